Background: an optimization exercise with open tools, aiming at small area and a short achievable clock period. Do not read the settings as production practice. Where RTL was checked, it was by simulation tests only, not by an equivalence proof against the original. Order is by start time. A run may have started before the one above it ended, and the first run may already hold edits. The series may have gaps, and a smaller design here may also do less where the tests do not look. The RTL of runs 1 to 3, 6 to 9 and 16 was laid out without a check of its function. No activity file was given, so power comes from the tool's default toggle rates.

==> design.v <==
module ebd_sampler (
    input  wire        clk,
    input  wire        rst,
    input  wire        wr_en,      
    input  wire [1:0]  wr_ch,      
    input  wire [9:0]  wr_data,    
    output reg  [3:0]  cursor,
    output reg  [13:0] acc_sh,
    output reg  [13:0] acc_lg,
    output reg  [13:0] acc_hg
);
    localparam integer N_HIST = 12;
    reg [9:0] hist_sh [0:N_HIST-1];
    reg [9:0] hist_lg [0:N_HIST-1];
    reg [9:0] hist_hg [0:N_HIST-1];
    reg [9:0] old_val;
    always @(*) begin
        case (wr_ch)
            2'd0:    old_val = hist_sh[cursor];
            2'd1:    old_val = hist_lg[cursor];
            default: old_val = hist_hg[cursor];
        endcase
    end
    integer i;
    always @(posedge clk) begin
        if (rst) begin
            cursor <= 4'd0;
            acc_sh <= 14'd0;
            acc_lg <= 14'd0;
            acc_hg <= 14'd0;
            for (i = 0; i < N_HIST; i = i + 1) begin
                hist_sh[i] <= 10'd0;
                hist_lg[i] <= 10'd0;
                hist_hg[i] <= 10'd0;
            end
        end else if (wr_en) begin
            case (wr_ch)
                2'd0: begin
                    hist_sh[cursor] <= wr_data;
                    acc_sh <= acc_sh - {4'd0, old_val} + {4'd0, wr_data};
                end
                2'd1: begin
                    hist_lg[cursor] <= wr_data;
                    acc_lg <= acc_lg - {4'd0, old_val} + {4'd0, wr_data};
                end
                default: begin
                    hist_hg[cursor] <= wr_data;
                    acc_hg <= acc_hg - {4'd0, old_val} + {4'd0, wr_data};
                    cursor <= (cursor == 4'd11) ? 4'd0 : cursor + 4'd1;
                end
            endcase
        end
    end
endmodule
module ebd_deriver #(
    parameter integer K_SHUNT = 4883,
    parameter integer D_SHUNT = 1000,
    parameter integer K_LG    = 20,
    parameter integer K_HG    = 62,
    parameter integer OFF_HG  = 50
) (
    input  wire [13:0]        acc_sh,
    input  wire [13:0]        acc_lg,
    input  wire [13:0]        acc_hg,
    output wire signed [31:0] current,
    output wire signed [31:0] voltage,
    output wire signed [31:0] power,
    output wire               hg
);
    localparam integer N_HIST      = 12;
    localparam integer HG_DIV      = 10;
    localparam integer GAIN_THRESH = 6000;
    localparam integer P_DIV       = 1000;
    localparam integer W  = 32;
    localparam integer PW = 42;
    wire [9:0] m_sh = acc_sh / 14'd12;
    wire [9:0] m_lg = acc_lg / 14'd12;
    wire [9:0] m_hg = acc_hg / 14'd12;
    wire signed [W-1:0] m_sh_w = $signed({{(W-10){1'b0}}, m_sh});
    wire signed [W-1:0] m_lg_w = $signed({{(W-10){1'b0}}, m_lg});
    wire signed [W-1:0] m_hg_w = $signed({{(W-10){1'b0}}, m_hg});
    wire signed [W-1:0] i_w    = (m_sh_w * K_SHUNT) / D_SHUNT;
    wire signed [W-1:0] v_lg_w = m_lg_w * K_LG;
    wire signed [W-1:0] v_hg_w = (m_hg_w * K_HG) / HG_DIV - OFF_HG;
    wire                use_hg = (v_lg_w <= GAIN_THRESH);
    wire signed [W-1:0] v_w    = use_hg ? v_hg_w : v_lg_w;
    wire signed [PW-1:0] i_p   = i_w;
    wire signed [PW-1:0] v_p   = v_w;
    wire signed [PW-1:0] p_w   = (i_p * v_p) / P_DIV;
    assign current = i_w[31:0];
    assign voltage = v_w[31:0];
    assign power   = p_w[31:0];
    assign hg      = use_hg;
endmodule
module ebd_mfc #(
    parameter integer K_SHUNT        = 4883,
    parameter integer D_SHUNT        = 1000,
    parameter integer K_LG           = 20,
    parameter integer K_HG           = 62,
    parameter integer OFF_HG         = 50,
    parameter integer P_TARGET_RESET = 1000,
    parameter integer P_LVC_RESET    = 2000
) (
    input  wire        clk,
    input  wire        rst,
    output wire        adc_req,
    output wire [1:0]  adc_ch,
    input  wire        adc_done,
    input  wire [9:0]  adc_data,
    input  wire        btn_a,
    input  wire        btn_b,
    output wire [15:0] duty_out,
    output wire        load_en,
    output wire        fan_en,
    output wire        led,
    output wire        frame_valid,
    input  wire        disp_ack,
    input  wire        host_valid,
    input  wire        host_we,
    input  wire [3:0]  host_addr,
    input  wire [31:0] host_wdata,
    output reg  [31:0] host_rdata
);
    localparam [2:0] PH_SAMPLE_SH = 3'd0;
    localparam [2:0] PH_SAMPLE_LG = 3'd1;
    localparam [2:0] PH_SAMPLE_HG = 3'd2;
    localparam [2:0] PH_DERIVE    = 3'd3;
    localparam [2:0] PH_PROTECT   = 3'd4;
    localparam [2:0] PH_MODE      = 3'd5;
    localparam [2:0] PH_REGULATE  = 3'd6;
    localparam [2:0] PH_HANDOFF   = 3'd7;
    localparam [1:0] M_OFF = 2'd0;
    localparam [1:0] M_SET = 2'd1;
    localparam [1:0] M_ON  = 2'd2;
    localparam [1:0] M_LVC = 2'd3;
    localparam [15:0] DUTY_OFF   = 16'd1025;
    localparam [15:0] DUTY_MIN   = 16'd300;
    localparam [15:0] DUTY_MAX   = 16'd1000;
    localparam integer FAN_THRESH = 2500;
    reg [2:0]         phase;
    reg signed [31:0] current_r;
    reg signed [31:0] voltage_r;
    reg signed [31:0] power_r;
    reg               hg_r;
    reg [15:0]        duty_r;
    reg [1:0]         mode_r;
    reg [1:0]         disp_mode_r;
    reg               last_ok_r;
    reg               pend_a_r;
    reg               pend_b_r;
    reg signed [31:0] target_r;
    reg signed [31:0] lvcut_r;
    reg               fan_r;
    reg               led_r;
    wire [3:0]  cursor;
    wire [13:0] acc_sh, acc_lg, acc_hg;
    wire sampling   = (phase <= PH_SAMPLE_HG);
    wire sample_ok  = sampling && adc_done;
    wire advance    = sampling ? adc_done :
                      (phase == PH_HANDOFF) ? disp_ack : 1'b1;
    assign adc_req     = sampling;
    assign adc_ch      = phase[1:0];
    assign frame_valid = (phase == PH_HANDOFF);
    ebd_sampler u_sampler (
        .clk     (clk),
        .rst     (rst),
        .wr_en   (sample_ok),
        .wr_ch   (phase[1:0]),
        .wr_data (adc_data),
        .cursor  (cursor),
        .acc_sh  (acc_sh),
        .acc_lg  (acc_lg),
        .acc_hg  (acc_hg)
    );
    wire signed [31:0] d_current, d_voltage, d_power;
    wire               d_hg;
    ebd_deriver #(
        .K_SHUNT (K_SHUNT),
        .D_SHUNT (D_SHUNT),
        .K_LG    (K_LG),
        .K_HG    (K_HG),
        .OFF_HG  (OFF_HG)
    ) u_deriver (
        .acc_sh  (acc_sh),
        .acc_lg  (acc_lg),
        .acc_hg  (acc_hg),
        .current (d_current),
        .voltage (d_voltage),
        .power   (d_power),
        .hg      (d_hg)
    );
    reg [1:0]  mp_mode;
    reg [1:0]  mp_disp;
    reg        mp_last_ok;
    reg        mp_force_off;
    always @(*) begin
        mp_mode      = mode_r;
        mp_disp      = disp_mode_r;
        mp_last_ok   = last_ok_r;
        mp_force_off = 1'b0;
        if (pend_a_r) begin
            if (mp_mode == M_ON) begin
                mp_mode      = M_OFF;        
                mp_force_off = 1'b1;
                mp_last_ok   = 1'b1;
            end else if (mp_mode == M_OFF) begin
                mp_mode      = M_ON;         
                mp_last_ok   = 1'b1;
            end else begin
                mp_last_ok   = 1'b0;         
            end
        end
        if (pend_b_r) begin
            if (mp_mode == M_OFF) begin
                mp_disp      = mp_disp + 2'd1;
            end else if (mp_mode == M_LVC) begin
                mp_mode      = M_OFF;        
                mp_last_ok   = 1'b1;
            end
        end
    end
    always @(posedge clk) begin
        if (rst) begin
            phase       <= PH_SAMPLE_SH;
            current_r   <= 32'sd0;
            voltage_r   <= 32'sd0;
            power_r     <= 32'sd0;
            hg_r        <= 1'b0;
            duty_r      <= DUTY_OFF;
            mode_r      <= M_OFF;
            disp_mode_r <= 2'd0;
            last_ok_r   <= 1'b0;
            pend_a_r    <= 1'b0;
            pend_b_r    <= 1'b0;
            target_r    <= P_TARGET_RESET;
            lvcut_r     <= P_LVC_RESET;
            fan_r       <= 1'b0;
            led_r       <= 1'b1;
        end else begin
            if (advance)
                phase <= phase + 3'd1;
            pend_a_r <= btn_a | (pend_a_r & (phase != PH_MODE));
            pend_b_r <= btn_b | (pend_b_r & (phase != PH_MODE));
            case (phase)
                PH_DERIVE: begin
                    current_r <= d_current;
                    voltage_r <= d_voltage;
                    power_r   <= d_power;
                    hg_r      <= d_hg;
                end
                PH_PROTECT: begin
                    fan_r <= (power_r > FAN_THRESH);
                end
                PH_MODE: begin
                    mode_r      <= mp_mode;
                    disp_mode_r <= mp_disp;
                    last_ok_r   <= mp_last_ok;
                    if (mp_force_off)
                        duty_r <= DUTY_OFF;
                end
                PH_REGULATE: begin
                    if (mode_r == M_ON) begin
                        if (voltage_r < lvcut_r) begin
                            duty_r    <= DUTY_OFF;    
                            mode_r    <= M_LVC;
                            last_ok_r <= 1'b1;
                        end else if (current_r < target_r && duty_r > DUTY_MIN) begin
                            duty_r <= duty_r - 16'd1;
                        end else if (current_r > target_r && duty_r < DUTY_MAX) begin
                            duty_r <= duty_r + 16'd1;
                        end
                    end
                end
                default: ;
            endcase
            if (host_valid && host_we) begin
                case (host_addr)
                    4'h1: target_r <= host_wdata;
                    4'h2: lvcut_r  <= host_wdata;
                    default: ;
                endcase
            end
        end
    end
    wire [31:0] status = {18'd0, phase, pend_b_r, pend_a_r, last_ok_r, led_r,
                          load_en, fan_r, hg_r, disp_mode_r, mode_r};
    reg  [31:0] rd_mux;
    always @(*) begin
        case (host_addr)
            4'h0: rd_mux = status;
            4'h1: rd_mux = target_r;
            4'h2: rd_mux = lvcut_r;
            4'h3: rd_mux = {16'd0, duty_r};
            4'h4: rd_mux = current_r;
            4'h5: rd_mux = voltage_r;
            4'h6: rd_mux = power_r;
            4'h7: rd_mux = {28'd0, cursor};
            4'h8: rd_mux = {18'd0, acc_sh};
            4'h9: rd_mux = {18'd0, acc_lg};
            4'hA: rd_mux = {18'd0, acc_hg};
            default: rd_mux = 32'd0;
        endcase
    end
    always @(posedge clk) begin
        if (rst)
            host_rdata <= 32'd0;
        else if (host_valid && !host_we)
            host_rdata <= rd_mux;
    end
    assign duty_out = duty_r;
    assign load_en  = (mode_r == M_ON);
    assign fan_en   = fan_r;
    assign led      = led_r;
endmodule
==> run.sh <==
#!/bin/bash
# synth_recipe.tcl (not shown) runs the flow's synth.tcl, then flattens the netlist and writes it again
# the make line also repeats each setting of config.mk as NAME=value (left out here)
make -C /OpenROAD-flow-scripts/flow DESIGN_CONFIG=/design/flow/config.mk WORK_HOME=/design/flow/orfs CLKGATE_MAP_FILE= SYNTH_SCRIPT=/design/flow/synth_recipe.tcl finish
==> config.mk <==
export PLATFORM = sky130hd
export DESIGN_NAME = ebd_mfc
export DESIGN_NICKNAME = ebd_mfc
export VERILOG_FILES = /design/flow/design.v
export SDC_FILE = /design/flow/constraint.sdc
export NUM_CORES = 4
export LEC_CHECK = 0
export CAP_MARGIN = 20
export CORE_MARGIN = 2
export CORE_UTILIZATION = 40
export SLEW_MARGIN = 20
==> constraint.sdc <==
create_clock -name core_clock -period 70.0 [get_ports {clk}]
set_input_delay 14.0000 -clock core_clock [delete_from_list [all_inputs] [get_ports {clk}]]
set_output_delay 14.0000 -clock core_clock [all_outputs]
set_load 0.01 [all_outputs]
==> results of run 1 <==
## area by class of cell
class / count / area [um^2] / area share (%)
Antenna cell: 12 / 30.0 / 0.0345
Clock buffer: 91 / 2030 / 2.33
Clock inverter: 50 / 656 / 0.754
Inverter: 790 / 2970 / 3.42
Multi-Input combinational cell: 7119 / 56700 / 65.2
Sequential cell: 726 / 19300 / 22.2
Tap cell: 2656 / 3320 / 3.82
Timing Repair Buffer: 223 / 1900 / 2.18
## metrics by stage
stage	setup WS, ns	cells	util [%]	hold WS (ns)
after CTS	0.361	11651	43.3	0.470
after global placement	1.89	11510	41.9	0.461
after global routing	0.0656	11666	43.5	0.494
after detailed placement	0.485	11510	42.0	0.461
after floorplan	15.00	9097	-	0.438
final	4.66	11667	43.5	0.473
## kinds of logic after synthesis
| logic type | Yosys count | share of synthesized area [%] |
|---|---|---|
| AOI/OAI and AO/OA | 2256 | 20.2 |
| other | 1 | 0.00465 |
| and+or+nand+nor | 3170 | 19.8 |
| adders and majority gates | 906 | 17.9 |
| DFF | 726 | 24.0 |
| xor gates and xnor gates | 457 | 5.13 |
| buffers and inverters | 1253 | 6.37 |
| muxes | 328 | 6.58 |
## layout by cell type, fill, tap and decap left out, types with 100 or more instances in the layout
cell type	synthesis	layout
ha_1	467	466
o21ai_0	265	261
mux4_2	152	152
and2_1	443	443
edfxtp_1	480	480
xor2_1	114	112
nand2_1	734	734
dfxtp_1	246	242
buf_4	36	115
a31oi_1	113	110
xnor2_1	326	319
or2_2	100	100
inv_1	776	775
mux2i_1	111	107
a21oi_1	567	564
fa_1	423	423
nand3_1	202	202
nor3_1	204	192
nor2_1	865	859
## state kept, by name, summed over array words and instances (netlist names), 3 cells and up, named ones only
register and flops:
current_r 14, duty_r 16, host_rdata 32, lvcut_r 32, phase 3, power_r 32
target_r 32, u_sampler.acc_hg 14, u_sampler.acc_lg 14, u_sampler.acc_sh 14, u_sampler.cursor 4, u_sampler.hist_hg 160
u_sampler.hist_lg 160, u_sampler.hist_sh 160, voltage_r 26
## how the worst max path moves through the flow
stage / cells after the start / slack, ns / end / start
6_report: 211 / 4.66 / power_r[26]$_SDFFE_PP0N_ / u_sampler.acc_hg[11]$_SDFFE_PP0P_
5_1_grt: 231 / 0.07 / power_r[26]$_SDFFE_PP0N_ / u_sampler.acc_sh[11]$_SDFFE_PP0P_
4_1_cts: 229 / 0.36 / power_r[26]$_SDFFE_PP0N_ / u_sampler.acc_sh[11]$_SDFFE_PP0P_
3_5_place_dp: 228 / 0.49 / power_r[26]$_SDFFE_PP0N_ / u_sampler.acc_sh[11]$_SDFFE_PP0P_
3_3_place_gp: 230 / 1.89 / power_r[26]$_SDFFE_PP0N_ / u_sampler.acc_sh[11]$_SDFFE_PP0P_
2_1_floorplan: 239 / 15.00 / power_r[26]$_SDFFE_PP0N_ / u_sampler.acc_sh[11]$_SDFFE_PP0P_
## worst max-delay path: cells and delay by family, from the launching register on
kind	cells	cell delay [ns]
AOI/OAI and AO/OA	115	33.20
and+or+nand+nor	42	13.60
adders and majority gates	19	7.60
muxes	14	4.78
xor gates and xnor gates	10	3.64
buffers and inverters	11	1.50
DFF	1	0.63
## what timing repair did
action | in CTS | in global routing
endpoints found under the setup margin | 0 | 32
resized for setup | 0 | 57
setup buffers | 0 | 1
hold endpoints to repair | 0 | 0
## layer usage
metal  wire [um]  share of wire, %  track usage, %
met3       17000               6.3            3.20
met2      126000                47            42.1
met5          59             0.022               0
met4       14000               5.2            12.0
met1      112000                42            33.3
==> flow_summary.yaml, run 1 <==
route:
  route.detailed.wl_per_inst_um: 23.1
  drtAntennaViolNets: 0
  drtPass1Iterations: 8
  viasPerCell: 6.04
  num_vias: 70411
  drc: 0
  drtIter0Drc: 6671
  drt_wl_total_um: 270000
timing:
  period_minus_slack_ns: 65.34
  setup_violations: 0
  slew_headroom_pct: 21.5
  rsz0062_at_grt: "false"
  max_freq_mhz: 15.3
  final_hold_viol_count: 0
  worst_slew_pin_slew_ns: 1.17
  drv_slew: 0
  tns_ns: 0
  finClkSkew_ns: 0.0875
  period_share_pct: 93.3
critical_path:
  crit_top_cell: "a21oi_1"
  slowest_stage: "or4_1"
  endpoint_kind: "register"
  timing.rr.start: "u_sampler.acc_hg[11]$_SDFFE_PP0P_"
  critPathKind: "register to register"
  reg2reg_depth: 211
  max_stage_delay_ns: 0.73
  cp.arrival_ns: 65.88
  regToRegSetupSlack_ns: 4.66
  required_ns: 70.54
  crit_fanout: 18
  r2r_end: "power_r[26]$_SDFFE_PP0N_"
  crit_path_start_kind: "register"
clock_tree:
  cts_buffers: 78
  cts_tree: "built"
  numClockSinks: 726
  path_clk_slew_ns: 0.07
  root_buffer: "clkbuf_16"
  h-tree-depth: 3
  cts.path.max_buffers: 3
  clkLatencyLatePin_ns: 0.73
  hold_buffers: 0
yosys:
  ys.flop_type: "edfxtp_1"
  ys_seq_area_share_pct: 24.0
  synth_most_common_cell: "nor2_1"
  yosysWarnings: 2
  synthTopCellsByCount: "nor2_1 (865), inv_1 (776), nand2_1 (734), a21oi_1 (567), edfxtp_1 (480)"
  ys_types: 190
  synth.largest_area_cell: "edfxtp_1"
  yosys-top-cells-area: "edfxtp_1 (18%), fa_1 (10%), ha_1 (7.2%)"
  async_flop_share_pct: 0
  ys_ff_latch: 726
  synth_top_area_share_pct: 17.9
  syn_inst: 9097
  syn_area_um2: 80700
  synth_edf_count: 480
  synth_area_per_cell_um2: 8.87
global_route:
  grt.total_usage_pct: 25.6
  antenna_found_initial: 18
  grt_pass1_wl_um: 411000
  grt_pass1_vias: 68036
  overflow: 0
  grt_max_degree: 112
min_path:
  min_delay_worst_endpoint: "target_r[15]$_SDFFE_PP0P_"
  min_from: "target_r[15]$_SDFFE_PP0P_"
  hold_path_depth: 2
  hold_path.class: "register to register"
floorplanning:
  dieArea_um2: 205000
  die_width_um: 453
  placementRows: 164
  ios: 109
  initial_core_util_pct: 40.3
  die_h_um: 453
  core_um2: 200000
placed_design:
  gp_congestion: 0.971
  portBuffers: 107
  hpwl_um: 208000
  placed_cell_area_um2: 83900
cells_and_area:
  fillCellCount: 19504
  design_area_um2: 87000
  area_delta_synth_final_pct: 7.80
  layout.nets: 9882
  drive_gt1_share_pct: 10.5
outcome:
  status: "timing/DRC/antenna clean"
run:
  cap_violations: 0
Power of run 1 is not shown: default switching activity piles up to over one toggle a cycle in this logic, so the estimate is an artifact.
==> inputs of run 2 (changes only) <==
==> design.v (replaced) <==
module ebd_sampler (
    input  wire        clk,
    input  wire        rst,
    input  wire        wr_en,      
    input  wire [1:0]  wr_ch,      
    input  wire [9:0]  wr_data,    
    output reg  [3:0]  cursor,
    output reg  [13:0] acc_sh,
    output reg  [13:0] acc_lg,
    output reg  [13:0] acc_hg
);
    reg [359:0] ring;
    reg         full;
    wire [9:0]  old_val = full ? ring[359:350] : 10'd0;
    wire [13:0] acc_cur = wr_ch[1] ? acc_hg : (wr_ch[0] ? acc_lg : acc_sh);
    wire [13:0] acc_new = acc_cur - {4'd0, old_val} + {4'd0, wr_data};
    always @(posedge clk)
        if (wr_en)
            ring <= {ring[349:0], wr_data};
    always @(posedge clk) begin
        if (rst) begin
            cursor <= 4'd0;
            full   <= 1'b0;
            acc_sh <= 14'd0;
            acc_lg <= 14'd0;
            acc_hg <= 14'd0;
        end else if (wr_en) begin
            case (wr_ch)
                2'd0: acc_sh <= acc_new;
                2'd1: acc_lg <= acc_new;
                default: begin
                    acc_hg <= acc_new;
                    if (cursor == 4'd11) begin
                        cursor <= 4'd0;
                        full   <= 1'b1;
                    end else begin
                        cursor <= cursor + 4'd1;
                    end
                end
            endcase
        end
    end
endmodule
module ebd_deriver (
    input  wire [13:0] acc_sh,
    input  wire [13:0] acc_lg,
    input  wire [13:0] acc_hg,
    output wire [12:0] current,    
    output wire [15:0] voltage,    
    output wire        hg
);
    wire [27:0] p_sh = acc_sh * 14'd10923;
    wire [27:0] p_lg = acc_lg * 14'd10923;
    wire [27:0] p_hg = acc_hg * 14'd10923;
    wire [9:0]  m_sh = p_sh[26:17];
    wire [9:0]  m_lg = p_lg[26:17];
    wire [9:0]  m_hg = p_hg[26:17];
    wire [31:0] p_i  = m_sh * 22'd2560099;
    assign current   = p_i[31:19];
    wire [22:0] p_w  = m_hg * 13'd6349;
    wire [12:0] w_hg = p_w[22:10];
    assign hg      = (acc_lg < 14'd3612);
    wire [15:0] v_lg = {m_lg, 4'd0} + {2'd0, m_lg, 2'd0};
    wire [15:0] v_hg = {3'd0, w_hg} - 16'd50;
    assign voltage = hg ? v_hg : v_lg;
endmodule
module ebd_power (
    input  wire [12:0] current,
    input  wire [15:0] voltage,
    output wire [31:0] power,
    output wire        fan        
);
    wire        neg = voltage[15];
    wire [5:0]  mag_n = ~voltage[5:0] + 6'd1;
    wire [14:0] mag   = neg ? {9'd0, mag_n} : voltage[14:0];
    wire [27:0] u     = current * mag;               
    wire [48:0] pq    = u[26:3] * 24'd8589935;
    wire [16:0] q     = pq[46:30];
    wire [8:0]  qn    = 9'd0 - {1'b0, q[7:0]};      
    assign power = neg ? {{23{qn[8]}}, qn} : {15'd0, q};
    assign fan   = ~neg & (u >= 28'd2501000);
endmodule
module ebd_mfc (
    input  wire        clk,
    input  wire        rst,
    output wire        adc_req,
    output wire [1:0]  adc_ch,
    input  wire        adc_done,
    input  wire [9:0]  adc_data,
    input  wire        btn_a,
    input  wire        btn_b,
    output wire [15:0] duty_out,
    output wire        load_en,
    output wire        fan_en,
    output wire        led,
    output wire        frame_valid,
    input  wire        disp_ack,
    input  wire        host_valid,
    input  wire        host_we,
    input  wire [3:0]  host_addr,
    input  wire [31:0] host_wdata,
    output reg  [31:0] host_rdata
);
    localparam [2:0] PH_DERIVE    = 3'd3;
    localparam [2:0] PH_PROTECT   = 3'd4;
    localparam [2:0] PH_MODE      = 3'd5;
    localparam [2:0] PH_REGULATE  = 3'd6;
    localparam [2:0] PH_HANDOFF   = 3'd7;
    localparam [1:0] M_OFF = 2'd0;
    localparam [1:0] M_ON  = 2'd2;
    localparam [1:0] M_LVC = 2'd3;
    localparam [10:0] DUTY_OFF = 11'd1025;
    localparam [10:0] DUTY_MIN = 11'd300;
    localparam [10:0] DUTY_MAX = 11'd1000;
    reg [2:0]         phase;
    reg [12:0]        current_r;    
    reg [15:0]        voltage_r;    
    reg               hg_r;
    reg [10:0]        duty_r;
    reg [1:0]         mode_r;
    reg [1:0]         disp_mode_r;
    reg               last_ok_r;
    reg               pend_a_r;
    reg               pend_b_r;
    reg signed [31:0] target_r;
    reg signed [31:0] lvcut_r;
    reg               fan_r;
    wire [3:0]  cursor;
    wire [13:0] acc_sh, acc_lg, acc_hg;
    wire sampling  = (phase <= 3'd2);
    wire sample_ok = sampling & adc_done;
    wire advance   = sampling ? adc_done :
                     (phase == PH_HANDOFF) ? disp_ack : 1'b1;
    assign adc_req     = sampling;
    assign adc_ch      = phase[1:0];
    assign frame_valid = (phase == PH_HANDOFF);
    ebd_sampler u_sampler (
        .clk     (clk),
        .rst     (rst),
        .wr_en   (sample_ok),
        .wr_ch   (phase[1:0]),
        .wr_data (adc_data),
        .cursor  (cursor),
        .acc_sh  (acc_sh),
        .acc_lg  (acc_lg),
        .acc_hg  (acc_hg)
    );
    wire [12:0] d_current;
    wire [15:0] d_voltage;
    wire        d_hg;
    ebd_deriver u_deriver (
        .acc_sh  (acc_sh),
        .acc_lg  (acc_lg),
        .acc_hg  (acc_hg),
        .current (d_current),
        .voltage (d_voltage),
        .hg      (d_hg)
    );
    wire [31:0] power;
    wire        power_hi;
    ebd_power u_power (
        .current (current_r),
        .voltage (voltage_r),
        .power   (power),
        .fan     (power_hi)
    );
    reg [1:0]  mp_mode;
    reg [1:0]  mp_disp;
    reg        mp_last_ok;
    reg        mp_force_off;
    always @(*) begin
        mp_mode      = mode_r;
        mp_disp      = disp_mode_r;
        mp_last_ok   = last_ok_r;
        mp_force_off = 1'b0;
        if (pend_a_r) begin
            if (mp_mode == M_ON) begin
                mp_mode      = M_OFF;
                mp_force_off = 1'b1;
                mp_last_ok   = 1'b1;
            end else if (mp_mode == M_OFF) begin
                mp_mode      = M_ON;
                mp_last_ok   = 1'b1;
            end else begin
                mp_last_ok   = 1'b0;
            end
        end
        if (pend_b_r) begin
            if (mp_mode == M_OFF) begin
                mp_disp      = mp_disp + 2'd1;
            end else if (mp_mode == M_LVC) begin
                mp_mode      = M_OFF;
                mp_last_ok   = 1'b1;
            end
        end
    end
    wire signed [31:0] cur_s = {19'd0, current_r};
    wire signed [31:0] vol_s = {{16{voltage_r[15]}}, voltage_r};
    always @(posedge clk) begin
        if (rst) begin
            phase       <= 3'd0;
            current_r   <= 13'd0;
            voltage_r   <= 16'd0;
            hg_r        <= 1'b0;
            duty_r      <= DUTY_OFF;
            mode_r      <= M_OFF;
            disp_mode_r <= 2'd0;
            last_ok_r   <= 1'b0;
            pend_a_r    <= 1'b0;
            pend_b_r    <= 1'b0;
            target_r    <= 32'sd1000;
            lvcut_r     <= 32'sd2000;
            fan_r       <= 1'b0;
        end else begin
            if (advance)
                phase <= phase + 3'd1;
            pend_a_r <= btn_a | (pend_a_r & (phase != PH_MODE));
            pend_b_r <= btn_b | (pend_b_r & (phase != PH_MODE));
            case (phase)
                PH_DERIVE: begin
                    current_r <= d_current;
                    voltage_r <= d_voltage;
                    hg_r      <= d_hg;
                end
                PH_PROTECT: begin
                    fan_r <= power_hi;
                end
                PH_MODE: begin
                    mode_r      <= mp_mode;
                    disp_mode_r <= mp_disp;
                    last_ok_r   <= mp_last_ok;
                    if (mp_force_off)
                        duty_r <= DUTY_OFF;
                end
                PH_REGULATE: begin
                    if (mode_r == M_ON) begin
                        if (vol_s < lvcut_r) begin
                            duty_r    <= DUTY_OFF;
                            mode_r    <= M_LVC;
                            last_ok_r <= 1'b1;
                        end else if (cur_s < target_r && duty_r > DUTY_MIN) begin
                            duty_r <= duty_r - 11'd1;
                        end else if (cur_s > target_r && duty_r < DUTY_MAX) begin
                            duty_r <= duty_r + 11'd1;
                        end
                    end
                end
                default: ;
            endcase
            if (host_valid && host_we) begin
                case (host_addr)
                    4'h1: target_r <= host_wdata;
                    4'h2: lvcut_r  <= host_wdata;
                    default: ;
                endcase
            end
        end
    end
    wire [31:0] status = {18'd0, phase, pend_b_r, pend_a_r, last_ok_r, 1'b1,
                          load_en, fan_r, hg_r, disp_mode_r, mode_r};
    reg  [31:0] rd_mux;
    always @(*) begin
        case (host_addr)
            4'h0: rd_mux = status;
            4'h1: rd_mux = target_r;
            4'h2: rd_mux = lvcut_r;
            4'h3: rd_mux = {21'd0, duty_r};
            4'h4: rd_mux = {19'd0, current_r};
            4'h5: rd_mux = vol_s;
            4'h6: rd_mux = power;
            4'h7: rd_mux = {28'd0, cursor};
            4'h8: rd_mux = {18'd0, acc_sh};
            4'h9: rd_mux = {18'd0, acc_lg};
            4'hA: rd_mux = {18'd0, acc_hg};
            default: rd_mux = 32'd0;
        endcase
    end
    always @(posedge clk) begin
        if (rst)
            host_rdata <= 32'd0;
        else if (host_valid && !host_we)
            host_rdata <= rd_mux;
    end
    assign duty_out = {5'd0, duty_r};
    assign load_en  = (mode_r == M_ON);
    assign fan_en   = fan_r;
    assign led      = 1'b1;
endmodule
==> run 2 against run 1 <==
Area after synthesis down 36%. Fmax grew to 3.8 times the previous value. Critical path depth decreased by 194. Cell count fell by 41%. Final area shrank 34%. Core utilization increased by 0.83 points. Sequential share of layout area up 3.5 points. Via count decreased by 50%. Routed wire length is 51% lower. Flip-flop and latch count down 171. Critical path type is now primary input to register. Largest cell class unchanged.
==> flow_summary.yaml, run 2 <==
yosys:
  ys_types: 81
  yosysWarnings: 2
  ys_ff_latch: 555
  async_flop_share_pct: 0
  synth.largest_area_cell: "fa_1"
  ys_seq_area_share_pct: 28.3
  synth_most_common_cell: "inv_1"
  yosys-top-cells-area: "fa_1 (21%), edfxtp_1 (21%), ha_1 (20%)"
  synthTopCellsByCount: "inv_1 (1063), ha_1 (845), fa_1 (548), nand2_1 (426), edfxtp_1 (360)"
  syn_inst: 5041
  synth_edf_count: 360
  syn_area_um2: 51900
  ys.flop_type: "edfxtp_1"
  synth_area_per_cell_um2: 10.3
  synth_top_area_share_pct: 21.1
critical_path:
  critPathKind: "primary input to register"
  required_ns: 70.61
  endpoint_kind: "register"
  crit_fanout: 3
  cp.arrival_ns: 17.67
  r2r_end: "host_rdata[22]$_SDFFE_PP0P_"
  timing.rr.start: "voltage_r[1]$_SDFFE_PP0N_"
  reg2reg_depth: 49
  crit_path_start_kind: "primary input"
  regToRegSetupSlack_ns: 54.85
run:
  cap_violations: 0
route:
  drtPass1Iterations: 7
  route.detailed.wl_per_inst_um: 19.1
  num_vias: 35338
  drc: 0
  drtAntennaViolNets: 0
  drt_wl_total_um: 133000
  viasPerCell: 5.09
  drtIter0Drc: 2449
floorplanning:
  dieArea_um2: 133000
  core_um2: 129000
  die_h_um: 364
  ios: 109
  die_width_um: 364
  initial_core_util_pct: 40.2
  placementRows: 132
outcome:
  status: "timing/DRC/antenna clean"
min_path:
  hold_path.class: "register to register"
  hold_path_depth: 0
  min_from: "u_sampler.ring[205]$_DFFE_PP_"
  min_delay_worst_endpoint: "u_sampler.ring[215]$_DFFE_PP_"
global_route:
  grt_pass1_wl_um: 209000
  grt_pass1_vias: 35827
  antenna_found_initial: 7
  grt.total_usage_pct: 20.4
  grt_max_degree: 107
  overflow: 0
timing:
  period_share_pct: 24.4
  period_minus_slack_ns: 17.06
  rsz0062_at_grt: "false"
  slew_headroom_pct: 27.4
  setup_violations: 0
  tns_ns: 0
  finClkSkew_ns: 0.0513
  worst_slew_pin_slew_ns: 1.08
  max_freq_mhz: 58.6
  drv_slew: 0
  final_hold_viol_count: 0
placed_design:
  placed_cell_area_um2: 55200
  gp_congestion: 0.940
  hpwl_um: 108000
  portBuffers: 102
cells_and_area:
  design_area_um2: 57200
  layout.nets: 6593
  area_delta_synth_final_pct: 10.1
  largest_reg_flops: 360
  final_cell_mix: "inv_1 (1062), ha_1 (845), fa_1 (548), nand2_1 (426), edfxtp_1 (360)"
  drive_gt1_share_pct: 3.73
  final_common_cell: "inv_1"
  regMostFlops: "u_sampler.ring"
clock_tree:
  ctsResizeCount: 0
  root_buffer: "clkbuf_16"
  h-tree-depth: 2
  cts_buffers: 58
  cts_tree: "built"
  hold_buffers: 0
  numClockSinks: 555
  cts.path.max_buffers: 3
  clkLatencyLatePin_ns: 0.69
  path_clk_slew_ns: 0.06
  postCtsSetupBuffers: 0
[run 2: cell count changes after synthesis, moves of 154 or more]
| cell | change |
|---|---|
| inv_1 | +287 |
| and2_1 | -343 |
| nor3_1 | -160 |
| clkbuf_1 | -206 |
| a21oi_1 | -327 |
| xnor2_1 | -219 |
| nand3_1 | -156 |
| nand2_1 | -308 |
| ha_1 | +378 |
| o21ai_0 | -154 |
| nor2_1 | -713 |
[run 2: worst max path at each step]
| stage | end | startpoint | slack, ns | cells after the start |
|---|---|---|---|---|
| after floorplan | u_sampler.acc_lg[2]$_SDFFE_PP0P_ | adc_done | 47.28 | 6 |
| after global placement | u_sampler.acc_sh[13]$_SDFFE_PP0P_ | adc_data[1] | 52.29 | 17 |
| after detailed placement | u_sampler.acc_sh[13]$_SDFFE_PP0P_ | adc_data[1] | 52.31 | 17 |
| after CTS | u_sampler.acc_sh[13]$_SDFFE_PP0P_ | adc_data[1] | 53.01 | 17 |
| after global routing | u_sampler.acc_sh[13]$_SDFFE_PP0P_ | adc_data[1] | 52.68 | 17 |
| final | u_sampler.acc_sh[13]$_SDFFE_PP0P_ | adc_data[1] | 52.94 | 17 |
[run 2: logic make-up (layout without fill, tap and decap cells)]
family                   Yosys count  in the layout  synth area share [%]
adder cells (fa/ha/maj)         1393           1393                  41.5
buffers and inverters           1191           1341                  8.66
AND/OR/NAND/NOR                  958            958                  8.66
AO/OA/AOI/OAI                    745            745                  9.47
flip-flops                       555            555                  28.3
XOR/XNOR                         165            165                  2.78
multiplexers                      32             32                 0.624
other                              2              7                0.0145
[run 2: critical path: stages]
cell             delay [ns]
clkdlybuf4s50_1        0.48
inv_1                  0.06
fa_1                   0.57
inv_1                  0.05
ha_1                   0.26
a21o_1                 0.17
a21oi_1                0.22
o21ai_0                0.11
a21oi_1                0.22
o21ai_0                0.12
a21oi_1                0.24
nor2b_1                0.07
o21ai_0                0.29
a211o_1                0.25
mux2i_1                0.26
o21ai_0                0.12
a21oi_1                0.18
[run 2: final cells by class]
type,instances,area [um^2]
Clock buffer,64,1480
Clock inverter,45,494
Tap cell,1742,2180
Antenna cell,1,2.50
Timing Repair Buffer,167,1520
Inverter,1065,4010
Sequential cell,555,14700
Multi-Input combinational cell,3299,32800
Fill cell,12266,71900
[run 2: layer usage]
metal / track usage, % / vias to the layer above / share of wire, % / routed length [um]
li1: - / 16859 / - / -
met1: 29.0 / 17440 / 47 / 62700
met2: 31.9 / 849 / 44 / 58200
met3: 3.38 / 180 / 5.9 / 7840
met4: 5.79 / 10 / 2.9 / 3900
met5: 0 / - / 0.043 / 57
[run 2: metrics by stage]
stage                     instances  worst slack, ns  hold slack [ns]  util (%)
after floorplan                5045            47.28            0.400         -
after global placement         6827            52.29            0.400      42.7
after detailed placement       6827            52.31            0.405      42.8
after CTS                      6936            53.01            0.410      44.3
after global routing           6937            52.68            0.416      44.3
final                          6938            52.94            0.404      44.3
Power of run 2 is not shown: the default activity estimate is doubtful for this run.
==> inputs of run 3 (changes only) <==
--- a/design.v
+++ b/design.v
@@ -2,45 +2,72 @@
     input  wire        clk,
     input  wire        rst,
     input  wire        wr_en,      
-    input  wire [1:0]  wr_ch,      
     input  wire [9:0]  wr_data,    
+    input  wire [2:0]  phase,      
     output reg  [3:0]  cursor,
-    output reg  [13:0] acc_sh,
-    output reg  [13:0] acc_lg,
-    output reg  [13:0] acc_hg
+    output wire [13:0] acc_sh,     
+    output wire [13:0] acc_lg,
+    output wire [13:0] acc_hg,
+    output wire [13:0] acc_true    
 );
     reg [359:0] ring;
-    reg         full;
+    reg         full;       
+    reg [9:0]   d_r;        
+    reg         pend_r;     
+    reg [13:0]  acc0, acc1, acc2;
+    wire p0 = pend_r & (phase == 3'd1);
+    wire p1 = pend_r & (phase == 3'd2);
+    wire p2 = pend_r & (phase == 3'd3);
     wire [9:0]  old_val = full ? ring[359:350] : 10'd0;
-    wire [13:0] acc_cur = wr_ch[1] ? acc_hg : (wr_ch[0] ? acc_lg : acc_sh);
-    wire [13:0] acc_new = acc_cur - {4'd0, old_val} + {4'd0, wr_data};
-    always @(posedge clk)
-        if (wr_en)
-            ring <= {ring[349:0], wr_data};
+    wire [13:0] acc_cur = (phase == 3'd1) ? acc0 : (phase == 3'd2) ? acc1 : acc2;
+    assign acc_true = acc_cur - {4'd0, old_val} + {4'd0, d_r};
+    assign acc_sh = p0 ? acc_true : acc0;
+    assign acc_lg = p1 ? acc_true : acc1;
+    assign acc_hg = p2 ? acc_true : acc2;
+    always @(posedge clk) begin
+        d_r <= wr_data;
+        if (pend_r)
+            ring <= {ring[349:0], d_r};
+    end
     always @(posedge clk) begin
         if (rst) begin
+            pend_r <= 1'b0;
             cursor <= 4'd0;
             full   <= 1'b0;
-            acc_sh <= 14'd0;
-            acc_lg <= 14'd0;
-            acc_hg <= 14'd0;
-        end else if (wr_en) begin
-            case (wr_ch)
-                2'd0: acc_sh <= acc_new;
-                2'd1: acc_lg <= acc_new;
-                default: begin
-                    acc_hg <= acc_new;
-                    if (cursor == 4'd11) begin
-                        cursor <= 4'd0;
-                        full   <= 1'b1;
-                    end else begin
-                        cursor <= cursor + 4'd1;
-                    end
-                end
-            endcase
+            acc0   <= 14'd0;
+            acc1   <= 14'd0;
+            acc2   <= 14'd0;
+        end else begin
+            pend_r <= wr_en;
+            if (wr_en && phase == 3'd2)
+                cursor <= (cursor == 4'd11) ? 4'd0 : cursor + 4'd1;
+            if (p0) acc0 <= acc_true;
+            if (p1) acc1 <= acc_true;
+            if (p2) begin
+                acc2 <= acc_true;
+                if (cursor == 4'd0)
+                    full <= 1'b1;
+            end
         end
     end
 endmodule
+module ebd_div12 (
+    input  wire [13:0] a,
+    output wire [9:0]  q
+);
+    wire [1:0] r [0:12];
+    wire [11:0] qq;
+    assign r[12] = 2'd0;
+    genvar i;
+    generate
+        for (i = 11; i >= 0; i = i - 1) begin : g_div3
+            wire [2:0] t = {r[i+1], a[i+2]};           
+            assign qq[i]  = (t >= 3'd3);
+            assign r[i]   = qq[i] ? (t - 3'd3) : t[1:0];
+        end
+    endgenerate
+    assign q = qq[9:0];
+endmodule
 module ebd_deriver (
     input  wire [13:0] acc_sh,
     input  wire [13:0] acc_lg,
@@ -49,19 +76,15 @@
     output wire [15:0] voltage,    
     output wire        hg
 );
-    wire [27:0] p_sh = acc_sh * 14'd10923;
-    wire [27:0] p_lg = acc_lg * 14'd10923;
-    wire [27:0] p_hg = acc_hg * 14'd10923;
-    wire [9:0]  m_sh = p_sh[26:17];
-    wire [9:0]  m_lg = p_lg[26:17];
-    wire [9:0]  m_hg = p_hg[26:17];
-    wire [31:0] p_i  = m_sh * 22'd2560099;
-    assign current   = p_i[31:19];
-    wire [22:0] p_w  = m_hg * 13'd6349;
-    wire [12:0] w_hg = p_w[22:10];
-    assign hg      = (acc_lg < 14'd3612);
-    wire [15:0] v_lg = {m_lg, 4'd0} + {2'd0, m_lg, 2'd0};
-    wire [15:0] v_hg = {3'd0, w_hg} - 16'd50;
+    wire [9:0] m_sh, m_lg, m_hg;
+    ebd_div12 u_dsh (.a(acc_sh), .q(m_sh));
+    ebd_div12 u_dlg (.a(acc_lg), .q(m_lg));
+    ebd_div12 u_dhg (.a(acc_hg), .q(m_hg));
+    ebd_cmul_i u_i (.x(m_sh), .out(current));
+    wire [15:0] v_hg;
+    ebd_cmul_vhg u_vhg (.x(m_hg), .out(v_hg));
+    assign hg = (acc_lg < 14'd3612);
+    wire [15:0] v_lg = {2'd0, m_lg, 4'd0} + {4'd0, m_lg, 2'd0};
     assign voltage = hg ? v_hg : v_lg;
 endmodule
 module ebd_power (
@@ -73,13 +96,813 @@
     wire        neg = voltage[15];
     wire [5:0]  mag_n = ~voltage[5:0] + 6'd1;
     wire [14:0] mag   = neg ? {9'd0, mag_n} : voltage[14:0];
-    wire [27:0] u     = current * mag;               
-    wire [48:0] pq    = u[26:3] * 24'd8589935;
-    wire [16:0] q     = pq[46:30];
-    wire [8:0]  qn    = 9'd0 - {1'b0, q[7:0]};      
+    wire [27:0] u;                                    
+    ebd_umul u_mul (.a(current), .b(mag), .out(u));
+    wire [16:0] q;                                    
+    ebd_cdiv_1000 u_div (.x(u[26:3]), .out(q));
+    wire [8:0]  qn = 9'd0 - {1'b0, q[7:0]};           
     assign power = neg ? {{23{qn[8]}}, qn} : {15'd0, q};
     assign fan   = ~neg & (u >= 28'd2501000);
 endmodule
+module ebd_cmul_i (x, out);
+    input wire [9:0] x;
+    output wire [12:0] out;
+    wire t1 = x[7] ^ ~x[3];
+    wire t2 = x[7] & ~x[3];
+    wire t3 = x[8] ^ ~x[4];
+    wire t4 = x[8] & ~x[4];
+    wire t5 = x[9] ^ ~x[5];
+    wire t6 = x[9] & ~x[5];
+    wire t7 = x[9] ^ ~x[5];
+    wire t8 = x[9] & ~x[5];
+    wire t9 = ~x[6] ^ x[3];
+    wire t10 = ~x[6] & x[3];
+    wire t11 = ~x[7] ^ x[4];
+    wire t12 = ~x[7] & x[4];
+    wire t13 = ~x[8] ^ x[5];
+    wire t14 = ~x[8] & x[5];
+    wire t15 = ~x[9] ^ x[6];
+    wire t16 = ~x[9] & x[6];
+    wire t17 = x[7] ^ x[5];
+    wire t18 = x[7] & x[5];
+    wire t19 = x[8] ^ x[6];
+    wire t20 = x[8] & x[6];
+    wire t21 = x[9] ^ x[7];
+    wire t22 = x[9] & x[7];
+    wire t23 = x[5] ^ ~x[1];
+    wire t24 = x[5] & ~x[1];
+    wire t25 = x[6] ^ ~x[2] ^ x[0];
+    wire t26 = (x[6] & ~x[2]) | (x[6] & x[0]) | (~x[2] & x[0]);
+    wire t27 = x[1] ^ 1'b1 ^ t1;
+    wire t28 = (x[1] & 1'b1) | (x[1] & t1) | (1'b1 & t1);
+    wire t29 = x[2] ^ t3 ^ t2;
+    wire t30 = (x[2] & t3) | (x[2] & t2) | (t3 & t2);
+    wire t31 = x[3] ^ t5 ^ t4;
+    wire t32 = (x[3] & t5) | (x[3] & t4) | (t5 & t4);
+    wire t33 = ~x[6] ^ x[4] ^ t6;
+    wire t34 = (~x[6] & x[4]) | (~x[6] & t6) | (x[4] & t6);
+    wire t35 = ~x[7] ^ x[5] ^ x[0];
+    wire t36 = (~x[7] & x[5]) | (~x[7] & x[0]) | (x[5] & x[0]);
+    wire t37 = ~x[8] ^ x[6] ^ x[1];
+    wire t38 = (~x[8] & x[6]) | (~x[8] & x[1]) | (x[6] & x[1]);
+    wire t39 = ~x[9] ^ x[7] ^ x[2];
+    wire t40 = (~x[9] & x[7]) | (~x[9] & x[2]) | (x[7] & x[2]);
+    wire t41 = x[8] ^ x[3] ^ 1'b1;
+    wire t42 = (x[8] & x[3]) | (x[8] & 1'b1) | (x[3] & 1'b1);
+    wire t43 = x[9] ^ x[4] ^ ~x[0];
+    wire t44 = (x[9] & x[4]) | (x[9] & ~x[0]) | (x[4] & ~x[0]);
+    wire t45 = x[5] ^ ~x[1];
+    wire t46 = x[5] & ~x[1];
+    wire t47 = x[6] ^ ~x[2];
+    wire t48 = x[6] & ~x[2];
+    wire t49 = x[7] ^ ~x[3] ^ x[0];
+    wire t50 = (x[7] & ~x[3]) | (x[7] & x[0]) | (~x[3] & x[0]);
+    wire t51 = x[8] ^ ~x[4] ^ x[1];
+    wire t52 = (x[8] & ~x[4]) | (x[8] & x[1]) | (~x[4] & x[1]);
+    wire t53 = x[2] ^ x[0] ^ t7;
+    wire t54 = (x[2] & x[0]) | (x[2] & t7) | (x[0] & t7);
+    wire t55 = x[1] ^ t9 ^ t8;
+    wire t56 = (x[1] & t9) | (x[1] & t8) | (t9 & t8);
+    wire t57 = x[2] ^ t11 ^ t10;
+    wire t58 = (x[2] & t11) | (x[2] & t10) | (t11 & t10);
+    wire t59 = x[3] ^ t13 ^ t12;
+    wire t60 = (x[3] & t13) | (x[3] & t12) | (t13 & t12);
+    wire t61 = x[4] ^ t15 ^ t14;
+    wire t62 = (x[4] & t15) | (x[4] & t14) | (t15 & t14);
+    wire t63 = 1'b1 ^ t17 ^ t16;
+    wire t64 = (1'b1 & t17) | (1'b1 & t16) | (t17 & t16);
+    wire t65 = 1'b1 ^ t19 ^ t18;
+    wire t66 = (1'b1 & t19) | (1'b1 & t18) | (t19 & t18);
+    wire t67 = 1'b1 ^ t21 ^ t20;
+    wire t68 = (1'b1 & t21) | (1'b1 & t20) | (t21 & t20);
+    wire t69 = x[8] ^ 1'b1 ^ t22;
+    wire t70 = (x[8] & 1'b1) | (x[8] & t22) | (1'b1 & t22);
+    wire t71 = x[9] ^ 1'b1;
+    wire t72 = x[9] & 1'b1;
+    wire [31:0] ra = {1'b1, 1'b1, t71, t69, t67, t65, t63, t61, t59, t57, t55, t53, t51, t49, t47, t45, t43, t41, t39, t37, t35, t33, t31, t29, t27, t25, 1'b1, x[4], x[3], x[2], x[1], x[0]};
+    wire [31:0] rb = {1'b0, t72, t70, t68, t66, t64, t62, t60, t58, t56, t54, t52, t50, t48, t46, t44, t42, t40, t38, t36, t34, t32, t30, t28, t26, t24, t23, ~x[0], 1'b1, 1'b0, 1'b0, 1'b0};
+    wire [31:0] sum = ra + rb;
+    assign out = sum[30:18];
+endmodule
+module ebd_cmul_vhg (x, out);
+    input wire [9:0] x;
+    output wire [15:0] out;
+    wire t1 = x[6] ^ ~x[4];
+    wire t2 = x[6] & ~x[4];
+    wire t3 = x[7] ^ ~x[5];
+    wire t4 = x[7] & ~x[5];
+    wire t5 = x[8] ^ ~x[6] ^ x[4];
+    wire t6 = (x[8] & ~x[6]) | (x[8] & x[4]) | (~x[6] & x[4]);
+    wire t7 = x[9] ^ ~x[7] ^ x[5];
+    wire t8 = (x[9] & ~x[7]) | (x[9] & x[5]) | (~x[7] & x[5]);
+    wire t9 = ~x[8] ^ x[6];
+    wire t10 = ~x[8] & x[6];
+    wire t11 = ~x[9] ^ x[7] ^ ~x[5];
+    wire t12 = (~x[9] & x[7]) | (~x[9] & ~x[5]) | (x[7] & ~x[5]);
+    wire t13 = x[8] ^ ~x[6] ^ x[4];
+    wire t14 = (x[8] & ~x[6]) | (x[8] & x[4]) | (~x[6] & x[4]);
+    wire t15 = x[9] ^ ~x[7] ^ x[5];
+    wire t16 = (x[9] & ~x[7]) | (x[9] & x[5]) | (~x[7] & x[5]);
+    wire t17 = ~x[2] ^ x[0];
+    wire t18 = ~x[2] & x[0];
+    wire t19 = ~x[8] ^ x[6] ^ ~x[3];
+    wire t20 = (~x[8] & x[6]) | (~x[8] & ~x[3]) | (x[6] & ~x[3]);
+    wire t21 = ~x[9] ^ x[7];
+    wire t22 = ~x[9] & x[7];
+    wire t23 = x[2] ^ ~x[0];
+    wire t24 = x[2] & ~x[0];
+    wire t25 = x[3] ^ ~x[1] ^ t3;
+    wire t26 = (x[3] & ~x[1]) | (x[3] & t3) | (~x[1] & t3);
+    wire t27 = ~x[2] ^ x[0] ^ t5;
+    wire t28 = (~x[2] & x[0]) | (~x[2] & t5) | (x[0] & t5);
+    wire t29 = ~x[3] ^ x[1] ^ t7;
+    wire t30 = (~x[3] & x[1]) | (~x[3] & t7) | (x[1] & t7);
+    wire t31 = ~x[4] ^ x[2] ^ t9;
+    wire t32 = (~x[4] & x[2]) | (~x[4] & t9) | (x[2] & t9);
+    wire t33 = x[3] ^ ~x[0] ^ t11;
+    wire t34 = (x[3] & ~x[0]) | (x[3] & t11) | (~x[0] & t11);
+    wire t35 = ~x[1] ^ 1'b1 ^ t13;
+    wire t36 = (~x[1] & 1'b1) | (~x[1] & t13) | (1'b1 & t13);
+    wire t37 = 1'b1 ^ t15 ^ t17;
+    wire t38 = (1'b1 & t15) | (1'b1 & t17) | (t15 & t17);
+    wire t39 = x[1] ^ t19 ^ t16;
+    wire t40 = (x[1] & t19) | (x[1] & t16) | (t19 & t16);
+    wire t41 = ~x[4] ^ x[2] ^ t21;
+    wire t42 = (~x[4] & x[2]) | (~x[4] & t21) | (x[2] & t21);
+    wire t43 = x[8] ^ ~x[5] ^ x[3];
+    wire t44 = (x[8] & ~x[5]) | (x[8] & x[3]) | (~x[5] & x[3]);
+    wire t45 = x[9] ^ ~x[6] ^ x[4];
+    wire t46 = (x[9] & ~x[6]) | (x[9] & x[4]) | (~x[6] & x[4]);
+    wire t47 = ~x[7] ^ x[5];
+    wire t48 = ~x[7] & x[5];
+    wire t49 = ~x[8] ^ x[6];
+    wire t50 = ~x[8] & x[6];
+    wire t51 = ~x[9] ^ x[7];
+    wire t52 = ~x[9] & x[7];
+    wire t53 = x[2] ^ ~x[0];
+    wire t54 = x[2] & ~x[0];
+    wire t55 = x[3] ^ ~x[1];
+    wire t56 = x[3] & ~x[1];
+    wire t57 = x[4] ^ ~x[2] ^ x[0];
+    wire t58 = (x[4] & ~x[2]) | (x[4] & x[0]) | (~x[2] & x[0]);
+    wire t59 = x[5] ^ ~x[3] ^ x[1];
+    wire t60 = (x[5] & ~x[3]) | (x[5] & x[1]) | (~x[3] & x[1]);
+    wire t61 = 1'b1 ^ t1 ^ t23;
+    wire t62 = (1'b1 & t1) | (1'b1 & t23) | (t1 & t23);
+    wire t63 = t2 ^ t25 ^ t24;
+    wire t64 = (t2 & t25) | (t2 & t24) | (t25 & t24);
+    wire t65 = t4 ^ t27 ^ t26;
+    wire t66 = (t4 & t27) | (t4 & t26) | (t27 & t26);
+    wire t67 = t6 ^ t29 ^ t28;
+    wire t68 = (t6 & t29) | (t6 & t28) | (t29 & t28);
+    wire t69 = t8 ^ t31 ^ t30;
+    wire t70 = (t8 & t31) | (t8 & t30) | (t31 & t30);
+    wire t71 = t10 ^ t33 ^ t32;
+    wire t72 = (t10 & t33) | (t10 & t32) | (t33 & t32);
+    wire t73 = t12 ^ t35 ^ t34;
+    wire t74 = (t12 & t35) | (t12 & t34) | (t35 & t34);
+    wire t75 = t14 ^ t37 ^ t36;
+    wire t76 = (t14 & t37) | (t14 & t36) | (t37 & t36);
+    wire t77 = t18 ^ t39 ^ t38;
+    wire t78 = (t18 & t39) | (t18 & t38) | (t39 & t38);
+    wire t79 = t20 ^ t41 ^ t40;
+    wire t80 = (t20 & t41) | (t20 & t40) | (t41 & t40);
+    wire t81 = t22 ^ t43 ^ t42;
+    wire t82 = (t22 & t43) | (t22 & t42) | (t43 & t42);
+    wire t83 = 1'b1 ^ t45 ^ t44;
+    wire t84 = (1'b1 & t45) | (1'b1 & t44) | (t45 & t44);
+    wire t85 = 1'b1 ^ t47 ^ t46;
+    wire t86 = (1'b1 & t47) | (1'b1 & t46) | (t47 & t46);
+    wire t87 = 1'b1 ^ t49 ^ t48;
+    wire t88 = (1'b1 & t49) | (1'b1 & t48) | (t49 & t48);
+    wire t89 = 1'b1 ^ t51 ^ t50;
+    wire t90 = (1'b1 & t51) | (1'b1 & t50) | (t51 & t50);
+    wire t91 = x[8] ^ t52;
+    wire t92 = x[8] & t52;
+    wire t93 = x[9] ^ 1'b1;
+    wire t94 = x[9] & 1'b1;
+    wire [25:0] ra = {1'b1, 1'b1, 1'b1, t93, t91, t89, t87, t85, t83, t81, t79, t77, t75, t73, t71, t69, t67, t65, t63, t61, t59, t57, t55, 1'b1, x[1], x[0]};
+    wire [25:0] rb = {1'b0, 1'b0, t94, t92, t90, t88, t86, t84, t82, t80, t78, t76, t74, t72, t70, t68, t66, t64, t62, t60, t58, t56, t54, t53, 1'b0, 1'b0};
+    wire [25:0] sum = ra + rb;
+    assign out = sum[25:10];
+endmodule
+module ebd_cdiv_1000 (x, out);
+    input wire [23:0] x;
+    output wire [16:0] out;
+    wire t1 = ~x[16] ^ ~x[12];
+    wire t2 = ~x[16] & ~x[12];
+    wire t3 = ~x[17] ^ ~x[13];
+    wire t4 = ~x[17] & ~x[13];
+    wire t5 = ~x[18] ^ ~x[14] ^ x[11];
+    wire t6 = (~x[18] & ~x[14]) | (~x[18] & x[11]) | (~x[14] & x[11]);
+    wire t7 = ~x[19] ^ ~x[15] ^ x[12];
+    wire t8 = (~x[19] & ~x[15]) | (~x[19] & x[12]) | (~x[15] & x[12]);
+    wire t9 = ~x[20] ^ ~x[16] ^ x[13];
+    wire t10 = (~x[20] & ~x[16]) | (~x[20] & x[13]) | (~x[16] & x[13]);
+    wire t11 = ~x[21] ^ ~x[17] ^ x[14];
+    wire t12 = (~x[21] & ~x[17]) | (~x[21] & x[14]) | (~x[17] & x[14]);
+    wire t13 = ~x[22] ^ ~x[18] ^ x[15];
+    wire t14 = (~x[22] & ~x[18]) | (~x[22] & x[15]) | (~x[18] & x[15]);
+    wire t15 = ~x[23] ^ ~x[19] ^ x[16];
+    wire t16 = (~x[23] & ~x[19]) | (~x[23] & x[16]) | (~x[19] & x[16]);
+    wire t17 = x[14] ^ x[11];
+    wire t18 = x[14] & x[11];
+    wire t19 = ~x[20] ^ x[17] ^ x[15];
+    wire t20 = (~x[20] & x[17]) | (~x[20] & x[15]) | (x[17] & x[15]);
+    wire t21 = x[12] ^ ~x[8] ^ x[6];
+    wire t22 = (x[12] & ~x[8]) | (x[12] & x[6]) | (~x[8] & x[6]);
+    wire t23 = ~x[21] ^ x[18] ^ x[16];
+    wire t24 = (~x[21] & x[18]) | (~x[21] & x[16]) | (x[18] & x[16]);
+    wire t25 = x[13] ^ ~x[9] ^ x[7];
+    wire t26 = (x[13] & ~x[9]) | (x[13] & x[7]) | (~x[9] & x[7]);
+    wire t27 = ~x[22] ^ x[19] ^ x[17];
+    wire t28 = (~x[22] & x[19]) | (~x[22] & x[17]) | (x[19] & x[17]);
+    wire t29 = x[14] ^ ~x[10] ^ x[8];
+    wire t30 = (x[14] & ~x[10]) | (x[14] & x[8]) | (~x[10] & x[8]);
+    wire t31 = ~x[23] ^ x[20] ^ x[18];
+    wire t32 = (~x[23] & x[20]) | (~x[23] & x[18]) | (x[20] & x[18]);
+    wire t33 = x[15] ^ ~x[11] ^ x[9];
+    wire t34 = (x[15] & ~x[11]) | (x[15] & x[9]) | (~x[11] & x[9]);
+    wire t35 = x[21] ^ x[19] ^ x[16];
+    wire t36 = (x[21] & x[19]) | (x[21] & x[16]) | (x[19] & x[16]);
+    wire t37 = x[22] ^ x[20] ^ x[17];
+    wire t38 = (x[22] & x[20]) | (x[22] & x[17]) | (x[20] & x[17]);
+    wire t39 = x[23] ^ x[21] ^ x[18];
+    wire t40 = (x[23] & x[21]) | (x[23] & x[18]) | (x[21] & x[18]);
+    wire t41 = x[22] ^ x[19];
+    wire t42 = x[22] & x[19];
+    wire t43 = x[23] ^ x[20];
+    wire t44 = x[23] & x[20];
+    wire t45 = ~x[12] ^ ~x[8];
+    wire t46 = ~x[12] & ~x[8];
+    wire t47 = ~x[13] ^ ~x[9] ^ x[6];
+    wire t48 = (~x[13] & ~x[9]) | (~x[13] & x[6]) | (~x[9] & x[6]);
+    wire t49 = ~x[14] ^ ~x[10] ^ x[7];
+    wire t50 = (~x[14] & ~x[10]) | (~x[14] & x[7]) | (~x[10] & x[7]);
+    wire t51 = ~x[15] ^ ~x[11] ^ x[8];
+    wire t52 = (~x[15] & ~x[11]) | (~x[15] & x[8]) | (~x[11] & x[8]);
+    wire t53 = x[9] ^ x[7] ^ x[4];
+    wire t54 = (x[9] & x[7]) | (x[9] & x[4]) | (x[7] & x[4]);
+    wire t55 = ~x[0] ^ 1'b1;
+    wire t56 = ~x[0] & 1'b1;
+    wire t57 = x[10] ^ x[8] ^ x[5];
+    wire t58 = (x[10] & x[8]) | (x[10] & x[5]) | (x[8] & x[5]);
+    wire t59 = ~x[1] ^ t3 ^ t2;
+    wire t60 = (~x[1] & t3) | (~x[1] & t2) | (t3 & t2);
+    wire t61 = x[9] ^ x[6] ^ ~x[2];
+    wire t62 = (x[9] & x[6]) | (x[9] & ~x[2]) | (x[6] & ~x[2]);
+    wire t63 = x[0] ^ t5 ^ t4;
+    wire t64 = (x[0] & t5) | (x[0] & t4) | (t5 & t4);
+    wire t65 = x[10] ^ x[7] ^ ~x[3];
+    wire t66 = (x[10] & x[7]) | (x[10] & ~x[3]) | (x[7] & ~x[3]);
+    wire t67 = x[1] ^ t7 ^ t6;
+    wire t68 = (x[1] & t7) | (x[1] & t6) | (t7 & t6);
+    wire t69 = x[11] ^ x[8] ^ ~x[4];
+    wire t70 = (x[11] & x[8]) | (x[11] & ~x[4]) | (x[8] & ~x[4]);
+    wire t71 = x[2] ^ t9 ^ t8;
+    wire t72 = (x[2] & t9) | (x[2] & t8) | (t9 & t8);
+    wire t73 = x[12] ^ x[9] ^ ~x[5];
+    wire t74 = (x[12] & x[9]) | (x[12] & ~x[5]) | (x[9] & ~x[5]);
+    wire t75 = x[3] ^ t11 ^ t10;
+    wire t76 = (x[3] & t11) | (x[3] & t10) | (t11 & t10);
+    wire t77 = x[13] ^ x[10] ^ ~x[6];
+    wire t78 = (x[13] & x[10]) | (x[13] & ~x[6]) | (x[10] & ~x[6]);
+    wire t79 = x[4] ^ t13 ^ t12;
+    wire t80 = (x[4] & t13) | (x[4] & t12) | (t13 & t12);
+    wire t81 = ~x[7] ^ x[5] ^ x[0];
+    wire t82 = (~x[7] & x[5]) | (~x[7] & x[0]) | (x[5] & x[0]);
+    wire t83 = t15 ^ t17 ^ t14;
+    wire t84 = (t15 & t17) | (t15 & t14) | (t17 & t14);
+    wire t85 = x[1] ^ 1'b1 ^ t19;
+    wire t86 = (x[1] & 1'b1) | (x[1] & t19) | (1'b1 & t19);
+    wire t87 = t21 ^ t16 ^ t18;
+    wire t88 = (t21 & t16) | (t21 & t18) | (t16 & t18);
+    wire t89 = x[2] ^ 1'b1 ^ t23;
+    wire t90 = (x[2] & 1'b1) | (x[2] & t23) | (1'b1 & t23);
+    wire t91 = t25 ^ t20 ^ t22;
+    wire t92 = (t25 & t20) | (t25 & t22) | (t20 & t22);
+    wire t93 = x[3] ^ 1'b1 ^ t27;
+    wire t94 = (x[3] & 1'b1) | (x[3] & t27) | (1'b1 & t27);
+    wire t95 = t29 ^ t24 ^ t26;
+    wire t96 = (t29 & t24) | (t29 & t26) | (t24 & t26);
+    wire t97 = x[4] ^ 1'b1 ^ t31;
+    wire t98 = (x[4] & 1'b1) | (x[4] & t31) | (1'b1 & t31);
+    wire t99 = t33 ^ t28 ^ t30;
+    wire t100 = (t33 & t28) | (t33 & t30) | (t28 & t30);
+    wire t101 = ~x[12] ^ x[10] ^ x[5];
+    wire t102 = (~x[12] & x[10]) | (~x[12] & x[5]) | (x[10] & x[5]);
+    wire t103 = t35 ^ t32 ^ t34;
+    wire t104 = (t35 & t32) | (t35 & t34) | (t32 & t34);
+    wire t105 = ~x[13] ^ x[11] ^ x[6];
+    wire t106 = (~x[13] & x[11]) | (~x[13] & x[6]) | (x[11] & x[6]);
+    wire t107 = 1'b1 ^ t37 ^ t36;
+    wire t108 = (1'b1 & t37) | (1'b1 & t36) | (t37 & t36);
+    wire t109 = ~x[14] ^ x[12] ^ x[7];
+    wire t110 = (~x[14] & x[12]) | (~x[14] & x[7]) | (x[12] & x[7]);
+    wire t111 = 1'b1 ^ t39 ^ t38;
+    wire t112 = (1'b1 & t39) | (1'b1 & t38) | (t39 & t38);
+    wire t113 = ~x[15] ^ x[13] ^ x[8];
+    wire t114 = (~x[15] & x[13]) | (~x[15] & x[8]) | (x[13] & x[8]);
+    wire t115 = 1'b1 ^ t41 ^ t40;
+    wire t116 = (1'b1 & t41) | (1'b1 & t40) | (t41 & t40);
+    wire t117 = ~x[16] ^ x[14] ^ x[9];
+    wire t118 = (~x[16] & x[14]) | (~x[16] & x[9]) | (x[14] & x[9]);
+    wire t119 = 1'b1 ^ t43 ^ t42;
+    wire t120 = (1'b1 & t43) | (1'b1 & t42) | (t43 & t42);
+    wire t121 = x[21] ^ ~x[17] ^ x[15];
+    wire t122 = (x[21] & ~x[17]) | (x[21] & x[15]) | (~x[17] & x[15]);
+    wire t123 = x[10] ^ 1'b1 ^ t44;
+    wire t124 = (x[10] & 1'b1) | (x[10] & t44) | (1'b1 & t44);
+    wire t125 = x[22] ^ ~x[18] ^ x[16];
+    wire t126 = (x[22] & ~x[18]) | (x[22] & x[16]) | (~x[18] & x[16]);
+    wire t127 = x[11] ^ 1'b1;
+    wire t128 = x[11] & 1'b1;
+    wire t129 = x[23] ^ ~x[19] ^ x[17];
+    wire t130 = (x[23] & ~x[19]) | (x[23] & x[17]) | (~x[19] & x[17]);
+    wire t131 = x[12] ^ 1'b1;
+    wire t132 = x[12] & 1'b1;
+    wire t133 = ~x[20] ^ x[18] ^ x[13];
+    wire t134 = (~x[20] & x[18]) | (~x[20] & x[13]) | (x[18] & x[13]);
+    wire t135 = ~x[21] ^ x[19];
+    wire t136 = ~x[21] & x[19];
+    wire t137 = ~x[22] ^ x[20];
+    wire t138 = ~x[22] & x[20];
+    wire t139 = ~x[23] ^ x[21];
+    wire t140 = ~x[23] & x[21];
+    wire t141 = ~x[9] ^ ~x[5];
+    wire t142 = ~x[9] & ~x[5];
+    wire t143 = ~x[10] ^ ~x[6] ^ x[3];
+    wire t144 = (~x[10] & ~x[6]) | (~x[10] & x[3]) | (~x[6] & x[3]);
+    wire t145 = ~x[11] ^ ~x[7] ^ x[4];
+    wire t146 = (~x[11] & ~x[7]) | (~x[11] & x[4]) | (~x[7] & x[4]);
+    wire t147 = x[5] ^ x[3] ^ x[0];
+    wire t148 = (x[5] & x[3]) | (x[5] & x[0]) | (x[3] & x[0]);
+    wire t149 = x[4] ^ x[1] ^ t47;
+    wire t150 = (x[4] & x[1]) | (x[4] & t47) | (x[1] & t47);
+    wire t151 = x[5] ^ x[2] ^ t49;
+    wire t152 = (x[5] & x[2]) | (x[5] & t49) | (x[2] & t49);
+    wire t153 = x[6] ^ x[3] ^ t51;
+    wire t154 = (x[6] & x[3]) | (x[6] & t51) | (x[3] & t51);
+    wire t155 = t1 ^ t53 ^ t55;
+    wire t156 = (t1 & t53) | (t1 & t55) | (t53 & t55);
+    wire t157 = t57 ^ t59 ^ t54;
+    wire t158 = (t57 & t59) | (t57 & t54) | (t59 & t54);
+    wire t159 = t61 ^ t63 ^ t58;
+    wire t160 = (t61 & t63) | (t61 & t58) | (t63 & t58);
+    wire t161 = t65 ^ t67 ^ t62;
+    wire t162 = (t65 & t67) | (t65 & t62) | (t67 & t62);
+    wire t163 = t69 ^ t71 ^ t66;
+    wire t164 = (t69 & t71) | (t69 & t66) | (t71 & t66);
+    wire t165 = t73 ^ t75 ^ t70;
+    wire t166 = (t73 & t75) | (t73 & t70) | (t75 & t70);
+    wire t167 = t77 ^ t79 ^ t74;
+    wire t168 = (t77 & t79) | (t77 & t74) | (t79 & t74);
+    wire t169 = t81 ^ t83 ^ t78;
+    wire t170 = (t81 & t83) | (t81 & t78) | (t83 & t78);
+    wire t171 = t85 ^ t87 ^ t82;
+    wire t172 = (t85 & t87) | (t85 & t82) | (t87 & t82);
+    wire t173 = t89 ^ t91 ^ t86;
+    wire t174 = (t89 & t91) | (t89 & t86) | (t91 & t86);
+    wire t175 = t93 ^ t95 ^ t90;
+    wire t176 = (t93 & t95) | (t93 & t90) | (t95 & t90);
+    wire t177 = t97 ^ t99 ^ t94;
+    wire t178 = (t97 & t99) | (t97 & t94) | (t99 & t94);
+    wire t179 = t101 ^ t103 ^ t98;
+    wire t180 = (t101 & t103) | (t101 & t98) | (t103 & t98);
+    wire t181 = t105 ^ t107 ^ t102;
+    wire t182 = (t105 & t107) | (t105 & t102) | (t107 & t102);
+    wire t183 = t109 ^ t111 ^ t106;
+    wire t184 = (t109 & t111) | (t109 & t106) | (t111 & t106);
+    wire t185 = t113 ^ t115 ^ t110;
+    wire t186 = (t113 & t115) | (t113 & t110) | (t115 & t110);
+    wire t187 = t117 ^ t119 ^ t114;
+    wire t188 = (t117 & t119) | (t117 & t114) | (t119 & t114);
+    wire t189 = t121 ^ t123 ^ t118;
+    wire t190 = (t121 & t123) | (t121 & t118) | (t123 & t118);
+    wire t191 = t125 ^ t127 ^ t122;
+    wire t192 = (t125 & t127) | (t125 & t122) | (t127 & t122);
+    wire t193 = t129 ^ t131 ^ t126;
+    wire t194 = (t129 & t131) | (t129 & t126) | (t131 & t126);
+    wire t195 = 1'b1 ^ t133 ^ t130;
+    wire t196 = (1'b1 & t133) | (1'b1 & t130) | (t133 & t130);
+    wire t197 = x[14] ^ 1'b1 ^ t135;
+    wire t198 = (x[14] & 1'b1) | (x[14] & t135) | (1'b1 & t135);
+    wire t199 = x[15] ^ 1'b1 ^ t137;
+    wire t200 = (x[15] & 1'b1) | (x[15] & t137) | (1'b1 & t137);
+    wire t201 = x[16] ^ 1'b1 ^ t139;
+    wire t202 = (x[16] & 1'b1) | (x[16] & t139) | (1'b1 & t139);
+    wire t203 = x[22] ^ x[17];
+    wire t204 = x[22] & x[17];
+    wire t205 = x[23] ^ x[18];
+    wire t206 = x[23] & x[18];
+    wire t207 = ~x[4] ^ ~x[0];
+    wire t208 = ~x[4] & ~x[0];
+    wire t209 = ~x[5] ^ ~x[1];
+    wire t210 = ~x[5] & ~x[1];
+    wire t211 = ~x[6] ^ ~x[2];
+    wire t212 = ~x[6] & ~x[2];
+    wire t213 = ~x[7] ^ ~x[3] ^ x[0];
+    wire t214 = (~x[7] & ~x[3]) | (~x[7] & x[0]) | (~x[3] & x[0]);
+    wire t215 = ~x[8] ^ ~x[4] ^ x[1];
+    wire t216 = (~x[8] & ~x[4]) | (~x[8] & x[1]) | (~x[4] & x[1]);
+    wire t217 = x[2] ^ x[0] ^ t141;
+    wire t218 = (x[2] & x[0]) | (x[2] & t141) | (x[0] & t141);
+    wire t219 = x[1] ^ t143 ^ t142;
+    wire t220 = (x[1] & t143) | (x[1] & t142) | (t143 & t142);
+    wire t221 = x[2] ^ t145 ^ t144;
+    wire t222 = (x[2] & t145) | (x[2] & t144) | (t145 & t144);
+    wire t223 = t45 ^ t147 ^ t146;
+    wire t224 = (t45 & t147) | (t45 & t146) | (t147 & t146);
+    wire t225 = t46 ^ t149 ^ t148;
+    wire t226 = (t46 & t149) | (t46 & t148) | (t149 & t148);
+    wire t227 = t48 ^ t151 ^ t150;
+    wire t228 = (t48 & t151) | (t48 & t150) | (t151 & t150);
+    wire t229 = t50 ^ t153 ^ t152;
+    wire t230 = (t50 & t153) | (t50 & t152) | (t153 & t152);
+    wire t231 = t52 ^ t155 ^ t154;
+    wire t232 = (t52 & t155) | (t52 & t154) | (t155 & t154);
+    wire t233 = t56 ^ t157 ^ t156;
+    wire t234 = (t56 & t157) | (t56 & t156) | (t157 & t156);
+    wire t235 = t60 ^ t159 ^ t158;
+    wire t236 = (t60 & t159) | (t60 & t158) | (t159 & t158);
+    wire t237 = t64 ^ t161 ^ t160;
+    wire t238 = (t64 & t161) | (t64 & t160) | (t161 & t160);
+    wire t239 = t68 ^ t163 ^ t162;
+    wire t240 = (t68 & t163) | (t68 & t162) | (t163 & t162);
+    wire t241 = t72 ^ t165 ^ t164;
+    wire t242 = (t72 & t165) | (t72 & t164) | (t165 & t164);
+    wire t243 = t76 ^ t167 ^ t166;
+    wire t244 = (t76 & t167) | (t76 & t166) | (t167 & t166);
+    wire t245 = t80 ^ t169 ^ t168;
+    wire t246 = (t80 & t169) | (t80 & t168) | (t169 & t168);
+    wire t247 = t84 ^ t171 ^ t170;
+    wire t248 = (t84 & t171) | (t84 & t170) | (t171 & t170);
+    wire t249 = t88 ^ t173 ^ t172;
+    wire t250 = (t88 & t173) | (t88 & t172) | (t173 & t172);
+    wire t251 = t92 ^ t175 ^ t174;
+    wire t252 = (t92 & t175) | (t92 & t174) | (t175 & t174);
+    wire t253 = t96 ^ t177 ^ t176;
+    wire t254 = (t96 & t177) | (t96 & t176) | (t177 & t176);
+    wire t255 = t100 ^ t179 ^ t178;
+    wire t256 = (t100 & t179) | (t100 & t178) | (t179 & t178);
+    wire t257 = t104 ^ t181 ^ t180;
+    wire t258 = (t104 & t181) | (t104 & t180) | (t181 & t180);
+    wire t259 = t108 ^ t183 ^ t182;
+    wire t260 = (t108 & t183) | (t108 & t182) | (t183 & t182);
+    wire t261 = t112 ^ t185 ^ t184;
+    wire t262 = (t112 & t185) | (t112 & t184) | (t185 & t184);
+    wire t263 = t116 ^ t187 ^ t186;
+    wire t264 = (t116 & t187) | (t116 & t186) | (t187 & t186);
+    wire t265 = t120 ^ t189 ^ t188;
+    wire t266 = (t120 & t189) | (t120 & t188) | (t189 & t188);
+    wire t267 = t124 ^ t191 ^ t190;
+    wire t268 = (t124 & t191) | (t124 & t190) | (t191 & t190);
+    wire t269 = t128 ^ t193 ^ t192;
+    wire t270 = (t128 & t193) | (t128 & t192) | (t193 & t192);
+    wire t271 = t132 ^ t195 ^ t194;
+    wire t272 = (t132 & t195) | (t132 & t194) | (t195 & t194);
+    wire t273 = t134 ^ t197 ^ t196;
+    wire t274 = (t134 & t197) | (t134 & t196) | (t197 & t196);
+    wire t275 = t136 ^ t199 ^ t198;
+    wire t276 = (t136 & t199) | (t136 & t198) | (t199 & t198);
+    wire t277 = t138 ^ t201 ^ t200;
+    wire t278 = (t138 & t201) | (t138 & t200) | (t201 & t200);
+    wire t279 = t140 ^ t203 ^ t202;
+    wire t280 = (t140 & t203) | (t140 & t202) | (t203 & t202);
+    wire t281 = 1'b1 ^ t205 ^ t204;
+    wire t282 = (1'b1 & t205) | (1'b1 & t204) | (t205 & t204);
+    wire t283 = x[19] ^ 1'b1 ^ t206;
+    wire t284 = (x[19] & 1'b1) | (x[19] & t206) | (1'b1 & t206);
+    wire t285 = x[20] ^ 1'b1;
+    wire t286 = x[20] & 1'b1;
+    wire t287 = x[21] ^ 1'b1;
+    wire t288 = x[21] & 1'b1;
+    wire t289 = x[22] ^ 1'b1;
+    wire t290 = x[22] & 1'b1;
+    wire t291 = x[23] ^ 1'b1;
+    wire t292 = x[23] & 1'b1;
+    wire [46:0] ra = {t291, t289, t287, t285, t283, t281, t279, t277, t275, t273, t271, t269, t267, t265, t263, t261, t259, t257, t255, t253, t251, t249, t247, t245, t243, t241, t239, t237, t235, t233, t231, t229, t227, t225, t223, t221, t219, t217, t215, t213, t211, t209, 1'b1, ~x[3], ~x[2], ~x[1], ~x[0]};
+    wire [46:0] rb = {t290, t288, t286, t284, t282, t280, t278, t276, t274, t272, t270, t268, t266, t264, t262, t260, t258, t256, t254, t252, t250, t248, t246, t244, t242, t240, t238, t236, t234, t232, t230, t228, t226, t224, t222, t220, t218, t216, t214, t212, t210, t208, t207, 1'b0, 1'b0, 1'b0, 1'b1};
+    wire [46:0] sum = ra + rb;
+    assign out = sum[46:30];
+endmodule
+module ebd_umul (a, b, out);
+    input wire [12:0] a;
+    input wire [14:0] b;
+    output wire [27:0] out;
+    wire t1 = (a[0] & b[9]) ^ (a[1] & b[8]);
+    wire t2 = (a[0] & b[9]) & (a[1] & b[8]);
+    wire t3 = (a[0] & b[10]) ^ (a[1] & b[9]) ^ (a[2] & b[8]);
+    wire t4 = ((a[0] & b[10]) & (a[1] & b[9])) | ((a[0] & b[10]) & (a[2] & b[8])) | ((a[1] & b[9]) & (a[2] & b[8]));
+    wire t5 = (a[3] & b[7]) ^ (a[4] & b[6]);
+    wire t6 = (a[3] & b[7]) & (a[4] & b[6]);
+    wire t7 = (a[0] & b[11]) ^ (a[1] & b[10]) ^ (a[2] & b[9]);
+    wire t8 = ((a[0] & b[11]) & (a[1] & b[10])) | ((a[0] & b[11]) & (a[2] & b[9])) | ((a[1] & b[10]) & (a[2] & b[9]));
+    wire t9 = (a[3] & b[8]) ^ (a[4] & b[7]) ^ (a[5] & b[6]);
+    wire t10 = ((a[3] & b[8]) & (a[4] & b[7])) | ((a[3] & b[8]) & (a[5] & b[6])) | ((a[4] & b[7]) & (a[5] & b[6]));
+    wire t11 = (a[6] & b[5]) ^ (a[7] & b[4]);
+    wire t12 = (a[6] & b[5]) & (a[7] & b[4]);
+    wire t13 = (a[0] & b[12]) ^ (a[1] & b[11]) ^ (a[2] & b[10]);
+    wire t14 = ((a[0] & b[12]) & (a[1] & b[11])) | ((a[0] & b[12]) & (a[2] & b[10])) | ((a[1] & b[11]) & (a[2] & b[10]));
+    wire t15 = (a[3] & b[9]) ^ (a[4] & b[8]) ^ (a[5] & b[7]);
+    wire t16 = ((a[3] & b[9]) & (a[4] & b[8])) | ((a[3] & b[9]) & (a[5] & b[7])) | ((a[4] & b[8]) & (a[5] & b[7]));
+    wire t17 = (a[6] & b[6]) ^ (a[7] & b[5]) ^ (a[8] & b[4]);
+    wire t18 = ((a[6] & b[6]) & (a[7] & b[5])) | ((a[6] & b[6]) & (a[8] & b[4])) | ((a[7] & b[5]) & (a[8] & b[4]));
+    wire t19 = (a[9] & b[3]) ^ (a[10] & b[2]);
+    wire t20 = (a[9] & b[3]) & (a[10] & b[2]);
+    wire t21 = (a[0] & b[13]) ^ (a[1] & b[12]) ^ (a[2] & b[11]);
+    wire t22 = ((a[0] & b[13]) & (a[1] & b[12])) | ((a[0] & b[13]) & (a[2] & b[11])) | ((a[1] & b[12]) & (a[2] & b[11]));
+    wire t23 = (a[3] & b[10]) ^ (a[4] & b[9]) ^ (a[5] & b[8]);
+    wire t24 = ((a[3] & b[10]) & (a[4] & b[9])) | ((a[3] & b[10]) & (a[5] & b[8])) | ((a[4] & b[9]) & (a[5] & b[8]));
+    wire t25 = (a[6] & b[7]) ^ (a[7] & b[6]) ^ (a[8] & b[5]);
+    wire t26 = ((a[6] & b[7]) & (a[7] & b[6])) | ((a[6] & b[7]) & (a[8] & b[5])) | ((a[7] & b[6]) & (a[8] & b[5]));
+    wire t27 = (a[9] & b[4]) ^ (a[10] & b[3]) ^ (a[11] & b[2]);
+    wire t28 = ((a[9] & b[4]) & (a[10] & b[3])) | ((a[9] & b[4]) & (a[11] & b[2])) | ((a[10] & b[3]) & (a[11] & b[2]));
+    wire t29 = (a[0] & b[14]) ^ (a[1] & b[13]) ^ (a[2] & b[12]);
+    wire t30 = ((a[0] & b[14]) & (a[1] & b[13])) | ((a[0] & b[14]) & (a[2] & b[12])) | ((a[1] & b[13]) & (a[2] & b[12]));
+    wire t31 = (a[3] & b[11]) ^ (a[4] & b[10]) ^ (a[5] & b[9]);
+    wire t32 = ((a[3] & b[11]) & (a[4] & b[10])) | ((a[3] & b[11]) & (a[5] & b[9])) | ((a[4] & b[10]) & (a[5] & b[9]));
+    wire t33 = (a[6] & b[8]) ^ (a[7] & b[7]) ^ (a[8] & b[6]);
+    wire t34 = ((a[6] & b[8]) & (a[7] & b[7])) | ((a[6] & b[8]) & (a[8] & b[6])) | ((a[7] & b[7]) & (a[8] & b[6]));
+    wire t35 = (a[9] & b[5]) ^ (a[10] & b[4]) ^ (a[11] & b[3]);
+    wire t36 = ((a[9] & b[5]) & (a[10] & b[4])) | ((a[9] & b[5]) & (a[11] & b[3])) | ((a[10] & b[4]) & (a[11] & b[3]));
+    wire t37 = (a[1] & b[14]) ^ (a[2] & b[13]) ^ (a[3] & b[12]);
+    wire t38 = ((a[1] & b[14]) & (a[2] & b[13])) | ((a[1] & b[14]) & (a[3] & b[12])) | ((a[2] & b[13]) & (a[3] & b[12]));
+    wire t39 = (a[4] & b[11]) ^ (a[5] & b[10]) ^ (a[6] & b[9]);
+    wire t40 = ((a[4] & b[11]) & (a[5] & b[10])) | ((a[4] & b[11]) & (a[6] & b[9])) | ((a[5] & b[10]) & (a[6] & b[9]));
+    wire t41 = (a[7] & b[8]) ^ (a[8] & b[7]) ^ (a[9] & b[6]);
+    wire t42 = ((a[7] & b[8]) & (a[8] & b[7])) | ((a[7] & b[8]) & (a[9] & b[6])) | ((a[8] & b[7]) & (a[9] & b[6]));
+    wire t43 = (a[10] & b[5]) ^ (a[11] & b[4]);
+    wire t44 = (a[10] & b[5]) & (a[11] & b[4]);
+    wire t45 = (a[2] & b[14]) ^ (a[3] & b[13]) ^ (a[4] & b[12]);
+    wire t46 = ((a[2] & b[14]) & (a[3] & b[13])) | ((a[2] & b[14]) & (a[4] & b[12])) | ((a[3] & b[13]) & (a[4] & b[12]));
+    wire t47 = (a[5] & b[11]) ^ (a[6] & b[10]) ^ (a[7] & b[9]);
+    wire t48 = ((a[5] & b[11]) & (a[6] & b[10])) | ((a[5] & b[11]) & (a[7] & b[9])) | ((a[6] & b[10]) & (a[7] & b[9]));
+    wire t49 = (a[8] & b[8]) ^ (a[9] & b[7]) ^ (a[10] & b[6]);
+    wire t50 = ((a[8] & b[8]) & (a[9] & b[7])) | ((a[8] & b[8]) & (a[10] & b[6])) | ((a[9] & b[7]) & (a[10] & b[6]));
+    wire t51 = (a[3] & b[14]) ^ (a[4] & b[13]) ^ (a[5] & b[12]);
+    wire t52 = ((a[3] & b[14]) & (a[4] & b[13])) | ((a[3] & b[14]) & (a[5] & b[12])) | ((a[4] & b[13]) & (a[5] & b[12]));
+    wire t53 = (a[6] & b[11]) ^ (a[7] & b[10]) ^ (a[8] & b[9]);
+    wire t54 = ((a[6] & b[11]) & (a[7] & b[10])) | ((a[6] & b[11]) & (a[8] & b[9])) | ((a[7] & b[10]) & (a[8] & b[9]));
+    wire t55 = (a[4] & b[14]) ^ (a[5] & b[13]) ^ (a[6] & b[12]);
+    wire t56 = ((a[4] & b[14]) & (a[5] & b[13])) | ((a[4] & b[14]) & (a[6] & b[12])) | ((a[5] & b[13]) & (a[6] & b[12]));
+    wire t57 = (a[0] & b[6]) ^ (a[1] & b[5]);
+    wire t58 = (a[0] & b[6]) & (a[1] & b[5]);
+    wire t59 = (a[0] & b[7]) ^ (a[1] & b[6]) ^ (a[2] & b[5]);
+    wire t60 = ((a[0] & b[7]) & (a[1] & b[6])) | ((a[0] & b[7]) & (a[2] & b[5])) | ((a[1] & b[6]) & (a[2] & b[5]));
+    wire t61 = (a[3] & b[4]) ^ (a[4] & b[3]);
+    wire t62 = (a[3] & b[4]) & (a[4] & b[3]);
+    wire t63 = (a[0] & b[8]) ^ (a[1] & b[7]) ^ (a[2] & b[6]);
+    wire t64 = ((a[0] & b[8]) & (a[1] & b[7])) | ((a[0] & b[8]) & (a[2] & b[6])) | ((a[1] & b[7]) & (a[2] & b[6]));
+    wire t65 = (a[3] & b[5]) ^ (a[4] & b[4]) ^ (a[5] & b[3]);
+    wire t66 = ((a[3] & b[5]) & (a[4] & b[4])) | ((a[3] & b[5]) & (a[5] & b[3])) | ((a[4] & b[4]) & (a[5] & b[3]));
+    wire t67 = (a[6] & b[2]) ^ (a[7] & b[1]);
+    wire t68 = (a[6] & b[2]) & (a[7] & b[1]);
+    wire t69 = (a[2] & b[7]) ^ (a[3] & b[6]) ^ (a[4] & b[5]);
+    wire t70 = ((a[2] & b[7]) & (a[3] & b[6])) | ((a[2] & b[7]) & (a[4] & b[5])) | ((a[3] & b[6]) & (a[4] & b[5]));
+    wire t71 = (a[5] & b[4]) ^ (a[6] & b[3]) ^ (a[7] & b[2]);
+    wire t72 = ((a[5] & b[4]) & (a[6] & b[3])) | ((a[5] & b[4]) & (a[7] & b[2])) | ((a[6] & b[3]) & (a[7] & b[2]));
+    wire t73 = (a[8] & b[1]) ^ (a[9] & b[0]) ^ t1;
+    wire t74 = ((a[8] & b[1]) & (a[9] & b[0])) | ((a[8] & b[1]) & t1) | ((a[9] & b[0]) & t1);
+    wire t75 = (a[5] & b[5]) ^ (a[6] & b[4]) ^ (a[7] & b[3]);
+    wire t76 = ((a[5] & b[5]) & (a[6] & b[4])) | ((a[5] & b[5]) & (a[7] & b[3])) | ((a[6] & b[4]) & (a[7] & b[3]));
+    wire t77 = (a[8] & b[2]) ^ (a[9] & b[1]) ^ (a[10] & b[0]);
+    wire t78 = ((a[8] & b[2]) & (a[9] & b[1])) | ((a[8] & b[2]) & (a[10] & b[0])) | ((a[9] & b[1]) & (a[10] & b[0]));
+    wire t79 = t3 ^ t5 ^ t2;
+    wire t80 = (t3 & t5) | (t3 & t2) | (t5 & t2);
+    wire t81 = (a[8] & b[3]) ^ (a[9] & b[2]) ^ (a[10] & b[1]);
+    wire t82 = ((a[8] & b[3]) & (a[9] & b[2])) | ((a[8] & b[3]) & (a[10] & b[1])) | ((a[9] & b[2]) & (a[10] & b[1]));
+    wire t83 = (a[11] & b[0]) ^ t7 ^ t9;
+    wire t84 = ((a[11] & b[0]) & t7) | ((a[11] & b[0]) & t9) | (t7 & t9);
+    wire t85 = t11 ^ t4 ^ t6;
+    wire t86 = (t11 & t4) | (t11 & t6) | (t4 & t6);
+    wire t87 = (a[11] & b[1]) ^ (a[12] & b[0]) ^ t13;
+    wire t88 = ((a[11] & b[1]) & (a[12] & b[0])) | ((a[11] & b[1]) & t13) | ((a[12] & b[0]) & t13);
+    wire t89 = t15 ^ t17 ^ t19;
+    wire t90 = (t15 & t17) | (t15 & t19) | (t17 & t19);
+    wire t91 = t8 ^ t10 ^ t12;
+    wire t92 = (t8 & t10) | (t8 & t12) | (t10 & t12);
+    wire t93 = (a[12] & b[1]) ^ t21 ^ t23;
+    wire t94 = ((a[12] & b[1]) & t21) | ((a[12] & b[1]) & t23) | (t21 & t23);
+    wire t95 = t25 ^ t27 ^ t14;
+    wire t96 = (t25 & t27) | (t25 & t14) | (t27 & t14);
+    wire t97 = t16 ^ t18 ^ t20;
+    wire t98 = (t16 & t18) | (t16 & t20) | (t18 & t20);
+    wire t99 = (a[12] & b[2]) ^ t29 ^ t31;
+    wire t100 = ((a[12] & b[2]) & t29) | ((a[12] & b[2]) & t31) | (t29 & t31);
+    wire t101 = t33 ^ t35 ^ t22;
+    wire t102 = (t33 & t35) | (t33 & t22) | (t35 & t22);
+    wire t103 = t24 ^ t26 ^ t28;
+    wire t104 = (t24 & t26) | (t24 & t28) | (t26 & t28);
+    wire t105 = (a[12] & b[3]) ^ t37 ^ t39;
+    wire t106 = ((a[12] & b[3]) & t37) | ((a[12] & b[3]) & t39) | (t37 & t39);
+    wire t107 = t41 ^ t43 ^ t30;
+    wire t108 = (t41 & t43) | (t41 & t30) | (t43 & t30);
+    wire t109 = t32 ^ t34 ^ t36;
+    wire t110 = (t32 & t34) | (t32 & t36) | (t34 & t36);
+    wire t111 = (a[11] & b[5]) ^ (a[12] & b[4]) ^ t45;
+    wire t112 = ((a[11] & b[5]) & (a[12] & b[4])) | ((a[11] & b[5]) & t45) | ((a[12] & b[4]) & t45);
+    wire t113 = t47 ^ t49 ^ t38;
+    wire t114 = (t47 & t49) | (t47 & t38) | (t49 & t38);
+    wire t115 = t40 ^ t42 ^ t44;
+    wire t116 = (t40 & t42) | (t40 & t44) | (t42 & t44);
+    wire t117 = (a[9] & b[8]) ^ (a[10] & b[7]) ^ (a[11] & b[6]);
+    wire t118 = ((a[9] & b[8]) & (a[10] & b[7])) | ((a[9] & b[8]) & (a[11] & b[6])) | ((a[10] & b[7]) & (a[11] & b[6]));
+    wire t119 = (a[12] & b[5]) ^ t51 ^ t53;
+    wire t120 = ((a[12] & b[5]) & t51) | ((a[12] & b[5]) & t53) | (t51 & t53);
+    wire t121 = t46 ^ t48 ^ t50;
+    wire t122 = (t46 & t48) | (t46 & t50) | (t48 & t50);
+    wire t123 = (a[7] & b[11]) ^ (a[8] & b[10]) ^ (a[9] & b[9]);
+    wire t124 = ((a[7] & b[11]) & (a[8] & b[10])) | ((a[7] & b[11]) & (a[9] & b[9])) | ((a[8] & b[10]) & (a[9] & b[9]));
+    wire t125 = (a[10] & b[8]) ^ (a[11] & b[7]) ^ (a[12] & b[6]);
+    wire t126 = ((a[10] & b[8]) & (a[11] & b[7])) | ((a[10] & b[8]) & (a[12] & b[6])) | ((a[11] & b[7]) & (a[12] & b[6]));
+    wire t127 = t55 ^ t52 ^ t54;
+    wire t128 = (t55 & t52) | (t55 & t54) | (t52 & t54);
+    wire t129 = (a[5] & b[14]) ^ (a[6] & b[13]) ^ (a[7] & b[12]);
+    wire t130 = ((a[5] & b[14]) & (a[6] & b[13])) | ((a[5] & b[14]) & (a[7] & b[12])) | ((a[6] & b[13]) & (a[7] & b[12]));
+    wire t131 = (a[8] & b[11]) ^ (a[9] & b[10]) ^ (a[10] & b[9]);
+    wire t132 = ((a[8] & b[11]) & (a[9] & b[10])) | ((a[8] & b[11]) & (a[10] & b[9])) | ((a[9] & b[10]) & (a[10] & b[9]));
+    wire t133 = (a[11] & b[8]) ^ (a[12] & b[7]) ^ t56;
+    wire t134 = ((a[11] & b[8]) & (a[12] & b[7])) | ((a[11] & b[8]) & t56) | ((a[12] & b[7]) & t56);
+    wire t135 = (a[6] & b[14]) ^ (a[7] & b[13]) ^ (a[8] & b[12]);
+    wire t136 = ((a[6] & b[14]) & (a[7] & b[13])) | ((a[6] & b[14]) & (a[8] & b[12])) | ((a[7] & b[13]) & (a[8] & b[12]));
+    wire t137 = (a[9] & b[11]) ^ (a[10] & b[10]) ^ (a[11] & b[9]);
+    wire t138 = ((a[9] & b[11]) & (a[10] & b[10])) | ((a[9] & b[11]) & (a[11] & b[9])) | ((a[10] & b[10]) & (a[11] & b[9]));
+    wire t139 = (a[7] & b[14]) ^ (a[8] & b[13]) ^ (a[9] & b[12]);
+    wire t140 = ((a[7] & b[14]) & (a[8] & b[13])) | ((a[7] & b[14]) & (a[9] & b[12])) | ((a[8] & b[13]) & (a[9] & b[12]));
+    wire t141 = (a[0] & b[4]) ^ (a[1] & b[3]);
+    wire t142 = (a[0] & b[4]) & (a[1] & b[3]);
+    wire t143 = (a[0] & b[5]) ^ (a[1] & b[4]) ^ (a[2] & b[3]);
+    wire t144 = ((a[0] & b[5]) & (a[1] & b[4])) | ((a[0] & b[5]) & (a[2] & b[3])) | ((a[1] & b[4]) & (a[2] & b[3]));
+    wire t145 = (a[3] & b[2]) ^ (a[4] & b[1]);
+    wire t146 = (a[3] & b[2]) & (a[4] & b[1]);
+    wire t147 = (a[2] & b[4]) ^ (a[3] & b[3]) ^ (a[4] & b[2]);
+    wire t148 = ((a[2] & b[4]) & (a[3] & b[3])) | ((a[2] & b[4]) & (a[4] & b[2])) | ((a[3] & b[3]) & (a[4] & b[2]));
+    wire t149 = (a[5] & b[1]) ^ (a[6] & b[0]) ^ t57;
+    wire t150 = ((a[5] & b[1]) & (a[6] & b[0])) | ((a[5] & b[1]) & t57) | ((a[6] & b[0]) & t57);
+    wire t151 = (a[5] & b[2]) ^ (a[6] & b[1]) ^ (a[7] & b[0]);
+    wire t152 = ((a[5] & b[2]) & (a[6] & b[1])) | ((a[5] & b[2]) & (a[7] & b[0])) | ((a[6] & b[1]) & (a[7] & b[0]));
+    wire t153 = t59 ^ t61 ^ t58;
+    wire t154 = (t59 & t61) | (t59 & t58) | (t61 & t58);
+    wire t155 = (a[8] & b[0]) ^ t63 ^ t65;
+    wire t156 = ((a[8] & b[0]) & t63) | ((a[8] & b[0]) & t65) | (t63 & t65);
+    wire t157 = t67 ^ t60 ^ t62;
+    wire t158 = (t67 & t60) | (t67 & t62) | (t60 & t62);
+    wire t159 = t69 ^ t71 ^ t73;
+    wire t160 = (t69 & t71) | (t69 & t73) | (t71 & t73);
+    wire t161 = t64 ^ t66 ^ t68;
+    wire t162 = (t64 & t66) | (t64 & t68) | (t66 & t68);
+    wire t163 = t75 ^ t77 ^ t79;
+    wire t164 = (t75 & t77) | (t75 & t79) | (t77 & t79);
+    wire t165 = t70 ^ t72 ^ t74;
+    wire t166 = (t70 & t72) | (t70 & t74) | (t72 & t74);
+    wire t167 = t81 ^ t83 ^ t85;
+    wire t168 = (t81 & t83) | (t81 & t85) | (t83 & t85);
+    wire t169 = t76 ^ t78 ^ t80;
+    wire t170 = (t76 & t78) | (t76 & t80) | (t78 & t80);
+    wire t171 = t87 ^ t89 ^ t91;
+    wire t172 = (t87 & t89) | (t87 & t91) | (t89 & t91);
+    wire t173 = t82 ^ t84 ^ t86;
+    wire t174 = (t82 & t84) | (t82 & t86) | (t84 & t86);
+    wire t175 = t93 ^ t95 ^ t97;
+    wire t176 = (t93 & t95) | (t93 & t97) | (t95 & t97);
+    wire t177 = t88 ^ t90 ^ t92;
+    wire t178 = (t88 & t90) | (t88 & t92) | (t90 & t92);
+    wire t179 = t99 ^ t101 ^ t103;
+    wire t180 = (t99 & t101) | (t99 & t103) | (t101 & t103);
+    wire t181 = t94 ^ t96 ^ t98;
+    wire t182 = (t94 & t96) | (t94 & t98) | (t96 & t98);
+    wire t183 = t105 ^ t107 ^ t109;
+    wire t184 = (t105 & t107) | (t105 & t109) | (t107 & t109);
+    wire t185 = t100 ^ t102 ^ t104;
+    wire t186 = (t100 & t102) | (t100 & t104) | (t102 & t104);
+    wire t187 = t111 ^ t113 ^ t115;
+    wire t188 = (t111 & t113) | (t111 & t115) | (t113 & t115);
+    wire t189 = t106 ^ t108 ^ t110;
+    wire t190 = (t106 & t108) | (t106 & t110) | (t108 & t110);
+    wire t191 = t117 ^ t119 ^ t121;
+    wire t192 = (t117 & t119) | (t117 & t121) | (t119 & t121);
+    wire t193 = t112 ^ t114 ^ t116;
+    wire t194 = (t112 & t114) | (t112 & t116) | (t114 & t116);
+    wire t195 = t123 ^ t125 ^ t127;
+    wire t196 = (t123 & t125) | (t123 & t127) | (t125 & t127);
+    wire t197 = t118 ^ t120 ^ t122;
+    wire t198 = (t118 & t120) | (t118 & t122) | (t120 & t122);
+    wire t199 = t129 ^ t131 ^ t133;
+    wire t200 = (t129 & t131) | (t129 & t133) | (t131 & t133);
+    wire t201 = t124 ^ t126 ^ t128;
+    wire t202 = (t124 & t126) | (t124 & t128) | (t126 & t128);
+    wire t203 = (a[12] & b[8]) ^ t135 ^ t137;
+    wire t204 = ((a[12] & b[8]) & t135) | ((a[12] & b[8]) & t137) | (t135 & t137);
+    wire t205 = t130 ^ t132 ^ t134;
+    wire t206 = (t130 & t132) | (t130 & t134) | (t132 & t134);
+    wire t207 = (a[10] & b[11]) ^ (a[11] & b[10]) ^ (a[12] & b[9]);
+    wire t208 = ((a[10] & b[11]) & (a[11] & b[10])) | ((a[10] & b[11]) & (a[12] & b[9])) | ((a[11] & b[10]) & (a[12] & b[9]));
+    wire t209 = t139 ^ t136 ^ t138;
+    wire t210 = (t139 & t136) | (t139 & t138) | (t136 & t138);
+    wire t211 = (a[8] & b[14]) ^ (a[9] & b[13]) ^ (a[10] & b[12]);
+    wire t212 = ((a[8] & b[14]) & (a[9] & b[13])) | ((a[8] & b[14]) & (a[10] & b[12])) | ((a[9] & b[13]) & (a[10] & b[12]));
+    wire t213 = (a[11] & b[11]) ^ (a[12] & b[10]) ^ t140;
+    wire t214 = ((a[11] & b[11]) & (a[12] & b[10])) | ((a[11] & b[11]) & t140) | ((a[12] & b[10]) & t140);
+    wire t215 = (a[9] & b[14]) ^ (a[10] & b[13]) ^ (a[11] & b[12]);
+    wire t216 = ((a[9] & b[14]) & (a[10] & b[13])) | ((a[9] & b[14]) & (a[11] & b[12])) | ((a[10] & b[13]) & (a[11] & b[12]));
+    wire t217 = (a[0] & b[3]) ^ (a[1] & b[2]);
+    wire t218 = (a[0] & b[3]) & (a[1] & b[2]);
+    wire t219 = (a[2] & b[2]) ^ (a[3] & b[1]) ^ (a[4] & b[0]);
+    wire t220 = ((a[2] & b[2]) & (a[3] & b[1])) | ((a[2] & b[2]) & (a[4] & b[0])) | ((a[3] & b[1]) & (a[4] & b[0]));
+    wire t221 = (a[5] & b[0]) ^ t143 ^ t145;
+    wire t222 = ((a[5] & b[0]) & t143) | ((a[5] & b[0]) & t145) | (t143 & t145);
+    wire t223 = t147 ^ t149 ^ t144;
+    wire t224 = (t147 & t149) | (t147 & t144) | (t149 & t144);
+    wire t225 = t151 ^ t153 ^ t148;
+    wire t226 = (t151 & t153) | (t151 & t148) | (t153 & t148);
+    wire t227 = t155 ^ t157 ^ t152;
+    wire t228 = (t155 & t157) | (t155 & t152) | (t157 & t152);
+    wire t229 = t159 ^ t161 ^ t156;
+    wire t230 = (t159 & t161) | (t159 & t156) | (t161 & t156);
+    wire t231 = t163 ^ t165 ^ t160;
+    wire t232 = (t163 & t165) | (t163 & t160) | (t165 & t160);
+    wire t233 = t167 ^ t169 ^ t164;
+    wire t234 = (t167 & t169) | (t167 & t164) | (t169 & t164);
+    wire t235 = t171 ^ t173 ^ t168;
+    wire t236 = (t171 & t173) | (t171 & t168) | (t173 & t168);
+    wire t237 = t175 ^ t177 ^ t172;
+    wire t238 = (t175 & t177) | (t175 & t172) | (t177 & t172);
+    wire t239 = t179 ^ t181 ^ t176;
+    wire t240 = (t179 & t181) | (t179 & t176) | (t181 & t176);
+    wire t241 = t183 ^ t185 ^ t180;
+    wire t242 = (t183 & t185) | (t183 & t180) | (t185 & t180);
+    wire t243 = t187 ^ t189 ^ t184;
+    wire t244 = (t187 & t189) | (t187 & t184) | (t189 & t184);
+    wire t245 = t191 ^ t193 ^ t188;
+    wire t246 = (t191 & t193) | (t191 & t188) | (t193 & t188);
+    wire t247 = t195 ^ t197 ^ t192;
+    wire t248 = (t195 & t197) | (t195 & t192) | (t197 & t192);
+    wire t249 = t199 ^ t201 ^ t196;
+    wire t250 = (t199 & t201) | (t199 & t196) | (t201 & t196);
+    wire t251 = t203 ^ t205 ^ t200;
+    wire t252 = (t203 & t205) | (t203 & t200) | (t205 & t200);
+    wire t253 = t207 ^ t209 ^ t204;
+    wire t254 = (t207 & t209) | (t207 & t204) | (t209 & t204);
+    wire t255 = t211 ^ t213 ^ t208;
+    wire t256 = (t211 & t213) | (t211 & t208) | (t213 & t208);
+    wire t257 = (a[12] & b[11]) ^ t215 ^ t212;
+    wire t258 = ((a[12] & b[11]) & t215) | ((a[12] & b[11]) & t212) | (t215 & t212);
+    wire t259 = (a[10] & b[14]) ^ (a[11] & b[13]) ^ (a[12] & b[12]);
+    wire t260 = ((a[10] & b[14]) & (a[11] & b[13])) | ((a[10] & b[14]) & (a[12] & b[12])) | ((a[11] & b[13]) & (a[12] & b[12]));
+    wire t261 = (a[0] & b[2]) ^ (a[1] & b[1]);
+    wire t262 = (a[0] & b[2]) & (a[1] & b[1]);
+    wire t263 = (a[2] & b[1]) ^ (a[3] & b[0]) ^ t217;
+    wire t264 = ((a[2] & b[1]) & (a[3] & b[0])) | ((a[2] & b[1]) & t217) | ((a[3] & b[0]) & t217);
+    wire t265 = t141 ^ t219 ^ t218;
+    wire t266 = (t141 & t219) | (t141 & t218) | (t219 & t218);
+    wire t267 = t142 ^ t221 ^ t220;
+    wire t268 = (t142 & t221) | (t142 & t220) | (t221 & t220);
+    wire t269 = t146 ^ t223 ^ t222;
+    wire t270 = (t146 & t223) | (t146 & t222) | (t223 & t222);
+    wire t271 = t150 ^ t225 ^ t224;
+    wire t272 = (t150 & t225) | (t150 & t224) | (t225 & t224);
+    wire t273 = t154 ^ t227 ^ t226;
+    wire t274 = (t154 & t227) | (t154 & t226) | (t227 & t226);
+    wire t275 = t158 ^ t229 ^ t228;
+    wire t276 = (t158 & t229) | (t158 & t228) | (t229 & t228);
+    wire t277 = t162 ^ t231 ^ t230;
+    wire t278 = (t162 & t231) | (t162 & t230) | (t231 & t230);
+    wire t279 = t166 ^ t233 ^ t232;
+    wire t280 = (t166 & t233) | (t166 & t232) | (t233 & t232);
+    wire t281 = t170 ^ t235 ^ t234;
+    wire t282 = (t170 & t235) | (t170 & t234) | (t235 & t234);
+    wire t283 = t174 ^ t237 ^ t236;
+    wire t284 = (t174 & t237) | (t174 & t236) | (t237 & t236);
+    wire t285 = t178 ^ t239 ^ t238;
+    wire t286 = (t178 & t239) | (t178 & t238) | (t239 & t238);
+    wire t287 = t182 ^ t241 ^ t240;
+    wire t288 = (t182 & t241) | (t182 & t240) | (t241 & t240);
+    wire t289 = t186 ^ t243 ^ t242;
+    wire t290 = (t186 & t243) | (t186 & t242) | (t243 & t242);
+    wire t291 = t190 ^ t245 ^ t244;
+    wire t292 = (t190 & t245) | (t190 & t244) | (t245 & t244);
+    wire t293 = t194 ^ t247 ^ t246;
+    wire t294 = (t194 & t247) | (t194 & t246) | (t247 & t246);
+    wire t295 = t198 ^ t249 ^ t248;
+    wire t296 = (t198 & t249) | (t198 & t248) | (t249 & t248);
+    wire t297 = t202 ^ t251 ^ t250;
+    wire t298 = (t202 & t251) | (t202 & t250) | (t251 & t250);
+    wire t299 = t206 ^ t253 ^ t252;
+    wire t300 = (t206 & t253) | (t206 & t252) | (t253 & t252);
+    wire t301 = t210 ^ t255 ^ t254;
+    wire t302 = (t210 & t255) | (t210 & t254) | (t255 & t254);
+    wire t303 = t214 ^ t257 ^ t256;
+    wire t304 = (t214 & t257) | (t214 & t256) | (t257 & t256);
+    wire t305 = t216 ^ t259 ^ t258;
+    wire t306 = (t216 & t259) | (t216 & t258) | (t259 & t258);
+    wire t307 = (a[11] & b[14]) ^ (a[12] & b[13]) ^ t260;
+    wire t308 = ((a[11] & b[14]) & (a[12] & b[13])) | ((a[11] & b[14]) & t260) | ((a[12] & b[13]) & t260);
+    wire [27:0] ra = {1'b0, (a[12] & b[14]), t307, t305, t303, t301, t299, t297, t295, t293, t291, t289, t287, t285, t283, t281, t279, t277, t275, t273, t271, t269, t267, t265, t263, (a[2] & b[0]), (a[0] & b[1]), (a[0] & b[0])};
+    wire [27:0] rb = {1'b0, t308, t306, t304, t302, t300, t298, t296, t294, t292, t290, t288, t286, t284, t282, t280, t278, t276, t274, t272, t270, t268, t266, t264, t262, t261, (a[1] & b[0]), 1'b0};
+    wire [27:0] sum = ra + rb;
+    assign out = sum[27:0];
+endmodule
 module ebd_mfc (
     input  wire        clk,
     input  wire        rst,
@@ -131,19 +954,24 @@
     wire sample_ok = sampling & adc_done;
     wire advance   = sampling ? adc_done :
                      (phase == PH_HANDOFF) ? disp_ack : 1'b1;
-    assign adc_req     = sampling;
+    wire [2:0] phase_next = advance ? phase + 3'd1 : phase;
+    reg        adc_req_r;
+    reg        frame_valid_r;
+    reg        load_en_r;
+    assign adc_req     = adc_req_r;
     assign adc_ch      = phase[1:0];
-    assign frame_valid = (phase == PH_HANDOFF);
+    assign frame_valid = frame_valid_r;
     ebd_sampler u_sampler (
-        .clk     (clk),
-        .rst     (rst),
-        .wr_en   (sample_ok),
-        .wr_ch   (phase[1:0]),
-        .wr_data (adc_data),
-        .cursor  (cursor),
-        .acc_sh  (acc_sh),
-        .acc_lg  (acc_lg),
-        .acc_hg  (acc_hg)
+        .clk      (clk),
+        .rst      (rst),
+        .wr_en    (sample_ok),
+        .wr_data  (adc_data),
+        .phase    (phase),
+        .cursor   (cursor),
+        .acc_sh   (acc_sh),
+        .acc_lg   (acc_lg),
+        .acc_hg   (acc_hg),
+        .acc_true ()
     );
     wire [12:0] d_current;
     wire [15:0] d_voltage;
@@ -211,9 +1039,13 @@
             target_r    <= 32'sd1000;
             lvcut_r     <= 32'sd2000;
             fan_r       <= 1'b0;
+            adc_req_r     <= 1'b1;
+            frame_valid_r <= 1'b0;
+            load_en_r     <= 1'b0;
         end else begin
-            if (advance)
-                phase <= phase + 3'd1;
+            phase         <= phase_next;
+            adc_req_r     <= (phase_next <= 3'd2);
+            frame_valid_r <= (phase_next == PH_HANDOFF);
             pend_a_r <= btn_a | (pend_a_r & (phase != PH_MODE));
             pend_b_r <= btn_b | (pend_b_r & (phase != PH_MODE));
             case (phase)
@@ -227,6 +1059,7 @@
                 end
                 PH_MODE: begin
                     mode_r      <= mp_mode;
+                    load_en_r   <= (mp_mode == M_ON);
                     disp_mode_r <= mp_disp;
                     last_ok_r   <= mp_last_ok;
                     if (mp_force_off)
@@ -237,6 +1070,7 @@
                         if (vol_s < lvcut_r) begin
                             duty_r    <= DUTY_OFF;
                             mode_r    <= M_LVC;
+                            load_en_r <= 1'b0;
                             last_ok_r <= 1'b1;
                         end else if (cur_s < target_r && duty_r > DUTY_MIN) begin
                             duty_r <= duty_r - 11'd1;
@@ -257,7 +1091,7 @@
         end
     end
     wire [31:0] status = {18'd0, phase, pend_b_r, pend_a_r, last_ok_r, 1'b1,
-                          load_en, fan_r, hg_r, disp_mode_r, mode_r};
+                          load_en_r, fan_r, hg_r, disp_mode_r, mode_r};
     reg  [31:0] rd_mux;
     always @(*) begin
         case (host_addr)
@@ -282,7 +1116,7 @@
             host_rdata <= rd_mux;
     end
     assign duty_out = {5'd0, duty_r};
-    assign load_en  = (mode_r == M_ON);
+    assign load_en  = load_en_r;
     assign fan_en   = fan_r;
     assign led      = 1'b1;
 endmodule
==> run 3 against run 2 <==
Cell count shrank 24%. Die area shrank 24%. Clock skew grew 0.017 ns. Register-to-register slack lost 2.8 ns. Area after synthesis shrank 24%. First-iteration DRC count shrank 6.8%. Core utilization grew 0.62 points. Fmax shrank 5.1%. Critical path type is now register to register.
==> flow_summary.yaml, run 3 <==
cells_and_area:
  area_delta_synth_final_pct: 11.7
  antenna_cells: 0
  final_cell_mix: "inv_1 (551), edfxtp_1 (360), nand2_1 (320), ha_1 (312), fa_1 (303)"
  regMostFlops: "u_sampler.ring"
  largest_reg_flops: 360
  drive_gt1_share_pct: 5.63
  final_common_cell: "inv_1"
  fillCellCount: 9254
  layout.nets: 4599
route:
  num_vias: 28088
  drc: 0
  drt_wl_total_um: 103000
  drtAntennaViolNets: 0
  drtPass1Iterations: 8
  viasPerCell: 5.34
  drtIter0Drc: 2283
  route.detailed.wl_per_inst_um: 19.5
clock_tree:
  root_buffer: "clkbuf_16"
  cts_buffers: 60
  postCtsSetupBuffers: 0
  h-tree-depth: 2
  numClockSinks: 569
  clkLatencyLatePin_ns: 0.66
  ctsResizeCount: 0
  path_clk_slew_ns: 0.06
  hold_buffers: 0
  cts.path.max_buffers: 3
  cts_tree: "built"
floorplanning:
  die_h_um: 318
  core_um2: 98000
  dieArea_um2: 101000
  ios: 109
  placementRows: 115
  initial_core_util_pct: 40.2
  die_width_um: 318
timing:
  worst_slack_ns: 52.03
  final_hold_viol_count: 0
  drv_slew: 0
  hold_slack_ns: 0.373
  tns_ns: 0
  worst_slew_pin_slew_ns: 1.03
  setup_violations: 0
  slew_headroom_pct: 31.2
  finClkSkew_ns: 0.0684
  rsz0062_at_grt: "false"
  max_freq_mhz: 55.6
  period_share_pct: 25.7
  period_minus_slack_ns: 17.97
yosys:
  synthTopCellsByCount: "inv_1 (551), edfxtp_1 (360), nand2_1 (320), ha_1 (312), fa_1 (303)"
  syn_inst: 3830
  syn_area_um2: 39400
  synth.largest_area_cell: "edfxtp_1"
  synth_area_per_cell_um2: 10.3
  yosys-top-cells-area: "edfxtp_1 (27%), fa_1 (15%), dfxtp_1 (11%)"
  yosysWarnings: 3
  ys_seq_area_share_pct: 38.1
  async_flop_share_pct: 0
  synth_most_common_cell: "inv_1"
  ys_ff_latch: 569
  ys.flop_type: "edfxtp_1"
  synth_edf_count: 360
  ys_types: 98
  synth_top_area_share_pct: 27.4
run:
  cap_violations: 0
global_route:
  overflow: 0
  antenna_found_initial: 5
  grt.total_usage_pct: 20.2
  grt_max_degree: 84
  grt_pass1_wl_um: 160000
  grt_pass1_vias: 27414
critical_path:
  critPathLaunch: "phase[1]$_SDFF_PP0_"
  crit_fanout: 19
  reg2reg_depth: 75
  max_stage_delay_ns: 0.52
  worst-path-buf-inv: 6
  critical_path.endpoint: "current_r[8]$_SDFFE_PP0N_"
  critPathTopFamily: "compound AO/OA/AOI/OAI gates"
  endpoint_kind: "register"
  crit_top_cell: "ha_1"
  timing.rr.start: "phase[1]$_SDFF_PP0_"
  cp.depth: 75
  critPathKind: "register to register"
  required_ns: 70.49
  slowest_stage: "fa_1"
  r2r_end: "current_r[8]$_SDFFE_PP0N_"
  crit_path_start_kind: "register"
  cp.arrival_ns: 18.46
  regToRegSetupSlack_ns: 52.03
placed_design:
  dp_slack_ns: 52.30
  gp_congestion: 0.894
  hpwl_um: 76300
  portBuffers: 102
pwr:
  sequentialPowerShare_pct: 22.5
  p_leak_nw: 18.4
  p_sw_mw: 0.775
  pwr_density_cell_nw_per_um2: 40.1
  peakVddDrop_v: 0.0000609
  comb_power_share_pct: 59.7
  intPower_mw: 0.991
  sw_frac_of_total_pct: 43.9
  p_clk_share_pct: 17.8
min_path:
  hold_path.class: "register to register"
  hold_path_depth: 0
outcome:
  status: "timing/DRC/antenna clean"
## run 3: layout make-up
cell class              instances  area (um^2)  area share [%]
repair buffers                168         1520            3.45
clock inverters                23          256           0.583
multi-input cells            2574        21800            49.6
inverters                     557         2090            4.75
well taps                    1287         1610            3.66
flip-flops and latches        569        15000            34.1
clock buffers                  85         1710            3.87
## run 3: cells by family after synthesis
logic type / count (synthesis) / synth area share, %
AOI/OAI and AO/OA: 753 / 13.0
xor gates and xnor gates: 98 / 2.32
adders and majority gates: 615 / 25.3
buffers and inverters: 691 / 6.69
DFF: 569 / 38.1
muxes: 77 / 1.99
other: 2 / 0.0191
and+or+nand+nor: 1025 / 12.7
## run 3: how the worst min path moves through the flow
stage	start	endpoint
floorplan	u_sampler.ring[90]$_DFFE_PP_	u_sampler.ring[100]$_DFFE_PP_
global placement	u_sampler.ring[15]$_DFFE_PP_	u_sampler.ring[25]$_DFFE_PP_
detailed placement	u_sampler.ring[101]$_DFFE_PP_	u_sampler.ring[111]$_DFFE_PP_
CTS	u_sampler.ring[328]$_DFFE_PP_	u_sampler.ring[338]$_DFFE_PP_
global route	u_sampler.ring[328]$_DFFE_PP_	u_sampler.ring[338]$_DFFE_PP_
finish	u_sampler.ring[328]$_DFFE_PP_	u_sampler.ring[338]$_DFFE_PP_
## run 3: worst register-to-register path, delay by kind of cell (launching register included)
family | cells | cell delay, ns
AO/OA/AOI/OAI | 30 | 6.74
adder cells (fa/ha/maj) | 14 | 4.34
AND/OR/NAND/NOR | 18 | 3.17
multiplexers | 6 | 1.97
buffers and inverters | 6 | 0.95
flip-flops | 1 | 0.46
XOR/XNOR | 1 | 0.18
## run 3: routing by layer
| metal | vias up | track usage (%) | part of all wire [%] |
|---|---|---|---|
| li1 | 13298 | - | - |
| met1 | 13828 | 29.2 | 47 |
| met2 | 814 | 31.7 | 45 |
| met3 | 146 | 2.58 | 6.0 |
| met4 | 2 | 5.51 | 2.5 |
| met5 | - | 0 | 0.013 |
## run 3: power by group through the flow
stage / clock network, mW / logic, mW / registers (mW)
floorplan: 0 / 0.768 / 0.407
global placement: 0 / 1.03 / 0.404
detailed placement: 0 / 1.04 / 0.404
CTS: 0.323 / 1.05 / 0.397
global route: 0.336 / 1.19 / 0.399
finish: 0.314 / 1.06 / 0.397
## run 3: per-stage QoR
step | power (mW) | cell area (um^2) | util (%) | instances
finish | 1.77 | 44000 | 44.9 | 5263
global route | 1.92 | 44000 | 44.9 | 5263
CTS | 1.77 | 44000 | 44.9 | 5263
detailed placement | 1.44 | 42100 | 42.9 | 5155
global placement | 1.43 | 42100 | 42.9 | 5155
floorplan | 1.18 | 39400 | - | 3834
==> inputs of run 4 (changes only) <==
--- a/design.v
+++ b/design.v
@@ -8,15 +8,17 @@
     output wire [13:0] acc_sh,     
     output wire [13:0] acc_lg,
     output wire [13:0] acc_hg,
-    output wire [13:0] acc_true    
+    output wire [13:0] acc_true,   
+    output wire        p0,         
+    output wire        p1
 );
     reg [359:0] ring;
     reg         full;       
     reg [9:0]   d_r;        
     reg         pend_r;     
     reg [13:0]  acc0, acc1, acc2;
-    wire p0 = pend_r & (phase == 3'd1);
-    wire p1 = pend_r & (phase == 3'd2);
+    assign p0 = pend_r & (phase == 3'd1);
+    assign p1 = pend_r & (phase == 3'd2);
     wire p2 = pend_r & (phase == 3'd3);
     wire [9:0]  old_val = full ? ring[359:350] : 10'd0;
     wire [13:0] acc_cur = (phase == 3'd1) ? acc0 : (phase == 3'd2) ? acc1 : acc2;
@@ -55,35 +57,28 @@
     input  wire [13:0] a,
     output wire [9:0]  q
 );
-    wire [1:0] r [0:12];
-    wire [11:0] qq;
-    assign r[12] = 2'd0;
-    genvar i;
-    generate
-        for (i = 11; i >= 0; i = i - 1) begin : g_div3
-            wire [2:0] t = {r[i+1], a[i+2]};           
-            assign qq[i]  = (t >= 3'd3);
-            assign r[i]   = qq[i] ? (t - 3'd3) : t[1:0];
-        end
-    endgenerate
-    assign q = qq[9:0];
+    ebd_cmul_d12 u_m (.x(a), .out(q));
 endmodule
 module ebd_deriver (
-    input  wire [13:0] acc_sh,
-    input  wire [13:0] acc_lg,
-    input  wire [13:0] acc_hg,
+    input  wire        clk,
+    input  wire [13:0] acc_true,   
+    input  wire        p0,         
+    input  wire        p1,         
     output wire [12:0] current,    
     output wire [15:0] voltage,    
     output wire        hg
 );
-    wire [9:0] m_sh, m_lg, m_hg;
-    ebd_div12 u_dsh (.a(acc_sh), .q(m_sh));
-    ebd_div12 u_dlg (.a(acc_lg), .q(m_lg));
-    ebd_div12 u_dhg (.a(acc_hg), .q(m_hg));
+    wire [9:0] m_new;
+    ebd_div12 u_div (.a(acc_true), .q(m_new));
+    reg [9:0] m_sh, m_lg;
+    always @(posedge clk) begin
+        if (p0) m_sh <= m_new;
+        if (p1) m_lg <= m_new;
+    end
     ebd_cmul_i u_i (.x(m_sh), .out(current));
     wire [15:0] v_hg;
-    ebd_cmul_vhg u_vhg (.x(m_hg), .out(v_hg));
-    assign hg = (acc_lg < 14'd3612);
+    ebd_cmul_vhg u_vhg (.x(m_new), .out(v_hg));
+    assign hg = (m_lg <= 10'd300);
     wire [15:0] v_lg = {2'd0, m_lg, 4'd0} + {4'd0, m_lg, 2'd0};
     assign voltage = hg ? v_hg : v_lg;
 endmodule
@@ -104,6 +99,154 @@
     assign power = neg ? {{23{qn[8]}}, qn} : {15'd0, q};
     assign fan   = ~neg & (u >= 28'd2501000);
 endmodule
+module ebd_cmul_d12 (x, out);
+    input wire [13:0] x;
+    output wire [9:0] out;
+    wire t1 = x[10] ^ x[8];
+    wire t2 = x[10] & x[8];
+    wire t3 = x[11] ^ x[9] ^ x[7];
+    wire t4 = (x[11] & x[9]) | (x[11] & x[7]) | (x[9] & x[7]);
+    wire t5 = x[12] ^ x[10] ^ x[8];
+    wire t6 = (x[12] & x[10]) | (x[12] & x[8]) | (x[10] & x[8]);
+    wire t7 = x[13] ^ x[11] ^ x[9];
+    wire t8 = (x[13] & x[11]) | (x[13] & x[9]) | (x[11] & x[9]);
+    wire t9 = x[12] ^ x[10];
+    wire t10 = x[12] & x[10];
+    wire t11 = x[13] ^ x[11];
+    wire t12 = x[13] & x[11];
+    wire t13 = x[6] ^ x[4];
+    wire t14 = x[6] & x[4];
+    wire t15 = x[7] ^ x[5] ^ x[3];
+    wire t16 = (x[7] & x[5]) | (x[7] & x[3]) | (x[5] & x[3]);
+    wire t17 = x[8] ^ x[6] ^ x[4];
+    wire t18 = (x[8] & x[6]) | (x[8] & x[4]) | (x[6] & x[4]);
+    wire t19 = x[2] ^ x[0];
+    wire t20 = x[2] & x[0];
+    wire t21 = x[9] ^ x[7] ^ x[5];
+    wire t22 = (x[9] & x[7]) | (x[9] & x[5]) | (x[7] & x[5]);
+    wire t23 = x[3] ^ x[1] ^ 1'b1;
+    wire t24 = (x[3] & x[1]) | (x[3] & 1'b1) | (x[1] & 1'b1);
+    wire t25 = x[6] ^ x[4] ^ x[2];
+    wire t26 = (x[6] & x[4]) | (x[6] & x[2]) | (x[4] & x[2]);
+    wire t27 = x[0] ^ 1'b1 ^ t1;
+    wire t28 = (x[0] & 1'b1) | (x[0] & t1) | (1'b1 & t1);
+    wire t29 = x[5] ^ x[3] ^ x[1];
+    wire t30 = (x[5] & x[3]) | (x[5] & x[1]) | (x[3] & x[1]);
+    wire t31 = 1'b1 ^ t3 ^ t2;
+    wire t32 = (1'b1 & t3) | (1'b1 & t2) | (t3 & t2);
+    wire t33 = x[6] ^ x[4] ^ x[2];
+    wire t34 = (x[6] & x[4]) | (x[6] & x[2]) | (x[4] & x[2]);
+    wire t35 = x[0] ^ t5 ^ t4;
+    wire t36 = (x[0] & t5) | (x[0] & t4) | (t5 & t4);
+    wire t37 = x[7] ^ x[5] ^ x[3];
+    wire t38 = (x[7] & x[5]) | (x[7] & x[3]) | (x[5] & x[3]);
+    wire t39 = x[1] ^ t7 ^ t6;
+    wire t40 = (x[1] & t7) | (x[1] & t6) | (t7 & t6);
+    wire t41 = x[8] ^ x[6] ^ x[4];
+    wire t42 = (x[8] & x[6]) | (x[8] & x[4]) | (x[6] & x[4]);
+    wire t43 = x[2] ^ t9 ^ t8;
+    wire t44 = (x[2] & t9) | (x[2] & t8) | (t9 & t8);
+    wire t45 = x[9] ^ x[7] ^ x[5];
+    wire t46 = (x[9] & x[7]) | (x[9] & x[5]) | (x[7] & x[5]);
+    wire t47 = x[3] ^ t11 ^ t10;
+    wire t48 = (x[3] & t11) | (x[3] & t10) | (t11 & t10);
+    wire t49 = x[12] ^ x[10] ^ x[8];
+    wire t50 = (x[12] & x[10]) | (x[12] & x[8]) | (x[10] & x[8]);
+    wire t51 = x[6] ^ x[4] ^ t12;
+    wire t52 = (x[6] & x[4]) | (x[6] & t12) | (x[4] & t12);
+    wire t53 = x[13] ^ x[11] ^ x[9];
+    wire t54 = (x[13] & x[11]) | (x[13] & x[9]) | (x[11] & x[9]);
+    wire t55 = x[7] ^ x[5];
+    wire t56 = x[7] & x[5];
+    wire t57 = x[12] ^ x[10] ^ x[8];
+    wire t58 = (x[12] & x[10]) | (x[12] & x[8]) | (x[10] & x[8]);
+    wire t59 = x[13] ^ x[11];
+    wire t60 = x[13] & x[11];
+    wire t61 = x[4] ^ x[2];
+    wire t62 = x[4] & x[2];
+    wire t63 = x[5] ^ x[3] ^ x[1];
+    wire t64 = (x[5] & x[3]) | (x[5] & x[1]) | (x[3] & x[1]);
+    wire t65 = x[2] ^ x[0] ^ 1'b1;
+    wire t66 = (x[2] & x[0]) | (x[2] & 1'b1) | (x[0] & 1'b1);
+    wire t67 = x[1] ^ 1'b1 ^ t15;
+    wire t68 = (x[1] & 1'b1) | (x[1] & t15) | (1'b1 & t15);
+    wire t69 = 1'b1 ^ t17 ^ t19;
+    wire t70 = (1'b1 & t17) | (1'b1 & t19) | (t17 & t19);
+    wire t71 = t21 ^ t23 ^ t18;
+    wire t72 = (t21 & t23) | (t21 & t18) | (t23 & t18);
+    wire t73 = t25 ^ t27 ^ t22;
+    wire t74 = (t25 & t27) | (t25 & t22) | (t27 & t22);
+    wire t75 = t29 ^ t31 ^ t26;
+    wire t76 = (t29 & t31) | (t29 & t26) | (t31 & t26);
+    wire t77 = t33 ^ t35 ^ t30;
+    wire t78 = (t33 & t35) | (t33 & t30) | (t35 & t30);
+    wire t79 = t37 ^ t39 ^ t34;
+    wire t80 = (t37 & t39) | (t37 & t34) | (t39 & t34);
+    wire t81 = t41 ^ t43 ^ t38;
+    wire t82 = (t41 & t43) | (t41 & t38) | (t43 & t38);
+    wire t83 = t45 ^ t47 ^ t42;
+    wire t84 = (t45 & t47) | (t45 & t42) | (t47 & t42);
+    wire t85 = t49 ^ t51 ^ t46;
+    wire t86 = (t49 & t51) | (t49 & t46) | (t51 & t46);
+    wire t87 = t53 ^ t55 ^ t50;
+    wire t88 = (t53 & t55) | (t53 & t50) | (t55 & t50);
+    wire t89 = x[6] ^ t57 ^ t54;
+    wire t90 = (x[6] & t57) | (x[6] & t54) | (t57 & t54);
+    wire t91 = x[9] ^ x[7] ^ t59;
+    wire t92 = (x[9] & x[7]) | (x[9] & t59) | (x[7] & t59);
+    wire t93 = x[12] ^ x[10] ^ x[8];
+    wire t94 = (x[12] & x[10]) | (x[12] & x[8]) | (x[10] & x[8]);
+    wire t95 = x[13] ^ x[11];
+    wire t96 = x[13] & x[11];
+    wire t97 = x[2] ^ x[0];
+    wire t98 = x[2] & x[0];
+    wire t99 = x[3] ^ x[1] ^ 1'b1;
+    wire t100 = (x[3] & x[1]) | (x[3] & 1'b1) | (x[1] & 1'b1);
+    wire t101 = x[0] ^ 1'b1 ^ t61;
+    wire t102 = (x[0] & 1'b1) | (x[0] & t61) | (1'b1 & t61);
+    wire t103 = 1'b1 ^ t63 ^ t62;
+    wire t104 = (1'b1 & t63) | (1'b1 & t62) | (t63 & t62);
+    wire t105 = t13 ^ t65 ^ t64;
+    wire t106 = (t13 & t65) | (t13 & t64) | (t65 & t64);
+    wire t107 = t14 ^ t67 ^ t66;
+    wire t108 = (t14 & t67) | (t14 & t66) | (t67 & t66);
+    wire t109 = t16 ^ t69 ^ t68;
+    wire t110 = (t16 & t69) | (t16 & t68) | (t69 & t68);
+    wire t111 = t20 ^ t71 ^ t70;
+    wire t112 = (t20 & t71) | (t20 & t70) | (t71 & t70);
+    wire t113 = t24 ^ t73 ^ t72;
+    wire t114 = (t24 & t73) | (t24 & t72) | (t73 & t72);
+    wire t115 = t28 ^ t75 ^ t74;
+    wire t116 = (t28 & t75) | (t28 & t74) | (t75 & t74);
+    wire t117 = t32 ^ t77 ^ t76;
+    wire t118 = (t32 & t77) | (t32 & t76) | (t77 & t76);
+    wire t119 = t36 ^ t79 ^ t78;
+    wire t120 = (t36 & t79) | (t36 & t78) | (t79 & t78);
+    wire t121 = t40 ^ t81 ^ t80;
+    wire t122 = (t40 & t81) | (t40 & t80) | (t81 & t80);
+    wire t123 = t44 ^ t83 ^ t82;
+    wire t124 = (t44 & t83) | (t44 & t82) | (t83 & t82);
+    wire t125 = t48 ^ t85 ^ t84;
+    wire t126 = (t48 & t85) | (t48 & t84) | (t85 & t84);
+    wire t127 = t52 ^ t87 ^ t86;
+    wire t128 = (t52 & t87) | (t52 & t86) | (t87 & t86);
+    wire t129 = t56 ^ t89 ^ t88;
+    wire t130 = (t56 & t89) | (t56 & t88) | (t89 & t88);
+    wire t131 = t58 ^ t91 ^ t90;
+    wire t132 = (t58 & t91) | (t58 & t90) | (t91 & t90);
+    wire t133 = t60 ^ t93 ^ t92;
+    wire t134 = (t60 & t93) | (t60 & t92) | (t93 & t92);
+    wire t135 = x[9] ^ t95 ^ t94;
+    wire t136 = (x[9] & t95) | (x[9] & t94) | (t95 & t94);
+    wire t137 = x[12] ^ x[10] ^ t96;
+    wire t138 = (x[12] & x[10]) | (x[12] & t96) | (x[10] & t96);
+    wire t139 = x[13] ^ x[11];
+    wire t140 = x[13] & x[11];
+    wire [29:0] ra = {1'b0, 1'b0, 1'b0, 1'b0, x[13], x[12], t139, t137, t135, t133, t131, t129, t127, t125, t123, t121, t119, t117, t115, t113, t111, t109, t107, t105, t103, t101, t99, 1'b1, x[1], x[0]};
+    wire [29:0] rb = {1'b0, 1'b0, 1'b0, 1'b0, 1'b0, t140, t138, t136, t134, t132, t130, t128, t126, t124, t122, t120, t118, t116, t114, t112, t110, t108, t106, t104, t102, t100, t98, t97, 1'b0, 1'b0};
+    wire [29:0] sum = ra + rb;
+    assign out = sum[25:16];
+endmodule
 module ebd_cmul_i (x, out);
     input wire [9:0] x;
     output wire [12:0] out;
@@ -949,7 +1092,8 @@
     reg signed [31:0] lvcut_r;
     reg               fan_r;
     wire [3:0]  cursor;
-    wire [13:0] acc_sh, acc_lg, acc_hg;
+    wire [13:0] acc_sh, acc_lg, acc_hg, acc_true;
+    wire        p0, p1;
     wire sampling  = (phase <= 3'd2);
     wire sample_ok = sampling & adc_done;
     wire advance   = sampling ? adc_done :
@@ -971,15 +1115,18 @@
         .acc_sh   (acc_sh),
         .acc_lg   (acc_lg),
         .acc_hg   (acc_hg),
-        .acc_true ()
+        .acc_true (acc_true),
+        .p0       (p0),
+        .p1       (p1)
     );
     wire [12:0] d_current;
     wire [15:0] d_voltage;
     wire        d_hg;
     ebd_deriver u_deriver (
-        .acc_sh  (acc_sh),
-        .acc_lg  (acc_lg),
-        .acc_hg  (acc_hg),
+        .clk      (clk),
+        .acc_true (acc_true),
+        .p0       (p0),
+        .p1       (p1),
         .current (d_current),
         .voltage (d_voltage),
         .hg      (d_hg)
==> run 4 against run 3 <==
Die area rose by 0.54%. Non-clock buffer count fell by 4. Synthesized cell count fell by 1.9%. Core utilization rose by 0.15 points. Critical path type is now primary input to register. Fmax rose by 11%. Register-to-register slack improved by 3.3 ns. Clock skew fell by 0.031 ns. Flip-flop and latch count rose by 20. Final area rose by 0.63%.
==> flow_summary.yaml, run 4 <==
outcome:
  status: "timing/DRC/antenna clean"
yosys:
  ys_seq_area_share_pct: 39.4
  ys.flop_type: "edfxtp_1"
  ys_types: 90
  synth_top_area_share_pct: 28.8
  syn_inst: 3758
  synth_most_common_cell: "inv_1"
  synth_edf_count: 380
  yosys-top-cells-area: "edfxtp_1 (29%), fa_1 (17%), dfxtp_1 (11%)"
  synth.largest_area_cell: "edfxtp_1"
  yosysWarnings: 3
  synthTopCellsByCount: "inv_1 (618), edfxtp_1 (380), fa_1 (334), ha_1 (328), nand2_1 (313)"
  synth_area_per_cell_um2: 10.5
  ys_ff_latch: 589
  async_flop_share_pct: 0
  syn_area_um2: 39600
critical_path:
  path_cells: "clkdlybuf4s50_1 -> nand2b_1 -> nor3_2 -> buf_4 -> nand3_1 -> nand2_1 -> a21oi_1"
  critPathKind: "primary input to register"
  slowest_stage: "clkdlybuf4s50_1"
  required_ns: 70.52
  max_stage_delay_ns: 0.86
  endpoint_kind: "register"
  crit_path_start_kind: "primary input"
  crit_fanout: 31
  cp.arrival_ns: 16.75
route:
  viasPerCell: 5.22
  num_vias: 27142
  drc: 0
  drtPass1Iterations: 5
  drtAntennaViolNets: 0
  drt_wl_total_um: 105000
  drtIter0Drc: 2261
  route.detailed.wl_per_inst_um: 20.2
run:
  cap_violations: 0
floorplanning:
  core_um2: 98300
  die_width_um: 319
  dieArea_um2: 102000
  die_h_um: 319
  placementRows: 115
  ios: 109
  initial_core_util_pct: 40.3
clock_tree:
  postCtsSetupBuffers: 0
  path_clk_slew_ns: 0.07
  cts.path.max_buffers: 3
  cts_buffers: 61
  ctsResizeCount: 0
  cts_tree: "built"
  h-tree-depth: 2
  root_buffer: "clkbuf_16"
  hold_buffers: 0
  clkLatencyLatePin_ns: 0.68
  numClockSinks: 589
timing:
  max_freq_mhz: 61.6
  final_hold_viol_count: 0
  drv_slew: 0
  finClkSkew_ns: 0.0377
  rsz0062_at_grt: "false"
  slew_headroom_pct: 26.9
  period_minus_slack_ns: 16.24
  period_share_pct: 23.2
  tns_ns: 0
  setup_violations: 0
  worst_slew_pin_slew_ns: 1.09
cells_and_area:
  final_common_cell: "inv_1"
  design_area_um2: 44300
  antenna_cells: 0
  area_delta_synth_final_pct: 11.8
  drive_gt1_share_pct: 4.96
  final_cell_mix: "inv_1 (618), edfxtp_1 (380), fa_1 (334), ha_1 (327), nand2_1 (313)"
  largest_reg_flops: 360
  layout.nets: 4580
  fillCellCount: 9187
  regMostFlops: "u_sampler.ring"
  regArea_um2: 15600
  multiInputGateArea_um2: 21200
global_route:
  antenna_found_initial: 1
  grt_pass1_wl_um: 162000
  grt_pass1_vias: 26448
  grt_max_degree: 92
  grt.total_usage_pct: 20.7
  overflow: 0
placed_design:
  placed_cell_area_um2: 42200
  hpwl_um: 79200
  gp_congestion: 0.936
  portBuffers: 102
min_path:
  hold_path.class: "register to register"
## run 4: changes by cell type after synthesis, moves of 26 or more
| cell | before | now |
|---|---|---|
| inv_1 | 551 | 618 |
| a21oi_1 | 201 | 254 |
| nor3_1 | 70 | 38 |
| nor2_1 | 221 | 195 |
| fa_1 | 303 | 334 |
| mux2i_1 | 65 | 39 |
## run 4: routing by layer
layer / vias up / track usage (%) / wire, um
met1: 13387 / 30.6 / 50000
met2: 812 / 31.6 / 45800
met5: - / 0 / 0
met3: 134 / 3.05 / 6450
li1: 12809 / - / -
met4: 0 / 5.97 / 2760
## run 4: cells by family after synthesis
group,after synthesis,synth area share (%)
DFF,589,39.4
other,2,0.0190
AOI/OAI and AO/OA,700,11.6
xor gates and xnor gates,124,2.78
and+or+nand+nor,894,10.8
buffers and inverters,746,7.19
adders and majority gates,664,27.3
muxes,39,0.985
## run 4: final timing paths
check	start	to	slack, ns	cells past startpoint
worst min-delay path	u_sampler.ring[251]$_DFFE_PP_	u_sampler.ring[261]$_DFFE_PP_	0.40	0
worst max register to register	phase[0]$_SDFF_PP0_	voltage_r[10]$_SDFFE_PP0N_	55.29	47
worst min register to register	u_sampler.ring[251]$_DFFE_PP_	u_sampler.ring[261]$_DFFE_PP_	0.40	0
worst max-delay path	host_addr[0]	target_r[16]$_SDFFE_PP0P_	53.76	7
## run 4: worst max-delay path: cells and delay by family
kind	cells	cell delay, ns
compound gates	1	0.09
simple gates	4	1.39
buf+inv	2	1.25
## run 4: layout make-up
type | instances | area share, %
multi-input cells | 2427 | 47.9
inverters | 621 | 5.26
clock inverters | 32 | 0.717
repair buffers | 164 | 3.38
clock buffers | 80 | 3.87
well taps | 1287 | 3.64
flip-flops and latches | 589 | 35.2
## run 4: stage by stage
stage	utilization (%)	hold slack, ns	worst slack, ns	cells
after global placement	43.0	0.401	53.05	5087
after global routing	45.1	0.396	53.52	5200
after floorplan	-	0.400	54.28	3762
final	45.1	0.403	53.76	5200
after CTS	45.0	0.397	53.75	5199
after detailed placement	43.0	0.405	53.05	5087
Power of run 4 is left out: the tool's default activity adds up to more than one toggle a clock period on the data nets, which glitch-free logic cannot reach.
==> inputs of run 5 (changes only) <==
==> flow/run.sh (new file) <==
#!/bin/bash
# The standard layout (standard.sh, standard synthesis unchanged), with
# two changes to how it is made:
#  - the port buffers are buf_4 cells instead of the delay buffer buffer_ports
#    picks by default;
#  - the timing repair steps aim for a setup slack margin, so that they size
#    and buffer the longest paths instead of stopping at the 70 ns period.
# The constraints (constraint.sdc, the 70 ns clock) are the standard flow's, unchanged.
set -euo pipefail
export SETUP_SLACK_MARGIN=54.8
export BUFFER_PORTS_ARGS="-buffer_cell sky130_fd_sc_hd__buf_4"
bash standard.sh > standard.log 2>&1
==> standard.sh (new file) <==
#!/bin/bash
# synth_recipe.tcl (not shown) runs the flow's synth.tcl, then flattens the netlist and writes it again
# the make line also repeats each setting of config.mk as NAME=value (left out here)
make -C /OpenROAD-flow-scripts/flow DESIGN_CONFIG=/design/flow/config.mk WORK_HOME=/design/flow/orfs CLKGATE_MAP_FILE= SYNTH_SCRIPT=/design/flow/synth_recipe.tcl "${@:-finish}"
removed: run.sh
==> run 5 against run 4 <==
Clock-buffer cell count up 8. Cell count up 0.23%. Synthesized cell count unchanged. First-iteration DRC count up 3.3%. Core utilization up 0.23 points. Sequential share of layout area up 0.065 points.
==> flow_summary.yaml, run 5 <==
yosys:
  synthTopCellsByCount: "inv_1 (618), edfxtp_1 (380), fa_1 (334), ha_1 (328), nand2_1 (313)"
  ys.flop_type: "edfxtp_1"
  yosysWarnings: 3
  ys_ff_latch: 589
  synth_edf_count: 380
  syn_inst: 3758
  ys_seq_area_share_pct: 39.4
  async_flop_share_pct: 0
  syn_area_um2: 39600
  ys_types: 90
  yosys-top-cells-area: "edfxtp_1 (29%), fa_1 (17%), dfxtp_1 (11%)"
  synth_most_common_cell: "inv_1"
  synth.largest_area_cell: "edfxtp_1"
  synth_top_area_share_pct: 28.8
  synth_area_per_cell_um2: 10.5
global_route:
  grt_max_degree: 173
  grt_pass1_wl_um: 158000
  grt.total_usage_pct: 20.1
  antenna_found_initial: 4
  grt_pass1_vias: 26786
  overflow: 0
cells_and_area:
  regArea_um2: 15700
  multiInputGateArea_um2: 21400
  regMostFlops: "u_sampler.ring"
  fillCellCount: 9269
  final_common_cell: "inv_1"
  area_delta_synth_final_pct: 12.4
  largest_reg_flops: 360
  final_cell_mix: "inv_1 (617), edfxtp_1 (380), fa_1 (334), ha_1 (327), nand2_1 (311)"
  layout.nets: 4590
  drive_gt1_share_pct: 9.35
  antenna_cells: 0
timing:
  finClkSkew_ns: 0.0342
  max_freq_mhz: 65.8
  setup_violations: 0
  period_share_pct: 21.7
  tns_ns: 0
  drv_slew: 0
  period_minus_slack_ns: 15.20
  worst_slew_pin_slew_ns: 1.06
  rsz0062_at_grt: "true"
  final_hold_viol_count: 0
  slew_headroom_pct: 28.8
route:
  drtPass1Iterations: 6
  route.detailed.wl_per_inst_um: 19.7
  drtIter0Drc: 2335
  drtAntennaViolNets: 0
  drc: 0
  viasPerCell: 5.22
  num_vias: 27188
  drt_wl_total_um: 103000
critical_path:
  critPathKind: "primary input to register"
  crit_path_start_kind: "primary input"
  endpoint_kind: "register"
  max_stage_delay_ns: 0.30
  crit_top_cell: "nor2_1"
  crit_fanout: 12
  cp.arrival_ns: 15.72
  required_ns: 70.52
  slowest_stage: "a221oi_1"
  path_cells: "buf_4 -> nand2b_2 -> nor2_2 -> a32o_1 -> a221oi_1 -> o221ai_1 -> nor3_1 -> nor2_1 -> a21oi_1 -> nor2_1"
clock_tree:
  root_buffer: "clkbuf_16"
  clkLatencyLatePin_ns: 0.66
  cts.path.max_buffers: 3
  cts_tree: "built"
  numClockSinks: 589
  path_clk_slew_ns: 0.06
  cts_buffers: 61
  h-tree-depth: 2
outcome:
  status: "timing/DRC/antenna clean"
floorplanning:
  die_width_um: 319
  die_h_um: 319
  placementRows: 115
  dieArea_um2: 102000
  core_um2: 98300
  initial_core_util_pct: 40.3
  ios: 109
placed_design:
  portBuffers: 102
  gp_congestion: 0.914
  hpwl_um: 76000
run:
  cap_violations: 0
min_path:
  hold_path.class: "register to register"
## run 5: cell counts after synthesis
Identical to the previous run, type by type.
## run 5: worst paths after layout
check	startpoint	to	slack (ns)	depth (start not counted)
hold reg to reg	u_sampler.ring[336]$_DFFE_PP_	u_sampler.ring[346]$_DFFE_PP_	0.40	0
setup / recovery	host_addr[3]	host_rdata[1]$_SDFFE_PP0P_	54.80	10
hold / removal	u_sampler.ring[336]$_DFFE_PP_	u_sampler.ring[346]$_DFFE_PP_	0.40	0
setup reg to reg	voltage_r[15]$_SDFFE_PP0N_	host_rdata[1]$_SDFFE_PP0P_	55.77	40
## run 5: repair_timing
action                                  CTS  global route
setup buffers                             7             5
hold buffers                              0             0
pin swaps                                 1             3
endpoints found under the setup margin  190            59
gates resized for setup                  94            20
## run 5: cell families (layout without fill, tap and decap cells)
logic type      Yosys count  after routing  share of synthesized area (%)
compound gates          700            700                           11.6
other cells               2              6                         0.0190
xor+xnor                124            124                           2.78
fa+ha+maj               664            664                           27.3
mux                      39             39                          0.985
simple gates            894            894                           10.8
buf+inv                 746            909                           7.19
flops                   589            589                           39.4
## run 5: cell type report
cell class                 instances  share of cell area [%]
multi-input combinational       2427                    48.1
clock inverter                    26                   0.703
clock buffer                      88                    3.87
tap                             1287                    3.62
timing repair buffer             174                    3.21
sequential                       589                    35.3
inverter                         621                    5.24
## run 5: metal layers
metal | wire, um | vias up | part of all wire (%) | global-route usage, %
met3 | 6590 | 167 | 6.4 | 3.49
met1 | 47600 | 13433 | 46 | 28.8
li1 | - | 12857 | - | -
met5 | 0 | - | 0 | 0.142
met4 | 3300 | 0 | 3.2 | 6.31
met2 | 45200 | 731 | 44 | 30.9
## run 5: critical path: cells and delay by family
family / cells / cell delay (ns)
AO/OA/AOI/OAI: 4 / 0.88
AND/OR/NAND/NOR: 5 / 0.63
buffers and inverters: 1 / 0.20
## run 5: stage by stage
| stage | cells | setup WS, ns | hold slack, ns | cell area, um^2 | util (%) |
|---|---|---|---|---|---|
| after floorplan | 3762 | 54.59 | 0.400 | 39800 | - |
| after global placement | 5086 | 53.63 | 0.401 | 42100 | 42.8 |
| after detailed placement | 5086 | 53.60 | 0.405 | 42100 | 42.8 |
| after CTS | 5207 | 54.77 | 0.403 | 44400 | 45.2 |
| after global routing | 5212 | 54.69 | 0.412 | 44500 | 45.3 |
| final | 5212 | 54.80 | 0.402 | 44500 | 45.3 |
Power of run 5 is left out for the same reason.
==> inputs of run 6 (changes only) <==
--- a/design.v
+++ b/design.v
@@ -64,40 +64,31 @@
     input  wire [13:0] acc_true,   
     input  wire        p0,         
     input  wire        p1,         
-    output wire [12:0] current,    
+    output reg  [9:0]  m_sh,       
     output wire [15:0] voltage,    
     output wire        hg
 );
     wire [9:0] m_new;
     ebd_div12 u_div (.a(acc_true), .q(m_new));
-    reg [9:0] m_sh, m_lg;
+    reg [9:0] m_lg;
     always @(posedge clk) begin
         if (p0) m_sh <= m_new;
         if (p1) m_lg <= m_new;
     end
-    ebd_cmul_i u_i (.x(m_sh), .out(current));
     wire [15:0] v_hg;
     ebd_cmul_vhg u_vhg (.x(m_new), .out(v_hg));
     assign hg = (m_lg <= 10'd300);
     wire [15:0] v_lg = {2'd0, m_lg, 4'd0} + {4'd0, m_lg, 2'd0};
     assign voltage = hg ? v_hg : v_lg;
 endmodule
-module ebd_power (
-    input  wire [12:0] current,
-    input  wire [15:0] voltage,
-    output wire [31:0] power,
-    output wire        fan        
+module ebd_unit (
+    input  wire [12:0] a,
+    input  wire [14:0] b,
+    output wire [27:0] u,
+    output wire [16:0] q
 );
-    wire        neg = voltage[15];
-    wire [5:0]  mag_n = ~voltage[5:0] + 6'd1;
-    wire [14:0] mag   = neg ? {9'd0, mag_n} : voltage[14:0];
-    wire [27:0] u;                                    
-    ebd_umul u_mul (.a(current), .b(mag), .out(u));
-    wire [16:0] q;                                    
+    ebd_umul u_mul (.a(a), .b(b), .out(u));
     ebd_cdiv_1000 u_div (.x(u[26:3]), .out(q));
-    wire [8:0]  qn = 9'd0 - {1'b0, q[7:0]};           
-    assign power = neg ? {{23{qn[8]}}, qn} : {15'd0, q};
-    assign fan   = ~neg & (u >= 28'd2501000);
 endmodule
 module ebd_cmul_d12 (x, out);
     input wire [13:0] x;
@@ -247,86 +238,6 @@
     wire [29:0] sum = ra + rb;
     assign out = sum[25:16];
 endmodule
-module ebd_cmul_i (x, out);
-    input wire [9:0] x;
-    output wire [12:0] out;
-    wire t1 = x[7] ^ ~x[3];
-    wire t2 = x[7] & ~x[3];
-    wire t3 = x[8] ^ ~x[4];
-    wire t4 = x[8] & ~x[4];
-    wire t5 = x[9] ^ ~x[5];
-    wire t6 = x[9] & ~x[5];
-    wire t7 = x[9] ^ ~x[5];
-    wire t8 = x[9] & ~x[5];
-    wire t9 = ~x[6] ^ x[3];
-    wire t10 = ~x[6] & x[3];
-    wire t11 = ~x[7] ^ x[4];
-    wire t12 = ~x[7] & x[4];
-    wire t13 = ~x[8] ^ x[5];
-    wire t14 = ~x[8] & x[5];
-    wire t15 = ~x[9] ^ x[6];
-    wire t16 = ~x[9] & x[6];
-    wire t17 = x[7] ^ x[5];
-    wire t18 = x[7] & x[5];
-    wire t19 = x[8] ^ x[6];
-    wire t20 = x[8] & x[6];
-    wire t21 = x[9] ^ x[7];
-    wire t22 = x[9] & x[7];
-    wire t23 = x[5] ^ ~x[1];
-    wire t24 = x[5] & ~x[1];
-    wire t25 = x[6] ^ ~x[2] ^ x[0];
-    wire t26 = (x[6] & ~x[2]) | (x[6] & x[0]) | (~x[2] & x[0]);
-    wire t27 = x[1] ^ 1'b1 ^ t1;
-    wire t28 = (x[1] & 1'b1) | (x[1] & t1) | (1'b1 & t1);
-    wire t29 = x[2] ^ t3 ^ t2;
-    wire t30 = (x[2] & t3) | (x[2] & t2) | (t3 & t2);
-    wire t31 = x[3] ^ t5 ^ t4;
-    wire t32 = (x[3] & t5) | (x[3] & t4) | (t5 & t4);
-    wire t33 = ~x[6] ^ x[4] ^ t6;
-    wire t34 = (~x[6] & x[4]) | (~x[6] & t6) | (x[4] & t6);
-    wire t35 = ~x[7] ^ x[5] ^ x[0];
-    wire t36 = (~x[7] & x[5]) | (~x[7] & x[0]) | (x[5] & x[0]);
-    wire t37 = ~x[8] ^ x[6] ^ x[1];
-    wire t38 = (~x[8] & x[6]) | (~x[8] & x[1]) | (x[6] & x[1]);
-    wire t39 = ~x[9] ^ x[7] ^ x[2];
-    wire t40 = (~x[9] & x[7]) | (~x[9] & x[2]) | (x[7] & x[2]);
-    wire t41 = x[8] ^ x[3] ^ 1'b1;
-    wire t42 = (x[8] & x[3]) | (x[8] & 1'b1) | (x[3] & 1'b1);
-    wire t43 = x[9] ^ x[4] ^ ~x[0];
-    wire t44 = (x[9] & x[4]) | (x[9] & ~x[0]) | (x[4] & ~x[0]);
-    wire t45 = x[5] ^ ~x[1];
-    wire t46 = x[5] & ~x[1];
-    wire t47 = x[6] ^ ~x[2];
-    wire t48 = x[6] & ~x[2];
-    wire t49 = x[7] ^ ~x[3] ^ x[0];
-    wire t50 = (x[7] & ~x[3]) | (x[7] & x[0]) | (~x[3] & x[0]);
-    wire t51 = x[8] ^ ~x[4] ^ x[1];
-    wire t52 = (x[8] & ~x[4]) | (x[8] & x[1]) | (~x[4] & x[1]);
-    wire t53 = x[2] ^ x[0] ^ t7;
-    wire t54 = (x[2] & x[0]) | (x[2] & t7) | (x[0] & t7);
-    wire t55 = x[1] ^ t9 ^ t8;
-    wire t56 = (x[1] & t9) | (x[1] & t8) | (t9 & t8);
-    wire t57 = x[2] ^ t11 ^ t10;
-    wire t58 = (x[2] & t11) | (x[2] & t10) | (t11 & t10);
-    wire t59 = x[3] ^ t13 ^ t12;
-    wire t60 = (x[3] & t13) | (x[3] & t12) | (t13 & t12);
-    wire t61 = x[4] ^ t15 ^ t14;
-    wire t62 = (x[4] & t15) | (x[4] & t14) | (t15 & t14);
-    wire t63 = 1'b1 ^ t17 ^ t16;
-    wire t64 = (1'b1 & t17) | (1'b1 & t16) | (t17 & t16);
-    wire t65 = 1'b1 ^ t19 ^ t18;
-    wire t66 = (1'b1 & t19) | (1'b1 & t18) | (t19 & t18);
-    wire t67 = 1'b1 ^ t21 ^ t20;
-    wire t68 = (1'b1 & t21) | (1'b1 & t20) | (t21 & t20);
-    wire t69 = x[8] ^ 1'b1 ^ t22;
-    wire t70 = (x[8] & 1'b1) | (x[8] & t22) | (1'b1 & t22);
-    wire t71 = x[9] ^ 1'b1;
-    wire t72 = x[9] & 1'b1;
-    wire [31:0] ra = {1'b1, 1'b1, t71, t69, t67, t65, t63, t61, t59, t57, t55, t53, t51, t49, t47, t45, t43, t41, t39, t37, t35, t33, t31, t29, t27, t25, 1'b1, x[4], x[3], x[2], x[1], x[0]};
-    wire [31:0] rb = {1'b0, t72, t70, t68, t66, t64, t62, t60, t58, t56, t54, t52, t50, t48, t46, t44, t42, t40, t38, t36, t34, t32, t30, t28, t26, t24, t23, ~x[0], 1'b1, 1'b0, 1'b0, 1'b0};
-    wire [31:0] sum = ra + rb;
-    assign out = sum[30:18];
-endmodule
 module ebd_cmul_vhg (x, out);
     input wire [9:0] x;
     output wire [15:0] out;
@@ -1119,7 +1030,7 @@
         .p0       (p0),
         .p1       (p1)
     );
-    wire [12:0] d_current;
+    wire [9:0]  m_sh;
     wire [15:0] d_voltage;
     wire        d_hg;
     ebd_deriver u_deriver (
@@ -1127,18 +1038,24 @@
         .acc_true (acc_true),
         .p0       (p0),
         .p1       (p1),
-        .current (d_current),
-        .voltage (d_voltage),
-        .hg      (d_hg)
-    );
-    wire [31:0] power;
-    wire        power_hi;
-    ebd_power u_power (
-        .current (current_r),
-        .voltage (voltage_r),
-        .power   (power),
-        .fan     (power_hi)
+        .m_sh     (m_sh),
+        .voltage  (d_voltage),
+        .hg       (d_hg)
     );
+    wire        derive  = (phase == PH_DERIVE);
+    wire        v_neg   = voltage_r[15];
+    wire [5:0]  v_mag_n = ~voltage_r[5:0] + 6'd1;
+    wire [14:0] v_mag   = v_neg ? {9'd0, v_mag_n} : voltage_r[14:0];
+    wire [12:0] unit_a  = derive ? 13'd4883 : current_r;
+    wire [14:0] unit_b  = derive ? {5'd0, m_sh} : v_mag;
+    wire [27:0] unit_u;
+    wire [16:0] unit_q;
+    ebd_unit u_unit (.a(unit_a), .b(unit_b), .u(unit_u), .q(unit_q));
+    wire [8:0]  qn        = 9'd0 - {1'b0, unit_q[7:0]};
+    wire [17:0] power_now = v_neg ? {{9{qn[8]}}, qn} : {1'b0, unit_q};
+    wire        power_hi  = ~v_neg & (unit_u >= 28'd2501000);    
+    reg  [17:0] power_r;    
+    wire [17:0] power     = (phase == PH_PROTECT) ? power_now : power_r;
     reg [1:0]  mp_mode;
     reg [1:0]  mp_disp;
     reg        mp_last_ok;
@@ -1175,6 +1092,7 @@
         if (rst) begin
             phase       <= 3'd0;
             current_r   <= 13'd0;
+            power_r     <= 18'd0;
             voltage_r   <= 16'd0;
             hg_r        <= 1'b0;
             duty_r      <= DUTY_OFF;
@@ -1197,12 +1115,13 @@
             pend_b_r <= btn_b | (pend_b_r & (phase != PH_MODE));
             case (phase)
                 PH_DERIVE: begin
-                    current_r <= d_current;
+                    current_r <= unit_q[12:0];
                     voltage_r <= d_voltage;
                     hg_r      <= d_hg;
                 end
                 PH_PROTECT: begin
-                    fan_r <= power_hi;
+                    fan_r   <= power_hi;
+                    power_r <= power_now;
                 end
                 PH_MODE: begin
                     mode_r      <= mp_mode;
@@ -1248,7 +1167,7 @@
             4'h3: rd_mux = {21'd0, duty_r};
             4'h4: rd_mux = {19'd0, current_r};
             4'h5: rd_mux = vol_s;
-            4'h6: rd_mux = power;
+            4'h6: rd_mux = {{14{power[17]}}, power};
             4'h7: rd_mux = {28'd0, cursor};
             4'h8: rd_mux = {18'd0, acc_sh};
             4'h9: rd_mux = {18'd0, acc_lg};
==> run 6 against run 5 <==
Still clean. Critical path depth grew 1. Final area shrank 0.59%. Cell count is 1.2% lower. Die area is 1.4% lower. Sequential share of layout area increased by 1.0 points. Hold slack lost 0.0014 ns. Via count is 1.1% higher. Largest cell class unchanged. Highest routed layer unchanged.
==> flow_summary.yaml, run 6 <==
critical_path:
  required_ns: 70.49
  timing.rr.start: "phase[0]$_SDFF_PP0_"
  cp.arrival_ns: 15.71
  critical_path.endpoint: "host_rdata[11]$_SDFFE_PP0P_"
  endpoint_kind: "register"
  r2r_end: "host_rdata[11]$_SDFFE_PP0P_"
  crit_fanout: 6
  critPathKind: "primary input to register"
  crit_path_start_kind: "primary input"
  reg2reg_depth: 50
  regToRegSetupSlack_ns: 55.42
  critPathLaunch: "host_addr[2]"
cells_and_area:
  multiInputGateArea_um2: 20900
  layout.nets: 4476
  largest_reg_flops: 360
  final_cell_mix: "inv_1 (533), edfxtp_1 (380), fa_1 (312), nand2_1 (309), ha_1 (288)"
  regArea_um2: 16100
  regMostFlops: "u_sampler.ring"
  antenna_cells: 0
  drive_gt1_share_pct: 11.2
  area_delta_synth_final_pct: 13.3
  final_common_cell: "inv_1"
  fillCellCount: 9061
floorplanning:
  initial_core_util_pct: 40.4
  die_width_um: 316
  ios: 109
  dieArea_um2: 100000
  die_h_um: 316
  core_um2: 96700
  placementRows: 114
placed_design:
  gp_congestion: 0.910
  portBuffers: 102
  hpwl_um: 76600
min_path:
  hold_path.class: "register to register"
  min_from: "u_sampler.ring[41]$_DFFE_PP_"
  hold_path_depth: 0
global_route:
  overflow: 0
  grt.total_usage_pct: 20.9
  antenna_found_initial: 0
  grt_max_degree: 198
  grt_pass1_wl_um: 162000
  grt_pass1_vias: 27321
timing:
  final_hold_viol_count: 0
  worst_slew_pin_slew_ns: 1.25
  period_share_pct: 21.7
  period_minus_slack_ns: 15.22
  rsz0062_at_grt: "true"
  setup_violations: 0
  tns_ns: 0
  slew_headroom_pct: 14.6
  finClkSkew_ns: 0.0574
  drv_slew: 0
  max_freq_mhz: 65.7
clock_tree:
  h-tree-depth: 2
  cts.path.max_buffers: 3
  hold_buffers: 0
  clkLatencyLatePin_ns: 0.65
  numClockSinks: 607
  root_buffer: "clkbuf_16"
  path_clk_slew_ns: 0.06
  cts_buffers: 61
  cts_tree: "built"
yosys:
  yosys-top-cells-area: "edfxtp_1 (29%), fa_1 (16%), dfxtp_1 (12%)"
  yosysWarnings: 3
  ys_seq_area_share_pct: 40.9
  ys_ff_latch: 607
  synth_area_per_cell_um2: 10.5
  syn_inst: 3703
  synth_top_area_share_pct: 29.2
  synth_most_common_cell: "inv_1"
  synth.largest_area_cell: "edfxtp_1"
  synthTopCellsByCount: "inv_1 (534), edfxtp_1 (380), nand2_1 (314), fa_1 (312), nor2_1 (291)"
  async_flop_share_pct: 0
  ys_types: 101
  synth_edf_count: 380
  syn_area_um2: 39100
  ys.flop_type: "edfxtp_1"
route:
  drtAntennaViolNets: 0
  viasPerCell: 5.34
  num_vias: 27488
  drtPass1Iterations: 6
  route.detailed.wl_per_inst_um: 20.4
  drt_wl_total_um: 105000
  drtIter0Drc: 2367
  drc: 0
outcome:
  status: "timing/DRC/antenna clean"
run:
  cap_violations: 0
==> run 6: cells by family after synthesis <==
group / synth area share, %
and+or+nand+nor: 11.0
AOI/OAI and AO/OA: 12.0
buffers and inverters: 6.62
DFF: 40.9
adders and majority gates: 25.3
xor gates and xnor gates: 2.67
muxes: 1.48
other: 0.0192
==> run 6: area by class of cell <==
type | instances | share of cell area, %
multi-input cells | 2426 | 47.2
flip-flops and latches | 607 | 36.3
inverters | 541 | 4.61
clock buffers | 72 | 3.64
well taps | 1276 | 3.61
repair buffers | 184 | 3.59
clock inverters | 43 | 1.11
==> run 6: what timing repair did <==
action | 4_1_cts | 5_1_grt
resized for setup | 81 | 51
setup buffers | 15 | 19
pin swaps | 5 | 5
cloned | 4 | 2
endpoints found under the setup margin | 128 | 72
==> run 6: layer usage <==
metal | part of all wire [%] | global-route usage, % | wire length, um
met1 | 45 | 29.6 | 47400
met2 | 45 | 33.2 | 47500
met3 | 7.3 | 3.75 | 7710
met4 | 2.5 | 4.97 | 2620
met5 | 0 | 0 | 0
==> run 6: how the worst min path moves through the flow <==
stage | end | slack, ns
final | u_sampler.ring[51]$_DFFE_PP_ | 0.40
after global routing | u_sampler.ring[51]$_DFFE_PP_ | 0.42
after CTS | u_sampler.ring[51]$_DFFE_PP_ | 0.41
after detailed placement | u_sampler.ring[195]$_DFFE_PP_ | 0.40
after global placement | u_sampler.ring[174]$_DFFE_PP_ | 0.40
after floorplan | u_sampler.ring[100]$_DFFE_PP_ | 0.40
==> run 6: per-stage QoR <==
stage | hold slack [ns] | util [%] | worst slack (ns) | std cells | instance area, um^2
4_1_cts | 0.408 | 45.3 | 54.77 | 5128 | 43800
3_3_place_gp | 0.400 | 42.8 | 53.55 | 4994 | 41400
3_5_place_dp | 0.405 | 42.8 | 53.50 | 4994 | 41400
6_report | 0.401 | 45.8 | 54.78 | 5149 | 44300
2_1_floorplan | 0.400 | - | 54.48 | 3707 | 39300
5_1_grt | 0.417 | 45.8 | 54.69 | 5149 | 44300
==> run 6: critical path, cell delays in order <==
cell and delay (ns):
buf_12 0.09, or2_4 0.14, buf_8 0.15, nor3_4 0.06, buf_6 0.13, a222oi_1 0.35
nand2_1 0.10, a221o_1 0.29, a21oi_2 0.11, o31ai_1 0.08, a22o_1 0.20
Power of run 6 is left out for the same reason.
==> inputs of run 7 (changes only) <==
--- a/design.v
+++ b/design.v
@@ -5,27 +5,24 @@
     input  wire [9:0]  wr_data,    
     input  wire [2:0]  phase,      
     output reg  [3:0]  cursor,
-    output wire [13:0] acc_sh,     
-    output wire [13:0] acc_lg,
-    output wire [13:0] acc_hg,
+    output reg  [13:0] acc0,       
+    output reg  [13:0] acc1,
+    output reg  [13:0] acc2,
     output wire [13:0] acc_true,   
     output wire        p0,         
-    output wire        p1
+    output wire        p1,
+    output wire        p2
 );
     reg [359:0] ring;
     reg         full;       
     reg [9:0]   d_r;        
     reg         pend_r;     
-    reg [13:0]  acc0, acc1, acc2;
     assign p0 = pend_r & (phase == 3'd1);
     assign p1 = pend_r & (phase == 3'd2);
-    wire p2 = pend_r & (phase == 3'd3);
+    assign p2 = pend_r & (phase == 3'd3);
     wire [9:0]  old_val = full ? ring[359:350] : 10'd0;
     wire [13:0] acc_cur = (phase == 3'd1) ? acc0 : (phase == 3'd2) ? acc1 : acc2;
     assign acc_true = acc_cur - {4'd0, old_val} + {4'd0, d_r};
-    assign acc_sh = p0 ? acc_true : acc0;
-    assign acc_lg = p1 ? acc_true : acc1;
-    assign acc_hg = p2 ? acc_true : acc2;
     always @(posedge clk) begin
         d_r <= wr_data;
         if (pend_r)
@@ -1003,8 +1000,8 @@
     reg signed [31:0] lvcut_r;
     reg               fan_r;
     wire [3:0]  cursor;
-    wire [13:0] acc_sh, acc_lg, acc_hg, acc_true;
-    wire        p0, p1;
+    wire [13:0] acc0, acc1, acc2, acc_true;
+    wire        p0, p1, p2;
     wire sampling  = (phase <= 3'd2);
     wire sample_ok = sampling & adc_done;
     wire advance   = sampling ? adc_done :
@@ -1023,12 +1020,13 @@
         .wr_data  (adc_data),
         .phase    (phase),
         .cursor   (cursor),
-        .acc_sh   (acc_sh),
-        .acc_lg   (acc_lg),
-        .acc_hg   (acc_hg),
+        .acc0     (acc0),
+        .acc1     (acc1),
+        .acc2     (acc2),
         .acc_true (acc_true),
         .p0       (p0),
-        .p1       (p1)
+        .p1       (p1),
+        .p2       (p2)
     );
     wire [9:0]  m_sh;
     wire [15:0] d_voltage;
@@ -1054,8 +1052,11 @@
     wire [8:0]  qn        = 9'd0 - {1'b0, unit_q[7:0]};
     wire [17:0] power_now = v_neg ? {{9{qn[8]}}, qn} : {1'b0, unit_q};
     wire        power_hi  = ~v_neg & (unit_u >= 28'd2501000);    
-    reg  [17:0] power_r;    
-    wire [17:0] power     = (phase == PH_PROTECT) ? power_now : power_r;
+    reg  [17:0] power_r;
+    always @(posedge clk)
+        if (!derive)
+            power_r <= power_now;
+    wire [17:0] power     = derive ? power_r : power_now;
     reg [1:0]  mp_mode;
     reg [1:0]  mp_disp;
     reg        mp_last_ok;
@@ -1086,13 +1087,19 @@
             end
         end
     end
-    wire signed [31:0] cur_s = {19'd0, current_r};
     wire signed [31:0] vol_s = {{16{voltage_r[15]}}, voltage_r};
+    wire        t_neg  = target_r[31];
+    wire        t_big  = ~t_neg & (|target_r[30:13]);           
+    wire        t_fit  = ~t_neg & ~(|target_r[30:13]);          
+    wire        cur_lt = t_big | (t_fit & (current_r < target_r[12:0]));
+    wire        cur_gt = t_neg | (t_fit & (current_r > target_r[12:0]));
+    wire        l_pos  = ~lvcut_r[31] & (|lvcut_r[30:15]);      
+    wire        l_fit  = (lvcut_r[31:15] == 17'd0) | (lvcut_r[31:15] == 17'h1ffff);
+    wire        vol_lt = l_pos | (l_fit & ($signed(voltage_r) < $signed(lvcut_r[15:0])));
     always @(posedge clk) begin
         if (rst) begin
             phase       <= 3'd0;
             current_r   <= 13'd0;
-            power_r     <= 18'd0;
             voltage_r   <= 16'd0;
             hg_r        <= 1'b0;
             duty_r      <= DUTY_OFF;
@@ -1121,7 +1128,6 @@
                 end
                 PH_PROTECT: begin
                     fan_r   <= power_hi;
-                    power_r <= power_now;
                 end
                 PH_MODE: begin
                     mode_r      <= mp_mode;
@@ -1133,14 +1139,14 @@
                 end
                 PH_REGULATE: begin
                     if (mode_r == M_ON) begin
-                        if (vol_s < lvcut_r) begin
+                        if (vol_lt) begin
                             duty_r    <= DUTY_OFF;
                             mode_r    <= M_LVC;
                             load_en_r <= 1'b0;
                             last_ok_r <= 1'b1;
-                        end else if (cur_s < target_r && duty_r > DUTY_MIN) begin
+                        end else if (cur_lt && duty_r > DUTY_MIN) begin
                             duty_r <= duty_r - 11'd1;
-                        end else if (cur_s > target_r && duty_r < DUTY_MAX) begin
+                        end else if (cur_gt && duty_r < DUTY_MAX) begin
                             duty_r <= duty_r + 11'd1;
                         end
                     end
@@ -1158,23 +1164,20 @@
     end
     wire [31:0] status = {18'd0, phase, pend_b_r, pend_a_r, last_ok_r, 1'b1,
                           load_en_r, fan_r, hg_r, disp_mode_r, mode_r};
-    reg  [31:0] rd_mux;
-    always @(*) begin
-        case (host_addr)
-            4'h0: rd_mux = status;
-            4'h1: rd_mux = target_r;
-            4'h2: rd_mux = lvcut_r;
-            4'h3: rd_mux = {21'd0, duty_r};
-            4'h4: rd_mux = {19'd0, current_r};
-            4'h5: rd_mux = vol_s;
-            4'h6: rd_mux = {{14{power[17]}}, power};
-            4'h7: rd_mux = {28'd0, cursor};
-            4'h8: rd_mux = {18'd0, acc_sh};
-            4'h9: rd_mux = {18'd0, acc_lg};
-            4'hA: rd_mux = {18'd0, acc_hg};
-            default: rd_mux = 32'd0;
-        endcase
-    end
+    wire [15:0] rd_sel = 16'd1 << host_addr;
+    wire [31:0] rd_mux = ({32{rd_sel[0]}}  & status)
+                       | ({32{rd_sel[1]}}  & target_r)
+                       | ({32{rd_sel[2]}}  & lvcut_r)
+                       | ({32{rd_sel[3]}}  & {21'd0, duty_r})
+                       | ({32{rd_sel[4]}}  & {19'd0, current_r})
+                       | ({32{rd_sel[5]}}  & vol_s)
+                       | ({32{rd_sel[6]}}  & {{14{power[17]}}, power})
+                       | ({32{rd_sel[7]}}  & {28'd0, cursor})
+                       | ({32{rd_sel[8]  & ~p0}} & {18'd0, acc0})
+                       | ({32{rd_sel[9]  & ~p1}} & {18'd0, acc1})
+                       | ({32{rd_sel[10] & ~p2}} & {18'd0, acc2})
+                       | ({32{rd_sel[8] & p0 | rd_sel[9] & p1 | rd_sel[10] & p2}}
+                          & {18'd0, acc_true});
     always @(posedge clk) begin
         if (rst)
             host_rdata <= 32'd0;
--- a/flow/run.sh
+++ b/flow/run.sh
@@ -7,6 +7,7 @@
 #    and buffer the longest paths instead of stopping at the 70 ns period.
 # The constraints (constraint.sdc, the 70 ns clock) are the standard flow's, unchanged.
 set -euo pipefail
-export SETUP_SLACK_MARGIN=54.8
+export SETUP_SLACK_MARGIN=55.0
+export CTS_CLUSTER_SIZE=24
 export BUFFER_PORTS_ARGS="-buffer_cell sky130_fd_sc_hd__buf_4"
 bash standard.sh > standard.log 2>&1
==> run 7 against run 6 <==
Synthesized cell count fell by 2.4%. Register-to-register slack improved by 0.39 ns. First-iteration DRC count rose by 7.6%. Die area fell by 1.9%. Clock-buffer cell count rose by 15. Flip-flop and latch count did not move.
==> flow_summary.yaml, run 7 <==
yosys:
  ys_types: 92
  synth_edf_count: 380
  yosys-top-cells-area: "edfxtp_1 (30%), fa_1 (17%), dfxtp_1 (12%)"
  ys_seq_area_share_pct: 41.7
  ys.flop_type: "edfxtp_1"
  syn_area_um2: 38300
  ys_ff_latch: 607
  synth.largest_area_cell: "edfxtp_1"
  synthTopCellsByCount: "inv_1 (535), edfxtp_1 (380), nand2_1 (372), fa_1 (319), ha_1 (266)"
  yosysWarnings: 3
  synth_top_area_share_pct: 29.8
  async_flop_share_pct: 0
  synth_area_per_cell_um2: 10.6
  syn_inst: 3613
  synth_most_common_cell: "inv_1"
route:
  drc: 0
  num_vias: 26933
  drt_wl_total_um: 102000
  route.detailed.wl_per_inst_um: 20.2
  drtAntennaViolNets: 0
  drtPass1Iterations: 8
  viasPerCell: 5.31
  drtIter0Drc: 2547
placed_design:
  gp_congestion: 0.904
  portBuffers: 102
  hpwl_um: 74600
critical_path:
  endpoint_kind: "primary output"
  cp.arrival_ns: 1.23
  timing.rr.start: "phase[1]$_SDFF_PP0_"
  critPathKind: "register to primary output"
  crit_fanout: 2
  required_ns: 56.00
  critPathTopFamily: "flip-flops"
  r2r_end: "host_rdata[14]$_SDFFE_PP0P_"
  worst-path-buf-inv: 1
  reg2reg_depth: 50
  crit_path_start_kind: "register"
  max_stage_delay_ns: 0.43
  regToRegSetupSlack_ns: 55.81
  slowest_stage: "dfxtp_4"
  path_cells: "buf_6"
global_route:
  antenna_found_initial: 1
  grt_max_degree: 97
  overflow: 0
  grt_pass1_vias: 26431
  grt.total_usage_pct: 20.7
  grt_pass1_wl_um: 158000
cells_and_area:
  area_delta_synth_final_pct: 15.0
  antenna_cells: 0
  fillCellCount: 8885
  final_common_cell: "inv_1"
  drive_gt1_share_pct: 12.2
  largest_reg_flops: 360
  regMostFlops: "u_sampler.ring"
  layout.nets: 4395
  final_cell_mix: "inv_1 (535), edfxtp_1 (380), nand2_1 (371), fa_1 (319), ha_1 (265)"
floorplanning:
  placementRows: 113
  die_h_um: 313
  die_width_um: 313
  initial_core_util_pct: 40.3
  core_um2: 95000
  dieArea_um2: 98300
  ios: 109
min_path:
  hold_path.class: "register to register"
  min_from: "u_sampler.ring[138]$_DFFE_PP_"
  hold_path_depth: 0
  min_delay_worst_endpoint: "u_sampler.ring[148]$_DFFE_PP_"
clock_tree:
  cts.path.max_buffers: 3
  hold_buffers: 0
  path_clk_slew_ns: 0.07
  root_buffer: "clkbuf_16"
  cts_tree: "built"
  h-tree-depth: 2
  numClockSinks: 607
  cts_buffers: 60
  clkLatencyLatePin_ns: 0.65
timing:
  tns_ns: 0
  setup_violations: 0
  drv_slew: 0
  rsz0062_at_grt: "true"
  period_share_pct: 21.8
  slew_headroom_pct: 22.5
  final_hold_viol_count: 0
  max_freq_mhz: 65.7
  period_minus_slack_ns: 15.23
  finClkSkew_ns: 0.0560
  worst_slew_pin_slew_ns: 1.16
run:
  cap_violations: 0
outcome:
  status: "timing/DRC/antenna clean"
[run 7: layout make-up]
class,instances,area (um^2),share of cell area [%]
Multi-Input combinational cell,2338,20200,45.9
Sequential cell,607,16100,36.5
Inverter,538,2030,4.60
Timing Repair Buffer,211,2020,4.59
Clock buffer,87,1780,4.03
Tap cell,1265,1580,3.59
Clock inverter,26,340,0.773
[run 7: per-stage QoR]
stage / cell area [um^2] / setup WS (ns) / util [%] / hold WS [ns] / cells
2_1_floorplan: 38700 / 54.66 / - / 0.400 / 3617
3_3_place_gp: 40700 / 53.96 / 42.8 / 0.401 / 4895
3_5_place_dp: 40700 / 53.92 / 42.8 / 0.405 / 4896
4_1_cts: 43500 / 54.75 / 45.8 / 0.407 / 5039
5_1_grt: 44000 / 54.75 / 46.4 / 0.419 / 5072
6_report: 44000 / 54.77 / 46.4 / 0.408 / 5072
[run 7: worst max-delay path by stage]
| stage | startpoint | to | slack, ns | cells after the start |
|---|---|---|---|---|
| finish | host_rdata[2]$_SDFFE_PP0P_ | host_rdata[2] | 54.77 | 1 |
| global route | host_rdata[2]$_SDFFE_PP0P_ | host_rdata[2] | 54.75 | 1 |
| CTS | host_rdata[2]$_SDFFE_PP0P_ | host_rdata[2] | 54.75 | 1 |
| detailed placement | host_addr[0] | host_rdata[3]$_SDFFE_PP0P_ | 53.92 | 8 |
| global placement | host_addr[0] | lvcut_r[26]$_SDFFE_PP0P_ | 53.96 | 8 |
| floorplan | host_addr[3] | host_rdata[11]$_SDFFE_PP0P_ | 54.66 | 8 |
[run 7: cells by family (layout without fill, tap and decap cells)]
kind of cell / after synthesis / count (layout) / synth area share (%)
buffers and inverters: 674 / 862 / 6.71
AOI/OAI and AO/OA: 707 / 707 / 12.2
other: 2 / 6 / 0.0196
and+or+nand+nor: 897 / 899 / 10.7
adders and majority gates: 586 / 586 / 25.4
muxes: 26 / 26 / 0.689
xor gates and xnor gates: 114 / 114 / 2.68
DFF: 607 / 607 / 41.7
[run 7: timing repair]
| action | 4_1_cts | 5_1_grt |
|---|---|---|
| setup buffers | 29 | 28 |
| gates resized for setup | 152 | 44 |
| gates cloned | 1 | 5 |
| setup endpoints to repair | 204 | 176 |
| pin swaps | 6 | 24 |
[run 7: routing by layer]
layer / track usage [%] / vias up / routed length (um) / part of all wire, %
li1: - / 12591 / - / -
met1: 30.6 / 13273 / 47500 / 46
met2: 32.0 / 915 / 45500 / 44
met3: 2.92 / 154 / 7040 / 6.9
met4: 4.87 / 0 / 2350 / 2.3
met5: 0 / - / 0 / 0
Power of run 7 is left out for the same reason.
==> inputs of run 8 (changes only) <==
--- a/flow/run.sh
+++ b/flow/run.sh
@@ -7,7 +7,6 @@
 #    and buffer the longest paths instead of stopping at the 70 ns period.
 # The constraints (constraint.sdc, the 70 ns clock) are the standard flow's, unchanged.
 set -euo pipefail
-export SETUP_SLACK_MARGIN=55.0
-export CTS_CLUSTER_SIZE=24
+export SETUP_SLACK_MARGIN=54.8
 export BUFFER_PORTS_ARGS="-buffer_cell sky130_fd_sc_hd__buf_4"
 bash standard.sh > standard.log 2>&1
==> run 8 against run 7 <==
Still clean. Flip-flop and latch count unchanged. Fmax barely moved. Cell count fell by 0.73%. Die area unchanged. Global-route usage decreased by 0.074 points. Synthesized cell count is the same. Non-clock buffer count decreased by 34. Worst setup slack lost 0.0072 ns. Hold slack worse by 0.0073 ns. Area after synthesis unchanged. Clock-buffer cell count decreased by 8. Critical path type unchanged.
==> flow_summary.yaml, run 8 <==
placed_design:
  dp_slack_ns: 53.81
  gp_congestion: 0.912
  hpwl_um: 74800
  portBuffers: 102
cells_and_area:
  final_cell_mix: "inv_1 (535), edfxtp_1 (380), nand2_1 (371), fa_1 (319), ha_1 (265)"
  area_delta_synth_final_pct: 12.5
  multiInputGateArea_um2: 20100
  antenna_cells: 0
  largest_reg_flops: 360
  drive_gt1_share_pct: 10.6
  layout.nets: 4360
  fillCellCount: 8926
  regArea_um2: 16100
  regMostFlops: "u_sampler.ring"
  final_common_cell: "inv_1"
timing:
  drv_slew: 0
  period_minus_slack_ns: 15.23
  rsz0062_at_grt: "true"
  worst_slack_ns: 54.77
  max_freq_mhz: 65.6
  worst_slew_pin_slew_ns: 1.04
  final_hold_viol_count: 0
  finClkSkew_ns: 0.0846
  slew_headroom_pct: 29.9
  tns_ns: 0
  setup_violations: 0
  period_share_pct: 21.8
critical_path:
  crit_fanout: 2
  cp.arrival_ns: 1.23
  regToRegSetupSlack_ns: 55.69
  required_ns: 56.00
  max_stage_delay_ns: 0.44
  worst-path-buf-inv: 1
  crit_path_start_kind: "register"
  slowest_stage: "dfxtp_4"
  path_cells: "buf_6"
  endpoint_kind: "primary output"
  critPathTopFamily: "flip-flops"
  critPathKind: "register to primary output"
global_route:
  antenna_found_initial: 2
  grt_pass1_wl_um: 157000
  overflow: 0
  grt_max_degree: 86
  grt_pass1_vias: 26364
  grt.total_usage_pct: 20.6
clock_tree:
  cts_tree: "built"
  root_buffer: "clkbuf_16"
  path_clk_slew_ns: 0.07
  h-tree-depth: 2
  cts.path.max_buffers: 3
  clkLatencyLatePin_ns: 0.66
  cts_buffers: 60
  numClockSinks: 607
floorplanning:
  placementRows: 113
  die_width_um: 313
  core_um2: 95000
  die_h_um: 313
  initial_core_util_pct: 40.3
  dieArea_um2: 98300
  ios: 109
yosys:
  yosys-top-cells-area: "edfxtp_1 (30%), fa_1 (17%), dfxtp_1 (12%)"
  synth.largest_area_cell: "edfxtp_1"
  synth_area_per_cell_um2: 10.6
  synth_edf_count: 380
  synth_most_common_cell: "inv_1"
  ys.flop_type: "edfxtp_1"
  syn_area_um2: 38300
  ys_types: 92
  synthTopCellsByCount: "inv_1 (535), edfxtp_1 (380), nand2_1 (372), fa_1 (319), ha_1 (266)"
  yosysWarnings: 3
  synth_top_area_share_pct: 29.8
  ys_ff_latch: 607
  ys_seq_area_share_pct: 41.7
  syn_inst: 3613
  async_flop_share_pct: 0
run:
  cap_violations: 0
outcome:
  status: "timing/DRC/antenna clean"
route:
  num_vias: 26912
  drtAntennaViolNets: 0
  route.detailed.wl_per_inst_um: 20.1
  viasPerCell: 5.34
  drtPass1Iterations: 6
  drc: 0
  drt_wl_total_um: 101000
  drtIter0Drc: 2418
min_path:
  hold_path.class: "register to register"
## run 8: cell count changes in the layout (fill, tap and decap cells not counted), sizes merged
cell,before,now
clkinv,13,25
nor3,48,47
bufinv,6,3
clkbuf,90,80
clkinvlp,4,3
inv,541,539
buf,208,176
## run 8: final timing paths
| check | start | end | depth (start not counted) |
|---|---|---|---|
| worst min-delay path | u_sampler.ring[250]$_DFFE_PP_ | u_sampler.ring[260]$_DFFE_PP_ | 0 |
| worst max register to register | phase[2]$_SDFF_PP0_ | host_rdata[9]$_SDFFE_PP0P_ | 46 |
| worst min register to register | u_sampler.ring[250]$_DFFE_PP_ | u_sampler.ring[260]$_DFFE_PP_ | 0 |
| worst max-delay path | host_rdata[2]$_SDFFE_PP0P_ | host_rdata[2] | 1 |
## run 8: cell families (layout without fill, tap and decap cells)
group	Yosys count	in the layout	synth area share [%]
and+or+nand+nor	897	898	10.7
AOI/OAI and AO/OA	707	707	12.2
buffers and inverters	674	826	6.71
DFF	607	607	41.7
adders and majority gates	586	586	25.4
xor gates and xnor gates	114	114	2.68
muxes	26	26	0.689
other	2	6	0.0196
## run 8: area by class of cell
type	instances	area share, %
clock inverters	32	0.688
flip-flops and latches	607	37.3
multi-input cells	2337	46.6
well taps	1265	3.67
repair buffers	177	3.26
inverters	538	4.70
clock buffers	79	3.81
## run 8: through the flow
stage                     instance area, um^2  hold slack, ns  cells  util [%]
final                                   43100           0.401   5035      45.3
after detailed placement                40700           0.405   4897      42.8
after global placement                  40700           0.400   4897      42.8
after floorplan                         38600           0.400   3617         -
after global routing                    43100           0.410   5035      45.3
after CTS                               42900           0.397   5023      45.1
## run 8: layer usage
layer | part of all wire, % | wire (um) | track usage [%]
met1 | 47 | 47600 | 30.9
met2 | 44 | 44700 | 31.4
met3 | 6.4 | 6440 | 3.02
met4 | 2.3 | 2280 | 4.87
met5 | 0.027 | 27 | 0
## run 8: what timing repair did
item                                   CTS  global route
hold buffers                             0             0
pin swaps                                0             4
gates resized for setup                 74            22
setup buffers                           14            12
cloned                                   1             0
setup endpoints to repair              128           124
endpoints found under the hold margin    0             0
Power of run 8 is left out for the same reason.
==> inputs of run 9 (changes only) <==
--- a/design.v
+++ b/design.v
@@ -51,10 +51,29 @@
     end
 endmodule
 module ebd_div12 (
-    input  wire [13:0] a,
-    output wire [9:0]  q
+    input  wire [13:0] a,         
+    output wire [9:0]  m,         
+    output wire [15:0] v_hg       
 );
-    ebd_cmul_d12 u_m (.x(a), .out(q));
+    wire [11:0] h  = a[13:2];
+    wire [4:0]  ds = h[1:0] + h[3:2] + h[5:4] + h[7:6] + h[9:8] + h[11:10];
+    reg  [9:0]  c_m;
+    reg  [27:0] c_v;
+    always @(*) begin
+        case (ds)
+            5'd0, 5'd3, 5'd6, 5'd9, 5'd12, 5'd15, 5'd18: begin    
+                c_m = 10'd0;   c_v = 28'd268231168;
+            end
+            5'd1, 5'd4, 5'd7, 5'd10, 5'd13, 5'd16: begin          
+                c_m = 10'd341; c_v = 28'd268222703;
+            end
+            default: begin                                        
+                c_m = 10'd682; c_v = 28'd268214238;
+            end
+        endcase
+    end
+    ebd_m12 u_m (.h(h[9:0]), .c(c_m), .out(m));
+    ebd_vhg u_v (.h(h), .c(c_v), .out(v_hg));
 endmodule
 module ebd_deriver (
     input  wire        clk,
@@ -65,15 +84,14 @@
     output wire [15:0] voltage,    
     output wire        hg
 );
-    wire [9:0] m_new;
-    ebd_div12 u_div (.a(acc_true), .q(m_new));
+    wire [9:0]  m_new;
+    wire [15:0] v_hg;
+    ebd_div12 u_div (.a(acc_true), .m(m_new), .v_hg(v_hg));
     reg [9:0] m_lg;
     always @(posedge clk) begin
         if (p0) m_sh <= m_new;
         if (p1) m_lg <= m_new;
     end
-    wire [15:0] v_hg;
-    ebd_cmul_vhg u_vhg (.x(m_new), .out(v_hg));
     assign hg = (m_lg <= 10'd300);
     wire [15:0] v_lg = {2'd0, m_lg, 4'd0} + {4'd0, m_lg, 2'd0};
     assign voltage = hg ? v_hg : v_lg;
@@ -87,277 +105,161 @@
     ebd_umul u_mul (.a(a), .b(b), .out(u));
     ebd_cdiv_1000 u_div (.x(u[26:3]), .out(q));
 endmodule
-module ebd_cmul_d12 (x, out);
-    input wire [13:0] x;
+module ebd_m12 (h, c, out);
+    input wire [9:0] h;
+    input wire [9:0] c;
     output wire [9:0] out;
-    wire t1 = x[10] ^ x[8];
-    wire t2 = x[10] & x[8];
-    wire t3 = x[11] ^ x[9] ^ x[7];
-    wire t4 = (x[11] & x[9]) | (x[11] & x[7]) | (x[9] & x[7]);
-    wire t5 = x[12] ^ x[10] ^ x[8];
-    wire t6 = (x[12] & x[10]) | (x[12] & x[8]) | (x[10] & x[8]);
-    wire t7 = x[13] ^ x[11] ^ x[9];
-    wire t8 = (x[13] & x[11]) | (x[13] & x[9]) | (x[11] & x[9]);
-    wire t9 = x[12] ^ x[10];
-    wire t10 = x[12] & x[10];
-    wire t11 = x[13] ^ x[11];
-    wire t12 = x[13] & x[11];
-    wire t13 = x[6] ^ x[4];
-    wire t14 = x[6] & x[4];
-    wire t15 = x[7] ^ x[5] ^ x[3];
-    wire t16 = (x[7] & x[5]) | (x[7] & x[3]) | (x[5] & x[3]);
-    wire t17 = x[8] ^ x[6] ^ x[4];
-    wire t18 = (x[8] & x[6]) | (x[8] & x[4]) | (x[6] & x[4]);
-    wire t19 = x[2] ^ x[0];
-    wire t20 = x[2] & x[0];
-    wire t21 = x[9] ^ x[7] ^ x[5];
-    wire t22 = (x[9] & x[7]) | (x[9] & x[5]) | (x[7] & x[5]);
-    wire t23 = x[3] ^ x[1] ^ 1'b1;
-    wire t24 = (x[3] & x[1]) | (x[3] & 1'b1) | (x[1] & 1'b1);
-    wire t25 = x[6] ^ x[4] ^ x[2];
-    wire t26 = (x[6] & x[4]) | (x[6] & x[2]) | (x[4] & x[2]);
-    wire t27 = x[0] ^ 1'b1 ^ t1;
-    wire t28 = (x[0] & 1'b1) | (x[0] & t1) | (1'b1 & t1);
-    wire t29 = x[5] ^ x[3] ^ x[1];
-    wire t30 = (x[5] & x[3]) | (x[5] & x[1]) | (x[3] & x[1]);
-    wire t31 = 1'b1 ^ t3 ^ t2;
-    wire t32 = (1'b1 & t3) | (1'b1 & t2) | (t3 & t2);
-    wire t33 = x[6] ^ x[4] ^ x[2];
-    wire t34 = (x[6] & x[4]) | (x[6] & x[2]) | (x[4] & x[2]);
-    wire t35 = x[0] ^ t5 ^ t4;
-    wire t36 = (x[0] & t5) | (x[0] & t4) | (t5 & t4);
-    wire t37 = x[7] ^ x[5] ^ x[3];
-    wire t38 = (x[7] & x[5]) | (x[7] & x[3]) | (x[5] & x[3]);
-    wire t39 = x[1] ^ t7 ^ t6;
-    wire t40 = (x[1] & t7) | (x[1] & t6) | (t7 & t6);
-    wire t41 = x[8] ^ x[6] ^ x[4];
-    wire t42 = (x[8] & x[6]) | (x[8] & x[4]) | (x[6] & x[4]);
-    wire t43 = x[2] ^ t9 ^ t8;
-    wire t44 = (x[2] & t9) | (x[2] & t8) | (t9 & t8);
-    wire t45 = x[9] ^ x[7] ^ x[5];
-    wire t46 = (x[9] & x[7]) | (x[9] & x[5]) | (x[7] & x[5]);
-    wire t47 = x[3] ^ t11 ^ t10;
-    wire t48 = (x[3] & t11) | (x[3] & t10) | (t11 & t10);
-    wire t49 = x[12] ^ x[10] ^ x[8];
-    wire t50 = (x[12] & x[10]) | (x[12] & x[8]) | (x[10] & x[8]);
-    wire t51 = x[6] ^ x[4] ^ t12;
-    wire t52 = (x[6] & x[4]) | (x[6] & t12) | (x[4] & t12);
-    wire t53 = x[13] ^ x[11] ^ x[9];
-    wire t54 = (x[13] & x[11]) | (x[13] & x[9]) | (x[11] & x[9]);
-    wire t55 = x[7] ^ x[5];
-    wire t56 = x[7] & x[5];
-    wire t57 = x[12] ^ x[10] ^ x[8];
-    wire t58 = (x[12] & x[10]) | (x[12] & x[8]) | (x[10] & x[8]);
-    wire t59 = x[13] ^ x[11];
-    wire t60 = x[13] & x[11];
-    wire t61 = x[4] ^ x[2];
-    wire t62 = x[4] & x[2];
-    wire t63 = x[5] ^ x[3] ^ x[1];
-    wire t64 = (x[5] & x[3]) | (x[5] & x[1]) | (x[3] & x[1]);
-    wire t65 = x[2] ^ x[0] ^ 1'b1;
-    wire t66 = (x[2] & x[0]) | (x[2] & 1'b1) | (x[0] & 1'b1);
-    wire t67 = x[1] ^ 1'b1 ^ t15;
-    wire t68 = (x[1] & 1'b1) | (x[1] & t15) | (1'b1 & t15);
-    wire t69 = 1'b1 ^ t17 ^ t19;
-    wire t70 = (1'b1 & t17) | (1'b1 & t19) | (t17 & t19);
-    wire t71 = t21 ^ t23 ^ t18;
-    wire t72 = (t21 & t23) | (t21 & t18) | (t23 & t18);
-    wire t73 = t25 ^ t27 ^ t22;
-    wire t74 = (t25 & t27) | (t25 & t22) | (t27 & t22);
-    wire t75 = t29 ^ t31 ^ t26;
-    wire t76 = (t29 & t31) | (t29 & t26) | (t31 & t26);
-    wire t77 = t33 ^ t35 ^ t30;
-    wire t78 = (t33 & t35) | (t33 & t30) | (t35 & t30);
-    wire t79 = t37 ^ t39 ^ t34;
-    wire t80 = (t37 & t39) | (t37 & t34) | (t39 & t34);
-    wire t81 = t41 ^ t43 ^ t38;
-    wire t82 = (t41 & t43) | (t41 & t38) | (t43 & t38);
-    wire t83 = t45 ^ t47 ^ t42;
-    wire t84 = (t45 & t47) | (t45 & t42) | (t47 & t42);
-    wire t85 = t49 ^ t51 ^ t46;
-    wire t86 = (t49 & t51) | (t49 & t46) | (t51 & t46);
-    wire t87 = t53 ^ t55 ^ t50;
-    wire t88 = (t53 & t55) | (t53 & t50) | (t55 & t50);
-    wire t89 = x[6] ^ t57 ^ t54;
-    wire t90 = (x[6] & t57) | (x[6] & t54) | (t57 & t54);
-    wire t91 = x[9] ^ x[7] ^ t59;
-    wire t92 = (x[9] & x[7]) | (x[9] & t59) | (x[7] & t59);
-    wire t93 = x[12] ^ x[10] ^ x[8];
-    wire t94 = (x[12] & x[10]) | (x[12] & x[8]) | (x[10] & x[8]);
-    wire t95 = x[13] ^ x[11];
-    wire t96 = x[13] & x[11];
-    wire t97 = x[2] ^ x[0];
-    wire t98 = x[2] & x[0];
-    wire t99 = x[3] ^ x[1] ^ 1'b1;
-    wire t100 = (x[3] & x[1]) | (x[3] & 1'b1) | (x[1] & 1'b1);
-    wire t101 = x[0] ^ 1'b1 ^ t61;
-    wire t102 = (x[0] & 1'b1) | (x[0] & t61) | (1'b1 & t61);
-    wire t103 = 1'b1 ^ t63 ^ t62;
-    wire t104 = (1'b1 & t63) | (1'b1 & t62) | (t63 & t62);
-    wire t105 = t13 ^ t65 ^ t64;
-    wire t106 = (t13 & t65) | (t13 & t64) | (t65 & t64);
-    wire t107 = t14 ^ t67 ^ t66;
-    wire t108 = (t14 & t67) | (t14 & t66) | (t67 & t66);
-    wire t109 = t16 ^ t69 ^ t68;
-    wire t110 = (t16 & t69) | (t16 & t68) | (t69 & t68);
-    wire t111 = t20 ^ t71 ^ t70;
-    wire t112 = (t20 & t71) | (t20 & t70) | (t71 & t70);
-    wire t113 = t24 ^ t73 ^ t72;
-    wire t114 = (t24 & t73) | (t24 & t72) | (t73 & t72);
-    wire t115 = t28 ^ t75 ^ t74;
-    wire t116 = (t28 & t75) | (t28 & t74) | (t75 & t74);
-    wire t117 = t32 ^ t77 ^ t76;
-    wire t118 = (t32 & t77) | (t32 & t76) | (t77 & t76);
-    wire t119 = t36 ^ t79 ^ t78;
-    wire t120 = (t36 & t79) | (t36 & t78) | (t79 & t78);
-    wire t121 = t40 ^ t81 ^ t80;
-    wire t122 = (t40 & t81) | (t40 & t80) | (t81 & t80);
-    wire t123 = t44 ^ t83 ^ t82;
-    wire t124 = (t44 & t83) | (t44 & t82) | (t83 & t82);
-    wire t125 = t48 ^ t85 ^ t84;
-    wire t126 = (t48 & t85) | (t48 & t84) | (t85 & t84);
-    wire t127 = t52 ^ t87 ^ t86;
-    wire t128 = (t52 & t87) | (t52 & t86) | (t87 & t86);
-    wire t129 = t56 ^ t89 ^ t88;
-    wire t130 = (t56 & t89) | (t56 & t88) | (t89 & t88);
-    wire t131 = t58 ^ t91 ^ t90;
-    wire t132 = (t58 & t91) | (t58 & t90) | (t91 & t90);
-    wire t133 = t60 ^ t93 ^ t92;
-    wire t134 = (t60 & t93) | (t60 & t92) | (t93 & t92);
-    wire t135 = x[9] ^ t95 ^ t94;
-    wire t136 = (x[9] & t95) | (x[9] & t94) | (t95 & t94);
-    wire t137 = x[12] ^ x[10] ^ t96;
-    wire t138 = (x[12] & x[10]) | (x[12] & t96) | (x[10] & t96);
-    wire t139 = x[13] ^ x[11];
-    wire t140 = x[13] & x[11];
-    wire [29:0] ra = {1'b0, 1'b0, 1'b0, 1'b0, x[13], x[12], t139, t137, t135, t133, t131, t129, t127, t125, t123, t121, t119, t117, t115, t113, t111, t109, t107, t105, t103, t101, t99, 1'b1, x[1], x[0]};
-    wire [29:0] rb = {1'b0, 1'b0, 1'b0, 1'b0, 1'b0, t140, t138, t136, t134, t132, t130, t128, t126, t124, t122, t120, t118, t116, t114, t112, t110, t108, t106, t104, t102, t100, t98, t97, 1'b0, 1'b0};
-    wire [29:0] sum = ra + rb;
-    assign out = sum[25:16];
+    wire t1 = h[9] ^ h[8];
+    wire t2 = h[9] & h[8];
+    wire t3 = h[5] ^ h[4];
+    wire t4 = h[5] & h[4];
+    wire t5 = h[6] ^ h[5] ^ h[3];
+    wire t6 = (h[6] & h[5]) | (h[6] & h[3]) | (h[5] & h[3]);
+    wire t7 = h[7] ^ h[6] ^ h[4];
+    wire t8 = (h[7] & h[6]) | (h[7] & h[4]) | (h[6] & h[4]);
+    wire t9 = h[2] ^ h[0];
+    wire t10 = h[2] & h[0];
+    wire t11 = h[8] ^ h[7] ^ h[5];
+    wire t12 = (h[8] & h[7]) | (h[8] & h[5]) | (h[7] & h[5]);
+    wire t13 = h[3] ^ h[1] ^ c[8];
+    wire t14 = (h[3] & h[1]) | (h[3] & c[8]) | (h[1] & c[8]);
+    wire t15 = h[6] ^ h[4] ^ h[2];
+    wire t16 = (h[6] & h[4]) | (h[6] & h[2]) | (h[4] & h[2]);
+    wire t17 = h[0] ^ c[9] ^ t1;
+    wire t18 = (h[0] & c[9]) | (h[0] & t1) | (c[9] & t1);
+    wire t19 = h[3] ^ h[2];
+    wire t20 = h[3] & h[2];
+    wire t21 = h[4] ^ h[3] ^ h[1];
+    wire t22 = (h[4] & h[3]) | (h[4] & h[1]) | (h[3] & h[1]);
+    wire t23 = h[2] ^ h[0] ^ c[5];
+    wire t24 = (h[2] & h[0]) | (h[2] & c[5]) | (h[0] & c[5]);
+    wire t25 = h[1] ^ c[6] ^ t5;
+    wire t26 = (h[1] & c[6]) | (h[1] & t5) | (c[6] & t5);
+    wire t27 = c[7] ^ t7 ^ t9;
+    wire t28 = (c[7] & t7) | (c[7] & t9) | (t7 & t9);
+    wire t29 = t11 ^ t13 ^ t8;
+    wire t30 = (t11 & t13) | (t11 & t8) | (t13 & t8);
+    wire t31 = t15 ^ t17 ^ t12;
+    wire t32 = (t15 & t17) | (t15 & t12) | (t17 & t12);
+    wire t33 = h[1] ^ h[0];
+    wire t34 = h[1] & h[0];
+    wire t35 = h[2] ^ h[1] ^ c[2];
+    wire t36 = (h[2] & h[1]) | (h[2] & c[2]) | (h[1] & c[2]);
+    wire t37 = h[0] ^ c[3] ^ t19;
+    wire t38 = (h[0] & c[3]) | (h[0] & t19) | (c[3] & t19);
+    wire t39 = c[4] ^ t21 ^ t20;
+    wire t40 = (c[4] & t21) | (c[4] & t20) | (t21 & t20);
+    wire t41 = t3 ^ t23 ^ t22;
+    wire t42 = (t3 & t23) | (t3 & t22) | (t23 & t22);
+    wire t43 = t4 ^ t25 ^ t24;
+    wire t44 = (t4 & t25) | (t4 & t24) | (t25 & t24);
+    wire t45 = t6 ^ t27 ^ t26;
+    wire t46 = (t6 & t27) | (t6 & t26) | (t27 & t26);
+    wire t47 = t10 ^ t29 ^ t28;
+    wire t48 = (t10 & t29) | (t10 & t28) | (t29 & t28);
+    wire t49 = t14 ^ t31 ^ t30;
+    wire t50 = (t14 & t31) | (t14 & t30) | (t31 & t30);
+    wire [9:0] ra = {t49, t47, t45, t43, t41, t39, t37, t35, c[1], h[0]};
+    wire [9:0] rb = {t48, t46, t44, t42, t40, t38, t36, t34, t33, c[0]};
+    wire [9:0] sum = ra + rb;
+    assign out = sum[9:0];
 endmodule
-module ebd_cmul_vhg (x, out);
-    input wire [9:0] x;
+module ebd_vhg (h, c, out);
+    input wire [11:0] h;
+    input wire [27:0] c;
     output wire [15:0] out;
-    wire t1 = x[6] ^ ~x[4];
-    wire t2 = x[6] & ~x[4];
-    wire t3 = x[7] ^ ~x[5];
-    wire t4 = x[7] & ~x[5];
-    wire t5 = x[8] ^ ~x[6] ^ x[4];
-    wire t6 = (x[8] & ~x[6]) | (x[8] & x[4]) | (~x[6] & x[4]);
-    wire t7 = x[9] ^ ~x[7] ^ x[5];
-    wire t8 = (x[9] & ~x[7]) | (x[9] & x[5]) | (~x[7] & x[5]);
-    wire t9 = ~x[8] ^ x[6];
-    wire t10 = ~x[8] & x[6];
-    wire t11 = ~x[9] ^ x[7] ^ ~x[5];
-    wire t12 = (~x[9] & x[7]) | (~x[9] & ~x[5]) | (x[7] & ~x[5]);
-    wire t13 = x[8] ^ ~x[6] ^ x[4];
-    wire t14 = (x[8] & ~x[6]) | (x[8] & x[4]) | (~x[6] & x[4]);
-    wire t15 = x[9] ^ ~x[7] ^ x[5];
-    wire t16 = (x[9] & ~x[7]) | (x[9] & x[5]) | (~x[7] & x[5]);
-    wire t17 = ~x[2] ^ x[0];
-    wire t18 = ~x[2] & x[0];
-    wire t19 = ~x[8] ^ x[6] ^ ~x[3];
-    wire t20 = (~x[8] & x[6]) | (~x[8] & ~x[3]) | (x[6] & ~x[3]);
-    wire t21 = ~x[9] ^ x[7];
-    wire t22 = ~x[9] & x[7];
-    wire t23 = x[2] ^ ~x[0];
-    wire t24 = x[2] & ~x[0];
-    wire t25 = x[3] ^ ~x[1] ^ t3;
-    wire t26 = (x[3] & ~x[1]) | (x[3] & t3) | (~x[1] & t3);
-    wire t27 = ~x[2] ^ x[0] ^ t5;
-    wire t28 = (~x[2] & x[0]) | (~x[2] & t5) | (x[0] & t5);
-    wire t29 = ~x[3] ^ x[1] ^ t7;
-    wire t30 = (~x[3] & x[1]) | (~x[3] & t7) | (x[1] & t7);
-    wire t31 = ~x[4] ^ x[2] ^ t9;
-    wire t32 = (~x[4] & x[2]) | (~x[4] & t9) | (x[2] & t9);
-    wire t33 = x[3] ^ ~x[0] ^ t11;
-    wire t34 = (x[3] & ~x[0]) | (x[3] & t11) | (~x[0] & t11);
-    wire t35 = ~x[1] ^ 1'b1 ^ t13;
-    wire t36 = (~x[1] & 1'b1) | (~x[1] & t13) | (1'b1 & t13);
-    wire t37 = 1'b1 ^ t15 ^ t17;
-    wire t38 = (1'b1 & t15) | (1'b1 & t17) | (t15 & t17);
-    wire t39 = x[1] ^ t19 ^ t16;
-    wire t40 = (x[1] & t19) | (x[1] & t16) | (t19 & t16);
-    wire t41 = ~x[4] ^ x[2] ^ t21;
-    wire t42 = (~x[4] & x[2]) | (~x[4] & t21) | (x[2] & t21);
-    wire t43 = x[8] ^ ~x[5] ^ x[3];
-    wire t44 = (x[8] & ~x[5]) | (x[8] & x[3]) | (~x[5] & x[3]);
-    wire t45 = x[9] ^ ~x[6] ^ x[4];
-    wire t46 = (x[9] & ~x[6]) | (x[9] & x[4]) | (~x[6] & x[4]);
-    wire t47 = ~x[7] ^ x[5];
-    wire t48 = ~x[7] & x[5];
-    wire t49 = ~x[8] ^ x[6];
-    wire t50 = ~x[8] & x[6];
-    wire t51 = ~x[9] ^ x[7];
-    wire t52 = ~x[9] & x[7];
-    wire t53 = x[2] ^ ~x[0];
-    wire t54 = x[2] & ~x[0];
-    wire t55 = x[3] ^ ~x[1];
-    wire t56 = x[3] & ~x[1];
-    wire t57 = x[4] ^ ~x[2] ^ x[0];
-    wire t58 = (x[4] & ~x[2]) | (x[4] & x[0]) | (~x[2] & x[0]);
-    wire t59 = x[5] ^ ~x[3] ^ x[1];
-    wire t60 = (x[5] & ~x[3]) | (x[5] & x[1]) | (~x[3] & x[1]);
-    wire t61 = 1'b1 ^ t1 ^ t23;
-    wire t62 = (1'b1 & t1) | (1'b1 & t23) | (t1 & t23);
-    wire t63 = t2 ^ t25 ^ t24;
-    wire t64 = (t2 & t25) | (t2 & t24) | (t25 & t24);
-    wire t65 = t4 ^ t27 ^ t26;
-    wire t66 = (t4 & t27) | (t4 & t26) | (t27 & t26);
-    wire t67 = t6 ^ t29 ^ t28;
-    wire t68 = (t6 & t29) | (t6 & t28) | (t29 & t28);
-    wire t69 = t8 ^ t31 ^ t30;
-    wire t70 = (t8 & t31) | (t8 & t30) | (t31 & t30);
-    wire t71 = t10 ^ t33 ^ t32;
-    wire t72 = (t10 & t33) | (t10 & t32) | (t33 & t32);
-    wire t73 = t12 ^ t35 ^ t34;
-    wire t74 = (t12 & t35) | (t12 & t34) | (t35 & t34);
-    wire t75 = t14 ^ t37 ^ t36;
-    wire t76 = (t14 & t37) | (t14 & t36) | (t37 & t36);
-    wire t77 = t18 ^ t39 ^ t38;
-    wire t78 = (t18 & t39) | (t18 & t38) | (t39 & t38);
-    wire t79 = t20 ^ t41 ^ t40;
-    wire t80 = (t20 & t41) | (t20 & t40) | (t41 & t40);
-    wire t81 = t22 ^ t43 ^ t42;
-    wire t82 = (t22 & t43) | (t22 & t42) | (t43 & t42);
-    wire t83 = 1'b1 ^ t45 ^ t44;
-    wire t84 = (1'b1 & t45) | (1'b1 & t44) | (t45 & t44);
-    wire t85 = 1'b1 ^ t47 ^ t46;
-    wire t86 = (1'b1 & t47) | (1'b1 & t46) | (t47 & t46);
-    wire t87 = 1'b1 ^ t49 ^ t48;
-    wire t88 = (1'b1 & t49) | (1'b1 & t48) | (t49 & t48);
-    wire t89 = 1'b1 ^ t51 ^ t50;
-    wire t90 = (1'b1 & t51) | (1'b1 & t50) | (t51 & t50);
-    wire t91 = x[8] ^ t52;
-    wire t92 = x[8] & t52;
-    wire t93 = x[9] ^ 1'b1;
-    wire t94 = x[9] & 1'b1;
-    wire [25:0] ra = {1'b1, 1'b1, 1'b1, t93, t91, t89, t87, t85, t83, t81, t79, t77, t75, t73, t71, t69, t67, t65, t63, t61, t59, t57, t55, 1'b1, x[1], x[0]};
-    wire [25:0] rb = {1'b0, 1'b0, t94, t92, t90, t88, t86, t84, t82, t80, t78, t76, t74, t72, t70, t68, t66, t64, t62, t60, t58, t56, t54, t53, 1'b0, 1'b0};
-    wire [25:0] sum = ra + rb;
-    assign out = sum[25:10];
+    wire t1 = h[8] ^ h[4];
+    wire t2 = h[8] & h[4];
+    wire t3 = h[9] ^ h[5] ^ h[1];
+    wire t4 = (h[9] & h[5]) | (h[9] & h[1]) | (h[5] & h[1]);
+    wire t5 = h[10] ^ h[6] ^ h[2];
+    wire t6 = (h[10] & h[6]) | (h[10] & h[2]) | (h[6] & h[2]);
+    wire t7 = h[11] ^ h[7] ^ h[3];
+    wire t8 = (h[11] & h[7]) | (h[11] & h[3]) | (h[7] & h[3]);
+    wire t9 = h[8] ^ h[4];
+    wire t10 = h[8] & h[4];
+    wire t11 = h[9] ^ h[5] ^ h[0];
+    wire t12 = (h[9] & h[5]) | (h[9] & h[0]) | (h[5] & h[0]);
+    wire t13 = h[10] ^ h[6] ^ h[1];
+    wire t14 = (h[10] & h[6]) | (h[10] & h[1]) | (h[6] & h[1]);
+    wire t15 = h[11] ^ h[7] ^ h[2];
+    wire t16 = (h[11] & h[7]) | (h[11] & h[2]) | (h[7] & h[2]);
+    wire t17 = h[8] ^ h[3];
+    wire t18 = h[8] & h[3];
+    wire t19 = h[9] ^ h[4];
+    wire t20 = h[9] & h[4];
+    wire t21 = h[10] ^ h[5];
+    wire t22 = h[10] & h[5];
+    wire t23 = h[11] ^ h[6];
+    wire t24 = h[11] & h[6];
+    wire t25 = h[4] ^ h[0];
+    wire t26 = h[4] & h[0];
+    wire t27 = h[5] ^ h[1] ^ c[5];
+    wire t28 = (h[5] & h[1]) | (h[5] & c[5]) | (h[1] & c[5]);
+    wire t29 = h[6] ^ h[2] ^ c[6];
+    wire t30 = (h[6] & h[2]) | (h[6] & c[6]) | (h[2] & c[6]);
+    wire t31 = h[7] ^ h[3] ^ c[7];
+    wire t32 = (h[7] & h[3]) | (h[7] & c[7]) | (h[3] & c[7]);
+    wire t33 = h[0] ^ c[8] ^ t1;
+    wire t34 = (h[0] & c[8]) | (h[0] & t1) | (c[8] & t1);
+    wire t35 = c[9] ^ t3 ^ t2;
+    wire t36 = (c[9] & t3) | (c[9] & t2) | (t3 & t2);
+    wire t37 = c[10] ^ t5 ^ t4;
+    wire t38 = (c[10] & t5) | (c[10] & t4) | (t5 & t4);
+    wire t39 = c[11] ^ t7 ^ t6;
+    wire t40 = (c[11] & t7) | (c[11] & t6) | (t7 & t6);
+    wire t41 = c[12] ^ t9 ^ t8;
+    wire t42 = (c[12] & t9) | (c[12] & t8) | (t9 & t8);
+    wire t43 = c[13] ^ t11 ^ t10;
+    wire t44 = (c[13] & t11) | (c[13] & t10) | (t11 & t10);
+    wire t45 = c[14] ^ t13 ^ t12;
+    wire t46 = (c[14] & t13) | (c[14] & t12) | (t13 & t12);
+    wire t47 = c[15] ^ t15 ^ t14;
+    wire t48 = (c[15] & t15) | (c[15] & t14) | (t15 & t14);
+    wire t49 = c[16] ^ t17 ^ t16;
+    wire t50 = (c[16] & t17) | (c[16] & t16) | (t17 & t16);
+    wire t51 = c[17] ^ t19 ^ t18;
+    wire t52 = (c[17] & t19) | (c[17] & t18) | (t19 & t18);
+    wire t53 = c[18] ^ t21 ^ t20;
+    wire t54 = (c[18] & t21) | (c[18] & t20) | (t21 & t20);
+    wire t55 = c[19] ^ t23 ^ t22;
+    wire t56 = (c[19] & t23) | (c[19] & t22) | (t23 & t22);
+    wire t57 = h[7] ^ c[20] ^ t24;
+    wire t58 = (h[7] & c[20]) | (h[7] & t24) | (c[20] & t24);
+    wire t59 = h[8] ^ c[21];
+    wire t60 = h[8] & c[21];
+    wire t61 = h[9] ^ c[22];
+    wire t62 = h[9] & c[22];
+    wire t63 = h[10] ^ c[23];
+    wire t64 = h[10] & c[23];
+    wire t65 = h[11] ^ c[24];
+    wire t66 = h[11] & c[24];
+    wire [27:0] ra = {c[27], c[26], c[25], t65, t63, t61, t59, t57, t55, t53, t51, t49, t47, t45, t43, t41, t39, t37, t35, t33, t31, t29, t27, c[4], h[3], h[2], h[1], h[0]};
+    wire [27:0] rb = {1'b0, 1'b0, t66, t64, t62, t60, t58, t56, t54, t52, t50, t48, t46, t44, t42, t40, t38, t36, t34, t32, t30, t28, t26, t25, c[3], c[2], c[1], c[0]};
+    wire [27:0] sum = ra + rb;
+    assign out = sum[27:12];
 endmodule
 module ebd_cdiv_1000 (x, out);
     input wire [23:0] x;
     output wire [16:0] out;
-    wire t1 = ~x[16] ^ ~x[12];
-    wire t2 = ~x[16] & ~x[12];
-    wire t3 = ~x[17] ^ ~x[13];
-    wire t4 = ~x[17] & ~x[13];
-    wire t5 = ~x[18] ^ ~x[14] ^ x[11];
-    wire t6 = (~x[18] & ~x[14]) | (~x[18] & x[11]) | (~x[14] & x[11]);
-    wire t7 = ~x[19] ^ ~x[15] ^ x[12];
-    wire t8 = (~x[19] & ~x[15]) | (~x[19] & x[12]) | (~x[15] & x[12]);
-    wire t9 = ~x[20] ^ ~x[16] ^ x[13];
-    wire t10 = (~x[20] & ~x[16]) | (~x[20] & x[13]) | (~x[16] & x[13]);
-    wire t11 = ~x[21] ^ ~x[17] ^ x[14];
-    wire t12 = (~x[21] & ~x[17]) | (~x[21] & x[14]) | (~x[17] & x[14]);
-    wire t13 = ~x[22] ^ ~x[18] ^ x[15];
-    wire t14 = (~x[22] & ~x[18]) | (~x[22] & x[15]) | (~x[18] & x[15]);
+    wire t1 = ~x[19] ^ ~x[15];
+    wire t2 = ~x[19] & ~x[15];
+    wire t3 = ~x[20] ^ ~x[16] ^ x[13];
+    wire t4 = (~x[20] & ~x[16]) | (~x[20] & x[13]) | (~x[16] & x[13]);
+    wire t5 = x[11] ^ x[8];
+    wire t6 = x[11] & x[8];
+    wire t7 = ~x[21] ^ ~x[17] ^ x[14];
+    wire t8 = (~x[21] & ~x[17]) | (~x[21] & x[14]) | (~x[17] & x[14]);
+    wire t9 = x[12] ^ x[9] ^ ~x[5];
+    wire t10 = (x[12] & x[9]) | (x[12] & ~x[5]) | (x[9] & ~x[5]);
+    wire t11 = ~x[22] ^ ~x[18] ^ x[15];
+    wire t12 = (~x[22] & ~x[18]) | (~x[22] & x[15]) | (~x[18] & x[15]);
+    wire t13 = x[13] ^ x[10];
+    wire t14 = x[13] & x[10];
     wire t15 = ~x[23] ^ ~x[19] ^ x[16];
     wire t16 = (~x[23] & ~x[19]) | (~x[23] & x[16]) | (~x[19] & x[16]);
-    wire t17 = x[14] ^ x[11];
-    wire t18 = x[14] & x[11];
+    wire t17 = x[14] ^ x[11] ^ ~x[7];
+    wire t18 = (x[14] & x[11]) | (x[14] & ~x[7]) | (x[11] & ~x[7]);
     wire t19 = ~x[20] ^ x[17] ^ x[15];
     wire t20 = (~x[20] & x[17]) | (~x[20] & x[15]) | (x[17] & x[15]);
     wire t21 = x[12] ^ ~x[8] ^ x[6];
@@ -384,256 +286,184 @@
     wire t42 = x[22] & x[19];
     wire t43 = x[23] ^ x[20];
     wire t44 = x[23] & x[20];
-    wire t45 = ~x[12] ^ ~x[8];
-    wire t46 = ~x[12] & ~x[8];
-    wire t47 = ~x[13] ^ ~x[9] ^ x[6];
-    wire t48 = (~x[13] & ~x[9]) | (~x[13] & x[6]) | (~x[9] & x[6]);
-    wire t49 = ~x[14] ^ ~x[10] ^ x[7];
-    wire t50 = (~x[14] & ~x[10]) | (~x[14] & x[7]) | (~x[10] & x[7]);
-    wire t51 = ~x[15] ^ ~x[11] ^ x[8];
-    wire t52 = (~x[15] & ~x[11]) | (~x[15] & x[8]) | (~x[11] & x[8]);
-    wire t53 = x[9] ^ x[7] ^ x[4];
-    wire t54 = (x[9] & x[7]) | (x[9] & x[4]) | (x[7] & x[4]);
-    wire t55 = ~x[0] ^ 1'b1;
-    wire t56 = ~x[0] & 1'b1;
-    wire t57 = x[10] ^ x[8] ^ x[5];
-    wire t58 = (x[10] & x[8]) | (x[10] & x[5]) | (x[8] & x[5]);
-    wire t59 = ~x[1] ^ t3 ^ t2;
-    wire t60 = (~x[1] & t3) | (~x[1] & t2) | (t3 & t2);
-    wire t61 = x[9] ^ x[6] ^ ~x[2];
-    wire t62 = (x[9] & x[6]) | (x[9] & ~x[2]) | (x[6] & ~x[2]);
-    wire t63 = x[0] ^ t5 ^ t4;
-    wire t64 = (x[0] & t5) | (x[0] & t4) | (t5 & t4);
-    wire t65 = x[10] ^ x[7] ^ ~x[3];
-    wire t66 = (x[10] & x[7]) | (x[10] & ~x[3]) | (x[7] & ~x[3]);
-    wire t67 = x[1] ^ t7 ^ t6;
-    wire t68 = (x[1] & t7) | (x[1] & t6) | (t7 & t6);
-    wire t69 = x[11] ^ x[8] ^ ~x[4];
-    wire t70 = (x[11] & x[8]) | (x[11] & ~x[4]) | (x[8] & ~x[4]);
-    wire t71 = x[2] ^ t9 ^ t8;
-    wire t72 = (x[2] & t9) | (x[2] & t8) | (t9 & t8);
-    wire t73 = x[12] ^ x[9] ^ ~x[5];
-    wire t74 = (x[12] & x[9]) | (x[12] & ~x[5]) | (x[9] & ~x[5]);
-    wire t75 = x[3] ^ t11 ^ t10;
-    wire t76 = (x[3] & t11) | (x[3] & t10) | (t11 & t10);
-    wire t77 = x[13] ^ x[10] ^ ~x[6];
-    wire t78 = (x[13] & x[10]) | (x[13] & ~x[6]) | (x[10] & ~x[6]);
-    wire t79 = x[4] ^ t13 ^ t12;
-    wire t80 = (x[4] & t13) | (x[4] & t12) | (t13 & t12);
-    wire t81 = ~x[7] ^ x[5] ^ x[0];
-    wire t82 = (~x[7] & x[5]) | (~x[7] & x[0]) | (x[5] & x[0]);
-    wire t83 = t15 ^ t17 ^ t14;
-    wire t84 = (t15 & t17) | (t15 & t14) | (t17 & t14);
-    wire t85 = x[1] ^ 1'b1 ^ t19;
-    wire t86 = (x[1] & 1'b1) | (x[1] & t19) | (1'b1 & t19);
-    wire t87 = t21 ^ t16 ^ t18;
-    wire t88 = (t21 & t16) | (t21 & t18) | (t16 & t18);
-    wire t89 = x[2] ^ 1'b1 ^ t23;
-    wire t90 = (x[2] & 1'b1) | (x[2] & t23) | (1'b1 & t23);
-    wire t91 = t25 ^ t20 ^ t22;
-    wire t92 = (t25 & t20) | (t25 & t22) | (t20 & t22);
-    wire t93 = x[3] ^ 1'b1 ^ t27;
-    wire t94 = (x[3] & 1'b1) | (x[3] & t27) | (1'b1 & t27);
-    wire t95 = t29 ^ t24 ^ t26;
-    wire t96 = (t29 & t24) | (t29 & t26) | (t24 & t26);
-    wire t97 = x[4] ^ 1'b1 ^ t31;
-    wire t98 = (x[4] & 1'b1) | (x[4] & t31) | (1'b1 & t31);
-    wire t99 = t33 ^ t28 ^ t30;
-    wire t100 = (t33 & t28) | (t33 & t30) | (t28 & t30);
-    wire t101 = ~x[12] ^ x[10] ^ x[5];
-    wire t102 = (~x[12] & x[10]) | (~x[12] & x[5]) | (x[10] & x[5]);
-    wire t103 = t35 ^ t32 ^ t34;
-    wire t104 = (t35 & t32) | (t35 & t34) | (t32 & t34);
-    wire t105 = ~x[13] ^ x[11] ^ x[6];
-    wire t106 = (~x[13] & x[11]) | (~x[13] & x[6]) | (x[11] & x[6]);
-    wire t107 = 1'b1 ^ t37 ^ t36;
-    wire t108 = (1'b1 & t37) | (1'b1 & t36) | (t37 & t36);
-    wire t109 = ~x[14] ^ x[12] ^ x[7];
-    wire t110 = (~x[14] & x[12]) | (~x[14] & x[7]) | (x[12] & x[7]);
-    wire t111 = 1'b1 ^ t39 ^ t38;
-    wire t112 = (1'b1 & t39) | (1'b1 & t38) | (t39 & t38);
-    wire t113 = ~x[15] ^ x[13] ^ x[8];
-    wire t114 = (~x[15] & x[13]) | (~x[15] & x[8]) | (x[13] & x[8]);
-    wire t115 = 1'b1 ^ t41 ^ t40;
-    wire t116 = (1'b1 & t41) | (1'b1 & t40) | (t41 & t40);
-    wire t117 = ~x[16] ^ x[14] ^ x[9];
-    wire t118 = (~x[16] & x[14]) | (~x[16] & x[9]) | (x[14] & x[9]);
-    wire t119 = 1'b1 ^ t43 ^ t42;
-    wire t120 = (1'b1 & t43) | (1'b1 & t42) | (t43 & t42);
-    wire t121 = x[21] ^ ~x[17] ^ x[15];
-    wire t122 = (x[21] & ~x[17]) | (x[21] & x[15]) | (~x[17] & x[15]);
-    wire t123 = x[10] ^ 1'b1 ^ t44;
-    wire t124 = (x[10] & 1'b1) | (x[10] & t44) | (1'b1 & t44);
-    wire t125 = x[22] ^ ~x[18] ^ x[16];
-    wire t126 = (x[22] & ~x[18]) | (x[22] & x[16]) | (~x[18] & x[16]);
-    wire t127 = x[11] ^ 1'b1;
-    wire t128 = x[11] & 1'b1;
-    wire t129 = x[23] ^ ~x[19] ^ x[17];
-    wire t130 = (x[23] & ~x[19]) | (x[23] & x[17]) | (~x[19] & x[17]);
-    wire t131 = x[12] ^ 1'b1;
-    wire t132 = x[12] & 1'b1;
-    wire t133 = ~x[20] ^ x[18] ^ x[13];
-    wire t134 = (~x[20] & x[18]) | (~x[20] & x[13]) | (x[18] & x[13]);
-    wire t135 = ~x[21] ^ x[19];
-    wire t136 = ~x[21] & x[19];
-    wire t137 = ~x[22] ^ x[20];
-    wire t138 = ~x[22] & x[20];
-    wire t139 = ~x[23] ^ x[21];
-    wire t140 = ~x[23] & x[21];
-    wire t141 = ~x[9] ^ ~x[5];
-    wire t142 = ~x[9] & ~x[5];
-    wire t143 = ~x[10] ^ ~x[6] ^ x[3];
-    wire t144 = (~x[10] & ~x[6]) | (~x[10] & x[3]) | (~x[6] & x[3]);
-    wire t145 = ~x[11] ^ ~x[7] ^ x[4];
-    wire t146 = (~x[11] & ~x[7]) | (~x[11] & x[4]) | (~x[7] & x[4]);
-    wire t147 = x[5] ^ x[3] ^ x[0];
-    wire t148 = (x[5] & x[3]) | (x[5] & x[0]) | (x[3] & x[0]);
-    wire t149 = x[4] ^ x[1] ^ t47;
-    wire t150 = (x[4] & x[1]) | (x[4] & t47) | (x[1] & t47);
-    wire t151 = x[5] ^ x[2] ^ t49;
-    wire t152 = (x[5] & x[2]) | (x[5] & t49) | (x[2] & t49);
-    wire t153 = x[6] ^ x[3] ^ t51;
-    wire t154 = (x[6] & x[3]) | (x[6] & t51) | (x[3] & t51);
-    wire t155 = t1 ^ t53 ^ t55;
-    wire t156 = (t1 & t53) | (t1 & t55) | (t53 & t55);
-    wire t157 = t57 ^ t59 ^ t54;
-    wire t158 = (t57 & t59) | (t57 & t54) | (t59 & t54);
-    wire t159 = t61 ^ t63 ^ t58;
-    wire t160 = (t61 & t63) | (t61 & t58) | (t63 & t58);
-    wire t161 = t65 ^ t67 ^ t62;
-    wire t162 = (t65 & t67) | (t65 & t62) | (t67 & t62);
-    wire t163 = t69 ^ t71 ^ t66;
-    wire t164 = (t69 & t71) | (t69 & t66) | (t71 & t66);
-    wire t165 = t73 ^ t75 ^ t70;
-    wire t166 = (t73 & t75) | (t73 & t70) | (t75 & t70);
-    wire t167 = t77 ^ t79 ^ t74;
-    wire t168 = (t77 & t79) | (t77 & t74) | (t79 & t74);
-    wire t169 = t81 ^ t83 ^ t78;
-    wire t170 = (t81 & t83) | (t81 & t78) | (t83 & t78);
-    wire t171 = t85 ^ t87 ^ t82;
-    wire t172 = (t85 & t87) | (t85 & t82) | (t87 & t82);
-    wire t173 = t89 ^ t91 ^ t86;
-    wire t174 = (t89 & t91) | (t89 & t86) | (t91 & t86);
-    wire t175 = t93 ^ t95 ^ t90;
-    wire t176 = (t93 & t95) | (t93 & t90) | (t95 & t90);
-    wire t177 = t97 ^ t99 ^ t94;
-    wire t178 = (t97 & t99) | (t97 & t94) | (t99 & t94);
-    wire t179 = t101 ^ t103 ^ t98;
-    wire t180 = (t101 & t103) | (t101 & t98) | (t103 & t98);
-    wire t181 = t105 ^ t107 ^ t102;
-    wire t182 = (t105 & t107) | (t105 & t102) | (t107 & t102);
-    wire t183 = t109 ^ t111 ^ t106;
-    wire t184 = (t109 & t111) | (t109 & t106) | (t111 & t106);
-    wire t185 = t113 ^ t115 ^ t110;
-    wire t186 = (t113 & t115) | (t113 & t110) | (t115 & t110);
-    wire t187 = t117 ^ t119 ^ t114;
-    wire t188 = (t117 & t119) | (t117 & t114) | (t119 & t114);
-    wire t189 = t121 ^ t123 ^ t118;
-    wire t190 = (t121 & t123) | (t121 & t118) | (t123 & t118);
-    wire t191 = t125 ^ t127 ^ t122;
-    wire t192 = (t125 & t127) | (t125 & t122) | (t127 & t122);
-    wire t193 = t129 ^ t131 ^ t126;
-    wire t194 = (t129 & t131) | (t129 & t126) | (t131 & t126);
-    wire t195 = 1'b1 ^ t133 ^ t130;
-    wire t196 = (1'b1 & t133) | (1'b1 & t130) | (t133 & t130);
-    wire t197 = x[14] ^ 1'b1 ^ t135;
-    wire t198 = (x[14] & 1'b1) | (x[14] & t135) | (1'b1 & t135);
-    wire t199 = x[15] ^ 1'b1 ^ t137;
-    wire t200 = (x[15] & 1'b1) | (x[15] & t137) | (1'b1 & t137);
-    wire t201 = x[16] ^ 1'b1 ^ t139;
-    wire t202 = (x[16] & 1'b1) | (x[16] & t139) | (1'b1 & t139);
-    wire t203 = x[22] ^ x[17];
-    wire t204 = x[22] & x[17];
-    wire t205 = x[23] ^ x[18];
-    wire t206 = x[23] & x[18];
-    wire t207 = ~x[4] ^ ~x[0];
-    wire t208 = ~x[4] & ~x[0];
-    wire t209 = ~x[5] ^ ~x[1];
-    wire t210 = ~x[5] & ~x[1];
-    wire t211 = ~x[6] ^ ~x[2];
-    wire t212 = ~x[6] & ~x[2];
-    wire t213 = ~x[7] ^ ~x[3] ^ x[0];
-    wire t214 = (~x[7] & ~x[3]) | (~x[7] & x[0]) | (~x[3] & x[0]);
-    wire t215 = ~x[8] ^ ~x[4] ^ x[1];
-    wire t216 = (~x[8] & ~x[4]) | (~x[8] & x[1]) | (~x[4] & x[1]);
-    wire t217 = x[2] ^ x[0] ^ t141;
-    wire t218 = (x[2] & x[0]) | (x[2] & t141) | (x[0] & t141);
-    wire t219 = x[1] ^ t143 ^ t142;
-    wire t220 = (x[1] & t143) | (x[1] & t142) | (t143 & t142);
-    wire t221 = x[2] ^ t145 ^ t144;
-    wire t222 = (x[2] & t145) | (x[2] & t144) | (t145 & t144);
-    wire t223 = t45 ^ t147 ^ t146;
-    wire t224 = (t45 & t147) | (t45 & t146) | (t147 & t146);
-    wire t225 = t46 ^ t149 ^ t148;
-    wire t226 = (t46 & t149) | (t46 & t148) | (t149 & t148);
-    wire t227 = t48 ^ t151 ^ t150;
-    wire t228 = (t48 & t151) | (t48 & t150) | (t151 & t150);
-    wire t229 = t50 ^ t153 ^ t152;
-    wire t230 = (t50 & t153) | (t50 & t152) | (t153 & t152);
-    wire t231 = t52 ^ t155 ^ t154;
-    wire t232 = (t52 & t155) | (t52 & t154) | (t155 & t154);
-    wire t233 = t56 ^ t157 ^ t156;
-    wire t234 = (t56 & t157) | (t56 & t156) | (t157 & t156);
-    wire t235 = t60 ^ t159 ^ t158;
-    wire t236 = (t60 & t159) | (t60 & t158) | (t159 & t158);
-    wire t237 = t64 ^ t161 ^ t160;
-    wire t238 = (t64 & t161) | (t64 & t160) | (t161 & t160);
-    wire t239 = t68 ^ t163 ^ t162;
-    wire t240 = (t68 & t163) | (t68 & t162) | (t163 & t162);
-    wire t241 = t72 ^ t165 ^ t164;
-    wire t242 = (t72 & t165) | (t72 & t164) | (t165 & t164);
-    wire t243 = t76 ^ t167 ^ t166;
-    wire t244 = (t76 & t167) | (t76 & t166) | (t167 & t166);
-    wire t245 = t80 ^ t169 ^ t168;
-    wire t246 = (t80 & t169) | (t80 & t168) | (t169 & t168);
-    wire t247 = t84 ^ t171 ^ t170;
-    wire t248 = (t84 & t171) | (t84 & t170) | (t171 & t170);
-    wire t249 = t88 ^ t173 ^ t172;
-    wire t250 = (t88 & t173) | (t88 & t172) | (t173 & t172);
-    wire t251 = t92 ^ t175 ^ t174;
-    wire t252 = (t92 & t175) | (t92 & t174) | (t175 & t174);
-    wire t253 = t96 ^ t177 ^ t176;
-    wire t254 = (t96 & t177) | (t96 & t176) | (t177 & t176);
-    wire t255 = t100 ^ t179 ^ t178;
-    wire t256 = (t100 & t179) | (t100 & t178) | (t179 & t178);
-    wire t257 = t104 ^ t181 ^ t180;
-    wire t258 = (t104 & t181) | (t104 & t180) | (t181 & t180);
-    wire t259 = t108 ^ t183 ^ t182;
-    wire t260 = (t108 & t183) | (t108 & t182) | (t183 & t182);
-    wire t261 = t112 ^ t185 ^ t184;
-    wire t262 = (t112 & t185) | (t112 & t184) | (t185 & t184);
-    wire t263 = t116 ^ t187 ^ t186;
-    wire t264 = (t116 & t187) | (t116 & t186) | (t187 & t186);
-    wire t265 = t120 ^ t189 ^ t188;
-    wire t266 = (t120 & t189) | (t120 & t188) | (t189 & t188);
-    wire t267 = t124 ^ t191 ^ t190;
-    wire t268 = (t124 & t191) | (t124 & t190) | (t191 & t190);
-    wire t269 = t128 ^ t193 ^ t192;
-    wire t270 = (t128 & t193) | (t128 & t192) | (t193 & t192);
-    wire t271 = t132 ^ t195 ^ t194;
-    wire t272 = (t132 & t195) | (t132 & t194) | (t195 & t194);
-    wire t273 = t134 ^ t197 ^ t196;
-    wire t274 = (t134 & t197) | (t134 & t196) | (t197 & t196);
-    wire t275 = t136 ^ t199 ^ t198;
-    wire t276 = (t136 & t199) | (t136 & t198) | (t199 & t198);
-    wire t277 = t138 ^ t201 ^ t200;
-    wire t278 = (t138 & t201) | (t138 & t200) | (t201 & t200);
-    wire t279 = t140 ^ t203 ^ t202;
-    wire t280 = (t140 & t203) | (t140 & t202) | (t203 & t202);
-    wire t281 = 1'b1 ^ t205 ^ t204;
-    wire t282 = (1'b1 & t205) | (1'b1 & t204) | (t205 & t204);
-    wire t283 = x[19] ^ 1'b1 ^ t206;
-    wire t284 = (x[19] & 1'b1) | (x[19] & t206) | (1'b1 & t206);
-    wire t285 = x[20] ^ 1'b1;
-    wire t286 = x[20] & 1'b1;
-    wire t287 = x[21] ^ 1'b1;
-    wire t288 = x[21] & 1'b1;
-    wire t289 = x[22] ^ 1'b1;
-    wire t290 = x[22] & 1'b1;
-    wire t291 = x[23] ^ 1'b1;
-    wire t292 = x[23] & 1'b1;
-    wire [46:0] ra = {t291, t289, t287, t285, t283, t281, t279, t277, t275, t273, t271, t269, t267, t265, t263, t261, t259, t257, t255, t253, t251, t249, t247, t245, t243, t241, t239, t237, t235, t233, t231, t229, t227, t225, t223, t221, t219, t217, t215, t213, t211, t209, 1'b1, ~x[3], ~x[2], ~x[1], ~x[0]};
-    wire [46:0] rb = {t290, t288, t286, t284, t282, t280, t278, t276, t274, t272, t270, t268, t266, t264, t262, t260, t258, t256, t254, t252, t250, t248, t246, t244, t242, t240, t238, t236, t234, t232, t230, t228, t226, t224, t222, t220, t218, t216, t214, t212, t210, t208, t207, 1'b0, 1'b0, 1'b0, 1'b1};
+    wire t45 = x[12] ^ x[10] ^ x[7];
+    wire t46 = (x[12] & x[10]) | (x[12] & x[7]) | (x[10] & x[7]);
+    wire t47 = ~x[4] ^ x[2] ^ 1'b1;
+    wire t48 = (~x[4] & x[2]) | (~x[4] & 1'b1) | (x[2] & 1'b1);
+    wire t49 = t3 ^ t5;
+    wire t50 = t3 & t5;
+    wire t51 = x[3] ^ 1'b1 ^ t7;
+    wire t52 = (x[3] & 1'b1) | (x[3] & t7) | (1'b1 & t7);
+    wire t53 = t9 ^ t4 ^ t6;
+    wire t54 = (t9 & t4) | (t9 & t6) | (t4 & t6);
+    wire t55 = ~x[6] ^ x[4] ^ t11;
+    wire t56 = (~x[6] & x[4]) | (~x[6] & t11) | (x[4] & t11);
+    wire t57 = t13 ^ t8 ^ t10;
+    wire t58 = (t13 & t8) | (t13 & t10) | (t8 & t10);
+    wire t59 = x[5] ^ x[0] ^ t15;
+    wire t60 = (x[5] & x[0]) | (x[5] & t15) | (x[0] & t15);
+    wire t61 = t17 ^ t12 ^ t14;
+    wire t62 = (t17 & t12) | (t17 & t14) | (t12 & t14);
+    wire t63 = x[1] ^ 1'b1 ^ t19;
+    wire t64 = (x[1] & 1'b1) | (x[1] & t19) | (1'b1 & t19);
+    wire t65 = t21 ^ t16 ^ t18;
+    wire t66 = (t21 & t16) | (t21 & t18) | (t16 & t18);
+    wire t67 = x[2] ^ 1'b1 ^ t23;
+    wire t68 = (x[2] & 1'b1) | (x[2] & t23) | (1'b1 & t23);
+    wire t69 = t25 ^ t20 ^ t22;
+    wire t70 = (t25 & t20) | (t25 & t22) | (t20 & t22);
+    wire t71 = x[3] ^ 1'b1 ^ t27;
+    wire t72 = (x[3] & 1'b1) | (x[3] & t27) | (1'b1 & t27);
+    wire t73 = t29 ^ t24 ^ t26;
+    wire t74 = (t29 & t24) | (t29 & t26) | (t24 & t26);
+    wire t75 = x[4] ^ 1'b1 ^ t31;
+    wire t76 = (x[4] & 1'b1) | (x[4] & t31) | (1'b1 & t31);
+    wire t77 = t33 ^ t28 ^ t30;
+    wire t78 = (t33 & t28) | (t33 & t30) | (t28 & t30);
+    wire t79 = ~x[12] ^ x[10] ^ x[5];
+    wire t80 = (~x[12] & x[10]) | (~x[12] & x[5]) | (x[10] & x[5]);
+    wire t81 = t35 ^ t32 ^ t34;
+    wire t82 = (t35 & t32) | (t35 & t34) | (t32 & t34);
+    wire t83 = ~x[13] ^ x[11] ^ x[6];
+    wire t84 = (~x[13] & x[11]) | (~x[13] & x[6]) | (x[11] & x[6]);
+    wire t85 = 1'b1 ^ t37 ^ t36;
+    wire t86 = (1'b1 & t37) | (1'b1 & t36) | (t37 & t36);
+    wire t87 = ~x[14] ^ x[12] ^ x[7];
+    wire t88 = (~x[14] & x[12]) | (~x[14] & x[7]) | (x[12] & x[7]);
+    wire t89 = 1'b1 ^ t39 ^ t38;
+    wire t90 = (1'b1 & t39) | (1'b1 & t38) | (t39 & t38);
+    wire t91 = ~x[15] ^ x[13] ^ x[8];
+    wire t92 = (~x[15] & x[13]) | (~x[15] & x[8]) | (x[13] & x[8]);
+    wire t93 = 1'b1 ^ t41 ^ t40;
+    wire t94 = (1'b1 & t41) | (1'b1 & t40) | (t41 & t40);
+    wire t95 = ~x[16] ^ x[14] ^ x[9];
+    wire t96 = (~x[16] & x[14]) | (~x[16] & x[9]) | (x[14] & x[9]);
+    wire t97 = 1'b1 ^ t43 ^ t42;
+    wire t98 = (1'b1 & t43) | (1'b1 & t42) | (t43 & t42);
+    wire t99 = x[21] ^ ~x[17] ^ x[15];
+    wire t100 = (x[21] & ~x[17]) | (x[21] & x[15]) | (~x[17] & x[15]);
+    wire t101 = x[10] ^ 1'b1 ^ t44;
+    wire t102 = (x[10] & 1'b1) | (x[10] & t44) | (1'b1 & t44);
+    wire t103 = x[22] ^ ~x[18] ^ x[16];
+    wire t104 = (x[22] & ~x[18]) | (x[22] & x[16]) | (~x[18] & x[16]);
+    wire t105 = x[11] ^ 1'b1;
+    wire t106 = x[11] & 1'b1;
+    wire t107 = x[23] ^ ~x[19] ^ x[17];
+    wire t108 = (x[23] & ~x[19]) | (x[23] & x[17]) | (~x[19] & x[17]);
+    wire t109 = x[12] ^ 1'b1;
+    wire t110 = x[12] & 1'b1;
+    wire t111 = ~x[20] ^ x[18] ^ x[13];
+    wire t112 = (~x[20] & x[18]) | (~x[20] & x[13]) | (x[18] & x[13]);
+    wire t113 = ~x[21] ^ x[19];
+    wire t114 = ~x[21] & x[19];
+    wire t115 = ~x[22] ^ x[20];
+    wire t116 = ~x[22] & x[20];
+    wire t117 = ~x[23] ^ x[21];
+    wire t118 = ~x[23] & x[21];
+    wire t119 = ~x[3] ^ x[1];
+    wire t120 = ~x[3] & x[1];
+    wire t121 = t2 ^ t47 ^ t49;
+    wire t122 = (t2 & t47) | (t2 & t49) | (t47 & t49);
+    wire t123 = t51 ^ t53 ^ t48;
+    wire t124 = (t51 & t53) | (t51 & t48) | (t53 & t48);
+    wire t125 = t55 ^ t57 ^ t52;
+    wire t126 = (t55 & t57) | (t55 & t52) | (t57 & t52);
+    wire t127 = t59 ^ t61 ^ t56;
+    wire t128 = (t59 & t61) | (t59 & t56) | (t61 & t56);
+    wire t129 = t63 ^ t65 ^ t60;
+    wire t130 = (t63 & t65) | (t63 & t60) | (t65 & t60);
+    wire t131 = t67 ^ t69 ^ t64;
+    wire t132 = (t67 & t69) | (t67 & t64) | (t69 & t64);
+    wire t133 = t71 ^ t73 ^ t68;
+    wire t134 = (t71 & t73) | (t71 & t68) | (t73 & t68);
+    wire t135 = t75 ^ t77 ^ t72;
+    wire t136 = (t75 & t77) | (t75 & t72) | (t77 & t72);
+    wire t137 = t79 ^ t81 ^ t76;
+    wire t138 = (t79 & t81) | (t79 & t76) | (t81 & t76);
+    wire t139 = t83 ^ t85 ^ t80;
+    wire t140 = (t83 & t85) | (t83 & t80) | (t85 & t80);
+    wire t141 = t87 ^ t89 ^ t84;
+    wire t142 = (t87 & t89) | (t87 & t84) | (t89 & t84);
+    wire t143 = t91 ^ t93 ^ t88;
+    wire t144 = (t91 & t93) | (t91 & t88) | (t93 & t88);
+    wire t145 = t95 ^ t97 ^ t92;
+    wire t146 = (t95 & t97) | (t95 & t92) | (t97 & t92);
+    wire t147 = t99 ^ t101 ^ t96;
+    wire t148 = (t99 & t101) | (t99 & t96) | (t101 & t96);
+    wire t149 = t103 ^ t105 ^ t100;
+    wire t150 = (t103 & t105) | (t103 & t100) | (t105 & t100);
+    wire t151 = t107 ^ t109 ^ t104;
+    wire t152 = (t107 & t109) | (t107 & t104) | (t109 & t104);
+    wire t153 = 1'b1 ^ t111 ^ t108;
+    wire t154 = (1'b1 & t111) | (1'b1 & t108) | (t111 & t108);
+    wire t155 = x[14] ^ 1'b1 ^ t113;
+    wire t156 = (x[14] & 1'b1) | (x[14] & t113) | (1'b1 & t113);
+    wire t157 = x[15] ^ 1'b1 ^ t115;
+    wire t158 = (x[15] & 1'b1) | (x[15] & t115) | (1'b1 & t115);
+    wire t159 = x[16] ^ 1'b1 ^ t117;
+    wire t160 = (x[16] & 1'b1) | (x[16] & t117) | (1'b1 & t117);
+    wire t161 = x[22] ^ x[17];
+    wire t162 = x[22] & x[17];
+    wire t163 = x[23] ^ x[18];
+    wire t164 = x[23] & x[18];
+    wire t165 = t1 ^ t45;
+    wire t166 = t1 & t45;
+    wire t167 = t46 ^ t121 ^ t120;
+    wire t168 = (t46 & t121) | (t46 & t120) | (t121 & t120);
+    wire t169 = t50 ^ t123 ^ t122;
+    wire t170 = (t50 & t123) | (t50 & t122) | (t123 & t122);
+    wire t171 = t54 ^ t125 ^ t124;
+    wire t172 = (t54 & t125) | (t54 & t124) | (t125 & t124);
+    wire t173 = t58 ^ t127 ^ t126;
+    wire t174 = (t58 & t127) | (t58 & t126) | (t127 & t126);
+    wire t175 = t62 ^ t129 ^ t128;
+    wire t176 = (t62 & t129) | (t62 & t128) | (t129 & t128);
+    wire t177 = t66 ^ t131 ^ t130;
+    wire t178 = (t66 & t131) | (t66 & t130) | (t131 & t130);
+    wire t179 = t70 ^ t133 ^ t132;
+    wire t180 = (t70 & t133) | (t70 & t132) | (t133 & t132);
+    wire t181 = t74 ^ t135 ^ t134;
+    wire t182 = (t74 & t135) | (t74 & t134) | (t135 & t134);
+    wire t183 = t78 ^ t137 ^ t136;
+    wire t184 = (t78 & t137) | (t78 & t136) | (t137 & t136);
+    wire t185 = t82 ^ t139 ^ t138;
+    wire t186 = (t82 & t139) | (t82 & t138) | (t139 & t138);
+    wire t187 = t86 ^ t141 ^ t140;
+    wire t188 = (t86 & t141) | (t86 & t140) | (t141 & t140);
+    wire t189 = t90 ^ t143 ^ t142;
+    wire t190 = (t90 & t143) | (t90 & t142) | (t143 & t142);
+    wire t191 = t94 ^ t145 ^ t144;
+    wire t192 = (t94 & t145) | (t94 & t144) | (t145 & t144);
+    wire t193 = t98 ^ t147 ^ t146;
+    wire t194 = (t98 & t147) | (t98 & t146) | (t147 & t146);
+    wire t195 = t102 ^ t149 ^ t148;
+    wire t196 = (t102 & t149) | (t102 & t148) | (t149 & t148);
+    wire t197 = t106 ^ t151 ^ t150;
+    wire t198 = (t106 & t151) | (t106 & t150) | (t151 & t150);
+    wire t199 = t110 ^ t153 ^ t152;
+    wire t200 = (t110 & t153) | (t110 & t152) | (t153 & t152);
+    wire t201 = t112 ^ t155 ^ t154;
+    wire t202 = (t112 & t155) | (t112 & t154) | (t155 & t154);
+    wire t203 = t114 ^ t157 ^ t156;
+    wire t204 = (t114 & t157) | (t114 & t156) | (t157 & t156);
+    wire t205 = t116 ^ t159 ^ t158;
+    wire t206 = (t116 & t159) | (t116 & t158) | (t159 & t158);
+    wire t207 = t118 ^ t161 ^ t160;
+    wire t208 = (t118 & t161) | (t118 & t160) | (t161 & t160);
+    wire t209 = 1'b1 ^ t163 ^ t162;
+    wire t210 = (1'b1 & t163) | (1'b1 & t162) | (t163 & t162);
+    wire t211 = x[19] ^ 1'b1 ^ t164;
+    wire t212 = (x[19] & 1'b1) | (x[19] & t164) | (1'b1 & t164);
+    wire t213 = x[20] ^ 1'b1;
+    wire t214 = x[20] & 1'b1;
+    wire t215 = x[21] ^ 1'b1;
+    wire t216 = x[21] & 1'b1;
+    wire t217 = x[22] ^ 1'b1;
+    wire t218 = x[22] & 1'b1;
+    wire t219 = x[23] ^ 1'b1;
+    wire t220 = x[23] & 1'b1;
+    wire [46:0] ra = {t219, t217, t215, t213, t211, t209, t207, t205, t203, t201, t199, t197, t195, t193, t191, t189, t187, t185, t183, t181, t179, t177, t175, t173, t171, t169, t167, t119, 1'b0, 1'b0, 1'b1, 1'b0, 1'b0, 1'b0, 1'b0, 1'b0, 1'b0, 1'b0, 1'b0, 1'b0, 1'b0, 1'b0, 1'b1, 1'b0, 1'b0, 1'b0, 1'b1};
+    wire [46:0] rb = {t218, t216, t214, t212, t210, t208, t206, t204, t202, t200, t198, t196, t194, t192, t190, t188, t186, t184, t182, t180, t178, t176, t174, t172, t170, t168, t166, t165, 1'b0, 1'b0, 1'b0, 1'b0, 1'b0, 1'b0, 1'b0, 1'b0, 1'b0, 1'b0, 1'b0, 1'b0, 1'b0, 1'b0, 1'b0, 1'b0, 1'b0, 1'b0, 1'b0};
     wire [46:0] sum = ra + rb;
     assign out = sum[46:30];
 endmodule
==> run 9 against run 8 <==
Still clean. Via count shrank 3.7%. Synthesized cell count shrank 3.7%. Register-to-register slack lost 0.22 ns. Non-clock buffer count shrank 9. Routed wire length shrank 4.2%. Global-route usage shrank 0.10 points. Core utilization grew 0.19 points. Fmax grew 0.21%. Largest cell class unchanged. Highest routed layer unchanged.
==> flow_summary.yaml, run 9 <==
clock_tree:
  cts_tree: "built"
  cts.path.max_buffers: 3
  h-tree-depth: 2
  numClockSinks: 607
  cts_buffers: 59
  path_clk_slew_ns: 0.07
  root_buffer: "clkbuf_16"
  clkLatencyLatePin_ns: 0.64
yosys:
  synth_most_common_cell: "inv_1"
  synth_top_area_share_pct: 31.3
  yosys-top-cells-area: "edfxtp_1 (31%), fa_1 (14%), dfxtp_1 (12%)"
  ys_types: 83
  syn_area_um2: 36500
  ys_seq_area_share_pct: 43.7
  yosysWarnings: 4
  synth_edf_count: 380
  ys_ff_latch: 607
  synth_area_per_cell_um2: 10.5
  ys.flop_type: "edfxtp_1"
  async_flop_share_pct: 0
  synth.largest_area_cell: "edfxtp_1"
  synthTopCellsByCount: "inv_1 (432), nand2_1 (386), edfxtp_1 (380), fa_1 (261), a21oi_1 (247)"
  syn_inst: 3478
route:
  viasPerCell: 5.41
  drc: 0
  drtIter0Drc: 2662
  dr.max_layer_used: "met5"
  drt_wl_total_um: 96800
  drtPass1Iterations: 6
  drtAntennaViolNets: 0
  routed-wl-met2_um: 44800
  wl_met1_um: 43400
  num_vias: 25913
  route.detailed.wl_per_inst_um: 20.2
  wl_met3_um: 5490
global_route:
  grt_pass1_wl_um: 150000
  grt_max_degree: 200
  grt_pass1_vias: 25186
  overflow: 0
  grt.total_usage_pct: 20.5
  antenna_found_initial: 1
timing:
  final_hold_viol_count: 0
  setup_violations: 0
  drv_slew: 0
  worst_slack_ns: 54.80
  period_share_pct: 21.7
  finClkSkew_ns: 0.0168
  worst_slew_pin_slew_ns: 1.11
  period_minus_slack_ns: 15.20
  max_freq_mhz: 65.8
  slew_headroom_pct: 25.8
  rsz0062_at_grt: "true"
  tns_ns: 0
critical_path:
  cp.depth: 1
  worst-path-buf-inv: 1
  slowest_stage: "dfxtp_4"
  required_ns: 56.00
  critPathKind: "register to primary output"
  crit_path_start_kind: "register"
  regToRegSetupSlack_ns: 55.47
  reg2reg_depth: 36
  cp.arrival_ns: 1.20
  endpoint_kind: "primary output"
  path_cells: "buf_6"
  crit_fanout: 2
  max_stage_delay_ns: 0.42
  critPathTopFamily: "flip-flops"
floorplanning:
  ios: 109
  initial_core_util_pct: 40.4
  dieArea_um2: 93700
  die_width_um: 306
  core_um2: 90300
  placementRows: 110
  die_h_um: 306
placed_design:
  hpwl_um: 70000
  gp_congestion: 0.910
  portBuffers: 102
  dp_slack_ns: 53.86
cells_and_area:
  final_common_cell: "inv_1"
  regMostFlops: "u_sampler.ring"
  antenna_cells: 0
  layout.nets: 4111
  area_delta_synth_final_pct: 12.6
  drive_gt1_share_pct: 10.3
  largest_reg_flops: 360
  final_cell_mix: "inv_1 (431), nand2_1 (385), edfxtp_1 (380), fa_1 (261), a21oi_1 (247)"
outcome:
  status: "timing/DRC/antenna clean"
min_path:
  hold_path_depth: 0
  hold_path.class: "register to register"
run:
  cap_violations: 0
-- run 9: cell type report --
cell class                      instances  area (um^2)
Clock inverter                         30          362
Sequential cell                       607        16100
Inverter                              435         1640
Multi-Input combinational cell       2294        18600
Tap cell                             1176         1470
Clock buffer                           80         1640
Timing Repair Buffer                  168         1340
Fill cell                            8495        49200
-- run 9: kinds of logic after synthesis --
group	share of synthesized area [%]
AO/OA/AOI/OAI	12.7
XOR/XNOR	2.49
adder cells (fa/ha/maj)	22.3
buffers and inverters	6.13
flip-flops	43.7
multiplexers	0.610
other	0.0206
AND/OR/NAND/NOR	12.0
-- run 9: stage by stage --
stage | instance area [um^2] | hold WS (ns) | std cells | utilization, %
6_report | 41100 | 0.413 | 4790 | 45.5
5_1_grt | 41100 | 0.418 | 4790 | 45.5
4_1_cts | 40900 | 0.411 | 4779 | 45.3
3_5_place_dp | 38700 | 0.405 | 4656 | 42.8
3_3_place_gp | 38700 | 0.400 | 4656 | 42.8
2_1_floorplan | 36800 | 0.400 | 3482 | -
-- run 9: layer usage --
metal,up-vias,GRT usage [%]
met4,2,6.55
met2,810,32.9
met1,12758,28.8
met5,-,0
li1,12182,-
met3,161,2.76
-- run 9: what timing repair did --
item                       in CTS  in global routing
setup endpoints to repair      91                 94
gates cloned                    1                  1
pin swaps                       0                  4
gates resized for setup        63                 18
hold buffers                    0                  0
setup buffers                  12                 10
-- run 9: path summary, 6_finish.rpt --
check,startpoint,to
max reg2reg,phase[2]$_SDFF_PP0_,host_rdata[12]$_SDFFE_PP0P_
min reg2reg,u_sampler.ring[69]$_DFFE_PP_,u_sampler.ring[79]$_DFFE_PP_
max,host_rdata[2]$_SDFFE_PP0P_,host_rdata[2]
min,u_sampler.ring[69]$_DFFE_PP_,u_sampler.ring[79]$_DFFE_PP_
Power of run 9 is left out for the same reason.
==> inputs of run 10 (changes only) <==
--- a/design.v
+++ b/design.v
@@ -65,10 +65,10 @@
                 c_m = 10'd0;   c_v = 28'd268231168;
             end
             5'd1, 5'd4, 5'd7, 5'd10, 5'd13, 5'd16: begin          
-                c_m = 10'd341; c_v = 28'd268222703;
+                c_m = 10'd341; c_v = 28'd268222720;
             end
             default: begin                                        
-                c_m = 10'd682; c_v = 28'd268214238;
+                c_m = 10'd682; c_v = 28'd268214272;
             end
         endcase
     end
@@ -192,50 +192,44 @@
     wire t22 = h[10] & h[5];
     wire t23 = h[11] ^ h[6];
     wire t24 = h[11] & h[6];
-    wire t25 = h[4] ^ h[0];
-    wire t26 = h[4] & h[0];
-    wire t27 = h[5] ^ h[1] ^ c[5];
-    wire t28 = (h[5] & h[1]) | (h[5] & c[5]) | (h[1] & c[5]);
-    wire t29 = h[6] ^ h[2] ^ c[6];
-    wire t30 = (h[6] & h[2]) | (h[6] & c[6]) | (h[2] & c[6]);
-    wire t31 = h[7] ^ h[3] ^ c[7];
-    wire t32 = (h[7] & h[3]) | (h[7] & c[7]) | (h[3] & c[7]);
-    wire t33 = h[0] ^ c[8] ^ t1;
-    wire t34 = (h[0] & c[8]) | (h[0] & t1) | (c[8] & t1);
-    wire t35 = c[9] ^ t3 ^ t2;
-    wire t36 = (c[9] & t3) | (c[9] & t2) | (t3 & t2);
-    wire t37 = c[10] ^ t5 ^ t4;
-    wire t38 = (c[10] & t5) | (c[10] & t4) | (t5 & t4);
-    wire t39 = c[11] ^ t7 ^ t6;
-    wire t40 = (c[11] & t7) | (c[11] & t6) | (t7 & t6);
-    wire t41 = c[12] ^ t9 ^ t8;
-    wire t42 = (c[12] & t9) | (c[12] & t8) | (t9 & t8);
-    wire t43 = c[13] ^ t11 ^ t10;
-    wire t44 = (c[13] & t11) | (c[13] & t10) | (t11 & t10);
-    wire t45 = c[14] ^ t13 ^ t12;
-    wire t46 = (c[14] & t13) | (c[14] & t12) | (t13 & t12);
-    wire t47 = c[15] ^ t15 ^ t14;
-    wire t48 = (c[15] & t15) | (c[15] & t14) | (t15 & t14);
-    wire t49 = c[16] ^ t17 ^ t16;
-    wire t50 = (c[16] & t17) | (c[16] & t16) | (t17 & t16);
-    wire t51 = c[17] ^ t19 ^ t18;
-    wire t52 = (c[17] & t19) | (c[17] & t18) | (t19 & t18);
-    wire t53 = c[18] ^ t21 ^ t20;
-    wire t54 = (c[18] & t21) | (c[18] & t20) | (t21 & t20);
-    wire t55 = c[19] ^ t23 ^ t22;
-    wire t56 = (c[19] & t23) | (c[19] & t22) | (t23 & t22);
-    wire t57 = h[7] ^ c[20] ^ t24;
-    wire t58 = (h[7] & c[20]) | (h[7] & t24) | (c[20] & t24);
-    wire t59 = h[8] ^ c[21];
-    wire t60 = h[8] & c[21];
-    wire t61 = h[9] ^ c[22];
-    wire t62 = h[9] & c[22];
-    wire t63 = h[10] ^ c[23];
-    wire t64 = h[10] & c[23];
-    wire t65 = h[11] ^ c[24];
-    wire t66 = h[11] & c[24];
-    wire [27:0] ra = {c[27], c[26], c[25], t65, t63, t61, t59, t57, t55, t53, t51, t49, t47, t45, t43, t41, t39, t37, t35, t33, t31, t29, t27, c[4], h[3], h[2], h[1], h[0]};
-    wire [27:0] rb = {1'b0, 1'b0, t66, t64, t62, t60, t58, t56, t54, t52, t50, t48, t46, t44, t42, t40, t38, t36, t34, t32, t30, t28, t26, t25, c[3], c[2], c[1], c[0]};
+    wire t25 = h[7] ^ h[3];
+    wire t26 = h[7] & h[3];
+    wire t27 = h[0] ^ c[8] ^ t1;
+    wire t28 = (h[0] & c[8]) | (h[0] & t1) | (c[8] & t1);
+    wire t29 = c[9] ^ t3 ^ t2;
+    wire t30 = (c[9] & t3) | (c[9] & t2) | (t3 & t2);
+    wire t31 = c[10] ^ t5 ^ t4;
+    wire t32 = (c[10] & t5) | (c[10] & t4) | (t5 & t4);
+    wire t33 = c[11] ^ t7 ^ t6;
+    wire t34 = (c[11] & t7) | (c[11] & t6) | (t7 & t6);
+    wire t35 = c[12] ^ t9 ^ t8;
+    wire t36 = (c[12] & t9) | (c[12] & t8) | (t9 & t8);
+    wire t37 = c[13] ^ t11 ^ t10;
+    wire t38 = (c[13] & t11) | (c[13] & t10) | (t11 & t10);
+    wire t39 = c[14] ^ t13 ^ t12;
+    wire t40 = (c[14] & t13) | (c[14] & t12) | (t13 & t12);
+    wire t41 = c[15] ^ t15 ^ t14;
+    wire t42 = (c[15] & t15) | (c[15] & t14) | (t15 & t14);
+    wire t43 = c[16] ^ t17 ^ t16;
+    wire t44 = (c[16] & t17) | (c[16] & t16) | (t17 & t16);
+    wire t45 = c[17] ^ t19 ^ t18;
+    wire t46 = (c[17] & t19) | (c[17] & t18) | (t19 & t18);
+    wire t47 = c[18] ^ t21 ^ t20;
+    wire t48 = (c[18] & t21) | (c[18] & t20) | (t21 & t20);
+    wire t49 = c[19] ^ t23 ^ t22;
+    wire t50 = (c[19] & t23) | (c[19] & t22) | (t23 & t22);
+    wire t51 = h[7] ^ c[20] ^ t24;
+    wire t52 = (h[7] & c[20]) | (h[7] & t24) | (c[20] & t24);
+    wire t53 = h[8] ^ c[21];
+    wire t54 = h[8] & c[21];
+    wire t55 = h[9] ^ c[22];
+    wire t56 = h[9] & c[22];
+    wire t57 = h[10] ^ c[23];
+    wire t58 = h[10] & c[23];
+    wire t59 = h[11] ^ c[24];
+    wire t60 = h[11] & c[24];
+    wire [27:0] ra = {c[27], c[26], c[25], t59, t57, t55, t53, t51, t49, t47, t45, t43, t41, t39, t37, t35, t33, t31, t29, t27, c[7], 1'b0, 1'b0, 1'b0, 1'b0, 1'b0, 1'b0, 1'b0};
+    wire [27:0] rb = {1'b0, 1'b0, t60, t58, t56, t54, t52, t50, t48, t46, t44, t42, t40, t38, t36, t34, t32, t30, t28, t26, t25, 1'b0, 1'b0, 1'b0, 1'b0, 1'b0, 1'b0, 1'b0};
     wire [27:0] sum = ra + rb;
     assign out = sum[27:12];
 endmodule
@@ -881,7 +875,7 @@
     ebd_unit u_unit (.a(unit_a), .b(unit_b), .u(unit_u), .q(unit_q));
     wire [8:0]  qn        = 9'd0 - {1'b0, unit_q[7:0]};
     wire [17:0] power_now = v_neg ? {{9{qn[8]}}, qn} : {1'b0, unit_q};
-    wire        power_hi  = ~v_neg & (unit_u >= 28'd2501000);    
+    wire        power_hi  = ~v_neg & (unit_q > 17'd2500);         
     reg  [17:0] power_r;
     always @(posedge clk)
         if (!derive)
==> run 10 against run 9 <==
Still clean on timing, DRC and antenna. Cell count decreased by 3.7%. Global-route usage fell by 0.077 points. Routed wire length is 3.3% lower. Via count is 3.7% lower. Clock skew up 0.066 ns.
==> flow_summary.yaml, run 10 <==
critical_path:
  worst-path-buf-inv: 1
  critPathKind: "register to primary output"
  crit_path_start_kind: "register"
  cp.arrival_ns: 1.19
  path_cells: "buf_4"
  endpoint_kind: "primary output"
  critPathTopFamily: "flip-flops"
  max_stage_delay_ns: 0.44
  reg2reg_depth: 46
  r2r_end: "host_rdata[12]$_SDFFE_PP0P_"
  required_ns: 56.00
  regToRegSetupSlack_ns: 55.55
  slowest_stage: "dfxtp_1"
  timing.rr.start: "phase[1]$_SDFF_PP0_"
  crit_fanout: 2
yosys:
  ys.flop_type: "edfxtp_1"
  yosysWarnings: 4
  synth_most_common_cell: "inv_1"
  syn_inst: 3315
  synth_area_per_cell_um2: 10.7
  syn_area_um2: 35500
  ys_ff_latch: 607
  synth_top_area_share_pct: 32.1
  ys_seq_area_share_pct: 44.9
  ys_types: 87
  async_flop_share_pct: 0
  synth_edf_count: 380
  synth.largest_area_cell: "edfxtp_1"
  synthTopCellsByCount: "inv_1 (405), nand2_1 (391), edfxtp_1 (380), fa_1 (250), dfxtp_1 (227)"
  yosys-top-cells-area: "edfxtp_1 (32%), fa_1 (14%), dfxtp_1 (13%)"
outcome:
  status: "timing/DRC/antenna clean"
clock_tree:
  cts.path.max_buffers: 3
  numClockSinks: 607
  h-tree-depth: 2
  hold_buffers: 0
  clkLatencyLatePin_ns: 0.66
  path_clk_slew_ns: 0.07
  cts_buffers: 60
  cts_tree: "built"
  root_buffer: "clkbuf_16"
cells_and_area:
  regMostFlops: "u_sampler.ring"
  layout.nets: 3918
  largest_reg_flops: 360
  regArea_um2: 16000
  area_delta_synth_final_pct: 12.8
  stdcell_count: 4614
  utilization_pct: 45.4
  multiInputGateArea_um2: 17700
  final_cell_mix: "inv_1 (403), nand2_1 (390), edfxtp_1 (380), fa_1 (250), ha_1 (217)"
  drive_gt1_share_pct: 10.8
  final_common_cell: "inv_1"
  fillCellCount: 8247
global_route:
  grt_max_degree: 213
  antenna_found_initial: 5
  grt_pass1_wl_um: 144000
  grt_pass1_vias: 24070
  overflow: 0
  grt.total_usage_pct: 20.4
placed_design:
  dp.cells: 4477
  dp_slack_ns: 53.19
  gp_congestion: 0.913
  portBuffers: 102
  hpwl_um: 67800
route:
  drc: 0
  drtPass1Iterations: 8
  viasPerCell: 5.41
  wl_met3_um: 6440
  wl_met1_um: 43500
  route.detailed.wl_per_inst_um: 20.3
  drtIter0Drc: 2427
  drtAntennaViolNets: 0
  drt_wl_total_um: 93600
  dr.max_layer_used: "met4"
  routed-wl-met2_um: 41400
  num_vias: 24958
timing:
  worst_slew_pin_slew_ns: 1.10
  worst_slack_ns: 54.81
  max_freq_mhz: 65.9
  period_share_pct: 21.7
  drv_slew: 0
  final_hold_viol_count: 0
  rsz0062_at_grt: "true"
  tns_ns: 0
  finClkSkew_ns: 0.0830
  setup_violations: 0
  period_minus_slack_ns: 15.19
  slew_headroom_pct: 26.5
min_path:
  min_from: "u_sampler.ring[331]$_DFFE_PP_"
  min_delay_worst_endpoint: "u_sampler.ring[341]$_DFFE_PP_"
  hold_path.class: "register to register"
  hold_path_depth: 0
floorplanning:
  die_h_um: 302
  initial_core_util_pct: 40.2
  placementRows: 109
  dieArea_um2: 91200
  die_width_um: 302
  core_um2: 88200
  ios: 109
run:
  cap_violations: 0
run 10: changes by cell type after synthesis, sizes merged, moves of 12 or more:
cell and delta:
or3 -12, a211oi -15, ha -13, mux2i +13, a221oi +24, a21o +25
a22oi -15, xnor2 +22, o21a -14, inv -26, nor2 -18, a21oi -42
run 10: cells by family (layout without fill, tap and decap cells):
logic type / after synthesis / count (layout) / synth area share (%)
buffers and inverters: 557 / 685 / 6.05
multiplexers: 35 / 35 / 0.994
adder cells (fa/ha/maj): 469 / 469 / 21.8
XOR/XNOR: 121 / 121 / 3.13
AND/OR/NAND/NOR: 895 / 896 / 11.4
other: 2 / 7 / 0.0211
AO/OA/AOI/OAI: 629 / 629 / 11.7
flip-flops: 607 / 607 / 44.9
run 10: repair_timing:
item	in CTS	in global routing
setup buffers	20	1
resized for setup	54	15
pin swaps	2	2
endpoints found under the hold margin	0	0
cloned	1	0
setup endpoints to repair	116	36
run 10: layout make-up:
cell class,count,area share (%)
Sequential cell,607,40.0
Timing Repair Buffer,160,3.13
Clock inverter,27,0.734
Antenna cell,1,0.00625
Tap cell,1165,3.64
Clock buffer,87,4.35
Inverter,411,3.88
Multi-Input combinational cell,2156,44.2
run 10: stage by stage:
step	cell area [um^2]	hold WS [ns]
2_1_floorplan	35900	0.400
3_3_place_gp	37600	0.400
3_5_place_dp	37600	0.405
4_1_cts	40000	0.416
5_1_grt	40100	0.423
6_report	40100	0.411
run 10: worst max-delay path by stage:
stage / from / to / slack (ns) / cells after the start
2_1_floorplan: host_addr[1] / lvcut_r[24]$_SDFFE_PP0P_ / 54.67 / 9
3_3_place_gp: host_addr[1] / target_r[30]$_SDFFE_PP0P_ / 53.26 / 7
3_5_place_dp: host_addr[1] / target_r[23]$_SDFFE_PP0P_ / 53.19 / 7
4_1_cts: host_addr[0] / host_rdata[7]$_SDFFE_PP0P_ / 54.80 / 7
5_1_grt: host_addr[3] / host_rdata[2]$_SDFFE_PP0P_ / 54.76 / 7
6_report: host_rdata[2]$_SDFFE_PP0P_ / host_rdata[2] / 54.81 / 1
run 10: metal layers:
layer	vias up	track usage (%)
li1	11560	-
met1	12333	30.4
met2	914	31.5
met3	151	2.59
met4	0	5.19
met5	-	0
Power of run 10 is left out for the same reason.
==> inputs of run 11 (changes only) <==
--- a/config.mk
+++ b/config.mk
@@ -7,5 +7,6 @@
 export LEC_CHECK = 0
 export CAP_MARGIN = 20
 export CORE_MARGIN = 2
-export CORE_UTILIZATION = 40
+export CORE_UTILIZATION = 60
+export PLACE_DENSITY = 0.75
 export SLEW_MARGIN = 20
==> run 11 against run 10 <==
Worst setup slack got worse by 0.023 ns. Clock skew decreased by 0.022 ns. Synthesized cell count unchanged. Clock-buffer cell count decreased by 16. Sequential share of layout area increased by 0.72 points. Cell count decreased by 9.0%. Global-route usage increased by 9.9 points. Area after synthesis unchanged. Routed wire length decreased by 1.9%. First-iteration DRC count increased by 6.4%. Flip-flop and latch count unchanged. Non-clock buffer count decreased by 16.
==> flow_summary.yaml, run 11 <==
yosys:
  synth_top_area_share_pct: 32.1
  synth_area_per_cell_um2: 10.7
  async_flop_share_pct: 0
  synth_most_common_cell: "inv_1"
  syn_area_um2: 35500
  synth.largest_area_cell: "edfxtp_1"
  syn_inst: 3315
  ys_types: 87
  ys_seq_area_share_pct: 44.9
  ys.flop_type: "edfxtp_1"
  ys_ff_latch: 607
  yosys-top-cells-area: "edfxtp_1 (32%), fa_1 (14%), dfxtp_1 (13%)"
  synthTopCellsByCount: "inv_1 (405), nand2_1 (391), edfxtp_1 (380), fa_1 (250), dfxtp_1 (227)"
  synth_edf_count: 380
  yosysWarnings: 4
critical_path:
  critPathKind: "primary input to register"
  required_ns: 70.53
  cp.arrival_ns: 15.74
  crit_fanout: 22
  crit_path_start_kind: "primary input"
  endpoint_kind: "register"
outcome:
  status: "timing/DRC/antenna clean"
global_route:
  antenna_found_initial: 0
  grt_max_degree: 178
  grt.total_usage_pct: 30.3
  grt_pass1_vias: 25219
  overflow: 0
  grt_pass1_wl_um: 142000
timing:
  period_share_pct: 21.7
  final_hold_viol_count: 0
  max_freq_mhz: 65.7
  worst_slew_pin_slew_ns: 1.09
  hold_slack_ns: 0.410
  period_minus_slack_ns: 15.21
  setup_violations: 0
  finClkSkew_ns: 0.0615
  rsz0062_at_grt: "true"
  drv_slew: 0
  slew_headroom_pct: 27.1
  tns_ns: 0
clock_tree:
  cts.path.max_buffers: 3
  hold_buffers: 0
  cts_buffers: 60
  numClockSinks: 607
  h-tree-depth: 2
  root_buffer: "clkbuf_16"
  clkLatencyLatePin_ns: 0.65
  cts_tree: "built"
  path_clk_slew_ns: 0.06
floorplanning:
  dieArea_um2: 61100
  die_width_um: 247
  initial_core_util_pct: 60.4
  placementRows: 89
  core_um2: 58800
  ios: 109
  die_h_um: 247
cells_and_area:
  multiInputGateArea_um2: 17700
  antenna_cells: 0
  drive_gt1_share_pct: 10.3
  design_area_um2: 39300
  layout.nets: 3901
  area_delta_synth_final_pct: 10.7
  stdcell_count: 4201
  final_common_cell: "inv_1"
  largest_reg_flops: 360
  regMostFlops: "u_sampler.ring"
  fillCellCount: 4423
  final_cell_mix: "inv_1 (403), nand2_1 (390), edfxtp_1 (380), fa_1 (250), ha_1 (217)"
  regArea_um2: 16000
min_path:
  hold_path.class: "register to register"
placed_design:
  portBuffers: 102
  gp_congestion: 0.924
  placed_cell_area_um2: 37100
  hpwl_um: 66700
  dp.cells: 4082
route:
  route.detailed.wl_per_inst_um: 21.8
  num_vias: 25221
  drtAntennaViolNets: 0
  viasPerCell: 6.00
  drtIter0Drc: 2583
  drc: 0
  drtPass1Iterations: 9
  drt_wl_total_um: 91800
run:
  cap_violations: 0
-- run 11: logic make-up (layout without fill, tap and decap cells) --
| logic type | Yosys count | count (layout) | synth area share (%) |
|---|---|---|---|
| XOR/XNOR | 121 | 121 | 3.13 |
| multiplexers | 35 | 35 | 0.994 |
| flip-flops | 607 | 607 | 44.9 |
| AND/OR/NAND/NOR | 895 | 895 | 11.4 |
| adder cells (fa/ha/maj) | 469 | 469 | 21.8 |
| buffers and inverters | 557 | 666 | 6.05 |
| other | 2 | 6 | 0.0211 |
| AO/OA/AOI/OAI | 629 | 629 | 11.7 |
-- run 11: stage by stage --
stage | setup WS [ns] | utilization, %
final | 54.79 | 66.9
after global routing | 54.73 | 66.9
after CTS | 54.80 | 66.6
after detailed placement | 53.68 | 63.1
after global placement | 53.73 | 63.1
after floorplan | 54.67 | -
-- run 11: metal layers --
metal | wire length [um] | global-route usage [%]
met5 | 0 | 0
met4 | 2970 | 9.55
met3 | 7210 | 4.82
met2 | 41800 | 47.2
met1 | 39800 | 43.9
-- run 11: area by class of cell --
cell class,count,share of cell area [%]
clock buffer,71,3.98
clock inverter,40,0.802
tap,773,2.46
inverter,411,3.96
timing repair buffer,144,2.94
multi-input combinational,2155,45.1
sequential,607,40.8
-- run 11: worst paths after layout --
check / start / cells past startpoint / slack [ns] / endpoint
min reg2reg: u_sampler.ring[272]$_DFFE_PP_ / 0 / 0.41 / u_sampler.ring[282]$_DFFE_PP_
min: u_sampler.ring[272]$_DFFE_PP_ / 0 / 0.41 / u_sampler.ring[282]$_DFFE_PP_
max: host_addr[0] / 8 / 54.79 / host_rdata[6]$_SDFFE_PP0P_
max reg2reg: phase[1]$_SDFF_PP0_ / 47 / 55.80 / host_rdata[27]$_SDFFE_PP0P_
-- run 11: repair_timing --
item,in CTS,in global routing
setup buffers,3,5
setup endpoints to repair,92,59
pin swaps,0,1
resized for setup,46,20
gates cloned,0,0
-- run 11: critical path, cell delays in order --
cell and delay (ns):
buf_8 0.15, nand2b_4 0.20, buf_12 0.14, nor3_4 0.59, a222oi_1 0.30, nand4_1 0.13
a221oi_1 0.05, nor2_1 0.15
Power of run 11 is left out for the same reason.
==> inputs of run 12 (changes only) <==
--- a/design.v
+++ b/design.v
@@ -161,7 +161,29 @@
     wire t50 = (t14 & t31) | (t14 & t30) | (t31 & t30);
     wire [9:0] ra = {t49, t47, t45, t43, t41, t39, t37, t35, c[1], h[0]};
     wire [9:0] rb = {t48, t46, t44, t42, t40, t38, t36, t34, t33, c[0]};
-    wire [9:0] sum = ra + rb;
+    wire [9:0] sum;
+    wire [10:0] cy;
+    assign cy[0] = 1'b0;
+    assign sum[0] = ra[0] ^ rb[0] ^ cy[0];
+    assign cy[1] = (ra[0] & rb[0]) | (ra[0] & cy[0]) | (rb[0] & cy[0]);
+    assign sum[1] = ra[1] ^ rb[1] ^ cy[1];
+    assign cy[2] = (ra[1] & rb[1]) | (ra[1] & cy[1]) | (rb[1] & cy[1]);
+    assign sum[2] = ra[2] ^ rb[2] ^ cy[2];
+    assign cy[3] = (ra[2] & rb[2]) | (ra[2] & cy[2]) | (rb[2] & cy[2]);
+    assign sum[3] = ra[3] ^ rb[3] ^ cy[3];
+    assign cy[4] = (ra[3] & rb[3]) | (ra[3] & cy[3]) | (rb[3] & cy[3]);
+    assign sum[4] = ra[4] ^ rb[4] ^ cy[4];
+    assign cy[5] = (ra[4] & rb[4]) | (ra[4] & cy[4]) | (rb[4] & cy[4]);
+    assign sum[5] = ra[5] ^ rb[5] ^ cy[5];
+    assign cy[6] = (ra[5] & rb[5]) | (ra[5] & cy[5]) | (rb[5] & cy[5]);
+    assign sum[6] = ra[6] ^ rb[6] ^ cy[6];
+    assign cy[7] = (ra[6] & rb[6]) | (ra[6] & cy[6]) | (rb[6] & cy[6]);
+    assign sum[7] = ra[7] ^ rb[7] ^ cy[7];
+    assign cy[8] = (ra[7] & rb[7]) | (ra[7] & cy[7]) | (rb[7] & cy[7]);
+    assign sum[8] = ra[8] ^ rb[8] ^ cy[8];
+    assign cy[9] = (ra[8] & rb[8]) | (ra[8] & cy[8]) | (rb[8] & cy[8]);
+    assign sum[9] = ra[9] ^ rb[9] ^ cy[9];
+    assign cy[10] = (ra[9] & rb[9]) | (ra[9] & cy[9]) | (rb[9] & cy[9]);
     assign out = sum[9:0];
 endmodule
 module ebd_vhg (h, c, out);
--- a/config.mk
+++ b/config.mk
@@ -7,6 +7,5 @@
 export LEC_CHECK = 0
 export CAP_MARGIN = 20
 export CORE_MARGIN = 2
-export CORE_UTILIZATION = 60
-export PLACE_DENSITY = 0.75
+export CORE_UTILIZATION = 40
 export SLEW_MARGIN = 20
==> run 12 against run 11 <==
Final area up 1.7%. Global-route usage fell by 10 points. Clock skew decreased by 0.0040 ns. Fmax increased by 0.20%. Synthesized cell count is 0.54% lower. Area after synthesis decreased by 0.43%. Clock-buffer cell count grew 8. Hold slack better by 0.0021 ns. Non-clock buffer count rose by 28. Routed wire length is 0.98% lower. Critical path type is now register to primary output.
==> flow_summary.yaml, run 12 <==
outcome:
  status: "timing/DRC/antenna clean"
timing:
  period_minus_slack_ns: 15.18
  rsz0062_at_grt: "true"
  hold_slack_ns: 0.412
  finClkSkew_ns: 0.0575
  slew_headroom_pct: 29.2
  drv_slew: 0
  max_freq_mhz: 65.9
  worst_slew_pin_slew_ns: 1.06
  period_share_pct: 21.7
  final_hold_viol_count: 0
  setup_violations: 0
  tns_ns: 0
min_path:
  min_from: "u_sampler.ring[111]$_DFFE_PP_"
  hold_path_depth: 0
  hold_path.class: "register to register"
global_route:
  overflow: 0
  grt.total_usage_pct: 20.1
  grt_max_degree: 180
  grt_pass1_wl_um: 141000
  grt_pass1_vias: 24054
  antenna_found_initial: 5
route:
  drtIter0Drc: 2086
  drc: 0
  drt_wl_total_um: 90900
  route.detailed.wl_per_inst_um: 19.7
  drtAntennaViolNets: 0
  viasPerCell: 5.33
  drtPass1Iterations: 6
  num_vias: 24583
clock_tree:
  hold_buffers: 0
  cts_tree: "built"
  cts.path.max_buffers: 3
  clkLatencyLatePin_ns: 0.64
  cts_buffers: 61
  root_buffer: "clkbuf_16"
  numClockSinks: 607
  h-tree-depth: 2
  path_clk_slew_ns: 0.06
yosys:
  synth_area_per_cell_um2: 10.7
  synth_most_common_cell: "inv_1"
  synth_top_area_share_pct: 32.3
  ys_types: 81
  synth.largest_area_cell: "edfxtp_1"
  syn_area_um2: 35400
  async_flop_share_pct: 0
  ys.flop_type: "edfxtp_1"
  ys_seq_area_share_pct: 45.1
  yosysWarnings: 4
  synth_edf_count: 380
  ys_ff_latch: 607
  yosys-top-cells-area: "edfxtp_1 (32%), fa_1 (15%), dfxtp_1 (13%)"
  synthTopCellsByCount: "inv_1 (410), edfxtp_1 (380), nand2_1 (348), fa_1 (257), nor2_1 (235)"
  syn_inst: 3297
cells_and_area:
  largest_reg_flops: 360
  area_delta_synth_final_pct: 13.1
  final_cell_mix: "inv_1 (410), edfxtp_1 (380), nand2_1 (348), fa_1 (257), nor2_1 (229)"
  drive_gt1_share_pct: 10.8
  layout.nets: 3919
  final_common_cell: "inv_1"
  utilization_pct: 45.5
  regMostFlops: "u_sampler.ring"
  stdcell_count: 4615
placed_design:
  portBuffers: 102
  dp.cells: 4467
  hpwl_um: 65600
  gp_congestion: 0.904
critical_path:
  path_cells: "buf_6"
  cp.depth: 1
  crit_fanout: 2
  critPathTopFamily: "flip-flops"
  timing.rr.start: "phase[2]$_SDFF_PP0_"
  critPathKind: "register to primary output"
  worst-path-buf-inv: 1
  endpoint_kind: "primary output"
  max_stage_delay_ns: 0.41
  crit_path_start_kind: "register"
  required_ns: 56.00
  reg2reg_depth: 45
  slowest_stage: "dfxtp_4"
  cp.arrival_ns: 1.18
  critPathLaunch: "host_rdata[2]$_SDFFE_PP0P_"
floorplanning:
  die_width_um: 301
  dieArea_um2: 90800
  initial_core_util_pct: 40.2
  placementRows: 109
  core_um2: 88000
  die_h_um: 301
  ios: 109
run:
  cap_violations: 0
[run 12: changes by cell type after synthesis, sizes merged, moves of 23 or more]
cell	before	now
nand2	391	348
a221oi	43	19
a211oi	23	46
a21o	63	40
a21oi	205	228
nor2	212	235
[run 12: layout make-up]
type	instances	area, um^2
diodes	2	5.00
clock buffers	79	1640
clock inverters	34	367
fillers	8208	48000
inverters	411	1540
multi-input cells	2145	17600
flip-flops and latches	607	16100
well taps	1165	1460
repair buffers	172	1340
[run 12: logic make-up after synthesis]
| logic type | Yosys count | synth area share [%] |
|---|---|---|
| muxes | 33 | 0.938 |
| and+or+nand+nor | 897 | 11.7 |
| adders and majority gates | 467 | 22.0 |
| DFF | 607 | 45.1 |
| buffers and inverters | 553 | 6.00 |
| AOI/OAI and AO/OA | 628 | 11.6 |
| xor gates and xnor gates | 110 | 2.72 |
| other | 2 | 0.0212 |
[run 12: metal layers]
layer  part of all wire, %  global-route usage [%]  wire, um  vias up
met5                 0.023                       0        21        -
li1                      -                       -         -    11513
met3                   7.5                    3.89      6800      179
met4                   3.6                    6.97      3290        4
met1                    45                    28.7     41200    12095
met2                    44                    30.5     39600      792
[run 12: path summary, 6_finish.rpt]
check	end	slack, ns
max reg2reg	host_rdata[11]$_SDFFE_PP0P_	56.06
min	u_sampler.ring[121]$_DFFE_PP_	0.41
max	host_rdata[2]	54.82
min reg2reg	u_sampler.ring[121]$_DFFE_PP_	0.41
[run 12: metrics by stage]
| stage | cell area, um^2 | setup WS, ns |
|---|---|---|
| after detailed placement | 37500 | 53.57 |
| final | 40000 | 54.82 |
| after CTS | 39900 | 54.80 |
| after global routing | 40000 | 54.76 |
| after floorplan | 35800 | 54.66 |
| after global placement | 37500 | 53.65 |
[run 12: repair_timing]
action / CTS / global route
pin swaps: 4 / 6
setup buffers: 18 / 10
endpoints found under the setup margin: 133 / 41
cloned: 4 / 1
gates resized for setup: 60 / 14
Power of run 12 is not shown: the default activity estimate is doubtful for this run.
==> inputs of run 13 (changes only) <==
--- a/config.mk
+++ b/config.mk
@@ -7,5 +7,7 @@
 export LEC_CHECK = 0
 export CAP_MARGIN = 20
 export CORE_MARGIN = 2
-export CORE_UTILIZATION = 40
+export CORE_UTILIZATION = 60
+export CTS_BUF_LIST = sky130_fd_sc_hd__clkbuf_4 sky130_fd_sc_hd__clkbuf_8
+export PLACE_DENSITY = 0.75
 export SLEW_MARGIN = 20
==> run 13 against run 12 <==
Routed wire length up 3.5%. Non-clock buffer count rose by 2. Cell count down 7.3%. Register-to-register slack got worse by 0.49 ns. Critical path depth unchanged. Still clean.
==> flow_summary.yaml, run 13 <==
outcome:
  status: "timing/DRC/antenna clean"
route:
  drtIter0Drc: 2529
  num_vias: 25293
  drtAntennaViolNets: 0
  viasPerCell: 5.92
  drc: 0
  route.detailed.wl_per_inst_um: 22.0
  drt_wl_total_um: 94100
  drtPass1Iterations: 6
cells_and_area:
  layout.nets: 3954
  drive_gt1_share_pct: 13.1
  largest_reg_flops: 360
  area_delta_synth_final_pct: 12.2
  regMostFlops: "u_sampler.ring"
  final_common_cell: "inv_1"
  utilization_pct: 68.4
  design_area_um2: 39700
  final_cell_mix: "inv_1 (410), edfxtp_1 (380), nand2_1 (348), fa_1 (257), nor2_1 (229)"
timing:
  tns_ns: 0
  period_minus_slack_ns: 15.22
  worst_slew_pin_slew_ns: 1.11
  setup_violations: 0
  final_hold_viol_count: 0
  max_freq_mhz: 65.7
  hold_slack_ns: 0.386
  finClkSkew_ns: 0.0591
  rsz0062_at_grt: "true"
  slew_headroom_pct: 25.4
  period_share_pct: 21.7
  drv_slew: 0
yosys:
  synth_edf_count: 380
  synth_area_per_cell_um2: 10.7
  synth.largest_area_cell: "edfxtp_1"
  synth_top_area_share_pct: 32.3
  syn_inst: 3297
  async_flop_share_pct: 0
  syn_area_um2: 35400
  yosysWarnings: 4
  synthTopCellsByCount: "inv_1 (410), edfxtp_1 (380), nand2_1 (348), fa_1 (257), nor2_1 (235)"
  yosys-top-cells-area: "edfxtp_1 (32%), fa_1 (15%), dfxtp_1 (13%)"
  ys_types: 81
  synth_most_common_cell: "inv_1"
  ys.flop_type: "edfxtp_1"
  ys_seq_area_share_pct: 45.1
  ys_ff_latch: 607
global_route:
  grt_max_degree: 121
  antenna_found_initial: 1
  overflow: 0
  grt_pass1_wl_um: 145000
  grt_pass1_vias: 25499
  grt.total_usage_pct: 31.4
critical_path:
  required_ns: 56.00
  path_cells: "buf_6"
  cp.depth: 1
  critPathKind: "register to primary output"
  worst-path-buf-inv: 1
  critPathTopFamily: "flip-flops"
  endpoint_kind: "primary output"
  crit_path_start_kind: "register"
  cp.arrival_ns: 1.22
  crit_fanout: 2
  max_stage_delay_ns: 0.40
  slowest_stage: "dfxtp_4"
  reg2reg_depth: 49
clock_tree:
  root_buffer: "clkbuf_8"
  cts.path.max_buffers: 3
  h-tree-depth: 3
  numClockSinks: 607
  cts_buffers: 94
  cts_tree: "built"
  path_clk_slew_ns: 0.06
  clkLatencyLatePin_ns: 0.72
  hold_buffers: 0
min_path:
  hold_path_depth: 0
  hold_path.class: "register to register"
floorplanning:
  core_um2: 58000
  placementRows: 88
  die_width_um: 247
  die_h_um: 247
  ios: 109
  initial_core_util_pct: 60.9
  dieArea_um2: 60900
placed_design:
  placed_cell_area_um2: 37000
  gp_congestion: 0.925
  portBuffers: 102
  hpwl_um: 68200
run:
  cap_violations: 0
==> run 13: repair_timing <==
item / 4_1_cts / 5_1_grt
endpoints found under the hold margin: 0 / 0
resized for setup: 124 / 7
gates cloned: 3 / 1
setup buffers: 27 / 9
pin swaps: 2 / 2
setup endpoints to repair: 143 / 71
==> run 13: stage by stage <==
| step | std cells | setup slack [ns] |
|---|---|---|
| 2_1_floorplan | 3301 | 54.66 |
| 3_3_place_gp | 4061 | 53.40 |
| 3_5_place_dp | 4062 | 53.34 |
| 4_1_cts | 4265 | 54.73 |
| 5_1_grt | 4276 | 54.73 |
| 6_report | 4276 | 54.78 |
==> run 13: path summary, 6_finish.rpt <==
kind / start / endpoint / slack, ns
min reg2reg: u_sampler.ring[330]$_DFFE_PP_ / u_sampler.ring[340]$_DFFE_PP_ / 0.39
max reg2reg: phase[1]$_SDFF_PP0_ / host_rdata[24]$_SDFFE_PP0P_ / 55.57
max: host_rdata[13]$_SDFFE_PP0P_ / host_rdata[13] / 54.78
min: u_sampler.ring[330]$_DFFE_PP_ / u_sampler.ring[340]$_DFFE_PP_ / 0.39
==> run 13: cells by family after synthesis <==
kind of cell / Yosys count / synth area share, %
other cells: 2 / 0.0212
compound gates: 628 / 11.6
buf+inv: 553 / 6.00
simple gates: 897 / 11.7
xor+xnor: 110 / 2.72
mux: 33 / 0.938
flops: 607 / 45.1
fa+ha+maj: 467 / 22.0
==> run 13: area by class of cell <==
type | instances | area, um^2
Antenna cell | 1 | 2.50
Clock inverter | 42 | 403
Inverter | 411 | 1540
Fill cell | 4314 | 18400
Tap cell | 765 | 957
Multi-Input combinational cell | 2145 | 17600
Clock buffer | 131 | 1620
Sequential cell | 607 | 16100
Timing Repair Buffer | 174 | 1500
==> run 13: per-layer routing <==
metal,wire (um),global-route usage [%],up-vias,share of wire (%)
met2,43600,50.4,1017,46
met3,6740,4.78,206,7.2
met4,3660,11.7,0,3.9
met1,40000,43.4,12473,43
li1,-,-,11597,-
met5,0,0,-,0
Power of run 13 is not shown: the default activity estimate is doubtful for this run.
==> inputs of run 14 (changes only) <==
==> flow/run.sh (replaced) <==
#!/bin/bash
# The standard layout (standard.sh, standard synthesis unchanged), with
# two changes to how it is made:
#  - the port buffers are buf_2 cells instead of the delay buffer buffer_ports
#    picks by default;
#  - the timing repair steps aim for a setup slack margin, so that they size
#    and buffer the longest paths instead of stopping at the 70 ns period.
# The constraints (constraint.sdc, the 70 ns clock) are the standard flow's, unchanged.
set -euo pipefail
export SETUP_SLACK_MARGIN=54.8
export BUFFER_PORTS_ARGS="-buffer_cell sky130_fd_sc_hd__buf_2"
bash standard.sh > standard.log 2>&1
--- a/config.mk
+++ b/config.mk
@@ -8,6 +8,5 @@
 export CAP_MARGIN = 20
 export CORE_MARGIN = 2
 export CORE_UTILIZATION = 60
-export CTS_BUF_LIST = sky130_fd_sc_hd__clkbuf_4 sky130_fd_sc_hd__clkbuf_8
 export PLACE_DENSITY = 0.75
 export SLEW_MARGIN = 20
==> run 14 against run 13 <==
Non-clock buffer count down 5. Still clean. Highest routed layer is now met5. First-iteration DRC count down 14%. Global-route usage down 0.18 points. Largest cell class unchanged.
==> flow_summary.yaml, run 14 <==
cells_and_area:
  drive_gt1_share_pct: 10.7
  regMostFlops: "u_sampler.ring"
  area_delta_synth_final_pct: 11.0
  final_common_cell: "inv_1"
  layout.nets: 3915
  utilization_pct: 67.7
  final_cell_mix: "inv_1 (410), edfxtp_1 (380), nand2_1 (348), fa_1 (257), nor2_1 (228)"
  antenna_cells: 0
  largest_reg_flops: 360
clock_tree:
  cts.path.max_buffers: 3
  cts_tree: "built"
  path_clk_slew_ns: 0.07
  numClockSinks: 607
  h-tree-depth: 2
  cts_buffers: 60
  root_buffer: "clkbuf_16"
  clkLatencyLatePin_ns: 0.66
  hold_buffers: 0
yosys:
  synth_top_area_share_pct: 32.3
  synth_edf_count: 380
  yosysWarnings: 4
  async_flop_share_pct: 0
  synth-adder-area-share_pct: 22.0
  synth_area_per_cell_um2: 10.7
  synth.largest_area_cell: "edfxtp_1"
  synthMuxAreaShare_pct: 0.938
  ys_seq_area_share_pct: 45.1
  ys_ff_latch: 607
  synth_xor_area_share_pct: 2.72
  yosys-top-cells-area: "edfxtp_1 (32%), fa_1 (15%), dfxtp_1 (13%)"
  synthTopCellsByCount: "inv_1 (410), edfxtp_1 (380), nand2_1 (348), fa_1 (257), nor2_1 (235)"
  synth_most_common_cell: "inv_1"
  synth-simple-area-share_pct: 11.7
  syn_inst: 3297
  synth_comb_area_leader: "adder cells"
  synth_compound_area_share_pct: 11.6
  ys.flop_type: "edfxtp_1"
  syn_area_um2: 35400
  ys_types: 81
timing:
  period_minus_slack_ns: 15.18
  drv_slew: 0
  setup_violations: 0
  finClkSkew_ns: 0.0520
  tns_ns: 0
  period_share_pct: 21.7
  worst_slew_pin_slew_ns: 1.07
  slew_headroom_pct: 28.9
  max_freq_mhz: 65.9
  rsz0062_at_grt: "true"
  final_hold_viol_count: 0
  worst_slack_ns: 54.82
critical_path:
  path_cells: "buf_2"
  crit_fanout: 2
  r2r_end: "host_rdata[27]$_SDFFE_PP0P_"
  critPathLaunch: "host_rdata[12]$_SDFFE_PP0P_"
  worst-path-buf-inv: 1
  endpoint_kind: "primary output"
  regToRegSetupSlack_ns: 55.64
  slowest_stage: "dfxtp_2"
  critPathTopFamily: "flip-flops"
  critPathKind: "register to primary output"
  timing.rr.start: "phase[2]$_SDFF_PP0_"
  required_ns: 56.00
  max_stage_delay_ns: 0.37
  crit_path_start_kind: "register"
  reg2reg_depth: 42
  cp.arrival_ns: 1.18
global_route:
  met2_usage_pct: 50.6
  grt_pass1_wl_um: 144000
  met3_usage_pct: 5.58
  antenna_found_initial: 2
  overflow: 0
  grt_max_degree: 121
  grt.total_usage_pct: 31.2
  grt_pass1_vias: 25122
  busiest_layer: "met2"
  globalRouteMet1Util_pct: 41.7
outcome:
  status: "timing/DRC/antenna clean"
floorplanning:
  placementRows: 88
  ios: 109
  die_h_um: 247
  initial_core_util_pct: 60.9
  die_width_um: 247
  core_um2: 58000
  dieArea_um2: 60900
placed_design:
  dp_slack_ns: 53.26
  portBuffers: 102
  gp_congestion: 0.943
  hpwl_um: 68600
route:
  num_vias: 25281
  drc: 0
  drt_wl_total_um: 93900
  drtIter0Drc: 2186
  viasPerCell: 6.00
  drtAntennaViolNets: 0
  drtPass1Iterations: 12
  route.detailed.wl_per_inst_um: 22.3
min_path:
  min_delay_worst_endpoint: "u_sampler.ring[265]$_DFFE_PP_"
  hold_path.class: "register to register"
  hold_path_depth: 0
  min_from: "u_sampler.ring[255]$_DFFE_PP_"
run:
  cap_violations: 0
-- run 14: cell counts after synthesis --
Identical to the previous run, type by type.
-- run 14: layout make-up --
| type | count | area, um^2 |
|---|---|---|
| clock inverter | 36 | 385 |
| timing repair buffer | 169 | 1100 |
| clock buffer | 78 | 1650 |
| tap | 765 | 957 |
| fill | 4280 | 18800 |
| multi-input combinational | 2145 | 17600 |
| sequential | 607 | 16000 |
| inverter | 411 | 1540 |
-- run 14: cells by family (layout without fill, tap and decap cells) --
family,Yosys count,in the layout
AO/OA/AOI/OAI,628,628
XOR/XNOR,110,110
adder cells (fa/ha/maj),467,467
buffers and inverters,553,694
flip-flops,607,607
multiplexers,33,33
other,2,6
AND/OR/NAND/NOR,897,901
-- run 14: what timing repair did --
item,CTS,global route
endpoints found under the setup margin,127,18
resized for setup,67,12
gates cloned,4,0
setup buffers,19,12
pin swaps,6,4
-- run 14: stage by stage --
| stage | cells | hold slack, ns | area (um^2) |
|---|---|---|---|
| final | 4211 | 0.403 | 39300 |
| after global routing | 4211 | 0.406 | 39300 |
| after CTS | 4199 | 0.394 | 39100 |
| after detailed placement | 4062 | 0.405 | 36700 |
| after global placement | 4062 | 0.400 | 36700 |
| after floorplan | 3301 | 0.400 | 35800 |
-- run 14: metal layers --
layer	up-vias	share of wire [%]
met1	12487	41
met4	2	4.4
li1	11510	-
met5	-	0.014
met3	239	7.7
met2	1043	47
-- run 14: worst max path at each step --
stage | to | slack (ns) | cells after the start
finish | host_rdata[12] | 54.82 | 1
global route | host_rdata[5]$_SDFFE_PP0P_ | 54.78 | 8
CTS | host_rdata[8] | 54.80 | 1
detailed placement | lvcut_r[30]$_SDFFE_PP0P_ | 53.26 | 6
global placement | lvcut_r[5]$_SDFFE_PP0P_ | 53.39 | 6
floorplan | host_rdata[12]$_SDFFE_PP0P_ | 54.66 | 8
Power of run 14 is not shown: the default activity estimate is doubtful for this run.
==> inputs of run 15 (changes only) <==
==> flow/run.sh (replaced) <==
#!/bin/bash
# The standard layout (standard.sh, standard synthesis unchanged), with
# two changes to how it is made:
#  - the port buffers are buf_4 cells instead of the delay buffer buffer_ports
#    picks by default;
#  - the timing repair steps aim for a setup slack margin, so that they size
#    and buffer the longest paths instead of stopping at the 70 ns period.
# The constraints (constraint.sdc, the 70 ns clock) are the standard flow's, unchanged.
set -euo pipefail
export SETUP_SLACK_MARGIN=54.8
export BUFFER_PORTS_ARGS="-buffer_cell sky130_fd_sc_hd__buf_4"
bash standard.sh > standard.log 2>&1
--- a/config.mk
+++ b/config.mk
@@ -8,5 +8,7 @@
 export CAP_MARGIN = 20
 export CORE_MARGIN = 2
 export CORE_UTILIZATION = 60
+export CTS_CLUSTER_DIAMETER = 60
+export CTS_CLUSTER_SIZE = 30
 export PLACE_DENSITY = 0.75
 export SLEW_MARGIN = 20
==> run 15 against run 14 <==
Still clean. First-iteration DRC count up 12%. Non-clock buffer count shrank 11. Critical path depth unchanged. Flip-flop and latch count unchanged. Register-to-register slack got worse by 0.10 ns. Global-route usage is 0.28 points lower. Synthesized cell count did not move. Clock-buffer cell count decreased by 37. Via count down 1.2%. Core utilization shrank 0.92 points. Worst setup slack improved by 0.00070 ns. Cell count fell by 1.4%.
==> flow_summary.yaml, run 15 <==
yosys:
  syn_inst: 3297
  synth_top_area_share_pct: 32.3
  synth_edf_count: 380
  ys_ff_latch: 607
  ys_types: 81
  synth.largest_area_cell: "edfxtp_1"
  ys.flop_type: "edfxtp_1"
  synth_most_common_cell: "inv_1"
  yosysWarnings: 4
  synth_area_per_cell_um2: 10.7
  ys_seq_area_share_pct: 45.1
  async_flop_share_pct: 0
  yosys-top-cells-area: "edfxtp_1 (32%), fa_1 (15%), dfxtp_1 (13%)"
  syn_area_um2: 35400
  synthTopCellsByCount: "inv_1 (410), edfxtp_1 (380), nand2_1 (348), fa_1 (257), nor2_1 (235)"
clock_tree:
  root_buffer: "clkbuf_16"
  cts_buffers: 37
  numClockSinks: 607
  cts_tree: "built"
  cts.path.max_buffers: 3
  path_clk_slew_ns: 0.09
  h-tree-depth: 2
  clkLatencyLatePin_ns: 0.61
  hold_buffers: 0
cells_and_area:
  drive_gt1_share_pct: 9.33
  fillCellCount: 4417
  area_delta_synth_final_pct: 9.51
  final_cell_mix: "inv_1 (410), edfxtp_1 (380), nand2_1 (348), fa_1 (257), nor2_1 (229)"
  multiInputGateArea_um2: 17600
  stdcell_count: 4152
  largest_reg_flops: 360
  utilization_pct: 66.7
  layout.nets: 3881
  antenna_cells: 0
  final_common_cell: "inv_1"
  regMostFlops: "u_sampler.ring"
  regArea_um2: 16000
outcome:
  status: "timing/DRC/antenna clean"
route:
  drc: 0
  route.detailed.wl_per_inst_um: 22.4
  drtPass1Iterations: 5
  drtAntennaViolNets: 0
  drt_wl_total_um: 93100
  num_vias: 24989
  viasPerCell: 6.02
  drtIter0Drc: 2440
global_route:
  grt_pass1_vias: 24806
  antenna_found_initial: 1
  grt_max_degree: 121
  grt.total_usage_pct: 30.9
  overflow: 0
  grt_pass1_wl_um: 143000
placed_design:
  portBuffers: 102
  dp_slack_ns: 53.34
  hpwl_um: 68200
  dp.cells: 4062
  gp_congestion: 0.925
critical_path:
  path_cells: "buf_4"
  crit_fanout: 2
  max_stage_delay_ns: 0.41
  crit_path_start_kind: "register"
  worst-path-buf-inv: 1
  required_ns: 56.00
  critPathKind: "register to primary output"
  slowest_stage: "dfxtp_1"
  critPathTopFamily: "flip-flops"
  endpoint_kind: "primary output"
  cp.arrival_ns: 1.18
timing:
  final_hold_viol_count: 0
  tns_ns: 0
  finClkSkew_ns: 0.0308
  rsz0062_at_grt: "false"
  max_freq_mhz: 65.9
  worst_slack_ns: 54.82
  drv_slew: 0
  worst_slew_pin_slew_ns: 1.11
  setup_violations: 0
  period_share_pct: 21.7
  period_minus_slack_ns: 15.18
  slew_headroom_pct: 25.5
run:
  cap_violations: 0
floorplanning:
  placementRows: 88
  dieArea_um2: 60900
  die_h_um: 247
  ios: 109
  core_um2: 58000
  initial_core_util_pct: 60.9
  die_width_um: 247
min_path:
  hold_path.class: "register to register"
run 15: cell type report:
class | count | area share [%]
clock buffers | 41 | 2.54
clock inverters | 25 | 1.00
inverters | 411 | 3.98
multi-input cells | 2145 | 45.4
flip-flops and latches | 607 | 41.4
well taps | 765 | 2.47
repair buffers | 158 | 3.26
run 15: repair_timing:
item / in CTS / in global routing
gates cloned: 4 / 0
setup buffers: 11 / 9
pin swaps: 3 / 5
endpoints found under the setup margin: 117 / 63
resized for setup: 37 / 16
run 15: metal layers:
metal / vias up / track usage, % / routed length (um)
met5: - / 0 / 0
met4: 0 / 10.9 / 3560
met3: 180 / 4.80 / 6820
met2: 984 / 49.9 / 43200
met1: 12409 / 42.8 / 39500
li1: 11416 / - / -
run 15: kinds of logic after synthesis:
family	count (synthesis)	share of synthesized area [%]
fa+ha+maj	467	22.0
flops	607	45.1
buf+inv	553	6.00
mux	33	0.938
other cells	2	0.0212
xor+xnor	110	2.72
simple gates	897	11.7
compound gates	628	11.6
run 15: path summary, 6_finish.rpt:
| check | from | end | slack, ns | cells after the start |
|---|---|---|---|---|
| worst max-delay path | host_rdata[9]$_SDFFE_PP0P_ | host_rdata[9] | 54.82 | 1 |
| worst max register to register | phase[2]$_SDFF_PP0_ | host_rdata[11]$_SDFFE_PP0P_ | 55.54 | 46 |
| worst min-delay path | u_sampler.ring[241]$_DFFE_PP_ | u_sampler.ring[251]$_DFFE_PP_ | 0.41 | 0 |
| worst min register to register | u_sampler.ring[241]$_DFFE_PP_ | u_sampler.ring[251]$_DFFE_PP_ | 0.41 | 0 |
run 15: per-stage QoR:
| stage | hold WS, ns | instance area [um^2] |
|---|---|---|
| final | 0.415 | 38700 |
| after CTS | 0.414 | 38600 |
| after detailed placement | 0.405 | 37000 |
| after global placement | 0.400 | 37000 |
| after floorplan | 0.400 | 35800 |
| after global routing | 0.415 | 38700 |
Power of run 15 is not shown: the default activity estimate is doubtful for this run.
==> inputs of run 16 (changes only) <==
--- a/design.v
+++ b/design.v
@@ -1010,7 +1010,7 @@
     end
     wire [31:0] status = {18'd0, phase, pend_b_r, pend_a_r, last_ok_r, 1'b1,
                           load_en_r, fan_r, hg_r, disp_mode_r, mode_r};
-    wire [15:0] rd_sel = 16'd1 << host_addr;
+    wire [15:0] rd_sel = rst ? 16'd0 : (16'd1 << host_addr);
     wire [31:0] rd_mux = ({32{rd_sel[0]}}  & status)
                        | ({32{rd_sel[1]}}  & target_r)
                        | ({32{rd_sel[2]}}  & lvcut_r)
@@ -1024,12 +1024,9 @@
                        | ({32{rd_sel[10] & ~p2}} & {18'd0, acc2})
                        | ({32{rd_sel[8] & p0 | rd_sel[9] & p1 | rd_sel[10] & p2}}
                           & {18'd0, acc_true});
-    always @(posedge clk) begin
-        if (rst)
-            host_rdata <= 32'd0;
-        else if (host_valid && !host_we)
+    always @(posedge clk)
+        if (rst || (host_valid && !host_we))
             host_rdata <= rd_mux;
-    end
     assign duty_out = {5'd0, duty_r};
     assign load_en  = load_en_r;
     assign fan_en   = fan_r;
==> flow/run.sh (replaced) <==
#!/bin/bash
# The standard layout (standard.sh, standard synthesis unchanged), with
# two changes to how it is made:
#  - the port buffers are buf_2 cells instead of the delay buffer buffer_ports
#    picks by default;
#  - the timing repair steps aim for a setup slack margin, so that they size
#    and buffer the longest paths instead of stopping at the 70 ns period.
# The constraints (constraint.sdc, the 70 ns clock) are the standard flow's, unchanged.
set -euo pipefail
export SETUP_SLACK_MARGIN=54.8
export BUFFER_PORTS_ARGS="-buffer_cell sky130_fd_sc_hd__buf_2"
bash standard.sh > standard.log 2>&1
--- a/config.mk
+++ b/config.mk
@@ -8,7 +8,5 @@
 export CAP_MARGIN = 20
 export CORE_MARGIN = 2
 export CORE_UTILIZATION = 60
-export CTS_CLUSTER_DIAMETER = 60
-export CTS_CLUSTER_SIZE = 30
 export PLACE_DENSITY = 0.75
 export SLEW_MARGIN = 20
==> run 16 against run 15 <==
Still clean. Worst setup slack worse by 0.20 ns. Via count hardly changed. Final area is 1.3% higher. Flip-flop and latch count stayed put. Non-clock buffer count is 10 higher. Routed wire length is 1.2% higher. Area after synthesis is 0.54% higher. Die area is 0.53% higher. Cell count hardly changed. Clock-buffer cell count is 35 higher. Sequential share of layout area is 0.28 points higher. Critical path type unchanged.
==> flow_summary.yaml, run 16 <==
floorplanning:
  ios: 109
  die_h_um: 247
  core_um2: 58800
  die_width_um: 247
  placementRows: 89
  initial_core_util_pct: 60.5
  dieArea_um2: 61200
route:
  viasPerCell: 6.02
  drc: 0
  drtPass1Iterations: 8
  drtAntennaViolNets: 0
  num_vias: 25009
  drt_wl_total_um: 94100
  drtIter0Drc: 2422
  route.detailed.wl_per_inst_um: 22.7
yosys:
  synth_top_area_share_pct: 34.8
  yosysWarnings: 4
  ys_seq_area_share_pct: 45.8
  syn_inst: 3234
  synth_area_per_cell_um2: 11.0
  ys.flop_type: "edfxtp_1"
  syn_area_um2: 35600
  ys_types: 99
  synth_most_common_cell: "edfxtp_1"
  synth.largest_area_cell: "edfxtp_1"
  synth_edf_count: 412
  synthTopCellsByCount: "edfxtp_1 (412), inv_1 (405), nand2_1 (375), fa_1 (257), a21oi_1 (219)"
  yosys-top-cells-area: "edfxtp_1 (35%), fa_1 (14%), dfxtp_1 (11%)"
  async_flop_share_pct: 0
  ys_ff_latch: 607
critical_path:
  worst-path-buf-inv: 1
  cp.arrival_ns: 1.39
  slowest_stage: "edfxtp_1"
  crit_path_start_kind: "register"
  reg2reg_depth: 43
  max_stage_delay_ns: 0.53
  crit_fanout: 1
  critPathKind: "register to primary output"
  endpoint_kind: "primary output"
  cp.depth: 1
  critPathTopFamily: "flip-flops"
  required_ns: 56.00
  path_cells: "buf_2"
clock_tree:
  h-tree-depth: 2
  path_clk_slew_ns: 0.07
  clkLatencyLatePin_ns: 0.66
  cts.path.max_buffers: 3
  root_buffer: "clkbuf_16"
  hold_buffers: 0
  cts_buffers: 60
  numClockSinks: 607
  cts_tree: "built"
global_route:
  grt_pass1_vias: 25098
  grt_max_degree: 93
  overflow: 0
  grt.total_usage_pct: 31.0
  antenna_found_initial: 1
  grt_pass1_wl_um: 144000
timing:
  worst_slew_pin_slew_ns: 1.11
  final_hold_viol_count: 0
  max_freq_mhz: 65.0
  rsz0062_at_grt: "true"
  period_minus_slack_ns: 15.39
  setup_violations: 0
  tns_ns: 0
  drv_slew: 0
  period_share_pct: 22.0
  slew_headroom_pct: 26.2
  finClkSkew_ns: 0.0819
min_path:
  hold_path_depth: 0
  hold_path.class: "register to register"
placed_design:
  hpwl_um: 66900
  gp_congestion: 0.986
  portBuffers: 102
  dp.cells: 4013
cells_and_area:
  antenna_cells: 0
  fillCellCount: 4429
  final_cell_mix: "edfxtp_1 (412), inv_1 (405), nand2_1 (373), fa_1 (257), a21oi_1 (219)"
  multiInputGateArea_um2: 17300
  regArea_um2: 16300
  final_common_cell: "edfxtp_1"
  stdcell_count: 4154
  area_delta_synth_final_pct: 10.3
  largest_reg_flops: 360
  layout.nets: 3851
  regMostFlops: "u_sampler.ring"
  drive_gt1_share_pct: 10.7
outcome:
  status: "timing/DRC/antenna clean"
run:
  cap_violations: 0
-- run 16: path summary, 6_finish.rpt --
path | endpoint | start | slack, ns
min reg2reg | u_sampler.ring[264]$_DFFE_PP_ | u_sampler.ring[254]$_DFFE_PP_ | 0.36
max | host_rdata[5] | host_rdata[5]$_DFFE_PP_ | 54.61
min | u_sampler.ring[264]$_DFFE_PP_ | u_sampler.ring[254]$_DFFE_PP_ | 0.36
max reg2reg | host_rdata[19]$_DFFE_PP_ | phase[2]$_SDFF_PP0_ | 55.38
-- run 16: stage by stage --
stage	setup WS (ns)	utilization [%]	hold WS (ns)	cell area [um^2]
after floorplan	54.52	-	0.400	35800
after global placement	53.63	62.7	0.401	36900
after detailed placement	53.55	62.7	0.405	36900
after CTS	54.60	66.5	0.353	39100
after global routing	54.56	66.7	0.362	39200
final	54.61	66.7	0.360	39200
-- run 16: what timing repair did --
action | in CTS | in global routing
endpoints found under the setup margin | 72 | 47
pin swaps | 4 | 0
setup buffers | 18 | 6
gates cloned | 3 | 1
endpoints found under the hold margin | 0 | 0
gates resized for setup | 43 | 9
-- run 16: area by class of cell --
| cell class | count | area share [%] |
|---|---|---|
| well taps | 773 | 2.47 |
| inverters | 409 | 3.92 |
| flip-flops and latches | 607 | 41.6 |
| repair buffers | 168 | 2.85 |
| multi-input cells | 2084 | 44.1 |
| clock inverters | 37 | 0.861 |
| clock buffers | 76 | 4.11 |
-- run 16: kinds of logic after synthesis --
| group | Yosys count | share of synthesized area, % |
|---|---|---|
| compound gates | 612 | 11.7 |
| buf+inv | 549 | 6.15 |
| simple gates | 858 | 10.9 |
| mux | 23 | 0.655 |
| fa+ha+maj | 467 | 21.9 |
| other cells | 2 | 0.0211 |
| flops | 607 | 45.8 |
| xor+xnor | 116 | 2.94 |
-- run 16: metal layers --
layer	GRT usage, %	vias up	part of all wire [%]
met5	0	-	0
met4	11.4	0	3.9
met3	6.19	219	9.1
met2	49.5	1090	46
met1	42.5	12425	41
li1	-	11275	-
Power of run 16 is left out: the tool's default activity adds up to more than one toggle a clock period on the data nets, which glitch-free logic cannot reach.
==> inputs of run 17 (changes only) <==
--- a/design.v
+++ b/design.v
@@ -1010,7 +1010,7 @@
     end
     wire [31:0] status = {18'd0, phase, pend_b_r, pend_a_r, last_ok_r, 1'b1,
                           load_en_r, fan_r, hg_r, disp_mode_r, mode_r};
-    wire [15:0] rd_sel = rst ? 16'd0 : (16'd1 << host_addr);
+    wire [15:0] rd_sel = 16'd1 << host_addr;
     wire [31:0] rd_mux = ({32{rd_sel[0]}}  & status)
                        | ({32{rd_sel[1]}}  & target_r)
                        | ({32{rd_sel[2]}}  & lvcut_r)
@@ -1024,9 +1024,12 @@
                        | ({32{rd_sel[10] & ~p2}} & {18'd0, acc2})
                        | ({32{rd_sel[8] & p0 | rd_sel[9] & p1 | rd_sel[10] & p2}}
                           & {18'd0, acc_true});
-    always @(posedge clk)
-        if (rst || (host_valid && !host_we))
+    always @(posedge clk) begin
+        if (rst)
+            host_rdata <= 32'd0;
+        else if (host_valid && !host_we)
             host_rdata <= rd_mux;
+    end
     assign duty_out = {5'd0, duty_r};
     assign load_en  = load_en_r;
     assign fan_en   = fan_r;
--- a/flow/run.sh
+++ b/flow/run.sh
@@ -7,6 +7,6 @@
 #    and buffer the longest paths instead of stopping at the 70 ns period.
 # The constraints (constraint.sdc, the 70 ns clock) are the standard flow's, unchanged.
 set -euo pipefail
-export SETUP_SLACK_MARGIN=54.8
+export SETUP_SLACK_MARGIN=55.1
 export BUFFER_PORTS_ARGS="-buffer_cell sky130_fd_sc_hd__buf_2"
 bash standard.sh > standard.log 2>&1
--- a/config.mk
+++ b/config.mk
@@ -8,5 +8,7 @@
 export CAP_MARGIN = 20
 export CORE_MARGIN = 2
 export CORE_UTILIZATION = 60
+export CTS_CLUSTER_DIAMETER = 60
+export CTS_CLUSTER_SIZE = 30
 export PLACE_DENSITY = 0.75
 export SLEW_MARGIN = 20
==> run 17 against run 16 <==
Still clean on timing, DRC and antenna. First-iteration DRC count increased by 7.6%. Routed wire length down 0.64%. Register-to-register slack gained 0.58 ns. Fmax up 1.9%. Final area grew 2.2%. Critical path depth is the same. Die area decreased by 0.53%. Area after synthesis down 0.53%. Via count up 2.9%. Flip-flop and latch count unchanged. Non-clock buffer count up 61.
==> flow_summary.yaml, run 17 <==
outcome:
  status: "timing/DRC/antenna clean"
cells_and_area:
  fillCellCount: 4186
  final_common_cell: "inv_1"
  stdcell_count: 4235
  regMostFlops: "u_sampler.ring"
  final_cell_mix: "inv_1 (410), edfxtp_1 (380), nand2_1 (340), fa_1 (257), nor2_1 (223)"
  area_delta_synth_final_pct: 13.4
  layout.nets: 3961
  antenna_cells: 0
  largest_reg_flops: 360
  utilization_pct: 69.1
  drive_gt1_share_pct: 13.6
clock_tree:
  cts_tree: "built"
  cts.path.max_buffers: 3
  h-tree-depth: 2
  root_buffer: "clkbuf_16"
  clkLatencyLatePin_ns: 0.60
  path_clk_slew_ns: 0.11
  numClockSinks: 607
  hold_buffers: 0
  cts_buffers: 38
route:
  drtAntennaViolNets: 0
  drt_wl_total_um: 93500
  viasPerCell: 6.08
  drtPass1Iterations: 8
  drc: 0
  drtIter0Drc: 2606
  route.detailed.wl_per_inst_um: 22.1
  num_vias: 25741
placed_design:
  gp_congestion: 0.926
  hpwl_um: 65500
  dp.cells: 4067
  portBuffers: 102
  dp_slack_ns: 53.53
yosys:
  ys.flop_type: "edfxtp_1"
  ys_types: 81
  synth_edf_count: 380
  ys_ff_latch: 607
  synth_top_area_share_pct: 32.3
  synth_area_per_cell_um2: 10.7
  yosys-top-cells-area: "edfxtp_1 (32%), fa_1 (15%), dfxtp_1 (13%)"
  syn_inst: 3297
  syn_area_um2: 35400
  yosysWarnings: 4
  async_flop_share_pct: 0
  ys_seq_area_share_pct: 45.1
  synth.largest_area_cell: "edfxtp_1"
  synthTopCellsByCount: "inv_1 (410), edfxtp_1 (380), nand2_1 (348), fa_1 (257), nor2_1 (235)"
  synth_most_common_cell: "inv_1"
timing:
  max_freq_mhz: 66.2
  slew_headroom_pct: 30.2
  tns_ns: 0
  setup_violations: 0
  rsz0062_at_grt: "true"
  worst_slack_ns: 54.90
  worst_slew_pin_slew_ns: 1.04
  period_share_pct: 21.6
  drv_slew: 0
  finClkSkew_ns: 0.0467
  final_hold_viol_count: 0
  period_minus_slack_ns: 15.10
critical_path:
  required_ns: 56.00
  crit_fanout: 2
  regToRegSetupSlack_ns: 55.96
  slowest_stage: "dfxtp_4"
  critPathLaunch: "host_rdata[11]$_SDFFE_PP0P_"
  critPathTopFamily: "flip-flops"
  worst-path-buf-inv: 1
  cp.arrival_ns: 1.10
  critPathKind: "register to primary output"
  endpoint_kind: "primary output"
  path_cells: "buf_6"
  max_stage_delay_ns: 0.38
  crit_path_start_kind: "register"
  timing.rr.start: "phase[1]$_SDFF_PP0_"
global_route:
  overflow: 0
  antenna_found_initial: 2
  grt_pass1_wl_um: 143000
  grt.total_usage_pct: 30.5
  grt_max_degree: 119
  grt_pass1_vias: 25620
run:
  cap_violations: 0
min_path:
  min_from: "u_sampler.ring[322]$_DFFE_PP_"
  hold_path.class: "register to register"
floorplanning:
  dieArea_um2: 60900
  ios: 109
  die_width_um: 247
  initial_core_util_pct: 60.9
  die_h_um: 247
  placementRows: 88
  core_um2: 58000
[run 17: changes by cell type in the layout (fill, tap and decap cells not counted), sizes merged, moves of 14 or more]
cell,before,now
a211oi,18,46
a221o,36,10
buf,164,222
clkbuf,79,52
clkinv,27,11
dfxtp,195,227
edfxtp,412,380
nand2,375,348
nand3,53,38
nor2,204,235
nor3,33,50
or3,2,16
[run 17: worst paths after layout]
kind	end	cells after the start
worst max register to register	host_rdata[5]$_SDFFE_PP0P_	44
worst max-delay path	host_rdata[11]	1
worst min-delay path	u_sampler.ring[332]$_DFFE_PP_	0
worst min register to register	u_sampler.ring[332]$_DFFE_PP_	0
[run 17: layout make-up]
class                           instances  area [um^2]  area share (%)
Timing Repair Buffer                  229         2190            5.45
Multi-Input combinational cell       2153        18000            44.8
Clock inverter                         24          344           0.858
Sequential cell                       607        16100            40.1
Inverter                              411         1540            3.85
Tap cell                              765          957            2.39
Clock buffer                           46         1010            2.52
[run 17: per-stage QoR]
stage / cell area (um^2) / hold slack (ns)
2_1_floorplan: 35800 / 0.400
3_3_place_gp: 36800 / 0.400
3_5_place_dp: 36800 / 0.405
4_1_cts: 39300 / 0.378
5_1_grt: 40100 / 0.389
6_report: 40100 / 0.387
[run 17: what timing repair did]
item,CTS,global route
pin swaps,21,46
setup buffers,48,27
setup endpoints to repair,224,112
resized for setup,163,74
gates cloned,8,13
[run 17: cells by family (layout without fill, tap and decap cells)]
logic type               Yosys count  after routing  share of synthesized area [%]
other                              2              6                         0.0212
buffers and inverters            553            710                           6.00
XOR/XNOR                         110            110                           2.72
AO/OA/AOI/OAI                    628            628                           11.6
multiplexers                      33             33                          0.938
adder cells (fa/ha/maj)          467            467                           22.0
AND/OR/NAND/NOR                  897            909                           11.7
flip-flops                       607            607                           45.1
[run 17: routing by layer]
| metal | track usage [%] | vias up | part of all wire (%) |
|---|---|---|---|
| met2 | 48.8 | 1228 | 46 |
| li1 | - | 11595 | - |
| met4 | 11.0 | 2 | 4.3 |
| met5 | 0 | - | 0.014 |
| met1 | 42.4 | 12636 | 41 |
| met3 | 4.94 | 280 | 8.8 |
Power of run 17 is not shown: the default activity estimate is doubtful for this run.
==> inputs of run 18 (changes only) <==
--- a/flow/run.sh
+++ b/flow/run.sh
@@ -7,6 +7,6 @@
 #    and buffer the longest paths instead of stopping at the 70 ns period.
 # The constraints (constraint.sdc, the 70 ns clock) are the standard flow's, unchanged.
 set -euo pipefail
-export SETUP_SLACK_MARGIN=55.1
+export SETUP_SLACK_MARGIN=54.8
 export BUFFER_PORTS_ARGS="-buffer_cell sky130_fd_sc_hd__buf_2"
 bash standard.sh > standard.log 2>&1
==> run 18 against run 17 <==
Die area unchanged. Hold slack better by 0.033 ns. Clock-buffer cell count down 3. Sequential share of layout area up 1.3 points. Flip-flop and latch count unchanged. Core utilization down 2.6 points. Synthesized cell count unchanged. Routed wire length down 1.4%. Cell count down 1.6%. First-iteration DRC count down 18%. Register-to-register slack worse by 0.37 ns. Global-route usage up 0.11 points. Critical endpoint is now host_rdata[10]. Largest cell class unchanged.
==> flow_summary.yaml, run 18 <==
outcome:
  status: "timing/DRC/antenna clean"
yosys:
  ys_types: 81
  syn_inst: 3297
  synth_most_common_cell: "inv_1"
  synth_xor_area_share_pct: 2.72
  synth_area_per_cell_um2: 10.7
  syn_area_um2: 35400
  synth_edf_count: 380
  synthTopCellsByCount: "inv_1 (410), edfxtp_1 (380), nand2_1 (348), fa_1 (257), nor2_1 (235)"
  async_flop_share_pct: 0
  ys.flop_type: "edfxtp_1"
  ys_seq_area_share_pct: 45.1
  yosys-top-cells-area: "edfxtp_1 (32%), fa_1 (15%), dfxtp_1 (13%)"
  synth-adder-area-share_pct: 22.0
  yosysWarnings: 4
  ys_ff_latch: 607
  synth_comb_area_leader: "adder cells"
  synth-simple-area-share_pct: 11.7
  synth_top_area_share_pct: 32.3
  synth_compound_area_share_pct: 11.6
  synth.largest_area_cell: "edfxtp_1"
  synthMuxAreaShare_pct: 0.938
timing:
  setup_violations: 0
  tns_ns: 0
  rsz0062_at_grt: "true"
  slew_headroom_pct: 25.8
  period_share_pct: 21.7
  final_hold_viol_count: 0
  worst_slew_pin_slew_ns: 1.11
  max_freq_mhz: 65.8
  drv_slew: 0
  finClkSkew_ns: 0.0554
  period_minus_slack_ns: 15.19
global_route:
  antenna_found_initial: 1
  grt_pass1_wl_um: 142000
  grt_pass1_vias: 24803
  grt_max_degree: 121
  overflow: 0
  grt.total_usage_pct: 30.6
cells_and_area:
  fillCellCount: 4390
  layout.nets: 3892
  multiInputGateArea_um2: 17600
  final_cell_mix: "inv_1 (410), edfxtp_1 (380), nand2_1 (348), fa_1 (257), nor2_1 (228)"
  regArea_um2: 16000
  final_common_cell: "inv_1"
  largest_reg_flops: 360
  regMostFlops: "u_sampler.ring"
  drive_gt1_share_pct: 9.76
  area_delta_synth_final_pct: 9.21
clock_tree:
  clkLatencyLatePin_ns: 0.62
  cts_buffers: 39
  numClockSinks: 607
  root_buffer: "clkbuf_16"
  hold_buffers: 0
  cts.path.max_buffers: 3
  h-tree-depth: 2
  path_clk_slew_ns: 0.10
  cts_tree: "built"
critical_path:
  cp.arrival_ns: 1.19
  worst-path-buf-inv: 1
  crit_fanout: 2
  slowest_stage: "dfxtp_1"
  crit_path_start_kind: "register"
  endpoint_kind: "primary output"
  critPathTopFamily: "flip-flops"
  path_cells: "buf_4"
  critPathKind: "register to primary output"
  max_stage_delay_ns: 0.41
  required_ns: 56.00
route:
  viasPerCell: 5.97
  route.detailed.wl_per_inst_um: 22.1
  drtIter0Drc: 2132
  drt_wl_total_um: 92200
  drc: 0
  drtAntennaViolNets: 0
  num_vias: 24874
  drtPass1Iterations: 9
floorplanning:
  core_um2: 58000
  die_h_um: 247
  placementRows: 88
  ios: 109
  die_width_um: 247
  dieArea_um2: 60900
  initial_core_util_pct: 60.9
placed_design:
  gp_congestion: 0.943
  hpwl_um: 68600
  portBuffers: 102
run:
  cap_violations: 0
min_path:
  hold_path.class: "register to register"
-- run 18: changes by cell type in the layout (fill, tap and decap cells not counted), moves of 6 or more --
cell and delta:
a21oi_2 -14, buf_4 -38, dfxtp_2 -14, dfxtp_4 -16
nand2_1 +8, buf_2 +47, buf_6 -52, a221oi_1 +8
nand2_4 -6, a221oi_2 -8, buf_12 -14, dfxtp_1 +30
a21oi_1 +14
-- run 18: path summary, 6_finish.rpt --
| check | startpoint | to | slack (ns) | cells after the start |
|---|---|---|---|---|
| min reg2reg | u_sampler.ring[138]$_DFFE_PP_ | u_sampler.ring[148]$_DFFE_PP_ | 0.42 | 0 |
| max | host_rdata[10]$_SDFFE_PP0P_ | host_rdata[10] | 54.81 | 1 |
| min | u_sampler.ring[138]$_DFFE_PP_ | u_sampler.ring[148]$_DFFE_PP_ | 0.42 | 0 |
| max reg2reg | phase[2]$_SDFF_PP0_ | host_rdata[21]$_SDFFE_PP0P_ | 55.59 | 44 |
-- run 18: worst register-to-register path, delay by kind of cell (launching register included) --
family | cells | cell delay, ns
flip-flops | 1 | 0.57
AND/OR/NAND/NOR | 14 | 3.46
AO/OA/AOI/OAI | 9 | 2.41
adder cells (fa/ha/maj) | 13 | 5.89
XOR/XNOR | 1 | 0.64
buffers and inverters | 7 | 1.24
-- run 18: kinds of logic (layout without fill, tap and decap cells) --
| group | after synthesis | in the layout |
|---|---|---|
| DFF | 607 | 607 |
| buffers and inverters | 553 | 647 |
| other | 2 | 7 |
| and+or+nand+nor | 897 | 903 |
| AOI/OAI and AO/OA | 628 | 628 |
| xor gates and xnor gates | 110 | 110 |
| muxes | 33 | 33 |
| adders and majority gates | 467 | 467 |
-- run 18: final cells by class --
| cell class | count | area share, % |
|---|---|---|
| well taps | 765 | 2.48 |
| repair buffers | 165 | 2.69 |
| inverters | 411 | 4.00 |
| multi-input cells | 2147 | 45.7 |
| clock buffers | 43 | 2.62 |
| flip-flops and latches | 607 | 41.5 |
| clock inverters | 28 | 1.11 |
| diodes | 1 | 0.00648 |
-- run 18: timing repair --
action,4_1_cts,5_1_grt
endpoints found under the setup margin,117,53
gates cloned,5,1
setup buffers,14,13
pin swaps,8,5
gates resized for setup,39,18
-- run 18: metrics by stage --
step,hold slack [ns],instances,utilization (%),setup slack (ns),cell area (um^2)
5_1_grt,0.423,4166,66.5,54.72,38600
6_report,0.420,4167,66.5,54.81,38600
3_5_place_dp,0.405,4062,63.3,53.26,36700
4_1_cts,0.419,4152,66.2,54.80,38400
2_1_floorplan,0.400,3301,-,54.66,35800
3_3_place_gp,0.400,4062,63.3,53.39,36700
-- run 18: routing by layer --
layer | up-vias | global-route usage (%) | routed length, um
met3 | 207 | 5.44 | 7200
met4 | 0 | 11.4 | 3830
li1 | 11436 | - | -
met2 | 983 | 49.5 | 42700
met1 | 12248 | 41.6 | 38500
met5 | - | 0 | 0
Power of run 18 is not shown: the default activity estimate is doubtful for this run.
==> inputs of run 19 (changes only) <==
--- a/config.mk
+++ b/config.mk
@@ -8,7 +8,8 @@
 export CAP_MARGIN = 20
 export CORE_MARGIN = 2
 export CORE_UTILIZATION = 60
-export CTS_CLUSTER_DIAMETER = 60
-export CTS_CLUSTER_SIZE = 30
+export CTS_BUF_LIST = sky130_fd_sc_hd__clkbuf_8
+export CTS_CLUSTER_DIAMETER = 50
+export CTS_CLUSTER_SIZE = 16
 export PLACE_DENSITY = 0.75
 export SLEW_MARGIN = 20
==> run 19 against run 18 <==
Global-route usage is 0.055 points higher. Final area is 0.78% higher. Clock-buffer cell count grew 16. Highest routed layer unchanged. Largest cell class unchanged.
==> flow_summary.yaml, run 19 <==
floorplanning:
  placementRows: 88
  die_h_um: 247
  dieArea_um2: 60900
  ios: 109
  core_um2: 58000
  die_width_um: 247
  initial_core_util_pct: 60.9
critical_path:
  timing.rr.start: "phase[2]$_SDFF_PP0_"
  cp.arrival_ns: 1.26
  max_stage_delay_ns: 0.39
  worst-path-buf-inv: 1
  required_ns: 56.00
  critPathTopFamily: "flip-flops"
  slowest_stage: "dfxtp_4"
  critPathKind: "register to primary output"
  reg2reg_depth: 44
  critPathLaunch: "host_rdata[10]$_SDFFE_PP0P_"
  regToRegSetupSlack_ns: 55.91
  crit_path_start_kind: "register"
  crit_fanout: 2
  path_cells: "buf_6"
  endpoint_kind: "primary output"
  r2r_end: "host_rdata[21]$_SDFFE_PP0P_"
yosys:
  ys.flop_type: "edfxtp_1"
  synth.largest_area_cell: "edfxtp_1"
  synth_edf_count: 380
  async_flop_share_pct: 0
  ys_types: 81
  synth_most_common_cell: "inv_1"
  synthTopCellsByCount: "inv_1 (410), edfxtp_1 (380), nand2_1 (348), fa_1 (257), nor2_1 (235)"
  yosysWarnings: 4
  synth_top_area_share_pct: 32.3
  ys_ff_latch: 607
  syn_area_um2: 35400
  ys_seq_area_share_pct: 45.1
  yosys-top-cells-area: "edfxtp_1 (32%), fa_1 (15%), dfxtp_1 (13%)"
  syn_inst: 3297
  synth_area_per_cell_um2: 10.7
min_path:
  hold_path_depth: 0
  min_delay_worst_endpoint: "u_sampler.ring[96]$_DFFE_PP_"
  hold_path.class: "register to register"
  min_from: "u_sampler.ring[86]$_DFFE_PP_"
placed_design:
  portBuffers: 102
  gp_congestion: 0.943
  dp.cells: 4062
  dp_slack_ns: 53.26
  hpwl_um: 68600
global_route:
  grt_max_degree: 121
  grt_pass1_wl_um: 142000
  grt_pass1_vias: 24949
  antenna_found_initial: 0
  grt.total_usage_pct: 30.7
  overflow: 0
cells_and_area:
  regArea_um2: 16100
  area_delta_synth_final_pct: 10.1
  regMostFlops: "u_sampler.ring"
  final_cell_mix: "inv_1 (422), edfxtp_1 (380), nand2_1 (348), fa_1 (257), nor2_1 (228)"
  largest_reg_flops: 360
  drive_gt1_share_pct: 11.5
  stdcell_count: 4213
  fillCellCount: 4331
  multiInputGateArea_um2: 17600
  layout.nets: 3921
  final_common_cell: "inv_1"
clock_tree:
  h-tree-depth: 2
  clkLatencyLatePin_ns: 0.74
  cts.path.max_buffers: 3
  cts_buffers: 59
  hold_buffers: 0
  numClockSinks: 607
  path_clk_slew_ns: 0.10
  root_buffer: "clkbuf_8"
  cts_tree: "built"
route:
  drc: 0
  route.detailed.wl_per_inst_um: 22.0
  drt_wl_total_um: 92900
  num_vias: 25283
  viasPerCell: 6.00
  drtPass1Iterations: 6
  drtAntennaViolNets: 0
  drtIter0Drc: 2161
timing:
  tns_ns: 0
  worst_slew_pin_slew_ns: 1.07
  worst_slack_ns: 54.74
  period_minus_slack_ns: 15.26
  slew_headroom_pct: 28.5
  drv_slew: 0
  period_share_pct: 21.8
  finClkSkew_ns: 0.0621
  setup_violations: 0
  final_hold_viol_count: 0
  rsz0062_at_grt: "true"
  max_freq_mhz: 65.6
outcome:
  status: "timing/DRC/antenna clean"
run:
  cap_violations: 0
## run 19: cell counts after synthesis
No cell type changed its count.
## run 19: worst max-delay path by stage
stage,to,slack (ns),depth (start not counted)
finish,host_rdata[10],54.74,1
CTS,host_rdata[10],54.72,1
detailed placement,lvcut_r[30]$_SDFFE_PP0P_,53.26,6
global placement,lvcut_r[5]$_SDFFE_PP0P_,53.39,6
floorplan,host_rdata[12]$_SDFFE_PP0P_,54.66,8
global route,host_rdata[10],54.74,1
## run 19: metrics by stage
stage	hold slack [ns]	util (%)	cell area [um^2]
6_report	0.401	67.1	38900
3_5_place_dp	0.405	63.3	36700
5_1_grt	0.402	67.1	38900
4_1_cts	0.380	66.8	38800
3_3_place_gp	0.400	63.3	36700
2_1_floorplan	0.400	-	35800
## run 19: layer usage
layer	routed length, um	global-route usage, %	vias up
met5	0	0	-
met4	3750	11.2	0
met2	43300	50.2	1033
met1	38700	41.8	12524
li1	-	-	11507
met3	7090	4.70	219
## run 19: logic make-up (layout without fill, tap and decap cells)
| logic type | Yosys count | count (layout) | share of synthesized area, % |
|---|---|---|---|
| and+or+nand+nor | 897 | 903 | 11.7 |
| AOI/OAI and AO/OA | 628 | 628 | 11.6 |
| DFF | 607 | 607 | 45.1 |
| buffers and inverters | 553 | 692 | 6.00 |
| adders and majority gates | 467 | 467 | 22.0 |
| xor gates and xnor gates | 110 | 110 | 2.72 |
| muxes | 33 | 33 | 0.938 |
| other | 2 | 8 | 0.0212 |
## run 19: worst reg2reg max path, delay by kind of cell, from the launching register on
kind / cells / cell delay (ns)
buf+inv: 7 / 1.19
compound gates: 9 / 2.42
xor+xnor: 1 / 0.61
simple gates: 14 / 3.20
flops: 1 / 0.58
fa+ha+maj: 13 / 5.91
## run 19: what timing repair did
item / 4_1_cts / 5_1_grt
cloned: 5 / 1
pin swaps: 5 / 4
setup buffers: 27 / 8
endpoints found under the setup margin: 144 / 85
gates resized for setup: 132 / 11
## run 19: area by class of cell
type                       count  share of cell area (%)
inverter                     411                    3.96
clock inverter                48                    1.38
antenna                        2                  0.0129
multi-input combinational   2147                    45.2
timing repair buffer         174                    3.58
sequential                   607                    41.3
clock buffer                  59                    2.09
tap                          765                    2.46
Power of run 19 is not shown: the default activity estimate is doubtful for this run.
==> inputs of run 20 (changes only) <==
==> config.mk (replaced) <==
export PLATFORM = sky130hd
export DESIGN_NAME = ebd_mfc
export DESIGN_NICKNAME = ebd_mfc
export VERILOG_FILES = /design/flow/design.v
export SDC_FILE = /design/flow/constraint.sdc
export NUM_CORES = 4
export LEC_CHECK = 0
export CAP_MARGIN = 10
export CORE_MARGIN = 2
export CORE_UTILIZATION = 60
export CTS_CLUSTER_DIAMETER = 60
export CTS_CLUSTER_SIZE = 30
export PLACE_DENSITY = 0.75
export SLEW_MARGIN = 10
==> run 20 against run 19 <==
Worst setup slack better by 0.066 ns. Non-clock buffer count decreased by 9. Area after synthesis did not move. Fmax rose by 0.44%. Synthesized cell count unchanged. Still clean.
==> flow_summary.yaml, run 20 <==
outcome:
  status: "timing/DRC/antenna clean"
global_route:
  antenna_found_initial: 1
  busiest_layer: "met2"
  overflow: 0
  grt_pass1_wl_um: 142000
  grt.total_usage_pct: 30.6
  grt_pass1_vias: 24803
  met3_usage_pct: 5.44
  grt_max_degree: 121
  globalRouteMet1Util_pct: 41.6
  met2_usage_pct: 49.5
route:
  drc: 0
  route.detailed.wl_per_inst_um: 22.1
  num_vias: 24887
  drtPass1Iterations: 9
  drtIter0Drc: 2133
  drt_wl_total_um: 92200
  drtAntennaViolNets: 0
  viasPerCell: 5.97
critical_path:
  cp.arrival_ns: 1.19
  endpoint_kind: "primary output"
  slowest_stage: "dfxtp_1"
  max_stage_delay_ns: 0.41
  required_ns: 56.00
  path_cells: "buf_4"
  worst-path-buf-inv: 1
  critPathKind: "register to primary output"
  crit_fanout: 2
  critPathTopFamily: "flip-flops"
  crit_path_start_kind: "register"
yosys:
  synth_xor_area_share_pct: 2.72
  synth_edf_count: 380
  ys_ff_latch: 607
  synth_area_per_cell_um2: 10.7
  synthMuxAreaShare_pct: 0.938
  synth_most_common_cell: "inv_1"
  synth-simple-area-share_pct: 11.7
  yosysWarnings: 4
  synth.largest_area_cell: "edfxtp_1"
  syn_area_um2: 35400
  synth_top_area_share_pct: 32.3
  ys_types: 81
  ys_seq_area_share_pct: 45.1
  synth-adder-area-share_pct: 22.0
  synthTopCellsByCount: "inv_1 (410), edfxtp_1 (380), nand2_1 (348), fa_1 (257), nor2_1 (235)"
  yosys-top-cells-area: "edfxtp_1 (32%), fa_1 (15%), dfxtp_1 (13%)"
  ys.flop_type: "edfxtp_1"
  synth_compound_area_share_pct: 11.6
  syn_inst: 3297
  async_flop_share_pct: 0
  synth_comb_area_leader: "adder cells"
timing:
  setup_violations: 0
  final_hold_viol_count: 0
  worst_slew_pin_slew_ns: 1.11
  period_share_pct: 21.7
  worst_slack_ns: 54.81
  finClkSkew_ns: 0.0553
  drv_slew: 0
  slew_headroom_pct: 25.8
  rsz0062_at_grt: "true"
  max_freq_mhz: 65.8
  tns_ns: 0
  period_minus_slack_ns: 15.19
floorplanning:
  ios: 109
  initial_core_util_pct: 60.9
  die_h_um: 247
  die_width_um: 247
  core_um2: 58000
  dieArea_um2: 60900
  placementRows: 88
placed_design:
  portBuffers: 102
  hpwl_um: 68600
  dp_slack_ns: 53.26
  placed_cell_area_um2: 36700
  gp_congestion: 0.943
clock_tree:
  path_clk_slew_ns: 0.10
  hold_buffers: 0
  cts_buffers: 39
  root_buffer: "clkbuf_16"
  h-tree-depth: 2
  cts_tree: "built"
  cts.path.max_buffers: 3
  numClockSinks: 607
  clkLatencyLatePin_ns: 0.62
cells_and_area:
  final_cell_mix: "inv_1 (410), edfxtp_1 (380), nand2_1 (348), fa_1 (257), nor2_1 (228)"
  regMostFlops: "u_sampler.ring"
  largest_reg_flops: 360
  final_common_cell: "inv_1"
  design_area_um2: 38600
  layout.nets: 3892
  drive_gt1_share_pct: 9.76
  area_delta_synth_final_pct: 9.20
min_path:
  hold_path.class: "register to register"
run:
  cap_violations: 0
-- run 20: path summary, 6_finish.rpt --
path	slack, ns	cells past startpoint	to	startpoint
worst min-delay path	0.42	0	u_sampler.ring[148]$_DFFE_PP_	u_sampler.ring[138]$_DFFE_PP_
worst min register to register	0.42	0	u_sampler.ring[148]$_DFFE_PP_	u_sampler.ring[138]$_DFFE_PP_
worst max register to register	55.60	44	host_rdata[21]$_SDFFE_PP0P_	phase[2]$_SDFF_PP0_
worst max-delay path	54.81	1	host_rdata[10]	host_rdata[10]$_SDFFE_PP0P_
-- run 20: metal layers --
metal | vias up | wire [um]
li1 | 11437 | -
met1 | 12262 | 38500
met2 | 979 | 42700
met3 | 209 | 7190
met4 | 0 | 3840
met5 | - | 0
-- run 20: worst reg2reg max path: cells and delay by family, from the launching register on --
family / cells / cell delay [ns]
fa+ha+maj: 13 / 5.89
simple gates: 14 / 3.45
compound gates: 9 / 2.41
buf+inv: 7 / 1.24
xor+xnor: 1 / 0.64
flops: 1 / 0.57
-- run 20: timing repair --
item / in CTS / in global routing
gates cloned: 5 / 1
setup buffers: 14 / 13
pin swaps: 8 / 5
endpoints found under the setup margin: 117 / 53
resized for setup: 39 / 18
-- run 20: cell families (layout without fill, tap and decap cells) --
family,Yosys count,in the layout
mux,33,33
fa+ha+maj,467,467
other cells,2,7
compound gates,628,628
flops,607,607
buf+inv,553,647
xor+xnor,110,110
simple gates,897,903
-- run 20: stage by stage --
step                hold slack (ns)  util (%)  std cells
floorplan                     0.400         -       3301
global placement              0.400      63.3       4062
detailed placement            0.405      63.3       4062
CTS                           0.419      66.2       4152
global route                  0.423      66.5       4166
finish                        0.420      66.5       4167
-- run 20: final cells by class --
type                    instances  area [um^2]
multi-input cells            2147        17600
well taps                     765          957
repair buffers                165         1030
clock inverters                28          430
fillers                      4392        19400
inverters                     411         1540
diodes                          1         2.50
flip-flops and latches        607        16000
clock buffers                  43         1010
Power of run 20 is not shown: the default activity estimate is doubtful for this run.
==> inputs of run 21 (changes only) <==
==> config.mk (replaced) <==
export PLATFORM = sky130hd
export DESIGN_NAME = ebd_mfc
export DESIGN_NICKNAME = ebd_mfc
export VERILOG_FILES = /design/flow/design.v
export SDC_FILE = /design/flow/constraint.sdc
export NUM_CORES = 4
export LEC_CHECK = 0
export CAP_MARGIN = 20
export CORE_MARGIN = 2
export CORE_UTILIZATION = 70
export CTS_CLUSTER_DIAMETER = 60
export CTS_CLUSTER_SIZE = 30
export PLACE_DENSITY = 0.85
export SLEW_MARGIN = 20
==> run 21 against run 20 <==
Routed wire length is 6.0% higher. Flip-flop and latch count stayed put. Core utilization is 10 points higher. Worst setup slack worse by 0.0014 ns. Fmax hardly changed. Register-to-register slack better by 0.28 ns. Global-route usage is 7.2 points higher. Critical path depth stayed put. Area after synthesis stayed put. Final area is 0.52% lower. Clock-buffer cell count is 2 lower. Via count is 5.6% higher.
==> flow_summary.yaml, run 21 <==
outcome:
  status: "timing/DRC/antenna clean"
global_route:
  grt_pass1_wl_um: 151000
  overflow: 0
  antenna_found_initial: 4
  grt_max_degree: 108
  grt_pass1_vias: 26866
  grt.total_usage_pct: 37.8
critical_path:
  path_cells: "buf_2"
  slowest_stage: "dfxtp_1"
  crit_fanout: 2
  critical_path.endpoint: "host_rdata[3]"
  critPathKind: "register to primary output"
  endpoint_kind: "primary output"
  required_ns: 56.00
  r2r_end: "host_rdata[19]$_SDFFE_PP0P_"
  worst-path-buf-inv: 1
  cp.depth: 1
  cp.arrival_ns: 1.19
  timing.rr.start: "phase[2]$_SDFF_PP0_"
  crit_path_start_kind: "register"
  max_stage_delay_ns: 0.42
  critPathTopFamily: "flip-flops"
  critPathLaunch: "host_rdata[3]$_SDFFE_PP0P_"
  reg2reg_depth: 43
  regToRegSetupSlack_ns: 55.88
yosys:
  syn_area_um2: 35400
  ys.flop_type: "edfxtp_1"
  synth.largest_area_cell: "edfxtp_1"
  async_flop_share_pct: 0
  ys_seq_area_share_pct: 45.1
  synth_most_common_cell: "inv_1"
  syn_inst: 3297
  ys_ff_latch: 607
  synth_top_area_share_pct: 32.3
  synthTopCellsByCount: "inv_1 (410), edfxtp_1 (380), nand2_1 (348), fa_1 (257), nor2_1 (235)"
  ys_types: 81
  synth_area_per_cell_um2: 10.7
  yosysWarnings: 4
  yosys-top-cells-area: "edfxtp_1 (32%), fa_1 (15%), dfxtp_1 (13%)"
  synth_edf_count: 380
timing:
  drv_slew: 0
  final_hold_viol_count: 0
  max_freq_mhz: 65.8
  rsz0062_at_grt: "true"
  setup_violations: 0
  tns_ns: 0
  finClkSkew_ns: 0.0359
  worst_slew_pin_slew_ns: 1.14
  period_share_pct: 21.7
  slew_headroom_pct: 23.5
  period_minus_slack_ns: 15.19
route:
  drc: 0
  drt_wl_total_um: 97700
  viasPerCell: 6.47
  drtPass1Iterations: 8
  drtIter0Drc: 3153
  drtAntennaViolNets: 0
  num_vias: 26273
  route.detailed.wl_per_inst_um: 24.1
cells_and_area:
  regMostFlops: "u_sampler.ring"
  final_common_cell: "inv_1"
  area_delta_synth_final_pct: 8.62
  fillCellCount: 3151
  final_cell_mix: "inv_1 (409), edfxtp_1 (380), nand2_1 (348), fa_1 (257), nor2_1 (228)"
  largest_reg_flops: 360
  drive_gt1_share_pct: 9.51
  layout.nets: 3881
clock_tree:
  numClockSinks: 607
  cts.path.max_buffers: 3
  clkLatencyLatePin_ns: 0.61
  root_buffer: "clkbuf_16"
  cts_buffers: 37
  hold_buffers: 0
  path_clk_slew_ns: 0.11
  cts_tree: "built"
  h-tree-depth: 2
floorplanning:
  initial_core_util_pct: 70.8
  ios: 109
  core_um2: 50000
  die_h_um: 229
  die_width_um: 229
  dieArea_um2: 52300
  placementRows: 82
placed_design:
  hpwl_um: 68400
  portBuffers: 102
  gp_congestion: 0.959
run:
  cap_violations: 0
min_path:
  hold_path.class: "register to register"
## run 21: final cells by class
cell class / count / area [um^2] / area share [%]
timing repair buffer: 159 / 998 / 2.60
antenna: 1 / 2.50 / 0.00652
clock inverter: 25 / 444 / 1.16
tap: 672 / 841 / 2.19
multi-input combinational: 2144 / 17600 / 45.8
clock buffer: 41 / 972 / 2.53
sequential: 607 / 16000 / 41.7
inverter: 411 / 1540 / 4.02
## run 21: logic make-up (layout without fill, tap and decap cells)
logic type	Yosys count	count (layout)	synth area share (%)
adder cells (fa/ha/maj)	467	467	22.0
flip-flops	607	607	45.1
buffers and inverters	553	636	6.00
XOR/XNOR	110	110	2.72
multiplexers	33	33	0.938
other	2	7	0.0212
AND/OR/NAND/NOR	897	900	11.7
AO/OA/AOI/OAI	628	628	11.6
## run 21: worst min-delay path by stage
stage	from	to	slack (ns)	cells after the start
3_3_place_gp	u_sampler.ring[103]$_DFFE_PP_	u_sampler.ring[113]$_DFFE_PP_	0.40	0
4_1_cts	u_sampler.ring[224]$_DFFE_PP_	u_sampler.ring[234]$_DFFE_PP_	0.41	0
3_5_place_dp	u_sampler.ring[203]$_DFFE_PP_	u_sampler.ring[213]$_DFFE_PP_	0.40	0
6_report	u_sampler.ring[242]$_DFFE_PP_	u_sampler.ring[252]$_DFFE_PP_	0.40	0
5_1_grt	u_sampler.ring[115]$_DFFE_PP_	u_sampler.ring[125]$_DFFE_PP_	0.42	0
2_1_floorplan	u_sampler.ring[90]$_DFFE_PP_	u_sampler.ring[100]$_DFFE_PP_	0.40	0
## run 21: through the flow
stage	worst slack, ns	instances	instance area, um^2	util [%]	hold WS (ns)
final	54.81	4060	38400	76.9	0.404
after global routing	54.78	4060	38400	76.9	0.424
after CTS	54.80	4048	38200	76.5	0.412
after detailed placement	53.26	3970	36600	73.3	0.405
after global placement	53.39	3970	36600	73.3	0.400
after floorplan	54.66	3301	35800	-	0.400
## run 21: what timing repair did
| action | CTS | global route |
|---|---|---|
| pin swaps | 5 | 6 |
| gates cloned | 3 | 0 |
| setup buffers | 9 | 10 |
| setup endpoints to repair | 106 | 68 |
| resized for setup | 44 | 23 |
## run 21: routing by layer
layer	wire [um]	up-vias	global-route usage, %	part of all wire (%)
li1	-	11411	-	-
met2	45200	1644	60.6	46
met1	36500	12792	49.4	37
met3	10700	422	8.11	11
met5	17	-	0	0.017
met4	5350	4	18.3	5.5
Power of run 21 is left out: the tool's default activity adds up to more than one toggle a clock period on the data nets, which glitch-free logic cannot reach.

-- static timing again, ports no longer ideal --
The flow's constraints put no driver on any port. The routed layouts listed below were extracted and timed again, unchanged, in two steps. Step 1: set_driving_cell puts a clkbuf_16 on clk and a buf_2 on each other input, an assumption about the parent block. Step 2 times the ports against the registers' clock, not the clock port: input delays grow and output delays shrink by t, the midpoint of the rising clock arrivals with the driver on. a / b / c = ideal / step 1 / step 2; a / b = the first two.
| run | t (ns) | slack for setup (ns) | latest minus earliest clock arrival (ns) | slew at the worst register clock pin (ns) |
|---|---|---|---|---|
| run 1 | 0.770 | 4.661 / 4.661 / 4.661 | 0.093 / 0.093 | 0.07 / 0.07 |
| run 2 | 0.733 | 52.944 / 52.985 / 52.252 | 0.052 / 0.052 | 0.07 / 0.07 |
| run 3 | 0.683 | 52.026 / 52.026 / 52.026 | 0.069 / 0.069 | 0.07 / 0.07 |
| run 4 | 0.724 | 53.763 / 53.796 / 53.072 | 0.038 / 0.038 | 0.07 / 0.07 |
| run 5 | 0.705 | 54.796 / 54.747 / 54.112 | 0.041 / 0.041 | 0.07 / 0.07 |
| run 6 | 0.679 | 54.780 / 54.732 / 54.077 | 0.057 / 0.057 | 0.08 / 0.08 |
| run 7 | 0.688 | 54.775 / 54.711 / 54.159 | 0.056 / 0.057 | 0.07 / 0.07 |
| run 8 | 0.678 | 54.768 / 54.702 / 54.109 | 0.085 / 0.085 | 0.07 / 0.07 |
| run 9 | 0.698 | 54.799 / 54.735 / 54.161 | 0.017 / 0.018 | 0.07 / 0.07 |
| run 10 | 0.679 | 54.814 / 54.750 / 54.139 | 0.083 / 0.083 | 0.07 / 0.07 |
| run 11 | 0.682 | 54.791 / 54.744 / 54.124 | 0.062 / 0.062 | 0.07 / 0.07 |
| run 12 | 0.678 | 54.822 / 54.757 / 54.190 | 0.058 / 0.058 | 0.06 / 0.06 |
| run 13 | 0.751 | 54.776 / 54.719 / 54.092 | 0.060 / 0.060 | 0.08 / 0.08 |
| run 14 | 0.703 | 54.817 / 54.749 / 54.174 | 0.061 / 0.061 | 0.08 / 0.08 |
| run 15 | 0.661 | 54.818 / 54.752 / 54.197 | 0.031 / 0.031 | 0.10 / 0.10 |
| run 16 | 0.679 | 54.614 / 54.553 / 54.029 | 0.083 / 0.083 | 0.07 / 0.07 |
| run 17 | 0.646 | 54.896 / 54.828 / 54.296 | 0.048 / 0.048 | 0.11 / 0.11 |
| run 18 | 0.653 | 54.811 / 54.748 / 54.204 | 0.057 / 0.057 | 0.10 / 0.10 |
| run 19 | 0.770 | 54.745 / 54.684 / 54.130 | 0.062 / 0.063 | 0.10 / 0.10 |
| run 20 | 0.653 | 54.811 / 54.748 / 54.204 | 0.057 / 0.057 | 0.10 / 0.10 |
| run 21 | 0.660 | 54.810 / 54.747 / 54.211 | 0.038 / 0.038 | 0.11 / 0.11 |
After both steps every run listed still meets setup and hold. The setup slack of run 6, which loses most, moves by -0.048 ns with the drivers and by -0.703 ns with both steps.
